Background: an optimization exercise with open tools, aiming at small area, a short achievable clock period and few clock cycles per item. Do not read the settings as production practice.
Where RTL was checked, it was by simulation tests only, not by an equivalence proof against the original.
Runs are listed by start time; runs that overlapped did not see each other's results, and the first one shown may already differ from the original design.
Not every run is shown, and edits may drop behaviour that the tests do not exercise.
For runs 4, 5, 7 to 9, 12, 15, 22 to 24, 30 and 31, only the layout was checked, not whether the RTL still works.
Power figures rest on the tool's default switching activity, not on a simulated workload.

==> design/flow/design.v <==
module crc_engine (
    input  wire [7:0]  x,      
    output wire [63:0] t       
);
    localparam [63:0] POLY_R = 64'hC96C5795D7870F42;   
    function [63:0] table_entry(input [7:0] i);
        reg [63:0] c;
        integer k;
        begin
            c = {56'd0, i};
            for (k = 0; k < 8; k = k + 1)
                c = c[0] ? ((c >> 1) ^ POLY_R) : (c >> 1);
            table_entry = c;
        end
    endfunction
    function [63:0] table_lin(input [7:0] i);
        integer k;
        begin
            table_lin = 64'd0;
            for (k = 0; k < 8; k = k + 1)
                if (i[k])
                    table_lin = table_lin ^ table_entry(8'd1 << k);
        end
    endfunction
    assign t = table_lin(x);
endmodule
module crc_core (
    input  wire        clk,
    input  wire        rst,
    input  wire        cmd_valid,
    output wire        cmd_ready,
    input  wire [31:0] cmd_word,
    output reg         resp_valid,
    input  wire        resp_ready,
    output wire [7:0]  resp_status,
    output reg  [63:0] resp_data
);
    localparam [7:0] OP_CRC_INIT       = 8'h01;
    localparam [7:0] OP_CRC_UPDATE     = 8'h02;
    localparam [7:0] OP_CRC_READ       = 8'h03;
    localparam [7:0] OP_CRC_TABLE_READ = 8'h04;
    wire [7:0]  op  = cmd_word[7:0];
    wire [7:0]  a   = cmd_word[15:8];
    wire [15:0] off = cmd_word[31:16];
    wire is_init   = (op == OP_CRC_INIT)       && (off == 16'd0) && (a == 8'd0);
    wire is_update = (op == OP_CRC_UPDATE)     && (off == 16'd0);
    wire is_read   = (op == OP_CRC_READ)       && (off == 16'd0) && (a == 8'd0);
    wire is_table  = (op == OP_CRC_TABLE_READ) && (off == 16'd0);
    wire [11:0] in_e = {is_update, is_init, is_read, is_table, a};
    reg        h_v, s_v;
    reg [11:0] h_e, s_e;
    assign cmd_ready = !s_v;
    wire take  = cmd_valid && !s_v;
    wire adv   = h_v && (!resp_valid || resp_ready);    
    wire h_free = adv || !h_v;
    always @(posedge clk) begin
        if (rst) begin
            h_v <= 1'b0;
            s_v <= 1'b0;
        end else begin
            if (h_free) begin
                h_v <= s_v || take;
                h_e <= s_v ? s_e : in_e;
                s_v <= 1'b0;
            end else if (take) begin
                s_v <= 1'b1;
                s_e <= in_e;
            end
        end
    end
    wire       e_upd  = h_e[11];
    wire       e_init = h_e[10];
    wire       e_read = h_e[9];
    wire       e_tbl  = h_e[8];
    wire [7:0] e_a    = h_e[7:0];
    reg  [63:0] crc_s;
    wire [63:0] t_val;
    crc_engine u_engine (
        .x (e_a ^ (crc_s[7:0] & {8{e_upd}})),
        .t (t_val)
    );
    always @(posedge clk) begin
        if (rst || (adv && e_init))
            crc_s <= 64'hFFFFFFFFFFFFFFFF;
        else if (adv && e_upd)
            crc_s <= (crc_s >> 8) ^ t_val;
    end
    reg st_ill;
    assign resp_status = {7'd0, st_ill};
    always @(posedge clk) begin
        if (rst) begin
            resp_valid <= 1'b0;
        end else if (adv) begin
            resp_valid <= 1'b1;
            st_ill     <= !(e_upd || e_init || e_read || e_tbl);
            resp_data  <= ({64{e_read}} & ~crc_s) | ({64{e_tbl}} & t_val);
        end else if (resp_ready) begin
            resp_valid <= 1'b0;
        end
    end
endmodule
==> design/flow/run.sh <==
#!/bin/bash
# synth_recipe.tcl (not shown) runs the flow's synth.tcl, then flattens the netlist and writes it again
# the make line also repeats each setting of config.mk as NAME=value (left out here)
make -C /OpenROAD-flow-scripts/flow DESIGN_CONFIG=/design/flow/config.mk WORK_HOME=/design/flow/orfs CLKGATE_MAP_FILE= SYNTH_SCRIPT=/design/flow/synth_recipe.tcl finish
==> design/flow/config.mk <==
export PLATFORM = sky130hd
export DESIGN_NAME = crc_core
export DESIGN_NICKNAME = crc_core
export VERILOG_FILES = /design/flow/design.v
export SDC_FILE = /design/flow/constraint.sdc
export NUM_CORES = 4
export LEC_CHECK = 0
export CAP_MARGIN = 20
export CORE_MARGIN = 2
export CORE_UTILIZATION = 40
export SLEW_MARGIN = 20
==> design/flow/constraint.sdc <==
create_clock -name core_clock -period 8.0 [get_ports {clk}]
set_input_delay 1.6000 -clock core_clock [delete_from_list [all_inputs] [get_ports {clk}]]
set_output_delay 1.6000 -clock core_clock [all_outputs]
set_load 0.01 [all_outputs]
==> impl_metrics.yaml, run 1 <==
clock_tree:
  path_clk_slew_ns: 0.06
  cts_hold_buf: 0
  htreeDepth: 4
  cts.path.max_buffers: 2
  cts-root-buf: "clkbuf_16"
  clk_latency_ns: 0.43
  cts_resized: 0
  cts_tree: "built"
  cts_buffers: 17
  cts_setup_buffers: 0
  cts.sinks: 156
cells_and_area:
  syn_to_final_growth_pct: 23.3
  fin_area_sq_um: 9460
  layout.nets: 810
  final_layout_size_suffix_gt1_share_pct: 7.75
  instances_no_fill: 1021
  nFillCells: 1670
  seq_area_sq_um: 4010
  final_util_pct: 50.4
  multi_input_area_sq_um: 3400
  diodes: 0
timing:
  min_period_ns: 3.48
  rsz0062_at_grt: "false"
  fin_worst_skew_ns: 0.00928
  slew_headroom_pct: 32.9
  finalSetupTns_ns: 0
  fmaxAchievable_ghz: 0.288
  hold_viol_final: 0
  timing.final.crit_share_pct: 43.5
  setup_viol: 0
  tightest_slew_ns: 1.01
  fin_hold_ws_ns: 0.509
  slew_violations: 0
logic_synthesis:
  synth-seq-cells: 156
  yosysSeqAreaShare_pct: 52.3
  synth_ff_type: "edfxtp_1"
  synthTopCellsByCount: "nand2_1 (99), xnor2_1 (92), edfxtp_1 (89)"
  mappedNetlistArea_sq_um: 7670
  synth.avg_cell_area_sq_um: 11.0
  netlist-cell-type-count: 46
  synth_top_cell_area_share_pct: 34.8
  synth_async_sr_flop_share_pct: 0
  synth_top_area_cell: "edfxtp_1"
  yosys.cell_count.top_type: "nand2_1"
  synth.area.top_cells: "edfxtp_1 (35%), dfxtp_1 (17%), xnor2_1 (11%)"
  syn-instance-count: 699
  synth_edf_count: 89
  yosys_warnings: 2
floorplanning:
  die_h_um: 142
  start_util_pct: 40.9
  dieArea_sq_um: 20300
  rows: 50
  die_width_um: 142
  coreArea_sq_um: 18800
  ioPinCount: 110
grt:
  grtUsageTotal_pct: 18.8
  grt_pass1_wl_mm: 29.0
  overflow: 0
  grt_pass1_vias: 5262
  grt_max_degree: 107
  antenna_found_initial: 0
route:
  wirelength_mm: 18.3
  firstDrtPassIters: 5
  ant_nets: 0
  vias_per_cell: 5.24
  route.detailed.drc: 0
  vias: 5354
  wl_per_cell_um: 17.9
  drt_iter0_drc: 377
placement:
  post_dp_cell_area_sq_um: 8820
  post-dp-hpwl_mm: 12.4
  dp_cells: 989
  place_congestion: 0.841
  port_buffers: 102
power:
  p_leak_nw: 3.51
  p_per_area_nw_per_um2: 240
  vdd_drop_max_mv: 0.157
job:
  drv_cap: 0
setup_path:
  critPathKind: "flip-flop to primary output"
  start_kind: "flip-flop"
  end_kind: "primary output"
  required_ns: 6.40
  worstPathMaxFanout: 15
  arrival_ns: 1.88
  r2r_slack_ns: 4.54
outcome:
  outcome: "no timing/DRC/antenna violations"
min_path:
  hold_class: "flip-flop to flip-flop"
==> power by group <==
part | internal, W | switching (W)
clock network | 0.000553 | 0.000331
logic | 0.000220 | 0.000249
registers | 0.000891 | 0.0000292
total | 0.00166 | 0.000609
==> placed cells by master, fill, tap and decap left out, types with 9 or more instances in the layout <==
cell type and count:
a21oi_1 19, clkbuf_16 17, clkdlybuf4s50_1 102, dfxtp_1 67
edfxtp_1 89, inv_1 9, mux2_2 10, nand2_1 99
nand3_1 9, nor2_1 13, nor3_1 9, o211ai_1 32
o21ai_0 52, o22ai_1 19, xnor2_1 92, xnor3_1 9
xor2_1 56
==> cell families after synthesis <==
kind of cell	after synthesis	synth area share (%)
xor+xnor	165	21.9
compound gates	142	11.4
mux	10	1.47
flops	156	52.3
buf+inv	69	4.11
other cells	1	0.0489
simple gates	156	8.78
==> critical path, cell delays in order, from the launching register on <==
cell and delay [ns]:
dfxtp_1 0.71, inv_1 0.21, clkdlybuf4s50_1 0.53
==> final timing paths <==
kind | from | to | cells after the start
setup reg to reg | h_e[11] | crc_s[10] | 6
setup / recovery | s_v | cmd_ready | 2
hold reg to reg | crc_s[49] | crc_s[49] | 2
hold / removal | crc_s[49] | crc_s[49] | 2
==> per-layer routing <==
metal  routed length, um  share of wire [%]  vias up  global-route usage [%]
met5                   0                  0        -                       0
met1                8170                 45     2574                    25.0
met4                 389                2.1        0                    7.30
met2                8740                 48      184                    30.0
li1                    -                  -     2572                       -
met3                 986                5.4       24                    4.41
==> per-stage QoR <==
step / power [W] / setup slack, ns
6_report: 0.00227 / 4.52
5_1_grt: 0.00237 / 4.36
4_1_cts: 0.00229 / 4.50
3_5_place_dp: 0.00140 / 4.22
3_3_place_gp: 0.00140 / 4.27
2_1_floorplan: 0.00127 / 3.02
==> cell type report <==
type                       count  area share [%]
sequential                   156            42.4
multi-input combinational    480            36.0
timing repair buffer         109            11.3
clock buffer                  17            4.50
tap                          234            3.09
clock inverter                15            2.29
inverter                      10           0.397
==> registers in the layout, indices dropped and copies added (netlist names) <==
name        cells
s_v             1
h_v             1
resp_valid      1
st_ill          1
h_e            12
s_e            12
resp_data      64
crc_s          64
Testbench counts, summed over its fixed seeds: cycles 9,227, commands 9,211.
==> inputs of run 2 (changes only) <==
--- a/design/flow/config.mk
+++ b/design/flow/config.mk
@@ -7,5 +7,6 @@
 export LEC_CHECK = 0
 export CAP_MARGIN = 20
 export CORE_MARGIN = 2
-export CORE_UTILIZATION = 40
+export CORE_UTILIZATION = 70
+export CTS_BUF_LIST = sky130_fd_sc_hd__clkbuf_4 sky130_fd_sc_hd__clkbuf_8
 export SLEW_MARGIN = 20
==> run 2 against run 1 <==
- area after synthesis did not move
- worst hold slack improved by 0.0041 ns
- combinational power rose by 1%
- worst setup slack got worse by 0.025 ns
- total power fell by 13%
- clock skew rose by 0.0034 ns
- fmax fell by 0.71%
- global-route usage rose by 14 points
- via count rose by 6.2%
- sequential share of layout area rose by 1.8 points
- largest power group unchanged
- still clean
==> impl_metrics.yaml, run 2 <==
floorplanning:
  coreArea_sq_um: 10700
  rows: 38
  dieArea_sq_um: 11800
  start_util_pct: 71.4
  die_h_um: 109
  die_width_um: 109
  ioPinCount: 110
logic_synthesis:
  netlist-cell-type-count: 46
  synth.area.top_cells: "edfxtp_1 (35%), dfxtp_1 (17%), xnor2_1 (11%)"
  synth_top_cell_area_share_pct: 34.8
  synth-seq-cells: 156
  synth_ff_type: "edfxtp_1"
  yosys_warnings: 2
  synth_edf_count: 89
  synth.avg_cell_area_sq_um: 11.0
  syn-instance-count: 699
  synth_async_sr_flop_share_pct: 0
  synthTopCellsByCount: "nand2_1 (99), xnor2_1 (92), edfxtp_1 (89)"
  mappedNetlistArea_sq_um: 7670
  yosys.cell_count.top_type: "nand2_1"
  yosysSeqAreaShare_pct: 52.3
  synth_top_area_cell: "edfxtp_1"
route:
  drt_iter0_drc: 521
  vias: 5685
  wl_per_cell_um: 19.7
  vias_per_cell: 6.14
  wirelength_mm: 18.3
  route.detailed.drc: 0
  firstDrtPassIters: 5
  ant_nets: 0
setup_path:
  start_kind: "flip-flop"
  arrival_ns: 1.90
  critPathKind: "flip-flop to primary output"
  worstPathMaxFanout: 15
  end_kind: "primary output"
  required_ns: 6.40
grt:
  antenna_found_initial: 0
  grtUsageTotal_pct: 32.7
  overflow: 0
  grt_max_degree: 107
  grt_pass1_wl_mm: 28.7
  grt_pass1_vias: 5529
power:
  p_leak_nw: 3.39
  finalPower_w: 0.00197
  p_per_area_nw_per_um2: 217
  vdd_drop_max_mv: 0.152
timing:
  tightest_slew_ns: 1.17
  fmaxAchievable_ghz: 0.286
  slew_violations: 0
  fin_worst_skew_ns: 0.0126
  setup_viol: 0
  rsz0062_at_grt: "false"
  min_period_ns: 3.50
  finalSetupTns_ns: 0
  slew_headroom_pct: 21.1
  hold_viol_final: 0
  timing.final.crit_share_pct: 43.8
min_path:
  hold_class: "flip-flop to flip-flop"
clock_tree:
  cts_hold_buf: 0
  cts_resized: 0
  cts.path.max_buffers: 2
  cts.sinks: 156
  cts_tree: "built"
  path_clk_slew_ns: 0.08
  cts_setup_buffers: 0
  htreeDepth: 4
  clk_latency_ns: 0.47
  cts_buffers: 17
  cts-root-buf: "clkbuf_8"
cells_and_area:
  layout_common_cells: "clkdlybuf4s50_1 (102), nand2_1 (99), xnor2_1 (92), edfxtp_1 (89), dfxtp_1 (67)"
  reg_top3: "crc_s x64, resp_data x64"
  syn_to_final_growth_pct: 18.4
  layout.nets: 809
  final_layout_size_suffix_gt1_share_pct: 7.76
  diodes: 0
  layout_commonest_cell: "clkdlybuf4s50_1"
job:
  drv_cap: 0
placement:
  place_congestion: 0.886
  post-dp-hpwl_mm: 12.1
  port_buffers: 102
outcome:
  outcome: "no timing/DRC/antenna violations"
[run 2: cell counts after synthesis]
No cell type changed its count.
[run 2: per-stage QoR]
stage                     hold WS, ns  worst slack [ns]  std cells  utilization, %  cell area [sq um]
after floorplan                 0.459              3.02        705               -               7690
after global placement          0.483              4.28        894            80.8               8680
after detailed placement        0.494              4.17        894            80.8               8680
after CTS                       0.510              4.51        926            84.5               9080
after global routing            0.541              4.45        926            84.5               9080
final                           0.513              4.50        926            84.5               9080
[run 2: routing by layer]
layer / GRT usage (%) / share of wire, % / vias up
met5: 0 / 0 / -
met4: 16.0 / 3.6 / 0
met3: 7.41 / 8.3 / 62
met2: 51.7 / 48 / 294
met1: 42.8 / 40 / 2763
li1: - / - / 2566
[run 2: cell families after synthesis]
family	synth area share (%)
AOI/OAI and AO/OA	11.4
xor gates and xnor gates	21.9
buffers and inverters	4.11
DFF	52.3
muxes	1.47
other	0.0489
and+or+nand+nor	8.78
[run 2: cell type report]
cell class                      count  area (sq um)
Inverter                           10          37.5
Multi-Input combinational cell    480          3390
Sequential cell                   156          4010
Fill cell                         648          1670
Timing Repair Buffer              108          1070
Tap cell                          140           175
Clock inverter                     11           111
Clock buffer                       21           283
[run 2: final timing paths]
path                  start   endpoint  slack, ns  cells past startpoint
hold reg to reg   crc_s[43]  crc_s[43]       0.51                      2
hold / removal    crc_s[43]  crc_s[43]       0.51                      2
setup / recovery        s_v  cmd_ready       4.50                      2
setup reg to reg    h_e[11]  crc_s[10]       4.66                      6
[run 2: critical path: stages, from the launching register on]
cell and delay (ns):
dfxtp_1 0.72, inv_1 0.20, clkdlybuf4s50_1 0.52
[run 2: power breakdown]
group / switching [W] / internal, W
registers: 0.0000297 / 0.000890
logic: 0.000255 / 0.000219
clock network: 0.000301 / 0.000277
==> inputs of run 3 (changes only) <==
--- a/design/flow/config.mk
+++ b/design/flow/config.mk
@@ -9,4 +9,5 @@
 export CORE_MARGIN = 2
 export CORE_UTILIZATION = 70
 export CTS_BUF_LIST = sky130_fd_sc_hd__clkbuf_4 sky130_fd_sc_hd__clkbuf_8
+export SETUP_SLACK_MARGIN = 5
 export SLEW_MARGIN = 20
==> run 3 against run 2 <==
- fmax up 12%
- sequential power barely moved
- global-route usage is 0.96 points higher
- non-clock buffer count rose by 14
- combinational power rose by 4%
- count of clock-buffer cells in the layout unchanged
- critical path depth up 4
- final area rose by 3.4%
- sequential cell count did not move
==> impl_metrics.yaml, run 3 <==
setup_path:
  r2r_slack_ns: 5.16
  worstPathMaxFanout: 2
  required_ns: 8.32
  arrival_ns: 3.44
  critPathKind: "input port to flip-flop"
  end_kind: "flip-flop"
  start_kind: "input port"
route:
  firstDrtPassIters: 5
  vias: 5930
  drt_iter0_drc: 577
  vias_per_cell: 6.31
  wirelength_mm: 20.7
  route.detailed.drc: 0
  wl_per_cell_um: 22.0
  ant_nets: 0
timing:
  tightest_slew_ns: 1.04
  rsz0062_at_grt: "true"
  slew_violations: 0
  timing.final.crit_share_pct: 39.0
  finalSetupTns_ns: 0
  fmaxAchievable_ghz: 0.320
  fin_worst_skew_ns: 0.0125
  hold_viol_final: 0
  min_period_ns: 3.12
  slew_headroom_pct: 30.4
  setup_viol: 0
  fin_ws_ns: 4.88
cells_and_area:
  diodes: 0
  seq_area_sq_um: 4020
  reg_top3: "crc_s x64, resp_data x64"
  final_layout_size_suffix_gt1_share_pct: 10.9
  syn_to_final_growth_pct: 22.3
  nFillCells: 544
  layout.nets: 823
  layout_common_cells: "nand2_1 (99), clkdlybuf4s50_1 (98), xnor2_1 (92), edfxtp_1 (89), dfxtp_1 (66)"
  final_util_pct: 87.3
  layout_commonest_cell: "nand2_1"
  multi_input_area_sq_um: 3500
clock_tree:
  cts-root-buf: "clkbuf_8"
  cts_tree: "built"
  cts.path.max_buffers: 2
  cts_hold_buf: 0
  htreeDepth: 4
  clk_latency_ns: 0.46
  path_clk_slew_ns: 0.09
  cts_buffers: 17
  cts.sinks: 156
floorplanning:
  rows: 38
  die_width_um: 109
  ioPinCount: 110
  start_util_pct: 71.4
  dieArea_sq_um: 11800
  coreArea_sq_um: 10700
  die_h_um: 109
job:
  drv_cap: 0
power:
  vdd_drop_max_mv: 0.162
  p_leak_nw: 3.56
  p_per_area_nw_per_um2: 219
logic_synthesis:
  yosysSeqAreaShare_pct: 52.3
  syn-instance-count: 699
  mappedNetlistArea_sq_um: 7670
  synth.avg_cell_area_sq_um: 11.0
  synth_async_sr_flop_share_pct: 0
  yosys_warnings: 2
  synth_edf_count: 89
  synth.area.top_cells: "edfxtp_1 (35%), dfxtp_1 (17%), xnor2_1 (11%)"
  synth-seq-cells: 156
  yosys.cell_count.top_type: "nand2_1"
  synth_top_cell_area_share_pct: 34.8
  synth_ff_type: "edfxtp_1"
  synthTopCellsByCount: "nand2_1 (99), xnor2_1 (92), edfxtp_1 (89)"
  netlist-cell-type-count: 46
  synth_top_area_cell: "edfxtp_1"
grt:
  grt_pass1_wl_mm: 29.4
  grt_pass1_vias: 5553
  antenna_found_initial: 0
  overflow: 0
  grt_max_degree: 107
  grtUsageTotal_pct: 33.6
outcome:
  outcome: "no timing/DRC/antenna violations"
placement:
  pre_cts_slack_ns: 4.26
  place_congestion: 0.890
  post-dp-hpwl_mm: 12.3
  port_buffers: 102
min_path:
  hold_class: "flip-flop to flip-flop"
==> run 3: logic make-up after synthesis <==
logic type | after synthesis | share of synthesized area (%)
AO/OA/AOI/OAI | 142 | 11.4
AND/OR/NAND/NOR | 156 | 8.78
buffers and inverters | 69 | 4.11
multiplexers | 10 | 1.47
XOR/XNOR | 165 | 21.9
other | 1 | 0.0489
flip-flops | 156 | 52.3
==> run 3: area by class of cell <==
class / count / area share [%]
clock buffers: 21 / 3.01
well taps: 140 / 1.87
inverters: 10 / 0.400
clock inverters: 11 / 1.67
flip-flops and latches: 156 / 42.8
repair buffers: 122 / 13.0
multi-input cells: 480 / 37.3
==> run 3: through the flow <==
stage | hold slack (ns) | power (W) | cell area, sq um | cells
floorplan | 0.459 | 0.00127 | 7710 | 705
global placement | 0.482 | 0.00138 | 8700 | 895
detailed placement | 0.492 | 0.00140 | 8700 | 895
CTS | 0.504 | 0.00203 | 9220 | 928
global route | 0.539 | 0.00212 | 9390 | 940
finish | 0.499 | 0.00206 | 9390 | 940
==> run 3: path summary, 6_finish.rpt <==
| path | from | endpoint | cells after the start |
|---|---|---|---|
| setup / recovery | cmd_word[23] | h_e[10] | 6 |
| hold / removal | crc_s[59] | crc_s[59] | 2 |
| setup reg to reg | crc_s[3] | crc_s[10] | 6 |
| hold reg to reg | crc_s[59] | crc_s[59] | 2 |
==> run 3: per-layer routing <==
| layer | vias up | track usage, % | share of wire, % |
|---|---|---|---|
| met5 | - | 0 | 0 |
| met2 | 391 | 55.4 | 49 |
| met4 | 0 | 14.2 | 5.5 |
| met3 | 101 | 8.01 | 9.1 |
| met1 | 2845 | 42.8 | 36 |
| li1 | 2593 | - | - |
==> run 3: what timing repair did <==
action	in CTS	in global routing
setup buffers	1	9
endpoints found under the hold margin	0	0
pin swaps	1	6
cloned	0	3
gates resized for setup	18	13
endpoints found under the setup margin	131	56
==> run 3: power by group <==
group / switching, W / internal (W) / leakage, nW
logic: 0.000267 / 0.000225 / 1.96
clock network: 0.000303 / 0.000342 / 0.225
registers: 0.0000301 / 0.000889 / 1.38
==> run 3: worst max-delay path, cell delays in order <==
cell	delay, ns
clkdlybuf4s50_1	0.45
nor4_2	0.39
nand3_2	0.13
or3_4	0.44
nor3_4	0.24
mux2_2	0.19
==> inputs of run 4 (changes only) <==
==> design/flow/design.v (replaced) <==
module crc_engine (
    input  wire [7:0]  x,      
    output wire [63:0] t       
);
    localparam [63:0] POLY_R = 64'hC96C5795D7870F42;   
    function [63:0] table_entry(input [7:0] i);
        reg [63:0] c;
        integer k;
        begin
            c = {56'd0, i};
            for (k = 0; k < 8; k = k + 1)
                c = c[0] ? ((c >> 1) ^ POLY_R) : (c >> 1);
            table_entry = c;
        end
    endfunction
    function [63:0] table_lin(input [7:0] i);
        integer k;
        begin
            table_lin = 64'd0;
            for (k = 0; k < 8; k = k + 1)
                if (i[k])
                    table_lin = table_lin ^ table_entry(8'd1 << k);
        end
    endfunction
    assign t = table_lin(x);
endmodule
module crc_core (
    input  wire        clk,
    input  wire        rst,
    input  wire        cmd_valid,
    output wire        cmd_ready,
    input  wire [31:0] cmd_word,
    output reg         resp_valid,
    input  wire        resp_ready,
    output wire [7:0]  resp_status,
    output wire [63:0] resp_data
);
    localparam [7:0] OP_CRC_INIT       = 8'h01;
    localparam [7:0] OP_CRC_UPDATE     = 8'h02;
    localparam [7:0] OP_CRC_READ       = 8'h03;
    localparam [7:0] OP_CRC_TABLE_READ = 8'h04;
    wire [7:0]  op  = cmd_word[7:0];
    wire [7:0]  a   = cmd_word[15:8];
    wire [15:0] off = cmd_word[31:16];
    wire is_init   = (op == OP_CRC_INIT)       && (off == 16'd0) && (a == 8'd0);
    wire is_update = (op == OP_CRC_UPDATE)     && (off == 16'd0);
    wire is_read   = (op == OP_CRC_READ)       && (off == 16'd0) && (a == 8'd0);
    wire is_table  = (op == OP_CRC_TABLE_READ) && (off == 16'd0);
    reg        s_v;
    reg        s_ill, s_upd, s_init, s_rd, s_tbl, s_op1;
    reg [7:0]  s_a;
    reg        h_ill, h_upd, h_init, h_rd, h_tbl;
    reg [7:0]  h_x;
    assign cmd_ready = !s_v;
    wire take   = cmd_valid && !s_v;
    wire pop    = resp_valid && resp_ready;
    wire h_free = pop || !resp_valid;
    reg  [63:0] crc_s;
    wire [63:0] t_val;
    reg  [63:0] crc_n;
    crc_engine u_engine (
        .x (h_x),
        .t (t_val)
    );
    always @(*) begin
        if (rst || (pop && h_init))
            crc_n = 64'hFFFFFFFFFFFFFFFF;
        else if (pop && h_upd)
            crc_n = (crc_s >> 8) ^ t_val;
        else
            crc_n = crc_s;
    end
    always @(posedge clk)
        crc_s <= crc_n;
    wire       n_op1 = s_v ? s_op1 : op[1];
    wire [7:0] n_a   = s_v ? s_a : a;
    always @(posedge clk) begin
        if (rst) begin
            resp_valid <= 1'b0;
            s_v        <= 1'b0;
        end else begin
            if (h_free) begin
                resp_valid <= s_v || take;
                s_v        <= 1'b0;
                if (s_v) begin
                    h_ill  <= s_ill;
                    h_upd  <= s_upd;
                    h_init <= s_init;
                    h_rd   <= s_rd;
                    h_tbl  <= s_tbl;
                end else begin
                    h_ill  <= !(is_init || is_update || is_read || is_table);
                    h_upd  <= is_update;
                    h_init <= is_init;
                    h_rd   <= is_read;
                    h_tbl  <= is_table;
                end
                h_x <= n_a ^ (crc_n[7:0] & {8{n_op1}});
            end else if (take) begin
                s_v    <= 1'b1;
                s_ill  <= !(is_init || is_update || is_read || is_table);
                s_upd  <= is_update;
                s_init <= is_init;
                s_rd   <= is_read;
                s_tbl  <= is_table;
                s_op1  <= op[1];
                s_a    <= a;
            end
        end
    end
    assign resp_status = {7'd0, h_ill};
    assign resp_data   = ({64{h_rd}} & ~crc_s) | ({64{h_tbl}} & t_val);
endmodule
==> run 4 against run 3 <==
- area after synthesis fell by 26%
- the flow now stops in 4_1_cts
- synthesized cell count fell by 13%
==> impl_metrics.yaml, run 4 <==
clock_tree:
  cts_hold_buf: 0
  cts_resized: 423
  htreeDepth: 3
  cts_setup_buffers: 126
  cts-root-buf: "clkbuf_8"
  cts_buffers: 9
  cts.path.max_buffers: 2
  cts.sinks: 93
placement:
  port_buffers: 102
  post-dp-hpwl_mm: 11.2
  pre_cts_slack_ns: 3.53
  dp_cells: 771
  place_congestion: 0.884
logic_synthesis:
  synth_ff_type: "dfxtp_1"
  yosysSeqAreaShare_pct: 37.8
  synth.area.top_cells: "dfxtp_1 (23%), edfxtp_1 (14%), xnor2_1 (11%)"
  netlist-cell-type-count: 48
  yosys_warnings: 2
  synth_async_sr_flop_share_pct: 0
  synth-seq-cells: 93
  synth.avg_cell_area_sq_um: 9.30
  mappedNetlistArea_sq_um: 5650
  synth_top_area_cell: "dfxtp_1"
  synth_edf_count: 27
  synthTopCellsByCount: "nand2_1 (112), xnor2_1 (71), dfxtp_1 (66)"
  yosys.cell_count.top_type: "nand2_1"
  syn-instance-count: 607
  synth_top_cell_area_share_pct: 23.4
floorplanning:
  die_h_um: 93.8
  start_util_pct: 72.7
  ioPinCount: 110
  rows: 32
  die_width_um: 93.8
outcome:
  run.stop_error: "[ERROR DPL-0038] Utilization greater than 100%, impossible to legalize"
  haltStage: "4_1_cts"
  outcome: "did not finish"
==> run 4: cell count changes after synthesis, sizes merged, moves of 9 or more <==
cell / change
nor2: +9
edfxtp: -62
o21ai: +10
xor2: -14
xnor2: -17
nand2: +13
==> run 4: worst min path at each step <==
stage / endpoint / startpoint / slack [ns]
floorplan: crc_s[5] / crc_s[5] / 0.46
global placement: crc_s[5] / crc_s[5] / 0.47
detailed placement: crc_s[63] / crc_s[63] / 0.49
==> run 4: power by group through the flow <==
stage          Combinational, W  Sequential [W]  Clock, W
2_1_floorplan          0.000451        0.000526         0
3_3_place_gp           0.000627        0.000552         0
3_5_place_dp           0.000644        0.000555         0
==> run 4: stage by stage <==
stage / utilization (%) / total power, W / area [sq um]
after floorplan: - / 0.000976 / 5870
after global placement: 87.5 / 0.00118 / 6800
after detailed placement: 87.5 / 0.00120 / 6800
==> run 4: kinds of logic after synthesis <==
kind of cell	count (synthesis)	share of synthesized area, %
flip-flops	93	37.8
AO/OA/AOI/OAI	138	15.0
buffers and inverters	55	5.12
XOR/XNOR	135	26.9
other	1	0.0664
AND/OR/NAND/NOR	174	13.1
multiplexers	11	2.02
==> inputs of run 5 (changes only) <==
--- a/design/flow/config.mk
+++ b/design/flow/config.mk
@@ -5,6 +5,7 @@
 export SDC_FILE = /design/flow/constraint.sdc
 export NUM_CORES = 4
 export LEC_CHECK = 0
+export ABC_CLOCK_PERIOD_IN_PS = 2500
 export CAP_MARGIN = 20
 export CORE_MARGIN = 2
 export CORE_UTILIZATION = 70
==> run 5 against run 4 <==
- the run again fails in 4_1_cts
- area after synthesis is the same
- synthesized cell count did not move
==> impl_metrics.yaml, run 5 <==
clock_tree:
  cts_setup_buffers: 126
  cts.sinks: 93
  cts_buffers: 9
  cts_resized: 423
  cts.path.max_buffers: 2
  htreeDepth: 3
  cts-root-buf: "clkbuf_8"
  cts_hold_buf: 0
outcome:
  run.stop_error: "[ERROR DPL-0038] Utilization greater than 100%, impossible to legalize"
  haltStage: "4_1_cts"
  outcome: "did not finish"
floorplanning:
  rows: 32
  start_util_pct: 72.7
  ioPinCount: 110
  die_width_um: 93.8
  die_h_um: 93.8
logic_synthesis:
  mappedNetlistArea_sq_um: 5650
  synthTopCellsByCount: "nand2_1 (112), xnor2_1 (71), dfxtp_1 (66)"
  synth_top_area_cell: "dfxtp_1"
  synth_async_sr_flop_share_pct: 0
  netlist-cell-type-count: 48
  syn-instance-count: 607
  synth.area.top_cells: "dfxtp_1 (23%), edfxtp_1 (14%), xnor2_1 (11%)"
  synth-seq-cells: 93
  yosys.cell_count.top_type: "nand2_1"
  synth_edf_count: 27
  synth.avg_cell_area_sq_um: 9.30
  synth_top_cell_area_share_pct: 23.4
  yosys_warnings: 2
  yosysSeqAreaShare_pct: 37.8
  synth_ff_type: "dfxtp_1"
placement:
  port_buffers: 102
  post-dp-hpwl_mm: 11.2
  pre_cts_slack_ns: 3.53
  place_congestion: 0.884
  post_dp_cell_area_sq_um: 6800
-- run 5: cell counts after synthesis --
Identical to the previous run, type by type.
-- run 5: kinds of logic after synthesis --
| logic type | after synthesis | synth area share [%] |
|---|---|---|
| DFF | 93 | 37.8 |
| muxes | 11 | 2.02 |
| buffers and inverters | 55 | 5.12 |
| other | 1 | 0.0664 |
| AOI/OAI and AO/OA | 138 | 15.0 |
| xor gates and xnor gates | 135 | 26.9 |
| and+or+nand+nor | 174 | 13.1 |
-- run 5: through the flow --
| step | hold WS, ns | utilization [%] | cells |
|---|---|---|---|
| 3_5_place_dp | 0.493 | 87.5 | 771 |
| 2_1_floorplan | 0.459 | - | 613 |
| 3_3_place_gp | 0.472 | 87.5 | 771 |
-- run 5: how the worst max path moves through the flow --
stage,start,to,slack (ns),depth (start not counted)
after floorplan,h_x[7],resp_data[30],4.78,6
after global placement,h_x[4],resp_data[9],3.66,6
after detailed placement,h_x[4],resp_data[16],3.53,6
-- run 5: power by group through the flow --
stage	Sequential [W]	Clock, W	Combinational, W
after floorplan	0.000526	0	0.000451
after detailed placement	0.000555	0	0.000644
after global placement	0.000552	0	0.000627
==> inputs of run 6 (changes only) <==
==> design/flow/design.v: back to that of run 1 <==
==> design/flow/flow/run.sh (new file) <==
#!/bin/bash
set -euo pipefail
export BUFFER_PORTS_ARGS="-buffer_cell sky130_fd_sc_hd__buf_1"
bash standard.sh > standard_make.log 2>&1
==> design/flow/standard.sh (new file) <==
#!/bin/bash
# synth_recipe.tcl (not shown) runs the flow's synth.tcl, then flattens the netlist and writes it again
# the make line also repeats each setting of config.mk as NAME=value (left out here)
make -C /OpenROAD-flow-scripts/flow DESIGN_CONFIG=/design/flow/config.mk WORK_HOME=/design/flow/orfs CLKGATE_MAP_FILE= SYNTH_SCRIPT=/design/flow/synth_recipe.tcl "${@:-finish}"
==> design/flow/config.mk (replaced) <==
export PLATFORM = sky130hd
export DESIGN_NAME = crc_core
export DESIGN_NICKNAME = crc_core
export VERILOG_FILES = /design/flow/design.v
export SDC_FILE = /design/flow/constraint.sdc
export NUM_CORES = 4
export LEC_CHECK = 0
export CAP_MARGIN = 20
export CORE_MARGIN = 2
export CORE_UTILIZATION = 55
export CTS_BUF_LIST = sky130_fd_sc_hd__clkbuf_4 sky130_fd_sc_hd__clkbuf_8
export SETUP_SLACK_MARGIN = 5
export SLEW_MARGIN = 20
removed: design/flow/run.sh
==> run 6 against run 5 <==
- the run now finishes clean
- area after synthesis up 36%
- synthesized cell count up 15%
==> impl_metrics.yaml, run 6 <==
placement:
  port_buffers: 102
  dp_cells: 934
  post_dp_cell_area_sq_um: 8110
  place_congestion: 0.821
  post-dp-hpwl_mm: 11.7
clock_tree:
  cts_tree: "built"
  htreeDepth: 4
  cts-root-buf: "clkbuf_8"
  cts.path.max_buffers: 2
  cts_hold_buf: 0
  clk_latency_ns: 0.46
  cts_buffers: 17
  cts.sinks: 156
  path_clk_slew_ns: 0.09
grt:
  grt_pass1_wl_mm: 27.3
  grt_pass1_vias: 4939
  grtUsageTotal_pct: 24.8
  grt_max_degree: 60
  overflow: 0
  antenna_found_initial: 0
floorplanning:
  start_util_pct: 55.7
  die_h_um: 122
  rows: 43
  ioPinCount: 110
  dieArea_sq_um: 14900
  coreArea_sq_um: 13800
  die_width_um: 122
logic_synthesis:
  yosys_warnings: 2
  mappedNetlistArea_sq_um: 7670
  synth_ff_type: "edfxtp_1"
  synth.area.top_cells: "edfxtp_1 (35%), dfxtp_1 (17%), xnor2_1 (11%)"
  synth_async_sr_flop_share_pct: 0
  netlist-cell-type-count: 46
  synth_top_area_cell: "edfxtp_1"
  synth_edf_count: 89
  syn-instance-count: 699
  synth_top_cell_area_share_pct: 34.8
  synthTopCellsByCount: "nand2_1 (99), xnor2_1 (92), edfxtp_1 (89)"
  yosysSeqAreaShare_pct: 52.3
  synth-seq-cells: 156
  synth.avg_cell_area_sq_um: 11.0
  yosys.cell_count.top_type: "nand2_1"
timing:
  fin_hold_ws_ns: 0.506
  slew_headroom_pct: 32.4
  timing.final.crit_share_pct: 37.9
  rsz0062_at_grt: "true"
  min_period_ns: 3.03
  fin_worst_skew_ns: 0.0138
  tightest_slew_ns: 1.01
  finalSetupTns_ns: 0
  setup_viol: 0
  hold_viol_final: 0
  slew_violations: 0
  fmaxAchievable_ghz: 0.330
route:
  wirelength_mm: 18.1
  drt_iter0_drc: 462
  vias: 5398
  route.detailed.drc: 0
  wl_per_cell_um: 18.7
  firstDrtPassIters: 5
  ant_nets: 0
  vias_per_cell: 5.57
power:
  p_leak_nw: 3.12
  vdd_drop_max_mv: 0.118
  p_per_area_nw_per_um2: 228
setup_path:
  start_kind: "input port"
  r2r_slack_ns: 5.07
  critPathKind: "input port to flip-flop"
  worstPathMaxFanout: 27
  arrival_ns: 3.39
  r2r_start: "h_e[11]"
  crit_start: "resp_ready"
  required_ns: 8.35
  end_kind: "flip-flop"
cells_and_area:
  reg_top3: "crc_s x64, resp_data x64"
  diodes: 0
  layout_common_cells: "buf_1 (102), nand2_1 (99), xnor2_1 (91), edfxtp_1 (89), dfxtp_1 (66)"
  multi_input_area_sq_um: 3450
  seq_area_sq_um: 4020
  final_util_pct: 62.2
  final_layout_size_suffix_gt1_share_pct: 8.49
  nFillCells: 1187
  syn_to_final_growth_pct: 11.6
  layout.nets: 812
  instances_no_fill: 969
  fin_area_sq_um: 8560
  layout_commonest_cell: "buf_1"
min_path:
  hold_class: "flip-flop to flip-flop"
  hp-start: "crc_s[59]"
job:
  drv_cap: 0
outcome:
  outcome: "no timing/DRC/antenna violations"
[run 6: changes by cell type after synthesis, moves of 8 or more]
cell      previous run  this run
xor2_1              37        56
mux2i_1              8         0
nor2_1              23        14
xnor2_1             71        92
buf_2                0         9
nand2_1            112        99
edfxtp_1            27        89
[run 6: routing by layer]
| metal | up-vias | routed length [um] | track usage, % |
|---|---|---|---|
| met5 | - | 0 | 0 |
| met4 | 0 | 422 | 9.63 |
| met3 | 27 | 935 | 4.12 |
| met2 | 179 | 8370 | 38.2 |
| met1 | 2611 | 8420 | 35.2 |
| li1 | 2581 | - | - |
[run 6: metrics by stage]
stage	setup slack (ns)	total power (W)
2_1_floorplan	4.85	0.00127
3_3_place_gp	4.15	0.00137
3_5_place_dp	4.05	0.00137
4_1_cts	4.87	0.00196
5_1_grt	4.93	0.00203
6_report	4.97	0.00195
[run 6: worst paths after layout]
path / end / depth (start not counted)
min: crc_s[59] / 2
max: crc_s[10] / 5
min reg2reg: crc_s[59] / 2
max reg2reg: crc_s[10] / 6
[run 6: layout make-up]
| cell class | count | share of cell area [%] |
|---|---|---|
| clock buffer | 19 | 2.98 |
| sequential | 156 | 46.9 |
| clock inverter | 13 | 1.65 |
| inverter | 10 | 0.438 |
| timing repair buffer | 109 | 5.09 |
| tap | 180 | 2.63 |
| multi-input combinational | 482 | 40.3 |
[run 6: logic make-up (layout without fill, tap and decap cells)]
group	Yosys count	in the layout	share of synthesized area, %
other	1	7	0.0489
and+or+nand+nor	156	158	8.78
xor gates and xnor gates	165	165	21.9
buffers and inverters	69	151	4.11
muxes	10	10	1.47
DFF	156	156	52.3
AOI/OAI and AO/OA	142	142	11.4
[run 6: power breakdown]
part | switching [W] | internal [W]
Combinational | 0.000249 | 0.000193
Sequential | 0.0000289 | 0.000890
Clock | 0.000300 | 0.000290
Total | 0.000578 | 0.00137
[run 6: worst max-delay path, cell delays in order]
cell and delay, ns:
buf_1 0.08, nand2b_1 0.48, nand3_4 0.47, or4_1 0.61, o311a_1 0.14
[run 6: timing repair]
item / in CTS / in global routing
gates resized for setup: 2 / 2
cloned: 1 / 1
pin swaps: 0 / 1
setup endpoints to repair: 40 / 10
setup buffers: 1 / 0
Testbench counts for the RTL of run 6, summed over its fixed seeds: cycles 9,227, commands 9,211.
==> inputs of run 7 (changes only) <==
==> design/flow/design.v: back to that of run 4 <==
--- a/design/flow/config.mk
+++ b/design/flow/config.mk
@@ -9,5 +9,5 @@
 export CORE_MARGIN = 2
 export CORE_UTILIZATION = 55
 export CTS_BUF_LIST = sky130_fd_sc_hd__clkbuf_4 sky130_fd_sc_hd__clkbuf_8
-export SETUP_SLACK_MARGIN = 5
+export SETUP_SLACK_MARGIN = 4.5
 export SLEW_MARGIN = 20
==> run 7 against run 6 <==
- worst setup slack got worse by 0.99 ns
- area after synthesis is 26% lower
- sequential cell count fell by 63
- critical path depth rose by 3
- wire length increased by 30%
- final area shrank 1.6%
==> impl_metrics.yaml, run 7 <==
outcome:
  outcome: "no timing/DRC/antenna violations"
route:
  vias_per_cell: 6.33
  ant_nets: 0
  vias: 6047
  drt_iter0_drc: 819
  firstDrtPassIters: 6
  wl_per_cell_um: 24.6
  wirelength_mm: 23.5
  route.detailed.drc: 0
setup_path:
  start_kind: "flip-flop"
  cp_cell_sequence: "buf_6 -> buf_4 -> xor2_4 -> buf_12 -> xnor2_4 -> or2_2 -> o21ai_0 -> clkbuf_2"
  critPathKind: "flip-flop to primary output"
  r2r_start: "h_x[2]"
  cp_slowest_cell: "edfxtp_1"
  timing.rr.end: "h_x[5]"
  r2r_slack_ns: 5.47
  slowest_delay_ns: 0.50
  arrival_ns: 2.42
  worstPathMaxFanout: 4
  required_ns: 6.40
  end_kind: "primary output"
  reg2reg_depth: 11
timing:
  slew_headroom_pct: 29.4
  slew_violations: 0
  setup_viol: 0
  fin_hold_ws_ns: 0.504
  rsz0062_at_grt: "true"
  hold_viol_final: 0
  finalSetupTns_ns: 0
  timing.final.crit_share_pct: 50.3
  tightest_slew_ns: 1.06
  fin_worst_skew_ns: 0.0218
  min_period_ns: 4.02
  fmaxAchievable_ghz: 0.249
logic_synthesis:
  netlist-cell-type-count: 48
  synth.area.mux_share_pct: 2.02
  yosysSeqAreaShare_pct: 37.8
  synth-simple-area-share_pct: 13.1
  synth_top_cell_area_share_pct: 23.4
  synthXorXnorAreaFrac_pct: 26.9
  synth_ff_type: "dfxtp_1"
  syn-instance-count: 607
  synth.avg_cell_area_sq_um: 9.30
  mappedNetlistArea_sq_um: 5650
  synth.area.top_cells: "dfxtp_1 (23%), edfxtp_1 (14%), xnor2_1 (11%)"
  synth_top_area_cell: "dfxtp_1"
  yosys_warnings: 2
  yosys.cell_count.top_type: "nand2_1"
  synth-compound-area-share_pct: 15.0
  synth_fa_ha_area_share_pct: 0
  synth-seq-cells: 93
  synth_async_sr_flop_share_pct: 0
  synth_comb_area_leader: "XOR/XNOR gates"
  synth_edf_count: 27
  synthTopCellsByCount: "nand2_1 (112), xnor2_1 (71), dfxtp_1 (66)"
clock_tree:
  htreeDepth: 3
  cts-root-buf: "clkbuf_8"
  cts.sinks: 93
  path_clk_slew_ns: 0.11
  clk_latency_ns: 0.39
  cts_tree: "built"
  cts_buffers: 9
  cts.path.max_buffers: 2
grt:
  grt_pass1_wl_mm: 29.4
  grt_pass1_vias: 5148
  overflow: 0
  antenna_found_initial: 0
  grtUsageTotal_pct: 34.7
  grt_max_degree: 103
floorplanning:
  start_util_pct: 57.2
  ioPinCount: 110
  die_h_um: 105
  coreArea_sq_um: 9860
  rows: 36
  die_width_um: 105
  dieArea_sq_um: 11100
cells_and_area:
  fin_area_sq_um: 8430
  largest_reg_flops: 64
  instances_no_fill: 955
  final_layout_size_suffix_gt1_share_pct: 36.1
  layout.nets: 853
  layout_common_cells: "nand2_1 (112), buf_4 (91), dfxtp_1 (66), o21ai_0 (55), buf_2 (53)"
  final_util_pct: 85.4
  reg_top3: "crc_s x64, h_x x8, s_a x8"
  diodes: 0
  layout_commonest_cell: "nand2_1"
  syn_to_final_growth_pct: 49.2
  largest_register: "crc_s"
placement:
  place_congestion: 0.855
  port_buffers: 102
  post_dp_cell_area_sq_um: 6020
  post-dp-hpwl_mm: 10.3
  dp_cells: 803
min_path:
  hold_class: "flip-flop to flip-flop"
  hold_path_depth: 2
  hp-start: "crc_s[58]"
  hold_end: "crc_s[58]"
power:
  pwr-share-comb_pct: 56.1
  p_leak_nw: 3.62
  p_sw_w: 0.000737
  p_int_w: 0.00120
  clockPowerShare_pct: 16.8
  seqPwrFrac_pct: 27.1
  vdd_drop_max_mv: 0.115
  p_per_area_nw_per_um2: 230
  p_sw_share_pct: 38.0
job:
  drv_cap: 0
==> run 7: worst max-delay path by stage <==
stage,from,to,depth (start not counted)
2_1_floorplan,h_x[2],resp_data[11],5
3_3_place_gp,h_x[4],resp_data[9],6
3_5_place_dp,h_x[4],resp_data[16],6
4_1_cts,h_x[4],resp_data[61],8
5_1_grt,h_x[0],resp_data[61],7
6_report,h_x[0],resp_data[21],8
==> run 7: final cells by class <==
type / instances / area, sq um
Multi-Input combinational cell: 465 / 4070
Fill cell: 459 / 1440
Timing Repair Buffer: 244 / 1860
Sequential cell: 93 / 2130
Clock inverter: 2 / 10.0
Clock buffer: 14 / 174
Inverter: 4 / 18.8
Tap cell: 133 / 166
==> run 7: layer usage <==
layer	vias to the layer above	share of wire, %	global-route usage (%)	wire length, um
met2	544	45	54.3	10600
met1	2857	36	46.8	8400
li1	2482	-	-	-
met5	-	0	0	0
met4	0	8.0	16.5	1890
met3	164	11	6.06	2610
==> run 7: worst max-delay path, delay by kind of cell (launching register included) <==
family	cells	cell delay, ns
buffers and inverters	4	0.71
flip-flops	1	0.50
XOR/XNOR	2	0.34
AO/OA/AOI/OAI	1	0.17
AND/OR/NAND/NOR	1	0.30
==> run 7: cells by family (layout without fill, tap and decap cells) <==
logic type	Yosys count	after routing
and+or+nand+nor	174	174
buffers and inverters	55	264
AOI/OAI and AO/OA	138	138
DFF	93	93
xor gates and xnor gates	135	135
muxes	11	11
other	1	7
==> run 7: repair_timing <==
| action | in CTS | in global routing |
|---|---|---|
| hold buffers | 0 | 0 |
| pin swaps | 33 | 29 |
| resized for setup | 133 | 77 |
| setup endpoints to repair | 64 | 61 |
| setup buffers | 86 | 50 |
==> run 7: power by group through the flow <==
stage | registers [W] | clock network, W | logic, W
after global placement | 0.000550 | 0 | 0.000532
after CTS | 0.000522 | 0.000309 | 0.000836
after detailed placement | 0.000551 | 0 | 0.000532
after floorplan | 0.000525 | 0 | 0.000425
after global routing | 0.000527 | 0.000338 | 0.00112
final | 0.000526 | 0.000325 | 0.00109
==> run 7: metrics by stage <==
stage	setup WS, ns	power (W)
2_1_floorplan	4.69	0.000950
3_3_place_gp	4.00	0.00108
3_5_place_dp	3.97	0.00108
4_1_cts	4.14	0.00167
5_1_grt	3.92	0.00199
6_report	3.98	0.00194
==> inputs of run 8 (changes only) <==
--- a/design/flow/config.mk
+++ b/design/flow/config.mk
@@ -9,5 +9,5 @@
 export CORE_MARGIN = 2
 export CORE_UTILIZATION = 55
 export CTS_BUF_LIST = sky130_fd_sc_hd__clkbuf_4 sky130_fd_sc_hd__clkbuf_8
-export SETUP_SLACK_MARGIN = 4.5
+export SETUP_SLACK_MARGIN = 4.0
 export SLEW_MARGIN = 20
==> run 8 against run 7 <==
- still clean
- clock skew down 0.0070 ns
- worst hold slack better by 0.0033 ns
- critical path depth did not move
- wire length shrank 30%
- final area down 19%
- final cell count decreased by 9.4%
==> impl_metrics.yaml, run 8 <==
route:
  wirelength_mm: 16.4
  vias_per_cell: 5.68
  vias: 4909
  firstDrtPassIters: 5
  route.detailed.drc: 0
  ant_nets: 0
  drt_iter0_drc: 308
  wl_per_cell_um: 19.0
grt:
  overflow: 0
  antenna_found_initial: 0
  grt_max_degree: 103
  grt_pass1_wl_mm: 25.0
  grtUsageTotal_pct: 29.1
  grt_pass1_vias: 4559
logic_synthesis:
  synth_edf_count: 27
  netlist-cell-type-count: 48
  syn-instance-count: 607
  synthTopCellsByCount: "nand2_1 (112), xnor2_1 (71), dfxtp_1 (66)"
  synth_top_area_cell: "dfxtp_1"
  synth-seq-cells: 93
  synth_top_cell_area_share_pct: 23.4
  yosysSeqAreaShare_pct: 37.8
  synth_async_sr_flop_share_pct: 0
  synth.area.top_cells: "dfxtp_1 (23%), edfxtp_1 (14%), xnor2_1 (11%)"
  synth_ff_type: "dfxtp_1"
  yosys.cell_count.top_type: "nand2_1"
  yosys_warnings: 2
  synth.avg_cell_area_sq_um: 9.30
  mappedNetlistArea_sq_um: 5650
timing:
  setup_viol: 0
  fmaxAchievable_ghz: 0.250
  finalSetupTns_ns: 0
  tightest_slew_ns: 1.00
  min_period_ns: 4.00
  hold_viol_final: 0
  timing.final.crit_share_pct: 50.0
  slew_headroom_pct: 33.0
  rsz0062_at_grt: "false"
  fin_hold_ws_ns: 0.508
  fin_worst_skew_ns: 0.0147
  slew_violations: 0
power:
  vdd_drop_max_mv: 0.0983
  p_per_area_nw_per_um2: 229
  p_leak_nw: 2.71
  finalPower_w: 0.00157
clock_tree:
  path_clk_slew_ns: 0.10
  cts-root-buf: "clkbuf_8"
  cts.path.max_buffers: 2
  cts_tree: "built"
  cts.sinks: 93
  clk_latency_ns: 0.39
  htreeDepth: 3
  cts_hold_buf: 0
  cts_buffers: 9
min_path:
  hold_class: "flip-flop to flip-flop"
setup_path:
  arrival_ns: 2.40
  required_ns: 6.40
  start_kind: "flip-flop"
  worstPathMaxFanout: 5
  critPathKind: "flip-flop to primary output"
  end_kind: "primary output"
floorplanning:
  ioPinCount: 110
  coreArea_sq_um: 9860
  start_util_pct: 57.2
  rows: 36
  dieArea_sq_um: 11100
  die_width_um: 105
  die_h_um: 105
job:
  drv_cap: 0
cells_and_area:
  layout.nets: 763
  fin_area_sq_um: 6860
  largest_register: "crc_s"
  syn_to_final_growth_pct: 21.5
  layout_commonest_cell: "nand2_1"
  instances_no_fill: 865
  reg_top3: "crc_s x64, h_x x8, s_a x8"
  diodes: 0
  largest_reg_flops: 64
  layout_common_cells: "nand2_1 (112), buf_1 (100), dfxtp_1 (66), xnor2_1 (61), o21ai_0 (58)"
  final_layout_size_suffix_gt1_share_pct: 15.4
placement:
  post_dp_cell_area_sq_um: 6020
  dp_cells: 803
  post-dp-hpwl_mm: 10.5
  place_congestion: 0.870
  port_buffers: 102
outcome:
  outcome: "no timing/DRC/antenna violations"
run 8: cell counts after synthesis:
No cell type changed its count.
run 8: what timing repair did:
| action | 4_1_cts | 5_1_grt |
|---|---|---|
| setup buffers | 34 | 12 |
| gates cloned | 0 | 0 |
| endpoints found under the hold margin | 0 | 0 |
| resized for setup | 10 | 16 |
| pin swaps | 2 | 5 |
| setup endpoints to repair | 34 | 24 |
run 8: routing by layer:
layer / part of all wire [%] / GRT usage (%)
met2: 47 / 44.9
met5: 0 / 0
met1: 45 / 42.5
met3: 6.7 / 3.59
met4: 1.2 / 9.52
run 8: cells by family after synthesis:
family | after synthesis | share of synthesized area (%)
XOR/XNOR | 135 | 26.9
flip-flops | 93 | 37.8
buffers and inverters | 55 | 5.12
AO/OA/AOI/OAI | 138 | 15.0
AND/OR/NAND/NOR | 174 | 13.1
multiplexers | 11 | 2.02
other | 1 | 0.0664
run 8: cell type report:
type	instances	area, sq um
multi-input cells	465	3470
flip-flops and latches	93	2130
fillers	770	3000
well taps	133	166
repair buffers	154	826
clock inverters	6	110
inverters	4	18.8
clock buffers	10	138
run 8: where the power goes:
group,switching [W],internal (W)
clock,0.000181,0.000216
sequential,0.0000175,0.000504
combinational,0.000362,0.000293
run 8: final timing paths:
check | from | end | slack [ns] | cells past startpoint
worst max-delay path | h_x[0] | resp_data[25] | 4.00 | 8
worst max register to register | h_x[0] | h_x[6] | 5.62 | 8
worst min-delay path | crc_s[12] | crc_s[12] | 0.51 | 2
worst min register to register | crc_s[12] | crc_s[12] | 0.51 | 2
run 8: stage by stage:
step	setup WS, ns	util, %
global placement	4.00	61.1
CTS	3.95	67.5
detailed placement	4.00	61.1
finish	4.00	69.6
floorplan	4.24	-
global route	3.91	69.6
run 8: worst max-delay path, cell delays in order (launching register included):
cell	delay (ns)
edfxtp_1	0.40
buf_4	0.20
buf_4	0.19
xnor2_4	0.28
xnor3_2	0.36
xnor2_2	0.22
nand2_1	0.07
o21ai_0	0.11
buf_2	0.17
==> inputs of run 9 (changes only) <==
--- a/design/flow/config.mk
+++ b/design/flow/config.mk
@@ -9,5 +9,4 @@
 export CORE_MARGIN = 2
 export CORE_UTILIZATION = 55
 export CTS_BUF_LIST = sky130_fd_sc_hd__clkbuf_4 sky130_fd_sc_hd__clkbuf_8
-export SETUP_SLACK_MARGIN = 4.0
 export SLEW_MARGIN = 20
==> run 9 against run 8 <==
- combinational power decreased by 18%
- register-to-register slack got worse by 0.27 ns
- worst hold slack hardly changed
- final cell count fell by 5.3%
- wire length decreased by 8.9%
- utilization down 6.0 points
- die area did not move
- fmax shrank 10%
- sequential power grew 3%
- sequential share of layout area is 2.9 points higher
- worst setup slack worse by 0.44 ns
- first-iteration DRC count down 5.8%
- critical path type unchanged
- critical endpoint is now resp_data[16]
==> impl_metrics.yaml, run 9 <==
outcome:
  outcome: "no timing/DRC/antenna violations"
grt:
  antenna_found_initial: 0
  overflow: 0
  grtUsageTotal_pct: 27.6
  grt_max_degree: 103
  grt_pass1_wl_mm: 23.8
  grt_pass1_vias: 4356
route:
  drt_iter0_drc: 290
  wl_met2_mm: 6.79
  wl_per_cell_um: 18.3
  wirelength_mm: 15.0
  topRoutingLayerUsed: "met4"
  vias_per_cell: 5.61
  vias: 4595
  firstDrtPassIters: 5
  route.detailed.drc: 0
  wl_met1_mm: 6.99
  wl_met3_um: 940
  ant_nets: 0
timing:
  finalSetupTns_ns: 0
  slew_violations: 0
  hold_viol_final: 0
  setup_viol: 0
  fmaxAchievable_ghz: 0.225
  rsz0062_at_grt: "false"
  timing.final.crit_share_pct: 55.5
  slew_headroom_pct: 33.3
  tightest_slew_ns: 1.00
  min_period_ns: 4.44
  fin_worst_skew_ns: 0.0104
  fin_ws_ns: 3.56
setup_path:
  start_kind: "flip-flop"
  path_buf_inv: 1
  worst-path-stages: 6
  required_ns: 6.40
  slowest_delay_ns: 0.84
  arrival_ns: 2.84
  end_kind: "primary output"
  worstPathMaxFanout: 11
  critical_path.top_delay_family: "XOR/XNOR gates"
  cp_cell_sequence: "xor2_1 -> xnor2_1 -> xnor2_1 -> nand2_1 -> o21ai_0 -> buf_1"
  cp_slowest_cell: "edfxtp_1"
  reg2reg_depth: 5
  critPathKind: "flip-flop to primary output"
  cp_common_cell: "xnor2_1"
min_path:
  hold_class: "flip-flop to flip-flop"
  hold_path_depth: 2
power:
  vdd_drop_max_mv: 0.0947
  p_leak_nw: 2.40
  p_per_area_nw_per_um2: 234
clock_tree:
  cts_buffers: 9
  htreeDepth: 3
  path_clk_slew_ns: 0.09
  cts_resized: 0
  cts_hold_buf: 0
  cts.sinks: 93
  cts-root-buf: "clkbuf_8"
  clk_latency_ns: 0.38
  cts_tree: "built"
  cts.path.max_buffers: 2
  cts_setup_buffers: 0
placement:
  port_buffers: 102
  post-dp-hpwl_mm: 10.5
  place_congestion: 0.870
  pre_cts_slack_ns: 4.00
cells_and_area:
  diodes: 0
  syn_to_final_growth_pct: 11.1
  seq_area_sq_um: 2130
  largest_register: "crc_s"
  layout.nets: 717
  layout_common_cells: "nand2_1 (112), buf_1 (102), xnor2_1 (71), dfxtp_1 (66), o21ai_0 (58)"
  final_layout_size_suffix_gt1_share_pct: 7.29
  largest_reg_flops: 64
  reg_top3: "crc_s x64, h_x x8, s_a x8"
  layout_commonest_cell: "nand2_1"
  nFillCells: 856
  multi_input_area_sq_um: 3280
logic_synthesis:
  synth_ff_type: "dfxtp_1"
  syn-instance-count: 607
  synth.avg_cell_area_sq_um: 9.30
  synth.area.top_cells: "dfxtp_1 (23%), edfxtp_1 (14%), xnor2_1 (11%)"
  synth-seq-cells: 93
  synthTopCellsByCount: "nand2_1 (112), xnor2_1 (71), dfxtp_1 (66)"
  synth_top_area_cell: "dfxtp_1"
  synth_edf_count: 27
  yosysSeqAreaShare_pct: 37.8
  synth_async_sr_flop_share_pct: 0
  netlist-cell-type-count: 48
  synth_top_cell_area_share_pct: 23.4
  mappedNetlistArea_sq_um: 5650
  yosys.cell_count.top_type: "nand2_1"
  yosys_warnings: 2
floorplanning:
  dieArea_sq_um: 11100
  ioPinCount: 110
  start_util_pct: 57.2
  rows: 36
  coreArea_sq_um: 9860
  die_width_um: 105
  die_h_um: 105
job:
  drv_cap: 0
-- run 9: cell counts after synthesis --
No cell type changed its count.
-- run 9: path summary, 6_finish.rpt --
| check | endpoint | start | slack (ns) |
|---|---|---|---|
| worst max-delay path | resp_data[16] | h_x[4] | 3.56 |
| worst min-delay path | crc_s[62] | crc_s[62] | 0.51 |
| worst max register to register | h_x[5] | h_x[6] | 5.35 |
| worst min register to register | crc_s[62] | crc_s[62] | 0.51 |
-- run 9: logic make-up after synthesis --
logic type / share of synthesized area, %
DFF: 37.8
AOI/OAI and AO/OA: 15.0
muxes: 2.02
and+or+nand+nor: 13.1
buffers and inverters: 5.12
other: 0.0664
xor gates and xnor gates: 26.9
-- run 9: area by class of cell --
| cell class | count | share of cell area [%] |
|---|---|---|
| clock buffer | 10 | 2.19 |
| clock inverter | 6 | 1.76 |
| multi-input combinational | 465 | 52.3 |
| tap | 133 | 2.65 |
| inverter | 4 | 0.239 |
| timing repair buffer | 108 | 6.82 |
| sequential | 93 | 34.0 |
-- run 9: per-layer routing --
layer  global-route usage (%)  vias up
li1                         -     2219
met1                     40.8     2193
met2                     41.6      169
met3                     3.59       14
met4                     9.62        0
met5                        0        -
-- run 9: stage by stage --
step / std cells / power, W / instance area, sq um / util (%) / hold slack [ns]
6_report: 819 / 0.00147 / 6270 / 63.6 / 0.508
5_1_grt: 819 / 0.00154 / 6270 / 63.6 / 0.531
4_1_cts: 819 / 0.00147 / 6270 / 63.6 / 0.508
3_5_place_dp: 803 / 0.00108 / 6020 / 61.1 / 0.489
3_3_place_gp: 803 / 0.00108 / 6020 / 61.1 / 0.476
2_1_floorplan: 613 / 0.000950 / 5670 / - / 0.459
-- run 9: report_power, final --
group	internal (W)	leakage [nW]	switching, W
Sequential	0.000504	0.785	0.0000362
Clock	0.000216	0.120	0.000178
Combinational	0.000230	1.49	0.000307
Total	0.000950	2.40	0.000521
-- run 9: worst register-to-register path, stage by stage, from the launching register on --
cell	delay (ns)
edfxtp_1	0.97
xor2_2	0.56
xnor3_1	0.45
o211ai_2	0.16
nand2_1	0.08
xor2_1	0.18
==> inputs of run 10 (changes only) <==
==> design/flow/design.v: back to that of run 1 <==
--- a/design/flow/config.mk
+++ b/design/flow/config.mk
@@ -5,8 +5,10 @@
 export SDC_FILE = /design/flow/constraint.sdc
 export NUM_CORES = 4
 export LEC_CHECK = 0
+export ABC_AREA = 1
 export CAP_MARGIN = 20
 export CORE_MARGIN = 2
 export CORE_UTILIZATION = 55
 export CTS_BUF_LIST = sky130_fd_sc_hd__clkbuf_4 sky130_fd_sc_hd__clkbuf_8
+export SETUP_SLACK_MARGIN = 5
 export SLEW_MARGIN = 20
==> run 10 against run 9 <==
- final area rose by 41%
- clock power increased by 57%
- critical path type is now input port to flip-flop
- highest routed layer unchanged
- die area grew 38%
- still clean
- fmax up 53%
==> impl_metrics.yaml, run 10 <==
logic_synthesis:
  synthTopCellsByCount: "nand2_1 (246), edfxtp_1 (89), nand3_1 (89)"
  synth_fa_ha_area_share_pct: 0
  synth_top_area_cell: "edfxtp_1"
  netlist-cell-type-count: 38
  synth.area.top_cells: "edfxtp_1 (34%), dfxtp_1 (17%), nand2_1 (12%)"
  synth_top_cell_area_share_pct: 33.9
  mappedNetlistArea_sq_um: 7880
  synth_comb_area_leader: "simple AND/OR/NAND/NOR gates"
  synthXorXnorAreaFrac_pct: 7.48
  yosysSeqAreaShare_pct: 50.9
  synth_edf_count: 89
  synth_ff_type: "edfxtp_1"
  synth.area.mux_share_pct: 0
  synth-seq-cells: 156
  yosys.cell_count.top_type: "nand2_1"
  synth.avg_cell_area_sq_um: 8.66
  synth-simple-area-share_pct: 23.4
  yosys_warnings: 2
  synth-compound-area-share_pct: 11.6
  synth_async_sr_flop_share_pct: 0
  syn-instance-count: 910
route:
  ant_nets: 0
  vias_per_cell: 5.70
  wirelength_mm: 21.1
  route.detailed.drc: 0
  wl_per_cell_um: 17.7
  vias: 6798
  drt_iter0_drc: 695
  firstDrtPassIters: 5
cells_and_area:
  final_util_pct: 63.3
  layout_commonest_cell: "nand2_1"
  layout.nets: 1036
  final_layout_size_suffix_gt1_share_pct: 10.3
  syn_to_final_growth_pct: 12.0
  reg_top3: "crc_s x64, resp_data x64"
  diodes: 0
  fin_area_sq_um: 8820
  layout_common_cells: "nand2_1 (243), buf_1 (102), nand3_1 (89), edfxtp_1 (89), dfxtp_1 (66)"
timing:
  slew_violations: 0
  tightest_slew_ns: 1.02
  min_period_ns: 2.90
  finalSetupTns_ns: 0
  timing.final.crit_share_pct: 36.3
  fmaxAchievable_ghz: 0.344
  slew_headroom_pct: 32.1
  rsz0062_at_grt: "false"
  setup_viol: 0
  fin_ws_ns: 5.10
  fin_worst_skew_ns: 0.0121
  hold_viol_final: 0
grt:
  antenna_found_initial: 0
  grt_pass1_wl_mm: 32.6
  grt_max_degree: 76
  grtUsageTotal_pct: 28.3
  grt_pass1_vias: 6264
  overflow: 0
clock_tree:
  cts_hold_buf: 0
  cts_buffers: 17
  htreeDepth: 4
  clk_latency_ns: 0.45
  cts.sinks: 156
  path_clk_slew_ns: 0.09
  cts-root-buf: "clkbuf_8"
  cts.path.max_buffers: 2
  cts_tree: "built"
power:
  p_leak_nw: 3.54
  p_per_area_nw_per_um2: 217
  finalPower_w: 0.00191
  vdd_drop_max_mv: 0.120
floorplanning:
  coreArea_sq_um: 13900
  ioPinCount: 110
  start_util_pct: 56.5
  die_h_um: 124
  dieArea_sq_um: 15300
  rows: 43
  die_width_um: 124
setup_path:
  end_kind: "flip-flop"
  worstPathMaxFanout: 47
  start_kind: "input port"
  critPathKind: "input port to flip-flop"
  required_ns: 8.10
  arrival_ns: 3.00
placement:
  place_congestion: 0.923
  pre_cts_slack_ns: 4.02
  port_buffers: 102
  post-dp-hpwl_mm: 14.4
  post_dp_cell_area_sq_um: 8360
outcome:
  outcome: "no timing/DRC/antenna violations"
job:
  drv_cap: 0
min_path:
  hold_class: "flip-flop to flip-flop"
[run 10: cell count changes in the layout (fill, tap and decap cells not counted), moves of 8 or more]
cell / delta
nand3_1: +82
nand2_1: +131
o211ai_1: -20
a21oi_1: +41
nand2_2: +23
mux2i_1: -8
xnor3_1: -11
inv_1: +48
o22ai_1: +21
xnor2_1: -59
nor2_1: +10
edfxtp_1: +62
[run 10: critical path: stages]
cell	delay (ns)
buf_1	0.26
inv_12	0.04
nand2_8	0.07
nand2_4	0.07
nor2_4	0.46
buf_6	0.43
[run 10: cells by family (layout without fill, tap and decap cells)]
kind of cell / after synthesis / after routing
simple gates: 418 / 418
compound gates: 165 / 165
flops: 156 / 156
buf+inv: 113 / 210
xor+xnor: 57 / 57
other cells: 1 / 7
[run 10: path summary, 6_finish.rpt]
| check | from | depth (start not counted) | to | slack, ns |
|---|---|---|---|---|
| max reg2reg | h_e[11] | 11 | resp_data[24] | 5.20 |
| max | resp_ready | 6 | resp_data[43] | 5.10 |
| min | crc_s[1] | 2 | crc_s[1] | 0.51 |
| min reg2reg | crc_s[1] | 2 | crc_s[1] | 0.51 |
[run 10: repair_timing]
| item | in CTS | in global routing |
|---|---|---|
| setup buffers | 3 | 0 |
| pin swaps | 0 | 1 |
| resized for setup | 7 | 5 |
| endpoints found under the setup margin | 113 | 54 |
| endpoints found under the hold margin | 0 | 0 |
[run 10: cell type report]
| class | count | area, sq um |
|---|---|---|
| multi-input combinational | 647 | 3430 |
| inverter | 67 | 284 |
| timing repair buffer | 111 | 462 |
| clock inverter | 11 | 145 |
| clock buffer | 21 | 264 |
| sequential | 156 | 4020 |
| tap | 180 | 225 |
| fill | 1176 | 5110 |
[run 10: stage by stage]
| stage | hold slack, ns | std cells |
|---|---|---|
| final | 0.507 | 1193 |
| after global routing | 0.540 | 1193 |
| after CTS | 0.508 | 1193 |
| after detailed placement | 0.488 | 1158 |
| after global placement | 0.485 | 1158 |
| after floorplan | 0.458 | 916 |
[run 10: power by group]
group          internal [W]  switching (W)
clock              0.000322       0.000295
combinational      0.000117       0.000273
sequential         0.000885      0.0000213
[run 10: per-layer routing]
| layer | GRT usage, % | share of wire, % |
|---|---|---|
| met5 | 0 | 0 |
| met1 | 38.9 | 43 |
| met4 | 11.2 | 2.4 |
| met3 | 4.53 | 7.3 |
| met2 | 45.0 | 47 |
Testbench counts for the RTL of run 10, summed over its fixed seeds: cycles 9,227, commands 9,211.
==> inputs of run 11 (changes only) <==
==> design/flow/flow/run.sh (replaced) <==
#!/bin/bash
set -euo pipefail
export BUFFER_PORTS_ARGS="-buffer_cell sky130_fd_sc_hd__buf_1"
export SETUP_SLACK_MARGIN=5.8
bash standard.sh > standard_make.log 2>&1
--- a/design/flow/config.mk
+++ b/design/flow/config.mk
@@ -5,10 +5,8 @@
 export SDC_FILE = /design/flow/constraint.sdc
 export NUM_CORES = 4
 export LEC_CHECK = 0
-export ABC_AREA = 1
 export CAP_MARGIN = 20
 export CORE_MARGIN = 2
 export CORE_UTILIZATION = 55
 export CTS_BUF_LIST = sky130_fd_sc_hd__clkbuf_4 sky130_fd_sc_hd__clkbuf_8
-export SETUP_SLACK_MARGIN = 5
 export SLEW_MARGIN = 20
==> run 11 against run 10 <==
- sequential cell count unchanged
- first-iteration DRC count grew 24%
- worst setup slack improved by 0.24 ns
- die area down 2.5%
- largest cell class is now multi-input gates
==> impl_metrics.yaml, run 11 <==
min_path:
  hold_class: "flip-flop to flip-flop"
  hold_end: "crc_s[49]"
  hold_path_depth: 2
  hp-start: "crc_s[49]"
placement:
  post-dp-hpwl_mm: 11.8
  pre_cts_slack_ns: 4.32
  place_congestion: 0.836
  port_buffers: 102
  post_dp_cell_area_sq_um: 8260
route:
  vias: 7132
  wl_per_cell_um: 27.0
  route.detailed.drc: 0
  drt_iter0_drc: 863
  wirelength_mm: 30.0
  ant_nets: 0
  firstDrtPassIters: 5
  vias_per_cell: 6.40
floorplanning:
  dieArea_sq_um: 14900
  ioPinCount: 110
  coreArea_sq_um: 13800
  die_width_um: 122
  die_h_um: 122
  rows: 43
  start_util_pct: 55.7
logic_synthesis:
  yosys_warnings: 2
  synth_top_area_cell: "edfxtp_1"
  synth.avg_cell_area_sq_um: 11.0
  mappedNetlistArea_sq_um: 7670
  synth_top_cell_area_share_pct: 34.8
  netlist-cell-type-count: 46
  yosysSeqAreaShare_pct: 52.3
  synth-seq-cells: 156
  synth_edf_count: 89
  synth.area.top_cells: "edfxtp_1 (35%), dfxtp_1 (17%), xnor2_1 (11%)"
  synth_ff_type: "edfxtp_1"
  yosys.cell_count.top_type: "nand2_1"
  synthTopCellsByCount: "nand2_1 (99), xnor2_1 (92), edfxtp_1 (89)"
  syn-instance-count: 699
  synth_async_sr_flop_share_pct: 0
timing:
  slew_headroom_pct: 22.8
  min_period_ns: 2.67
  hold_viol_final: 0
  fin_worst_skew_ns: 0.0186
  slew_violations: 0
  setup_viol: 0
  finalSetupTns_ns: 0
  timing.final.crit_share_pct: 33.3
  fin_ws_ns: 5.33
  fmaxAchievable_ghz: 0.375
  rsz0062_at_grt: "true"
  tightest_slew_ns: 1.16
grt:
  overflow: 0
  grt_pass1_vias: 6172
  antenna_found_initial: 0
  grt_pass1_wl_mm: 36.0
  grtUsageTotal_pct: 33.5
  grt_max_degree: 60
clock_tree:
  path_clk_slew_ns: 0.09
  htreeDepth: 4
  cts_tree: "built"
  cts_buffers: 17
  cts.path.max_buffers: 2
  cts.sinks: 156
  clk_latency_ns: 0.48
  cts_hold_buf: 0
  cts-root-buf: "clkbuf_8"
setup_path:
  timing.rr.end: "crc_s[21]"
  reg2reg_depth: 8
  path_buf_inv: 1
  cp_slowest_cell: "edfxtp_1"
  r2r_slack_ns: 5.48
  cp_cell_sequence: "clkbuf_2"
  critical_path.top_delay_family: "flip-flops"
  end_kind: "primary output"
  start_kind: "flip-flop"
  arrival_ns: 1.07
  worst-path-stages: 1
  critPathKind: "flip-flop to primary output"
  worstPathMaxFanout: 1
  required_ns: 6.40
  r2r_start: "h_e[11]"
  slowest_delay_ns: 0.42
cells_and_area:
  final_layout_size_suffix_gt1_share_pct: 45.5
  syn_to_final_growth_pct: 52.3
  nFillCells: 610
  layout_common_cells: "edfxtp_1 (89), nand2_1 (77), buf_4 (77), xnor2_1 (61), clkbuf_2 (61)"
  diodes: 0
  reg_top3: "crc_s x64, resp_data x64"
  fin_area_sq_um: 11700
  layout.nets: 957
  layout_commonest_cell: "edfxtp_1"
power:
  clockPowerShare_pct: 23.4
  p_sw_share_pct: 33.3
  p_leak_nw: 4.64
  vdd_drop_max_mv: 0.127
  p_per_area_nw_per_um2: 190
  seqPwrFrac_pct: 41.7
  p_int_w: 0.00148
  p_sw_w: 0.000740
  pwr-share-comb_pct: 34.9
outcome:
  outcome: "no timing/DRC/antenna violations"
job:
  drv_cap: 0
run 11: cell types whose count changed in the layout (fill, tap and decap cells not counted), sizes merged, moves of 35 or more:
cell / before / now
a21oi: 55 / 20
buf: 111 / 182
clkbuf: 21 / 85
inv: 64 / 12
nand2: 275 / 99
nand3: 90 / 14
xnor2: 14 / 95
run 11: through the flow:
stage / hold slack [ns] / total power, W / instances / utilization [%]
finish: 0.514 / 0.00222 / 1114 / 84.8
detailed placement: 0.494 / 0.00138 / 934 / 59.9
global route: 0.537 / 0.00228 / 1114 / 84.8
floorplan: 0.467 / 0.00128 / 705 / -
CTS: 0.509 / 0.00200 / 1049 / 74.5
global placement: 0.486 / 0.00138 / 934 / 59.9
run 11: kinds of logic (layout without fill, tap and decap cells):
family          count (synthesis)  count (layout)  share of synthesized area (%)
other cells                     1               7                         0.0489
compound gates                142             143                           11.4
simple gates                  156             163                           8.78
xor+xnor                      165             165                           21.9
buf+inv                        69             290                           4.11
flops                         156             156                           52.3
mux                            10              10                           1.47
run 11: worst max-delay path by stage:
| stage | from | end | slack (ns) |
|---|---|---|---|
| 2_1_floorplan | rst | resp_data[0] | 4.85 |
| 3_3_place_gp | resp_ready | crc_s[10] | 4.39 |
| 3_5_place_dp | resp_ready | crc_s[10] | 4.32 |
| 4_1_cts | resp_data[63] | resp_data[63] | 5.39 |
| 5_1_grt | st_ill | resp_status[0] | 5.33 |
| 6_report | st_ill | resp_status[0] | 5.33 |
run 11: layer usage:
layer / up-vias / global-route usage (%) / wire [um] / share of wire, %
met5: - / 0 / 0 / 0
met4: 0 / 18.2 / 2720 / 9.0
met3: 212 / 7.40 / 2960 / 9.8
met2: 575 / 54.9 / 14100 / 47
met1: 3458 / 41.4 / 10300 / 34
li1: 2887 / - / - / -
run 11: layout make-up:
cell class | instances | area [sq um] | area share [%]
inverters | 10 | 40.0 | 0.343
well taps | 180 | 225 | 1.93
multi-input cells | 488 | 4650 | 39.8
clock inverters | 13 | 76.3 | 0.653
flip-flops and latches | 156 | 4030 | 34.5
clock buffers | 19 | 249 | 2.13
repair buffers | 248 | 2410 | 20.6
run 11: power groups by stage:
stage,registers [W],clock network [W],logic [W]
5_1_grt,0.000929,0.000547,0.000801
3_5_place_dp,0.000938,0,0.000443
4_1_cts,0.000920,0.000509,0.000568
3_3_place_gp,0.000937,0,0.000439
2_1_floorplan,0.000930,0,0.000352
6_report,0.000927,0.000521,0.000776
run 11: what timing repair did:
action | 4_1_cts | 5_1_grt
pin swaps | 33 | 67
setup buffers | 58 | 59
endpoints found under the setup margin | 273 | 244
resized for setup | 139 | 218
cloned | 25 | 6
==> inputs of run 12 (changes only) <==
==> design/flow/design.v (replaced) <==
module crc_xor2 (input wire a, input wire b, output wire y);
    assign y = a ^ b;
endmodule
module crc_engine (
    input  wire [7:0]  x,      
    output wire [63:0] t       
);
    wire p8;
    crc_xor2 g8 (.a(x[2]), .b(x[3]), .y(p8));
    wire p9;
    crc_xor2 g9 (.a(x[0]), .b(x[7]), .y(p9));
    wire p10;
    crc_xor2 g10 (.a(x[4]), .b(x[6]), .y(p10));
    wire p11;
    crc_xor2 g11 (.a(x[1]), .b(x[5]), .y(p11));
    wire p12;
    crc_xor2 g12 (.a(p8), .b(p9), .y(p12));
    wire p13;
    crc_xor2 g13 (.a(x[6]), .b(p11), .y(p13));
    wire p14;
    crc_xor2 g14 (.a(x[7]), .b(p8), .y(p14));
    wire p15;
    crc_xor2 g15 (.a(x[2]), .b(p9), .y(p15));
    wire p16;
    crc_xor2 g16 (.a(x[4]), .b(x[5]), .y(p16));
    wire p17;
    crc_xor2 g17 (.a(x[0]), .b(p8), .y(p17));
    wire p18;
    crc_xor2 g18 (.a(x[1]), .b(x[3]), .y(p18));
    wire p19;
    crc_xor2 g19 (.a(x[5]), .b(p10), .y(p19));
    wire p20;
    crc_xor2 g20 (.a(x[5]), .b(x[6]), .y(p20));
    wire p21;
    crc_xor2 g21 (.a(x[4]), .b(p9), .y(p21));
    wire p22;
    crc_xor2 g22 (.a(x[1]), .b(p10), .y(p22));
    wire p23;
    crc_xor2 g23 (.a(x[0]), .b(p16), .y(p23));
    wire p24;
    crc_xor2 g24 (.a(x[1]), .b(x[6]), .y(p24));
    wire p25;
    crc_xor2 g25 (.a(x[2]), .b(x[7]), .y(p25));
    wire p26;
    crc_xor2 g26 (.a(x[0]), .b(x[3]), .y(p26));
    wire p27;
    crc_xor2 g27 (.a(x[3]), .b(p9), .y(p27));
    wire p28;
    crc_xor2 g28 (.a(p10), .b(p11), .y(p28));
    wire q0;
    crc_xor2 r0 (.a(x[0]), .b(x[2]), .y(q0));
    crc_xor2 o0 (.a(q0), .b(p22), .y(t[0]));
    crc_xor2 o1 (.a(p11), .b(p12), .y(t[1]));
    assign t[2] = p26;
    wire q1;
    crc_xor2 r1 (.a(x[0]), .b(x[1]), .y(q1));
    crc_xor2 o3 (.a(x[4]), .b(q1), .y(t[3]));
    crc_xor2 o4 (.a(x[2]), .b(p11), .y(t[4]));
    crc_xor2 o5 (.a(x[6]), .b(p17), .y(t[5]));
    crc_xor2 o6 (.a(p18), .b(p21), .y(t[6]));
    assign t[7] = p20;
    crc_xor2 o8 (.a(x[6]), .b(p9), .y(t[8]));
    crc_xor2 o9 (.a(p10), .b(p15), .y(t[9]));
    crc_xor2 o10 (.a(p12), .b(p19), .y(t[10]));
    crc_xor2 o11 (.a(x[5]), .b(p12), .y(t[11]));
    assign t[12] = p17;
    crc_xor2 o13 (.a(x[4]), .b(p18), .y(t[13]));
    crc_xor2 o14 (.a(x[2]), .b(p23), .y(t[14]));
    crc_xor2 o15 (.a(x[3]), .b(p13), .y(t[15]));
    crc_xor2 o16 (.a(p10), .b(p15), .y(t[16]));
    crc_xor2 o17 (.a(p12), .b(p19), .y(t[17]));
    crc_xor2 o18 (.a(x[5]), .b(p12), .y(t[18]));
    assign t[19] = p8;
    crc_xor2 o20 (.a(x[3]), .b(x[4]), .y(t[20]));
    assign t[21] = p23;
    assign t[22] = p13;
    crc_xor2 o23 (.a(x[6]), .b(p15), .y(t[23]));
    crc_xor2 o24 (.a(p10), .b(p12), .y(t[24]));
    crc_xor2 o25 (.a(p20), .b(p12), .y(t[25]));
    assign t[26] = p14;
    crc_xor2 o27 (.a(p24), .b(p8), .y(t[27]));
    crc_xor2 o28 (.a(x[4]), .b(p14), .y(t[28]));
    crc_xor2 o29 (.a(p8), .b(p13), .y(t[29]));
    crc_xor2 o30 (.a(p10), .b(p14), .y(t[30]));
    crc_xor2 o31 (.a(p13), .b(p14), .y(t[31]));
    crc_xor2 o32 (.a(x[7]), .b(p18), .y(t[32]));
    crc_xor2 o33 (.a(x[0]), .b(p24), .y(t[33]));
    crc_xor2 o34 (.a(x[1]), .b(p15), .y(t[34]));
    crc_xor2 o35 (.a(p10), .b(p26), .y(t[35]));
    crc_xor2 o36 (.a(p11), .b(p21), .y(t[36]));
    assign t[37] = p23;
    assign t[38] = p13;
    crc_xor2 o39 (.a(x[6]), .b(p15), .y(t[39]));
    crc_xor2 o40 (.a(p10), .b(p14), .y(t[40]));
    crc_xor2 o41 (.a(p13), .b(p14), .y(t[41]));
    crc_xor2 o42 (.a(p18), .b(p9), .y(t[42]));
    crc_xor2 o43 (.a(x[0]), .b(x[6]), .y(t[43]));
    crc_xor2 o44 (.a(x[1]), .b(x[7]), .y(t[44]));
    assign t[45] = p22;
    crc_xor2 o46 (.a(x[5]), .b(p15), .y(t[46]));
    crc_xor2 o47 (.a(x[4]), .b(p8), .y(t[47]));
    crc_xor2 o48 (.a(x[3]), .b(p16), .y(t[48]));
    crc_xor2 o49 (.a(x[0]), .b(p19), .y(t[49]));
    crc_xor2 o50 (.a(p9), .b(p13), .y(t[50]));
    assign t[51] = p21;
    crc_xor2 o52 (.a(x[2]), .b(p19), .y(t[52]));
    crc_xor2 o53 (.a(p20), .b(p27), .y(t[53]));
    assign t[54] = p25;
    crc_xor2 o55 (.a(p8), .b(p22), .y(t[55]));
    crc_xor2 o56 (.a(p16), .b(p12), .y(t[56]));
    crc_xor2 o57 (.a(x[5]), .b(p17), .y(t[57]));
    crc_xor2 o58 (.a(p10), .b(p18), .y(t[58]));
    crc_xor2 o59 (.a(p16), .b(p25), .y(t[59]));
    wire q2;
    crc_xor2 r2 (.a(x[4]), .b(p11), .y(q2));
    crc_xor2 o60 (.a(p17), .b(q2), .y(t[60]));
    crc_xor2 o61 (.a(p17), .b(p28), .y(t[61]));
    crc_xor2 o62 (.a(p14), .b(p28), .y(t[62]));
    crc_xor2 o63 (.a(p11), .b(p27), .y(t[63]));
endmodule
module crc_core (
    input  wire        clk,
    input  wire        rst,
    input  wire        cmd_valid,
    output wire        cmd_ready,
    input  wire [31:0] cmd_word,
    output reg         resp_valid,
    input  wire        resp_ready,
    output wire [7:0]  resp_status,
    output wire [63:0] resp_data
);
    localparam [7:0] OP_CRC_INIT       = 8'h01;
    localparam [7:0] OP_CRC_UPDATE     = 8'h02;
    localparam [7:0] OP_CRC_READ       = 8'h03;
    localparam [7:0] OP_CRC_TABLE_READ = 8'h04;
    wire [7:0]  op  = cmd_word[7:0];
    wire [7:0]  a   = cmd_word[15:8];
    wire [15:0] off = cmd_word[31:16];
    wire is_init   = (op == OP_CRC_INIT)       && (off == 16'd0) && (a == 8'd0);
    wire is_update = (op == OP_CRC_UPDATE)     && (off == 16'd0);
    wire is_read   = (op == OP_CRC_READ)       && (off == 16'd0) && (a == 8'd0);
    wire is_table  = (op == OP_CRC_TABLE_READ) && (off == 16'd0);
    reg        s_v;
    reg        s_ill, s_upd, s_init, s_rd, s_tbl, s_op1;
    reg [7:0]  s_a;
    reg        h_ill, h_upd, h_init, h_rd, h_tbl;
    reg [7:0]  h_x;
    assign cmd_ready = !s_v;
    wire take   = cmd_valid && !s_v;
    wire pop    = resp_valid && resp_ready;
    wire h_free = pop || !resp_valid;
    reg  [63:0] crc_s;
    wire [63:0] t_val;
    reg  [63:0] crc_n;
    crc_engine u_engine (
        .x (h_x),
        .t (t_val)
    );
    always @(*) begin
        if (rst || (pop && h_init))
            crc_n = 64'hFFFFFFFFFFFFFFFF;
        else if (pop && h_upd)
            crc_n = (crc_s >> 8) ^ t_val;
        else
            crc_n = crc_s;
    end
    always @(posedge clk)
        crc_s <= crc_n;
    wire       n_op1 = s_v ? s_op1 : op[1];
    wire [7:0] n_a   = s_v ? s_a : a;
    always @(posedge clk) begin
        if (rst) begin
            resp_valid <= 1'b0;
            s_v        <= 1'b0;
        end else begin
            if (h_free) begin
                resp_valid <= s_v || take;
                s_v        <= 1'b0;
                if (s_v) begin
                    h_ill  <= s_ill;
                    h_upd  <= s_upd;
                    h_init <= s_init;
                    h_rd   <= s_rd;
                    h_tbl  <= s_tbl;
                end else begin
                    h_ill  <= !(is_init || is_update || is_read || is_table);
                    h_upd  <= is_update;
                    h_init <= is_init;
                    h_rd   <= is_read;
                    h_tbl  <= is_table;
                end
                h_x <= n_a ^ (crc_n[7:0] & {8{n_op1}});
            end else if (take) begin
                s_v    <= 1'b1;
                s_ill  <= !(is_init || is_update || is_read || is_table);
                s_upd  <= is_update;
                s_init <= is_init;
                s_rd   <= is_read;
                s_tbl  <= is_table;
                s_op1  <= op[1];
                s_a    <= a;
            end
        end
    end
    assign resp_status = {7'd0, h_ill};
    assign resp_data   = ({64{h_rd}} & ~crc_s) | ({64{h_tbl}} & t_val);
endmodule
==> design/flow/flow/run.sh (replaced) <==
#!/bin/bash
set -euo pipefail
export BUFFER_PORTS_ARGS="-buffer_cell sky130_fd_sc_hd__buf_1"
bash standard.sh > standard_make.log 2>&1
--- a/design/flow/config.mk
+++ b/design/flow/config.mk
@@ -9,4 +9,7 @@
 export CORE_MARGIN = 2
 export CORE_UTILIZATION = 55
 export CTS_BUF_LIST = sky130_fd_sc_hd__clkbuf_4 sky130_fd_sc_hd__clkbuf_8
+export SETUP_SLACK_MARGIN = 4
 export SLEW_MARGIN = 20
+export SYNTH_HIERARCHICAL = 1
+export SYNTH_MINIMUM_KEEP_SIZE = 0
==> run 12 against run 11 <==
- synthesized cell count down 11%
- utilization fell by 17 points
- worst setup slack got worse by 1.3 ns
- final area down 44%
- largest cell class unchanged
- still clean
- worst hold slack lost 0.017 ns
- largest power group is now combinational cells
- fmax decreased by 33%
- combinational power is about 20% lower
- critical path type unchanged
==> impl_metrics.yaml, run 12 <==
clock_tree:
  path_clk_slew_ns: 0.09
  cts_buffers: 9
  clk_latency_ns: 0.37
  htreeDepth: 3
  cts.sinks: 93
  cts-root-buf: "clkbuf_8"
  cts.path.max_buffers: 2
  cts_tree: "built"
  cts_hold_buf: 0
cells_and_area:
  largest_reg_flops: 64
  instances_no_fill: 866
  final_layout_size_suffix_gt1_share_pct: 11.9
  fin_area_sq_um: 6520
  layout_commonest_cell: "nand2_1"
  final_util_pct: 68.0
  diodes: 0
  layout.nets: 764
  syn_to_final_growth_pct: 21.8
  largest_register: "crc_s"
  reg_top3: "crc_s x64, h_x x8, s_a x8"
  layout_common_cells: "nand2_1 (150), buf_1 (102), dfxtp_1 (66), o21ai_0 (64), xor2_1 (64)"
timing:
  tightest_slew_ns: 0.944
  fmaxAchievable_ghz: 0.253
  finalSetupTns_ns: 0
  rsz0062_at_grt: "true"
  setup_viol: 0
  slew_headroom_pct: 37.1
  min_period_ns: 3.96
  fin_worst_skew_ns: 0.0132
  fin_ws_ns: 4.04
  hold_viol_final: 0
  slew_violations: 0
  timing.final.crit_share_pct: 49.5
setup_path:
  worstPathMaxFanout: 5
  required_ns: 6.40
  crit_start: "h_x[4]"
  start_kind: "flip-flop"
  critPathKind: "flip-flop to primary output"
  arrival_ns: 2.36
  r2r_start: "h_x[7]"
  end_kind: "primary output"
power:
  clockPowerShare_pct: 22.1
  p_sw_w: 0.000558
  pwr-share-comb_pct: 42.4
  seqPwrFrac_pct: 35.6
  p_leak_nw: 2.58
  p_int_w: 0.000911
  p_sw_share_pct: 38.0
  p_per_area_nw_per_um2: 225
  vdd_drop_max_mv: 0.118
grt:
  grtUsageTotal_pct: 27.7
  overflow: 0
  grt_pass1_wl_mm: 22.1
  grt_max_degree: 79
  antenna_found_initial: 0
  grt_pass1_vias: 4172
logic_synthesis:
  synth_ff_type: "dfxtp_1"
  synth-seq-cells: 93
  yosys.cell_count.top_type: "nand2_1"
  synth_top_area_cell: "dfxtp_1"
  synth.avg_cell_area_sq_um: 8.61
  synth_top_cell_area_share_pct: 24.7
  synth.area.top_cells: "dfxtp_1 (25%), edfxtp_1 (15%), xor2_1 (14%)"
  yosys_warnings: 7
  netlist-cell-type-count: 33
  syn-instance-count: 622
  synth_async_sr_flop_share_pct: 0
  synthTopCellsByCount: "nand2_1 (150), xor2_1 (84), dfxtp_1 (66)"
  synth_edf_count: 27
  yosysSeqAreaShare_pct: 39.8
  mappedNetlistArea_sq_um: 5360
floorplanning:
  ioPinCount: 110
  start_util_pct: 55.8
  dieArea_sq_um: 10500
  die_width_um: 103
  coreArea_sq_um: 9590
  rows: 36
  die_h_um: 103
placement:
  port_buffers: 102
  pre_cts_slack_ns: 3.37
  post_dp_cell_area_sq_um: 5730
  dp_cells: 816
  post-dp-hpwl_mm: 9.68
  place_congestion: 0.834
job:
  drv_cap: 0
route:
  wirelength_mm: 14.7
  wl_met2_mm: 7.51
  wl_met1_mm: 6.22
  drt_iter0_drc: 334
  wl_per_cell_um: 17.0
  vias_per_cell: 5.42
  route.detailed.drc: 0
  wl_met3_um: 748
  vias: 4695
  topRoutingLayerUsed: "met4"
  firstDrtPassIters: 4
  ant_nets: 0
outcome:
  outcome: "no timing/DRC/antenna violations"
min_path:
  hold_class: "flip-flop to flip-flop"
  hp-start: "crc_s[3]"
[run 12: changes by cell type in the layout (fill, tap and decap cells not counted), sizes merged, moves of 28 or more]
cell | previous run | this run
buf | 182 | 145
nand2 | 99 | 150
clkbuf | 85 | 12
xnor2 | 95 | 56
xor2 | 56 | 84
edfxtp | 89 | 27
[run 12: final cells by class]
cell class,instances,area (sq um)
multi-input combinational,476,3270
timing repair buffer,145,751
clock buffer,12,146
fill,805,3070
tap,133,166
inverter,3,11.3
sequential,93,2130
clock inverter,4,48.8
[run 12: final timing paths]
path | end | slack, ns | cells after the start
setup / recovery | resp_data[52] | 4.04 | 8
hold / removal | crc_s[3] | 0.50 | 2
setup reg to reg | h_x[1] | 5.51 | 9
hold reg to reg | crc_s[3] | 0.50 | 2
[run 12: power groups by stage]
| stage | clock (W) | combinational [W] | sequential [W] |
|---|---|---|---|
| 3_3_place_gp | 0 | 0.000500 | 0.000540 |
| 2_1_floorplan | 0 | 0.000387 | 0.000533 |
| 3_5_place_dp | 0 | 0.000502 | 0.000541 |
| 4_1_cts | 0.000326 | 0.000561 | 0.000522 |
| 5_1_grt | 0.000348 | 0.000672 | 0.000524 |
| 6_report | 0.000324 | 0.000622 | 0.000522 |
[run 12: per-module statistics from Yosys, one instance, submodules excluded]
| module | cells | times used | cell area, sq um |
|---|---|---|---|
| crc_core | 534 | 1 | 4600 |
| crc_xor2 | 1 | 76 | 8.76 |
| crc_engine | 12 | 1 | 90.1 |
[run 12: cell families (layout without fill, tap and decap cells)]
group	Yosys count	in the layout	synth area share, %
AND/OR/NAND/NOR	192	192	14.8
multiplexers	10	10	1.89
other	1	7	0.0700
flip-flops	93	93	39.8
AO/OA/AOI/OAI	127	127	14.8
XOR/XNOR	140	140	22.9
buffers and inverters	59	164	5.75
[run 12: metrics by stage]
step,hold WS [ns],total power (W)
after floorplan,0.452,0.000919
after global placement,0.463,0.00104
after detailed placement,0.472,0.00104
after CTS,0.495,0.00141
after global routing,0.522,0.00154
final,0.497,0.00147
[run 12: timing repair]
action | 4_1_cts | 5_1_grt
setup buffers | 19 | 15
endpoints found under the setup margin | 49 | 30
gates resized for setup | 24 | 11
pin swaps | 3 | 4
[run 12: worst max-delay path, stage by stage, from the launching register on]
cell and delay [ns]:
edfxtp_1 0.42, buf_4 0.18, xor2_4 0.20, buf_6 0.19, xor2_4 0.30, xor2_1 0.30, nand2_1 0.08, o21ai_0 0.12
buf_1 0.18
[run 12: layer usage]
| metal | vias up | track usage, % |
|---|---|---|
| met2 | 157 | 46.3 |
| met1 | 2239 | 37.6 |
| met4 | 0 | 7.79 |
| met5 | - | 0 |
| li1 | 2285 | - |
| met3 | 14 | 4.14 |
==> inputs of run 13 (changes only) <==
--- a/design/flow/design.v
+++ b/design/flow/design.v
@@ -127,7 +127,7 @@
     output reg         resp_valid,
     input  wire        resp_ready,
     output wire [7:0]  resp_status,
-    output wire [63:0] resp_data
+    output reg  [63:0] resp_data
 );
     localparam [7:0] OP_CRC_INIT       = 8'h01;
     localparam [7:0] OP_CRC_UPDATE     = 8'h02;
@@ -140,68 +140,56 @@
     wire is_update = (op == OP_CRC_UPDATE)     && (off == 16'd0);
     wire is_read   = (op == OP_CRC_READ)       && (off == 16'd0) && (a == 8'd0);
     wire is_table  = (op == OP_CRC_TABLE_READ) && (off == 16'd0);
-    reg        s_v;
-    reg        s_ill, s_upd, s_init, s_rd, s_tbl, s_op1;
-    reg [7:0]  s_a;
-    reg        h_ill, h_upd, h_init, h_rd, h_tbl;
-    reg [7:0]  h_x;
+    wire [11:0] in_e = {is_update, is_init, is_read, is_table, a};
+    reg        h_v, s_v;
+    reg [11:0] h_e, s_e;
     assign cmd_ready = !s_v;
-    wire take   = cmd_valid && !s_v;
-    wire pop    = resp_valid && resp_ready;
-    wire h_free = pop || !resp_valid;
+    wire take  = cmd_valid && !s_v;
+    wire adv   = h_v && (!resp_valid || resp_ready);    
+    wire h_free = adv || !h_v;
+    always @(posedge clk) begin
+        if (rst) begin
+            h_v <= 1'b0;
+            s_v <= 1'b0;
+        end else begin
+            if (h_free) begin
+                h_v <= s_v || take;
+                h_e <= s_v ? s_e : in_e;
+                s_v <= 1'b0;
+            end else if (take) begin
+                s_v <= 1'b1;
+                s_e <= in_e;
+            end
+        end
+    end
+    wire       e_upd  = h_e[11];
+    wire       e_init = h_e[10];
+    wire       e_read = h_e[9];
+    wire       e_tbl  = h_e[8];
+    wire [7:0] e_a    = h_e[7:0];
     reg  [63:0] crc_s;
     wire [63:0] t_val;
-    reg  [63:0] crc_n;
     crc_engine u_engine (
-        .x (h_x),
+        .x (e_a ^ (crc_s[7:0] & {8{e_upd}})),
         .t (t_val)
     );
-    always @(*) begin
-        if (rst || (pop && h_init))
-            crc_n = 64'hFFFFFFFFFFFFFFFF;
-        else if (pop && h_upd)
-            crc_n = (crc_s >> 8) ^ t_val;
-        else
-            crc_n = crc_s;
+    always @(posedge clk) begin
+        if (rst || (adv && e_init))
+            crc_s <= 64'hFFFFFFFFFFFFFFFF;
+        else if (adv && e_upd)
+            crc_s <= (crc_s >> 8) ^ t_val;
     end
-    always @(posedge clk)
-        crc_s <= crc_n;
-    wire       n_op1 = s_v ? s_op1 : op[1];
-    wire [7:0] n_a   = s_v ? s_a : a;
+    reg st_ill;
+    assign resp_status = {7'd0, st_ill};
     always @(posedge clk) begin
         if (rst) begin
             resp_valid <= 1'b0;
-            s_v        <= 1'b0;
-        end else begin
-            if (h_free) begin
-                resp_valid <= s_v || take;
-                s_v        <= 1'b0;
-                if (s_v) begin
-                    h_ill  <= s_ill;
-                    h_upd  <= s_upd;
-                    h_init <= s_init;
-                    h_rd   <= s_rd;
-                    h_tbl  <= s_tbl;
-                end else begin
-                    h_ill  <= !(is_init || is_update || is_read || is_table);
-                    h_upd  <= is_update;
-                    h_init <= is_init;
-                    h_rd   <= is_read;
-                    h_tbl  <= is_table;
-                end
-                h_x <= n_a ^ (crc_n[7:0] & {8{n_op1}});
-            end else if (take) begin
-                s_v    <= 1'b1;
-                s_ill  <= !(is_init || is_update || is_read || is_table);
-                s_upd  <= is_update;
-                s_init <= is_init;
-                s_rd   <= is_read;
-                s_tbl  <= is_table;
-                s_op1  <= op[1];
-                s_a    <= a;
-            end
+        end else if (adv) begin
+            resp_valid <= 1'b1;
+            st_ill     <= !(e_upd || e_init || e_read || e_tbl);
+            resp_data  <= ({64{e_read}} & ~crc_s) | ({64{e_tbl}} & t_val);
+        end else if (resp_ready) begin
+            resp_valid <= 1'b0;
         end
     end
-    assign resp_status = {7'd0, h_ill};
-    assign resp_data   = ({64{h_rd}} & ~crc_s) | ({64{h_tbl}} & t_val);
 endmodule
--- a/design/flow/config.mk
+++ b/design/flow/config.mk
@@ -9,7 +9,7 @@
 export CORE_MARGIN = 2
 export CORE_UTILIZATION = 55
 export CTS_BUF_LIST = sky130_fd_sc_hd__clkbuf_4 sky130_fd_sc_hd__clkbuf_8
-export SETUP_SLACK_MARGIN = 4
+export SETUP_SLACK_MARGIN = 5
 export SLEW_MARGIN = 20
 export SYNTH_HIERARCHICAL = 1
 export SYNTH_MINIMUM_KEEP_SIZE = 0
==> run 13 against run 12 <==
- first-iteration DRC count rose by 43%
- final cell count rose by 9.4%
- wire length rose by 14%
- sequential cell count rose by 63
- largest cell class is now registers
- final area rose by 27%
- non-clock buffer count fell by 31
==> impl_metrics.yaml, run 13 <==
outcome:
  outcome: "no timing/DRC/antenna violations"
timing:
  rsz0062_at_grt: "true"
  tightest_slew_ns: 1.04
  finalSetupTns_ns: 0
  slew_headroom_pct: 30.9
  slew_violations: 0
  min_period_ns: 2.89
  fin_worst_skew_ns: 0.00956
  setup_viol: 0
  timing.final.crit_share_pct: 36.1
  hold_viol_final: 0
  fmaxAchievable_ghz: 0.346
  fin_ws_ns: 5.11
logic_synthesis:
  synth_top_cell_area_share_pct: 37.0
  netlist-cell-type-count: 31
  mappedNetlistArea_sq_um: 7230
  yosysSeqAreaShare_pct: 55.5
  synth_ff_type: "edfxtp_1"
  synth_edf_count: 89
  syn-instance-count: 681
  synth-seq-cells: 156
  synth_top_area_cell: "edfxtp_1"
  synth_async_sr_flop_share_pct: 0
  synth.avg_cell_area_sq_um: 10.6
  yosys.cell_count.top_type: "nand2_1"
  yosys_warnings: 7
  synthTopCellsByCount: "nand2_1 (150), edfxtp_1 (89), xor2_1 (76)"
  synth.area.top_cells: "edfxtp_1 (37%), dfxtp_1 (19%), xor2_1 (9.2%)"
floorplanning:
  dieArea_sq_um: 14100
  start_util_pct: 56.8
  coreArea_sq_um: 12700
  rows: 41
  ioPinCount: 110
  die_h_um: 119
  die_width_um: 119
cells_and_area:
  final_layout_size_suffix_gt1_share_pct: 10.5
  layout_commonest_cell: "nand2_1"
  layout.nets: 798
  fin_area_sq_um: 8310
  diodes: 0
  syn_to_final_growth_pct: 14.9
  final_util_pct: 65.3
  layout_common_cells: "nand2_1 (150), buf_1 (102), edfxtp_1 (89), dfxtp_1 (66), o21ai_0 (64)"
  reg_top3: "crc_s x64, resp_data x64"
placement:
  pre_cts_slack_ns: 4.20
  post-dp-hpwl_mm: 11.0
  port_buffers: 102
  place_congestion: 0.829
  post_dp_cell_area_sq_um: 7710
setup_path:
  critPathKind: "flip-flop to flip-flop"
  cp_common_cell: "xor2_4"
  cp_slowest_cell: "edfxtp_1"
  cp_cell_sequence: "nand2_1 -> xnor2_4 -> xor2_4 -> xor2_4 -> xor2_1 -> xnor2_1 -> o211ai_1"
  slowest_delay_ns: 0.52
  path_buf_inv: 0
  arrival_ns: 3.19
  critical_path.top_delay_family: "XOR/XNOR gates"
  end_kind: "flip-flop"
  required_ns: 8.30
  r2r_slack_ns: 5.11
  worstPathMaxFanout: 9
  start_kind: "flip-flop"
clock_tree:
  clk_latency_ns: 0.46
  htreeDepth: 4
  path_clk_slew_ns: 0.09
  cts_buffers: 17
  cts_tree: "built"
  cts.path.max_buffers: 2
  cts.sinks: 156
  cts-root-buf: "clkbuf_8"
route:
  ant_nets: 0
  vias: 5143
  drt_iter0_drc: 478
  vias_per_cell: 5.43
  wirelength_mm: 16.8
  wl_per_cell_um: 17.7
  firstDrtPassIters: 7
  route.detailed.drc: 0
job:
  drv_cap: 0
grt:
  antenna_found_initial: 0
  overflow: 0
  grt_pass1_wl_mm: 26.5
  grt_max_degree: 121
  grt_pass1_vias: 4913
  grtUsageTotal_pct: 24.6
power:
  p_per_area_nw_per_um2: 242
  p_leak_nw: 3.12
  finalPower_w: 0.00201
  vdd_drop_max_mv: 0.135
min_path:
  hold_class: "flip-flop to flip-flop"
==> run 13: per-module statistics from Yosys (local to each module, per instance) <==
module,flops+latches,area [sq um],cells,copies in the design
crc_core,156,6470,593,1
crc_xor2,0,8.76,1,76
crc_engine,0,90.1,12,1
==> run 13: power breakdown <==
part           leakage [nW]  total (W)  switching (W)  internal [W]
combinational          1.56   0.000557       0.000349      0.000208
clock                 0.180   0.000537       0.000289      0.000248
sequential             1.38   0.000917      0.0000218      0.000895
==> run 13: layout make-up <==
class	count	area, sq um
clock buffer	19	249
timing repair buffer	114	477
tap	172	215
clock inverter	13	101
fill	1049	4420
inverter	3	11.3
sequential	156	4020
multi-input combinational	470	3240
==> run 13: kinds of logic after synthesis <==
family,after synthesis,share of synthesized area (%)
compound gates,126,11.1
xor+xnor,140,17.0
buf+inv,61,4.38
flops,156,55.5
mux,9,1.40
other cells,1,0.0519
simple gates,188,10.6
==> run 13: worst paths after layout <==
| kind | start | to | depth (start not counted) |
|---|---|---|---|
| worst max-delay path | h_e[11] | crc_s[50] | 7 |
| worst min-delay path | crc_s[61] | crc_s[61] | 2 |
| worst max register to register | h_e[11] | crc_s[50] | 7 |
| worst min register to register | crc_s[61] | crc_s[61] | 2 |
==> run 13: worst min-delay path, delay by kind of cell (launching register included) <==
family / cells / cell delay, ns
flip-flops: 1 / 0.34
AND/OR/NAND/NOR: 2 / 0.12
==> run 13: stage by stage <==
| stage | std cells | hold WS [ns] |
|---|---|---|
| after CTS | 946 | 0.502 |
| after floorplan | 687 | 0.470 |
| after detailed placement | 912 | 0.493 |
| after global routing | 947 | 0.523 |
| after global placement | 912 | 0.480 |
| final | 947 | 0.504 |
==> run 13: layer usage <==
layer  GRT usage (%)  wire length (um)
met1            33.9              7690
met2            38.5              7870
met4            8.56               329
met5               0                 0
met3            5.21               864
==> run 13: timing repair <==
item,CTS,global route
pin swaps,1,2
gates resized for setup,20,5
hold buffers,0,0
setup endpoints to repair,84,56
setup buffers,2,1
Testbench counts for the RTL of run 13, summed over its fixed seeds: cycles 9,227, commands 9,211.
==> inputs of run 14 (changes only) <==
--- a/design/flow/config.mk
+++ b/design/flow/config.mk
@@ -5,6 +5,7 @@
 export SDC_FILE = /design/flow/constraint.sdc
 export NUM_CORES = 4
 export LEC_CHECK = 0
+export ABC_AREA = 1
 export CAP_MARGIN = 20
 export CORE_MARGIN = 2
 export CORE_UTILIZATION = 55
==> run 14 against run 13 <==
- first-iteration DRC count fell by 0.42%
- global-route usage is 0.68 points lower
- worst setup slack worse by 0.0091 ns
- via count rose by 26%
- still clean
- clock power is 8.4% higher
- sequential power shrank 1%
==> impl_metrics.yaml, run 14 <==
timing:
  fin_worst_skew_ns: 0.0101
  setup_viol: 0
  fmaxAchievable_ghz: 0.345
  slew_violations: 0
  finalSetupTns_ns: 0
  rsz0062_at_grt: "false"
  min_period_ns: 2.90
  slew_headroom_pct: 36.3
  timing.final.crit_share_pct: 36.3
  tightest_slew_ns: 0.951
  hold_viol_final: 0
route:
  route.detailed.drc: 0
  firstDrtPassIters: 5
  vias: 6502
  vias_per_cell: 4.87
  drt_iter0_drc: 476
  wirelength_mm: 18.6
  ant_nets: 0
  wl_per_cell_um: 13.9
clock_tree:
  cts_tree: "built"
  cts-root-buf: "clkbuf_8"
  htreeDepth: 4
  cts_buffers: 17
  path_clk_slew_ns: 0.08
  cts_hold_buf: 0
  cts.path.max_buffers: 2
  cts.sinks: 156
  clk_latency_ns: 0.45
outcome:
  outcome: "no timing/DRC/antenna violations"
logic_synthesis:
  synth_async_sr_flop_share_pct: 0
  synth-simple-area-share_pct: 20.9
  synthTopCellsByCount: "nand2_1 (401), inv_1 (177), edfxtp_1 (89)"
  synth.avg_cell_area_sq_um: 8.15
  synth-seq-cells: 156
  synth_top_cell_area_share_pct: 31.4
  synth_edf_count: 89
  synth-compound-area-share_pct: 12.6
  yosysSeqAreaShare_pct: 47.1
  synth.area.top_cells: "edfxtp_1 (31%), nand2_1 (18%), dfxtp_1 (16%)"
  synth_fa_ha_area_share_pct: 0
  synthXorXnorAreaFrac_pct: 6.58
  synth_top_area_cell: "edfxtp_1"
  mappedNetlistArea_sq_um: 8520
  synth_ff_type: "edfxtp_1"
  syn-instance-count: 1045
  netlist-cell-type-count: 24
  yosys.cell_count.top_type: "nand2_1"
  yosys_warnings: 7
  synth.area.mux_share_pct: 0
  synth_comb_area_leader: "simple AND/OR/NAND/NOR gates"
grt:
  grt_pass1_vias: 5897
  use_met3_pct: 3.70
  antenna_found_initial: 0
  overflow: 0
  grt_use_met1_pct: 32.3
  grt_max_degree: 79
  grtUsageTotal_pct: 23.9
  grt_pass1_wl_mm: 30.4
  top_usage_layer: "met2"
  use_met2_pct: 39.3
power:
  p_per_area_nw_per_um2: 208
  finalPower_w: 0.00196
  p_leak_nw: 4.55
  vdd_drop_max_mv: 0.0963
setup_path:
  slowest_delay_ns: 0.49
  start_kind: "input port"
  cp_common_cell: "nand2_4"
  end_kind: "flip-flop"
  required_ns: 8.10
  critical_path.top_delay_family: "buffers and inverters"
  critPathKind: "input port to flip-flop"
  worstPathMaxFanout: 34
  cp_cell_sequence: "buf_1 -> inv_12 -> nand2_4 -> nand2_4 -> nor2_4 -> buf_4"
  arrival_ns: 3.00
  cp_slowest_cell: "buf_4"
  path_buf_inv: 3
cells_and_area:
  syn_to_final_growth_pct: 10.3
  reg_top3: "crc_s x64, resp_data x64"
  layout.nets: 1169
  final_layout_size_suffix_gt1_share_pct: 10.9
  layout_common_cells: "nand2_1 (395), inv_1 (177), buf_1 (102), edfxtp_1 (89), o21ai_0 (74)"
  diodes: 0
  nFillCells: 1371
  layout_commonest_cell: "nand2_1"
floorplanning:
  rows: 45
  die_width_um: 128
  start_util_pct: 56.2
  coreArea_sq_um: 15100
  ioPinCount: 110
  die_h_um: 128
  dieArea_sq_um: 16500
placement:
  post-dp-hpwl_mm: 11.9
  port_buffers: 102
  place_congestion: 0.772
min_path:
  hold_class: "flip-flop to flip-flop"
job:
  drv_cap: 0
-- run 14: cell count changes in the layout (fill, tap and decap cells not counted), sizes merged, moves of 3 or more --
cell	before	now
buf	114	117
nand3	9	13
mux2	9	0
nor2	9	23
o21ai	64	74
nand2	150	411
inv	4	184
xor2	76	0
nor4	6	1
-- run 14: report_power, final --
part           leakage [nW]  internal [W]  total (W)  switching [W]
clock                 0.195      0.000286   0.000582       0.000296
sequential             1.40      0.000885   0.000906      0.0000209
combinational          2.95      0.000158   0.000471       0.000314
-- run 14: final timing paths --
kind | start | to | slack [ns] | cells past startpoint
hold reg to reg | crc_s[63] | crc_s[63] | 0.52 | 2
setup reg to reg | h_e[11] | resp_data[25] | 5.28 | 14
hold / removal | crc_s[63] | crc_s[63] | 0.52 | 2
setup / recovery | resp_ready | resp_data[25] | 5.10 | 6
-- run 14: cell type report --
cell class                      count  area (sq um)  area share (%)
Clock buffer                       18           248            2.64
Clock inverter                     14           143            1.52
Inverter                          182           701            7.46
Multi-Input combinational cell    659          3530            37.5
Sequential cell                   156          4020            42.8
Tap cell                          188           235            2.50
Timing Repair Buffer              117           528            5.62
-- run 14: tightest hold or removal path, delay by kind of cell, from the launching register on --
kind | cells | cell delay (ns)
flip-flops | 1 | 0.33
AND/OR/NAND/NOR | 2 | 0.14
-- run 14: kinds of logic (layout without fill, tap and decap cells) --
logic type	count (synthesis)	in the layout
compound gates	131	131
buf+inv	237	331
xor+xnor	64	64
flops	156	156
simple gates	456	457
other cells	1	7
-- run 14: Yosys stat by module, one instance, submodules excluded --
module / flip-flops and latches / copies in the design / cells inside
crc_core: 156 / 1 / 653
crc_engine: 0 / 1 / 12
crc_xor2: 0 / 76 / 5
-- run 14: per-layer routing --
layer  vias to the layer above  wire (um)
met5                         -          0
met4                         0        344
met3                        24        732
met2                       141       8770
met1                      2930       8760
li1                       3407          -
-- run 14: what timing repair did --
item | CTS | global route
setup endpoints to repair | 108 | 80
setup buffers | 3 | 1
cloned | 1 | 0
pin swaps | 2 | 0
resized for setup | 8 | 7
-- run 14: per-stage QoR --
stage	cell area, sq um	std cells	setup WS [ns]	hold WS, ns	util, %
final	9400	1334	5.10	0.518	62.0
after global routing	9400	1334	5.00	0.545	62.0
after CTS	9330	1332	5.00	0.520	61.6
after detailed placement	8870	1296	4.23	0.499	58.6
after global placement	8870	1296	4.29	0.486	58.6
after floorplan	8570	1051	4.87	0.466	-
==> inputs of run 15 (changes only) <==
--- a/design/flow/design.v
+++ b/design/flow/design.v
@@ -136,41 +136,41 @@
     wire [7:0]  op  = cmd_word[7:0];
     wire [7:0]  a   = cmd_word[15:8];
     wire [15:0] off = cmd_word[31:16];
-    wire is_init   = (op == OP_CRC_INIT)       && (off == 16'd0) && (a == 8'd0);
-    wire is_update = (op == OP_CRC_UPDATE)     && (off == 16'd0);
-    wire is_read   = (op == OP_CRC_READ)       && (off == 16'd0) && (a == 8'd0);
-    wire is_table  = (op == OP_CRC_TABLE_READ) && (off == 16'd0);
-    wire [11:0] in_e = {is_update, is_init, is_read, is_table, a};
+    wire [13:0] in_e = {op == OP_CRC_INIT, op == OP_CRC_UPDATE,
+                        op == OP_CRC_READ, op == OP_CRC_TABLE_READ,
+                        a == 8'd0, off == 16'd0, a};
     reg        h_v, s_v;
-    reg [11:0] h_e, s_e;
+    reg [13:0] h_e, s_e;
     assign cmd_ready = !s_v;
-    wire take  = cmd_valid && !s_v;
-    wire adv   = h_v && (!resp_valid || resp_ready);    
+    wire take   = cmd_valid && !s_v;
+    wire adv    = h_v && (!resp_valid || resp_ready);    
     wire h_free = adv || !h_v;
     always @(posedge clk) begin
         if (rst) begin
             h_v <= 1'b0;
             s_v <= 1'b0;
-        end else begin
-            if (h_free) begin
-                h_v <= s_v || take;
-                h_e <= s_v ? s_e : in_e;
-                s_v <= 1'b0;
-            end else if (take) begin
-                s_v <= 1'b1;
-                s_e <= in_e;
-            end
+        end else if (h_free) begin
+            h_v <= s_v || take;
+            s_v <= 1'b0;
+        end else if (take) begin
+            s_v <= 1'b1;
         end
     end
-    wire       e_upd  = h_e[11];
-    wire       e_init = h_e[10];
-    wire       e_read = h_e[9];
-    wire       e_tbl  = h_e[8];
+    always @(posedge clk) begin
+        if (h_free)
+            h_e <= s_v ? s_e : in_e;
+        if (!s_v)
+            s_e <= in_e;
+    end
+    wire       e_upd  = h_e[12] && h_e[8];
+    wire       e_init = h_e[13] && h_e[9] && h_e[8];
+    wire       e_read = h_e[11] && h_e[9] && h_e[8];
+    wire       e_tbl  = h_e[10] && h_e[8];
     wire [7:0] e_a    = h_e[7:0];
     reg  [63:0] crc_s;
     wire [63:0] t_val;
     crc_engine u_engine (
-        .x (e_a ^ (crc_s[7:0] & {8{e_upd}})),
+        .x (e_a ^ (crc_s[7:0] & {8{h_e[12]}})),
         .t (t_val)
     );
     always @(posedge clk) begin
--- a/design/flow/config.mk
+++ b/design/flow/config.mk
@@ -5,7 +5,6 @@
 export SDC_FILE = /design/flow/constraint.sdc
 export NUM_CORES = 4
 export LEC_CHECK = 0
-export ABC_AREA = 1
 export CAP_MARGIN = 20
 export CORE_MARGIN = 2
 export CORE_UTILIZATION = 55
==> run 15 against run 14 <==
- critical path depth is 2 lower
- clock power up 18%
- count of clock-buffer cells in the layout increased by 3
- sequential cell count is 4 higher
- worst setup slack better by 0.040 ns
- die area is 9.3% lower
- synthesized cell count is 33% lower
- critical path type unchanged
==> impl_metrics.yaml, run 15 <==
grt:
  grt_pass1_vias: 5494
  grt_max_degree: 121
  overflow: 0
  grtUsageTotal_pct: 26.6
  grt_pass1_wl_mm: 30.4
  antenna_found_initial: 0
clock_tree:
  clk_latency_ns: 0.45
  cts.path.max_buffers: 2
  cts_buffers: 17
  cts-root-buf: "clkbuf_8"
  cts.sinks: 160
  path_clk_slew_ns: 0.08
  htreeDepth: 4
  cts_tree: "built"
  cts_hold_buf: 0
cells_and_area:
  layout.nets: 808
  layout_commonest_cell: "buf_1"
  final_layout_size_suffix_gt1_share_pct: 11.1
  reg_top3: "crc_s x64, resp_data x64"
  multi_input_area_sq_um: 3520
  final_util_pct: 63.8
  instances_no_fill: 965
  syn_to_final_growth_pct: 14.1
  fin_area_sq_um: 8790
  layout_common_cells: "buf_1 (102), dfxtp_1 (80), edfxtp_1 (79), nand2_1 (75), o21ai_0 (72)"
  seq_area_sq_um: 4000
  diodes: 0
  nFillCells: 1173
logic_synthesis:
  synthXorXnorAreaFrac_pct: 15.9
  yosys.cell_count.top_type: "dfxtp_1"
  synth-seq-cells: 160
  synth.area.mux_share_pct: 1.17
  synth_async_sr_flop_share_pct: 0
  mappedNetlistArea_sq_um: 7700
  syn-instance-count: 700
  synth_comb_area_leader: "compound AO/OA/AOI/OAI gates"
  synth-compound-area-share_pct: 18.4
  yosys_warnings: 7
  synth.area.top_cells: "edfxtp_1 (31%), dfxtp_1 (21%), xor2_1 (8.6%)"
  synth_fa_ha_area_share_pct: 0
  synth_top_area_cell: "edfxtp_1"
  synth_edf_count: 79
  netlist-cell-type-count: 35
  synth_ff_type: "dfxtp_1"
  yosysSeqAreaShare_pct: 51.9
  synth-simple-area-share_pct: 6.37
  synthTopCellsByCount: "dfxtp_1 (81), edfxtp_1 (79), nand2_1 (77)"
  synth_top_cell_area_share_pct: 30.8
  synth.avg_cell_area_sq_um: 11.0
route:
  wirelength_mm: 19.4
  wl_per_cell_um: 20.1
  firstDrtPassIters: 5
  ant_nets: 0
  route.detailed.drc: 0
  vias: 5790
  drt_iter0_drc: 642
  vias_per_cell: 6.00
power:
  p_per_area_nw_per_um2: 221
  p_leak_nw: 2.79
  vdd_drop_max_mv: 0.152
timing:
  setup_viol: 0
  hold_viol_final: 0
  finalSetupTns_ns: 0
  tightest_slew_ns: 0.814
  slew_headroom_pct: 45.7
  timing.final.crit_share_pct: 35.8
  rsz0062_at_grt: "true"
  fin_worst_skew_ns: 0.0127
  fmaxAchievable_ghz: 0.350
  slew_violations: 0
  fin_hold_ws_ns: 0.457
  min_period_ns: 2.86
floorplanning:
  coreArea_sq_um: 13800
  ioPinCount: 110
  dieArea_sq_um: 15000
  start_util_pct: 55.9
  die_width_um: 122
  die_h_um: 122
  rows: 43
placement:
  place_congestion: 0.835
  port_buffers: 102
  post-dp-hpwl_mm: 11.7
  dp_cells: 922
  post_dp_cell_area_sq_um: 8000
setup_path:
  arrival_ns: 2.96
  worstPathMaxFanout: 65
  end_kind: "flip-flop"
  start_kind: "input port"
  required_ns: 8.10
  critPathKind: "input port to flip-flop"
min_path:
  hold_class: "flip-flop to flip-flop"
job:
  drv_cap: 0
outcome:
  outcome: "no timing/DRC/antenna violations"
[run 15: changes by cell type after synthesis, moves of 27 or more]
cell      previous run  this run
nand2_1            401        77
inv_1              177         4
xor2_1               0        76
o31ai_1              0        57
o211ai_2            56         0
o311ai_0             0        45
buf_2                3        30
[run 15: cell type report]
cell class              count  area share, %
flip-flops and latches    160           45.5
multi-input cells         465           40.1
repair buffers            124           6.39
clock buffers              21           3.15
well taps                 180           2.56
clock inverters            11           2.12
inverters                   4          0.171
[run 15: repair_timing]
| action | 4_1_cts | 5_1_grt |
|---|---|---|
| setup buffers | 4 | 6 |
| pin swaps | 2 | 4 |
| gates cloned | 1 | 0 |
| resized for setup | 25 | 3 |
| setup endpoints to repair | 163 | 86 |
| hold endpoints to repair | 0 | 0 |
[run 15: cell families after synthesis]
group | after synthesis
xor gates and xnor gates | 140
muxes | 8
AOI/OAI and AO/OA | 202
DFF | 160
other | 1
and+or+nand+nor | 107
buffers and inverters | 82
[run 15: report_power, final]
part           total (W)  internal (W)  switching (W)
registers       0.000881      0.000872     0.00000833
logic           0.000376      0.000140       0.000236
clock network   0.000689      0.000393       0.000296
[run 15: routing by layer]
| metal | up-vias | global-route usage (%) | wire length, um |
|---|---|---|---|
| met4 | 0 | 9.48 | 428 |
| met1 | 2830 | 38.4 | 8730 |
| li1 | 2704 | - | - |
| met5 | - | 0 | 0 |
| met3 | 32 | 5.53 | 1180 |
| met2 | 224 | 39.8 | 9040 |
[run 15: per-module statistics from Yosys, one instance, submodules excluded]
| module | cells inside | times used | cell area (sq um) | flip-flops and latches |
|---|---|---|---|---|
| crc_core | 612 | 1 | 6950 | 160 |
| crc_xor2 | 1 | 76 | 8.76 | 0 |
| crc_engine | 12 | 1 | 90.1 | 0 |
[run 15: critical path, stage by stage]
cell and delay (ns):
buf_1 0.09, and2b_2 0.20, buf_4 0.63, nand2_2 0.43
[run 15: final timing paths]
check | from | endpoint | slack (ns) | cells after the start
worst max-delay path | resp_ready | h_e[1] | 5.14 | 4
worst min-delay path | s_e[9] | s_e[9] | 0.46 | 2
worst min register to register | s_e[9] | s_e[9] | 0.46 | 2
worst max register to register | h_e[12] | crc_s[36] | 5.19 | 8
[run 15: metrics by stage]
step	setup WS, ns	power [W]
2_1_floorplan	4.58	0.00117
3_3_place_gp	3.56	0.00123
3_5_place_dp	3.46	0.00123
4_1_cts	5.01	0.00194
5_1_grt	4.98	0.00202
6_report	5.14	0.00195
==> inputs of run 16 (changes only) <==
--- a/design/flow/design.v
+++ b/design/flow/design.v
@@ -136,41 +136,41 @@
     wire [7:0]  op  = cmd_word[7:0];
     wire [7:0]  a   = cmd_word[15:8];
     wire [15:0] off = cmd_word[31:16];
-    wire [13:0] in_e = {op == OP_CRC_INIT, op == OP_CRC_UPDATE,
-                        op == OP_CRC_READ, op == OP_CRC_TABLE_READ,
-                        a == 8'd0, off == 16'd0, a};
+    wire is_init   = (op == OP_CRC_INIT)       && (off == 16'd0) && (a == 8'd0);
+    wire is_update = (op == OP_CRC_UPDATE)     && (off == 16'd0);
+    wire is_read   = (op == OP_CRC_READ)       && (off == 16'd0) && (a == 8'd0);
+    wire is_table  = (op == OP_CRC_TABLE_READ) && (off == 16'd0);
+    wire [11:0] in_e = {is_update, is_init, is_read, is_table, a};
     reg        h_v, s_v;
-    reg [13:0] h_e, s_e;
+    reg [11:0] h_e, s_e;
     assign cmd_ready = !s_v;
-    wire take   = cmd_valid && !s_v;
-    wire adv    = h_v && (!resp_valid || resp_ready);    
+    wire take  = cmd_valid && !s_v;
+    wire adv   = h_v && (!resp_valid || resp_ready);    
     wire h_free = adv || !h_v;
     always @(posedge clk) begin
         if (rst) begin
             h_v <= 1'b0;
             s_v <= 1'b0;
-        end else if (h_free) begin
-            h_v <= s_v || take;
-            s_v <= 1'b0;
-        end else if (take) begin
-            s_v <= 1'b1;
+        end else begin
+            if (h_free) begin
+                h_v <= s_v || take;
+                h_e <= s_v ? s_e : in_e;
+                s_v <= 1'b0;
+            end else if (take) begin
+                s_v <= 1'b1;
+                s_e <= in_e;
+            end
         end
     end
-    always @(posedge clk) begin
-        if (h_free)
-            h_e <= s_v ? s_e : in_e;
-        if (!s_v)
-            s_e <= in_e;
-    end
-    wire       e_upd  = h_e[12] && h_e[8];
-    wire       e_init = h_e[13] && h_e[9] && h_e[8];
-    wire       e_read = h_e[11] && h_e[9] && h_e[8];
-    wire       e_tbl  = h_e[10] && h_e[8];
+    wire       e_upd  = h_e[11];
+    wire       e_init = h_e[10];
+    wire       e_read = h_e[9];
+    wire       e_tbl  = h_e[8];
     wire [7:0] e_a    = h_e[7:0];
     reg  [63:0] crc_s;
     wire [63:0] t_val;
     crc_engine u_engine (
-        .x (e_a ^ (crc_s[7:0] & {8{h_e[12]}})),
+        .x (e_a ^ (crc_s[7:0] & {8{e_upd}})),
         .t (t_val)
     );
     always @(posedge clk) begin
==> design/flow/flow/run.sh (replaced) <==
#!/bin/bash
set -euo pipefail
export BUFFER_PORTS_ARGS="-buffer_cell sky130_fd_sc_hd__buf_1"
export SETUP_SLACK_MARGIN=5.5
bash standard.sh > standard_make.log 2>&1
--- a/design/flow/config.mk
+++ b/design/flow/config.mk
@@ -9,7 +9,6 @@
 export CORE_MARGIN = 2
 export CORE_UTILIZATION = 55
 export CTS_BUF_LIST = sky130_fd_sc_hd__clkbuf_4 sky130_fd_sc_hd__clkbuf_8
-export SETUP_SLACK_MARGIN = 5
 export SLEW_MARGIN = 20
 export SYNTH_HIERARCHICAL = 1
 export SYNTH_MINIMUM_KEEP_SIZE = 0
==> run 16 against run 15 <==
- count of clock-buffer cells in the layout up 5
- sequential power up 4.2%
- clock skew down 0.0047 ns
- combinational power up 86%
- still clean on timing, DRC and antenna
- critical endpoint is now resp_data[57]
- sequential share of layout area down 2.2 points
- via count down 5.8%
- wire length down 9.2%
- final cell count up 2.9%
- critical path type is now flip-flop to primary output
- clock power down 4.2%
- register-to-register slack better by 0.39 ns
==> impl_metrics.yaml, run 16 <==
outcome:
  outcome: "no timing/DRC/antenna violations"
placement:
  place_congestion: 0.787
  pre_cts_slack_ns: 4.72
  post_dp_cell_area_sq_um: 7910
  port_buffers: 102
  post-dp-hpwl_mm: 11.0
logic_synthesis:
  synth.avg_cell_area_sq_um: 10.6
  yosysSeqAreaShare_pct: 55.5
  synth_ff_type: "edfxtp_1"
  synth_top_cell_area_share_pct: 37.0
  synth_top_area_cell: "edfxtp_1"
  synthTopCellsByCount: "nand2_1 (150), edfxtp_1 (89), xor2_1 (76)"
  netlist-cell-type-count: 31
  yosys.cell_count.top_type: "nand2_1"
  synth_edf_count: 89
  yosys_warnings: 7
  synth-seq-cells: 156
  mappedNetlistArea_sq_um: 7230
  synth.area.top_cells: "edfxtp_1 (37%), dfxtp_1 (19%), xor2_1 (9.2%)"
  syn-instance-count: 681
  synth_async_sr_flop_share_pct: 0
floorplanning:
  ioPinCount: 110
  start_util_pct: 56.8
  dieArea_sq_um: 14100
  die_h_um: 119
  rows: 41
  coreArea_sq_um: 12700
  die_width_um: 119
timing:
  fin_ws_ns: 5.38
  hold_viol_final: 0
  fmaxAchievable_ghz: 0.382
  timing.final.crit_share_pct: 32.7
  fin_hold_ws_ns: 0.501
  min_period_ns: 2.62
  rsz0062_at_grt: "true"
  slew_violations: 0
  fin_worst_skew_ns: 0.00806
  tightest_slew_ns: 1.02
  finalSetupTns_ns: 0
  setup_viol: 0
  slew_headroom_pct: 32.1
route:
  wirelength_mm: 17.6
  drt_iter0_drc: 555
  wl_met1_mm: 7.47
  wl_per_cell_um: 17.7
  vias: 5457
  route.detailed.drc: 0
  vias_per_cell: 5.50
  firstDrtPassIters: 5
  wl_met2_mm: 8.53
  topRoutingLayerUsed: "met4"
  ant_nets: 0
  wl_met3_mm: 1.14
cells_and_area:
  syn_to_final_growth_pct: 28.6
  nFillCells: 940
  layout_commonest_cell: "nand2_1"
  layout_common_cells: "nand2_1 (150), edfxtp_1 (89), dfxtp_1 (65), o21ai_0 (64)"
  final_layout_size_suffix_gt1_share_pct: 25.2
  reg_top3: "crc_s x64, resp_data x64"
  fin_area_sq_um: 9290
  layout.nets: 844
  seq_area_sq_um: 4020
  multi_input_area_sq_um: 3540
  diodes: 0
min_path:
  hold_class: "flip-flop to flip-flop"
power:
  p_int_w: 0.00158
  p_sw_w: 0.000695
  vdd_drop_max_mv: 0.121
  pwr-share-comb_pct: 30.7
  finalPower_w: 0.00228
  p_per_area_nw_per_um2: 245
  p_leak_nw: 3.71
  clockPowerShare_pct: 29.0
  seqPwrFrac_pct: 40.3
  p_sw_share_pct: 30.5
setup_path:
  end_kind: "primary output"
  path_buf_inv: 1
  cp_slowest_cell: "edfxtp_1"
  start_kind: "flip-flop"
  required_ns: 6.40
  worstPathMaxFanout: 1
  cp_cell_sequence: "clkbuf_2"
  critical_path.top_delay_family: "flip-flops"
  r2r_slack_ns: 5.58
  arrival_ns: 1.02
  slowest_delay_ns: 0.41
  critPathKind: "flip-flop to primary output"
grt:
  antenna_found_initial: 0
  grt_pass1_vias: 5161
  overflow: 0
  grt_pass1_wl_mm: 27.7
  grt_max_degree: 121
  grtUsageTotal_pct: 25.6
clock_tree:
  path_clk_slew_ns: 0.08
  cts.path.max_buffers: 2
  cts_buffers: 17
  htreeDepth: 4
  clk_latency_ns: 0.46
  cts-root-buf: "clkbuf_8"
  cts_hold_buf: 0
  cts.sinks: 156
  cts_tree: "built"
job:
  drv_cap: 0
-- run 16: cell types whose count changed after synthesis, moves of 10 or more --
cell / previous run / this run
dfxtp_1: 81 / 67
clkbuf_1: 15 / 31
o311ai_0: 45 / 0
edfxtp_1: 79 / 89
nand2_1: 77 / 150
o211ai_1: 0 / 56
o31ai_1: 57 / 0
o311ai_1: 11 / 0
buf_2: 30 / 4
-- run 16: kinds of logic after synthesis --
group | after synthesis | synth area share, %
mux | 9 | 1.40
other cells | 1 | 0.0519
compound gates | 126 | 11.1
simple gates | 188 | 10.6
flops | 156 | 55.5
xor+xnor | 140 | 17.0
buf+inv | 61 | 4.38
-- run 16: power by group through the flow --
stage	Sequential (W)	Clock [W]	Combinational, W
2_1_floorplan	0.000939	0	0.000430
3_3_place_gp	0.000937	0	0.000533
3_5_place_dp	0.000938	0	0.000536
4_1_cts	0.000919	0.000670	0.000632
5_1_grt	0.000922	0.000703	0.000756
6_report	0.000918	0.000660	0.000699
-- run 16: worst paths after layout --
path,startpoint,end,depth (start not counted)
setup reg to reg,h_e[11],resp_data[52],10
hold reg to reg,crc_s[56],crc_s[56],2
hold / removal,crc_s[56],crc_s[56],2
setup / recovery,resp_data[57],resp_data[57],1
-- run 16: cell type report --
cell class              instances  share of cell area (%)
flip-flops and latches        156                    43.3
multi-input cells             470                    38.1
repair buffers                160                    11.4
clock buffers                  26                    3.38
well taps                     172                    2.32
clock inverters                 6                    1.47
inverters                       3                   0.148
-- run 16: routing by layer --
| layer | up-vias | GRT usage, % |
|---|---|---|
| met2 | 235 | 40.4 |
| li1 | 2567 | - |
| met1 | 2614 | 34.5 |
| met3 | 41 | 5.12 |
| met4 | 0 | 10.5 |
| met5 | - | 0 |
-- run 16: repair_timing --
item / CTS / global route
setup buffers: 40 / 14
pin swaps: 16 / 13
gates resized for setup: 32 / 78
endpoints found under the setup margin: 276 / 194
-- run 16: Yosys stat by module (local to each module, per instance) --
module      area, sq um  flops+latches  cells  times used
crc_core           6470            156    593           1
crc_engine         90.1              0     12           1
crc_xor2           8.76              0      1          76
-- run 16: through the flow --
stage,cells,utilization [%]
final,993,73.1
after floorplan,687,-
after global routing,993,73.1
after CTS,979,70.4
after detailed placement,907,62.2
after global placement,907,62.2
Testbench counts for the RTL of run 16, summed over its fixed seeds: cycles 9,227, commands 9,211.
==> inputs of run 17 (changes only) <==
==> design/flow/flow/run.sh (replaced) <==
#!/bin/bash
set -euo pipefail
export BUFFER_PORTS_ARGS="-buffer_cell sky130_fd_sc_hd__buf_1"
export SETUP_SLACK_MARGIN=5.3
bash standard.sh > standard_make.log 2>&1
--- a/design/flow/config.mk
+++ b/design/flow/config.mk
@@ -8,7 +8,9 @@
 export CAP_MARGIN = 20
 export CORE_MARGIN = 2
 export CORE_UTILIZATION = 55
-export CTS_BUF_LIST = sky130_fd_sc_hd__clkbuf_4 sky130_fd_sc_hd__clkbuf_8
+export CTS_BUF_LIST = sky130_fd_sc_hd__clkbuf_8 sky130_fd_sc_hd__clkbuf_16
+export CTS_CLUSTER_DIAMETER = 60
+export CTS_CLUSTER_SIZE = 30
 export SLEW_MARGIN = 20
 export SYNTH_HIERARCHICAL = 1
 export SYNTH_MINIMUM_KEEP_SIZE = 0
==> run 17 against run 16 <==
- largest cell class unchanged
- critical endpoint is now crc_s[15]
- sequential cell count unchanged
- total power increased by 2.9%
- non-clock buffer count decreased by 10
- highest routed layer unchanged
- synthesized cell count unchanged
- worst setup slack got worse by 0.010 ns
- worst hold slack got worse by 0.0051 ns
- clock skew decreased by 0.0024 ns
- still clean
- clock power increased by 17%
==> impl_metrics.yaml, run 17 <==
outcome:
  outcome: "no timing/DRC/antenna violations"
logic_synthesis:
  synth_top_area_cell: "edfxtp_1"
  synth-seq-cells: 156
  yosys_warnings: 7
  yosysSeqAreaShare_pct: 55.5
  synth.avg_cell_area_sq_um: 10.6
  synth.area.top_cells: "edfxtp_1 (37%), dfxtp_1 (19%), xor2_1 (9.2%)"
  synth_top_cell_area_share_pct: 37.0
  mappedNetlistArea_sq_um: 7230
  synth_ff_type: "edfxtp_1"
  syn-instance-count: 681
  netlist-cell-type-count: 31
  yosys.cell_count.top_type: "nand2_1"
  synth_edf_count: 89
  synth_async_sr_flop_share_pct: 0
  synthTopCellsByCount: "nand2_1 (150), edfxtp_1 (89), xor2_1 (76)"
job:
  drv_cap: 0
setup_path:
  arrival_ns: 2.89
  start_kind: "flip-flop"
  critPathKind: "flip-flop to flip-flop"
  r2r_start: "h_e[11]"
  worstPathMaxFanout: 8
  timing.rr.end: "crc_s[15]"
  required_ns: 8.26
  r2r_slack_ns: 5.37
  end_kind: "flip-flop"
  reg2reg_depth: 8
clock_tree:
  cts_buffers: 17
  cts-root-buf: "clkbuf_16"
  path_clk_slew_ns: 0.06
  clk_latency_ns: 0.42
  cts.path.max_buffers: 2
  cts.sinks: 156
  htreeDepth: 4
  cts_tree: "built"
timing:
  hold_viol_final: 0
  finalSetupTns_ns: 0
  slew_headroom_pct: 30.9
  timing.final.crit_share_pct: 32.9
  fmaxAchievable_ghz: 0.380
  slew_violations: 0
  rsz0062_at_grt: "false"
  fin_worst_skew_ns: 0.00566
  min_period_ns: 2.63
  tightest_slew_ns: 1.04
  setup_viol: 0
power:
  clockPowerShare_pct: 32.9
  vdd_drop_max_mv: 0.175
  p_leak_nw: 3.48
  p_sw_share_pct: 30.3
  pwr-share-comb_pct: 27.8
  p_sw_w: 0.000709
  p_int_w: 0.00163
  seqPwrFrac_pct: 39.4
  p_per_area_nw_per_um2: 259
route:
  wl_per_cell_um: 18.4
  ant_nets: 0
  drt_iter0_drc: 588
  wirelength_mm: 18.1
  vias: 5404
  route.detailed.drc: 0
  firstDrtPassIters: 5
  vias_per_cell: 5.50
grt:
  grt_pass1_vias: 5169
  use_met2_pct: 40.3
  top_usage_layer: "met2"
  grt_use_met1_pct: 34.8
  use_met3_pct: 6.90
  grtUsageTotal_pct: 25.9
  grt_pass1_wl_mm: 27.9
  grt_max_degree: 121
  antenna_found_initial: 0
  overflow: 0
min_path:
  hold_path_depth: 2
  hp-start: "crc_s[60]"
  hold_class: "flip-flop to flip-flop"
  hold_end: "crc_s[60]"
cells_and_area:
  reg_top3: "crc_s x64, resp_data x64"
  syn_to_final_growth_pct: 25.3
  seq_area_sq_um: 4020
  diodes: 0
  layout_common_cells: "nand2_1 (150), buf_1 (102), edfxtp_1 (89), dfxtp_1 (66), o21ai_0 (64)"
  final_util_pct: 71.2
  nFillCells: 963
  layout_commonest_cell: "nand2_1"
  multi_input_area_sq_um: 3420
  layout.nets: 834
  final_layout_size_suffix_gt1_share_pct: 15.3
floorplanning:
  die_h_um: 119
  ioPinCount: 110
  dieArea_sq_um: 14100
  start_util_pct: 56.8
  coreArea_sq_um: 12700
  die_width_um: 119
  rows: 41
placement:
  place_congestion: 0.880
  post-dp-hpwl_mm: 11.3
  port_buffers: 102
run 17: changes by cell type in the layout (fill, tap and decap cells not counted), sizes merged:
cell	delta
clkinv	+3
clkinvlp	+1
inv	+5
bufinv	-2
clkbuf	-60
buf	+43
run 17: Yosys stat by module, one instance, submodules excluded:
module      flops+latches  area [sq um]
crc_core              156          6470
crc_xor2                0          8.76
crc_engine              0          90.1
run 17: power by group through the flow:
stage          Clock (W)  Combinational, W  Sequential, W
2_1_floorplan          0          0.000415       0.000937
3_3_place_gp           0          0.000525       0.000937
3_5_place_dp           0          0.000527       0.000938
4_1_cts         0.000783          0.000585       0.000922
5_1_grt         0.000813          0.000702       0.000925
6_report        0.000770          0.000651       0.000922
run 17: layout make-up:
class / count / area share (%)
inverters: 3 / 0.124
well taps: 172 / 2.38
flip-flops and latches: 156 / 44.4
multi-input cells: 470 / 37.8
clock inverters: 13 / 1.23
clock buffers: 19 / 5.00
repair buffers: 150 / 9.12
run 17: cell families after synthesis:
family	after synthesis	synth area share, %
AO/OA/AOI/OAI	126	11.1
XOR/XNOR	140	17.0
buffers and inverters	61	4.38
flip-flops	156	55.5
multiplexers	9	1.40
other	1	0.0519
AND/OR/NAND/NOR	188	10.6
run 17: what timing repair did:
item / CTS / global route
pin swaps: 6 / 8
setup buffers: 16 / 27
gates resized for setup: 31 / 7
hold buffers: 0 / 0
endpoints found under the setup margin: 116 / 116
run 17: per-layer routing:
layer	up-vias	routed length, um
met4	0	432
met2	230	8600
met1	2593	7900
met5	-	0
li1	2548	-
met3	33	1130
run 17: critical path: stages, from the launching register on:
cell and delay, ns:
edfxtp_1 0.49, nand2_1 0.19, xnor2_4 0.32, xor2_4 0.39, xor2_4 0.26, buf_4 0.24, xor2_1 0.31, xnor2_1 0.16
o211ai_1 0.10
run 17: through the flow:
stage	area [sq um]	cells	power, W	hold slack (ns)	worst slack, ns
after global routing	9060	983	0.00244	0.524	5.24
after global placement	7780	908	0.00146	0.483	4.45
after detailed placement	7780	908	0.00146	0.493	4.46
after CTS	8780	956	0.00229	0.501	5.31
final	9060	983	0.00234	0.496	5.37
after floorplan	7430	687	0.00135	0.470	4.23
run 17: how the worst max path moves through the flow:
stage | start | to | slack (ns)
after floorplan | resp_ready | resp_data[0] | 4.23
after CTS | resp_ready | resp_data[39] | 5.31
after detailed placement | h_e[11] | resp_data[14] | 4.46
after global placement | h_e[11] | resp_data[14] | 4.45
final | h_e[11] | crc_s[15] | 5.37
after global routing | h_e[11] | crc_s[28] | 5.24
==> inputs of run 18 (changes only) <==
--- a/design/flow/config.mk
+++ b/design/flow/config.mk
@@ -8,9 +8,7 @@
 export CAP_MARGIN = 20
 export CORE_MARGIN = 2
 export CORE_UTILIZATION = 55
-export CTS_BUF_LIST = sky130_fd_sc_hd__clkbuf_8 sky130_fd_sc_hd__clkbuf_16
-export CTS_CLUSTER_DIAMETER = 60
-export CTS_CLUSTER_SIZE = 30
+export CTS_BUF_LIST = sky130_fd_sc_hd__clkbuf_4 sky130_fd_sc_hd__clkbuf_8
 export SLEW_MARGIN = 20
 export SYNTH_HIERARCHICAL = 1
 export SYNTH_MINIMUM_KEEP_SIZE = 0
==> run 18 against run 17 <==
- still clean on timing, DRC and antenna
- fmax fell by 0.50%
- sequential power barely moved
- combinational power fell by 3.4%
- utilization fell by 2.0 points
- critical path type is now flip-flop to primary output
- largest cell class unchanged
==> impl_metrics.yaml, run 18 <==
timing:
  hold_viol_final: 0
  timing.final.crit_share_pct: 33.0
  tightest_slew_ns: 1.02
  fin_hold_ws_ns: 0.502
  rsz0062_at_grt: "false"
  fmaxAchievable_ghz: 0.378
  finalSetupTns_ns: 0
  fin_worst_skew_ns: 0.00961
  slew_violations: 0
  setup_viol: 0
  slew_headroom_pct: 31.6
  min_period_ns: 2.64
floorplanning:
  die_width_um: 119
  rows: 41
  die_h_um: 119
  coreArea_sq_um: 12700
  ioPinCount: 110
  start_util_pct: 56.8
  dieArea_sq_um: 14100
clock_tree:
  cts.path.max_buffers: 2
  htreeDepth: 4
  cts_buffers: 17
  clk_latency_ns: 0.45
  cts-root-buf: "clkbuf_8"
  cts.sinks: 156
  cts_tree: "built"
  path_clk_slew_ns: 0.08
  cts_hold_buf: 0
setup_path:
  cp_cell_sequence: "buf_1"
  end_kind: "primary output"
  worstPathMaxFanout: 1
  arrival_ns: 1.04
  cp_slowest_cell: "edfxtp_1"
  slowest_delay_ns: 0.43
  critical_path.top_delay_family: "flip-flops"
  required_ns: 6.40
  path_buf_inv: 1
  start_kind: "flip-flop"
  r2r_slack_ns: 5.38
  critPathKind: "flip-flop to primary output"
job:
  drv_cap: 0
logic_synthesis:
  synth.avg_cell_area_sq_um: 10.6
  synth_async_sr_flop_share_pct: 0
  synthXorXnorAreaFrac_pct: 17.0
  synthTopCellsByCount: "nand2_1 (150), edfxtp_1 (89), xor2_1 (76)"
  mappedNetlistArea_sq_um: 7230
  netlist-cell-type-count: 31
  synth-compound-area-share_pct: 11.1
  yosys.cell_count.top_type: "nand2_1"
  synth_edf_count: 89
  synth-simple-area-share_pct: 10.6
  synth_fa_ha_area_share_pct: 0
  synth_top_area_cell: "edfxtp_1"
  syn-instance-count: 681
  synth.area.top_cells: "edfxtp_1 (37%), dfxtp_1 (19%), xor2_1 (9.2%)"
  synth_top_cell_area_share_pct: 37.0
  yosys_warnings: 7
  yosysSeqAreaShare_pct: 55.5
  synth.area.mux_share_pct: 1.40
  synth_comb_area_leader: "XOR/XNOR gates"
  synth_ff_type: "edfxtp_1"
  synth-seq-cells: 156
route:
  wl_per_cell_um: 18.3
  wirelength_mm: 17.9
  ant_nets: 0
  firstDrtPassIters: 5
  vias: 5336
  route.detailed.drc: 0
  vias_per_cell: 5.47
  drt_iter0_drc: 559
grt:
  grt_max_degree: 121
  grt_pass1_wl_mm: 27.7
  grt_pass1_vias: 5114
  antenna_found_initial: 0
  overflow: 0
  grtUsageTotal_pct: 25.8
cells_and_area:
  fin_area_sq_um: 8800
  final_layout_size_suffix_gt1_share_pct: 14.9
  syn_to_final_growth_pct: 21.8
  nFillCells: 1004
  reg_top3: "crc_s x64, resp_data x64"
  layout_commonest_cell: "nand2_1"
  layout.nets: 827
  diodes: 0
  layout_common_cells: "nand2_1 (150), buf_1 (102), edfxtp_1 (89), dfxtp_1 (66), o21ai_0 (64)"
power:
  vdd_drop_max_mv: 0.134
  p_leak_nw: 3.34
  p_per_area_nw_per_um2: 242
placement:
  port_buffers: 102
  post-dp-hpwl_mm: 11.3
  place_congestion: 0.880
  post_dp_cell_area_sq_um: 7780
outcome:
  outcome: "no timing/DRC/antenna violations"
min_path:
  hold_class: "flip-flop to flip-flop"
[run 18: cell count changes in the layout (fill, tap and decap cells not counted), sizes merged]
cell,before,now
buf,150,143
clkbuf,19,24
inv,8,3
[run 18: metal layers]
| layer | vias up | routed length (um) | GRT usage [%] | part of all wire, % |
|---|---|---|---|---|
| met1 | 2561 | 7720 | 35.1 | 43 |
| met3 | 19 | 1130 | 6.47 | 6.3 |
| li1 | 2537 | - | - | - |
| met2 | 219 | 8720 | 40.1 | 49 |
| met5 | - | 0 | 0 | 0 |
| met4 | 0 | 323 | 9.45 | 1.8 |
[run 18: where the power goes]
group / switching (W) / internal [W] / total (W)
clock network: 0.000277 / 0.000308 / 0.000585
logic: 0.000374 / 0.000255 / 0.000629
registers: 0.0000249 / 0.000895 / 0.000920
total: 0.000675 / 0.00146 / 0.00213
[run 18: worst register-to-register path: cells and delay by family, from the launching register on]
kind            cells  cell delay (ns)
compound gates      1             0.10
xor+xnor            5             1.45
buf+inv             2             0.33
flops               1             0.48
simple gates        1             0.13
[run 18: worst paths after layout]
check | startpoint | to | cells after the start
min | crc_s[60] | crc_s[60] | 2
max | resp_data[60] | resp_data[60] | 1
max reg2reg | h_e[11] | crc_s[5] | 9
min reg2reg | crc_s[60] | crc_s[60] | 2
[run 18: cells by family after synthesis]
logic type | Yosys count
simple gates | 188
compound gates | 126
xor+xnor | 140
buf+inv | 61
flops | 156
mux | 9
other cells | 1
[run 18: area by class of cell]
type	count	area, sq um	share of cell area [%]
well taps	172	215	2.44
clock buffers	24	299	3.40
repair buffers	143	756	8.59
multi-input cells	470	3410	38.7
clock inverters	8	92.6	1.05
inverters	3	11.3	0.128
flip-flops and latches	156	4020	45.6
[run 18: stage by stage]
| step | setup WS (ns) | util (%) | instances | total power [W] |
|---|---|---|---|---|
| after floorplan | 4.23 | - | 687 | 0.00135 |
| after global placement | 4.45 | 61.2 | 908 | 0.00146 |
| after detailed placement | 4.46 | 61.2 | 908 | 0.00146 |
| after CTS | 5.30 | 67.3 | 955 | 0.00209 |
| after global routing | 5.27 | 69.2 | 976 | 0.00222 |
| final | 5.36 | 69.2 | 976 | 0.00213 |
[run 18: what timing repair did]
| item | in CTS | in global routing |
|---|---|---|
| pin swaps | 4 | 5 |
| resized for setup | 28 | 8 |
| endpoints found under the setup margin | 114 | 160 |
| hold endpoints to repair | 0 | 0 |
| setup buffers | 15 | 21 |
| gates cloned | 0 | 0 |
[run 18: per-module statistics from Yosys, one instance, submodules excluded]
| module | copies in the design | cells inside |
|---|---|---|
| crc_core | 1 | 593 |
| crc_engine | 1 | 12 |
| crc_xor2 | 76 | 1 |
==> inputs of run 19 (changes only) <==
==> design/flow/flow/run.sh (replaced) <==
#!/bin/bash
set -euo pipefail
export BUFFER_PORTS_ARGS="-buffer_cell sky130_fd_sc_hd__buf_1"
export SETUP_SLACK_MARGIN=5.2
bash standard.sh > standard_make.log 2>&1
==> run 19 against run 18 <==
- final cell count shrank 1.2%
- sequential cell count is the same
- still clean on timing, DRC and antenna
- via count shrank 1.7%
- non-clock buffer count shrank 12
- largest power group unchanged
- critical path type is now input port to flip-flop
- fmax shrank 2.9%
- clock skew grew 0.00090 ns
==> impl_metrics.yaml, run 19 <==
logic_synthesis:
  synth_top_cell_area_share_pct: 37.0
  synth.avg_cell_area_sq_um: 10.6
  synth.area.top_cells: "edfxtp_1 (37%), dfxtp_1 (19%), xor2_1 (9.2%)"
  syn-instance-count: 681
  synth_top_area_cell: "edfxtp_1"
  mappedNetlistArea_sq_um: 7230
  synth-seq-cells: 156
  yosysSeqAreaShare_pct: 55.5
  synth_edf_count: 89
  synthTopCellsByCount: "nand2_1 (150), edfxtp_1 (89), xor2_1 (76)"
  netlist-cell-type-count: 31
  yosys_warnings: 7
  yosys.cell_count.top_type: "nand2_1"
  synth_ff_type: "edfxtp_1"
  synth_async_sr_flop_share_pct: 0
min_path:
  hold_path_depth: 2
  hold_class: "flip-flop to flip-flop"
setup_path:
  arrival_ns: 3.01
  worst-path-stages: 5
  start_kind: "input port"
  cp_slowest_cell: "buf_4"
  critPathKind: "input port to flip-flop"
  path_buf_inv: 2
  required_ns: 8.29
  critical_path.top_delay_family: "buffers and inverters"
  end_kind: "flip-flop"
  cp_cell_sequence: "buf_1 -> nand2b_1 -> a31oi_4 -> buf_4 -> o211ai_1"
  slowest_delay_ns: 0.58
  reg2reg_depth: 9
  worstPathMaxFanout: 64
route:
  wirelength_mm: 16.7
  firstDrtPassIters: 5
  ant_nets: 0
  vias_per_cell: 5.44
  drt_iter0_drc: 429
  vias: 5247
  route.detailed.drc: 0
  wl_per_cell_um: 17.3
outcome:
  outcome: "no timing/DRC/antenna violations"
cells_and_area:
  syn_to_final_growth_pct: 19.6
  final_util_pct: 68.0
  layout.nets: 815
  reg_top3: "crc_s x64, resp_data x64"
  layout_common_cells: "nand2_1 (150), buf_1 (102), edfxtp_1 (89), dfxtp_1 (66), o21ai_0 (64)"
  layout_commonest_cell: "nand2_1"
  instances_no_fill: 964
  final_layout_size_suffix_gt1_share_pct: 12.9
  diodes: 0
timing:
  slew_headroom_pct: 31.6
  tightest_slew_ns: 1.02
  timing.final.crit_share_pct: 34.0
  hold_viol_final: 0
  min_period_ns: 2.72
  finalSetupTns_ns: 0
  setup_viol: 0
  fin_ws_ns: 5.28
  rsz0062_at_grt: "false"
  fin_worst_skew_ns: 0.0105
  slew_violations: 0
  fmaxAchievable_ghz: 0.367
floorplanning:
  die_h_um: 119
  die_width_um: 119
  coreArea_sq_um: 12700
  rows: 41
  ioPinCount: 110
  dieArea_sq_um: 14100
  start_util_pct: 56.8
placement:
  dp_cells: 908
  place_congestion: 0.811
  pre_cts_slack_ns: 4.47
  post-dp-hpwl_mm: 10.7
  port_buffers: 102
power:
  p_leak_nw: 3.28
  finalPower_w: 0.00215
  vdd_drop_max_mv: 0.117
  p_per_area_nw_per_um2: 248
clock_tree:
  cts.path.max_buffers: 2
  cts_hold_buf: 0
  cts_buffers: 17
  clk_latency_ns: 0.45
  path_clk_slew_ns: 0.08
  cts_tree: "built"
  htreeDepth: 4
  cts.sinks: 156
  cts-root-buf: "clkbuf_8"
grt:
  grt_pass1_wl_mm: 26.1
  overflow: 0
  grtUsageTotal_pct: 24.3
  grt_pass1_vias: 4784
  grt_max_degree: 121
  antenna_found_initial: 0
job:
  drv_cap: 0
-- run 19: cell counts after synthesis --
Identical to the previous run, type by type.
-- run 19: layout make-up --
type,instances,area [sq um]
fill,991,4080
sequential,156,4020
multi-input combinational,470,3340
timing repair buffer,131,629
clock buffer,24,293
tap,172,215
clock inverter,8,140
inverter,3,11.3
-- run 19: per-module statistics from Yosys (local to each module, per instance) --
module,flip-flops and latches,times used,cell area (sq um)
crc_engine,0,1,90.1
crc_xor2,0,76,8.76
crc_core,156,1,6470
-- run 19: worst reg2reg max path, stage by stage (launching register included) --
cell and delay (ns):
edfxtp_1 0.47, clkbuf_2 0.20, nand2_1 0.14, xnor2_4 0.30
xor2_4 0.19, buf_12 0.16, xor2_4 0.40, xor2_1 0.41
xnor2_1 0.18, o211ai_1 0.10
-- run 19: what timing repair did --
action                     CTS  global route
resized for setup           27             1
setup endpoints to repair  107            63
hold endpoints to repair     0             0
pin swaps                    8             3
setup buffers               13            11
-- run 19: layer usage --
metal	track usage, %	up-vias	wire length [um]
met2	37.5	173	7940
met4	9.00	0	327
met1	33.5	2537	7660
met5	0	-	0
met3	5.55	25	787
li1	-	2512	-
-- run 19: stage by stage --
stage | area (sq um) | hold WS, ns
4_1_cts | 8530 | 0.501
3_3_place_gp | 7760 | 0.479
3_5_place_dp | 7760 | 0.488
5_1_grt | 8650 | 0.513
2_1_floorplan | 7400 | 0.470
6_report | 8650 | 0.497
-- run 19: final timing paths --
check             startpoint   endpoint  slack (ns)
setup reg to reg     h_e[11]  crc_s[11]        5.29
hold reg to reg    crc_s[60]  crc_s[60]        0.50
setup / recovery  resp_ready   crc_s[8]        5.28
hold / removal     crc_s[60]  crc_s[60]        0.50
-- run 19: where the power goes --
group / internal (W) / leakage (nW) / switching [W]
combinational: 0.000232 / 1.68 / 0.000356
clock: 0.000366 / 0.221 / 0.000274
sequential: 0.000896 / 1.38 / 0.0000233
total: 0.00149 / 3.28 / 0.000653
-- run 19: cells by family after synthesis --
family / synth area share (%)
other: 0.0519
DFF: 55.5
xor gates and xnor gates: 17.0
buffers and inverters: 4.38
and+or+nand+nor: 10.6
AOI/OAI and AO/OA: 11.1
muxes: 1.40
==> inputs of run 20 (changes only) <==
==> design/flow/flow/run.sh (replaced) <==
#!/bin/bash
set -euo pipefail
export BUFFER_PORTS_ARGS="-buffer_cell sky130_fd_sc_hd__buf_1"
export SETUP_SLACK_MARGIN=5.4
bash standard.sh > standard_make.log 2>&1
==> run 20 against run 19 <==
- still clean on timing, DRC and antenna
- first-iteration DRC count fell by 0.23%
- area after synthesis unchanged
- combinational power increased by 9.9%
- fmax grew 3.2%
- synthesized cell count unchanged
- global-route usage up 0.85 points
- die area unchanged
- critical endpoint is now resp_data[57]
==> impl_metrics.yaml, run 20 <==
cells_and_area:
  nFillCells: 994
  multi_input_area_sq_um: 3460
  layout_commonest_cell: "nand2_1"
  layout_common_cells: "nand2_1 (150), edfxtp_1 (89), dfxtp_1 (65), o21ai_0 (64), buf_1 (64)"
  seq_area_sq_um: 4020
  syn_to_final_growth_pct: 23.7
  diodes: 0
  reg_top3: "crc_s x64, resp_data x64"
  final_layout_size_suffix_gt1_share_pct: 20.3
  fin_area_sq_um: 8940
  layout.nets: 826
floorplanning:
  die_width_um: 119
  ioPinCount: 110
  rows: 41
  start_util_pct: 56.8
  die_h_um: 119
  dieArea_sq_um: 14100
  coreArea_sq_um: 12700
setup_path:
  cp_slowest_cell: "edfxtp_1"
  critPathKind: "flip-flop to primary output"
  critical_path.top_delay_family: "flip-flops"
  end_kind: "primary output"
  worstPathMaxFanout: 1
  slowest_delay_ns: 0.42
  arrival_ns: 1.04
  required_ns: 6.40
  cp_cell_sequence: "clkbuf_2"
  start_kind: "flip-flop"
  path_buf_inv: 1
placement:
  post_dp_cell_area_sq_um: 7850
  post-dp-hpwl_mm: 11.2
  port_buffers: 102
  pre_cts_slack_ns: 4.58
  place_congestion: 0.799
outcome:
  outcome: "no timing/DRC/antenna violations"
clock_tree:
  cts_tree: "built"
  cts_buffers: 17
  clk_latency_ns: 0.46
  cts_hold_buf: 0
  cts-root-buf: "clkbuf_8"
  cts.sinks: 156
  cts.path.max_buffers: 2
  path_clk_slew_ns: 0.08
  htreeDepth: 4
logic_synthesis:
  synth_top_cell_area_share_pct: 37.0
  synth.avg_cell_area_sq_um: 10.6
  synth-seq-cells: 156
  synth_ff_type: "edfxtp_1"
  yosysSeqAreaShare_pct: 55.5
  synth.area.top_cells: "edfxtp_1 (37%), dfxtp_1 (19%), xor2_1 (9.2%)"
  synth_edf_count: 89
  yosys_warnings: 7
  synth_top_area_cell: "edfxtp_1"
  yosys.cell_count.top_type: "nand2_1"
  netlist-cell-type-count: 31
  syn-instance-count: 681
  synth_async_sr_flop_share_pct: 0
  synthTopCellsByCount: "nand2_1 (150), edfxtp_1 (89), xor2_1 (76)"
  mappedNetlistArea_sq_um: 7230
job:
  drv_cap: 0
route:
  vias: 5357
  ant_nets: 0
  firstDrtPassIters: 5
  route.detailed.drc: 0
  wl_per_cell_um: 17.8
  wirelength_mm: 17.3
  drt_iter0_drc: 428
  vias_per_cell: 5.49
grt:
  overflow: 0
  antenna_found_initial: 0
  grtUsageTotal_pct: 25.1
  grt_pass1_wl_mm: 27.2
  grt_pass1_vias: 5052
  grt_max_degree: 121
timing:
  fmaxAchievable_ghz: 0.379
  fin_ws_ns: 5.36
  slew_headroom_pct: 32.8
  min_period_ns: 2.64
  fin_worst_skew_ns: 0.0140
  tightest_slew_ns: 1.01
  hold_viol_final: 0
  finalSetupTns_ns: 0
  slew_violations: 0
  fin_hold_ws_ns: 0.500
  timing.final.crit_share_pct: 33.0
  rsz0062_at_grt: "true"
  setup_viol: 0
power:
  p_leak_nw: 3.50
  vdd_drop_max_mv: 0.144
  finalPower_w: 0.00219
  p_per_area_nw_per_um2: 245
min_path:
  hold_class: "flip-flop to flip-flop"
-- run 20: cell counts after synthesis --
Identical to the previous run, type by type.
-- run 20: layout make-up --
class	count	share of cell area (%)
Multi-Input combinational cell	470	38.7
Timing Repair Buffer	142	9.15
Clock buffer	19	2.92
Clock inverter	13	1.80
Tap cell	172	2.41
Inverter	3	0.126
Sequential cell	156	44.9
-- run 20: Yosys stat by module, one instance, submodules excluded --
module      flip-flops and latches  cell area, sq um  copies in the design  cells
crc_core                       156              6470                     1    593
crc_engine                       0              90.1                     1     12
crc_xor2                         0              8.76                    76      1
-- run 20: cell families (layout without fill, tap and decap cells) --
logic type,after synthesis,after routing,synth area share [%]
other,1,7,0.0519
DFF,156,156,55.5
and+or+nand+nor,188,188,10.6
xor gates and xnor gates,140,140,17.0
buffers and inverters,61,177,4.38
AOI/OAI and AO/OA,126,126,11.1
muxes,9,9,1.40
-- run 20: metrics by stage --
stage / utilization [%] / cells
global route: 70.3 / 975
finish: 70.3 / 975
global placement: 61.7 / 908
CTS: 68.4 / 965
detailed placement: 61.7 / 908
floorplan: - / 687
-- run 20: power breakdown --
part / internal (W) / total [W] / switching [W]
logic: 0.000273 / 0.000646 / 0.000373
registers: 0.000895 / 0.000919 / 0.0000234
clock network: 0.000326 / 0.000627 / 0.000301
total: 0.00149 / 0.00219 / 0.000697
-- run 20: repair_timing --
action | CTS | global route
setup buffers | 25 | 10
resized for setup | 28 | 49
setup endpoints to repair | 139 | 119
pin swaps | 12 | 9
-- run 20: final timing paths --
| check | depth (start not counted) | endpoint | startpoint | slack, ns |
|---|---|---|---|---|
| worst max-delay path | 1 | resp_data[57] | resp_data[57] | 5.36 |
| worst min-delay path | 2 | crc_s[61] | crc_s[61] | 0.50 |
| worst max register to register | 8 | crc_s[55] | h_e[11] | 5.47 |
| worst min register to register | 2 | crc_s[61] | crc_s[61] | 0.50 |
-- run 20: routing by layer --
layer / vias up / part of all wire (%) / global-route usage (%)
met3: 26 / 6.1 / 6.18
li1: 2528 / - / -
met2: 204 / 49 / 38.8
met4: 0 / 2.2 / 10.2
met5: - / 0 / 0
met1: 2599 / 43 / 34.0
==> inputs of run 21 (changes only) <==
==> design/flow/flow/run.sh (replaced) <==
#!/bin/bash
set -euo pipefail
export BUFFER_PORTS_ARGS="-buffer_cell sky130_fd_sc_hd__buf_1"
export SETUP_SLACK_MARGIN=5.3
bash standard.sh > standard_make.log 2>&1
--- a/design/flow/config.mk
+++ b/design/flow/config.mk
@@ -9,6 +9,7 @@
 export CORE_MARGIN = 2
 export CORE_UTILIZATION = 55
 export CTS_BUF_LIST = sky130_fd_sc_hd__clkbuf_4 sky130_fd_sc_hd__clkbuf_8
+export PLACE_DENSITY = 0.75
 export SLEW_MARGIN = 20
 export SYNTH_HIERARCHICAL = 1
 export SYNTH_MINIMUM_KEEP_SIZE = 0
==> run 21 against run 20 <==
- still clean
- final area decreased by 2.1%
- fmax fell by 0.62%
- global-route usage about the same
- non-clock buffer count shrank 5
- sequential share of layout area increased by 0.93 points
- largest power group unchanged
==> impl_metrics.yaml, run 21 <==
logic_synthesis:
  synth_top_area_cell: "edfxtp_1"
  yosys.cell_count.top_type: "nand2_1"
  netlist-cell-type-count: 31
  synth_async_sr_flop_share_pct: 0
  synth_ff_type: "edfxtp_1"
  synth.avg_cell_area_sq_um: 10.6
  yosys_warnings: 7
  synth-seq-cells: 156
  synth_edf_count: 89
  synth.area.top_cells: "edfxtp_1 (37%), dfxtp_1 (19%), xor2_1 (9.2%)"
  syn-instance-count: 681
  synthTopCellsByCount: "nand2_1 (150), edfxtp_1 (89), xor2_1 (76)"
  yosysSeqAreaShare_pct: 55.5
  mappedNetlistArea_sq_um: 7230
  synth_top_cell_area_share_pct: 37.0
clock_tree:
  cts_buffers: 17
  cts_tree: "built"
  cts.path.max_buffers: 2
  cts_hold_buf: 0
  clk_latency_ns: 0.46
  cts-root-buf: "clkbuf_8"
  path_clk_slew_ns: 0.08
  cts.sinks: 156
  htreeDepth: 4
grt:
  grt_pass1_vias: 5232
  antenna_found_initial: 0
  overflow: 0
  grtUsageTotal_pct: 25.1
  grt_pass1_wl_mm: 27.3
  grt_max_degree: 121
route:
  vias: 5427
  firstDrtPassIters: 5
  wl_per_cell_um: 17.7
  wirelength_mm: 17.1
  drt_iter0_drc: 609
  ant_nets: 0
  vias_per_cell: 5.60
  route.detailed.drc: 0
timing:
  fmaxAchievable_ghz: 0.377
  finalSetupTns_ns: 0
  setup_viol: 0
  rsz0062_at_grt: "false"
  slew_violations: 0
  timing.final.crit_share_pct: 33.2
  min_period_ns: 2.65
  fin_worst_skew_ns: 0.0133
  tightest_slew_ns: 0.705
  hold_viol_final: 0
  slew_headroom_pct: 53.0
cells_and_area:
  diodes: 0
  final_layout_size_suffix_gt1_share_pct: 14.1
  layout.nets: 821
  instances_no_fill: 969
  layout_common_cells: "nand2_1 (150), buf_1 (101), edfxtp_1 (89), dfxtp_1 (66), o21ai_0 (64)"
  reg_top3: "crc_s x64, resp_data x64"
  syn_to_final_growth_pct: 21.2
  nFillCells: 936
  layout_commonest_cell: "nand2_1"
power:
  p_sw_share_pct: 30.8
  p_per_area_nw_per_um2: 250
  clockPowerShare_pct: 30.3
  p_leak_nw: 3.32
  seqPwrFrac_pct: 41.9
  pwr-share-comb_pct: 27.8
  finalPower_w: 0.00219
  vdd_drop_max_mv: 0.124
  p_sw_w: 0.000676
  p_int_w: 0.00152
floorplanning:
  rows: 41
  start_util_pct: 56.8
  die_width_um: 119
  die_h_um: 119
  ioPinCount: 110
  coreArea_sq_um: 12700
  dieArea_sq_um: 14100
outcome:
  outcome: "no timing/DRC/antenna violations"
setup_path:
  start_kind: "flip-flop"
  required_ns: 6.40
  critical_path.top_delay_family: "flip-flops"
  path_buf_inv: 1
  slowest_delay_ns: 0.44
  cp_cell_sequence: "buf_1"
  arrival_ns: 1.05
  cp_slowest_cell: "edfxtp_1"
  end_kind: "primary output"
  worstPathMaxFanout: 1
  critPathKind: "flip-flop to primary output"
job:
  drv_cap: 0
placement:
  port_buffers: 102
  dp_cells: 909
  place_congestion: 0.847
  post-dp-hpwl_mm: 10.7
min_path:
  hold_class: "flip-flop to flip-flop"
run 21: layout make-up:
cell class / count / area, sq um / share of cell area (%)
sequential: 156 / 4020 / 45.9
multi-input combinational: 470 / 3370 / 38.4
timing repair buffer: 137 / 699 / 7.98
clock buffer: 19 / 255 / 2.91
tap: 172 / 215 / 2.46
clock inverter: 12 / 196 / 2.24
inverter: 3 / 11.3 / 0.129
run 21: per-module statistics from Yosys (local to each module, per instance):
module      flip-flops and latches  cells inside  area (sq um)
crc_core                       156           593          6470
crc_engine                       0            12          90.1
crc_xor2                         0             1          8.76
run 21: power by group through the flow:
stage | Clock [W] | Combinational, W | Sequential [W]
global route | 0.000705 | 0.000659 | 0.000923
global placement | 0 | 0.000516 | 0.000935
detailed placement | 0 | 0.000521 | 0.000936
CTS | 0.000669 | 0.000583 | 0.000919
finish | 0.000665 | 0.000610 | 0.000919
floorplan | 0 | 0.000415 | 0.000937
run 21: kinds of logic after synthesis:
group	share of synthesized area, %
buf+inv	4.38
flops	55.5
other cells	0.0519
xor+xnor	17.0
simple gates	10.6
mux	1.40
compound gates	11.1
run 21: path summary, 6_finish.rpt:
kind / from / end / slack (ns) / cells after the start
max reg2reg: h_e[11] / crc_s[10] / 5.41 / 9
min: crc_s[62] / crc_s[62] / 0.50 / 2
max: st_ill / resp_status[0] / 5.35 / 1
min reg2reg: crc_s[62] / crc_s[62] / 0.50 / 2
run 21: through the flow:
stage	instance area, sq um	worst slack [ns]	utilization (%)	hold WS (ns)
after global routing	8760	5.30	68.9	0.539
after global placement	7790	4.68	61.3	0.483
after detailed placement	7790	4.61	61.3	0.494
after CTS	8650	5.32	68.0	0.505
after floorplan	7430	4.23	-	0.470
final	8760	5.35	68.9	0.502
run 21: timing repair:
item / CTS / global route
setup buffers: 19 / 10
resized for setup: 25 / 7
pin swaps: 8 / 3
endpoints found under the hold margin: 0 / 0
endpoints found under the setup margin: 111 / 101
run 21: metal layers:
layer  GRT usage (%)  vias up  routed length [um]
li1                -     2519                   -
met1            31.9     2595                6970
met2            41.1      270                8440
met3            5.69       43                1210
met4            11.0        0                 538
met5               0        -                   0
run 21: worst min-delay path, stage by stage (launching register included):
cell     delay (ns)
dfxtp_1        0.33
nand2_1        0.06
nand3_1        0.07
==> inputs of run 22 (changes only) <==
--- a/design/flow/design.v
+++ b/design/flow/design.v
@@ -140,13 +140,37 @@
     wire is_update = (op == OP_CRC_UPDATE)     && (off == 16'd0);
     wire is_read   = (op == OP_CRC_READ)       && (off == 16'd0) && (a == 8'd0);
     wire is_table  = (op == OP_CRC_TABLE_READ) && (off == 16'd0);
-    wire [11:0] in_e = {is_update, is_init, is_read, is_table, a};
+    wire [3:0] in_f = {is_update, is_init, is_read, is_table};
     reg        h_v, s_v;
-    reg [11:0] h_e, s_e;
+    reg [3:0]  h_f, s_f;
+    reg [7:0]  h_x, s_a;
     assign cmd_ready = !s_v;
-    wire take  = cmd_valid && !s_v;
-    wire adv   = h_v && (!resp_valid || resp_ready);    
+    wire take   = cmd_valid && !s_v;
+    wire adv    = h_v && (!resp_valid || resp_ready);    
     wire h_free = adv || !h_v;
+    wire e_upd  = h_f[3];
+    wire e_init = h_f[2];
+    wire e_read = h_f[1];
+    wire e_tbl  = h_f[0];
+    reg  [63:0] crc_s;
+    wire [63:0] t_val;
+    crc_engine u_engine (
+        .x (h_x),
+        .t (t_val)
+    );
+    wire s_set  = rst || (adv && e_init);
+    wire s_step = adv && e_upd;
+    always @(posedge clk) begin
+        if (s_set)
+            crc_s <= 64'hFFFFFFFFFFFFFFFF;
+        else if (s_step)
+            crc_s <= (crc_s >> 8) ^ t_val;
+    end
+    wire       n_use = s_v ? s_f[3] : op[1];    
+    wire [7:0] n_a   = s_v ? s_a : a;
+    wire [7:0] n_s   = s_set ? 8'hFF : (s_step ? crc_s[15:8] : crc_s[7:0]);
+    wire [7:0] n_pre = n_a ^ (n_s & {8{n_use}});
+    wire [7:0] n_x   = n_pre ^ (t_val[7:0] & {8{n_use && s_step && !s_set}});
     always @(posedge clk) begin
         if (rst) begin
             h_v <= 1'b0;
@@ -154,30 +178,15 @@
         end else begin
             if (h_free) begin
                 h_v <= s_v || take;
-                h_e <= s_v ? s_e : in_e;
+                h_f <= s_v ? s_f : in_f;
+                h_x <= n_x;
                 s_v <= 1'b0;
             end else if (take) begin
                 s_v <= 1'b1;
-                s_e <= in_e;
+                s_f <= in_f;
+                s_a <= a;
             end
         end
-    end
-    wire       e_upd  = h_e[11];
-    wire       e_init = h_e[10];
-    wire       e_read = h_e[9];
-    wire       e_tbl  = h_e[8];
-    wire [7:0] e_a    = h_e[7:0];
-    reg  [63:0] crc_s;
-    wire [63:0] t_val;
-    crc_engine u_engine (
-        .x (e_a ^ (crc_s[7:0] & {8{e_upd}})),
-        .t (t_val)
-    );
-    always @(posedge clk) begin
-        if (rst || (adv && e_init))
-            crc_s <= 64'hFFFFFFFFFFFFFFFF;
-        else if (adv && e_upd)
-            crc_s <= (crc_s >> 8) ^ t_val;
     end
     reg st_ill;
     assign resp_status = {7'd0, st_ill};
--- a/design/flow/config.mk
+++ b/design/flow/config.mk
@@ -9,7 +9,6 @@
 export CORE_MARGIN = 2
 export CORE_UTILIZATION = 55
 export CTS_BUF_LIST = sky130_fd_sc_hd__clkbuf_4 sky130_fd_sc_hd__clkbuf_8
-export PLACE_DENSITY = 0.75
 export SLEW_MARGIN = 20
 export SYNTH_HIERARCHICAL = 1
 export SYNTH_MINIMUM_KEEP_SIZE = 0
==> run 22 against run 21 <==
- non-clock buffer count is 7 lower
- synthesized cell count is 1.6% higher
- worst setup slack worse by 0.13 ns
- highest routed layer unchanged
- register-to-register slack hardly changed
- critical path type is now input port to flip-flop
==> impl_metrics.yaml, run 22 <==
floorplanning:
  start_util_pct: 55.6
  die_h_um: 119
  dieArea_sq_um: 14200
  ioPinCount: 110
  die_width_um: 119
  coreArea_sq_um: 13100
  rows: 42
route:
  firstDrtPassIters: 5
  wl_per_cell_um: 18.0
  vias: 5365
  drt_iter0_drc: 382
  ant_nets: 0
  wirelength_mm: 17.6
  route.detailed.drc: 0
  vias_per_cell: 5.47
logic_synthesis:
  yosysSeqAreaShare_pct: 55.1
  synth-seq-cells: 156
  synth_top_area_cell: "edfxtp_1"
  yosys.cell_count.top_type: "nand2_1"
  synth_edf_count: 89
  mappedNetlistArea_sq_um: 7280
  synthTopCellsByCount: "nand2_1 (136), edfxtp_1 (89), xor2_1 (84)"
  synth_async_sr_flop_share_pct: 0
  netlist-cell-type-count: 33
  synth.area.top_cells: "edfxtp_1 (37%), dfxtp_1 (18%), xor2_1 (10%)"
  yosys_warnings: 7
  syn-instance-count: 692
  synth_top_cell_area_share_pct: 36.7
  synth_ff_type: "edfxtp_1"
  synth.avg_cell_area_sq_um: 10.5
grt:
  grtUsageTotal_pct: 25.3
  grt_pass1_vias: 5125
  grt_max_degree: 105
  antenna_found_initial: 0
  overflow: 0
  grt_pass1_wl_mm: 27.4
cells_and_area:
  syn_to_final_growth_pct: 16.6
  multi_input_area_sq_um: 3150
  instances_no_fill: 980
  nFillCells: 1057
  diodes: 0
  reg_top3: "crc_s x64, resp_data x64"
  layout.nets: 827
  layout_commonest_cell: "nand2_1"
  layout_common_cells: "nand2_1 (134), buf_1 (101), edfxtp_1 (89), xor2_1 (78), dfxtp_1 (66)"
  final_layout_size_suffix_gt1_share_pct: 10.7
  seq_area_sq_um: 4020
setup_path:
  worstPathMaxFanout: 4
  start_kind: "input port"
  required_ns: 8.29
  end_kind: "flip-flop"
  critPathKind: "input port to flip-flop"
  arrival_ns: 3.07
power:
  p_leak_nw: 3.16
  p_per_area_nw_per_um2: 240
  finalPower_w: 0.00203
  vdd_drop_max_mv: 0.120
timing:
  rsz0062_at_grt: "true"
  fmaxAchievable_ghz: 0.359
  slew_headroom_pct: 40.5
  min_period_ns: 2.79
  hold_viol_final: 0
  setup_viol: 0
  finalSetupTns_ns: 0
  timing.final.crit_share_pct: 34.8
  tightest_slew_ns: 0.892
  fin_worst_skew_ns: 0.0139
  slew_violations: 0
  fin_hold_ws_ns: 0.507
clock_tree:
  cts_hold_buf: 0
  cts.path.max_buffers: 2
  htreeDepth: 4
  cts-root-buf: "clkbuf_8"
  clk_latency_ns: 0.45
  cts.sinks: 156
  path_clk_slew_ns: 0.08
  cts_tree: "built"
  cts_buffers: 17
placement:
  port_buffers: 102
  post-dp-hpwl_mm: 11.3
  dp_cells: 927
  place_congestion: 0.850
min_path:
  hold_class: "flip-flop to flip-flop"
job:
  drv_cap: 0
outcome:
  outcome: "no timing/DRC/antenna violations"
[run 22: changes by cell type after synthesis, moves of 8 or more]
| cell | previous run | this run |
|---|---|---|
| a31oi_1 | 1 | 9 |
| o21ai_1 | 0 | 37 |
| nand3_1 | 9 | 25 |
| o211ai_1 | 56 | 48 |
| nand2_1 | 150 | 136 |
| xnor2_1 | 64 | 56 |
| mux2i_1 | 0 | 8 |
| mux2_2 | 9 | 0 |
| xor2_1 | 76 | 84 |
| o21ai_0 | 64 | 36 |
[run 22: routing by layer]
layer  wire (um)  share of wire, %  up-vias  global-route usage (%)
met1        7930                45     2576                    35.2
met3         951               5.4       27                    4.55
met5           0                 0        -                       0
met4         361               2.0        0                    9.08
li1            -                 -     2578                       -
met2        8390                48      184                    40.1
[run 22: Yosys stat by module, one instance, submodules excluded]
module | flops+latches | cells inside | cell area [sq um]
crc_core | 156 | 604 | 6520
crc_xor2 | 0 | 1 | 8.76
crc_engine | 0 | 12 | 90.1
[run 22: repair_timing]
item	CTS	global route
setup buffers	5	14
setup endpoints to repair	105	98
hold endpoints to repair	0	0
gates resized for setup	15	6
cloned	1	1
pin swaps	2	3
[run 22: through the flow]
stage | worst slack (ns) | area (sq um) | utilization [%]
floorplan | 4.70 | 7380 | -
global placement | 4.44 | 7750 | 59.2
detailed placement | 4.32 | 7750 | 59.2
CTS | 5.23 | 8310 | 63.5
global route | 5.19 | 8490 | 64.9
finish | 5.21 | 8490 | 64.9
[run 22: logic make-up after synthesis]
logic type                synth area share [%]
DFF                                       55.1
muxes                                     1.10
other                                   0.0515
buffers and inverters                     4.21
and+or+nand+nor                           11.2
xor gates and xnor gates                  16.8
AOI/OAI and AO/OA                         11.4
[run 22: final timing paths]
check	startpoint	endpoint	slack, ns	cells after the start
max reg2reg	h_x[5]	crc_s[14]	5.40	5
max	cmd_word[5]	h_f[3]	5.21	5
min	crc_s[63]	crc_s[63]	0.51	2
min reg2reg	crc_s[63]	crc_s[63]	0.51	2
[run 22: layout make-up]
cell class / count / area share (%)
inverter: 3 / 0.147
clock buffer: 26 / 3.99
multi-input combinational: 483 / 37.1
tap: 176 / 2.59
clock inverter: 6 / 0.973
sequential: 156 / 47.3
timing repair buffer: 130 / 7.89
[run 22: where the power goes]
| part | switching, W | internal, W | leakage, nW |
|---|---|---|---|
| Sequential | 0.0000298 | 0.000895 | 1.38 |
| Clock | 0.000280 | 0.000337 | 0.219 |
| Combinational | 0.000304 | 0.000189 | 1.57 |
[run 22: worst max-delay path, stage by stage]
cell,delay [ns]
buf_1,0.07
or4_4,0.52
or3_4,0.34
or3_4,0.36
o31ai_2,0.17
==> inputs of run 23 (changes only) <==
--- a/design/flow/design.v
+++ b/design/flow/design.v
@@ -136,22 +136,22 @@
     wire [7:0]  op  = cmd_word[7:0];
     wire [7:0]  a   = cmd_word[15:8];
     wire [15:0] off = cmd_word[31:16];
-    wire is_init   = (op == OP_CRC_INIT)       && (off == 16'd0) && (a == 8'd0);
-    wire is_update = (op == OP_CRC_UPDATE)     && (off == 16'd0);
-    wire is_read   = (op == OP_CRC_READ)       && (off == 16'd0) && (a == 8'd0);
-    wire is_table  = (op == OP_CRC_TABLE_READ) && (off == 16'd0);
-    wire [3:0] in_f = {is_update, is_init, is_read, is_table};
+    wire [4:0] in_f = {op == OP_CRC_UPDATE,
+                       (op == OP_CRC_INIT) && (a == 8'd0),
+                       (op == OP_CRC_READ) && (a == 8'd0),
+                       op == OP_CRC_TABLE_READ,
+                       off == 16'd0};
     reg        h_v, s_v;
-    reg [3:0]  h_f, s_f;
+    reg [4:0]  h_f, s_f;
     reg [7:0]  h_x, s_a;
     assign cmd_ready = !s_v;
     wire take   = cmd_valid && !s_v;
     wire adv    = h_v && (!resp_valid || resp_ready);    
     wire h_free = adv || !h_v;
-    wire e_upd  = h_f[3];
-    wire e_init = h_f[2];
-    wire e_read = h_f[1];
-    wire e_tbl  = h_f[0];
+    wire e_upd  = h_f[4] && h_f[0];
+    wire e_init = h_f[3] && h_f[0];
+    wire e_read = h_f[2] && h_f[0];
+    wire e_tbl  = h_f[1] && h_f[0];
     reg  [63:0] crc_s;
     wire [63:0] t_val;
     crc_engine u_engine (
@@ -166,7 +166,7 @@
         else if (s_step)
             crc_s <= (crc_s >> 8) ^ t_val;
     end
-    wire       n_use = s_v ? s_f[3] : op[1];    
+    wire       n_use = s_v ? s_f[4] : op[1];    
     wire [7:0] n_a   = s_v ? s_a : a;
     wire [7:0] n_s   = s_set ? 8'hFF : (s_step ? crc_s[15:8] : crc_s[7:0]);
     wire [7:0] n_pre = n_a ^ (n_s & {8{n_use}});
--- a/design/flow/config.mk
+++ b/design/flow/config.mk
@@ -9,6 +9,7 @@
 export CORE_MARGIN = 2
 export CORE_UTILIZATION = 55
 export CTS_BUF_LIST = sky130_fd_sc_hd__clkbuf_4 sky130_fd_sc_hd__clkbuf_8
+export PLACE_DENSITY = 0.75
 export SLEW_MARGIN = 20
 export SYNTH_HIERARCHICAL = 1
 export SYNTH_MINIMUM_KEEP_SIZE = 0
==> run 23 against run 22 <==
- critical path depth fell by 3
- highest routed layer unchanged
- sequential cell count rose by 2
- critical path type is now flip-flop to primary output
- worst hold slack got worse by 0.0087 ns
- largest power group unchanged
- still clean on timing, DRC and antenna
- sequential power fell by 2.6%
- utilization rose by 0.097 points
==> impl_metrics.yaml, run 23 <==
outcome:
  outcome: "no timing/DRC/antenna violations"
power:
  p_sw_w: 0.000562
  seqPwrFrac_pct: 46.1
  p_per_area_nw_per_um2: 227
  finalPower_w: 0.00196
  pwr-share-comb_pct: 21.0
  clockPowerShare_pct: 33.0
  p_sw_share_pct: 28.7
  vdd_drop_max_mv: 0.119
  p_leak_nw: 3.24
  p_int_w: 0.00139
cells_and_area:
  layout_common_cells: "nand2_1 (138), buf_1 (101), edfxtp_1 (91), xor2_1 (76), dfxtp_1 (66)"
  syn_to_final_growth_pct: 15.6
  layout.nets: 829
  reg_top3: "crc_s x64, resp_data x64"
  layout_commonest_cell: "nand2_1"
  final_util_pct: 65.0
  final_layout_size_suffix_gt1_share_pct: 11.4
  diodes: 0
  instances_no_fill: 982
route:
  wirelength_mm: 16.8
  vias_per_cell: 5.54
  vias: 5436
  route.detailed.drc: 0
  wl_per_cell_um: 17.1
  firstDrtPassIters: 6
  ant_nets: 0
  drt_iter0_drc: 468
grt:
  grt_pass1_vias: 4938
  overflow: 0
  grtUsageTotal_pct: 23.3
  antenna_found_initial: 0
  grt_pass1_wl_mm: 25.8
  grt_max_degree: 105
timing:
  slew_headroom_pct: 41.5
  tightest_slew_ns: 0.875
  fin_ws_ns: 5.27
  finalSetupTns_ns: 0
  hold_viol_final: 0
  min_period_ns: 2.73
  slew_violations: 0
  fmaxAchievable_ghz: 0.366
  fin_worst_skew_ns: 0.0135
  setup_viol: 0
  timing.final.crit_share_pct: 34.1
  rsz0062_at_grt: "true"
clock_tree:
  cts.sinks: 158
  cts_buffers: 17
  htreeDepth: 4
  cts.path.max_buffers: 2
  cts-root-buf: "clkbuf_8"
  clk_latency_ns: 0.47
  cts_tree: "built"
  path_clk_slew_ns: 0.09
floorplanning:
  rows: 42
  dieArea_sq_um: 14500
  coreArea_sq_um: 13200
  ioPinCount: 110
  die_h_um: 120
  start_util_pct: 56.2
  die_width_um: 120
setup_path:
  cp_slowest_cell: "dfxtp_4"
  start_kind: "flip-flop"
  r2r_slack_ns: 5.42
  timing.rr.end: "h_x[1]"
  required_ns: 6.40
  end_kind: "primary output"
  critPathKind: "flip-flop to primary output"
  path_buf_inv: 2
  reg2reg_depth: 8
  worstPathMaxFanout: 9
  slowest_delay_ns: 0.38
  r2r_start: "h_x[2]"
  critical_path.top_delay_family: "flip-flops"
  cp_cell_sequence: "inv_1 -> clkbuf_2"
  arrival_ns: 1.13
logic_synthesis:
  synth_comb_area_leader: "XOR/XNOR gates"
  syn-instance-count: 690
  yosys.cell_count.top_type: "nand2_1"
  synthXorXnorAreaFrac_pct: 16.5
  synth_ff_type: "edfxtp_1"
  synth-compound-area-share_pct: 11.7
  synth.avg_cell_area_sq_um: 10.8
  synthTopCellsByCount: "nand2_1 (138), edfxtp_1 (91), xor2_1 (84)"
  synth.area.mux_share_pct: 1.23
  synth-seq-cells: 158
  yosysSeqAreaShare_pct: 54.8
  synth-simple-area-share_pct: 11.1
  synth_edf_count: 91
  synth_fa_ha_area_share_pct: 0
  synth_top_cell_area_share_pct: 36.7
  synth_top_area_cell: "edfxtp_1"
  mappedNetlistArea_sq_um: 7440
  netlist-cell-type-count: 42
  yosys_warnings: 7
  synth.area.top_cells: "edfxtp_1 (37%), dfxtp_1 (18%), xor2_1 (9.9%)"
  synth_async_sr_flop_share_pct: 0
min_path:
  hold_end: "crc_s[2]"
  hp-start: "crc_s[2]"
  hold_class: "flip-flop to flip-flop"
  hold_path_depth: 1
placement:
  port_buffers: 102
  dp_cells: 926
  place_congestion: 0.855
  pre_cts_slack_ns: 4.57
  post-dp-hpwl_mm: 10.7
job:
  drv_cap: 0
[run 23: power by group through the flow]
stage	logic [W]	clock network [W]	registers, W
global placement	0.000358	0	0.000924
finish	0.000410	0.000645	0.000901
floorplan	0.000299	0	0.000923
global route	0.000441	0.000681	0.000903
CTS	0.000383	0.000651	0.000904
detailed placement	0.000363	0	0.000925
[run 23: area by class of cell]
class | count | area [sq um]
clock buffer | 21 | 264
clock inverter | 11 | 170
tap | 176 | 220
inverter | 3 | 11.3
fill | 1051 | 4640
sequential | 158 | 4080
multi-input combinational | 478 | 3200
timing repair buffer | 135 | 659
[run 23: timing repair]
item / CTS / global route
setup buffers: 3 / 21
setup endpoints to repair: 92 / 124
pin swaps: 0 / 1
hold buffers: 0 / 0
resized for setup: 13 / 8
[run 23: worst max-delay path by stage]
stage	from	slack, ns	endpoint	depth (start not counted)
3_3_place_gp	resp_ready	4.68	crc_s[46]	5
6_report	s_v	5.27	cmd_ready	2
4_1_cts	s_v	5.12	cmd_ready	2
2_1_floorplan	rst	4.72	resp_data[0]	3
3_5_place_dp	resp_ready	4.57	crc_s[38]	5
5_1_grt	s_v	5.21	cmd_ready	2
[run 23: cells by family after synthesis]
kind of cell / Yosys count
AND/OR/NAND/NOR: 186
multiplexers: 9
XOR/XNOR: 140
other: 1
AO/OA/AOI/OAI: 136
buffers and inverters: 60
flip-flops: 158
[run 23: per-stage QoR]
stage	area, sq um	hold WS [ns]
after floorplan	7500	0.458
after global placement	7850	0.467
after detailed placement	7850	0.480
after CTS	8400	0.500
after global routing	8600	0.519
final	8600	0.499
[run 23: metal layers]
| metal | vias to the layer above | track usage [%] | share of wire [%] |
|---|---|---|---|
| met5 | - | 0 | 0 |
| met4 | 0 | 10.2 | 2.8 |
| met3 | 34 | 4.53 | 6.5 |
| met2 | 214 | 37.4 | 48 |
| met1 | 2614 | 30.9 | 42 |
| li1 | 2574 | - | - |
[run 23: worst reg2reg max path: stages (launching register included)]
cell      delay (ns)
edfxtp_1        0.50
xor2_2          0.30
buf_4           0.30
xor2_4          0.41
xor2_1          0.28
xnor2_1         0.16
nand4_1         0.15
o211ai_1        0.16
xor2_1          0.09
[run 23: per-module statistics from Yosys (local to each module, per instance)]
| module | cells inside | times used |
|---|---|---|
| crc_core | 602 | 1 |
| crc_engine | 12 | 1 |
| crc_xor2 | 1 | 76 |
==> inputs of run 24 (changes only) <==
--- a/design/flow/design.v
+++ b/design/flow/design.v
@@ -136,22 +136,22 @@
     wire [7:0]  op  = cmd_word[7:0];
     wire [7:0]  a   = cmd_word[15:8];
     wire [15:0] off = cmd_word[31:16];
-    wire [4:0] in_f = {op == OP_CRC_UPDATE,
-                       (op == OP_CRC_INIT) && (a == 8'd0),
-                       (op == OP_CRC_READ) && (a == 8'd0),
-                       op == OP_CRC_TABLE_READ,
-                       off == 16'd0};
+    wire is_init   = (op == OP_CRC_INIT)       && (off == 16'd0) && (a == 8'd0);
+    wire is_update = (op == OP_CRC_UPDATE)     && (off == 16'd0);
+    wire is_read   = (op == OP_CRC_READ)       && (off == 16'd0) && (a == 8'd0);
+    wire is_table  = (op == OP_CRC_TABLE_READ) && (off == 16'd0);
+    wire [3:0] in_f = {is_update, is_init, is_read, is_table};
     reg        h_v, s_v;
-    reg [4:0]  h_f, s_f;
+    reg [3:0]  h_f, s_f;
     reg [7:0]  h_x, s_a;
     assign cmd_ready = !s_v;
     wire take   = cmd_valid && !s_v;
     wire adv    = h_v && (!resp_valid || resp_ready);    
     wire h_free = adv || !h_v;
-    wire e_upd  = h_f[4] && h_f[0];
-    wire e_init = h_f[3] && h_f[0];
-    wire e_read = h_f[2] && h_f[0];
-    wire e_tbl  = h_f[1] && h_f[0];
+    wire e_upd  = h_f[3];
+    wire e_init = h_f[2];
+    wire e_read = h_f[1];
+    wire e_tbl  = h_f[0];
     reg  [63:0] crc_s;
     wire [63:0] t_val;
     crc_engine u_engine (
@@ -166,7 +166,7 @@
         else if (s_step)
             crc_s <= (crc_s >> 8) ^ t_val;
     end
-    wire       n_use = s_v ? s_f[4] : op[1];    
+    wire       n_use = s_v ? s_f[3] : op[1];    
     wire [7:0] n_a   = s_v ? s_a : a;
     wire [7:0] n_s   = s_set ? 8'hFF : (s_step ? crc_s[15:8] : crc_s[7:0]);
     wire [7:0] n_pre = n_a ^ (n_s & {8{n_use}});
==> run 24 against run 23 <==
- wire length hardly changed
- final cell count down 0.31%
- total power grew 4.1%
- utilization barely moved
- area after synthesis shrank 2.2%
- clock power shrank 3%
- synthesized cell count is 0.29% higher
- die area down 2.1%
- via count grew 0.29%
- sequential cell count fell by 2
- worst hold slack got worse by 0.00056 ns
- critical path type is now input port to flip-flop
- largest cell class unchanged
- highest routed layer unchanged
==> impl_metrics.yaml, run 24 <==
placement:
  post-dp-hpwl_mm: 10.9
  place_congestion: 0.880
  pre_cts_slack_ns: 4.63
  port_buffers: 102
  post_dp_cell_area_sq_um: 7730
cells_and_area:
  layout_common_cells: "nand2_1 (134), buf_1 (102), edfxtp_1 (89), xor2_1 (77), dfxtp_1 (66)"
  layout.nets: 826
  syn_to_final_growth_pct: 16.7
  reg_top3: "crc_s x64, resp_data x64"
  diodes: 0
  layout_commonest_cell: "nand2_1"
  fin_area_sq_um: 8490
  final_layout_size_suffix_gt1_share_pct: 10.5
  final_util_pct: 64.9
setup_path:
  worstPathMaxFanout: 4
  required_ns: 8.29
  start_kind: "input port"
  end_kind: "flip-flop"
  arrival_ns: 3.08
  critPathKind: "input port to flip-flop"
logic_synthesis:
  synth_fa_ha_area_share_pct: 0
  synth-seq-cells: 156
  synth_top_cell_area_share_pct: 36.7
  synth-compound-area-share_pct: 11.4
  yosysSeqAreaShare_pct: 55.1
  synth_edf_count: 89
  synth_top_area_cell: "edfxtp_1"
  synth-simple-area-share_pct: 11.2
  synth.area.top_cells: "edfxtp_1 (37%), dfxtp_1 (18%), xor2_1 (10%)"
  syn-instance-count: 692
  synthXorXnorAreaFrac_pct: 16.8
  netlist-cell-type-count: 33
  synth_async_sr_flop_share_pct: 0
  mappedNetlistArea_sq_um: 7280
  synth_comb_area_leader: "XOR/XNOR gates"
  synth_ff_type: "edfxtp_1"
  yosys_warnings: 7
  synth.area.mux_share_pct: 1.10
  synthTopCellsByCount: "nand2_1 (136), edfxtp_1 (89), xor2_1 (84)"
  yosys.cell_count.top_type: "nand2_1"
  synth.avg_cell_area_sq_um: 10.5
clock_tree:
  clk_latency_ns: 0.45
  cts_buffers: 17
  htreeDepth: 4
  cts.sinks: 156
  path_clk_slew_ns: 0.07
  cts_tree: "built"
  cts-root-buf: "clkbuf_8"
  cts.path.max_buffers: 2
floorplanning:
  coreArea_sq_um: 13100
  start_util_pct: 55.6
  dieArea_sq_um: 14200
  die_h_um: 119
  rows: 42
  ioPinCount: 110
  die_width_um: 119
route:
  wl_per_cell_um: 17.1
  vias_per_cell: 5.57
  drt_iter0_drc: 489
  wl_met3_mm: 1.04
  firstDrtPassIters: 6
  ant_nets: 0
  wl_met2_mm: 8.39
  wl_met1_mm: 6.98
  route.detailed.drc: 0
  wirelength_mm: 16.8
  topRoutingLayerUsed: "met4"
  vias: 5452
timing:
  tightest_slew_ns: 1.05
  fin_hold_ws_ns: 0.498
  setup_viol: 0
  fin_worst_skew_ns: 0.0158
  hold_viol_final: 0
  min_period_ns: 2.79
  rsz0062_at_grt: "true"
  fmaxAchievable_ghz: 0.359
  timing.final.crit_share_pct: 34.9
  slew_headroom_pct: 30.1
  finalSetupTns_ns: 0
  slew_violations: 0
  fin_ws_ns: 5.21
min_path:
  hold_class: "flip-flop to flip-flop"
power:
  vdd_drop_max_mv: 0.101
  p_per_area_nw_per_um2: 240
  p_leak_nw: 3.16
grt:
  grtUsageTotal_pct: 23.9
  grt_max_degree: 105
  grt_pass1_vias: 5208
  antenna_found_initial: 0
  overflow: 0
  grt_pass1_wl_mm: 26.4
job:
  drv_cap: 0
outcome:
  outcome: "no timing/DRC/antenna violations"
run 24: routing by layer:
| layer | vias to the layer above | track usage (%) |
|---|---|---|
| li1 | 2566 | - |
| met1 | 2639 | 31.5 |
| met2 | 213 | 39.1 |
| met3 | 34 | 4.31 |
| met4 | 0 | 10.0 |
| met5 | - | 0 |
run 24: area by class of cell:
class / count / area (sq um)
Clock inverter: 7 / 113
Tap cell: 176 / 220
Sequential cell: 156 / 4020
Fill cell: 1024 / 4590
Multi-Input combinational cell: 482 / 3160
Timing Repair Buffer: 130 / 651
Clock buffer: 25 / 319
Inverter: 3 / 11.3
run 24: logic make-up after synthesis:
family / count (synthesis)
AO/OA/AOI/OAI: 136
buffers and inverters: 60
XOR/XNOR: 140
other: 1
flip-flops: 156
multiplexers: 8
AND/OR/NAND/NOR: 191
run 24: path summary, 6_finish.rpt:
| kind | slack (ns) | endpoint | cells past startpoint | start |
|---|---|---|---|---|
| hold reg to reg | 0.50 | crc_s[6] | 2 | crc_s[6] |
| setup / recovery | 5.21 | h_f[3] | 5 | cmd_word[5] |
| hold / removal | 0.50 | crc_s[6] | 2 | crc_s[6] |
| setup reg to reg | 5.38 | h_x[1] | 8 | h_x[0] |
run 24: metrics by stage:
stage	total power [W]	std cells
after floorplan	0.00129	698
after global placement	0.00138	925
after detailed placement	0.00139	925
after CTS	0.00202	960
after global routing	0.00212	979
final	0.00204	979
run 24: critical path, stage by stage:
cell     delay [ns]
buf_1          0.07
or4_4          0.52
or3_4          0.34
or3_4          0.38
o31ai_4        0.16
run 24: where the power goes:
part / switching, W / total (W) / leakage, nW / internal (W)
Clock: 0.000272 / 0.000626 / 0.224 / 0.000354
Sequential: 0.0000278 / 0.000922 / 1.38 / 0.000895
Combinational: 0.000305 / 0.000488 / 1.56 / 0.000183
run 24: timing repair:
item,4_1_cts,5_1_grt
hold buffers,0,0
gates resized for setup,14,6
endpoints found under the setup margin,122,43
setup buffers,3,19
pin swaps,1,2
run 24: modules after synthesis, one instance, submodules excluded:
module / copies in the design / cells inside
crc_core: 1 / 604
crc_engine: 1 / 12
crc_xor2: 76 / 1
==> inputs of run 25 (changes only) <==
--- a/design/flow/design.v
+++ b/design/flow/design.v
@@ -136,22 +136,23 @@
     wire [7:0]  op  = cmd_word[7:0];
     wire [7:0]  a   = cmd_word[15:8];
     wire [15:0] off = cmd_word[31:16];
-    wire is_init   = (op == OP_CRC_INIT)       && (off == 16'd0) && (a == 8'd0);
-    wire is_update = (op == OP_CRC_UPDATE)     && (off == 16'd0);
-    wire is_read   = (op == OP_CRC_READ)       && (off == 16'd0) && (a == 8'd0);
-    wire is_table  = (op == OP_CRC_TABLE_READ) && (off == 16'd0);
-    wire [3:0] in_f = {is_update, is_init, is_read, is_table};
+    wire [4:0] in_f = {op == OP_CRC_UPDATE,
+                       (op == OP_CRC_INIT) && (a == 8'd0),
+                       (op == OP_CRC_READ) && (a == 8'd0),
+                       op == OP_CRC_TABLE_READ,
+                       off == 16'd0};
     reg        h_v, s_v;
-    reg [3:0]  h_f, s_f;
+    reg        rdy;           
+    reg [4:0]  h_f, s_f;
     reg [7:0]  h_x, s_a;
-    assign cmd_ready = !s_v;
-    wire take   = cmd_valid && !s_v;
+    assign cmd_ready = rdy;
+    wire take   = cmd_valid && rdy;
     wire adv    = h_v && (!resp_valid || resp_ready);    
     wire h_free = adv || !h_v;
-    wire e_upd  = h_f[3];
-    wire e_init = h_f[2];
-    wire e_read = h_f[1];
-    wire e_tbl  = h_f[0];
+    wire e_upd  = h_f[4] && h_f[0];
+    wire e_init = h_f[3] && h_f[0];
+    wire e_read = h_f[2] && h_f[0];
+    wire e_tbl  = h_f[1] && h_f[0];
     reg  [63:0] crc_s;
     wire [63:0] t_val;
     crc_engine u_engine (
@@ -166,7 +167,7 @@
         else if (s_step)
             crc_s <= (crc_s >> 8) ^ t_val;
     end
-    wire       n_use = s_v ? s_f[3] : op[1];    
+    wire       n_use = s_v ? s_f[4] : op[1];    
     wire [7:0] n_a   = s_v ? s_a : a;
     wire [7:0] n_s   = s_set ? 8'hFF : (s_step ? crc_s[15:8] : crc_s[7:0]);
     wire [7:0] n_pre = n_a ^ (n_s & {8{n_use}});
@@ -175,14 +176,17 @@
         if (rst) begin
             h_v <= 1'b0;
             s_v <= 1'b0;
+            rdy <= 1'b1;
         end else begin
             if (h_free) begin
                 h_v <= s_v || take;
                 h_f <= s_v ? s_f : in_f;
                 h_x <= n_x;
                 s_v <= 1'b0;
+                rdy <= 1'b1;
             end else if (take) begin
                 s_v <= 1'b1;
+                rdy <= 1'b0;
                 s_f <= in_f;
                 s_a <= a;
             end
==> run 25 against run 24 <==
- clock power rose by 3%
- global-route usage fell by 0.36 points
- worst hold slack improved by 0.0050 ns
- wire length fell by 1.1%
- worst setup slack improved by 0.026 ns
- register-to-register slack got worse by 0.14 ns
- first-iteration DRC count fell by 10%
- clock skew fell by 0.0016 ns
- non-clock buffer count fell by 8
- critical endpoint is now h_x[6]
- largest cell class unchanged
- highest routed layer unchanged
==> impl_metrics.yaml, run 25 <==
logic_synthesis:
  synth.avg_cell_area_sq_um: 10.8
  synth_async_sr_flop_share_pct: 0
  synth_ff_type: "edfxtp_1"
  synth.area.top_cells: "edfxtp_1 (37%), dfxtp_1 (18%), xor2_1 (9.9%)"
  mappedNetlistArea_sq_um: 7450
  syn-instance-count: 691
  yosysSeqAreaShare_pct: 55.0
  yosys.cell_count.top_type: "nand2_1"
  synthTopCellsByCount: "nand2_1 (137), edfxtp_1 (91), xor2_1 (84)"
  yosys_warnings: 7
  netlist-cell-type-count: 41
  synth_top_area_cell: "edfxtp_1"
  synth_top_cell_area_share_pct: 36.7
  synth-seq-cells: 159
  synth_edf_count: 91
min_path:
  hold_class: "flip-flop to flip-flop"
cells_and_area:
  final_util_pct: 64.0
  layout_commonest_cell: "nand2_1"
  diodes: 0
  instances_no_fill: 971
  layout.nets: 818
  reg_top3: "crc_s x64, resp_data x64"
  layout_common_cells: "nand2_1 (136), buf_1 (101), edfxtp_1 (91), xor2_1 (79), dfxtp_1 (67)"
  final_layout_size_suffix_gt1_share_pct: 9.69
  syn_to_final_growth_pct: 13.8
timing:
  fin_worst_skew_ns: 0.0142
  timing.final.crit_share_pct: 34.5
  setup_viol: 0
  slew_headroom_pct: 43.8
  min_period_ns: 2.76
  fin_ws_ns: 5.24
  fmaxAchievable_ghz: 0.362
  hold_viol_final: 0
  slew_violations: 0
  rsz0062_at_grt: "true"
  tightest_slew_ns: 0.841
  finalSetupTns_ns: 0
placement:
  place_congestion: 0.835
  dp_cells: 925
  post-dp-hpwl_mm: 10.7
  pre_cts_slack_ns: 4.42
  port_buffers: 102
clock_tree:
  cts-root-buf: "clkbuf_8"
  htreeDepth: 4
  path_clk_slew_ns: 0.08
  cts.sinks: 159
  clk_latency_ns: 0.46
  cts_buffers: 17
  cts_hold_buf: 0
  cts.path.max_buffers: 2
  cts_tree: "built"
floorplanning:
  start_util_pct: 56.2
  ioPinCount: 110
  dieArea_sq_um: 14500
  die_h_um: 120
  die_width_um: 120
  rows: 42
  coreArea_sq_um: 13200
route:
  vias: 5465
  drt_iter0_drc: 440
  vias_per_cell: 5.63
  route.detailed.drc: 0
  ant_nets: 0
  wirelength_mm: 16.6
  firstDrtPassIters: 5
  wl_per_cell_um: 17.1
grt:
  antenna_found_initial: 0
  grtUsageTotal_pct: 23.6
  grt_max_degree: 105
  overflow: 0
  grt_pass1_wl_mm: 26.1
  grt_pass1_vias: 5086
setup_path:
  worstPathMaxFanout: 7
  r2r_slack_ns: 5.24
  required_ns: 8.21
  arrival_ns: 2.97
  start_kind: "flip-flop"
  end_kind: "flip-flop"
  critPathKind: "flip-flop to flip-flop"
outcome:
  outcome: "no timing/DRC/antenna violations"
power:
  vdd_drop_max_mv: 0.115
  p_leak_nw: 3.15
  p_per_area_nw_per_um2: 230
job:
  drv_cap: 0
[run 25: cell types whose count changed in the layout (fill, tap and decap cells not counted), moves of 6 or more]
cell	change
nand4_1	+6
nand3_1	-17
o21ai_1	-36
o21a_1	+8
o211ai_1	+6
o21ai_0	+29
a31oi_1	-8
[run 25: area by class of cell]
cell class              count  area [sq um]
flip-flops and latches    159          4100
well taps                 176           220
inverters                   2          7.51
fillers                  1088          4760
repair buffers            122           546
clock buffers              22           278
multi-input cells         480          3170
clock inverters            10           161
[run 25: kinds of logic after synthesis]
family,share of synthesized area [%]
and+or+nand+nor,10.9
other,0.0504
xor gates and xnor gates,16.5
DFF,55.0
AOI/OAI and AO/OA,11.8
buffers and inverters,4.49
muxes,1.38
[run 25: final timing paths]
path / startpoint / endpoint / cells past startpoint
hold reg to reg: crc_s[2] / crc_s[2] / 1
setup / recovery: h_x[7] / h_x[6] / 7
hold / removal: crc_s[2] / crc_s[2] / 1
setup reg to reg: h_x[7] / h_x[6] / 7
[run 25: power breakdown]
part / internal (W) / switching, W / total [W]
sequential: 0.000888 / 0.0000209 / 0.000909
clock: 0.000362 / 0.000285 / 0.000646
combinational: 0.000151 / 0.000242 / 0.000393
[run 25: per-module statistics from Yosys (local to each module, per instance)]
module,area [sq um],copies in the design,flip-flops and latches
crc_engine,90.1,1,0
crc_core,6690,1,159
crc_xor2,8.76,76,0
[run 25: critical path, stage by stage, from the launching register on]
cell	delay, ns
edfxtp_1	0.66
xor2_4	0.42
xor2_1	0.60
xor2_1	0.28
xnor2_1	0.17
nand4_1	0.17
o211ai_2	0.13
xor2_1	0.09
[run 25: stage by stage]
stage / cell area [sq um] / total power, W / hold WS (ns)
5_1_grt: 8480 / 0.00202 / 0.512
6_report: 8480 / 0.00195 / 0.503
2_1_floorplan: 7510 / 0.00123 / 0.458
3_3_place_gp: 7850 / 0.00129 / 0.468
3_5_place_dp: 7850 / 0.00129 / 0.489
4_1_cts: 8320 / 0.00193 / 0.506
[run 25: timing repair]
action / CTS / global route
gates cloned: 1 / 0
gates resized for setup: 4 / 10
setup buffers: 0 / 13
endpoints found under the setup margin: 73 / 78
pin swaps: 1 / 1
[run 25: layer usage]
metal / vias up / routed length [um] / global-route usage, %
met5: - / 0 / 0
met4: 0 / 629 / 11.8
met3: 46 / 1070 / 4.72
met2: 262 / 7920 / 37.0
met1: 2596 / 6980 / 31.2
li1: 2561 / - / -
Testbench counts for the RTL of run 25, summed over its fixed seeds: cycles 9,227, commands 9,211.
==> inputs of run 26 (changes only) <==
==> design/flow/flow/run.sh (replaced) <==
#!/bin/bash
set -euo pipefail
export BUFFER_PORTS_ARGS="-buffer_cell sky130_fd_sc_hd__buf_1"
export SETUP_SLACK_MARGIN=5.45
bash standard.sh > standard_make.log 2>&1
==> run 26 against run 25 <==
- first-iteration DRC count grew 18%
- sequential power is essentially flat
- fmax grew 6.5%
- via count is essentially flat
- clock skew shrank 0.0021 ns
- final cell count grew 1.2%
- worst setup slack gained 0.17 ns
- count of clock-buffer cells in the layout shrank 1
- sequential share of layout area shrank 1.1 points
- global-route usage is essentially flat
- clock power shrank 1%
- critical endpoint is now resp_data[2]
- highest routed layer unchanged
==> impl_metrics.yaml, run 26 <==
job:
  drv_cap: 0
route:
  route.detailed.drc: 0
  wl_per_cell_um: 16.9
  wirelength_mm: 16.6
  firstDrtPassIters: 5
  vias: 5464
  drt_iter0_drc: 520
  vias_per_cell: 5.56
  ant_nets: 0
clock_tree:
  cts_buffers: 17
  cts_tree: "built"
  cts_hold_buf: 0
  path_clk_slew_ns: 0.08
  clk_latency_ns: 0.47
  cts.sinks: 159
  htreeDepth: 4
  cts.path.max_buffers: 2
  cts-root-buf: "clkbuf_8"
logic_synthesis:
  synth.area.top_cells: "edfxtp_1 (37%), dfxtp_1 (18%), xor2_1 (9.9%)"
  synth_top_area_cell: "edfxtp_1"
  synth_async_sr_flop_share_pct: 0
  synth-simple-area-share_pct: 10.9
  netlist-cell-type-count: 41
  mappedNetlistArea_sq_um: 7450
  synth_top_cell_area_share_pct: 36.7
  yosys.cell_count.top_type: "nand2_1"
  synth_edf_count: 91
  synth-seq-cells: 159
  synth.area.mux_share_pct: 1.38
  synth-compound-area-share_pct: 11.8
  synth.avg_cell_area_sq_um: 10.8
  synthTopCellsByCount: "nand2_1 (137), edfxtp_1 (91), xor2_1 (84)"
  synth_comb_area_leader: "XOR/XNOR gates"
  synth_fa_ha_area_share_pct: 0
  synth_ff_type: "edfxtp_1"
  synthXorXnorAreaFrac_pct: 16.5
  yosys_warnings: 7
  syn-instance-count: 691
  yosysSeqAreaShare_pct: 55.0
grt:
  grt_pass1_wl_mm: 26.1
  grt_max_degree: 105
  antenna_found_initial: 0
  overflow: 0
  grtUsageTotal_pct: 23.5
  grt_pass1_vias: 5182
placement:
  place_congestion: 0.828
  post-dp-hpwl_mm: 10.7
  post_dp_cell_area_sq_um: 7860
  port_buffers: 102
floorplanning:
  die_width_um: 120
  die_h_um: 120
  dieArea_sq_um: 14500
  ioPinCount: 110
  coreArea_sq_um: 13200
  rows: 42
  start_util_pct: 56.2
outcome:
  outcome: "no timing/DRC/antenna violations"
setup_path:
  end_kind: "primary output"
  cp_slowest_cell: "edfxtp_1"
  slowest_delay_ns: 0.39
  worstPathMaxFanout: 1
  path_buf_inv: 1
  critPathKind: "flip-flop to primary output"
  arrival_ns: 0.99
  critical_path.top_delay_family: "flip-flops"
  required_ns: 6.40
  r2r_slack_ns: 5.47
  cp_cell_sequence: "clkbuf_2"
  start_kind: "flip-flop"
timing:
  min_period_ns: 2.59
  fin_worst_skew_ns: 0.0121
  setup_viol: 0
  tightest_slew_ns: 0.808
  timing.final.crit_share_pct: 32.4
  finalSetupTns_ns: 0
  rsz0062_at_grt: "true"
  slew_violations: 0
  hold_viol_final: 0
  fmaxAchievable_ghz: 0.386
  slew_headroom_pct: 45.9
power:
  vdd_drop_max_mv: 0.111
  p_leak_nw: 3.38
  p_per_area_nw_per_um2: 226
cells_and_area:
  layout_commonest_cell: "nand2_1"
  reg_top3: "crc_s x64, resp_data x64"
  final_layout_size_suffix_gt1_share_pct: 18.6
  syn_to_final_growth_pct: 16.6
  layout_common_cells: "nand2_1 (136), edfxtp_1 (91), xor2_1 (77), dfxtp_1 (66), o21ai_0 (65)"
  nFillCells: 1042
  diodes: 0
  layout.nets: 830
  fin_area_sq_um: 8680
min_path:
  hold_class: "flip-flop to flip-flop"
==> run 26: cell counts after synthesis <==
No cell type changed its count.
==> run 26: repair_timing <==
item,in CTS,in global routing
gates cloned,1,0
setup buffers,6,18
setup endpoints to repair,195,125
resized for setup,16,61
pin swaps,1,2
==> run 26: report_power, final <==
group | switching (W) | leakage, nW | internal [W] | total, W
sequential | 0.0000181 | 1.39 | 0.000888 | 0.000907
clock | 0.000287 | 0.206 | 0.000352 | 0.000639
combinational | 0.000252 | 1.78 | 0.000167 | 0.000419
==> run 26: per-module statistics from Yosys, one instance, submodules excluded <==
module,area [sq um],cells
crc_core,6690,603
crc_engine,90.1,12
crc_xor2,8.76,1
==> run 26: area by class of cell <==
class,instances,area [sq um],share of cell area [%]
timing repair buffer,134,729,8.40
tap,176,220,2.54
multi-input combinational,480,3200,36.8
clock buffer,21,264,3.04
inverter,2,7.51,0.0865
clock inverter,11,168,1.93
sequential,159,4100,47.2
==> run 26: metrics by stage <==
stage	util [%]	setup slack (ns)	std cells	hold WS [ns]	power, W
finish	65.6	5.41	983	0.490	0.00196
floorplan	-	4.70	697	0.458	0.00123
detailed placement	59.4	4.43	926	0.474	0.00129
global placement	59.4	4.51	926	0.468	0.00129
CTS	63.7	5.33	965	0.495	0.00194
global route	65.6	5.33	983	0.531	0.00204
==> run 26: worst paths after layout <==
path / startpoint / endpoint / cells after the start
worst min-delay path: crc_s[2] / crc_s[2] / 1
worst min register to register: crc_s[2] / crc_s[2] / 1
worst max register to register: h_x[4] / h_x[0] / 7
worst max-delay path: resp_data[2] / resp_data[2] / 1
==> run 26: metal layers <==
layer,GRT usage [%],vias to the layer above,part of all wire [%]
li1,-,2583,-
met1,30.0,2611,42
met2,38.8,234,49
met3,4.62,36,6.2
met4,10.9,0,3.0
met5,0,-,0
==> run 26: kinds of logic (layout without fill, tap and decap cells) <==
group                  Yosys count  in the layout
buffers and inverters           59            168
AND/OR/NAND/NOR                184            185
other                            1              7
flip-flops                     159            159
XOR/XNOR                       140            140
AO/OA/AOI/OAI                  138            138
multiplexers                    10             10
==> inputs of run 27 (changes only) <==
==> design/flow/flow/run.sh (replaced) <==
#!/bin/bash
set -euo pipefail
export BUFFER_PORTS_ARGS="-buffer_cell sky130_fd_sc_hd__buf_1"
export SETUP_SLACK_MARGIN=5.6
bash standard.sh > standard_make.log 2>&1
==> run 27 against run 26 <==
- critical path depth unchanged
- register-to-register slack improved by 0.13 ns
- still clean
- area after synthesis is the same
- die area did not move
==> impl_metrics.yaml, run 27 <==
logic_synthesis:
  yosys.cell_count.top_type: "nand2_1"
  synth-seq-cells: 159
  synth_edf_count: 91
  synth_top_cell_area_share_pct: 36.7
  mappedNetlistArea_sq_um: 7450
  yosysSeqAreaShare_pct: 55.0
  synth.area.top_cells: "edfxtp_1 (37%), dfxtp_1 (18%), xor2_1 (9.9%)"
  synth_ff_type: "edfxtp_1"
  synthTopCellsByCount: "nand2_1 (137), edfxtp_1 (91), xor2_1 (84)"
  synth_top_area_cell: "edfxtp_1"
  syn-instance-count: 691
  synth.avg_cell_area_sq_um: 10.8
  synth_async_sr_flop_share_pct: 0
  netlist-cell-type-count: 41
  yosys_warnings: 7
route:
  vias_per_cell: 5.52
  wirelength_mm: 16.6
  wl_per_cell_um: 16.8
  firstDrtPassIters: 6
  ant_nets: 0
  drt_iter0_drc: 559
  vias: 5435
  route.detailed.drc: 0
placement:
  post_dp_cell_area_sq_um: 7880
  post-dp-hpwl_mm: 10.3
  place_congestion: 0.836
  port_buffers: 102
setup_path:
  critical_path.top_delay_family: "flip-flops"
  cp_cell_sequence: "clkbuf_2"
  slowest_delay_ns: 0.39
  arrival_ns: 0.99
  start_kind: "flip-flop"
  required_ns: 6.40
  path_buf_inv: 1
  cp_slowest_cell: "edfxtp_1"
  worstPathMaxFanout: 1
  end_kind: "primary output"
  worst-path-stages: 1
  critPathKind: "flip-flop to primary output"
  reg2reg_depth: 6
clock_tree:
  cts.path.max_buffers: 2
  cts-root-buf: "clkbuf_8"
  cts_tree: "built"
  cts_hold_buf: 0
  htreeDepth: 4
  clk_latency_ns: 0.46
  path_clk_slew_ns: 0.08
  cts_buffers: 17
  cts.sinks: 159
floorplanning:
  dieArea_sq_um: 14500
  die_width_um: 120
  die_h_um: 120
  start_util_pct: 56.2
  ioPinCount: 110
  rows: 42
  coreArea_sq_um: 13200
cells_and_area:
  layout_common_cells: "nand2_1 (135), edfxtp_1 (91), xor2_1 (72), dfxtp_1 (66), o21ai_0 (65)"
  diodes: 0
  seq_area_sq_um: 4100
  syn_to_final_growth_pct: 18.1
  reg_top3: "crc_s x64, resp_data x64"
  layout_commonest_cell: "nand2_1"
  nFillCells: 1006
  multi_input_area_sq_um: 3290
  final_layout_size_suffix_gt1_share_pct: 19.0
  layout.nets: 832
  final_util_pct: 66.4
  fin_area_sq_um: 8790
timing:
  slew_violations: 0
  hold_viol_final: 0
  timing.final.crit_share_pct: 32.4
  fin_worst_skew_ns: 0.0144
  finalSetupTns_ns: 0
  rsz0062_at_grt: "true"
  slew_headroom_pct: 50.4
  fmaxAchievable_ghz: 0.386
  tightest_slew_ns: 0.743
  min_period_ns: 2.59
  setup_viol: 0
grt:
  grt_max_degree: 105
  overflow: 0
  antenna_found_initial: 0
  grt_pass1_vias: 4945
  grt_pass1_wl_mm: 25.8
  use_met3_pct: 4.53
  use_met2_pct: 36.9
  grt_use_met1_pct: 31.0
  top_usage_layer: "met2"
  grtUsageTotal_pct: 23.3
power:
  vdd_drop_max_mv: 0.143
  p_per_area_nw_per_um2: 220
  p_leak_nw: 3.40
job:
  drv_cap: 0
min_path:
  hold_path_depth: 1
  hold_class: "flip-flop to flip-flop"
outcome:
  outcome: "no timing/DRC/antenna violations"
run 27: cell count changes in the layout (fill, tap and decap cells not counted), moves of 2 or more:
cell | previous run | this run
clkbuf_2 | 55 | 49
buf_12 | 1 | 4
xor2_2 | 4 | 7
xor2_4 | 3 | 5
xor2_1 | 77 | 72
buf_2 | 2 | 0
buf_1 | 44 | 50
clkinv_1 | 0 | 2
clkinvlp_4 | 5 | 2
run 27: logic make-up (layout without fill, tap and decap cells):
| family | Yosys count | in the layout | share of synthesized area (%) |
|---|---|---|---|
| other | 1 | 7 | 0.0504 |
| DFF | 159 | 159 | 55.0 |
| AOI/OAI and AO/OA | 138 | 138 | 11.8 |
| and+or+nand+nor | 184 | 185 | 10.9 |
| muxes | 10 | 10 | 1.38 |
| xor gates and xnor gates | 140 | 140 | 16.5 |
| buffers and inverters | 59 | 170 | 4.49 |
run 27: worst paths after layout:
| check | startpoint | to | slack [ns] |
|---|---|---|---|
| worst min-delay path | crc_s[0] | crc_s[0] | 0.50 |
| worst max-delay path | resp_data[2] | resp_data[2] | 5.41 |
| worst min register to register | crc_s[0] | crc_s[0] | 0.50 |
| worst max register to register | h_x[4] | resp_data[49] | 5.60 |
run 27: repair_timing:
| action | CTS | global route |
|---|---|---|
| endpoints found under the hold margin | 0 | 0 |
| resized for setup | 25 | 66 |
| setup buffers | 17 | 9 |
| endpoints found under the setup margin | 247 | 187 |
| gates cloned | 1 | 0 |
| pin swaps | 6 | 5 |
run 27: layout make-up:
cell class,count,share of cell area [%]
tap,176,2.50
clock inverter,12,1.65
clock buffer,20,2.92
inverter,2,0.0854
timing repair buffer,136,8.86
multi-input combinational,480,37.4
sequential,159,46.6
run 27: modules after synthesis, one instance, submodules excluded:
module | cell area, sq um | times used
crc_core | 6690 | 1
crc_xor2 | 8.76 | 76
crc_engine | 90.1 | 1
run 27: layer usage:
layer	wire (um)	vias up
met5	0	-
met3	1050	38
met4	609	0
met2	7930	243
li1	-	2584
met1	6990	2570
run 27: per-stage QoR:
step           instances  setup slack [ns]  hold WS (ns)  total power (W)
2_1_floorplan        697              4.70         0.458          0.00123
3_3_place_gp         926              4.51         0.469          0.00129
3_5_place_dp         926              4.43         0.480          0.00129
4_1_cts              976              5.38         0.501          0.00191
5_1_grt              985              5.35         0.521          0.00200
6_report             985              5.41         0.499          0.00193
run 27: power by group:
part | switching, W | internal, W | total, W
Clock | 0.000284 | 0.000316 | 0.000600
Combinational | 0.000255 | 0.000170 | 0.000425
Sequential | 0.0000186 | 0.000888 | 0.000907
==> inputs of run 28 (changes only) <==
==> design/flow/flow/run.sh (replaced) <==
#!/bin/bash
set -euo pipefail
export BUFFER_PORTS_ARGS="-buffer_cell sky130_fd_sc_hd__buf_1"
export SETUP_SLACK_MARGIN=5.45
bash standard.sh > standard_make.log 2>&1
--- a/design/flow/config.mk
+++ b/design/flow/config.mk
@@ -8,7 +8,9 @@
 export CAP_MARGIN = 20
 export CORE_MARGIN = 2
 export CORE_UTILIZATION = 55
-export CTS_BUF_LIST = sky130_fd_sc_hd__clkbuf_4 sky130_fd_sc_hd__clkbuf_8
+export CTS_BUF_LIST = sky130_fd_sc_hd__clkbuf_8
+export CTS_CLUSTER_DIAMETER = 100
+export CTS_CLUSTER_SIZE = 20
 export PLACE_DENSITY = 0.75
 export SLEW_MARGIN = 20
 export SYNTH_HIERARCHICAL = 1
==> run 28 against run 27 <==
- still clean on timing, DRC and antenna
- area after synthesis did not move
- fmax is 0.13% lower
- final area down 1.2%
- count of clock-buffer cells in the layout is 3 lower
- first-iteration DRC count is 15% lower
- sequential cell count stayed put
- die area did not move
- clock power is 3.7% higher
- via count rose by 0.52%
- worst setup slack got worse by 0.0033 ns
- non-clock buffer count grew 2
- critical path type unchanged
- critical endpoint unchanged
==> impl_metrics.yaml, run 28 <==
outcome:
  outcome: "no timing/DRC/antenna violations"
job:
  drv_cap: 0
cells_and_area:
  final_layout_size_suffix_gt1_share_pct: 18.6
  diodes: 0
  instances_no_fill: 987
  layout_commonest_cell: "nand2_1"
  multi_input_area_sq_um: 3200
  syn_to_final_growth_pct: 16.7
  nFillCells: 1045
  seq_area_sq_um: 4100
  layout_common_cells: "nand2_1 (136), edfxtp_1 (91), xor2_1 (76), dfxtp_1 (66), o21ai_0 (65)"
  reg_top3: "crc_s x64, resp_data x64"
  layout.nets: 834
placement:
  post-dp-hpwl_mm: 10.7
  dp_cells: 926
  pre_cts_slack_ns: 4.43
  place_congestion: 0.828
  port_buffers: 102
floorplanning:
  start_util_pct: 56.2
  ioPinCount: 110
  die_width_um: 120
  dieArea_sq_um: 14500
  rows: 42
  die_h_um: 120
  coreArea_sq_um: 13200
logic_synthesis:
  synth_ff_type: "edfxtp_1"
  yosys_warnings: 7
  synth_edf_count: 91
  mappedNetlistArea_sq_um: 7450
  synth.avg_cell_area_sq_um: 10.8
  synth_top_area_cell: "edfxtp_1"
  syn-instance-count: 691
  synth-seq-cells: 159
  synth_top_cell_area_share_pct: 36.7
  netlist-cell-type-count: 41
  yosys.cell_count.top_type: "nand2_1"
  yosysSeqAreaShare_pct: 55.0
  synth_async_sr_flop_share_pct: 0
  synthTopCellsByCount: "nand2_1 (137), edfxtp_1 (91), xor2_1 (84)"
  synth.area.top_cells: "edfxtp_1 (37%), dfxtp_1 (18%), xor2_1 (9.9%)"
setup_path:
  end_kind: "primary output"
  arrival_ns: 1.00
  critPathKind: "flip-flop to primary output"
  worstPathMaxFanout: 1
  start_kind: "flip-flop"
  cp_slowest_cell: "edfxtp_1"
  required_ns: 6.40
  r2r_slack_ns: 5.55
  path_buf_inv: 1
  cp_cell_sequence: "clkbuf_2"
  critical_path.top_delay_family: "flip-flops"
  slowest_delay_ns: 0.39
timing:
  fmaxAchievable_ghz: 0.385
  min_period_ns: 2.60
  hold_viol_final: 0
  fin_ws_ns: 5.40
  setup_viol: 0
  slew_headroom_pct: 45.1
  timing.final.crit_share_pct: 32.4
  tightest_slew_ns: 0.821
  fin_hold_ws_ns: 0.491
  slew_violations: 0
  fin_worst_skew_ns: 0.0135
  finalSetupTns_ns: 0
  rsz0062_at_grt: "true"
route:
  firstDrtPassIters: 6
  ant_nets: 0
  wirelength_mm: 16.7
  vias: 5463
  wl_per_cell_um: 16.9
  vias_per_cell: 5.53
  route.detailed.drc: 0
  drt_iter0_drc: 475
grt:
  grtUsageTotal_pct: 23.5
  grt_max_degree: 105
  antenna_found_initial: 0
  grt_pass1_vias: 5182
  overflow: 0
  grt_pass1_wl_mm: 26.1
power:
  p_sw_share_pct: 28.7
  clockPowerShare_pct: 31.9
  p_int_w: 0.00139
  pwr-share-comb_pct: 21.7
  p_per_area_nw_per_um2: 224
  seqPwrFrac_pct: 46.4
  vdd_drop_max_mv: 0.111
  p_sw_w: 0.000559
  p_leak_nw: 3.39
clock_tree:
  cts.path.max_buffers: 2
  cts-root-buf: "clkbuf_8"
  cts.sinks: 159
  htreeDepth: 4
  cts_buffers: 17
  clk_latency_ns: 0.47
  path_clk_slew_ns: 0.08
  cts_tree: "built"
min_path:
  hold_class: "flip-flop to flip-flop"
-- run 28: cell counts after synthesis --
Identical to the previous run, type by type.
-- run 28: kinds of logic after synthesis --
kind of cell    count (synthesis)  share of synthesized area, %
compound gates                138                          11.8
flops                         159                          55.0
buf+inv                        59                          4.49
other cells                     1                        0.0504
xor+xnor                      140                          16.5
mux                            10                          1.38
simple gates                  184                          10.9
-- run 28: area by class of cell --
class	instances	share of cell area (%)
clock buffers	17	2.69
clock inverters	15	2.10
inverters	2	0.0864
multi-input cells	480	36.9
flip-flops and latches	159	47.1
well taps	176	2.53
repair buffers	138	8.59
-- run 28: what timing repair did --
item | in CTS | in global routing
gates cloned | 1 | 0
setup buffers | 6 | 22
hold buffers | 0 | 0
pin swaps | 1 | 2
endpoints found under the setup margin | 195 | 126
gates resized for setup | 15 | 63
-- run 28: path summary, 6_finish.rpt --
path                              startpoint            to  cells past startpoint
worst max-delay path            resp_data[2]  resp_data[2]                      1
worst min-delay path                crc_s[2]      crc_s[2]                      1
worst max register to register        h_x[3]        h_x[6]                      7
worst min register to register      crc_s[2]      crc_s[2]                      1
-- run 28: modules after synthesis, one instance, submodules excluded --
module	cells	cell area, sq um	flip-flops and latches
crc_xor2	1	8.76	0
crc_core	603	6690	159
crc_engine	12	90.1	0
-- run 28: routing by layer --
metal	GRT usage [%]	vias to the layer above	wire, um	share of wire (%)
met1	29.9	2618	7020	42
met2	38.8	217	8050	48
li1	-	2592	-	-
met3	4.67	36	1110	6.6
met4	10.8	0	496	3.0
met5	0	-	0	0
-- run 28: power by group through the flow --
stage	clock [W]	combinational (W)	sequential (W)
floorplan	0	0.000295	0.000930
global placement	0	0.000356	0.000931
detailed placement	0	0.000361	0.000931
CTS	0.000629	0.000380	0.000911
global route	0.000661	0.000455	0.000907
finish	0.000622	0.000422	0.000905
-- run 28: stage by stage --
stage | area, sq um | utilization [%] | power (W)
after floorplan | 7520 | - | 0.00123
after global placement | 7860 | 59.4 | 0.00129
after detailed placement | 7860 | 59.4 | 0.00129
after CTS | 8410 | 63.5 | 0.00192
after global routing | 8690 | 65.6 | 0.00202
final | 8690 | 65.6 | 0.00195
==> inputs of run 29 (changes only) <==
==> design/flow/config.mk (replaced) <==
export PLATFORM = sky130hd
export DESIGN_NAME = crc_core
export DESIGN_NICKNAME = crc_core
export VERILOG_FILES = /design/flow/design.v
export SDC_FILE = /design/flow/constraint.sdc
export NUM_CORES = 4
export LEC_CHECK = 0
export CAP_MARGIN = 20
export CORE_MARGIN = 2
export CORE_UTILIZATION = 65
export CTS_BUF_LIST = sky130_fd_sc_hd__clkbuf_4 sky130_fd_sc_hd__clkbuf_8
export PLACE_DENSITY = 0.8
export SLEW_MARGIN = 20
export SYNTH_HIERARCHICAL = 1
export SYNTH_MINIMUM_KEEP_SIZE = 0
==> run 29 against run 28 <==
- clock skew decreased by 0.0020 ns
- sequential cell count unchanged
- non-clock buffer count down 10
- worst hold slack gained 0.011 ns
- combinational power increased by 4%
- die area down 15%
- highest routed layer unchanged
- count of clock-buffer cells in the layout is 5 higher
==> impl_metrics.yaml, run 29 <==
cells_and_area:
  diodes: 0
  final_layout_size_suffix_gt1_share_pct: 17.6
  reg_top3: "crc_s x64, resp_data x64"
  syn_to_final_growth_pct: 17.1
  layout_common_cells: "nand2_1 (136), edfxtp_1 (91), xor2_1 (73), dfxtp_1 (66), o21ai_0 (65)"
  layout_commonest_cell: "nand2_1"
  instances_no_fill: 942
  layout.nets: 823
floorplanning:
  coreArea_sq_um: 11300
  die_h_um: 111
  ioPinCount: 110
  die_width_um: 111
  rows: 39
  dieArea_sq_um: 12300
  start_util_pct: 65.8
logic_synthesis:
  yosys_warnings: 7
  synth_top_area_cell: "edfxtp_1"
  synth.area.top_cells: "edfxtp_1 (37%), dfxtp_1 (18%), xor2_1 (9.9%)"
  yosys.cell_count.top_type: "nand2_1"
  synth_ff_type: "edfxtp_1"
  synth-seq-cells: 159
  synth_top_cell_area_share_pct: 36.7
  synth_edf_count: 91
  yosysSeqAreaShare_pct: 55.0
  synth.avg_cell_area_sq_um: 10.8
  synth_async_sr_flop_share_pct: 0
  mappedNetlistArea_sq_um: 7450
  netlist-cell-type-count: 41
  synthTopCellsByCount: "nand2_1 (137), edfxtp_1 (91), xor2_1 (84)"
  syn-instance-count: 691
grt:
  overflow: 0
  top_usage_layer: "met2"
  grt_pass1_vias: 5256
  antenna_found_initial: 0
  grt_max_degree: 105
  use_met3_pct: 6.07
  grt_pass1_wl_mm: 27.5
  grt_use_met1_pct: 36.8
  use_met2_pct: 46.8
  grtUsageTotal_pct: 28.6
route:
  route.detailed.drc: 0
  wl_per_cell_um: 19.7
  drt_iter0_drc: 629
  firstDrtPassIters: 6
  wirelength_mm: 18.5
  vias: 5712
  vias_per_cell: 6.06
  ant_nets: 0
clock_tree:
  cts.path.max_buffers: 2
  cts_tree: "built"
  cts_buffers: 17
  path_clk_slew_ns: 0.09
  cts_hold_buf: 0
  cts.sinks: 159
  clk_latency_ns: 0.45
  htreeDepth: 4
  cts-root-buf: "clkbuf_8"
timing:
  fmaxAchievable_ghz: 0.378
  tightest_slew_ns: 0.788
  finalSetupTns_ns: 0
  hold_viol_final: 0
  timing.final.crit_share_pct: 33.0
  min_period_ns: 2.64
  fin_hold_ws_ns: 0.502
  slew_headroom_pct: 47.5
  setup_viol: 0
  fin_worst_skew_ns: 0.0115
  slew_violations: 0
  rsz0062_at_grt: "true"
setup_path:
  start_kind: "flip-flop"
  critPathKind: "flip-flop to flip-flop"
  worstPathMaxFanout: 7
  end_kind: "flip-flop"
  arrival_ns: 2.84
  required_ns: 8.20
placement:
  port_buffers: 102
  dp_cells: 891
  place_congestion: 0.878
  post-dp-hpwl_mm: 11.2
power:
  p_per_area_nw_per_um2: 238
  p_leak_nw: 3.38
  vdd_drop_max_mv: 0.117
min_path:
  hold_class: "flip-flop to flip-flop"
job:
  drv_cap: 0
outcome:
  outcome: "no timing/DRC/antenna violations"
==> run 29: power breakdown <==
part	switching, W	leakage, nW	internal [W]	total [W]
Combinational	0.000275	1.74	0.000165	0.000440
Clock	0.000291	0.243	0.000434	0.000725
Sequential	0.0000226	1.39	0.000888	0.000911
Total	0.000588	3.38	0.00149	0.00208
==> run 29: critical path, cell delays in order, from the launching register on <==
cell and delay (ns):
edfxtp_1 0.78, xor2_1 0.66, xor2_1 0.30, xnor2_1 0.18, nand4_1 0.20, o211ai_2 0.16, xor2_1 0.10
==> run 29: per-stage QoR <==
step	area, sq um	power, W	utilization (%)	setup WS [ns]
after detailed placement	7810	0.00130	69.0	4.78
after floorplan	7520	0.00123	-	4.70
after global placement	7810	0.00129	69.0	4.72
final	8720	0.00208	77.0	5.36
after CTS	8470	0.00203	74.9	5.36
after global routing	8720	0.00214	77.0	5.33
==> run 29: kinds of logic after synthesis <==
group                     synth area share (%)
AOI/OAI and AO/OA                         11.8
xor gates and xnor gates                  16.5
buffers and inverters                     4.49
DFF                                       55.0
muxes                                     1.38
other                                   0.0504
and+or+nand+nor                           10.9
==> run 29: area by class of cell <==
cell class	instances	area [sq um]
Timing Repair Buffer	128	684
Tap cell	143	179
Clock buffer	22	290
Inverter	2	7.51
Sequential cell	159	4100
Clock inverter	9	204
Fill cell	704	2600
Multi-Input combinational cell	479	3260
==> run 29: final timing paths <==
check | startpoint | to | slack, ns | cells after the start
worst max-delay path | h_x[1] | h_x[6] | 5.36 | 6
worst min-delay path | crc_s[7] | crc_s[7] | 0.50 | 1
worst max register to register | h_x[1] | h_x[6] | 5.36 | 6
worst min register to register | crc_s[7] | crc_s[7] | 0.50 | 1
==> run 29: routing by layer <==
layer	part of all wire, %	routed length (um)
met3	8.4	1550
met5	0	0
met4	3.7	679
met2	50	9280
met1	38	7020
==> run 29: per-module statistics from Yosys, one instance, submodules excluded <==
module | flops+latches | cells inside | area [sq um]
crc_core | 159 | 603 | 6690
crc_engine | 0 | 12 | 90.1
crc_xor2 | 0 | 1 | 8.76
==> run 29: what timing repair did <==
action | 4_1_cts | 5_1_grt
setup buffers | 6 | 14
setup endpoints to repair | 223 | 146
pin swaps | 0 | 3
resized for setup | 22 | 57
endpoints found under the hold margin | 0 | 0
==> inputs of run 30 (changes only) <==
--- a/design/flow/design.v
+++ b/design/flow/design.v
@@ -171,7 +171,16 @@
     wire [7:0] n_a   = s_v ? s_a : a;
     wire [7:0] n_s   = s_set ? 8'hFF : (s_step ? crc_s[15:8] : crc_s[7:0]);
     wire [7:0] n_pre = n_a ^ (n_s & {8{n_use}});
-    wire [7:0] n_x   = n_pre ^ (t_val[7:0] & {8{n_use && s_step && !s_set}});
+    wire       n_tg  = n_use && s_step && !s_set;
+    wire [7:0] n_x;
+    genvar g;
+    generate
+        for (g = 0; g < 8; g = g + 1) begin : g_nx
+            wire nt;
+            crc_nand2 u_n (.a(t_val[g]), .b(n_tg), .y(nt));
+            crc_xnor2 u_x (.a(n_pre[g]), .b(nt), .y(n_x[g]));
+        end
+    endgenerate
     always @(posedge clk) begin
         if (rst) begin
             h_v <= 1'b0;
@@ -206,3 +215,9 @@
         end
     end
 endmodule
+module crc_nand2 (input wire a, b, output wire y);
+    assign y = ~(a & b);
+endmodule
+module crc_xnor2 (input wire a, b, output wire y);
+    assign y = ~(a ^ b);
+endmodule
--- a/design/flow/config.mk
+++ b/design/flow/config.mk
@@ -7,9 +7,9 @@
 export LEC_CHECK = 0
 export CAP_MARGIN = 20
 export CORE_MARGIN = 2
-export CORE_UTILIZATION = 65
+export CORE_UTILIZATION = 55
 export CTS_BUF_LIST = sky130_fd_sc_hd__clkbuf_4 sky130_fd_sc_hd__clkbuf_8
-export PLACE_DENSITY = 0.8
+export PLACE_DENSITY = 0.75
 export SLEW_MARGIN = 20
 export SYNTH_HIERARCHICAL = 1
 export SYNTH_MINIMUM_KEEP_SIZE = 0
==> run 30 against run 29 <==
- combinational power down 2%
- first-iteration DRC count down 0.79%
- worst setup slack improved by 0.041 ns
- count of clock-buffer cells in the layout is 1 lower
- sequential power about the same
- utilization shrank 12 points
- clock power decreased by 15%
- clock skew up 0.0020 ns
- total power down 5.7%
- sequential cell count did not move
==> impl_metrics.yaml, run 30 <==
timing:
  hold_viol_final: 0
  slew_violations: 0
  finalSetupTns_ns: 0
  tightest_slew_ns: 0.898
  timing.final.crit_share_pct: 32.5
  fmaxAchievable_ghz: 0.384
  min_period_ns: 2.60
  rsz0062_at_grt: "true"
  fin_hold_ws_ns: 0.504
  fin_worst_skew_ns: 0.0135
  slew_headroom_pct: 40.1
  setup_viol: 0
clock_tree:
  cts.path.max_buffers: 2
  htreeDepth: 4
  cts_tree: "built"
  path_clk_slew_ns: 0.08
  cts-root-buf: "clkbuf_8"
  clk_latency_ns: 0.45
  cts.sinks: 159
  cts_buffers: 17
power:
  p_per_area_nw_per_um2: 218
  p_leak_nw: 3.44
  finalPower_w: 0.00196
  pwr-share-comb_pct: 22.0
  seqPwrFrac_pct: 46.6
  vdd_drop_max_mv: 0.117
  p_sw_share_pct: 29.6
  p_int_w: 0.00138
  p_sw_w: 0.000580
  clockPowerShare_pct: 31.3
cells_and_area:
  fin_area_sq_um: 8960
  layout.nets: 859
  nFillCells: 1043
  final_layout_size_suffix_gt1_share_pct: 19.0
  layout_common_cells: "nand2_1 (143), edfxtp_1 (91), xor2_1 (80), dfxtp_1 (66), o21ai_0 (64)"
  diodes: 0
  syn_to_final_growth_pct: 16.9
  layout_commonest_cell: "nand2_1"
  reg_top3: "crc_s x64, resp_data x64"
logic_synthesis:
  synth_ff_type: "edfxtp_1"
  synth_top_cell_area_share_pct: 35.7
  synth.area.top_cells: "edfxtp_1 (36%), dfxtp_1 (18%), xor2_1 (11%)"
  mappedNetlistArea_sq_um: 7660
  synth_top_area_cell: "edfxtp_1"
  yosys.cell_count.top_type: "nand2_1"
  synthTopCellsByCount: "nand2_1 (152), xor2_1 (92), edfxtp_1 (91)"
  yosys_warnings: 7
  syn-instance-count: 732
  netlist-cell-type-count: 37
  yosysSeqAreaShare_pct: 53.4
  synth.avg_cell_area_sq_um: 10.5
  synth_edf_count: 91
  synth-seq-cells: 159
  synth_async_sr_flop_share_pct: 0
setup_path:
  critical_path.top_delay_family: "flip-flops"
  arrival_ns: 1.00
  cp_slowest_cell: "edfxtp_1"
  critPathKind: "flip-flop to primary output"
  worstPathMaxFanout: 1
  path_buf_inv: 1
  end_kind: "primary output"
  slowest_delay_ns: 0.41
  start_kind: "flip-flop"
  required_ns: 6.40
  cp_cell_sequence: "clkbuf_2"
floorplanning:
  coreArea_sq_um: 13700
  start_util_pct: 55.9
  dieArea_sq_um: 14900
  rows: 43
  die_h_um: 122
  ioPinCount: 110
  die_width_um: 122
route:
  wirelength_mm: 18.2
  firstDrtPassIters: 6
  drt_iter0_drc: 624
  route.detailed.drc: 0
  vias: 5737
  ant_nets: 0
  wl_per_cell_um: 18.0
  vias_per_cell: 5.65
grt:
  overflow: 0
  grt_max_degree: 105
  antenna_found_initial: 0
  grt_pass1_wl_mm: 28.4
  grt_pass1_vias: 5535
  grtUsageTotal_pct: 25.1
placement:
  place_congestion: 0.888
  post-dp-hpwl_mm: 11.6
  port_buffers: 102
  post_dp_cell_area_sq_um: 8090
min_path:
  hold_class: "flip-flop to flip-flop"
outcome:
  outcome: "no timing/DRC/antenna violations"
job:
  drv_cap: 0
==> run 30: cell types whose count changed after synthesis, moves of 9 or more <==
cell | before | now
nand2_1 | 137 | 152
buf_2 | 6 | 17
nand3b_1 | 0 | 9
a21oi_1 | 3 | 12
==> run 30: final cells by class <==
class | count | area, sq um | share of cell area, %
clock buffer | 21 | 270 | 3.02
timing repair buffer | 125 | 694 | 7.75
inverter | 2 | 7.51 | 0.0838
tap | 180 | 225 | 2.51
clock inverter | 11 | 139 | 1.55
sequential | 159 | 4100 | 45.7
multi-input combinational | 518 | 3520 | 39.3
==> run 30: what timing repair did <==
action	in CTS	in global routing
resized for setup	30	69
cloned	2	1
setup buffers	12	2
pin swaps	1	9
hold buffers	0	0
setup endpoints to repair	208	150
==> run 30: routing by layer <==
layer,wire length [um],global-route usage (%),up-vias
met2,8930,41.2,225
met3,1300,5.52,27
met1,7710,32.7,2799
li1,-,-,2686
met4,311,9.34,0
met5,0,0,-
==> run 30: worst register-to-register path, cell delays in order (launching register included) <==
cell,delay [ns]
edfxtp_1,0.50
xor2_4,0.51
xor2_2,0.49
xor2_1,0.51
nand2_4,0.09
xnor2_2,0.14
==> run 30: power by group through the flow <==
| stage | Combinational [W] | Sequential (W) | Clock [W] |
|---|---|---|---|
| after CTS | 0.000414 | 0.000911 | 0.000624 |
| after global placement | 0.000377 | 0.000932 | 0 |
| after floorplan | 0.000311 | 0.000931 | 0 |
| after detailed placement | 0.000382 | 0.000933 | 0 |
| final | 0.000431 | 0.000912 | 0.000613 |
| after global routing | 0.000463 | 0.000915 | 0.000656 |
==> run 30: worst paths after layout <==
path / from / endpoint / slack [ns] / cells past startpoint
setup / recovery: resp_data[35] / resp_data[35] / 5.40 / 1
hold / removal: crc_s[62] / crc_s[62] / 0.50 / 2
setup reg to reg: h_x[3] / h_x[5] / 5.50 / 5
hold reg to reg: crc_s[62] / crc_s[62] / 0.50 / 2
==> run 30: through the flow <==
stage                     utilization (%)  instances  worst slack (ns)
after floorplan                         -        738              4.11
after global placement               58.9        967              3.96
after detailed placement             59.0        967              3.87
after CTS                            64.0       1013              5.38
after global routing                 65.3       1016              5.35
final                                65.3       1016              5.40
==> run 30: modules after synthesis (local to each module, per instance) <==
| module | area [sq um] | times used | flops+latches |
|---|---|---|---|
| crc_core | 6810 | 1 | 159 |
| crc_xnor2 | 8.76 | 8 | 0 |
| crc_nand2 | 3.75 | 8 | 0 |
| crc_engine | 90.1 | 1 | 0 |
| crc_xor2 | 8.76 | 76 | 0 |
==> run 30: logic make-up after synthesis <==
| kind of cell | after synthesis | synth area share (%) |
|---|---|---|
| AO/OA/AOI/OAI | 145 | 11.7 |
| XOR/XNOR | 148 | 16.9 |
| buffers and inverters | 63 | 4.54 |
| multiplexers | 11 | 1.49 |
| AND/OR/NAND/NOR | 205 | 11.9 |
| other | 1 | 0.0489 |
| flip-flops | 159 | 53.4 |
==> inputs of run 31 (changes only) <==
--- a/design/flow/design.v
+++ b/design/flow/design.v
@@ -161,12 +161,26 @@
     );
     wire s_set  = rst || (adv && e_init);
     wire s_step = adv && e_upd;
-    always @(posedge clk) begin
-        if (s_set)
-            crc_s <= 64'hFFFFFFFFFFFFFFFF;
-        else if (s_step)
-            crc_s <= (crc_s >> 8) ^ t_val;
-    end
+    wire        n_set  = !s_set;
+    wire        n_step = !s_step;
+    wire        n_rd   = !e_read;
+    wire [63:0] s_sh   = crc_s >> 8;
+    wire [63:0] s_d;
+    wire [63:0] r_d;
+    genvar b;
+    generate
+        for (b = 0; b < 64; b = b + 1) begin : g_bit
+            wire u, nu, nh, nt;
+            crc_xor2  u_u (.a(s_sh[b]), .b(t_val[b]), .y(u));
+            crc_nand2 u_a (.a(s_step), .b(u), .y(nu));
+            crc_nand2 u_h (.a(n_step), .b(crc_s[b]), .y(nh));
+            crc_nand3 u_d (.a(n_set), .b(nu), .c(nh), .y(s_d[b]));
+            crc_nand2 u_t (.a(e_tbl), .b(t_val[b]), .y(nt));
+            crc_o21ai u_r (.a1(n_rd), .a2(crc_s[b]), .b1(nt), .y(r_d[b]));
+        end
+    endgenerate
+    always @(posedge clk)
+        crc_s <= s_d;
     wire       n_use = s_v ? s_f[4] : op[1];    
     wire [7:0] n_a   = s_v ? s_a : a;
     wire [7:0] n_s   = s_set ? 8'hFF : (s_step ? crc_s[15:8] : crc_s[7:0]);
@@ -209,7 +223,7 @@
         end else if (adv) begin
             resp_valid <= 1'b1;
             st_ill     <= !(e_upd || e_init || e_read || e_tbl);
-            resp_data  <= ({64{e_read}} & ~crc_s) | ({64{e_tbl}} & t_val);
+            resp_data  <= r_d;
         end else if (resp_ready) begin
             resp_valid <= 1'b0;
         end
@@ -221,3 +235,9 @@
 module crc_xnor2 (input wire a, b, output wire y);
     assign y = ~(a ^ b);
 endmodule
+module crc_nand3 (input wire a, b, c, output wire y);
+    assign y = ~(a & b & c);
+endmodule
+module crc_o21ai (input wire a1, a2, b1, output wire y);
+    assign y = ~((a1 | a2) & b1);
+endmodule
==> run 31 against run 30 <==
- fmax decreased by 0.62%
- global-route usage increased by 0.12 points
- worst hold slack got worse by 0.0070 ns
- critical endpoint is now resp_data[0]
- largest cell class unchanged
- largest power group unchanged
- highest routed layer unchanged
==> impl_metrics.yaml, run 31 <==
outcome:
  outcome: "no timing/DRC/antenna violations"
logic_synthesis:
  yosysSeqAreaShare_pct: 53.7
  synth_top_area_cell: "edfxtp_1"
  synth_top_cell_area_share_pct: 35.8
  synth_async_sr_flop_share_pct: 0
  synth-seq-cells: 159
  netlist-cell-type-count: 34
  synth_ff_type: "edfxtp_1"
  synth.area.top_cells: "edfxtp_1 (36%), dfxtp_1 (18%), xor2_1 (17%)"
  syn-instance-count: 746
  yosys.cell_count.top_type: "nand2_1"
  yosys_warnings: 7
  synthTopCellsByCount: "nand2_1 (207), xor2_1 (148), edfxtp_1 (91)"
  synth.avg_cell_area_sq_um: 10.2
  synth_edf_count: 91
  mappedNetlistArea_sq_um: 7630
route:
  drt_iter0_drc: 568
  firstDrtPassIters: 8
  wl_per_cell_um: 16.8
  vias_per_cell: 5.43
  ant_nets: 0
  vias: 5884
  route.detailed.drc: 0
  wirelength_mm: 18.2
floorplanning:
  die_width_um: 122
  dieArea_sq_um: 14800
  rows: 43
  ioPinCount: 110
  coreArea_sq_um: 13700
  start_util_pct: 55.6
  die_h_um: 122
clock_tree:
  cts_buffers: 17
  cts_hold_buf: 0
  cts.sinks: 159
  htreeDepth: 4
  cts_tree: "built"
  clk_latency_ns: 0.47
  path_clk_slew_ns: 0.08
  cts.path.max_buffers: 2
  cts-root-buf: "clkbuf_8"
setup_path:
  worstPathMaxFanout: 1
  critPathKind: "flip-flop to primary output"
  critPathCapture: "resp_data[0]"
  critical_path.top_delay_family: "flip-flops"
  timing.rr.end: "h_x[5]"
  reg2reg_depth: 5
  cp_slowest_cell: "edfxtp_1"
  required_ns: 6.40
  arrival_ns: 1.02
  path_buf_inv: 1
  r2r_slack_ns: 5.47
  slowest_delay_ns: 0.40
  r2r_start: "h_x[3]"
  start_kind: "flip-flop"
  cp_cell_sequence: "buf_1"
  crit_start: "resp_data[0]"
  end_kind: "primary output"
  worst-path-stages: 1
cells_and_area:
  reg_top3: "crc_s x64, resp_data x64"
  diodes: 0
  syn_to_final_growth_pct: 20.2
  final_layout_size_suffix_gt1_share_pct: 18.6
  layout_commonest_cell: "nand2_1"
  layout.nets: 927
  layout_common_cells: "nand2_1 (204), xor2_1 (138), edfxtp_1 (91), dfxtp_1 (66), o21ai_1 (65)"
  fin_area_sq_um: 9170
power:
  seqPwrFrac_pct: 46.9
  p_sw_w: 0.000575
  pwr-share-comb_pct: 21.4
  p_leak_nw: 3.52
  p_sw_share_pct: 29.6
  p_int_w: 0.00137
  p_per_area_nw_per_um2: 212
  clockPowerShare_pct: 31.7
  vdd_drop_max_mv: 0.0961
timing:
  fin_worst_skew_ns: 0.0109
  fmaxAchievable_ghz: 0.382
  slew_violations: 0
  slew_headroom_pct: 47.7
  timing.final.crit_share_pct: 32.7
  setup_viol: 0
  hold_viol_final: 0
  tightest_slew_ns: 0.782
  min_period_ns: 2.62
  finalSetupTns_ns: 0
  rsz0062_at_grt: "true"
placement:
  post_dp_cell_area_sq_um: 8220
  post-dp-hpwl_mm: 10.7
  port_buffers: 102
  place_congestion: 0.785
job:
  drv_cap: 0
grt:
  grt_max_degree: 65
  overflow: 0
  grt_pass1_vias: 5507
  antenna_found_initial: 0
  grtUsageTotal_pct: 25.2
  grt_pass1_wl_mm: 28.4
min_path:
  hold_class: "flip-flop to flip-flop"
[run 31: worst min-delay path by stage]
stage	start	to	slack (ns)	cells past startpoint
floorplan	crc_s[0]	crc_s[0]	0.45	2
global placement	crc_s[0]	crc_s[0]	0.47	2
detailed placement	crc_s[6]	crc_s[6]	0.48	2
CTS	crc_s[1]	crc_s[1]	0.49	2
global route	crc_s[5]	crc_s[5]	0.51	2
finish	crc_s[5]	crc_s[5]	0.50	2
[run 31: modules after synthesis (local to each module, per instance), excerpt]
module / cells inside / times used
crc_engine: 12 / 1
crc_nand2: 1 / 200
crc_nand3: 1 / 64
crc_xnor2: 1 / 8
crc_xor2: 1 / 140
crc_o21ai: 1 / 64
[run 31: what timing repair did]
action | CTS | global route
cloned | 5 | 1
pin swaps | 2 | 3
gates resized for setup | 32 | 61
setup buffers | 9 | 11
setup endpoints to repair | 244 | 191
[run 31: final cells by class]
class / instances / area, sq um
Clock buffer: 21 / 270
Clock inverter: 11 / 140
Fill cell: 1085 / 4550
Inverter: 3 / 15.0
Multi-Input combinational cell: 579 / 3660
Sequential cell: 159 / 4100
Tap cell: 180 / 225
Timing Repair Buffer: 130 / 754
Timing Repair inverter: 1 / 7.51
[run 31: power by group through the flow]
stage               Combinational [W]  Sequential (W)  Clock (W)
floorplan                    0.000299        0.000932          0
detailed placement           0.000368        0.000932          0
CTS                          0.000388        0.000916   0.000626
global placement             0.000365        0.000931          0
global route                 0.000453        0.000914   0.000657
finish                       0.000415        0.000911   0.000616
[run 31: layer usage]
metal | up-vias | track usage, % | part of all wire, %
met5 | - | 0 | 0
met4 | 0 | 9.77 | 2.0
met3 | 32 | 4.96 | 6.8
met2 | 262 | 41.4 | 49
met1 | 2780 | 33.1 | 42
li1 | 2810 | - | -
[run 31: cells by family (layout without fill, tap and decap cells)]
| group | count (synthesis) | in the layout | share of synthesized area (%) |
|---|---|---|---|
| flip-flops | 159 | 159 | 53.7 |
| buffers and inverters | 27 | 166 | 2.61 |
| multiplexers | 10 | 10 | 1.34 |
| other | 1 | 15 | 0.0492 |
| AO/OA/AOI/OAI | 82 | 82 | 6.63 |
| AND/OR/NAND/NOR | 311 | 316 | 17.8 |
| XOR/XNOR | 156 | 156 | 17.9 |
[run 31: stage by stage]
stage / total power [W] / setup slack [ns] / cells / utilization (%) / hold slack (ns)
after floorplan: 0.00123 / 4.17 / 760 / - / 0.453
after CTS: 0.00193 / 5.37 / 1072 / 65.2 / 0.493
after global routing: 0.00202 / 5.33 / 1084 / 66.8 / 0.511
final: 0.00194 / 5.38 / 1084 / 66.8 / 0.497
after global placement: 0.00130 / 3.51 / 1025 / 59.8 / 0.466
after detailed placement: 0.00130 / 3.80 / 1026 / 59.9 / 0.481
==> inputs of run 32 (changes only) <==
==> design/flow/design.v: back to that of run 25 <==
==> design/flow/flow/run.sh (replaced) <==
#!/bin/bash
set -euo pipefail
export BUFFER_PORTS_ARGS="-buffer_cell sky130_fd_sc_hd__buf_1"
export SETUP_SLACK_MARGIN=5.4
bash standard.sh > standard_make.log 2>&1
==> run 32 against run 31 <==
- still clean
- global-route usage fell by 1.9 points
- sequential share of layout area up 3.1 points
- die area is 2.3% lower
- critical path type unchanged
==> impl_metrics.yaml, run 32 <==
logic_synthesis:
  yosys_warnings: 7
  synth.avg_cell_area_sq_um: 10.8
  synth-seq-cells: 159
  mappedNetlistArea_sq_um: 7450
  syn-instance-count: 691
  synthTopCellsByCount: "nand2_1 (137), edfxtp_1 (91), xor2_1 (84)"
  synth-simple-area-share_pct: 10.9
  synth_top_area_cell: "edfxtp_1"
  synth_comb_area_leader: "XOR/XNOR gates"
  synth_async_sr_flop_share_pct: 0
  synthXorXnorAreaFrac_pct: 16.5
  yosysSeqAreaShare_pct: 55.0
  synth_top_cell_area_share_pct: 36.7
  netlist-cell-type-count: 41
  synth-compound-area-share_pct: 11.8
  synth_fa_ha_area_share_pct: 0
  synth.area.top_cells: "edfxtp_1 (37%), dfxtp_1 (18%), xor2_1 (9.9%)"
  synth_edf_count: 91
  synth.area.mux_share_pct: 1.38
  synth_ff_type: "edfxtp_1"
  yosys.cell_count.top_type: "nand2_1"
route:
  drt_iter0_drc: 454
  wl_per_cell_um: 16.8
  firstDrtPassIters: 7
  vias_per_cell: 5.53
  vias: 5433
  wirelength_mm: 16.5
  ant_nets: 0
  route.detailed.drc: 0
clock_tree:
  cts_buffers: 17
  cts_tree: "built"
  cts.path.max_buffers: 2
  cts-root-buf: "clkbuf_8"
  path_clk_slew_ns: 0.09
  clk_latency_ns: 0.47
  htreeDepth: 4
  cts.sinks: 159
grt:
  grt_pass1_wl_mm: 25.9
  grtUsageTotal_pct: 23.3
  overflow: 0
  antenna_found_initial: 0
  grt_pass1_vias: 5128
  grt_max_degree: 105
min_path:
  hold_end: "rdy"
  hold_class: "flip-flop to flip-flop"
  hold_path_depth: 2
  hp-start: "rdy"
setup_path:
  cp_cell_sequence: "buf_1"
  timing.rr.end: "resp_data[41]"
  critical_path.top_delay_family: "flip-flops"
  arrival_ns: 1.01
  required_ns: 6.40
  path_buf_inv: 1
  r2r_slack_ns: 5.51
  r2r_start: "h_x[5]"
  critPathKind: "flip-flop to primary output"
  reg2reg_depth: 6
  worstPathMaxFanout: 1
  start_kind: "flip-flop"
  slowest_delay_ns: 0.40
  cp_slowest_cell: "edfxtp_1"
  end_kind: "primary output"
cells_and_area:
  layout_common_cells: "nand2_1 (136), edfxtp_1 (91), xor2_1 (77), buf_1 (73), dfxtp_1 (66)"
  instances_no_fill: 983
  reg_top3: "crc_s x64, resp_data x64"
  syn_to_final_growth_pct: 15.1
  final_layout_size_suffix_gt1_share_pct: 15.0
  final_util_pct: 64.7
  multi_input_area_sq_um: 3190
  nFillCells: 1035
  seq_area_sq_um: 4100
  layout_commonest_cell: "nand2_1"
  diodes: 0
  layout.nets: 830
outcome:
  outcome: "no timing/DRC/antenna violations"
timing:
  setup_viol: 0
  min_period_ns: 2.61
  slew_headroom_pct: 46.0
  finalSetupTns_ns: 0
  fin_hold_ws_ns: 0.479
  fin_ws_ns: 5.39
  fmaxAchievable_ghz: 0.383
  timing.final.crit_share_pct: 32.6
  rsz0062_at_grt: "true"
  hold_viol_final: 0
  tightest_slew_ns: 0.808
  slew_violations: 0
  fin_worst_skew_ns: 0.0134
floorplanning:
  ioPinCount: 110
  rows: 42
  die_width_um: 120
  coreArea_sq_um: 13200
  die_h_um: 120
  start_util_pct: 56.2
  dieArea_sq_um: 14500
power:
  p_per_area_nw_per_um2: 221
  p_leak_nw: 3.25
  vdd_drop_max_mv: 0.107
placement:
  dp_cells: 926
  post-dp-hpwl_mm: 10.7
  place_congestion: 0.828
  pre_cts_slack_ns: 4.43
  port_buffers: 102
job:
  drv_cap: 0
-- run 32: how the worst max path moves through the flow --
stage                       start       endpoint  slack [ns]  cells after the start
floorplan              resp_ready   resp_data[0]        4.70                      4
global placement       resp_ready  resp_data[38]        4.51                      5
detailed placement     resp_ready  resp_data[38]        4.43                      5
CTS                  resp_data[0]   resp_data[0]        5.37                      1
global route        resp_data[57]  resp_data[57]        5.34                      1
finish               resp_data[0]   resp_data[0]        5.39                      1
-- run 32: what timing repair did --
item,CTS,global route
cloned,1,0
hold buffers,0,0
resized for setup,15,29
setup buffers,3,21
endpoints found under the setup margin,131,46
pin swaps,1,1
-- run 32: cell type report --
type | count | share of cell area (%)
repair buffers | 134 | 7.78
well taps | 176 | 2.57
clock buffers | 21 | 3.23
flip-flops and latches | 159 | 47.8
multi-input cells | 480 | 37.2
inverters | 2 | 0.0876
clock inverters | 11 | 1.28
-- run 32: worst register-to-register path: cells and delay by family (launching register included) --
family                    cells  cell delay, ns
AOI/OAI and AO/OA             1            0.18
DFF                           1            0.73
xor gates and xnor gates      3            1.02
and+or+nand+nor               1            0.11
buffers and inverters         1            0.24
-- run 32: per-module statistics from Yosys (local to each module, per instance) --
module	copies in the design	flip-flops and latches	area, sq um
crc_xor2	76	0	8.76
crc_core	1	159	6690
crc_engine	1	0	90.1
-- run 32: kinds of logic after synthesis --
kind of cell              count (synthesis)
xor gates and xnor gates                140
other                                     1
DFF                                     159
buffers and inverters                    59
and+or+nand+nor                         184
AOI/OAI and AO/OA                       138
muxes                                    10
-- run 32: stage by stage --
stage | cell area (sq um) | power [W]
floorplan | 7520 | 0.00123
global placement | 7860 | 0.00129
detailed placement | 7860 | 0.00129
CTS | 8360 | 0.00187
global route | 8570 | 0.00196
finish | 8570 | 0.00189
-- run 32: report_power, final --
| group | internal [W] | switching (W) |
|---|---|---|
| Combinational | 0.000165 | 0.000248 |
| Sequential | 0.000888 | 0.0000202 |
| Clock | 0.000271 | 0.000299 |
| Total | 0.00132 | 0.000567 |
-- run 32: routing by layer --
metal / routed length [um] / up-vias / track usage [%]
met4: 443 / 0 / 10.4
met2: 8070 / 223 / 38.8
met5: 0 / - / 0
li1: - / 2587 / -
met3: 1110 / 33 / 4.53
met1: 6890 / 2590 / 29.5
Testbench counts for the RTL of run 32, summed over its fixed seeds: cycles 9,227, commands 9,211.
==> inputs of run 33 (changes only) <==
==> design/flow/flow/run.sh (replaced) <==
#!/bin/bash
set -euo pipefail
export BUFFER_PORTS_ARGS="-buffer_cell sky130_fd_sc_hd__buf_1"
export SETUP_SLACK_MARGIN=5.5
bash standard.sh > standard_make.log 2>&1
==> run 33 against run 32 <==
- still clean
- non-clock buffer count shrank 4
- die area is the same
- clock power grew 8.2%
- sequential cell count is the same
- critical path type unchanged
- critical endpoint is now resp_data[2]
- largest power group unchanged
==> impl_metrics.yaml, run 33 <==
logic_synthesis:
  yosys.cell_count.top_type: "nand2_1"
  synthTopCellsByCount: "nand2_1 (137), edfxtp_1 (91), xor2_1 (84)"
  syn-instance-count: 691
  synth_top_cell_area_share_pct: 36.7
  yosysSeqAreaShare_pct: 55.0
  synth.area.top_cells: "edfxtp_1 (37%), dfxtp_1 (18%), xor2_1 (9.9%)"
  synth.avg_cell_area_sq_um: 10.8
  synth_ff_type: "edfxtp_1"
  synth_async_sr_flop_share_pct: 0
  synth_top_area_cell: "edfxtp_1"
  netlist-cell-type-count: 41
  mappedNetlistArea_sq_um: 7450
  yosys_warnings: 7
  synth-seq-cells: 159
  synth_edf_count: 91
clock_tree:
  cts_buffers: 17
  cts_hold_buf: 0
  path_clk_slew_ns: 0.08
  cts.sinks: 159
  cts.path.max_buffers: 2
  clk_latency_ns: 0.46
  htreeDepth: 4
  cts_tree: "built"
  cts-root-buf: "clkbuf_8"
cells_and_area:
  layout_commonest_cell: "nand2_1"
  fin_area_sq_um: 8690
  nFillCells: 1042
  final_layout_size_suffix_gt1_share_pct: 18.8
  diodes: 0
  syn_to_final_growth_pct: 16.7
  final_util_pct: 65.6
  layout.nets: 826
  layout_common_cells: "nand2_1 (136), edfxtp_1 (91), xor2_1 (73), dfxtp_1 (66), o21ai_0 (65)"
  reg_top3: "crc_s x64, resp_data x64"
floorplanning:
  die_h_um: 120
  rows: 42
  ioPinCount: 110
  coreArea_sq_um: 13200
  die_width_um: 120
  start_util_pct: 56.2
  dieArea_sq_um: 14500
grt:
  grt_pass1_vias: 5079
  grtUsageTotal_pct: 23.7
  overflow: 0
  grt_max_degree: 105
  antenna_found_initial: 0
  grt_pass1_wl_mm: 26.2
min_path:
  hold_class: "flip-flop to flip-flop"
  hp-start: "crc_s[3]"
  hold_path_depth: 1
  hold_end: "crc_s[3]"
route:
  ant_nets: 0
  drt_iter0_drc: 486
  wirelength_mm: 16.7
  wl_met1_mm: 6.96
  route.detailed.drc: 0
  vias: 5501
  vias_per_cell: 5.62
  topRoutingLayerUsed: "met4"
  wl_per_cell_um: 17.0
  firstDrtPassIters: 5
  wl_met2_mm: 7.96
  wl_met3_mm: 1.21
setup_path:
  start_kind: "flip-flop"
  r2r_slack_ns: 5.61
  worstPathMaxFanout: 1
  r2r_start: "h_x[5]"
  reg2reg_depth: 6
  end_kind: "primary output"
  slowest_delay_ns: 0.40
  cp_cell_sequence: "buf_1"
  arrival_ns: 1.00
  critical_path.top_delay_family: "flip-flops"
  cp_slowest_cell: "edfxtp_1"
  critPathKind: "flip-flop to primary output"
  required_ns: 6.40
  timing.rr.end: "h_x[4]"
  path_buf_inv: 1
outcome:
  outcome: "no timing/DRC/antenna violations"
placement:
  port_buffers: 102
  place_congestion: 0.848
  post_dp_cell_area_sq_um: 7870
  post-dp-hpwl_mm: 10.6
timing:
  rsz0062_at_grt: "true"
  slew_headroom_pct: 46.1
  min_period_ns: 2.60
  tightest_slew_ns: 0.806
  finalSetupTns_ns: 0
  fin_worst_skew_ns: 0.0144
  fmaxAchievable_ghz: 0.384
  slew_violations: 0
  timing.final.crit_share_pct: 32.6
  hold_viol_final: 0
  setup_viol: 0
power:
  vdd_drop_max_mv: 0.111
  p_leak_nw: 3.36
  p_per_area_nw_per_um2: 223
  finalPower_w: 0.00194
job:
  drv_cap: 0
==> run 33: changes by cell type in the layout (fill, tap and decap cells not counted), moves of 2 or more <==
cell       previous run  this run
buf_1                73        45
clkbuf_2             26        54
buf_4                30        25
xor2_1               77        73
clkinv_4              3         0
xor2_2                4         7
buf_2                 3         1
buf_6                 2         4
bufinv_16             1         3
clkbuf_4              2         4
clkinv_2              0         2
==> run 33: logic make-up after synthesis <==
family | synth area share (%)
and+or+nand+nor | 10.9
xor gates and xnor gates | 16.5
DFF | 55.0
buffers and inverters | 4.49
other | 0.0504
AOI/OAI and AO/OA | 11.8
muxes | 1.38
==> run 33: worst max path at each step <==
| stage | start | to | slack (ns) | depth (start not counted) |
|---|---|---|---|---|
| 6_report | resp_data[2] | resp_data[2] | 5.40 | 1 |
| 5_1_grt | resp_data[2] | resp_data[2] | 5.35 | 1 |
| 4_1_cts | resp_data[8] | resp_data[8] | 5.37 | 1 |
| 3_5_place_dp | resp_ready | resp_data[21] | 4.36 | 5 |
| 3_3_place_gp | resp_ready | st_ill | 4.48 | 5 |
| 2_1_floorplan | resp_ready | resp_data[0] | 4.70 | 4 |
==> run 33: cell type report <==
cell class              instances  area [sq um]  area share [%]
clock buffers                  22           278            3.20
clock inverters                10           138            1.58
inverters                       2          7.51          0.0864
multi-input cells             480          3260            37.5
flip-flops and latches        159          4100            47.1
well taps                     176           220            2.53
repair buffers                130           692            7.96
==> run 33: timing repair <==
| item | in CTS | in global routing |
|---|---|---|
| setup buffers | 11 | 9 |
| hold endpoints to repair | 0 | 0 |
| endpoints found under the setup margin | 229 | 137 |
| pin swaps | 2 | 3 |
| gates resized for setup | 22 | 62 |
| gates cloned | 1 | 0 |
==> run 33: report_power, final <==
part	total, W	leakage (nW)	internal, W	switching [W]
clock network	0.000617	0.199	0.000329	0.000289
registers	0.000909	1.39	0.000888	0.0000202
logic	0.000415	1.76	0.000165	0.000250
==> run 33: modules after synthesis, one instance, submodules excluded <==
| module | flip-flops and latches | cells inside | copies in the design | area, sq um |
|---|---|---|---|---|
| crc_core | 159 | 603 | 1 | 6690 |
| crc_engine | 0 | 12 | 1 | 90.1 |
| crc_xor2 | 0 | 1 | 76 | 8.76 |
==> run 33: per-stage QoR <==
step           std cells  worst slack [ns]  hold WS (ns)
4_1_cts              970              5.37         0.499
5_1_grt              979              5.35         0.514
3_5_place_dp         926              4.36         0.477
3_3_place_gp         926              4.48         0.468
2_1_floorplan        697              4.70         0.458
6_report             979              5.40         0.498
==> run 33: routing by layer <==
metal	GRT usage [%]	vias up
li1	-	2575
met1	31.3	2634
met2	37.5	249
met4	10.5	0
met3	5.47	43
met5	0	-
==> inputs of run 34 (changes only) <==
==> design/flow/flow/run.sh (replaced) <==
#!/bin/bash
set -euo pipefail
export BUFFER_PORTS_ARGS="-buffer_cell sky130_fd_sc_hd__buf_1"
export SETUP_SLACK_MARGIN=5.4
bash standard.sh > standard_make.log 2>&1
==> run 34 against run 33 <==
- still clean
- final cell count up 0.41%
- final area down 1.4%
- highest routed layer unchanged
- count of clock-buffer cells in the layout down 1
- largest cell class unchanged
- sequential cell count unchanged
- sequential power about the same
- die area unchanged
- worst hold slack worse by 0.018 ns
- fmax down 0.21%
==> impl_metrics.yaml, run 34 <==
logic_synthesis:
  synth.area.mux_share_pct: 1.38
  synthTopCellsByCount: "nand2_1 (137), edfxtp_1 (91), xor2_1 (84)"
  synth_comb_area_leader: "XOR/XNOR gates"
  yosysSeqAreaShare_pct: 55.0
  synthXorXnorAreaFrac_pct: 16.5
  synth.avg_cell_area_sq_um: 10.8
  synth-simple-area-share_pct: 10.9
  syn-instance-count: 691
  synth_async_sr_flop_share_pct: 0
  synth_top_cell_area_share_pct: 36.7
  synth_fa_ha_area_share_pct: 0
  synth_ff_type: "edfxtp_1"
  yosys_warnings: 7
  synth_edf_count: 91
  synth.area.top_cells: "edfxtp_1 (37%), dfxtp_1 (18%), xor2_1 (9.9%)"
  synth_top_area_cell: "edfxtp_1"
  mappedNetlistArea_sq_um: 7450
  synth-compound-area-share_pct: 11.8
  yosys.cell_count.top_type: "nand2_1"
  netlist-cell-type-count: 41
  synth-seq-cells: 159
placement:
  post-dp-hpwl_mm: 10.7
  dp_cells: 926
  place_congestion: 0.828
  pre_cts_slack_ns: 4.43
  port_buffers: 102
setup_path:
  arrival_ns: 1.01
  cp_slowest_cell: "edfxtp_1"
  worstPathMaxFanout: 1
  crit_start: "resp_data[0]"
  path_buf_inv: 1
  slowest_delay_ns: 0.40
  critPathKind: "flip-flop to primary output"
  start_kind: "flip-flop"
  critical_path.top_delay_family: "flip-flops"
  r2r_slack_ns: 5.51
  worst-path-stages: 1
  cp_cell_sequence: "buf_1"
  end_kind: "primary output"
  reg2reg_depth: 6
  timing.rr.end: "resp_data[41]"
  required_ns: 6.40
  r2r_start: "h_x[5]"
  critPathCapture: "resp_data[0]"
clock_tree:
  clk_latency_ns: 0.47
  cts_buffers: 17
  cts-root-buf: "clkbuf_8"
  cts_hold_buf: 0
  path_clk_slew_ns: 0.09
  htreeDepth: 4
  cts_tree: "built"
  cts.path.max_buffers: 2
  cts.sinks: 159
power:
  vdd_drop_max_mv: 0.107
  p_leak_nw: 3.25
  p_per_area_nw_per_um2: 221
floorplanning:
  die_width_um: 120
  ioPinCount: 110
  dieArea_sq_um: 14500
  rows: 42
  die_h_um: 120
  coreArea_sq_um: 13200
  start_util_pct: 56.2
cells_and_area:
  layout_commonest_cell: "nand2_1"
  diodes: 0
  final_layout_size_suffix_gt1_share_pct: 15.0
  layout.nets: 830
  final_util_pct: 64.7
  syn_to_final_growth_pct: 15.1
  reg_top3: "crc_s x64, resp_data x64"
  instances_no_fill: 983
  nFillCells: 1035
  layout_common_cells: "nand2_1 (136), edfxtp_1 (91), xor2_1 (77), buf_1 (73), dfxtp_1 (66)"
route:
  drt_iter0_drc: 454
  vias: 5433
  vias_per_cell: 5.53
  route.detailed.drc: 0
  wl_per_cell_um: 16.8
  ant_nets: 0
  wirelength_mm: 16.5
  firstDrtPassIters: 7
grt:
  grt_max_degree: 105
  antenna_found_initial: 0
  grtUsageTotal_pct: 23.3
  grt_pass1_vias: 5128
  grt_pass1_wl_mm: 25.9
  overflow: 0
timing:
  timing.final.crit_share_pct: 32.6
  fin_hold_ws_ns: 0.479
  min_period_ns: 2.61
  slew_headroom_pct: 46.0
  fmaxAchievable_ghz: 0.383
  tightest_slew_ns: 0.808
  fin_ws_ns: 5.39
  slew_violations: 0
  finalSetupTns_ns: 0
  rsz0062_at_grt: "true"
  setup_viol: 0
  fin_worst_skew_ns: 0.0134
  hold_viol_final: 0
min_path:
  hold_class: "flip-flop to flip-flop"
job:
  drv_cap: 0
outcome:
  outcome: "no timing/DRC/antenna violations"
## run 34: cell counts after synthesis
No cell type changed its count.
## run 34: worst min path at each step
stage	startpoint	to	slack [ns]	cells after the start
after floorplan	crc_s[0]	crc_s[0]	0.46	1
after detailed placement	crc_s[2]	crc_s[2]	0.47	1
after global routing	rdy	rdy	0.52	2
final	rdy	rdy	0.48	2
after CTS	rdy	rdy	0.49	2
after global placement	crc_s[1]	crc_s[1]	0.47	1
## run 34: cell families (layout without fill, tap and decap cells)
group                  after synthesis  count (layout)
buffers and inverters               59             168
flip-flops                         159             159
AO/OA/AOI/OAI                      138             138
multiplexers                        10              10
XOR/XNOR                           140             140
AND/OR/NAND/NOR                    184             185
other                                1               7
## run 34: where the power goes
part	switching [W]	leakage, nW	internal, W	total [W]
registers	0.0000202	1.39	0.000888	0.000908
logic	0.000248	1.68	0.000165	0.000413
clock network	0.000299	0.178	0.000271	0.000570
total	0.000567	3.25	0.00132	0.00189
## run 34: metal layers
layer	share of wire (%)	global-route usage, %	vias to the layer above	routed length, um
li1	-	-	2587	-
met1	42	29.5	2590	6890
met2	49	38.8	223	8070
met3	6.7	4.53	33	1110
met4	2.7	10.4	0	443
met5	0	0	-	0
## run 34: timing repair
action / CTS / global route
pin swaps: 1 / 1
endpoints found under the setup margin: 131 / 46
setup buffers: 3 / 21
resized for setup: 15 / 29
gates cloned: 1 / 0
## run 34: layout make-up
cell class | count | area [sq um] | area share [%]
tap | 176 | 220 | 2.57
sequential | 159 | 4100 | 47.8
timing repair buffer | 134 | 667 | 7.78
multi-input combinational | 480 | 3190 | 37.2
inverter | 2 | 7.51 | 0.0876
clock buffer | 21 | 277 | 3.23
clock inverter | 11 | 110 | 1.28
## run 34: per-module statistics from Yosys (local to each module, per instance)
module	cell area, sq um	flops+latches
crc_core	6690	159
crc_engine	90.1	0
crc_xor2	8.76	0
## run 34: through the flow
step | area [sq um] | total power [W]
after floorplan | 7520 | 0.00123
after global placement | 7860 | 0.00129
after detailed placement | 7860 | 0.00129
after CTS | 8360 | 0.00187
after global routing | 8570 | 0.00196
final | 8570 | 0.00189
==> inputs of run 35 (changes only) <==
==> design/flow/flow/run.sh (replaced) <==
#!/bin/bash
set -euo pipefail
export BUFFER_PORTS_ARGS="-buffer_cell sky130_fd_sc_hd__buf_1"
export SETUP_SLACK_MARGIN=5.4
export CTS_ARGS="-sink_clustering_enable -repair_clock_nets -buf_list {sky130_fd_sc_hd__clkbuf_4 sky130_fd_sc_hd__clkbuf_8} -dont_use_dummy_load"
bash standard.sh > standard_make.log 2>&1
==> run 35 against run 34 <==
- wire length shrank 1.3%
- sequential share of layout area grew 0.80 points
- via count shrank 0.68%
==> impl_metrics.yaml, run 35 <==
setup_path:
  timing.rr.end: "h_x[1]"
  critical_path.top_delay_family: "flip-flops"
  end_kind: "primary output"
  reg2reg_depth: 8
  r2r_start: "h_x[2]"
  arrival_ns: 1.01
  critPathKind: "flip-flop to primary output"
  slowest_delay_ns: 0.40
  path_buf_inv: 1
  required_ns: 6.40
  worstPathMaxFanout: 1
  r2r_slack_ns: 5.48
  start_kind: "flip-flop"
  cp_slowest_cell: "edfxtp_1"
  cp_cell_sequence: "buf_1"
logic_synthesis:
  netlist-cell-type-count: 41
  yosys.cell_count.top_type: "nand2_1"
  yosysSeqAreaShare_pct: 55.0
  yosys_warnings: 7
  synth.area.top_cells: "edfxtp_1 (37%), dfxtp_1 (18%), xor2_1 (9.9%)"
  synthTopCellsByCount: "nand2_1 (137), edfxtp_1 (91), xor2_1 (84)"
  synth_top_area_cell: "edfxtp_1"
  synth.avg_cell_area_sq_um: 10.8
  synth-seq-cells: 159
  synth_ff_type: "edfxtp_1"
  mappedNetlistArea_sq_um: 7450
  synth_top_cell_area_share_pct: 36.7
  syn-instance-count: 691
  synth_edf_count: 91
  synth_async_sr_flop_share_pct: 0
timing:
  finalSetupTns_ns: 0
  timing.final.crit_share_pct: 32.6
  rsz0062_at_grt: "true"
  tightest_slew_ns: 0.875
  setup_viol: 0
  slew_headroom_pct: 41.5
  slew_violations: 0
  fmaxAchievable_ghz: 0.383
  hold_viol_final: 0
  fin_worst_skew_ns: 0.0270
  min_period_ns: 2.61
grt:
  grt_max_degree: 105
  antenna_found_initial: 0
  grtUsageTotal_pct: 23.1
  grt_pass1_vias: 5095
  grt_pass1_wl_mm: 25.6
  overflow: 0
floorplanning:
  ioPinCount: 110
  rows: 42
  dieArea_sq_um: 14500
  die_h_um: 120
  coreArea_sq_um: 13200
  die_width_um: 120
  start_util_pct: 56.2
power:
  p_leak_nw: 3.19
  finalPower_w: 0.00175
  p_per_area_nw_per_um2: 207
  vdd_drop_max_mv: 0.144
min_path:
  hold_class: "flip-flop to flip-flop"
  hold_end: "rdy"
  hp-start: "rdy"
  hold_path_depth: 2
route:
  ant_nets: 0
  wl_met2_mm: 7.84
  vias: 5396
  route.detailed.drc: 0
  drt_iter0_drc: 534
  wirelength_mm: 16.3
  vias_per_cell: 5.57
  wl_per_cell_um: 16.8
  wl_met3_um: 910
  firstDrtPassIters: 5
  wl_met1_mm: 7.02
  topRoutingLayerUsed: "met4"
clock_tree:
  clk_latency_ns: 0.47
  cts_buffers: 17
  htreeDepth: 4
  cts_tree: "built"
  path_clk_slew_ns: 0.09
  cts-root-buf: "clkbuf_8"
  cts.path.max_buffers: 2
  cts.sinks: 159
cells_and_area:
  layout_common_cells: "nand2_1 (136), edfxtp_1 (91), xor2_1 (77), buf_1 (77), dfxtp_1 (66)"
  multi_input_area_sq_um: 3190
  reg_top3: "crc_s x64, resp_data x64"
  layout.nets: 831
  instances_no_fill: 969
  syn_to_final_growth_pct: 13.1
  layout_commonest_cell: "nand2_1"
  seq_area_sq_um: 4100
  diodes: 0
  final_layout_size_suffix_gt1_share_pct: 13.0
  nFillCells: 1058
placement:
  post-dp-hpwl_mm: 10.7
  place_congestion: 0.828
  dp_cells: 926
  port_buffers: 102
job:
  drv_cap: 0
outcome:
  outcome: "no timing/DRC/antenna violations"
[run 35: cell types whose count changed in the layout (fill, tap and decap cells not counted), moves of 2 or more]
cell | previous run | this run
clkinv_4 | 3 | 0
buf_1 | 73 | 77
clkbuf_4 | 2 | 0
clkbuf_2 | 26 | 23
clkinvlp_4 | 6 | 0
[run 35: how the worst max path moves through the flow]
stage	from	end	slack, ns	cells after the start
2_1_floorplan	resp_ready	resp_data[0]	4.70	4
3_3_place_gp	resp_ready	resp_data[38]	4.51	5
3_5_place_dp	resp_ready	resp_data[38]	4.43	5
4_1_cts	h_x[0]	h_x[1]	5.34	7
5_1_grt	resp_data[57]	resp_data[57]	5.33	1
6_report	resp_data[0]	resp_data[0]	5.39	1
[run 35: layer usage]
layer  GRT usage, %  vias to the layer above
li1               -                     2568
met1           29.4                     2604
met2           37.6                      194
met3           5.24                       30
met4           10.2                        0
met5              0                        -
[run 35: through the flow]
stage | worst slack (ns) | hold slack (ns) | util [%] | area (sq um)
finish | 5.39 | 0.477 | 63.6 | 8420
global placement | 4.51 | 0.468 | 59.4 | 7860
global route | 5.33 | 0.514 | 63.6 | 8420
CTS | 5.34 | 0.496 | 62.0 | 8210
floorplan | 4.70 | 0.458 | - | 7520
detailed placement | 4.43 | 0.474 | 59.4 | 7860
[run 35: area by class of cell]
class | count | share of cell area (%)
Clock buffer | 17 | 2.78
Inverter | 2 | 0.0891
Tap cell | 176 | 2.61
Multi-Input combinational cell | 480 | 37.9
Sequential cell | 159 | 48.6
Timing Repair Buffer | 135 | 8.02
[run 35: power by group]
| group | internal [W] | switching (W) | leakage [nW] |
|---|---|---|---|
| sequential | 0.000889 | 0.0000196 | 1.39 |
| clock | 0.000187 | 0.000245 | 0.122 |
| combinational | 0.000160 | 0.000245 | 1.67 |
[run 35: kinds of logic (layout without fill, tap and decap cells)]
kind of cell	after synthesis	count (layout)	synth area share, %
XOR/XNOR	140	140	16.5
AO/OA/AOI/OAI	138	138	11.8
multiplexers	10	10	1.38
other	1	7	0.0504
buffers and inverters	59	154	4.49
flip-flops	159	159	55.0
AND/OR/NAND/NOR	184	185	10.9
[run 35: timing repair]
action / CTS / global route
pin swaps: 1 / 1
resized for setup: 13 / 28
endpoints found under the setup margin: 132 / 55
cloned: 1 / 0
setup buffers: 3 / 22
hold buffers: 0 / 0
[run 35: per-module statistics from Yosys, one instance, submodules excluded]
module      flops+latches  cells  copies in the design
crc_xor2                0      1                    76
crc_engine              0     12                     1
crc_core              159    603                     1
==> inputs of run 36 (changes only) <==
==> design/flow/flow/run.sh (replaced) <==
#!/bin/bash
set -euo pipefail
export BUFFER_PORTS_ARGS="-buffer_cell sky130_fd_sc_hd__buf_1"
export SETUP_SLACK_MARGIN=5.5
export CTS_ARGS="-sink_clustering_enable -repair_clock_nets -buf_list {sky130_fd_sc_hd__clkbuf_4 sky130_fd_sc_hd__clkbuf_8} -dont_use_dummy_load"
bash standard.sh > standard_make.log 2>&1
==> run 36 against run 35 <==
- utilization increased by 0.82 points
- worst setup slack improved by 0.019 ns
- highest routed layer unchanged
- largest cell class unchanged
- sequential power about the same
- final cell count decreased by 0.41%
- still clean
- global-route usage increased by 0.64 points
==> impl_metrics.yaml, run 36 <==
grt:
  grt_max_degree: 105
  grt_pass1_vias: 5112
  antenna_found_initial: 0
  grtUsageTotal_pct: 23.7
  overflow: 0
  grt_pass1_wl_mm: 26.3
setup_path:
  reg2reg_depth: 6
  critical_path.top_delay_family: "flip-flops"
  r2r_start: "h_x[5]"
  arrival_ns: 0.99
  slowest_delay_ns: 0.39
  r2r_slack_ns: 5.60
  crit_start: "resp_data[42]"
  path_buf_inv: 1
  worstPathMaxFanout: 1
  timing.rr.end: "h_x[4]"
  critPathKind: "flip-flop to primary output"
  cp_cell_sequence: "clkbuf_2"
  end_kind: "primary output"
  cp_slowest_cell: "edfxtp_1"
  required_ns: 6.40
  start_kind: "flip-flop"
power:
  vdd_drop_max_mv: 0.111
  clockPowerShare_pct: 24.5
  seqPwrFrac_pct: 51.7
  p_sw_w: 0.000516
  pwr-share-comb_pct: 23.8
  p_leak_nw: 3.29
  p_int_w: 0.00124
  p_sw_share_pct: 29.3
  p_per_area_nw_per_um2: 206
timing:
  tightest_slew_ns: 0.767
  fmaxAchievable_ghz: 0.386
  finalSetupTns_ns: 0
  fin_hold_ws_ns: 0.495
  setup_viol: 0
  fin_worst_skew_ns: 0.0186
  slew_headroom_pct: 48.9
  fin_ws_ns: 5.41
  rsz0062_at_grt: "true"
  slew_violations: 0
  min_period_ns: 2.59
  timing.final.crit_share_pct: 32.4
  hold_viol_final: 0
cells_and_area:
  final_layout_size_suffix_gt1_share_pct: 17.5
  layout_common_cells: "nand2_1 (136), edfxtp_1 (91), xor2_1 (72), dfxtp_1 (66), o21ai_0 (65)"
  layout.nets: 827
  reg_top3: "crc_s x64, resp_data x64"
  layout_commonest_cell: "nand2_1"
  diodes: 0
  syn_to_final_growth_pct: 14.6
floorplanning:
  die_width_um: 120
  ioPinCount: 110
  dieArea_sq_um: 14500
  rows: 42
  die_h_um: 120
  coreArea_sq_um: 13200
  start_util_pct: 56.2
clock_tree:
  cts_hold_buf: 0
  path_clk_slew_ns: 0.08
  cts.path.max_buffers: 2
  cts-root-buf: "clkbuf_8"
  htreeDepth: 4
  cts_buffers: 17
  cts_tree: "built"
  cts.sinks: 159
  clk_latency_ns: 0.46
placement:
  place_congestion: 0.848
  port_buffers: 102
  pre_cts_slack_ns: 4.36
  post-dp-hpwl_mm: 10.6
route:
  wl_met1_mm: 6.86
  wirelength_mm: 16.6
  vias_per_cell: 5.60
  drt_iter0_drc: 526
  ant_nets: 0
  wl_per_cell_um: 17.2
  firstDrtPassIters: 5
  wl_met3_mm: 1.28
  topRoutingLayerUsed: "met4"
  route.detailed.drc: 0
  vias: 5400
  wl_met2_mm: 8.02
logic_synthesis:
  synthTopCellsByCount: "nand2_1 (137), edfxtp_1 (91), xor2_1 (84)"
  synth_async_sr_flop_share_pct: 0
  yosys.cell_count.top_type: "nand2_1"
  synth_comb_area_leader: "XOR/XNOR gates"
  synth_top_area_cell: "edfxtp_1"
  synth-compound-area-share_pct: 11.8
  netlist-cell-type-count: 41
  synth_edf_count: 91
  yosysSeqAreaShare_pct: 55.0
  synth.area.top_cells: "edfxtp_1 (37%), dfxtp_1 (18%), xor2_1 (9.9%)"
  synth-seq-cells: 159
  synth-simple-area-share_pct: 10.9
  synth.avg_cell_area_sq_um: 10.8
  synthXorXnorAreaFrac_pct: 16.5
  synth_fa_ha_area_share_pct: 0
  yosys_warnings: 7
  synth_top_cell_area_share_pct: 36.7
  synth_ff_type: "edfxtp_1"
  synth.area.mux_share_pct: 1.38
  mappedNetlistArea_sq_um: 7450
  syn-instance-count: 691
min_path:
  hold_class: "flip-flop to flip-flop"
  hp-start: "crc_s[2]"
  hold_end: "crc_s[2]"
  hold_path_depth: 1
job:
  drv_cap: 0
outcome:
  outcome: "no timing/DRC/antenna violations"
run 36: cell count changes in the layout (fill, tap and decap cells not counted), sizes merged:
cell,previous run,this run
buf,111,77
clkbuf,41,71
run 36: per-module statistics from Yosys (local to each module, per instance):
module / flops+latches / cell area [sq um]
crc_engine: 0 / 90.1
crc_core: 159 / 6690
crc_xor2: 0 / 8.76
run 36: logic make-up (layout without fill, tap and decap cells):
group / Yosys count / count (layout)
multiplexers: 10 / 10
XOR/XNOR: 140 / 140
other: 1 / 7
buffers and inverters: 59 / 150
AO/OA/AOI/OAI: 138 / 138
flip-flops: 159 / 159
AND/OR/NAND/NOR: 184 / 185
run 36: per-layer routing:
layer | track usage [%] | up-vias
met2 | 37.1 | 226
met4 | 10.8 | 0
met1 | 31.0 | 2576
met3 | 6.08 | 40
met5 | 0 | -
li1 | - | 2558
run 36: what timing repair did:
action                                  4_1_cts  5_1_grt
endpoints found under the setup margin      229      155
pin swaps                                     2        3
cloned                                        1        0
resized for setup                            21       67
setup buffers                                11       10
run 36: through the flow:
step	cells	power, W	area [sq um]	utilization, %
floorplan	697	0.00123	7520	-
global placement	926	0.00129	7870	59.4
detailed placement	926	0.00129	7870	59.4
CTS	955	0.00174	8310	62.8
global route	965	0.00183	8530	64.4
finish	965	0.00176	8530	64.4
run 36: layout make-up:
class	count	area (sq um)
clock buffer	17	234
fill	1073	4710
inverter	2	7.51
multi-input combinational	480	3270
sequential	159	4100
tap	176	220
timing repair buffer	131	708
run 36: worst max-delay path by stage:
stage                                to  cells after the start
after floorplan            resp_data[0]                      4
after global placement           st_ill                      5
after detailed placement  resp_data[21]                      5
after CTS                  resp_data[8]                      1
after global routing      resp_data[42]                      1
final                     resp_data[42]                      1
run 36: power by group through the flow:
stage | clock network [W] | logic (W) | registers, W
after floorplan | 0 | 0.000295 | 0.000930
after global placement | 0 | 0.000356 | 0.000931
after detailed placement | 0 | 0.000359 | 0.000932
after CTS | 0.000441 | 0.000391 | 0.000908
after global routing | 0.000471 | 0.000450 | 0.000911
final | 0.000431 | 0.000418 | 0.000909
==> inputs of run 37 (changes only) <==
==> design/flow/flow/run.sh (replaced) <==
#!/bin/bash
set -euo pipefail
export BUFFER_PORTS_ARGS="-buffer_cell sky130_fd_sc_hd__buf_1"
export SETUP_SLACK_MARGIN=5.4
export CTS_ARGS="-sink_clustering_enable -repair_clock_nets -buf_list {sky130_fd_sc_hd__clkbuf_4 sky130_fd_sc_hd__clkbuf_8} -dont_use_dummy_load"
bash standard.sh > standard_make.log 2>&1
--- a/design/flow/config.mk
+++ b/design/flow/config.mk
@@ -7,7 +7,7 @@
 export LEC_CHECK = 0
 export CAP_MARGIN = 20
 export CORE_MARGIN = 2
-export CORE_UTILIZATION = 55
+export CORE_UTILIZATION = 60
 export CTS_BUF_LIST = sky130_fd_sc_hd__clkbuf_4 sky130_fd_sc_hd__clkbuf_8
 export PLACE_DENSITY = 0.75
 export SLEW_MARGIN = 20
==> run 37 against run 36 <==
- count of clock-buffer cells in the layout stayed put
- highest routed layer unchanged
- largest cell class unchanged
- worst setup slack worse by 0.00076 ns
- register-to-register slack worse by 0.14 ns
- still clean on timing, DRC and antenna
- combinational power is 2% lower
- sequential share of layout area is 0.88 points higher
- synthesized cell count stayed put
- area after synthesis stayed put
- critical path depth stayed put
- fmax hardly changed
- critical path type unchanged
==> impl_metrics.yaml, run 37 <==
outcome:
  outcome: "no timing/DRC/antenna violations"
clock_tree:
  htreeDepth: 4
  clk_latency_ns: 0.46
  path_clk_slew_ns: 0.06
  cts.sinks: 159
  cts_tree: "built"
  cts_buffers: 17
  cts.path.max_buffers: 2
  cts-root-buf: "clkbuf_8"
power:
  vdd_drop_max_mv: 0.114
  p_leak_nw: 3.21
  p_per_area_nw_per_um2: 209
timing:
  fin_worst_skew_ns: 0.0214
  slew_headroom_pct: 34.1
  tightest_slew_ns: 0.986
  min_period_ns: 2.59
  fin_ws_ns: 5.41
  timing.final.crit_share_pct: 32.4
  setup_viol: 0
  rsz0062_at_grt: "true"
  hold_viol_final: 0
  finalSetupTns_ns: 0
  fmaxAchievable_ghz: 0.386
  fin_hold_ws_ns: 0.495
  slew_violations: 0
setup_path:
  start_kind: "flip-flop"
  cp_slowest_cell: "edfxtp_1"
  arrival_ns: 0.99
  slowest_delay_ns: 0.40
  worst-path-stages: 1
  path_buf_inv: 1
  cp_cell_sequence: "clkbuf_2"
  r2r_start: "h_x[7]"
  required_ns: 6.40
  reg2reg_depth: 7
  end_kind: "primary output"
  r2r_slack_ns: 5.46
  critPathKind: "flip-flop to primary output"
  timing.rr.end: "h_x[1]"
  critical_path.top_delay_family: "flip-flops"
  worstPathMaxFanout: 1
grt:
  grt_pass1_vias: 5156
  grt_pass1_wl_mm: 26.3
  antenna_found_initial: 0
  overflow: 0
  grt_max_degree: 105
  grtUsageTotal_pct: 26.2
cells_and_area:
  multi_input_area_sq_um: 3210
  diodes: 0
  layout_common_cells: "nand2_1 (136), edfxtp_1 (91), xor2_1 (76), dfxtp_1 (66), o21ai_0 (65)"
  final_layout_size_suffix_gt1_share_pct: 15.0
  layout.nets: 819
  nFillCells: 898
  reg_top3: "crc_s x64, resp_data x64"
  syn_to_final_growth_pct: 12.5
  seq_area_sq_um: 4100
  layout_commonest_cell: "nand2_1"
  instances_no_fill: 949
  final_util_pct: 69.5
placement:
  post-dp-hpwl_mm: 11.0
  dp_cells: 916
  place_congestion: 0.859
  port_buffers: 102
  pre_cts_slack_ns: 4.35
logic_synthesis:
  yosys_warnings: 7
  synthTopCellsByCount: "nand2_1 (137), edfxtp_1 (91), xor2_1 (84)"
  netlist-cell-type-count: 41
  synth-seq-cells: 159
  synth_top_area_cell: "edfxtp_1"
  yosys.cell_count.top_type: "nand2_1"
  synth_edf_count: 91
  synth.area.top_cells: "edfxtp_1 (37%), dfxtp_1 (18%), xor2_1 (9.9%)"
  synth.avg_cell_area_sq_um: 10.8
  synth_async_sr_flop_share_pct: 0
  synth_ff_type: "edfxtp_1"
  synth_top_cell_area_share_pct: 36.7
  syn-instance-count: 691
  yosysSeqAreaShare_pct: 55.0
  mappedNetlistArea_sq_um: 7450
floorplanning:
  ioPinCount: 110
  start_util_pct: 61.7
  dieArea_sq_um: 13300
  rows: 40
  die_h_um: 115
  coreArea_sq_um: 12100
  die_width_um: 115
route:
  route.detailed.drc: 0
  wirelength_mm: 16.6
  firstDrtPassIters: 6
  drt_iter0_drc: 439
  vias_per_cell: 5.70
  wl_per_cell_um: 17.5
  ant_nets: 0
  vias: 5413
min_path:
  hold_path_depth: 2
  hold_end: "rdy"
  hold_class: "flip-flop to flip-flop"
  hp-start: "rdy"
job:
  drv_cap: 0
## run 37: cell types whose count changed in the layout (fill, tap and decap cells not counted), moves of 2 or more
cell      delta
xor2_1       +4
buf_1        +8
xor2_2       -3
buf_4        -8
buf_6        -2
clkbuf_2     -7
## run 37: power breakdown
group / switching [W] / internal, W
clock: 0.000247 / 0.000187
sequential: 0.0000212 / 0.000889
combinational: 0.000252 / 0.000156
## run 37: final cells by class
| class | count | area share (%) |
|---|---|---|
| clock buffer | 17 | 2.79 |
| inverter | 2 | 0.0896 |
| multi-input combinational | 480 | 38.3 |
| sequential | 159 | 48.9 |
| tap | 168 | 2.51 |
| timing repair buffer | 123 | 7.45 |
## run 37: worst max path at each step
stage	startpoint	endpoint	slack (ns)
floorplan	resp_ready	resp_data[0]	4.70
global placement	resp_ready	st_ill	4.46
detailed placement	resp_ready	resp_data[20]	4.35
CTS	resp_data[42]	resp_data[42]	5.38
global route	resp_data[57]	resp_data[57]	5.35
finish	resp_data[28]	resp_data[28]	5.41
## run 37: logic make-up (layout without fill, tap and decap cells)
family | after synthesis | after routing | share of synthesized area (%)
and+or+nand+nor | 184 | 185 | 10.9
DFF | 159 | 159 | 55.0
xor gates and xnor gates | 140 | 140 | 16.5
AOI/OAI and AO/OA | 138 | 138 | 11.8
buffers and inverters | 59 | 142 | 4.49
muxes | 10 | 10 | 1.38
other | 1 | 7 | 0.0504
## run 37: routing by layer
| layer | GRT usage (%) | vias to the layer above | wire (um) |
|---|---|---|---|
| li1 | - | 2551 | - |
| met1 | 35.2 | 2575 | 7020 |
| met2 | 41.1 | 249 | 7930 |
| met3 | 5.91 | 38 | 1190 |
| met4 | 11.2 | 0 | 463 |
| met5 | 0 | - | 0 |
## run 37: through the flow
stage                     area, sq um  power [W]
after floorplan                  7520    0.00123
after global placement           7840    0.00129
after detailed placement         7840    0.00130
after CTS                        8180    0.00174
after global routing             8380    0.00183
final                            8380    0.00175
## run 37: modules after synthesis (local to each module, per instance)
module / copies in the design / area [sq um]
crc_core: 1 / 6690
crc_xor2: 76 / 8.76
crc_engine: 1 / 90.1
## run 37: repair_timing
| item | 4_1_cts | 5_1_grt |
|---|---|---|
| pin swaps | 1 | 2 |
| hold buffers | 0 | 0 |
| setup buffers | 2 | 13 |
| gates cloned | 1 | 0 |
| setup endpoints to repair | 129 | 83 |
| resized for setup | 13 | 53 |

afterwards: timing with drivers on the ports:
Ports are ideal in the flow. The routed layouts listed here were re-timed in OpenROAD.
Step 1 sets driving cells, clkbuf_16 on the clock port and buf_2 on the other inputs (assumed; they add their load-dependent delay and slew).
Step 2, shift: input delay + t, output delay - t, t = (earliest + latest rising clock arrival at the registers) / 2. This alone moves slack from input paths to output paths.
a / b / c = ideal ports / drivers / drivers and shift; a / b = the first two.
run | shift t [ns] | setup slack, ns | hold WS [ns] | cell pins on the clock port's net
run 1 | 0.466 | 4.523 / 4.482 / 4.232 | 0.509 / 0.509 / 0.509 | 1
run 2 | 0.493 | 4.498 / 4.464 / 4.185 | 0.513 / 0.513 / 0.513 | 1
run 3 | 0.488 | 4.878 / 4.862 / 4.374 | 0.499 / 0.499 / 0.499 | 1
run 6 | 0.493 | 4.966 / 4.976 / 4.483 | 0.506 / 0.506 / 0.506 | 1
run 7 | 0.413 | 3.977 / 3.947 / 4.205 | 0.504 / 0.504 / 0.504 | 1
run 8 | 0.421 | 4.004 / 3.967 / 4.388 | 0.508 / 0.508 / 0.508 | 1
run 9 | 0.412 | 3.559 / 3.524 / 3.936 | 0.508 / 0.508 / 0.508 | 1
run 10 | 0.484 | 5.097 / 5.075 / 4.629 | 0.507 / 0.507 / 0.507 | 1
run 11 | 0.500 | 5.333 / 5.300 / 4.896 | 0.514 / 0.514 / 0.514 | 1
run 12 | 0.400 | 4.041 / 4.009 / 4.409 | 0.497 / 0.497 / 0.497 | 1
run 13 | 0.496 | 5.109 / 5.109 / 4.694 | 0.504 / 0.504 / 0.504 | 1
run 14 | 0.482 | 5.100 / 5.112 / 4.630 | 0.518 / 0.518 / 0.518 | 1
run 15 | 0.480 | 5.140 / 5.150 / 4.670 | 0.457 / 0.457 / 0.457 | 1
run 16 | 0.490 | 5.381 / 5.342 / 4.960 | 0.501 / 0.501 / 0.501 | 1
run 17 | 0.462 | 5.371 / 5.352 / 4.942 | 0.496 / 0.496 / 0.496 | 1
run 18 | 0.482 | 5.358 / 5.318 / 4.916 | 0.502 / 0.502 / 0.502 | 1
run 19 | 0.485 | 5.278 / 5.291 / 4.808 | 0.497 / 0.497 / 0.497 | 1
run 20 | 0.493 | 5.364 / 5.327 / 4.973 | 0.500 / 0.500 / 0.500 | 1
run 21 | 0.491 | 5.347 / 5.309 / 4.913 | 0.502 / 0.502 / 0.502 | 1
run 22 | 0.487 | 5.213 / 5.231 / 4.744 | 0.507 / 0.507 / 0.507 | 1
run 23 | 0.495 | 5.270 / 5.233 / 4.904 | 0.499 / 0.499 / 0.499 | 1
run 24 | 0.480 | 5.212 / 5.226 / 4.745 | 0.498 / 0.498 / 0.498 | 1
run 25 | 0.494 | 5.237 / 5.237 / 4.952 | 0.503 / 0.503 / 0.503 | 1
run 26 | 0.498 | 5.407 / 5.369 / 5.059 | 0.490 / 0.490 / 0.490 | 1
run 27 | 0.494 | 5.408 / 5.370 / 5.077 | 0.499 / 0.499 / 0.499 | 1
run 28 | 0.500 | 5.405 / 5.367 / 5.061 | 0.491 / 0.491 / 0.491 | 1
run 29 | 0.482 | 5.357 / 5.355 / 4.971 | 0.502 / 0.502 / 0.502 | 1
run 30 | 0.482 | 5.398 / 5.360 / 4.945 | 0.504 / 0.504 / 0.504 | 1
run 31 | 0.497 | 5.382 / 5.346 / 5.000 | 0.497 / 0.497 / 0.497 | 1
run 32 | 0.504 | 5.390 / 5.352 / 5.004 | 0.479 / 0.479 / 0.479 | 1
run 33 | 0.496 | 5.396 / 5.356 / 5.068 | 0.498 / 0.498 / 0.498 | 1
run 34 | 0.504 | 5.390 / 5.352 / 5.004 | 0.479 / 0.479 / 0.479 | 1
run 35 | 0.489 | 5.391 / 5.356 / 5.030 | 0.477 / 0.477 / 0.477 | 1
run 36 | 0.489 | 5.411 / 5.370 / 5.041 | 0.495 / 0.495 / 0.495 | 1
run 37 | 0.485 | 5.410 / 5.377 / 4.987 | 0.495 / 0.495 / 0.495 | 1
After both steps every run listed still meets setup and hold. For run 3, which loses most, drivers alone change the setup slack by -0.016 ns; drivers and shift together by -0.504 ns.
